Source: an optimization exercise on an open RTL-to-GDS flow (aim: small area, a short achievable clock period and few clock cycles). Production flows keep margins and buffers that such runs may drop.
Where RTL was checked, it was by simulation tests only, not by an equivalence proof against the original.
Order is by start time. A run may have started before the one above it ended, and the first run may already hold edits.
Some runs may be left out. An edit can pass the tests and still lose a function that they never use.
Only the layout flow was run in runs 2 to 4, 8 to 11, 16, 17, 19, 22, 23, 27 to 29, 31 and 41 to 43; the RTL was not checked for function there.
The clock cells of runs 13 to 16 and 18 to 45 come from the design's own scripts or RTL, not from TritonCTS.
The clock port is modelled as an ideal driver, which makes a skipped or thinned clock tree look cheaper than it is; a real chip needs a root buffer or a tree.
Power is estimated from default activity; no workload was simulated.

$ cat run.sh
#!/bin/bash
# synth_recipe.tcl (not shown) runs the flow's synth.tcl, then flattens the netlist and writes it again
# the make line also repeats each setting of config.mk as NAME=value (left out here)
make -C /OpenROAD-flow-scripts/flow DESIGN_CONFIG=/design/flow/config.mk WORK_HOME=/design/flow/orfs CLKGATE_MAP_FILE= SYNTH_SCRIPT=/design/flow/synth_recipe.tcl finish
$ cat config.mk
export PLATFORM = sky130hd
export DESIGN_NAME = frame_codec
export DESIGN_NICKNAME = frame_codec
export VERILOG_FILES = /design/flow/design.v
export SDC_FILE = /design/flow/constraint.sdc
export NUM_CORES = 4
export LEC_CHECK = 0
export CAP_MARGIN = 20
export CORE_MARGIN = 2
export CORE_UTILIZATION = 40
export SLEW_MARGIN = 20
$ cat constraint.sdc
create_clock -name core_clock -period 6.0 [get_ports {clk}]
set_input_delay 1.2000 -clock core_clock [delete_from_list [all_inputs] [get_ports {clk}]]
set_output_delay 1.2000 -clock core_clock [all_outputs]
set_load 0.01 [all_outputs]
$ cat design.v
module message_id_packer (
    input  wire [7:0]  sid_raw,
    input  wire [7:0]  nid_raw,
    output wire        out_of_range,
    output wire [31:0] addr
);
    assign out_of_range = (sid_raw > 8'd31) || (nid_raw > 8'd63);
    assign addr = {21'd0, sid_raw[4:0], nid_raw[5:0]};
endmodule
module frame_header_encoder (
    input  wire       ft,
    input  wire       aw,
    input  wire [3:0] len,
    output wire [7:0] cfg
);
    assign cfg = {2'b11, aw, ft, len};
endmodule
module frame_serializer (
    input  wire         clk,
    input  wire         rst,
    input  wire         req_valid,
    output wire         req_ready,
    input  wire         op,           
    input  wire         ft,
    input  wire         aw,
    input  wire [31:0]  raw_id,
    input  wire [7:0]   sid_raw,
    input  wire [7:0]   nid_raw,
    input  wire [7:0]   plen,
    input  wire [119:0] pay,
    output wire         tx_valid,
    output reg  [7:0]   tx_data,
    output wire         tx_last,
    input  wire         tx_ready,
    output wire         resp_valid,
    output wire [2:0]   status,
    output wire [4:0]   wire_len
);
    localparam [2:0] ST_OK = 3'd0, ST_RANGE = 3'd1, ST_LEN = 3'd2;
    localparam [1:0] S_IDLE = 2'd0, S_SEND = 2'd1, S_ERR = 2'd2;
    reg [1:0]   state;
    reg [2:0]   r_status;
    reg         r_ft, r_aw;
    reg [31:0]  r_id;
    reg [3:0]   r_len;
    reg [119:0] r_pay;
    reg [4:0]   idx;
    wire        pack_oor;
    wire [31:0] pack_addr;
    message_id_packer u_pack (
        .sid_raw(sid_raw), .nid_raw(nid_raw),
        .out_of_range(pack_oor), .addr(pack_addr)
    );
    wire [31:0] req_id  = op ? pack_addr : raw_id;
    wire        id_oor  = op ? pack_oor : (!aw && raw_id[31:16] != 16'd0);
    wire        len_bad = plen > 8'd15;
    wire [7:0] cfg;
    frame_header_encoder u_hdr (.ft(r_ft), .aw(r_aw), .len(r_len), .cfg(cfg));
    wire [2:0] nbytes   = r_aw ? 3'd4 : 3'd2;
    wire [4:0] last_idx = 5'd2 + {2'd0, nbytes} + {1'b0, r_len};
    assign req_ready = (state == S_IDLE);
    assign tx_valid  = (state == S_SEND);
    assign tx_last   = (state == S_SEND) && (idx == last_idx);
    always @(*) begin
        if (idx == 5'd0)
            tx_data = 8'hAA;
        else if (idx == 5'd1)
            tx_data = cfg;
        else if (idx < 5'd2 + {2'd0, nbytes})
            tx_data = r_id[8*(idx-5'd2) +: 8];
        else if (idx < last_idx)
            tx_data = r_pay[8*(idx-5'd2-{2'd0, nbytes}) +: 8];
        else
            tx_data = 8'h55;
    end
    assign resp_valid = (state == S_ERR) || (tx_last && tx_ready);
    assign status     = (state == S_ERR) ? r_status : ST_OK;
    assign wire_len   = (state == S_ERR) ? 5'd0 : last_idx + 5'd1;
    always @(posedge clk) begin
        if (rst) begin
            state <= S_IDLE;
        end else begin
            case (state)
                S_IDLE: if (req_valid) begin
                    r_ft  <= ft;
                    r_aw  <= aw;
                    r_id  <= req_id;
                    r_len <= plen[3:0];
                    r_pay <= pay;
                    idx   <= 5'd0;
                    if (id_oor) begin
                        r_status <= ST_RANGE;
                        state    <= S_ERR;
                    end else if (len_bad) begin
                        r_status <= ST_LEN;
                        state    <= S_ERR;
                    end else begin
                        state <= S_SEND;
                    end
                end
                S_SEND: if (tx_ready) begin
                    if (tx_last)
                        state <= S_IDLE;
                    else
                        idx <= idx + 5'd1;
                end
                default: state <= S_IDLE;
            endcase
        end
    end
endmodule
module frame_deserializer (
    input  wire         clk,
    input  wire         rst,
    input  wire         req_valid,
    output wire         req_ready,
    input  wire         rx_valid,
    input  wire [7:0]   rx_data,
    input  wire         rx_timeout,
    output wire         rx_ready,
    output reg          resp_valid,
    output reg  [2:0]   status,
    output wire         ft,
    output wire         aw,
    output wire [25:0]  sid,
    output wire [5:0]   nid,
    output wire [3:0]   plen,
    output wire [119:0] pay
);
    localparam [2:0] ST_OK = 3'd0, ST_DESYNC = 3'd3, ST_TRUNC = 3'd4;
    localparam [2:0] S_IDLE = 3'd0, S_START = 3'd1, S_CFG = 3'd2,
                     S_ADDR = 3'd3, S_PAY = 3'd4, S_END = 3'd5;
    reg [2:0]   state;
    reg [7:0]   rx_cfg;
    reg [31:0]  rx_acc;
    reg [3:0]   rx_cnt;
    reg [119:0] rx_buf;
    assign ft   = rx_cfg[4];
    assign aw   = rx_cfg[5];
    assign plen = rx_cfg[3:0];
    assign sid  = rx_acc[31:6];
    assign nid  = rx_acc[5:0];
    assign pay  = rx_buf;
    wire [3:0] nbytes = rx_cfg[5] ? 4'd4 : 4'd2;
    assign req_ready = (state == S_IDLE);
    assign rx_ready  = (state != S_IDLE);
    wire ev_byte = rx_ready && rx_valid;
    wire ev_none = rx_ready && !rx_valid && rx_timeout;
    always @(posedge clk) begin
        if (rst) begin
            state      <= S_IDLE;
            resp_valid <= 1'b0;
        end else begin
            resp_valid <= 1'b0;
            case (state)
                S_IDLE: if (req_valid) state <= S_START;
                S_START: begin
                    if (ev_byte && rx_data == 8'hAA) begin
                        state <= S_CFG;
                    end else if (ev_byte || ev_none) begin
                        status     <= ST_DESYNC;
                        resp_valid <= 1'b1;
                        state      <= S_IDLE;
                    end
                end
                S_CFG: begin
                    if (ev_byte) begin
                        rx_cfg <= rx_data;
                        rx_acc <= 32'd0;
                        rx_cnt <= 4'd0;
                        state  <= S_ADDR;
                    end else if (ev_none) begin
                        status     <= ST_TRUNC;
                        resp_valid <= 1'b1;
                        state      <= S_IDLE;
                    end
                end
                S_ADDR: begin
                    if (ev_byte) begin
                        rx_acc[8*rx_cnt[1:0] +: 8] <= rx_data;
                        if (rx_cnt + 4'd1 < nbytes) begin
                            rx_cnt <= rx_cnt + 4'd1;
                        end else begin
                            rx_cnt <= 4'd0;
                            state  <= (rx_cfg[3:0] != 4'd0) ? S_PAY : S_END;
                        end
                    end else if (ev_none) begin
                        status     <= ST_TRUNC;
                        resp_valid <= 1'b1;
                        state      <= S_IDLE;
                    end
                end
                S_PAY: begin
                    if (ev_byte) begin
                        rx_buf[8*rx_cnt +: 8] <= rx_data;
                        if (rx_cnt + 4'd1 < rx_cfg[3:0])
                            rx_cnt <= rx_cnt + 4'd1;
                        else
                            state <= S_END;
                    end else if (ev_none) begin
                        status     <= ST_TRUNC;
                        resp_valid <= 1'b1;
                        state      <= S_IDLE;
                    end
                end
                S_END: begin
                    if (ev_byte || ev_none) begin
                        status     <= (ev_byte && rx_data == 8'h55) ? ST_OK : ST_TRUNC;
                        resp_valid <= 1'b1;
                        state      <= S_IDLE;
                    end
                end
                default: state <= S_IDLE;
            endcase
        end
    end
endmodule
module frame_codec (
    input  wire         clk,
    input  wire         rst,
    input  wire         tx_req_valid,
    output wire         tx_req_ready,
    input  wire         tx_op,
    input  wire         tx_ft,
    input  wire         tx_aw,
    input  wire [31:0]  tx_raw_id,
    input  wire [7:0]   tx_sid,
    input  wire [7:0]   tx_nid,
    input  wire [7:0]   tx_plen,
    input  wire [119:0] tx_pay,
    output wire         tx_valid,
    output wire [7:0]   tx_data,
    output wire         tx_last,
    input  wire         tx_ready,
    output wire         tx_resp_valid,
    output wire [2:0]   tx_status,
    output wire [4:0]   tx_wire_len,
    input  wire         rx_req_valid,
    output wire         rx_req_ready,
    input  wire         rx_valid,
    input  wire [7:0]   rx_data,
    input  wire         rx_timeout,
    output wire         rx_ready,
    output wire         rx_resp_valid,
    output wire [2:0]   rx_status,
    output wire         rx_ft,
    output wire         rx_aw,
    output wire [25:0]  rx_sid,
    output wire [5:0]   rx_nid,
    output wire [3:0]   rx_plen,
    output wire [119:0] rx_pay
);
    frame_serializer u_tx (
        .clk(clk), .rst(rst),
        .req_valid(tx_req_valid), .req_ready(tx_req_ready),
        .op(tx_op), .ft(tx_ft), .aw(tx_aw), .raw_id(tx_raw_id),
        .sid_raw(tx_sid), .nid_raw(tx_nid), .plen(tx_plen), .pay(tx_pay),
        .tx_valid(tx_valid), .tx_data(tx_data), .tx_last(tx_last), .tx_ready(tx_ready),
        .resp_valid(tx_resp_valid), .status(tx_status), .wire_len(tx_wire_len)
    );
    frame_deserializer u_rx (
        .clk(clk), .rst(rst),
        .req_valid(rx_req_valid), .req_ready(rx_req_ready),
        .rx_valid(rx_valid), .rx_data(rx_data), .rx_timeout(rx_timeout), .rx_ready(rx_ready),
        .resp_valid(rx_resp_valid), .status(rx_status),
        .ft(rx_ft), .aw(rx_aw), .sid(rx_sid), .nid(rx_nid), .plen(rx_plen), .pay(rx_pay)
    );
endmodule
==> flow_metrics.py, run 1 <==
metrics = {
    "synth": {
        "synth_cell_types": 69,
        "synth_simple_gate_area_share_pct": 10.4,
        "syn_avg_cell_area_um2": 14.4,
        "synth_xor_area_share_pct": 0.792,
        "synth.area.mux_share_pct": 10.6,
        "synth_compound_area_share_pct": 7.55,
        "synth_flop_cell": "edfxtp_1",
        "synth_warnings": 2,
        "synth_seq_cells": 335,
        "ys_seq_area_share_pct": 65.9,
        "synth.net_count": 1273,
        "synth_comb_area_leader": "multiplexers",
        "async_reset_ff_share_pct": 0,
        "netlist_area_um2": 15200,
        "netlist_instances": 1052,
        "synth_fa_ha_area_share_pct": 2.28,
        "synth_edf_count": 329,
    },
    "power": {
        "p_int_mw": 4.16,
        "cellPowerDensity_nw_per_um2": 256,
        "leakagePower_nw": 7.26,
        "netSwitchingFraction_pct": 21.6,
        "clockPowerShare_pct": 41.5,
        "p_sw_mw": 1.15,
        "max-vdd-ir-drop_mv": 0.137,
        "power_frac_seq_pct": 49.7,
        "power_frac_comb_pct": 8.7,
        "power.total_mw": 5.31,
    },
    "die": {
        "fp-row-count": 71,
        "die_x_um": 199,
        "die_h_um": 199,
        "io_pins": 378,
        "start_util_pct": 40.5,
        "die_area_um2": 39500,
        "core_area_um2": 37500,
    },
    "placed_design": {
        "hpwl_um": 31500,
        "dpl-instance-area_um2": 19600,
        "gp_congestion": 0.812,
        "io_buffers": 376,
    },
    "final_layout": {
        "fillers": 3165,
        "design_area_um2": 20800,
        "drive_gt1_share_pct": 13.8,
        "fin_nets": 1658,
        "fin_util_pct": 55.4,
        "synthToLayoutAreaGrowth_pct": 36.8,
        "multiInputGateArea_um2": 4820,
        "area.sequential_um2": 10000,
    },
    "global_route": {
        "track_usage_pct": 21.8,
        "grt_pass1_vias": 10200,
        "grt_pass1_wl_um": 63500,
        "grt_max_degree": 121,
        "antenna_found_initial": 3,
        "grt_overflow": 0,
    },
    "clock_tree": {
        "path_clk_slew_ns": 0.06,
        "ctsResizeCount": 0,
        "postCtsSetupBuffers": 0,
        "root_buffer": "clkbuf_16",
        "numCtsBuffers": 38,
        "cts_sinks": 335,
        "tritoncts": "done",
        "clk_latency_ns": 0.53,
        "cts_max_level": 2,
        "hold_buffers": 0,
        "clockBufferDepth": 3,
    },
    "timing": {
        "fin_worst_skew_ns": 0.0108,
        "tightest_slew_ns": 0.999,
        "rsz0062_at_grt": "false",
        "hold_viol_final": 0,
        "period_share_pct": 93.6,
        "setup_viol": 0,
        "post-route-min-period_ns": 5.62,
        "clock.fmax_mhz": 178,
        "slew_headroom_pct": 32.9,
        "slew_viol_final": 0,
    },
    "routing": {
        "initialDrtViolationCount": 751,
        "final_antenna_net_count": 0,
        "route.detailed.drc": 0,
        "drt_pass1_iterations": 5,
        "num_vias": 10300,
        "drt-total-wl_um": 43400,
        "vias_per_cell": 5.20,
        "wl_per_cell_um": 21.9,
    },
    "setup_path": {
        "critPathKind": "reg -> out",
        "cp_num_buf_inv": 4,
        "crit_family": "buffers and inverters",
        "critical_path.max_fanout": 17,
        "cp_common_cell": "o21ai_0",
        "path_cells": "buf_4 > inv_1 > ha_1 > fa_1 > buf_4 > and2_1 > a22oi_1 > o21ai_0 > o21ai_0 > o21ai_0 > a22o_1 > clkdlybuf4s50_1",
        "required_ns": 4.80,
        "cp_data_arrival_time_ns": 4.42,
        "cpPeakStageDelay_ns": 0.55,
        "end_kind": "output pin",
        "cp-start-kind": "flip-flop",
        "critPathSlowestCell": "clkdlybuf4s50_1",
    },
    "flow_run": {
        "maxCapViolCount": 0,
    },
    "run_status": {
        "status": "finished clean",
    },
    "hold_path": {
        "holdCritPathClass": "reg -> reg",
    },
}
[Yosys cell counts, types with 3 or more instances]
master | number | area share [%]
inv_1 | 24 | 0.59
nand2_1 | 85 | 2.1
a31oi_1 | 4 | 0.16
o21ai_0 | 56 | 1.8
xnor2_1 | 3 | 0.17
nand3_1 | 16 | 0.53
buf_2 | 12 | 0.40
nor2b_1 | 60 | 2.5
xor2_1 | 7 | 0.40
buf_1 | 4 | 0.099
nor2_1 | 79 | 2.0
buf_4 | 4 | 0.20
or4b_1 | 3 | 0.20
ha_1 | 26 | 2.1
nor3_1 | 6 | 0.20
o2111ai_1 | 4 | 0.23
mux2_2 | 71 | 5.3
mux4_2 | 32 | 4.8
nand2_4 | 4 | 0.30
edfxtp_1 | 329 | 65
a22o_1 | 27 | 1.6
nor4_1 | 9 | 0.37
a32o_1 | 8 | 0.53
a21oi_1 | 44 | 1.5
clkbuf_1 | 32 | 0.79
a21boi_0 | 4 | 0.20
buf_6 | 5 | 0.37
nand2b_1 | 7 | 0.29
nor3b_1 | 6 | 0.30
and2_1 | 10 | 0.41
mux2i_1 | 5 | 0.33
a22oi_1 | 6 | 0.30
mux2_1 | 3 | 0.22
nand4_1 | 7 | 0.29
dfxtp_1 | 6 | 0.79
[power groups by stage]
stage	registers, mW	logic, mW	clock network [mW]
floorplan	2.69	0.215	0
finish	2.64	0.463	2.21
global route	2.64	0.500	2.35
global placement	2.69	0.462	0
CTS	2.64	0.468	2.25
detailed placement	2.69	0.466	0
[through the flow]
stage	setup TNS, ns	setup WS [ns]	hold WS (ns)	instances
after floorplan	-0.0778	-0.0389	0.526	1052
after global placement	0	1.00	0.537	1906
after detailed placement	0	0.960	0.555	1908
after CTS	0	0.357	0.568	1978
after global routing	0	0.0487	0.579	1981
final	0	0.382	0.564	1981
[placed cells by master (no fill, tap or decap), types with 3 or more instances in the layout]
cell,Yosys,routed
nand2b_1,7,7
inv_1,24,24
edfxtp_1,329,329
nand3_1,16,16
nor4_1,9,9
a32o_1,8,8
a21boi_0,4,4
clkbuf_1,32,12
diode_2,0,3
xor2_1,7,7
xnor2_1,3,3
clkbuf_16,0,41
mux2i_1,5,5
dfxtp_1,6,6
buf_12,0,3
a22o_1,27,27
a22oi_1,6,6
a21oi_1,44,44
o2111ai_1,4,4
nor3_1,6,6
nor2_2,2,3
mux2_1,3,3
ha_1,26,25
nand2_1,85,85
mux2_2,71,71
and2_1,10,10
nand2_4,4,4
nand4_1,7,7
nor2b_1,60,59
o21ai_0,56,56
nor3b_1,6,5
mux4_2,32,32
clkdlybuf4s50_1,0,376
nor2_1,79,77
a31oi_1,4,4
buf_4,4,21
clkinv_1,1,6
clkinv_2,0,8
or4b_1,3,3
[layer usage]
layer	GRT usage [%]	vias to the layer above	wire (um)
li1	-	4778	-
met1	27.1	5080	17300
met2	37.6	371	21900
met3	4.68	67	3000
met4	7.77	0	1230
met5	0	-	0
[state kept, by name (all words and copies together), names as in the netlist]
name,flops
u_tx.r_pay,120
u_tx.r_ft,1
u_tx.idx,5
u_tx.r_aw,1
u_rx.rx_cnt,4
u_rx.rx_cfg,6
u_tx.r_status,2
u_rx.rx_acc,32
u_rx.state,3
u_tx.r_len,4
u_tx.state,2
u_rx.status,2
u_tx.r_id,32
u_rx.resp_valid,1
u_rx.rx_buf,120
[cells by family (layout without fill, tap and decap cells)]
kind of cell / after synthesis / after routing
compound gates: 173 / 173
xor+xnor: 12 / 12
fa+ha+maj: 27 / 27
buf+inv: 83 / 498
flops: 335 / 335
mux: 111 / 111
other cells: 1 / 4
simple gates: 310 / 310
[final timing paths]
kind	from	end	slack [ns]	depth (start not counted)
worst max-delay path	u_tx.idx[1]	tx_data[4]	0.38	12
worst min-delay path	u_rx.rx_buf[87]	u_rx.rx_buf[87]	0.56	1
worst max register to register	u_rx.rx_cnt[0]	u_rx.rx_buf[118]	2.28	7
worst min register to register	u_rx.rx_buf[87]	u_rx.rx_buf[87]	0.56	1
[worst register-to-register path, stage by stage (launching register included)]
cell      delay [ns]
edfxtp_1        0.64
clkinv_1        0.43
ha_1            0.65
o21bai_1        0.34
a31oi_4         0.40
and3_1          0.49
nand2_4         0.18
mux2_1          0.36
[cell type report]
| class | count | share of cell area (%) |
|---|---|---|
| clock buffer | 53 | 5.16 |
| antenna | 3 | 0.0362 |
| tap | 511 | 3.08 |
| multi-input combinational | 634 | 23.2 |
| inverter | 26 | 0.470 |
| clock inverter | 17 | 0.548 |
| timing repair buffer | 402 | 19.3 |
| sequential | 335 | 48.2 |
Testbench counts, summed over its fixed seeds: cycles 54,368.
==> run 2: changes to the inputs <==
==> design.v (replaced) <==
module frame_serializer (
    input  wire         clk,
    input  wire         rst,
    input  wire         req_valid,
    output reg          req_ready,
    input  wire         op,           
    input  wire         ft,
    input  wire         aw,
    input  wire [31:0]  raw_id,
    input  wire [7:0]   sid_raw,
    input  wire [7:0]   nid_raw,
    input  wire [7:0]   plen,
    input  wire [119:0] pay,
    output reg          tx_valid,
    output reg  [7:0]   tx_data,
    output reg          tx_last,
    input  wire         tx_ready,
    output reg          resp_valid,
    output reg  [2:0]   status,
    output reg  [4:0]   wire_len
);
    localparam [2:0] ST_OK = 3'd0, ST_RANGE = 3'd1, ST_LEN = 3'd2;
    localparam [1:0] P_AA = 2'd0, P_CFG = 2'd1, P_ADDR = 2'd2, P_PAY = 2'd3;
    reg [1:0] ph;
    reg [1:0] k;      
    reg [3:0] j;      
    wire        pack_oor = (sid_raw > 8'd31) || (nid_raw > 8'd63);
    wire [31:0] addr     = op ? {21'd0, sid_raw[4:0], nid_raw[5:0]} : raw_id;
    wire        id_oor   = op ? pack_oor : (!aw && raw_id[31:16] != 16'd0);
    wire        len_bad  = plen > 8'd15;
    wire [7:0] cfg = {2'b11, aw, ft, plen[3:0]};
    wire       take     = tx_valid && tx_ready;
    wire       addr_end = aw ? (k == 2'd0) : (k == 2'd2);
    wire       pay_end  = (j == plen[3:0]);
    always @(posedge clk) begin
        status   <= id_oor ? ST_RANGE : (len_bad ? ST_LEN : ST_OK);
        wire_len <= (id_oor || len_bad) ? 5'd0
                  : (5'd5 + {3'd0, aw, 1'b0} + {1'b0, plen[3:0]});
        if (rst) begin
            req_ready  <= 1'b1;
            tx_valid   <= 1'b0;
            tx_last    <= 1'b0;
            resp_valid <= 1'b0;
        end else begin
            resp_valid <= 1'b0;
            if (req_ready && req_valid) begin
                req_ready <= 1'b0;
                if (id_oor || len_bad) begin
                    resp_valid <= 1'b1;
                    req_ready  <= 1'b1;
                end else begin
                    tx_valid <= 1'b1;
                    tx_data  <= 8'hAA;
                    tx_last  <= 1'b0;
                    ph       <= P_AA;
                    k        <= 2'd0;
                    j        <= 4'd0;
                end
            end else if (take) begin
                if (tx_last) begin
                    tx_valid   <= 1'b0;
                    tx_last    <= 1'b0;
                    resp_valid <= 1'b1;
                    req_ready  <= 1'b1;
                end else begin
                    case (ph)
                        P_AA: begin
                            tx_data <= cfg;
                            ph      <= P_CFG;
                        end
                        P_CFG: begin
                            tx_data <= addr[7:0];
                            k       <= 2'd1;
                            ph      <= P_ADDR;
                        end
                        P_ADDR: begin
                            if (!addr_end) begin
                                tx_data <= addr[8*k +: 8];
                                k       <= k + 2'd1;
                            end else if (plen[3:0] != 4'd0) begin
                                tx_data <= pay[7:0];
                                j       <= 4'd1;
                                ph      <= P_PAY;
                            end else begin
                                tx_data <= 8'h55;
                                tx_last <= 1'b1;
                            end
                        end
                        default: begin
                            if (!pay_end) begin
                                tx_data <= pay[8*j +: 8];
                                j       <= j + 4'd1;
                            end else begin
                                tx_data <= 8'h55;
                                tx_last <= 1'b1;
                            end
                        end
                    endcase
                end
            end
        end
    end
endmodule
module frame_deserializer (
    input  wire         clk,
    input  wire         rst,
    input  wire         req_valid,
    output reg          req_ready,
    input  wire         rx_valid,
    input  wire [7:0]   rx_data,
    input  wire         rx_timeout,
    output reg          rx_ready,
    output reg          resp_valid,
    output wire [2:0]   status,
    output wire         ft,
    output wire         aw,
    output wire [25:0]  sid,
    output wire [5:0]   nid,
    output wire [3:0]   plen,
    output wire [119:0] pay
);
    localparam [2:0] S_START = 3'd0, S_CFG = 3'd1, S_ADDR = 3'd2,
                     S_PAY = 3'd3, S_END = 3'd4;
    reg [2:0]   state;
    reg [5:0]   rx_cfg;
    reg [31:0]  rx_acc;
    reg [1:0]   k;
    reg [3:0]   j;
    reg [119:0] rx_buf;
    reg         st_desync, st_trunc;
    assign status = {st_trunc, st_desync, st_desync};
    assign ft     = rx_cfg[4];
    assign aw     = rx_cfg[5];
    assign plen   = rx_cfg[3:0];
    assign sid    = rx_acc[31:6];
    assign nid    = rx_acc[5:0];
    assign pay    = rx_buf;
    wire ev_byte = rx_ready && rx_valid;
    wire ev_none = rx_ready && !rx_valid && rx_timeout;
    wire ev      = ev_byte || ev_none;
    wire addr_last = rx_cfg[5] ? (k == 2'd3) : (k == 2'd1);
    wire pay_last  = (j == rx_cfg[3:0] - 4'd1);
    integer i;
    always @(posedge clk) begin
        if (state == S_CFG)
            rx_cfg <= rx_data[5:0];
        if (state == S_START)
            rx_acc[31:16] <= 16'd0;
        for (i = 0; i < 4; i = i + 1)
            if (state == S_ADDR && k == i)
                rx_acc[8*i +: 8] <= rx_data;
        for (i = 0; i < 15; i = i + 1)
            if (state == S_PAY && j == i)
                rx_buf[8*i +: 8] <= rx_data;
        if (rst) begin
            req_ready  <= 1'b1;
            rx_ready   <= 1'b0;
            resp_valid <= 1'b0;
        end else begin
            resp_valid <= 1'b0;
            if (req_ready && req_valid) begin
                req_ready <= 1'b0;
                rx_ready  <= 1'b1;
                state     <= S_START;
            end else if (ev) begin
                case (state)
                    S_START: begin
                        if (ev_byte && rx_data == 8'hAA) begin
                            state <= S_CFG;
                        end else begin
                            st_desync  <= 1'b1;
                            st_trunc   <= 1'b0;
                            resp_valid <= 1'b1;
                            rx_ready   <= 1'b0;
                            req_ready  <= 1'b1;
                        end
                    end
                    S_CFG: begin
                        k     <= 2'd0;
                        state <= S_ADDR;
                    end
                    S_ADDR: begin
                        k <= k + 2'd1;
                        if (addr_last) begin
                            j     <= 4'd0;
                            state <= (rx_cfg[3:0] != 4'd0) ? S_PAY : S_END;
                        end
                    end
                    S_PAY: begin
                        j <= j + 4'd1;
                        if (pay_last)
                            state <= S_END;
                    end
                    default: ;
                endcase
                if (state != S_START) begin
                    if (ev_none || state == S_END) begin
                        st_desync  <= 1'b0;
                        st_trunc   <= !(ev_byte && rx_data == 8'h55);
                        resp_valid <= 1'b1;
                        rx_ready   <= 1'b0;
                        req_ready  <= 1'b1;
                    end
                end
            end
        end
    end
endmodule
module frame_codec (
    input  wire         clk,
    input  wire         rst,
    input  wire         tx_req_valid,
    output wire         tx_req_ready,
    input  wire         tx_op,
    input  wire         tx_ft,
    input  wire         tx_aw,
    input  wire [31:0]  tx_raw_id,
    input  wire [7:0]   tx_sid,
    input  wire [7:0]   tx_nid,
    input  wire [7:0]   tx_plen,
    input  wire [119:0] tx_pay,
    output wire         tx_valid,
    output wire [7:0]   tx_data,
    output wire         tx_last,
    input  wire         tx_ready,
    output wire         tx_resp_valid,
    output wire [2:0]   tx_status,
    output wire [4:0]   tx_wire_len,
    input  wire         rx_req_valid,
    output wire         rx_req_ready,
    input  wire         rx_valid,
    input  wire [7:0]   rx_data,
    input  wire         rx_timeout,
    output wire         rx_ready,
    output wire         rx_resp_valid,
    output wire [2:0]   rx_status,
    output wire         rx_ft,
    output wire         rx_aw,
    output wire [25:0]  rx_sid,
    output wire [5:0]   rx_nid,
    output wire [3:0]   rx_plen,
    output wire [119:0] rx_pay
);
    frame_serializer u_tx (
        .clk(clk), .rst(rst),
        .req_valid(tx_req_valid), .req_ready(tx_req_ready),
        .op(tx_op), .ft(tx_ft), .aw(tx_aw), .raw_id(tx_raw_id),
        .sid_raw(tx_sid), .nid_raw(tx_nid), .plen(tx_plen), .pay(tx_pay),
        .tx_valid(tx_valid), .tx_data(tx_data), .tx_last(tx_last), .tx_ready(tx_ready),
        .resp_valid(tx_resp_valid), .status(tx_status), .wire_len(tx_wire_len)
    );
    frame_deserializer u_rx (
        .clk(clk), .rst(rst),
        .req_valid(rx_req_valid), .req_ready(rx_req_ready),
        .rx_valid(rx_valid), .rx_data(rx_data), .rx_timeout(rx_timeout), .rx_ready(rx_ready),
        .resp_valid(rx_resp_valid), .status(rx_status),
        .ft(rx_ft), .aw(rx_aw), .sid(rx_sid), .nid(rx_nid), .plen(rx_plen), .pay(rx_pay)
    );
endmodule
==> flow_metrics.py, run 2 <==
metrics = {
    "run_status": {
        "status": "finished clean",
    },
    "synth": {
        "ys_seq_area_share_pct": 65.3,
        "synth_warnings": 2,
        "synth_edf_count": 185,
        "syn_avg_cell_area_um2": 14.4,
        "synth_flop_cell": "edfxtp_1",
        "synth_cell_types": 63,
        "synth_common_cells": "edfxtp_1 (185), nor2_1 (45), mux2i_1 (34), nand2_1 (29), a21oi_1 (23)",
        "netlist_area_um2": 8940,
        "synth_area_leaders": "edfxtp_1 (62%), mux4_2 (4.3%), mux2i_1 (3.8%)",
        "synth.net_count": 832,
        "synth_top_cell_area_share_pct": 62.2,
        "synth_seq_cells": 199,
        "synth_top_area_cell": "edfxtp_1",
        "netlist_instances": 619,
        "async_reset_ff_share_pct": 0,
        "synth.most_common_cell": "edfxtp_1",
    },
    "placed_design": {
        "dpl-instance-area_um2": 13000,
        "gp_congestion": 0.902,
        "io_buffers": 376,
        "hpwl_um": 22200,
    },
    "global_route": {
        "antenna_found_initial": 0,
        "grt_max_degree": 44,
        "grt_pass1_vias": 7145,
        "grt_pass1_wl_um": 42000,
        "track_usage_pct": 23.7,
        "grt_overflow": 0,
    },
    "setup_path": {
        "r2r_start": "u_tx.k[0]",
        "crit_family": "simple AND/OR/NAND/NOR gates",
        "reg2reg_depth": 7,
        "reg2reg_to": "u_tx.tx_data[3]",
        "critPathSlowestCell": "clkdlybuf4s50_1",
        "critPathKind": "in -> reg",
        "cp_common_cell": "nor2_1",
        "cp-start-kind": "input pin",
        "required_ns": 6.06,
        "cpPeakStageDelay_ns": 0.93,
        "end_kind": "flip-flop",
        "critical_path.max_fanout": 15,
        "cp_data_arrival_time_ns": 3.85,
        "path_cells": "clkdlybuf4s50_1 > or2_2 > a41oi_1 > nor4_1 > nor2_1 > nor2_1",
        "cp_num_buf_inv": 1,
        "r2r_slack_ns": 3.17,
    },
    "timing": {
        "post-route-min-period_ns": 3.78,
        "fin_worst_skew_ns": 0.00959,
        "hold_viol_final": 0,
        "tightest_slew_ns": 1.04,
        "clock.fmax_mhz": 264,
        "period_share_pct": 63.1,
        "setup_viol": 0,
        "setup_tns_ns": 0,
        "rsz0062_at_grt": "false",
        "slew_headroom_pct": 29.9,
        "slew_viol_final": 0,
    },
    "final_layout": {
        "antennaDiodeCount": 0,
        "fin_nets": 1203,
        "layout.cells.most_common_list": "clkdlybuf4s50_1 (376), edfxtp_1 (185), nor2_1 (45), mux2i_1 (34), nand2_1 (29)",
        "fillers": 1654,
        "area.sequential_um2": 5840,
        "largestRegisters": "u_rx.rx_buf (120), u_rx.rx_acc (32), u_tx.tx_data (8)",
        "drive_gt1_share_pct": 8.57,
        "regMostFlops": "u_rx.rx_buf",
        "design_area_um2": 13600,
        "multiInputGateArea_um2": 2880,
        "final_common_cell": "clkdlybuf4s50_1",
        "synthToLayoutAreaGrowth_pct": 51.9,
        "largest_reg_flops": 120,
    },
    "hold_path": {
        "holdCritPathClass": "reg -> reg",
        "hp-start": "u_rx.rx_ready",
        "hold_path_end": "u_rx.rx_ready",
        "holdPathStages": 2,
    },
    "clock_tree": {
        "postCtsSetupBuffers": 0,
        "clk_latency_ns": 0.43,
        "tritoncts": "done",
        "clockBufferDepth": 2,
        "hold_buffers": 0,
        "root_buffer": "clkbuf_16",
        "cts_max_level": 4,
        "path_clk_slew_ns": 0.07,
        "numCtsBuffers": 17,
        "cts_sinks": 199,
        "ctsResizeCount": 0,
    },
    "routing": {
        "drt-total-wl_um": 28200,
        "wl_per_cell_um": 22.0,
        "final_antenna_net_count": 0,
        "route.detailed.drc": 0,
        "drt_pass1_iterations": 4,
        "num_vias": 6811,
        "vias_per_cell": 5.31,
        "initialDrtViolationCount": 354,
    },
    "die": {
        "die_x_um": 153,
        "die_h_um": 153,
        "core_area_um2": 21900,
        "io_pins": 378,
        "start_util_pct": 40.8,
        "die_area_um2": 23600,
        "fp-row-count": 54,
    },
    "power": {
        "cellPowerDensity_nw_per_um2": 217,
        "leakagePower_nw": 4.80,
        "max-vdd-ir-drop_mv": 0.160,
    },
    "flow_run": {
        "maxCapViolCount": 0,
    },
}
run 2: area by class of cell:
cell class / instances / share of cell area, %
clock inverter: 15 / 1.26
sequential: 199 / 43.0
inverter: 21 / 0.581
timing repair buffer: 385 / 28.2
multi-input combinational: 366 / 21.2
clock buffer: 17 / 3.13
tap: 280 / 2.58
run 2: worst max-delay path by stage:
stage | from | end | slack (ns) | depth (start not counted)
after floorplan | tx_raw_id[30] | u_tx.tx_data[0] | 3.07 | 5
after global placement | tx_op | u_tx.tx_data[4] | 1.88 | 6
after detailed placement | tx_op | u_tx.tx_data[6] | 1.78 | 6
after CTS | tx_op | u_tx.tx_data[4] | 2.22 | 6
after global routing | tx_op | u_tx.tx_data[6] | 2.01 | 6
final | tx_op | u_tx.tx_data[4] | 2.22 | 6
run 2: worst reg2reg max path: stages (launching register included):
cell	delay (ns)
edfxtp_1	0.70
inv_1	0.29
ha_1	0.28
mux2i_1	0.64
nand3_1	0.18
o21ai_0	0.28
a31oi_1	0.07
o221ai_1	0.21
run 2: per-layer routing:
metal | global-route usage, % | share of wire (%) | routed length [um] | up-vias
met5 | 0 | 0 | 0 | -
met1 | 27.1 | 37 | 10400 | 3264
li1 | - | - | - | 3151
met3 | 5.90 | 7.5 | 2110 | 36
met2 | 43.5 | 53 | 15000 | 360
met4 | 7.73 | 2.4 | 688 | 0
run 2: power breakdown:
group          internal (mW)  leakage [nW]  switching [mW]
sequential              1.53          1.80         0.00863
clock                  0.564         0.291           0.547
combinational          0.176          2.71           0.119
total                   2.27          4.80           0.674
run 2: logic make-up after synthesis:
kind of cell | after synthesis | share of synthesized area [%]
buf+inv | 54 | 2.63
compound gates | 110 | 8.74
fa+ha+maj | 19 | 2.74
simple gates | 158 | 9.44
flops | 199 | 65.3
mux | 64 | 9.73
other cells | 1 | 0.0420
xor+xnor | 14 | 1.37
run 2: metrics by stage:
stage | util [%] | power (mW) | worst slack, ns | hold slack [ns] | cells
6_report | 62.0 | 2.94 | 2.22 | 0.559 | 1283
5_1_grt | 62.0 | 3.04 | 2.01 | 0.597 | 1283
4_1_cts | 61.9 | 2.97 | 2.22 | 0.564 | 1283
3_5_place_dp | 59.2 | 1.86 | 1.78 | 0.550 | 1251
3_3_place_gp | 59.2 | 1.86 | 1.88 | 0.536 | 1251
2_1_floorplan | - | 1.65 | 3.07 | 0.540 | 619
==> run 3: changes to the inputs <==
==> flow/run.sh (new file) <==
#!/bin/bash
# Standard layout, with the port buffers made of the smallest buffer cell.
set -euo pipefail
export BUFFER_PORTS_ARGS="-buffer_cell sky130_fd_sc_hd__buf_1"
bash standard.sh > flow_make.log 2>&1
==> standard.sh (new file) <==
#!/bin/bash
# synth_recipe.tcl (not shown) runs the flow's synth.tcl, then flattens the netlist and writes it again
# the make line also repeats each setting of config.mk as NAME=value (left out here)
make -C /OpenROAD-flow-scripts/flow DESIGN_CONFIG=/design/flow/config.mk WORK_HOME=/design/flow/orfs CLKGATE_MAP_FILE= SYNTH_SCRIPT=/design/flow/synth_recipe.tcl "${@:-finish}"
--- a/config.mk
+++ b/config.mk
@@ -9,3 +9,4 @@
 export CORE_MARGIN = 2
 export CORE_UTILIZATION = 40
+export SETUP_SLACK_MARGIN = 3.9
 export SLEW_MARGIN = 20
removed: run.sh
==> flow_metrics.py, run 3 <==
metrics = {
    "run_status": {
        "status": "finished clean",
    },
    "global_route": {
        "grt_overflow": 0,
        "antenna_found_initial": 3,
        "grt_pass1_vias": 7078,
        "track_usage_pct": 24.5,
        "grt_pass1_wl_um": 42600,
        "grt_max_degree": 44,
    },
    "timing": {
        "post-route-min-period_ns": 2.44,
        "setup_viol": 0,
        "setup_tns_ns": 0,
        "hold_slack_ns": 0.600,
        "hold_viol_final": 0,
        "clock.fmax_mhz": 410,
        "setup_ws_ns": 3.56,
        "slew_headroom_pct": 39.5,
        "period_share_pct": 40.7,
        "rsz0062_at_grt": "true",
        "tightest_slew_ns": 0.906,
        "fin_worst_skew_ns": 0.0119,
        "slew_viol_final": 0,
    },
    "routing": {
        "num_vias": 7160,
        "route.detailed.drc": 0,
        "drt_pass1_iterations": 5,
        "final_antenna_net_count": 0,
        "vias_per_cell": 5.32,
        "initialDrtViolationCount": 391,
        "drt-total-wl_um": 29500,
        "wl_per_cell_um": 21.9,
    },
    "synth": {
        "synth.net_count": 832,
        "synth_area_leaders": "edfxtp_1 (62%), mux4_2 (4.3%), mux2i_1 (3.8%)",
        "synth_top_cell_area_share_pct": 62.2,
        "synth_flop_cell": "edfxtp_1",
        "syn_avg_cell_area_um2": 14.4,
        "synth_seq_cells": 199,
        "synth_cell_types": 63,
        "ys_seq_area_share_pct": 65.3,
        "netlist_instances": 619,
        "synth.most_common_cell": "edfxtp_1",
        "netlist_area_um2": 8940,
        "async_reset_ff_share_pct": 0,
        "synth_common_cells": "edfxtp_1 (185), nor2_1 (45), mux2i_1 (34), nand2_1 (29), a21oi_1 (23)",
        "synth_top_area_cell": "edfxtp_1",
        "synth_edf_count": 185,
        "synth_warnings": 2,
    },
    "clock_tree": {
        "tritoncts": "done",
        "clk_latency_ns": 0.43,
        "path_clk_slew_ns": 0.08,
        "clockBufferDepth": 2,
        "cts_sinks": 199,
        "hold_buffers": 0,
        "numCtsBuffers": 17,
        "root_buffer": "clkbuf_16",
        "cts_max_level": 4,
    },
    "die": {
        "start_util_pct": 40.8,
        "die_x_um": 153,
        "die_h_um": 153,
        "core_area_um2": 21900,
        "die_area_um2": 23600,
        "io_pins": 378,
        "fp-row-count": 54,
    },
    "setup_path": {
        "reg2reg_to": "u_tx.tx_data[0]",
        "reg2reg_depth": 6,
        "cpPeakStageDelay_ns": 0.35,
        "critical_path.max_fanout": 4,
        "r2r_slack_ns": 3.91,
        "path_cells": "buf_6 > nor4_4 > a41oi_2 > or3_4 > or2_4 > a21oi_4",
        "end_kind": "flip-flop",
        "r2r_start": "u_tx.j[0]",
        "required_ns": 6.12,
        "cp-start-kind": "input pin",
        "cp_data_arrival_time_ns": 2.56,
        "critPathKind": "in -> reg",
        "critPathSlowestCell": "or3_4",
    },
    "hold_path": {
        "holdPathStages": 1,
        "holdCritPathClass": "reg -> reg",
        "hp-start": "u_rx.st_trunc",
        "hold_path_end": "u_rx.st_trunc",
    },
    "flow_run": {
        "maxCapViolCount": 0,
    },
    "final_layout": {
        "fin_nets": 1264,
        "drive_gt1_share_pct": 37.5,
        "largest_reg_flops": 120,
        "regMostFlops": "u_rx.rx_buf",
        "layout.cells.most_common_list": "buf_1 (193), edfxtp_1 (185), clkbuf_2 (113), buf_4 (50), buf_2 (35)",
        "synthToLayoutAreaGrowth_pct": 44.4,
        "largestRegisters": "u_rx.rx_buf (120), u_rx.rx_acc (32), u_tx.tx_data (8)",
        "fin_cells": 1346,
        "fillers": 1774,
        "final_common_cell": "buf_1",
        "fin_util_pct": 59.0,
    },
    "placed_design": {
        "dp_cells": 1256,
        "hpwl_um": 19600,
        "gp_congestion": 0.970,
        "io_buffers": 376,
        "dp_slack_ns": 2.65,
    },
    "power": {
        "leakagePower_nw": 4.93,
        "cellPowerDensity_nw_per_um2": 229,
        "max-vdd-ir-drop_mv": 0.150,
    },
}
-- run 3: area by class of cell --
class,count,area [um^2],share of cell area (%)
antenna,3,7.51,0.0582
clock buffer,17,425,3.30
clock inverter,14,183,1.42
inverter,21,78.8,0.611
multi-input combinational,366,3290,25.5
sequential,199,5850,45.4
tap,280,350,2.71
timing repair buffer,446,2720,21.1
-- run 3: where the power goes --
group	switching, mW	total, mW	internal [mW]
clock network	0.566	1.13	0.566
registers	0.00762	1.53	1.53
logic	0.145	0.293	0.148
-- run 3: kinds of logic (layout without fill, tap and decap cells) --
family / after synthesis / count (layout) / synth area share [%]
AND/OR/NAND/NOR: 158 / 158 / 9.44
adder cells (fa/ha/maj): 19 / 19 / 2.74
buffers and inverters: 54 / 498 / 2.63
AO/OA/AOI/OAI: 110 / 110 / 8.74
flip-flops: 199 / 199 / 65.3
other: 1 / 4 / 0.0420
multiplexers: 64 / 64 / 9.73
XOR/XNOR: 14 / 14 / 1.37
-- run 3: per-layer routing --
layer	track usage [%]	wire [um]	vias up
li1	-	-	3275
met1	28.0	10800	3451
met2	44.5	15600	387
met3	4.96	2070	47
met4	10.3	1090	0
met5	0	0	-
-- run 3: worst max-delay path by stage --
| stage | to | start |
|---|---|---|
| 2_1_floorplan | u_tx.j[0] | tx_raw_id[16] |
| 3_3_place_gp | u_tx.j[2] | tx_op |
| 3_5_place_dp | u_tx.j[2] | tx_op |
| 4_1_cts | u_tx.j[1] | tx_raw_id[23] |
| 5_1_grt | u_tx.j[2] | tx_raw_id[16] |
| 6_report | u_tx.j[2] | tx_raw_id[23] |
-- run 3: repair_timing --
action	in CTS	in global routing
resized for setup	190	170
pin swaps	31	27
endpoints found under the setup margin	341	345
setup buffers	39	10
cloned	7	0
-- run 3: worst max-delay path: cells and delay by family --
kind                   cells  cell delay (ns)
and+or+nand+nor            3             0.88
AOI/OAI and AO/OA          2             0.37
buffers and inverters      1             0.10
-- run 3: stage by stage --
step                      instance area, um^2  power [mW]
after global placement                  10800        1.77
after CTS                               12500        2.96
after global routing                    12900        3.05
after detailed placement                10800        1.77
after floorplan                          9100        1.66
final                                   12900        2.96
==> run 4: changes to the inputs <==
==> run.sh (new file) <==
#!/bin/bash
# synth_recipe.tcl (not shown) runs the flow's synth.tcl, then flattens the netlist and writes it again
# the make line also repeats each setting of config.mk as NAME=value (left out here)
make -C /OpenROAD-flow-scripts/flow DESIGN_CONFIG=/design/flow/config.mk WORK_HOME=/design/flow/orfs CLKGATE_MAP_FILE= SYNTH_SCRIPT=/design/flow/synth_recipe.tcl finish
removed: flow/run.sh
removed: standard.sh
==> flow_metrics.py, run 4 <==
metrics = {
    "synth": {
        "synth_top_cell_area_share_pct": 62.2,
        "netlist_instances": 619,
        "syn_avg_cell_area_um2": 14.4,
        "synth_cell_types": 63,
        "synth.most_common_cell": "edfxtp_1",
        "async_reset_ff_share_pct": 0,
        "synth_edf_count": 185,
        "synth_flop_cell": "edfxtp_1",
        "synth_warnings": 2,
        "synth_seq_cells": 199,
        "synth_common_cells": "edfxtp_1 (185), nor2_1 (45), mux2i_1 (34), nand2_1 (29), a21oi_1 (23)",
        "synth_area_leaders": "edfxtp_1 (62%), mux4_2 (4.3%), mux2i_1 (3.8%)",
        "ys_seq_area_share_pct": 65.3,
        "netlist_area_um2": 8940,
        "synth.net_count": 832,
        "synth_top_area_cell": "edfxtp_1",
    },
    "timing": {
        "slew_viol_final": 0,
        "setup_viol": 0,
        "clock.fmax_mhz": 401,
        "post-route-min-period_ns": 2.50,
        "hold_slack_ns": 0.611,
        "tightest_slew_ns": 0.676,
        "slew_headroom_pct": 54.9,
        "setup_tns_ns": 0,
        "setup_ws_ns": 3.50,
        "hold_viol_final": 0,
        "rsz0062_at_grt": "true",
        "period_share_pct": 41.6,
        "fin_worst_skew_ns": 0.00989,
    },
    "global_route": {
        "grt_max_degree": 44,
        "grt_pass1_wl_um": 45000,
        "grt_overflow": 0,
        "track_usage_pct": 25.6,
        "grt_pass1_vias": 7329,
        "antenna_found_initial": 0,
    },
    "clock_tree": {
        "cts_max_level": 4,
        "clk_latency_ns": 0.43,
        "tritoncts": "done",
        "numCtsBuffers": 17,
        "cts_sinks": 199,
        "clockBufferDepth": 2,
        "path_clk_slew_ns": 0.08,
        "hold_buffers": 0,
        "root_buffer": "clkbuf_16",
    },
    "routing": {
        "final_antenna_net_count": 0,
        "num_vias": 7202,
        "wl_per_cell_um": 23.1,
        "route.detailed.drc": 0,
        "initialDrtViolationCount": 452,
        "drt_pass1_iterations": 5,
        "drt-total-wl_um": 30900,
        "vias_per_cell": 5.39,
    },
    "setup_path": {
        "end_kind": "flip-flop",
        "critPathSlowestCell": "or3_4",
        "cp_data_arrival_time_ns": 2.62,
        "reg2reg_to": "u_tx.tx_data[3]",
        "r2r_start": "u_tx.j[0]",
        "cpPeakStageDelay_ns": 0.37,
        "critical_path.max_fanout": 4,
        "r2r_slack_ns": 3.87,
        "required_ns": 6.13,
        "cp-start-kind": "input pin",
        "path_cells": "buf_2 > nor4_4 > a41oi_2 > or3_4 > or2_4 > a21oi_4",
        "reg2reg_depth": 5,
        "critPathKind": "in -> reg",
    },
    "final_layout": {
        "fin_cells": 1336,
        "largest_reg_flops": 120,
        "fillers": 1693,
        "fin_nets": 1256,
        "regMostFlops": "u_rx.rx_buf",
        "fin_util_pct": 63.6,
        "design_area_um2": 13900,
        "antennaDiodeCount": 0,
        "final_common_cell": "buf_2",
        "synthToLayoutAreaGrowth_pct": 55.7,
        "drive_gt1_share_pct": 47.6,
        "layout.cells.most_common_list": "buf_2 (199), edfxtp_1 (185), buf_6 (60), clkdlybuf4s50_1 (56), buf_4 (46)",
        "largestRegisters": "u_rx.rx_buf (120), u_rx.rx_acc (32), u_tx.tx_data (8)",
    },
    "die": {
        "io_pins": 378,
        "die_x_um": 153,
        "core_area_um2": 21900,
        "start_util_pct": 40.8,
        "die_h_um": 153,
        "die_area_um2": 23600,
        "fp-row-count": 54,
    },
    "hold_path": {
        "holdCritPathClass": "reg -> reg",
        "hp-start": "u_rx.req_ready",
        "hold_path_end": "u_rx.req_ready",
        "holdPathStages": 2,
    },
    "power": {
        "cellPowerDensity_nw_per_um2": 220,
        "leakagePower_nw": 5.61,
        "max-vdd-ir-drop_mv": 0.200,
        "power.total_mw": 3.06,
    },
    "run_status": {
        "status": "finished clean",
    },
    "placed_design": {
        "dp_slack_ns": 2.27,
        "hpwl_um": 21600,
        "io_buffers": 376,
        "dp_cells": 1251,
        "gp_congestion": 0.997,
        "dpl-instance-area_um2": 13100,
    },
    "flow_run": {
        "maxCapViolCount": 0,
    },
}
run 4: cell counts after synthesis:
No cell type changed its count.
run 4: how the worst max path moves through the flow:
stage / endpoint / slack [ns] / from
after global placement: u_tx.ph[0] / 2.31 / tx_op
after detailed placement: u_tx.ph[0] / 2.27 / tx_op
after global routing: u_tx.j[1] / 3.49 / tx_raw_id[27]
after CTS: u_tx.j[1] / 3.48 / tx_raw_id[31]
after floorplan: u_tx.j[0] / 3.19 / tx_raw_id[16]
final: u_tx.j[1] / 3.50 / tx_raw_id[28]
run 4: area by class of cell:
| class | instances | area, um^2 | area share, % |
|---|---|---|---|
| tap | 280 | 350 | 2.52 |
| clock inverter | 15 | 218 | 1.56 |
| multi-input combinational | 366 | 3450 | 24.8 |
| timing repair buffer | 438 | 3540 | 25.4 |
| clock buffer | 17 | 425 | 3.06 |
| inverter | 21 | 78.8 | 0.566 |
| sequential | 199 | 5860 | 42.1 |
run 4: where the power goes:
group | internal (mW) | total [mW] | switching (mW)
logic | 0.192 | 0.338 | 0.146
clock network | 0.616 | 1.19 | 0.572
registers | 1.53 | 1.53 | 0.00865
run 4: critical path: cells and delay by family:
| family | cells | cell delay, ns |
|---|---|---|
| AND/OR/NAND/NOR | 3 | 0.91 |
| AO/OA/AOI/OAI | 2 | 0.39 |
| buffers and inverters | 1 | 0.12 |
run 4: what timing repair did:
item / 4_1_cts / 5_1_grt
gates cloned: 4 / 0
gates resized for setup: 1229 / 105
setup buffers: 35 / 14
endpoints found under the setup margin: 415 / 346
pin swaps: 57 / 47
run 4: kinds of logic (layout without fill, tap and decap cells):
group / Yosys count / count (layout) / synth area share, %
AO/OA/AOI/OAI: 110 / 110 / 8.74
XOR/XNOR: 14 / 14 / 1.37
adder cells (fa/ha/maj): 19 / 19 / 2.74
buffers and inverters: 54 / 491 / 2.63
flip-flops: 199 / 199 / 65.3
multiplexers: 64 / 64 / 9.73
other: 1 / 1 / 0.0420
AND/OR/NAND/NOR: 158 / 158 / 9.44
run 4: routing by layer:
layer  track usage [%]  share of wire, %
met1              29.0                36
met2              48.6                54
met3              6.15               8.3
met4              5.64               1.8
met5                 0                 0
==> run 5: changes to the inputs <==
--- a/design.v
+++ b/design.v
@@ -21,6 +21,5 @@
 );
     localparam [2:0] ST_OK = 3'd0, ST_RANGE = 3'd1, ST_LEN = 3'd2;
-    localparam [1:0] P_AA = 2'd0, P_CFG = 2'd1, P_ADDR = 2'd2, P_PAY = 2'd3;
-    reg [1:0] ph;
+    reg       ph_aa, ph_cfg, ph_addr, ph_pay;
     reg [1:0] k;      
     reg [3:0] j;      
@@ -30,11 +29,46 @@
     wire        len_bad  = plen > 8'd15;
     wire [7:0] cfg = {2'b11, aw, ft, plen[3:0]};
-    wire       take     = tx_valid && tx_ready;
-    wire       addr_end = aw ? (k == 2'd0) : (k == 2'd2);
-    wire       pay_end  = (j == plen[3:0]);
+    wire take     = tx_valid && tx_ready;
+    wire addr_end = aw ? (k == 2'd0) : (k == 2'd2);
+    wire in_body  = ph_pay || (ph_addr && addr_end);
+    wire body_end = (j == plen[3:0]);
+    wire sel_addr = ph_cfg || (ph_addr && !addr_end);
+    wire sel_pay  = in_body && !body_end;
+    wire sel_end  = in_body && body_end;
+    reg [7:0] addr_byte, pay_byte;
+    integer i;
+    always @(*) begin
+        addr_byte = 8'd0;
+        for (i = 0; i < 4; i = i + 1)
+            addr_byte = addr_byte | ({8{k == i}} & addr[8*i +: 8]);
+        pay_byte = 8'd0;
+        for (i = 0; i < 15; i = i + 1)
+            pay_byte = pay_byte | ({8{j == i}} & pay[8*i +: 8]);
+    end
+    wire [7:0] nxt = ({8{ph_aa}} & cfg) | ({8{sel_addr}} & addr_byte)
+                   | ({8{sel_pay}} & pay_byte) | ({8{sel_end}} & 8'h55);
     always @(posedge clk) begin
         status   <= id_oor ? ST_RANGE : (len_bad ? ST_LEN : ST_OK);
         wire_len <= (id_oor || len_bad) ? 5'd0
                   : (5'd5 + {3'd0, aw, 1'b0} + {1'b0, plen[3:0]});
+        if (rst || req_ready) begin
+            tx_data <= 8'hAA;
+            ph_aa   <= 1'b1;
+            ph_cfg  <= 1'b0;
+            ph_addr <= 1'b0;
+            ph_pay  <= 1'b0;
+            k       <= 2'd0;
+            j       <= 4'd0;
+        end else if (take) begin
+            tx_data <= nxt;
+            ph_aa   <= 1'b0;
+            ph_cfg  <= ph_aa;
+            ph_addr <= sel_addr;
+            ph_pay  <= sel_pay;
+            if (sel_addr)
+                k <= k + 2'd1;
+            if (sel_pay)
+                j <= j + 4'd1;
+        end
         if (rst) begin
             req_ready  <= 1'b1;
@@ -51,11 +85,7 @@
                 end else begin
                     tx_valid <= 1'b1;
-                    tx_data  <= 8'hAA;
-                    tx_last  <= 1'b0;
-                    ph       <= P_AA;
-                    k        <= 2'd0;
-                    j        <= 4'd0;
                 end
             end else if (take) begin
+                tx_last <= sel_end;
                 if (tx_last) begin
                     tx_valid   <= 1'b0;
@@ -63,38 +93,4 @@
                     resp_valid <= 1'b1;
                     req_ready  <= 1'b1;
-                end else begin
-                    case (ph)
-                        P_AA: begin
-                            tx_data <= cfg;
-                            ph      <= P_CFG;
-                        end
-                        P_CFG: begin
-                            tx_data <= addr[7:0];
-                            k       <= 2'd1;
-                            ph      <= P_ADDR;
-                        end
-                        P_ADDR: begin
-                            if (!addr_end) begin
-                                tx_data <= addr[8*k +: 8];
-                                k       <= k + 2'd1;
-                            end else if (plen[3:0] != 4'd0) begin
-                                tx_data <= pay[7:0];
-                                j       <= 4'd1;
-                                ph      <= P_PAY;
-                            end else begin
-                                tx_data <= 8'h55;
-                                tx_last <= 1'b1;
-                            end
-                        end
-                        default: begin
-                            if (!pay_end) begin
-                                tx_data <= pay[8*j +: 8];
-                                j       <= j + 4'd1;
-                            end else begin
-                                tx_data <= 8'h55;
-                                tx_last <= 1'b1;
-                            end
-                        end
-                    endcase
                 end
             end
==> flow/run.sh (new file) <==
#!/bin/bash
# Standard layout, with the port buffers made of the smallest buffer cell.
set -euo pipefail
export BUFFER_PORTS_ARGS="-buffer_cell sky130_fd_sc_hd__buf_1"
bash standard.sh > flow_make.log 2>&1
==> standard.sh (new file) <==
#!/bin/bash
# synth_recipe.tcl (not shown) runs the flow's synth.tcl, then flattens the netlist and writes it again
# the make line also repeats each setting of config.mk as NAME=value (left out here)
make -C /OpenROAD-flow-scripts/flow DESIGN_CONFIG=/design/flow/config.mk WORK_HOME=/design/flow/orfs CLKGATE_MAP_FILE= SYNTH_SCRIPT=/design/flow/synth_recipe.tcl "${@:-finish}"
removed: run.sh
==> flow_metrics.py, run 5 <==
metrics = {
    "run_status": {
        "status": "finished clean",
    },
    "timing": {
        "slew_headroom_pct": 51.5,
        "tightest_slew_ns": 0.724,
        "post-route-min-period_ns": 2.27,
        "rsz0062_at_grt": "true",
        "setup_tns_ns": 0,
        "fin_worst_skew_ns": 0.00819,
        "setup_viol": 0,
        "period_share_pct": 37.9,
        "hold_viol_final": 0,
        "clock.fmax_mhz": 440,
        "slew_viol_final": 0,
    },
    "global_route": {
        "grt_max_degree": 43,
        "track_usage_pct": 22.3,
        "antenna_found_initial": 1,
        "grt_pass1_vias": 6616,
        "grt_overflow": 0,
        "grt_pass1_wl_um": 38300,
    },
    "synth": {
        "ys_seq_area_share_pct": 66.1,
        "synth_cell_types": 70,
        "synth_compound_area_share_pct": 12.8,
        "netlist_area_um2": 8640,
        "synth.net_count": 856,
        "synth_common_cells": "edfxtp_1 (169), nand2_1 (43), dfxtp_1 (32), nor2_1 (31), a21oi_1 (29)",
        "async_reset_ff_share_pct": 0,
        "synth.area.mux_share_pct": 2.59,
        "synth_comb_area_leader": "compound AO/OA/AOI/OAI gates",
        "netlist_instances": 643,
        "synth_edf_count": 169,
        "synth.most_common_cell": "edfxtp_1",
        "synth_simple_gate_area_share_pct": 10.6,
        "syn_avg_cell_area_um2": 13.4,
        "synth_top_area_cell": "edfxtp_1",
        "synth_fa_ha_area_share_pct": 2.84,
        "synth_flop_cell": "edfxtp_1",
        "synth_seq_cells": 201,
        "synth_area_leaders": "edfxtp_1 (59%), dfxtp_1 (7.4%), ha_1 (2.6%)",
        "synth_xor_area_share_pct": 1.82,
        "synth_top_cell_area_share_pct": 58.7,
        "synth_warnings": 2,
    },
    "clock_tree": {
        "numCtsBuffers": 20,
        "clk_latency_ns": 0.48,
        "cts_max_level": 1,
        "clockBufferDepth": 3,
        "tritoncts": "done",
        "path_clk_slew_ns": 0.06,
        "cts_sinks": 201,
        "root_buffer": "clkbuf_16",
        "hold_buffers": 0,
    },
    "die": {
        "io_pins": 378,
        "start_util_pct": 41.0,
        "die_area_um2": 22800,
        "die_h_um": 151,
        "fp-row-count": 53,
        "die_x_um": 151,
        "core_area_um2": 21100,
    },
    "final_layout": {
        "fin_nets": 1276,
        "layout.cells.most_common_list": "buf_1 (187), edfxtp_1 (169), clkbuf_2 (106), buf_2 (51), buf_4 (43)",
        "largestRegisters": "u_rx.rx_buf (120), u_rx.rx_acc (32), u_tx.tx_data (8)",
        "synthToLayoutAreaGrowth_pct": 43.2,
        "multiInputGateArea_um2": 2970,
        "final_common_cell": "buf_1",
        "area.sequential_um2": 5750,
        "drive_gt1_share_pct": 34.5,
        "largest_reg_flops": 120,
        "regMostFlops": "u_rx.rx_buf",
        "fillers": 1783,
    },
    "setup_path": {
        "path_cells": "buf_6",
        "cp_num_buf_inv": 1,
        "cpPeakStageDelay_ns": 0.43,
        "critPathKind": "reg -> out",
        "end_kind": "output pin",
        "cp-start-kind": "flip-flop",
        "critical_path.max_fanout": 2,
        "crit_family": "flip-flops",
        "required_ns": 4.80,
        "critPathSlowestCell": "edfxtp_1",
        "cp_data_arrival_time_ns": 1.07,
    },
    "flow_run": {
        "maxCapViolCount": 0,
    },
    "placed_design": {
        "io_buffers": 376,
        "hpwl_um": 18500,
        "gp_congestion": 0.835,
    },
    "power": {
        "power.total_mw": 3.03,
        "cellPowerDensity_nw_per_um2": 244,
        "max-vdd-ir-drop_mv": 0.156,
        "leakagePower_nw": 4.68,
    },
    "routing": {
        "wl_per_cell_um": 20.4,
        "vias_per_cell": 5.21,
        "num_vias": 7049,
        "drt-total-wl_um": 27700,
        "final_antenna_net_count": 0,
        "route.detailed.drc": 0,
        "initialDrtViolationCount": 350,
        "drt_pass1_iterations": 6,
    },
    "hold_path": {
        "holdCritPathClass": "reg -> reg",
    },
}
==> run 5: changes by cell type after synthesis, sizes merged, moves of 11 or more <==
cell / delta
mux2i: -24
dfxtp: +18
edfxtp: -16
o21ai: +16
mux4: -15
nand2: +14
nand3: +14
nor2: -14
a221oi: +13
a222oi: +12
a22oi: +12
and2: +11
==> run 5: what timing repair did <==
item | 4_1_cts | 5_1_grt
cloned | 4 | 3
setup buffers | 23 | 19
pin swaps | 11 | 16
gates resized for setup | 152 | 205
hold endpoints to repair | 0 | 0
endpoints found under the setup margin | 212 | 296
==> run 5: worst paths after layout <==
check / startpoint / slack, ns / depth (start not counted) / end
setup / recovery: u_rx.rx_cfg[0] / 3.73 / 1 / rx_plen[0]
hold / removal: u_tx.ph_pay / 0.48 / 2 / u_tx.ph_pay
setup reg to reg: u_rx.rx_cfg[0] / 3.90 / 9 / u_rx.state[1]
hold reg to reg: u_tx.ph_pay / 0.48 / 2 / u_tx.ph_pay
==> run 5: power breakdown <==
group          switching, mW  internal, mW
Sequential           0.00702          1.52
Clock                  0.495         0.782
Combinational          0.112         0.107
Total                  0.613          2.41
==> run 5: area by class of cell <==
class	count	area share, %
sequential	201	46.5
timing repair buffer	438	20.6
antenna	1	0.0202
clock buffer	27	4.51
tap	275	2.78
multi-input combinational	382	24.0
inverter	20	0.627
clock inverter	9	0.970
==> run 5: logic make-up after synthesis <==
family                   Yosys count
flip-flops                       201
AND/OR/NAND/NOR                  172
AO/OA/AOI/OAI                    153
buffers and inverters             60
adder cells (fa/ha/maj)           19
multiplexers                      19
XOR/XNOR                          18
other                              1
==> run 5: stage by stage <==
| stage | worst slack, ns | hold slack (ns) | utilization, % | instance area [um^2] | cells |
|---|---|---|---|---|---|
| floorplan | 3.53 | 0.437 | - | 8740 | 643 |
| global placement | 3.09 | 0.477 | 49.2 | 10400 | 1267 |
| detailed placement | 3.01 | 0.468 | 49.2 | 10400 | 1267 |
| CTS | 3.71 | 0.476 | 55.5 | 11700 | 1330 |
| global route | 3.70 | 0.503 | 58.7 | 12400 | 1353 |
| finish | 3.73 | 0.479 | 58.7 | 12400 | 1353 |
==> run 5: routing by layer <==
metal | GRT usage [%] | share of wire, % | up-vias
li1 | - | - | 3322
met1 | 26.4 | 37 | 3341
met2 | 40.5 | 53 | 346
met3 | 4.40 | 7.3 | 40
met4 | 7.15 | 2.8 | 0
met5 | 0 | 0 | -
==> run 5: worst min-delay path, cell delays in order, from the launching register on <==
cell and delay (ns):
dfxtp_1 0.32, nand2_1 0.06, a21oi_1 0.05
Testbench counts for the RTL of run 5, summed over its fixed seeds: cycles 56,146.
==> run 6: changes to the inputs <==
--- a/config.mk
+++ b/config.mk
@@ -9,4 +9,4 @@
 export CORE_MARGIN = 2
 export CORE_UTILIZATION = 40
-export SETUP_SLACK_MARGIN = 3.9
+export SETUP_SLACK_MARGIN = 3.7
 export SLEW_MARGIN = 20
==> flow_metrics.py, run 6 <==
metrics = {
    "power": {
        "power_frac_seq_pct": 52.7,
        "clockPowerShare_pct": 41.5,
        "p_sw_mw": 0.630,
        "power_frac_comb_pct": 5.8,
        "p_int_mw": 2.27,
        "cellPowerDensity_nw_per_um2": 261,
        "power.total_mw": 2.90,
        "netSwitchingFraction_pct": 21.7,
        "leakagePower_nw": 3.71,
        "max-vdd-ir-drop_mv": 0.189,
    },
    "synth": {
        "synth_seq_cells": 201,
        "netlist_area_um2": 8640,
        "synth_cell_types": 70,
        "synth_common_cells": "edfxtp_1 (169), nand2_1 (43), dfxtp_1 (32), nor2_1 (31), a21oi_1 (29)",
        "synth_flop_cell": "edfxtp_1",
        "synth_top_cell_area_share_pct": 58.7,
        "ys_seq_area_share_pct": 66.1,
        "synth_warnings": 2,
        "synth_top_area_cell": "edfxtp_1",
        "synth_area_leaders": "edfxtp_1 (59%), dfxtp_1 (7.4%), ha_1 (2.6%)",
        "netlist_instances": 643,
        "async_reset_ff_share_pct": 0,
        "synth.most_common_cell": "edfxtp_1",
        "synth_edf_count": 169,
        "synth.net_count": 856,
        "syn_avg_cell_area_um2": 13.4,
    },
    "final_layout": {
        "design_area_um2": 11100,
        "layout.cells.most_common_list": "buf_1 (361), edfxtp_1 (169), nand2_1 (42), nor2_1 (30), dfxtp_1 (28)",
        "largestRegisters": "u_rx.rx_buf (120), u_rx.rx_acc (32), u_tx.tx_data (8)",
        "largest_reg_flops": 120,
        "regMostFlops": "u_rx.rx_buf",
        "drive_gt1_share_pct": 9.94,
        "synthToLayoutAreaGrowth_pct": 28.6,
        "fin_nets": 1234,
        "final_common_cell": "buf_1",
        "fillers": 1934,
    },
    "die": {
        "die_area_um2": 22800,
        "start_util_pct": 41.0,
        "die_h_um": 151,
        "io_pins": 378,
        "fp-row-count": 53,
        "core_area_um2": 21100,
        "die_x_um": 151,
    },
    "routing": {
        "drt-total-wl_um": 25000,
        "initialDrtViolationCount": 298,
        "final_antenna_net_count": 0,
        "num_vias": 6868,
        "route.detailed.drc": 0,
        "wl_per_cell_um": 19.1,
        "vias_per_cell": 5.23,
        "drt_pass1_iterations": 5,
    },
    "setup_path": {
        "cp-start-kind": "flip-flop",
        "critical_path.max_fanout": 3,
        "reg2reg_depth": 7,
        "required_ns": 4.80,
        "r2r_start": "u_tx.k[0]",
        "critPathKind": "reg -> out",
        "crit_family": "flip-flops",
        "reg2reg_to": "u_tx.tx_data[2]",
        "cp_num_buf_inv": 1,
        "r2r_slack_ns": 3.83,
        "critPathSlowestCell": "edfxtp_1",
        "path_cells": "buf_1",
        "cpPeakStageDelay_ns": 0.44,
        "cp_data_arrival_time_ns": 1.09,
        "end_kind": "output pin",
    },
    "timing": {
        "rsz0062_at_grt": "true",
        "post-route-min-period_ns": 2.29,
        "setup_ws_ns": 3.71,
        "slew_headroom_pct": 49.9,
        "hold_viol_final": 0,
        "fin_worst_skew_ns": 0.0204,
        "clock.fmax_mhz": 437,
        "slew_viol_final": 0,
        "period_share_pct": 38.1,
        "tightest_slew_ns": 0.751,
        "setup_tns_ns": 0,
        "setup_viol": 0,
    },
    "hold_path": {
        "hold_path_end": "u_tx.ph_pay",
        "holdPathStages": 2,
        "holdCritPathClass": "reg -> reg",
        "hp-start": "u_tx.ph_pay",
    },
    "global_route": {
        "grt_max_degree": 45,
        "track_usage_pct": 20.7,
        "grt_overflow": 0,
        "grt_pass1_vias": 6380,
        "antenna_found_initial": 3,
        "grt_pass1_wl_um": 35900,
    },
    "clock_tree": {
        "clockBufferDepth": 3,
        "path_clk_slew_ns": 0.07,
        "root_buffer": "clkbuf_16",
        "hold_buffers": 0,
        "cts_sinks": 201,
        "cts_max_level": 1,
        "clk_latency_ns": 0.50,
        "numCtsBuffers": 21,
        "tritoncts": "done",
    },
    "run_status": {
        "status": "finished clean",
    },
    "placed_design": {
        "dp_slack_ns": 2.72,
        "gp_congestion": 0.847,
        "dpl-instance-area_um2": 10300,
        "io_buffers": 376,
        "hpwl_um": 18400,
    },
    "flow_run": {
        "maxCapViolCount": 0,
    },
}
-- run 6: cell families after synthesis --
logic type | after synthesis | share of synthesized area [%]
XOR/XNOR | 18 | 1.82
other | 1 | 0.0434
adder cells (fa/ha/maj) | 19 | 2.84
AND/OR/NAND/NOR | 172 | 10.6
multiplexers | 19 | 2.59
buffers and inverters | 60 | 3.20
flip-flops | 201 | 66.1
AO/OA/AOI/OAI | 153 | 12.8
-- run 6: layout make-up --
class                   count  area (um^2)  area share [%]
diodes                      3         7.51          0.0675
multi-input cells         382         2720            24.4
inverters                  20         75.1           0.675
clock buffers              27          569            5.12
repair buffers            395         1600            14.4
well taps                 275          344            3.10
flip-flops and latches    201         5720            51.5
clock inverters            11         77.6           0.698
-- run 6: through the flow --
| step | util (%) | hold WS (ns) | std cells |
|---|---|---|---|
| floorplan | - | 0.436 | 643 |
| CTS | 52.3 | 0.467 | 1310 |
| detailed placement | 49.0 | 0.458 | 1268 |
| global route | 52.7 | 0.489 | 1314 |
| global placement | 49.0 | 0.447 | 1268 |
| finish | 52.7 | 0.462 | 1314 |
-- run 6: repair_timing --
item | 4_1_cts | 5_1_grt
setup buffers | 4 | 1
endpoints found under the setup margin | 20 | 23
pin swaps | 0 | 3
gates resized for setup | 15 | 24
-- run 6: power by group through the flow --
stage / registers [mW] / logic [mW] / clock network (mW)
floorplan: 1.57 / 0.0584 / 0
global placement: 1.56 / 0.162 / 0
detailed placement: 1.56 / 0.163 / 0
CTS: 1.53 / 0.167 / 1.23
global route: 1.53 / 0.186 / 1.29
finish: 1.53 / 0.167 / 1.21
-- run 6: how the worst max path moves through the flow --
stage | start | to | slack, ns | depth (start not counted)
3_5_place_dp | rx_data[3] | u_rx.state[1] | 2.72 | 5
4_1_cts | u_rx.st_desync | rx_status[1] | 3.68 | 1
6_report | u_rx.st_desync | rx_status[1] | 3.71 | 1
3_3_place_gp | rx_data[3] | u_rx.state[0] | 2.82 | 5
2_1_floorplan | tx_sid[6] | u_tx.req_ready | 3.53 | 4
5_1_grt | tx_aw | u_tx.tx_data[2] | 3.66 | 6
-- run 6: layer usage --
metal	wire length [um]	up-vias	GRT usage (%)	part of all wire, %
li1	-	3237	-	-
met1	9680	3260	25.8	39
met2	12700	338	37.1	51
met3	2070	33	3.70	8.3
met4	568	0	5.79	2.3
met5	0	-	0	0
==> run 7: changes to the inputs <==
--- a/config.mk
+++ b/config.mk
@@ -9,4 +9,4 @@
 export CORE_MARGIN = 2
 export CORE_UTILIZATION = 40
-export SETUP_SLACK_MARGIN = 3.7
+export SETUP_SLACK_MARGIN = 3.6
 export SLEW_MARGIN = 20
==> flow_metrics.py, run 7 <==
metrics = {
    "run_status": {
        "status": "finished clean",
    },
    "timing": {
        "tightest_slew_ns": 0.763,
        "rsz0062_at_grt": "false",
        "setup_viol": 0,
        "period_share_pct": 38.7,
        "setup_tns_ns": 0,
        "hold_slack_ns": 0.477,
        "post-route-min-period_ns": 2.32,
        "hold_viol_final": 0,
        "slew_viol_final": 0,
        "clock.fmax_mhz": 430,
        "slew_headroom_pct": 49.1,
        "fin_worst_skew_ns": 0.0173,
    },
    "synth": {
        "synth_area_leaders": "edfxtp_1 (59%), dfxtp_1 (7.4%), ha_1 (2.6%)",
        "synth_top_area_cell": "edfxtp_1",
        "netlist_instances": 643,
        "netlist_area_um2": 8640,
        "synth_seq_cells": 201,
        "synth_common_cells": "edfxtp_1 (169), nand2_1 (43), dfxtp_1 (32), nor2_1 (31), a21oi_1 (29)",
        "synth_top_cell_area_share_pct": 58.7,
        "async_reset_ff_share_pct": 0,
        "synth_edf_count": 169,
        "synth_cell_types": 70,
        "synth.most_common_cell": "edfxtp_1",
        "ys_seq_area_share_pct": 66.1,
        "synth_flop_cell": "edfxtp_1",
        "syn_avg_cell_area_um2": 13.4,
        "synth_warnings": 2,
        "synth.net_count": 856,
    },
    "global_route": {
        "grt_overflow": 0,
        "grt_pass1_wl_um": 35700,
        "track_usage_pct": 20.6,
        "grt_pass1_vias": 6403,
        "grt_max_degree": 45,
        "antenna_found_initial": 0,
    },
    "final_layout": {
        "antennaDiodeCount": 0,
        "largest_reg_flops": 120,
        "synthToLayoutAreaGrowth_pct": 27.6,
        "regMostFlops": "u_rx.rx_buf",
        "drive_gt1_share_pct": 7.66,
        "final_common_cell": "buf_1",
        "layout.cells.most_common_list": "buf_1 (372), edfxtp_1 (169), nand2_1 (43), nor2_1 (30), dfxtp_1 (30)",
        "largestRegisters": "u_rx.rx_buf (120), u_rx.rx_acc (32), u_tx.tx_data (8)",
        "fin_nets": 1229,
    },
    "routing": {
        "drt-total-wl_um": 24900,
        "final_antenna_net_count": 0,
        "wl_per_cell_um": 19.0,
        "vias_per_cell": 5.22,
        "initialDrtViolationCount": 277,
        "route.detailed.drc": 0,
        "num_vias": 6815,
        "drt_pass1_iterations": 8,
    },
    "placed_design": {
        "hpwl_um": 18000,
        "gp_congestion": 0.872,
        "io_buffers": 376,
    },
    "clock_tree": {
        "numCtsBuffers": 21,
        "tritoncts": "done",
        "postCtsSetupBuffers": 0,
        "cts_max_level": 1,
        "path_clk_slew_ns": 0.06,
        "clk_latency_ns": 0.49,
        "cts_sinks": 201,
        "root_buffer": "clkbuf_16",
        "clockBufferDepth": 3,
    },
    "die": {
        "die_x_um": 151,
        "die_h_um": 151,
        "core_area_um2": 21100,
        "start_util_pct": 41.0,
        "io_pins": 378,
        "die_area_um2": 22800,
        "fp-row-count": 53,
    },
    "power": {
        "max-vdd-ir-drop_mv": 0.131,
        "cellPowerDensity_nw_per_um2": 268,
        "leakagePower_nw": 3.66,
    },
    "hold_path": {
        "holdCritPathClass": "reg -> reg",
    },
    "flow_run": {
        "maxCapViolCount": 0,
    },
    "setup_path": {
        "end_kind": "flip-flop",
        "required_ns": 6.38,
        "critPathKind": "in -> reg",
        "cp_data_arrival_time_ns": 2.71,
        "critical_path.max_fanout": 14,
        "cp-start-kind": "input pin",
    },
}
[run 7: cell types whose count changed in the layout (fill, tap and decap cells not counted), moves of 3 or more]
cell	previous run	this run
clkinvlp_4	4	1
buf_2	6	0
buf_1	361	372
buf_4	18	11
clkbuf_2	7	4
diode_2	3	0
[run 7: critical path: stages]
cell and delay (ns):
buf_1 0.27, or2_4 0.41, or4_4 0.54, a21o_1 0.19, o311ai_1 0.09
[run 7: logic make-up after synthesis]
group | after synthesis | share of synthesized area, %
fa+ha+maj | 19 | 2.84
other cells | 1 | 0.0434
compound gates | 153 | 12.8
simple gates | 172 | 10.6
flops | 201 | 66.1
mux | 19 | 2.59
buf+inv | 60 | 3.20
xor+xnor | 18 | 1.82
[run 7: per-layer routing]
metal,GRT usage (%),part of all wire [%],routed length [um]
met1,26.0,39,9770
met2,37.4,52,12900
met3,2.92,7.3,1820
met4,4.91,1.6,408
met5,0,0,0
[run 7: timing repair]
action / 4_1_cts / 5_1_grt
endpoints found under the setup margin: 2 / 13
resized for setup: 2 / 14
hold buffers: 0 / 0
pin swaps: 0 / 2
[run 7: worst paths after layout]
kind	startpoint	endpoint	slack, ns	cells after the start
worst min-delay path	u_tx.ph_pay	u_tx.ph_pay	0.48	2
worst max-delay path	rst	u_tx.tx_data[4]	3.68	5
worst min register to register	u_tx.ph_pay	u_tx.ph_pay	0.48	2
worst max register to register	u_tx.k[0]	u_tx.tx_data[4]	3.77	7
[run 7: layout make-up]
type | instances | area [um^2]
clock buffers | 25 | 541
clock inverters | 13 | 126
fillers | 1903 | 10100
inverters | 20 | 75.1
multi-input cells | 382 | 2690
flip-flops and latches | 201 | 5720
well taps | 275 | 344
repair buffers | 390 | 1530
[run 7: metrics by stage]
stage / area (um^2) / instances / setup WS, ns / total power [mW] / utilization, %
after floorplan: 8650 / 643 / 3.52 / 1.62 / -
after global placement: 10300 / 1268 / 3.11 / 1.72 / 48.9
after detailed placement: 10300 / 1268 / 3.04 / 1.72 / 48.9
after CTS: 11000 / 1306 / 3.60 / 2.98 / 52.1
after global routing: 11000 / 1306 / 3.60 / 3.05 / 52.3
final: 11000 / 1306 / 3.68 / 2.95 / 52.3
[run 7: power by group]
part           internal [mW]  switching, mW
Clock                  0.736          0.520
Sequential              1.52        0.00713
Combinational         0.0668         0.0960
==> run 8: changes to the inputs <==
==> design.v (replaced) <==
module frame_serializer (
    input  wire         clk,
    input  wire         rst,
    input  wire         req_valid,
    output reg          req_ready,
    input  wire         op,           
    input  wire         ft,
    input  wire         aw,
    input  wire [31:0]  raw_id,
    input  wire [7:0]   sid_raw,
    input  wire [7:0]   nid_raw,
    input  wire [7:0]   plen,
    input  wire [119:0] pay,
    output reg          tx_valid,
    output reg  [7:0]   tx_data,
    output reg          tx_last,
    input  wire         tx_ready,
    output reg          resp_valid,
    output reg  [2:0]   status,
    output reg  [4:0]   wire_len
);
    localparam [2:0] ST_OK = 3'd0, ST_RANGE = 3'd1, ST_LEN = 3'd2;
    wire        pack_oor = (sid_raw > 8'd31) || (nid_raw > 8'd63);
    wire        id_oor   = op ? pack_oor : (!aw && raw_id[31:16] != 16'd0);
    wire        len_bad  = plen > 8'd15;
    wire [7:0]  a0 = op ? {sid_raw[1:0], nid_raw[5:0]} : raw_id[7:0];
    wire [7:0]  a1 = op ? {5'd0, sid_raw[4:2]}         : raw_id[15:8];
    wire [7:0]  a2 = op ? 8'd0 : raw_id[23:16];
    wire [7:0]  a3 = op ? 8'd0 : raw_id[31:24];
    wire [7:0] cfg = {2'b11, aw, ft, plen[3:0]};
    wire take = tx_valid && tx_ready;
    localparam [1:0] N_CFG = 2'd0, N_ADDR = 2'd1, N_PAY = 2'd2, N_END = 2'd3;
    reg [1:0] nph;
    reg [3:0] nidx;
    reg [7:0] nxt;
    integer i;
    always @(*) begin
        nxt = 8'd0;
        if (nph == N_CFG) nxt = nxt | cfg;
        if (nph == N_ADDR && nidx[1:0] == 2'd0) nxt = nxt | a0;
        if (nph == N_ADDR && nidx[1:0] == 2'd1) nxt = nxt | a1;
        if (nph == N_ADDR && nidx[1:0] == 2'd2) nxt = nxt | a2;
        if (nph == N_ADDR && nidx[1:0] == 2'd3) nxt = nxt | a3;
        for (i = 0; i < 15; i = i + 1)
            if (nph == N_PAY && nidx == i) nxt = nxt | pay[8*i +: 8];
        if (nph == N_END) nxt = nxt | 8'h55;
    end
    wire nxt_end  = (nph == N_END);
    wire addr_lst = (nidx[1:0] == {aw, 1'b1});
    wire pay_lst  = (nidx == plen[3:0] - 4'd1);
    wire no_pay   = (plen[3:0] == 4'd0);
    always @(posedge clk) begin
        if (rst || req_ready) begin
            tx_data <= 8'hAA;
            nph     <= N_CFG;
            nidx    <= 4'd0;
        end else if (take) begin
            tx_data <= nxt;
            case (nph)
                N_CFG:  begin nph <= N_ADDR; nidx <= 4'd0; end
                N_ADDR: if (!addr_lst) nidx <= nidx + 4'd1;
                        else begin nph <= no_pay ? N_END : N_PAY; nidx <= 4'd0; end
                N_PAY:  if (!pay_lst) nidx <= nidx + 4'd1;
                        else nph <= N_END;
                default: ;
            endcase
        end
    end
    always @(posedge clk) begin
        status   <= id_oor ? ST_RANGE : (len_bad ? ST_LEN : ST_OK);
        wire_len <= (id_oor || len_bad) ? 5'd0
                  : (5'd5 + {3'd0, aw, 1'b0} + {1'b0, plen[3:0]});
        if (rst) begin
            req_ready  <= 1'b1;
            tx_valid   <= 1'b0;
            tx_last    <= 1'b0;
            resp_valid <= 1'b0;
        end else begin
            resp_valid <= 1'b0;
            if (req_ready && req_valid) begin
                req_ready <= 1'b0;
                if (id_oor || len_bad) begin
                    resp_valid <= 1'b1;
                    req_ready  <= 1'b1;
                end else begin
                    tx_valid <= 1'b1;
                end
            end else if (take) begin
                tx_last <= nxt_end;
                if (tx_last) begin
                    tx_valid   <= 1'b0;
                    tx_last    <= 1'b0;
                    resp_valid <= 1'b1;
                    req_ready  <= 1'b1;
                end
            end
        end
    end
endmodule
module frame_deserializer (
    input  wire         clk,
    input  wire         rst,
    input  wire         req_valid,
    output reg          req_ready,
    input  wire         rx_valid,
    input  wire [7:0]   rx_data,
    input  wire         rx_timeout,
    output reg          rx_ready,
    output reg          resp_valid,
    output wire [2:0]   status,
    output wire         ft,
    output wire         aw,
    output wire [25:0]  sid,
    output wire [5:0]   nid,
    output wire [3:0]   plen,
    output wire [119:0] pay
);
    reg         st_start, st_cfg, st_addr, st_pay, st_end;
    reg [5:0]   rx_cfg;       
    wire        c_aw  = rx_cfg[5];
    wire [3:0]  c_len = rx_cfg[3:0];
    reg [31:0]  rx_acc;
    reg [1:0]   k;
    reg [3:0]   j;
    reg [119:0] rx_buf;
    reg         st_desync, st_trunc;
    assign status = {st_trunc, st_desync, st_desync};
    assign ft     = rx_cfg[4];
    assign aw     = rx_cfg[5];
    assign plen   = rx_cfg[3:0];
    assign sid    = rx_acc[31:6];
    assign nid    = rx_acc[5:0];
    assign pay    = rx_buf;
    wire is_aa = (rx_data == 8'hAA);
    wire is_55 = (rx_data == 8'h55);
    wire fin = rx_ready && ((st_start && (rx_timeout || (rx_valid && !is_aa)))
                         || ((st_cfg || st_addr || st_pay) && rx_timeout)
                         || (st_end && (rx_valid || rx_timeout)));
    wire addr_last = c_aw ? (k == 2'd3) : (k == 2'd1);
    wire no_pay    = (c_len == 4'd0);
    wire pay_last  = (j == c_len - 4'd1);
    integer i;
    always @(posedge clk) begin
        if (st_cfg)
            rx_cfg <= rx_data[5:0];
        if (st_start)
            rx_acc[31:16] <= 16'd0;
        for (i = 0; i < 4; i = i + 1)
            if (st_addr && k == i)
                rx_acc[8*i +: 8] <= rx_data;
        for (i = 0; i < 15; i = i + 1)
            if (st_pay && j == i)
                rx_buf[8*i +: 8] <= rx_data;
        st_desync <= st_start;
        st_trunc  <= !st_start && !(st_end && rx_valid && is_55);
        if (rst) begin
            req_ready  <= 1'b1;
            rx_ready   <= 1'b0;
            resp_valid <= 1'b0;
        end else begin
            resp_valid <= fin;
            if (req_ready && req_valid) begin
                req_ready <= 1'b0;
                rx_ready  <= 1'b1;
                st_start  <= 1'b1;
                st_cfg    <= 1'b0;
                st_addr   <= 1'b0;
                st_pay    <= 1'b0;
                st_end    <= 1'b0;
            end else if (fin) begin
                rx_ready  <= 1'b0;
                req_ready <= 1'b1;
            end else if (rx_ready && rx_valid) begin
                st_start <= 1'b0;
                st_cfg   <= st_start;
                st_addr  <= st_cfg || (st_addr && !addr_last);
                st_pay   <= (st_addr && addr_last && !no_pay) || (st_pay && !pay_last);
                st_end   <= (st_addr && addr_last && no_pay) || (st_pay && pay_last);
                k        <= st_addr ? k + 2'd1 : 2'd0;
                j        <= st_pay ? j + 4'd1 : 4'd0;
            end
        end
    end
endmodule
module frame_codec (
    input  wire         clk,
    input  wire         rst,
    input  wire         tx_req_valid,
    output wire         tx_req_ready,
    input  wire         tx_op,
    input  wire         tx_ft,
    input  wire         tx_aw,
    input  wire [31:0]  tx_raw_id,
    input  wire [7:0]   tx_sid,
    input  wire [7:0]   tx_nid,
    input  wire [7:0]   tx_plen,
    input  wire [119:0] tx_pay,
    output wire         tx_valid,
    output wire [7:0]   tx_data,
    output wire         tx_last,
    input  wire         tx_ready,
    output wire         tx_resp_valid,
    output wire [2:0]   tx_status,
    output wire [4:0]   tx_wire_len,
    input  wire         rx_req_valid,
    output wire         rx_req_ready,
    input  wire         rx_valid,
    input  wire [7:0]   rx_data,
    input  wire         rx_timeout,
    output wire         rx_ready,
    output wire         rx_resp_valid,
    output wire [2:0]   rx_status,
    output wire         rx_ft,
    output wire         rx_aw,
    output wire [25:0]  rx_sid,
    output wire [5:0]   rx_nid,
    output wire [3:0]   rx_plen,
    output wire [119:0] rx_pay
);
    frame_serializer u_tx (
        .clk(clk), .rst(rst),
        .req_valid(tx_req_valid), .req_ready(tx_req_ready),
        .op(tx_op), .ft(tx_ft), .aw(tx_aw), .raw_id(tx_raw_id),
        .sid_raw(tx_sid), .nid_raw(tx_nid), .plen(tx_plen), .pay(tx_pay),
        .tx_valid(tx_valid), .tx_data(tx_data), .tx_last(tx_last), .tx_ready(tx_ready),
        .resp_valid(tx_resp_valid), .status(tx_status), .wire_len(tx_wire_len)
    );
    frame_deserializer u_rx (
        .clk(clk), .rst(rst),
        .req_valid(rx_req_valid), .req_ready(rx_req_ready),
        .rx_valid(rx_valid), .rx_data(rx_data), .rx_timeout(rx_timeout), .rx_ready(rx_ready),
        .resp_valid(rx_resp_valid), .status(rx_status),
        .ft(rx_ft), .aw(rx_aw), .sid(rx_sid), .nid(rx_nid), .plen(rx_plen), .pay(rx_pay)
    );
endmodule
--- a/config.mk
+++ b/config.mk
@@ -9,4 +9,4 @@
 export CORE_MARGIN = 2
 export CORE_UTILIZATION = 40
-export SETUP_SLACK_MARGIN = 3.6
+export SETUP_SLACK_MARGIN = 3.8
 export SLEW_MARGIN = 20
==> flow_metrics.py, run 8 <==
metrics = {
    "run_status": {
        "status": "finished clean",
    },
    "final_layout": {
        "fin_nets": 1234,
        "largestRegisters": "u_rx.rx_buf (120), u_rx.rx_acc (32), u_tx.tx_data (8)",
        "largest_reg_flops": 120,
        "final_common_cell": "buf_1",
        "layout.cells.most_common_list": "buf_1 (319), edfxtp_1 (169), clkbuf_2 (37), nor2_1 (35), nand2_1 (33)",
        "synthToLayoutAreaGrowth_pct": 35.9,
        "drive_gt1_share_pct": 18.4,
        "fillers": 1856,
        "fin_cells": 1308,
        "area.sequential_um2": 5690,
        "multiInputGateArea_um2": 3000,
        "regMostFlops": "u_rx.rx_buf",
        "fin_util_pct": 55.5,
    },
    "die": {
        "die_h_um": 151,
        "die_x_um": 151,
        "die_area_um2": 22700,
        "start_util_pct": 40.8,
        "fp-row-count": 53,
        "core_area_um2": 21100,
        "io_pins": 378,
    },
    "placed_design": {
        "io_buffers": 376,
        "dp_cells": 1245,
        "hpwl_um": 21500,
        "gp_congestion": 0.899,
    },
    "routing": {
        "num_vias": 7103,
        "wl_per_cell_um": 23.1,
        "initialDrtViolationCount": 528,
        "drt_pass1_iterations": 5,
        "drt-total-wl_um": 30200,
        "vias_per_cell": 5.43,
        "final_antenna_net_count": 0,
        "route.detailed.drc": 0,
    },
    "clock_tree": {
        "clk_latency_ns": 0.44,
        "path_clk_slew_ns": 0.07,
        "cts_max_level": 4,
        "clockBufferDepth": 2,
        "hold_buffers": 0,
        "cts_sinks": 199,
        "tritoncts": "done",
        "numCtsBuffers": 17,
        "root_buffer": "clkbuf_16",
    },
    "timing": {
        "hold_viol_final": 0,
        "clock.fmax_mhz": 434,
        "setup_tns_ns": 0,
        "post-route-min-period_ns": 2.30,
        "hold_slack_ns": 0.477,
        "slew_headroom_pct": 41.2,
        "rsz0062_at_grt": "true",
        "period_share_pct": 38.4,
        "tightest_slew_ns": 0.878,
        "slew_viol_final": 0,
        "fin_worst_skew_ns": 0.0115,
        "setup_viol": 0,
    },
    "synth": {
        "synth.net_count": 836,
        "netlist_instances": 620,
        "synth_top_cell_area_share_pct": 58.9,
        "synth_edf_count": 169,
        "synth_area_leaders": "edfxtp_1 (59%), dfxtp_1 (7.0%), ha_1 (3.1%)",
        "netlist_area_um2": 8610,
        "synth_top_area_cell": "edfxtp_1",
        "synth_common_cells": "edfxtp_1 (169), nand2_1 (38), nor2_1 (36), dfxtp_1 (30), mux2i_1 (23)",
        "synth_seq_cells": 199,
        "async_reset_ff_share_pct": 0,
        "syn_avg_cell_area_um2": 13.9,
        "synth_warnings": 2,
        "synth.most_common_cell": "edfxtp_1",
        "synth_flop_cell": "edfxtp_1",
        "ys_seq_area_share_pct": 65.9,
        "synth_cell_types": 72,
    },
    "hold_path": {
        "holdCritPathClass": "reg -> reg",
        "holdPathStages": 1,
    },
    "setup_path": {
        "critPathKind": "in -> reg",
        "reg2reg_depth": 6,
        "cp-start-kind": "input pin",
        "end_kind": "flip-flop",
        "cpPeakStageDelay_ns": 0.52,
        "path_cells": "buf_12 > inv_12 > ha_4 > xnor2_4 > xnor2_4 > o41ai_4 > or4b_4 > a21boi_1",
        "cp_data_arrival_time_ns": 2.67,
        "required_ns": 6.36,
        "cp_common_cell": "xnor2_4",
        "critical_path.max_fanout": 4,
        "critPathSlowestCell": "or4b_4",
    },
    "global_route": {
        "grt_overflow": 0,
        "grt_pass1_vias": 6890,
        "antenna_found_initial": 2,
        "grt_pass1_wl_um": 42200,
        "track_usage_pct": 25.9,
        "grt_max_degree": 38,
    },
    "power": {
        "leakagePower_nw": 3.96,
        "cellPowerDensity_nw_per_um2": 245,
        "max-vdd-ir-drop_mv": 0.175,
        "power.total_mw": 2.87,
    },
    "flow_run": {
        "maxCapViolCount": 0,
    },
}
[run 8: cell types whose count changed after synthesis, moves of 9 or more]
cell / change
a21oi_1: -14
mux2i_1: +13
o21ai_0: -12
nand3_1: -10
nand2b_1: +9
[run 8: critical path: cells and delay by family]
kind	cells	cell delay [ns]
AOI/OAI and AO/OA	2	0.26
xor gates and xnor gates	2	0.38
adders and majority gates	1	0.16
buffers and inverters	2	0.14
and+or+nand+nor	1	0.52
[run 8: what timing repair did]
item / in CTS / in global routing
resized for setup: 66 / 82
setup buffers: 15 / 9
cloned: 5 / 0
pin swaps: 11 / 17
setup endpoints to repair: 43 / 79
[run 8: cell type report]
| class | instances | area share (%) |
|---|---|---|
| Clock inverter | 14 | 1.30 |
| Clock buffer | 18 | 3.67 |
| Tap cell | 275 | 2.94 |
| Multi-Input combinational cell | 366 | 25.6 |
| Sequential cell | 199 | 48.6 |
| Inverter | 19 | 0.823 |
| Antenna cell | 2 | 0.0427 |
| Timing Repair Buffer | 415 | 17.0 |
[run 8: logic make-up after synthesis]
| family | count (synthesis) | synth area share, % |
|---|---|---|
| other | 1 | 0.0435 |
| AO/OA/AOI/OAI | 122 | 10.8 |
| XOR/XNOR | 17 | 1.90 |
| AND/OR/NAND/NOR | 172 | 10.6 |
| adder cells (fa/ha/maj) | 22 | 3.28 |
| multiplexers | 32 | 4.63 |
| buffers and inverters | 55 | 2.86 |
| flip-flops | 199 | 65.9 |
[run 8: final timing paths]
| check | startpoint | endpoint | slack [ns] |
|---|---|---|---|
| setup reg to reg | u_tx.nidx[2] | u_tx.tx_data[6] | 3.86 |
| setup / recovery | tx_plen[1] | u_tx.nidx[3] | 3.70 |
| hold / removal | u_tx.req_ready | u_tx.nph[0] | 0.48 |
| hold reg to reg | u_tx.req_ready | u_tx.nph[0] | 0.48 |
[run 8: stage by stage]
stage	setup slack, ns	area [um^2]
2_1_floorplan	3.45	8780
3_3_place_gp	2.85	10400
3_5_place_dp	2.83	10400
4_1_cts	3.67	11400
5_1_grt	3.64	11700
6_report	3.70	11700
[run 8: power by group]
part           internal [mW]  total [mW]  switching (mW)  leakage (nW)
combinational         0.0965       0.213           0.117          1.86
sequential              1.51        1.52          0.0109          1.81
clock                  0.594        1.14           0.542         0.289
[run 8: per-layer routing]
| metal | routed length (um) | part of all wire, % | vias to the layer above | GRT usage (%) |
|---|---|---|---|---|
| li1 | - | - | 3201 | - |
| met1 | 11500 | 38 | 3471 | 31.1 |
| met2 | 15500 | 51 | 383 | 45.2 |
| met3 | 2050 | 6.8 | 48 | 5.24 |
| met4 | 1080 | 3.6 | 0 | 11.2 |
| met5 | 0 | 0 | - | 0 |
==> run 9: changes to the inputs <==
--- a/config.mk
+++ b/config.mk
@@ -9,4 +9,4 @@
 export CORE_MARGIN = 2
 export CORE_UTILIZATION = 40
-export SETUP_SLACK_MARGIN = 3.8
+export SETUP_SLACK_MARGIN = 3.7
 export SLEW_MARGIN = 20
==> flow_metrics.py, run 9 <==
metrics = {
    "die": {
        "die_h_um": 151,
        "start_util_pct": 40.8,
        "die_area_um2": 22700,
        "die_x_um": 151,
        "fp-row-count": 53,
        "io_pins": 378,
        "core_area_um2": 21100,
    },
    "final_layout": {
        "drive_gt1_share_pct": 11.9,
        "fin_util_pct": 54.3,
        "synthToLayoutAreaGrowth_pct": 32.9,
        "fin_cells": 1296,
        "layout.cells.most_common_list": "buf_1 (365), edfxtp_1 (169), nor2_1 (35), nand2_1 (35), dfxtp_1 (25)",
        "regMostFlops": "u_rx.rx_buf",
        "fin_nets": 1222,
        "largest_reg_flops": 120,
        "largestRegisters": "u_rx.rx_buf (120), u_rx.rx_acc (32), u_tx.tx_data (8)",
        "final_common_cell": "buf_1",
    },
    "synth": {
        "synth_area_leaders": "edfxtp_1 (59%), dfxtp_1 (7.0%), ha_1 (3.1%)",
        "synth_top_area_cell": "edfxtp_1",
        "synth_comb_area_leader": "compound AO/OA/AOI/OAI gates",
        "synth_seq_cells": 199,
        "synth_fa_ha_area_share_pct": 3.28,
        "netlist_instances": 620,
        "synth_top_cell_area_share_pct": 58.9,
        "synth_warnings": 2,
        "synth.net_count": 836,
        "synth_xor_area_share_pct": 1.90,
        "synth_common_cells": "edfxtp_1 (169), nand2_1 (38), nor2_1 (36), dfxtp_1 (30), mux2i_1 (23)",
        "async_reset_ff_share_pct": 0,
        "synth_flop_cell": "edfxtp_1",
        "synth.most_common_cell": "edfxtp_1",
        "synth_simple_gate_area_share_pct": 10.6,
        "syn_avg_cell_area_um2": 13.9,
        "synth_cell_types": 72,
        "synth.area.mux_share_pct": 4.63,
        "synth_edf_count": 169,
        "synth_compound_area_share_pct": 10.8,
        "netlist_area_um2": 8610,
        "ys_seq_area_share_pct": 65.9,
    },
    "clock_tree": {
        "numCtsBuffers": 17,
        "tritoncts": "done",
        "root_buffer": "clkbuf_16",
        "cts_max_level": 4,
        "hold_buffers": 0,
        "path_clk_slew_ns": 0.08,
        "clk_latency_ns": 0.45,
        "cts_sinks": 199,
        "clockBufferDepth": 2,
    },
    "placed_design": {
        "hpwl_um": 21100,
        "dp_cells": 1246,
        "gp_congestion": 0.945,
        "dp_slack_ns": 2.82,
        "io_buffers": 376,
    },
    "power": {
        "power.total_mw": 2.88,
        "cellPowerDensity_nw_per_um2": 251,
        "max-vdd-ir-drop_mv": 0.170,
        "leakagePower_nw": 3.76,
    },
    "global_route": {
        "grt_max_degree": 38,
        "grt_pass1_vias": 6625,
        "grt_overflow": 0,
        "grt_pass1_wl_um": 40900,
        "track_usage_pct": 25.1,
        "antenna_found_initial": 2,
    },
    "setup_path": {
        "critPathKind": "in -> reg",
        "cp_data_arrival_time_ns": 2.70,
        "r2r_start": "u_tx.nidx[0]",
        "path_cells": "buf_1 > xnor2_1 > xnor2_2 > o41ai_4 > or4b_1 > a21boi_1",
        "critPathSlowestCell": "or4b_1",
        "required_ns": 6.38,
        "reg2reg_depth": 7,
        "reg2reg_to": "u_tx.tx_data[1]",
        "cpPeakStageDelay_ns": 0.53,
        "setup.worst_path.start": "tx_plen[3]",
        "cp-start-kind": "input pin",
        "r2r_slack_ns": 3.82,
        "critical_path.max_fanout": 5,
        "end_kind": "flip-flop",
    },
    "routing": {
        "drt-total-wl_um": 29100,
        "final_antenna_net_count": 0,
        "num_vias": 6955,
        "route.detailed.drc": 0,
        "initialDrtViolationCount": 530,
        "vias_per_cell": 5.37,
        "drt_pass1_iterations": 6,
        "wl_per_cell_um": 22.5,
    },
    "timing": {
        "hold_viol_final": 0,
        "period_share_pct": 38.8,
        "slew_headroom_pct": 30.8,
        "setup_tns_ns": 0,
        "post-route-min-period_ns": 2.33,
        "setup_viol": 0,
        "fin_worst_skew_ns": 0.0172,
        "setup_ws_ns": 3.67,
        "rsz0062_at_grt": "true",
        "tightest_slew_ns": 1.03,
        "slew_viol_final": 0,
        "clock.fmax_mhz": 429,
    },
    "hold_path": {
        "holdPathStages": 1,
        "holdCritPathClass": "reg -> reg",
        "hp-start": "u_tx.req_ready",
        "hold_path_end": "u_tx.nph[0]",
    },
    "run_status": {
        "status": "finished clean",
    },
    "flow_run": {
        "maxCapViolCount": 0,
    },
}
==> run 9: changes by cell type in the layout (fill, tap and decap cells not counted), sizes merged <==
cell	change
clkbuf	-35
buf	+20
clkinv	+6
inv	-4
bufbuf	+2
bufinv	-1
==> run 9: final cells by class <==
class	count	area [um^2]
multi-input cells	366	2880
diodes	2	5.00
well taps	275	344
fillers	1875	9640
clock buffers	17	425
clock inverters	15	194
inverters	19	96.3
flip-flops and latches	199	5680
repair buffers	403	1820
==> run 9: worst max-delay path: cells and delay by family <==
family,cells,cell delay [ns]
compound gates,2,0.28
xor+xnor,2,0.44
buf+inv,1,0.26
simple gates,1,0.53
==> run 9: power by group <==
group / internal (mW) / total (mW) / switching [mW]
logic: 0.0896 / 0.200 / 0.110
registers: 1.51 / 1.52 / 0.0108
clock network: 0.569 / 1.15 / 0.584
total: 2.17 / 2.88 / 0.705
==> run 9: how the worst max path moves through the flow <==
stage                    to  slack [ns]  depth (start not counted)
2_1_floorplan  u_tx.nidx[3]        3.45                          7
3_5_place_dp   u_tx.nidx[3]        2.82                          8
4_1_cts        u_tx.nidx[3]        3.59                          8
3_3_place_gp   u_tx.nidx[3]        2.87                          8
6_report       u_tx.nidx[3]        3.67                          6
5_1_grt        u_tx.nidx[3]        3.59                          8
==> run 9: routing by layer <==
| metal | global-route usage (%) | share of wire (%) |
|---|---|---|
| met1 | 30.7 | 39 |
| met2 | 43.6 | 51 |
| met3 | 4.70 | 6.6 |
| met4 | 10.5 | 3.7 |
| met5 | 0 | 0 |
==> run 9: repair_timing <==
| item | 4_1_cts | 5_1_grt |
|---|---|---|
| gates resized for setup | 39 | 23 |
| pin swaps | 6 | 9 |
| setup endpoints to repair | 26 | 21 |
| setup buffers | 9 | 2 |
| gates cloned | 5 | 0 |
==> run 9: cells by family after synthesis <==
logic type / Yosys count
adders and majority gates: 22
and+or+nand+nor: 172
muxes: 32
other: 1
DFF: 199
buffers and inverters: 55
AOI/OAI and AO/OA: 122
xor gates and xnor gates: 17
==> run 9: stage by stage <==
step                      area (um^2)  hold slack (ns)
after global placement          10400            0.473
final                           11400            0.482
after CTS                       11300            0.502
after global routing            11400            0.500
after detailed placement        10400            0.482
after floorplan                  8760            0.421
==> run 10: changes to the inputs <==
==> design.v (replaced) <==
module frame_serializer (
    input  wire         clk,
    input  wire         rst,
    input  wire         req_valid,
    output reg          req_ready,
    input  wire         op,           
    input  wire         ft,
    input  wire         aw,
    input  wire [31:0]  raw_id,
    input  wire [7:0]   sid_raw,
    input  wire [7:0]   nid_raw,
    input  wire [7:0]   plen,
    input  wire [119:0] pay,
    output reg          tx_valid,
    output reg  [7:0]   tx_data,
    output reg          tx_last,
    input  wire         tx_ready,
    output reg          resp_valid,
    output wire [2:0]   status,
    output reg  [4:0]   wire_len
);
    wire        pack_oor = (sid_raw > 8'd31) || (nid_raw > 8'd63);
    wire        id_oor   = op ? pack_oor : (!aw && raw_id[31:16] != 16'd0);
    wire        len_bad  = plen > 8'd15;
    wire        bad      = id_oor || len_bad;
    wire [7:0]  a0 = op ? {sid_raw[1:0], nid_raw[5:0]} : raw_id[7:0];
    wire [7:0]  a1 = op ? {5'd0, sid_raw[4:2]}         : raw_id[15:8];
    wire [7:0]  a2 = op ? 8'd0 : raw_id[23:16];
    wire [7:0]  a3 = op ? 8'd0 : raw_id[31:24];
    wire [7:0] cfg = {2'b11, aw, ft, plen[3:0]};
    reg [1:0] st;
    assign status = {1'b0, st};
    reg       n_cfg, n_addr, n_pay, n_end;
    reg [3:0] nidx;
    reg       r_aw;
    reg [3:0] r_len;
    wire take     = tx_valid && tx_ready;
    wire addr_lst = (nidx[1:0] == {r_aw, 1'b1});
    wire pay_lst  = (nidx == r_len - 4'd1);
    wire no_pay   = (r_len == 4'd0);
    wire step     = (n_addr && !addr_lst) || (n_pay && !pay_lst);
    reg [7:0] nxt;
    integer i;
    always @(*) begin
        nxt = ({8{n_cfg}} & cfg) | ({8{n_end}} & 8'h55);
        if (n_addr && nidx[1:0] == 2'd0) nxt = nxt | a0;
        if (n_addr && nidx[1:0] == 2'd1) nxt = nxt | a1;
        if (n_addr && nidx[1:0] == 2'd2) nxt = nxt | a2;
        if (n_addr && nidx[1:0] == 2'd3) nxt = nxt | a3;
        for (i = 0; i < 15; i = i + 1)
            if (n_pay && nidx == i) nxt = nxt | pay[8*i +: 8];
    end
    always @(posedge clk) begin
        st       <= id_oor ? 2'd1 : (len_bad ? 2'd2 : 2'd0);
        wire_len <= bad ? 5'd0 : (5'd5 + {3'd0, aw, 1'b0} + {1'b0, plen[3:0]});
        r_aw     <= aw;
        r_len    <= plen[3:0];
        if (rst || req_ready) begin
            tx_data <= 8'hAA;
            n_cfg   <= 1'b1;
            n_addr  <= 1'b0;
            n_pay   <= 1'b0;
            n_end   <= 1'b0;
            nidx    <= 4'd0;
        end else if (take) begin
            tx_data <= nxt;
            n_cfg   <= 1'b0;
            n_addr  <= n_cfg || (n_addr && !addr_lst);
            n_pay   <= (n_addr && addr_lst && !no_pay) || (n_pay && !pay_lst);
            n_end   <= (n_addr && addr_lst && no_pay) || (n_pay && pay_lst) || n_end;
            nidx    <= step ? nidx + 4'd1 : 4'd0;
        end
        req_ready  <= rst || (req_ready && !(req_valid && !bad)) || (take && tx_last);
        tx_valid   <= !rst && ((req_ready && req_valid && !bad) || (tx_valid && !(tx_ready && tx_last)));
        resp_valid <= !rst && ((req_ready && req_valid && bad) || (take && tx_last));
        tx_last    <= !rst && tx_valid && !(tx_ready && tx_last) && (tx_ready ? n_end : tx_last);
    end
endmodule
module frame_deserializer (
    input  wire         clk,
    input  wire         rst,
    input  wire         req_valid,
    output reg          req_ready,
    input  wire         rx_valid,
    input  wire [7:0]   rx_data,
    input  wire         rx_timeout,
    output reg          rx_ready,
    output reg          resp_valid,
    output wire [2:0]   status,
    output wire         ft,
    output wire         aw,
    output wire [25:0]  sid,
    output wire [5:0]   nid,
    output wire [3:0]   plen,
    output wire [119:0] pay
);
    reg         st_start, st_cfg, st_addr, st_pay, st_end;
    reg [5:0]   rx_cfg;
    reg [31:0]  rx_acc;
    reg [1:0]   k;
    reg [3:0]   j;
    reg [119:0] rx_buf;
    reg         st_desync, st_trunc;
    assign status = {st_trunc, st_desync, st_desync};
    assign ft     = rx_cfg[4];
    assign aw     = rx_cfg[5];
    assign plen   = rx_cfg[3:0];
    assign sid    = rx_acc[31:6];
    assign nid    = rx_acc[5:0];
    assign pay    = rx_buf;
    wire is_aa = (rx_data == 8'hAA);
    wire is_55 = (rx_data == 8'h55);
    wire ev    = rx_valid || rx_timeout;
    wire acc   = req_ready && req_valid;
    wire fin = rx_ready && ((st_start && (rx_timeout || (rx_valid && !is_aa)))
                         || ((st_cfg || st_addr || st_pay) && rx_timeout)
                         || (st_end && ev));
    wire addr_lst = (k == {rx_cfg[5], 1'b1});
    wire pay_lst  = (j == rx_cfg[3:0] - 4'd1);
    wire no_pay   = (rx_cfg[3:0] == 4'd0);
    integer i;
    always @(posedge clk) begin
        if (st_cfg)
            rx_cfg <= rx_data[5:0];
        if (st_start)
            rx_acc[31:16] <= 16'd0;
        for (i = 0; i < 4; i = i + 1)
            if (st_addr && k == i)
                rx_acc[8*i +: 8] <= rx_data;
        for (i = 0; i < 15; i = i + 1)
            if (st_pay && j == i)
                rx_buf[8*i +: 8] <= rx_data;
        st_desync <= st_start;
        st_trunc  <= !st_start && !(st_end && rx_valid && is_55);
        st_start <= acc || (st_start && !ev);
        st_cfg   <= !acc && ((st_start && rx_valid) || (st_cfg && !rx_valid));
        st_addr  <= !acc && (st_cfg && rx_valid || (st_addr && !(rx_valid && addr_lst)));
        st_pay   <= !acc && ((st_addr && rx_valid && addr_lst && !no_pay)
                          || (st_pay && !(rx_valid && pay_lst)));
        st_end   <= !acc && ((st_addr && rx_valid && addr_lst && no_pay)
                          || (st_pay && rx_valid && pay_lst) || st_end);
        k        <= st_addr ? k + {1'b0, rx_valid} : 2'd0;
        j        <= st_pay ? j + {3'd0, rx_valid} : 4'd0;
        req_ready  <= rst || (req_ready && !req_valid) || fin;
        rx_ready   <= !rst && (acc || (rx_ready && !fin));
        resp_valid <= !rst && fin;
    end
endmodule
module frame_codec (
    input  wire         clk,
    input  wire         rst,
    input  wire         tx_req_valid,
    output wire         tx_req_ready,
    input  wire         tx_op,
    input  wire         tx_ft,
    input  wire         tx_aw,
    input  wire [31:0]  tx_raw_id,
    input  wire [7:0]   tx_sid,
    input  wire [7:0]   tx_nid,
    input  wire [7:0]   tx_plen,
    input  wire [119:0] tx_pay,
    output wire         tx_valid,
    output wire [7:0]   tx_data,
    output wire         tx_last,
    input  wire         tx_ready,
    output wire         tx_resp_valid,
    output wire [2:0]   tx_status,
    output wire [4:0]   tx_wire_len,
    input  wire         rx_req_valid,
    output wire         rx_req_ready,
    input  wire         rx_valid,
    input  wire [7:0]   rx_data,
    input  wire         rx_timeout,
    output wire         rx_ready,
    output wire         rx_resp_valid,
    output wire [2:0]   rx_status,
    output wire         rx_ft,
    output wire         rx_aw,
    output wire [25:0]  rx_sid,
    output wire [5:0]   rx_nid,
    output wire [3:0]   rx_plen,
    output wire [119:0] rx_pay
);
    frame_serializer u_tx (
        .clk(clk), .rst(rst),
        .req_valid(tx_req_valid), .req_ready(tx_req_ready),
        .op(tx_op), .ft(tx_ft), .aw(tx_aw), .raw_id(tx_raw_id),
        .sid_raw(tx_sid), .nid_raw(tx_nid), .plen(tx_plen), .pay(tx_pay),
        .tx_valid(tx_valid), .tx_data(tx_data), .tx_last(tx_last), .tx_ready(tx_ready),
        .resp_valid(tx_resp_valid), .status(tx_status), .wire_len(tx_wire_len)
    );
    frame_deserializer u_rx (
        .clk(clk), .rst(rst),
        .req_valid(rx_req_valid), .req_ready(rx_req_ready),
        .rx_valid(rx_valid), .rx_data(rx_data), .rx_timeout(rx_timeout), .rx_ready(rx_ready),
        .resp_valid(rx_resp_valid), .status(rx_status),
        .ft(rx_ft), .aw(rx_aw), .sid(rx_sid), .nid(rx_nid), .plen(rx_plen), .pay(rx_pay)
    );
endmodule
==> flow_metrics.py, run 10 <==
metrics = {
    "placed_design": {
        "gp_congestion": 0.857,
        "dpl-instance-area_um2": 10200,
        "dp_slack_ns": 2.83,
        "io_buffers": 376,
        "hpwl_um": 19800,
    },
    "run_status": {
        "status": "finished clean",
    },
    "clock_tree": {
        "tritoncts": "done",
        "root_buffer": "clkbuf_16",
        "cts_max_level": 1,
        "path_clk_slew_ns": 0.06,
        "clk_latency_ns": 0.49,
        "cts_sinks": 206,
        "clockBufferDepth": 3,
        "numCtsBuffers": 21,
    },
    "setup_path": {
        "end_kind": "flip-flop",
        "r2r_start": "u_tx.n_pay",
        "required_ns": 6.35,
        "path_cells": "buf_1 > nor2_2 > o2111ai_1 > a211oi_1 > a31oi_1",
        "critPathKind": "in -> reg",
        "critPathSlowestCell": "nor2_2",
        "cpPeakStageDelay_ns": 0.51,
        "reg2reg_depth": 5,
        "cp_data_arrival_time_ns": 2.67,
        "cp-start-kind": "input pin",
        "setup.worst_path.start": "rst",
        "critical_path.max_fanout": 13,
    },
    "routing": {
        "initialDrtViolationCount": 374,
        "drt-total-wl_um": 26700,
        "final_antenna_net_count": 0,
        "route.detailed.drc": 0,
        "wl_per_cell_um": 20.4,
        "num_vias": 6748,
        "drt_pass1_iterations": 7,
        "vias_per_cell": 5.16,
    },
    "synth": {
        "netlist_area_um2": 8490,
        "synth_warnings": 2,
        "synth_top_area_cell": "edfxtp_1",
        "synth.most_common_cell": "edfxtp_1",
        "synth_edf_count": 158,
        "synth_flop_cell": "edfxtp_1",
        "synth_cell_types": 64,
        "synth.net_count": 837,
        "synth.area.mux_share_pct": 4.92,
        "netlist_instances": 632,
        "synth_fa_ha_area_share_pct": 1.71,
        "synth_area_leaders": "edfxtp_1 (56%), dfxtp_1 (11%), mux2i_1 (4.5%)",
        "synth_top_cell_area_share_pct": 55.9,
        "synth_comb_area_leader": "simple AND/OR/NAND/NOR gates",
        "synth_xor_area_share_pct": 2.17,
        "syn_avg_cell_area_um2": 13.4,
        "synth_common_cells": "edfxtp_1 (158), dfxtp_1 (48), nor2_1 (44), nand2_1 (42), mux2i_1 (38)",
        "synth_simple_gate_area_share_pct": 11.5,
        "ys_seq_area_share_pct": 67.2,
        "synth_compound_area_share_pct": 10.0,
        "synth_seq_cells": 206,
        "async_reset_ff_share_pct": 0,
    },
    "power": {
        "power.total_mw": 2.97,
        "cellPowerDensity_nw_per_um2": 270,
        "leakagePower_nw": 3.56,
        "max-vdd-ir-drop_mv": 0.193,
    },
    "die": {
        "die_h_um": 150,
        "fp-row-count": 53,
        "io_pins": 378,
        "core_area_um2": 21000,
        "start_util_pct": 40.5,
        "die_x_um": 150,
        "die_area_um2": 22400,
    },
    "hold_path": {
        "holdCritPathClass": "reg -> reg",
        "hp-start": "u_rx.rx_ready",
        "holdPathStages": 2,
    },
    "global_route": {
        "grt_pass1_wl_um": 38000,
        "grt_overflow": 0,
        "grt_pass1_vias": 6404,
        "track_usage_pct": 22.7,
        "antenna_found_initial": 0,
        "grt_max_degree": 26,
    },
    "final_layout": {
        "synthToLayoutAreaGrowth_pct": 29.6,
        "layout.cells.most_common_list": "buf_1 (364), edfxtp_1 (158), nor2_1 (43), nand2_1 (42), dfxtp_1 (42)",
        "regMostFlops": "u_rx.rx_buf",
        "fin_nets": 1224,
        "multiInputGateArea_um2": 2670,
        "area.sequential_um2": 5720,
        "antennaDiodeCount": 0,
        "drive_gt1_share_pct": 8.91,
        "design_area_um2": 11000,
        "largest_reg_flops": 120,
        "largestRegisters": "u_rx.rx_buf (120), u_rx.rx_acc (32), u_tx.tx_data (8)",
        "fillers": 1880,
        "final_common_cell": "buf_1",
    },
    "timing": {
        "slew_viol_final": 0,
        "hold_slack_ns": 0.491,
        "rsz0062_at_grt": "true",
        "setup_viol": 0,
        "hold_viol_final": 0,
        "fin_worst_skew_ns": 0.00880,
        "setup_tns_ns": 0,
        "period_share_pct": 38.6,
        "slew_headroom_pct": 44.6,
        "setup_ws_ns": 3.68,
        "post-route-min-period_ns": 2.32,
        "tightest_slew_ns": 0.828,
        "clock.fmax_mhz": 432,
    },
    "flow_run": {
        "maxCapViolCount": 0,
    },
}
[run 10: cell families after synthesis]
| logic type | Yosys count |
|---|---|
| fa+ha+maj | 11 |
| flops | 206 |
| simple gates | 186 |
| xor+xnor | 21 |
| compound gates | 120 |
| other cells | 1 |
| buf+inv | 46 |
| mux | 41 |
[run 10: final timing paths]
| check | endpoint | slack [ns] |
|---|---|---|
| max reg2reg | u_tx.tx_data[5] | 3.78 |
| min reg2reg | u_rx.rx_ready | 0.49 |
| min | u_rx.rx_ready | 0.49 |
| max | u_tx.tx_data[3] | 3.68 |
[run 10: report_power, final]
part / switching [mW] / internal, mW
Combinational: 0.107 / 0.0723
Clock: 0.524 / 0.687
Sequential: 0.0150 / 1.56
[run 10: final cells by class]
type	instances	share of cell area, %
tap	275	3.13
clock buffer	21	4.78
sequential	206	52.0
clock inverter	16	1.06
inverter	15	0.512
multi-input combinational	380	24.2
timing repair buffer	395	14.3
[run 10: through the flow]
stage               cells  util [%]
CTS                  1307      52.3
floorplan             632         -
finish               1308      52.5
global placement     1267      48.8
detailed placement   1267      48.8
global route         1308      52.5
[run 10: critical path: cells and delay by family]
family          cells  cell delay, ns
simple gates        1            0.51
buf+inv             1            0.21
compound gates      3            0.75
[run 10: metal layers]
layer	vias to the layer above	track usage [%]	wire length, um
met2	375	41.4	13600
met3	49	4.15	2260
met1	3136	26.4	9860
met4	0	8.68	940
li1	3188	-	-
met5	-	0	0
[run 10: timing repair]
item	4_1_cts	5_1_grt
resized for setup	24	9
hold buffers	0	0
endpoints found under the setup margin	29	12
pin swaps	2	0
setup buffers	3	1
==> run 11: changes to the inputs <==
--- a/config.mk
+++ b/config.mk
@@ -9,4 +9,4 @@
 export CORE_MARGIN = 2
 export CORE_UTILIZATION = 40
-export SETUP_SLACK_MARGIN = 3.7
+export SETUP_SLACK_MARGIN = 3.85
 export SLEW_MARGIN = 20
==> flow_metrics.py, run 11 <==
metrics = {
    "die": {
        "io_pins": 378,
        "core_area_um2": 21000,
        "die_x_um": 150,
        "start_util_pct": 40.5,
        "die_h_um": 150,
        "fp-row-count": 53,
        "die_area_um2": 22400,
    },
    "placed_design": {
        "gp_congestion": 0.921,
        "io_buffers": 376,
        "hpwl_um": 20500,
    },
    "setup_path": {
        "setup.worst_path.start": "u_rx.rx_cfg[0]",
        "r2r_start": "u_tx.nidx[3]",
        "critPathKind": "reg -> out",
        "reg2reg_depth": 6,
        "crit_path_end": "rx_plen[0]",
        "reg2reg_to": "u_tx.tx_data[6]",
        "critPathSlowestCell": "edfxtp_1",
        "critical_path.max_fanout": 2,
        "path_cells": "buf_6",
        "crit_cells": 1,
        "r2r_slack_ns": 3.93,
        "cp-start-kind": "flip-flop",
        "cp_num_buf_inv": 1,
        "required_ns": 4.80,
        "cp_data_arrival_time_ns": 1.08,
        "crit_family": "flip-flops",
        "cpPeakStageDelay_ns": 0.43,
        "end_kind": "output pin",
    },
    "final_layout": {
        "final_common_cell": "buf_1",
        "drive_gt1_share_pct": 26.3,
        "fin_nets": 1230,
        "largestRegisters": "u_rx.rx_buf (120), u_rx.rx_acc (32), u_tx.tx_data (8)",
        "layout.cells.most_common_list": "buf_1 (211), edfxtp_1 (158), clkbuf_2 (114), nand2_1 (42), nor2_1 (42)",
        "fillers": 1823,
        "largest_reg_flops": 120,
        "multiInputGateArea_um2": 2680,
        "regMostFlops": "u_rx.rx_buf",
        "synthToLayoutAreaGrowth_pct": 35.8,
        "area.sequential_um2": 5750,
    },
    "power": {
        "leakagePower_nw": 4.13,
        "cellPowerDensity_nw_per_um2": 267,
        "power.total_mw": 3.08,
        "max-vdd-ir-drop_mv": 0.157,
    },
    "routing": {
        "num_vias": 6892,
        "final_antenna_net_count": 0,
        "route.detailed.drc": 0,
        "initialDrtViolationCount": 368,
        "wl_per_cell_um": 20.8,
        "vias_per_cell": 5.23,
        "drt_pass1_iterations": 4,
        "drt-total-wl_um": 27400,
    },
    "synth": {
        "netlist_area_um2": 8490,
        "synth_seq_cells": 206,
        "synth_cell_types": 64,
        "synth_area_leaders": "edfxtp_1 (56%), dfxtp_1 (11%), mux2i_1 (4.5%)",
        "netlist_instances": 632,
        "async_reset_ff_share_pct": 0,
        "synth.most_common_cell": "edfxtp_1",
        "synth_top_cell_area_share_pct": 55.9,
        "syn_avg_cell_area_um2": 13.4,
        "ys_seq_area_share_pct": 67.2,
        "synth.net_count": 837,
        "synth_top_area_cell": "edfxtp_1",
        "synth_edf_count": 158,
        "synth_flop_cell": "edfxtp_1",
        "synth_warnings": 2,
        "synth_common_cells": "edfxtp_1 (158), dfxtp_1 (48), nor2_1 (44), nand2_1 (42), mux2i_1 (38)",
    },
    "clock_tree": {
        "numCtsBuffers": 21,
        "path_clk_slew_ns": 0.06,
        "clockBufferDepth": 3,
        "hold_buffers": 0,
        "cts_sinks": 206,
        "cts_max_level": 1,
        "tritoncts": "done",
        "root_buffer": "clkbuf_16",
        "clk_latency_ns": 0.49,
    },
    "timing": {
        "post-route-min-period_ns": 2.28,
        "clock.fmax_mhz": 439,
        "setup_tns_ns": 0,
        "period_share_pct": 38.0,
        "slew_headroom_pct": 47.1,
        "slew_viol_final": 0,
        "fin_worst_skew_ns": 0.0112,
        "setup_viol": 0,
        "rsz0062_at_grt": "true",
        "hold_viol_final": 0,
        "tightest_slew_ns": 0.790,
        "hold_slack_ns": 0.478,
    },
    "global_route": {
        "grt_pass1_vias": 6669,
        "grt_max_degree": 29,
        "antenna_found_initial": 2,
        "grt_pass1_wl_um": 39900,
        "track_usage_pct": 23.8,
        "grt_overflow": 0,
    },
    "flow_run": {
        "maxCapViolCount": 0,
    },
    "run_status": {
        "status": "finished clean",
    },
    "hold_path": {
        "holdPathStages": 0,
        "holdCritPathClass": "reg -> reg",
    },
}
## run 11: cell type report
type	count	area share, %
clock inverters	15	1.39
clock buffers	23	4.62
diodes	2	0.0434
multi-input cells	380	23.3
well taps	275	2.99
inverters	15	0.488
flip-flops and latches	206	49.9
repair buffers	401	17.3
## run 11: layer usage
metal	track usage [%]	vias up	share of wire [%]
li1	-	3200	-
met1	28.6	3245	38
met2	42.5	389	51
met3	3.93	58	7.5
met4	9.48	0	3.4
met5	0	-	0
## run 11: worst min path at each step
stage | from | to | slack [ns]
6_report | u_rx.st_start | u_rx.st_desync | 0.48
3_5_place_dp | u_rx.st_start | u_rx.st_desync | 0.48
2_1_floorplan | u_rx.st_start | u_rx.st_desync | 0.40
3_3_place_gp | u_rx.st_start | u_rx.st_desync | 0.47
4_1_cts | u_rx.st_start | u_rx.st_desync | 0.47
5_1_grt | u_rx.st_start | u_rx.st_desync | 0.50
## run 11: timing repair
| item | in CTS | in global routing |
|---|---|---|
| pin swaps | 3 | 2 |
| resized for setup | 112 | 150 |
| endpoints found under the setup margin | 199 | 204 |
| setup buffers | 11 | 3 |
## run 11: report_power, final
group / internal [mW] / total, mW / switching [mW]
sequential: 1.56 / 1.58 / 0.0158
clock: 0.776 / 1.31 / 0.530
combinational: 0.0871 / 0.198 / 0.111
## run 11: through the flow
| stage | std cells | setup slack (ns) | utilization (%) | cell area, um^2 |
|---|---|---|---|---|
| 6_report | 1317 | 3.72 | 55.0 | 11500 |
| 3_5_place_dp | 1263 | 3.09 | 48.7 | 10200 |
| 3_3_place_gp | 1263 | 3.14 | 48.7 | 10200 |
| 5_1_grt | 1317 | 3.69 | 55.0 | 11500 |
| 4_1_cts | 1312 | 3.71 | 53.6 | 11200 |
| 2_1_floorplan | 632 | 3.47 | - | 8520 |
## run 11: logic make-up (layout without fill, tap and decap cells)
group | count (synthesis) | after routing | share of synthesized area, %
compound gates | 120 | 120 | 10.0
mux | 41 | 41 | 4.92
flops | 206 | 206 | 67.2
buf+inv | 46 | 454 | 2.48
fa+ha+maj | 11 | 11 | 1.71
simple gates | 186 | 186 | 11.5
other cells | 1 | 3 | 0.0442
xor+xnor | 21 | 21 | 2.17
==> run 12: changes to the inputs <==
==> design.v: back to that of run 5 <==
--- a/config.mk
+++ b/config.mk
@@ -9,4 +9,6 @@
 export CORE_MARGIN = 2
 export CORE_UTILIZATION = 40
-export SETUP_SLACK_MARGIN = 3.85
+export CTS_CLUSTER_DIAMETER = 60
+export CTS_CLUSTER_SIZE = 50
+export SETUP_SLACK_MARGIN = 3.7
 export SLEW_MARGIN = 20
==> flow_metrics.py, run 12 <==
metrics = {
    "synth": {
        "ys_seq_area_share_pct": 66.1,
        "syn_avg_cell_area_um2": 13.4,
        "synth_cell_types": 70,
        "synth.most_common_cell": "edfxtp_1",
        "netlist_area_um2": 8640,
        "synth_edf_count": 169,
        "synth_area_leaders": "edfxtp_1 (59%), dfxtp_1 (7.4%), ha_1 (2.6%)",
        "netlist_instances": 643,
        "synth.net_count": 856,
        "synth_common_cells": "edfxtp_1 (169), nand2_1 (43), dfxtp_1 (32), nor2_1 (31), a21oi_1 (29)",
        "synth_warnings": 2,
        "synth_flop_cell": "edfxtp_1",
        "synth_seq_cells": 201,
        "async_reset_ff_share_pct": 0,
        "synth_top_area_cell": "edfxtp_1",
        "synth_top_cell_area_share_pct": 58.7,
    },
    "setup_path": {
        "critPathSlowestCell": "edfxtp_1",
        "cp-start-kind": "flip-flop",
        "setup.worst_path.start": "u_rx.rx_cfg[1]",
        "critical_path.max_fanout": 2,
        "required_ns": 4.80,
        "r2r_start": "u_tx.k[0]",
        "reg2reg_depth": 7,
        "path_cells": "buf_6",
        "cpPeakStageDelay_ns": 0.44,
        "reg2reg_to": "u_tx.tx_data[2]",
        "end_kind": "output pin",
        "r2r_slack_ns": 3.82,
        "critPathKind": "reg -> out",
        "cp_num_buf_inv": 1,
        "cp_data_arrival_time_ns": 1.07,
        "crit_family": "flip-flops",
    },
    "run_status": {
        "status": "finished clean",
    },
    "hold_path": {
        "hold_path_end": "u_tx.ph_pay",
        "holdPathStages": 2,
        "hp-start": "u_tx.ph_pay",
        "holdCritPathClass": "reg -> reg",
    },
    "placed_design": {
        "gp_congestion": 0.847,
        "io_buffers": 376,
        "hpwl_um": 18400,
    },
    "routing": {
        "drt_pass1_iterations": 5,
        "route.detailed.drc": 0,
        "initialDrtViolationCount": 333,
        "final_antenna_net_count": 0,
        "wl_per_cell_um": 19.2,
        "vias_per_cell": 5.20,
        "num_vias": 6778,
        "drt-total-wl_um": 25000,
    },
    "global_route": {
        "grt_overflow": 0,
        "grt_pass1_vias": 6284,
        "grt_max_degree": 45,
        "grt_pass1_wl_um": 35600,
        "track_usage_pct": 20.6,
        "antenna_found_initial": 3,
    },
    "die": {
        "core_area_um2": 21100,
        "start_util_pct": 41.0,
        "io_pins": 378,
        "die_x_um": 151,
        "die_area_um2": 22800,
        "fp-row-count": 53,
        "die_h_um": 151,
    },
    "timing": {
        "slew_viol_final": 0,
        "rsz0062_at_grt": "true",
        "post-route-min-period_ns": 2.27,
        "setup_viol": 0,
        "clock.fmax_mhz": 440,
        "hold_viol_final": 0,
        "slew_headroom_pct": 48.9,
        "period_share_pct": 37.9,
        "tightest_slew_ns": 0.765,
        "fin_worst_skew_ns": 0.0262,
        "setup_tns_ns": 0,
    },
    "flow_run": {
        "maxCapViolCount": 0,
    },
    "clock_tree": {
        "numCtsBuffers": 14,
        "tritoncts": "done",
        "clockBufferDepth": 3,
        "path_clk_slew_ns": 0.10,
        "hold_buffers": 0,
        "root_buffer": "clkbuf_16",
        "clk_latency_ns": 0.49,
        "cts_max_level": 1,
        "cts_sinks": 201,
    },
    "final_layout": {
        "regMostFlops": "u_rx.rx_buf",
        "largestRegisters": "u_rx.rx_buf (120), u_rx.rx_acc (32), u_tx.tx_data (8)",
        "fillers": 1925,
        "final_common_cell": "buf_1",
        "fin_nets": 1231,
        "drive_gt1_share_pct": 10.1,
        "synthToLayoutAreaGrowth_pct": 28.3,
        "layout.cells.most_common_list": "buf_1 (356), edfxtp_1 (169), nand2_1 (42), nor2_1 (30)",
        "largest_reg_flops": 120,
    },
    "power": {
        "clockPowerShare_pct": 38.1,
        "netSwitchingFraction_pct": 23.6,
        "power_frac_comb_pct": 6.3,
        "power.total_mw": 2.75,
        "leakagePower_nw": 3.72,
        "power_frac_seq_pct": 55.6,
        "cellPowerDensity_nw_per_um2": 248,
        "max-vdd-ir-drop_mv": 0.142,
        "p_int_mw": 2.10,
        "p_sw_mw": 0.648,
    },
}
==> run 12: changes by cell type after synthesis, sizes merged, moves of 8 or more <==
cell and change:
ha +8, and3 +17, mux2i -28, edfxtp +11
a21oi +13, a221oi +11, dfxtp -16, o21ai +9
nor2 -13, o22ai -11
==> run 12: how the worst max path moves through the flow <==
stage | endpoint | slack (ns) | cells after the start
after floorplan | u_tx.req_ready | 3.53 | 4
after global placement | u_rx.state[0] | 2.82 | 5
after detailed placement | u_rx.state[1] | 2.72 | 5
after CTS | rx_plen[1] | 3.70 | 1
after global routing | u_tx.tx_data[2] | 3.67 | 6
final | rx_plen[1] | 3.73 | 1
==> run 12: cell type report <==
type	instances	area (um^2)	area share (%)
sequential	201	5720	51.6
multi-input combinational	382	2730	24.6
timing repair buffer	399	1670	15.1
clock buffer	15	375	3.38
tap	275	344	3.10
clock inverter	9	165	1.49
inverter	20	75.1	0.677
antenna	3	7.51	0.0677
==> run 12: kinds of logic after synthesis <==
kind of cell	share of synthesized area, %
compound gates	12.8
xor+xnor	1.82
other cells	0.0434
simple gates	10.6
fa+ha+maj	2.84
flops	66.1
buf+inv	3.20
mux	2.59
==> run 12: per-stage QoR <==
stage	hold WS [ns]	area (um^2)	util, %	instances	worst slack [ns]
global placement	0.447	10300	49.0	1268	2.82
finish	0.474	11100	52.6	1304	3.73
floorplan	0.436	8670	-	643	3.53
global route	0.489	11100	52.6	1304	3.67
CTS	0.477	10900	51.9	1296	3.70
detailed placement	0.458	10300	49.0	1268	2.72
==> run 12: timing repair <==
action / CTS / global route
resized for setup: 18 / 33
setup buffers: 4 / 4
endpoints found under the setup margin: 21 / 23
gates cloned: 0 / 1
pin swaps: 1 / 5
==> run 12: per-layer routing <==
layer	global-route usage [%]	part of all wire (%)	wire length [um]
met1	25.9	39	9750
met4	5.33	2.0	493
met3	3.70	7.9	1990
met5	0	0	0
met2	36.7	51	12800
==> run 12: power by group through the flow <==
stage               clock [mW]  combinational, mW  sequential, mW
global placement             0              0.162            1.56
detailed placement           0              0.163            1.56
floorplan                    0             0.0584            1.57
finish                    1.05              0.172            1.53
global route              1.14              0.191            1.53
CTS                       1.08              0.167            1.53
Testbench counts for the RTL of run 12, summed over its fixed seeds: cycles 56,146.
==> run 13: changes to the inputs <==
==> design.v (replaced) <==
module fc_nor2 (input wire a, input wire b, output wire y);
    assign y = ~(a | b);
endmodule
module fc_nand2 (input wire a, input wire b, output wire y);
    assign y = ~(a & b);
endmodule
module fc_ao21 (input wire a, input wire b, input wire c, output wire y);
    assign y = (a & b) | c;
endmodule
module frame_request_check (
    input  wire        op,
    input  wire        aw,
    input  wire [15:0] raw_hi,
    input  wire [7:0]  sid_raw,
    input  wire [7:0]  nid_raw,
    input  wire [7:0]  plen,
    output wire        ok,        
    output wire        bad,       
    output wire        oor,       
    output wire        ptl        
);
    wire [7:0] r1;
    wire [3:0] r2;
    wire [1:0] r3;
    genvar g;
    generate
        for (g = 0; g < 8; g = g + 1) begin : l1
            fc_nor2 u (.a(raw_hi[2*g]), .b(raw_hi[2*g+1]), .y(r1[g]));
        end
        for (g = 0; g < 4; g = g + 1) begin : l2
            fc_nand2 u (.a(r1[2*g]), .b(r1[2*g+1]), .y(r2[g]));
        end
        for (g = 0; g < 2; g = g + 1) begin : l3
            fc_nor2 u (.a(r2[2*g]), .b(r2[2*g+1]), .y(r3[g]));
        end
    endgenerate
    wire s1a, s1b, s2, sn_none;
    fc_nor2  u_s1a (.a(sid_raw[7]), .b(sid_raw[6]), .y(s1a));
    fc_nor2  u_s1b (.a(sid_raw[5]), .b(nid_raw[7]), .y(s1b));
    fc_nand2 u_s2  (.a(s1a), .b(s1b), .y(s2));
    fc_nor2  u_s3  (.a(s2), .b(nid_raw[6]), .y(sn_none));
    wire p1a, p1b;
    fc_nor2  u_p1a (.a(plen[7]), .b(plen[6]), .y(p1a));
    fc_nor2  u_p1b (.a(plen[5]), .b(plen[4]), .y(p1b));
    wire id_ok  = op ? sn_none : (aw | (r3[0] & r3[1]));
    assign ok   = id_ok & p1a & p1b;
    assign bad  = ~ok;
    assign oor  = ~id_ok;
    assign ptl  = id_ok & ~(p1a & p1b);
endmodule
module frame_byte_mux (
    input  wire         s_cfg,
    input  wire         s_a0r, s_a0p, s_a1r, s_a1p, s_a2r, s_a3r,
    input  wire [14:0]  s_pay,
    input  wire         s_end,
    input  wire         aw,
    input  wire         ft,
    input  wire [3:0]   plen,
    input  wire [31:0]  raw_id,
    input  wire [4:0]   sid,
    input  wire [5:0]   nid,
    input  wire [119:0] pay,
    output reg  [7:0]   y
);
    integer i;
    always @(*) begin
        y = ({8{s_cfg}} & {2'b11, aw, ft, plen})
          | ({8{s_a0r}} & raw_id[7:0])   | ({8{s_a0p}} & {sid[1:0], nid})
          | ({8{s_a1r}} & raw_id[15:8])  | ({8{s_a1p}} & {5'd0, sid[4:2]})
          | ({8{s_a2r}} & raw_id[23:16]) | ({8{s_a3r}} & raw_id[31:24])
          | ({8{s_end}} & 8'h55);
        for (i = 0; i < 15; i = i + 1)
            y = y | ({8{s_pay[i]}} & pay[8*i +: 8]);
    end
endmodule
module frame_serializer (
    input  wire         clk,
    input  wire         rst,
    input  wire         req_valid,
    output reg          req_ready,
    input  wire         op,           
    input  wire         ft,
    input  wire         aw,
    input  wire [31:0]  raw_id,
    input  wire [7:0]   sid_raw,
    input  wire [7:0]   nid_raw,
    input  wire [7:0]   plen,
    input  wire [119:0] pay,
    output reg          tx_valid,
    output reg  [7:0]   tx_data,
    output reg          tx_last,
    input  wire         tx_ready,
    output reg          resp_valid,
    output wire [2:0]   status,
    output reg  [4:0]   wire_len
);
    wire ok, bad, oor, ptl;
    frame_request_check u_chk (
        .op(op), .aw(aw), .raw_hi(raw_id[31:16]), .sid_raw(sid_raw), .nid_raw(nid_raw),
        .plen(plen), .ok(ok), .bad(bad), .oor(oor), .ptl(ptl)
    );
    reg [1:0] st;
    assign status = {1'b0, st};
    reg       n_cfg, n_addr, n_pay, n_end;
    reg [3:0] nidx;
    reg       r_op, r_aw;
    reg [3:0] r_len;
    wire take     = tx_valid && tx_ready;
    wire addr_lst = (nidx[1:0] == {r_aw, 1'b1});
    wire pay_lst  = (nidx == r_len - 4'd1);
    wire no_pay   = (r_len == 4'd0);
    wire step     = (n_addr && !addr_lst) || (n_pay && !pay_lst);
    wire [3:0]  s_addr = {4{n_addr}} & (4'b0001 << nidx[1:0]);
    reg  [14:0] s_pay;
    integer i;
    always @(*)
        for (i = 0; i < 15; i = i + 1)
            s_pay[i] = n_pay && nidx == i;
    wire [7:0] nxt;
    frame_byte_mux u_mux (
        .s_cfg(n_cfg),
        .s_a0r(s_addr[0] && !r_op), .s_a0p(s_addr[0] && r_op),
        .s_a1r(s_addr[1] && !r_op), .s_a1p(s_addr[1] && r_op),
        .s_a2r(s_addr[2] && !r_op), .s_a3r(s_addr[3] && !r_op),
        .s_pay(s_pay), .s_end(n_end),
        .aw(aw), .ft(ft), .plen(plen[3:0]), .raw_id(raw_id),
        .sid(sid_raw[4:0]), .nid(nid_raw[5:0]), .pay(pay), .y(nxt)
    );
    wire acc  = req_ready && req_valid && !rst;
    wire done = take && tx_last && !rst;
    wire tx_valid_d, resp_valid_d, req_ready_d;
    fc_ao21 u_v (.a(ok),  .b(acc), .c(!rst && tx_valid && !(tx_ready && tx_last)), .y(tx_valid_d));
    fc_ao21 u_r (.a(bad), .b(acc), .c(done), .y(resp_valid_d));
    fc_ao21 u_q (.a(bad), .b(acc), .c(rst || (req_ready && !req_valid) || done), .y(req_ready_d));
    wire [4:0] len_sum = 5'd5 + {3'd0, aw, 1'b0} + {1'b0, plen[3:0]};
    always @(posedge clk) begin
        st       <= {ptl, oor};
        wire_len <= {5{ok}} & len_sum;
        r_op     <= op;
        r_aw     <= aw;
        r_len    <= plen[3:0];
        if (req_ready) begin
            tx_data <= 8'hAA;
            n_cfg   <= 1'b1;
            n_addr  <= 1'b0;
            n_pay   <= 1'b0;
            n_end   <= 1'b0;
            nidx    <= 4'd0;
        end else if (take) begin
            tx_data <= nxt;
            n_cfg   <= 1'b0;
            n_addr  <= n_cfg || (n_addr && !addr_lst);
            n_pay   <= (n_addr && addr_lst && !no_pay) || (n_pay && !pay_lst);
            n_end   <= (n_addr && addr_lst && no_pay) || (n_pay && pay_lst) || n_end;
            nidx    <= step ? nidx + 4'd1 : 4'd0;
        end
        req_ready  <= req_ready_d;
        tx_valid   <= tx_valid_d;
        resp_valid <= resp_valid_d;
        tx_last    <= !rst && tx_valid && !(tx_ready && tx_last) && (tx_ready ? n_end : tx_last);
    end
endmodule
module frame_deserializer (
    input  wire         clk,
    input  wire         rst,
    input  wire         req_valid,
    output reg          req_ready,
    input  wire         rx_valid,
    input  wire [7:0]   rx_data,
    input  wire         rx_timeout,
    output reg          rx_ready,
    output reg          resp_valid,
    output wire [2:0]   status,
    output wire         ft,
    output wire         aw,
    output wire [25:0]  sid,
    output wire [5:0]   nid,
    output wire [3:0]   plen,
    output wire [119:0] pay
);
    reg         st_start, st_cfg, st_addr, st_pay, st_end;
    reg [5:0]   rx_cfg;
    reg [31:0]  rx_acc;
    reg [1:0]   k;
    reg [3:0]   j;
    reg [119:0] rx_buf;
    reg         st_desync, st_trunc;
    assign status = {st_trunc, st_desync, st_desync};
    assign ft     = rx_cfg[4];
    assign aw     = rx_cfg[5];
    assign plen   = rx_cfg[3:0];
    assign sid    = rx_acc[31:6];
    assign nid    = rx_acc[5:0];
    assign pay    = rx_buf;
    wire is_aa = (rx_data == 8'hAA);
    wire is_55 = (rx_data == 8'h55);
    wire ev    = rx_valid || rx_timeout;
    wire acc   = req_ready && req_valid;
    wire fin = rx_ready && ((st_start && (rx_timeout || (rx_valid && !is_aa)))
                         || ((st_cfg || st_addr || st_pay) && rx_timeout)
                         || (st_end && ev));
    wire addr_lst = (k == {rx_cfg[5], 1'b1});
    wire pay_lst  = (j == rx_cfg[3:0] - 4'd1);
    wire no_pay   = (rx_cfg[3:0] == 4'd0);
    integer i;
    always @(posedge clk) begin
        if (st_cfg)
            rx_cfg <= rx_data[5:0];
        if (st_start)
            rx_acc[31:16] <= 16'd0;
        for (i = 0; i < 4; i = i + 1)
            if (st_addr && k == i)
                rx_acc[8*i +: 8] <= rx_data;
        for (i = 0; i < 15; i = i + 1)
            if (st_pay && j == i)
                rx_buf[8*i +: 8] <= rx_data;
        st_desync <= st_start;
        st_trunc  <= !st_start && !(st_end && rx_valid && is_55);
        st_start <= acc || (st_start && !ev);
        st_cfg   <= !acc && ((st_start && rx_valid) || (st_cfg && !rx_valid));
        st_addr  <= !acc && (st_cfg && rx_valid || (st_addr && !(rx_valid && addr_lst)));
        st_pay   <= !acc && ((st_addr && rx_valid && addr_lst && !no_pay)
                          || (st_pay && !(rx_valid && pay_lst)));
        st_end   <= !acc && ((st_addr && rx_valid && addr_lst && no_pay)
                          || (st_pay && rx_valid && pay_lst) || st_end);
        k        <= st_addr ? k + {1'b0, rx_valid} : 2'd0;
        j        <= st_pay ? j + {3'd0, rx_valid} : 4'd0;
        req_ready  <= rst || (req_ready && !req_valid) || fin;
        rx_ready   <= !rst && (acc || (rx_ready && !fin));
        resp_valid <= !rst && fin;
    end
endmodule
module frame_codec (
    input  wire         clk,
    input  wire         rst,
    input  wire         tx_req_valid,
    output wire         tx_req_ready,
    input  wire         tx_op,
    input  wire         tx_ft,
    input  wire         tx_aw,
    input  wire [31:0]  tx_raw_id,
    input  wire [7:0]   tx_sid,
    input  wire [7:0]   tx_nid,
    input  wire [7:0]   tx_plen,
    input  wire [119:0] tx_pay,
    output wire         tx_valid,
    output wire [7:0]   tx_data,
    output wire         tx_last,
    input  wire         tx_ready,
    output wire         tx_resp_valid,
    output wire [2:0]   tx_status,
    output wire [4:0]   tx_wire_len,
    input  wire         rx_req_valid,
    output wire         rx_req_ready,
    input  wire         rx_valid,
    input  wire [7:0]   rx_data,
    input  wire         rx_timeout,
    output wire         rx_ready,
    output wire         rx_resp_valid,
    output wire [2:0]   rx_status,
    output wire         rx_ft,
    output wire         rx_aw,
    output wire [25:0]  rx_sid,
    output wire [5:0]   rx_nid,
    output wire [3:0]   rx_plen,
    output wire [119:0] rx_pay
);
    frame_serializer u_tx (
        .clk(clk), .rst(rst),
        .req_valid(tx_req_valid), .req_ready(tx_req_ready),
        .op(tx_op), .ft(tx_ft), .aw(tx_aw), .raw_id(tx_raw_id),
        .sid_raw(tx_sid), .nid_raw(tx_nid), .plen(tx_plen), .pay(tx_pay),
        .tx_valid(tx_valid), .tx_data(tx_data), .tx_last(tx_last), .tx_ready(tx_ready),
        .resp_valid(tx_resp_valid), .status(tx_status), .wire_len(tx_wire_len)
    );
    frame_deserializer u_rx (
        .clk(clk), .rst(rst),
        .req_valid(rx_req_valid), .req_ready(rx_req_ready),
        .rx_valid(rx_valid), .rx_data(rx_data), .rx_timeout(rx_timeout), .rx_ready(rx_ready),
        .resp_valid(rx_resp_valid), .status(rx_status),
        .ft(rx_ft), .aw(rx_aw), .sid(rx_sid), .nid(rx_nid), .plen(rx_plen), .pay(rx_pay)
    );
endmodule
==> flow/run.sh (replaced) <==
#!/bin/bash
# Standard layout, except that:
#  - the port buffers are the smallest buffer cell (buf_1);
#  - the clock tree is built by flow/manual_tree.tcl in place of TritonCTS:
#    the clock port drives 4 root buffers, each next to its share of the
#    leaf buffers, and each leaf buffer drives one balanced k-means cluster
#    of flip-flops. Everything after the tree (legalisation, timing repair,
#    routing, finishing) is the standard cts.tcl and later steps.
set -euo pipefail
here=$(pwd)
export BUFFER_PORTS_ARGS="-buffer_cell sky130_fd_sc_hd__buf_1"
bash standard.sh synth > log_synth.log 2>&1
rm -rf scripts_mt
cp -r "$FLOW_HOME/scripts" scripts_mt
python3 - "$here/scripts_mt/cts.tcl" > log_patch.log 2>&1 <<'PY'
import sys
p = sys.argv[1]
s = open(p).read()
old = "log_cmd clock_tree_synthesis {*}$cts_args"
assert s.count(old) == 1
s = s.replace(old, "source $::env(MT_TREE_TCL)\nmt_build $::env(MT_NLEAF) $::env(MT_NROOT) sky130_fd_sc_hd__clkbuf_16 sky130_fd_sc_hd__clkbuf_16")
open(p, "w").write(s)
print("patched", p)
PY
export MT_TREE_TCL="$here/flow/manual_tree.tcl"
export MT_NLEAF=${MT_NLEAF:-12}
export MT_NROOT=${MT_NROOT:-4}
bash standard.sh SCRIPTS_DIR="$here/scripts_mt" finish > log_flow.log 2>&1
==> flow/manual_tree.tcl (new file) <==
proc mt_build {nleaf use_root leaf_cell root_cell} {
  set db [ord::get_db]
  set block [ord::get_db_block]
  set clk [$block findNet clk]
  set sinks {}
  foreach it [$clk getITerms] {
    if {[$it isInputSignal] || [[$it getMTerm] getSigType] eq "CLOCK"} { lappend sinks $it }
  }
  set n [llength $sinks]
  set xs {}; set ys {}
  foreach it $sinks {
    set bb [[$it getInst] getBBox]
    lappend xs [expr {([$bb xMin] + [$bb xMax]) / 2}]
    lappend ys [expr {([$bb yMin] + [$bb yMax]) / 2}]
  }
  # k-means, seeded along a sort by angle around the centroid
  set cx 0; set cy 0
  foreach x $xs y $ys { set cx [expr {$cx + $x}]; set cy [expr {$cy + $y}] }
  set cx [expr {$cx / double($n)}]; set cy [expr {$cy / double($n)}]
  set idx {}
  for {set i 0} {$i < $n} {incr i} {
    lappend idx [list $i [expr {atan2([lindex $ys $i] - $cy, [lindex $xs $i] - $cx)}]]
  }
  set idx [lsort -real -index 1 $idx]
  set kx {}; set ky {}
  for {set c 0} {$c < $nleaf} {incr c} {
    set sx 0; set sy 0; set m 0
    for {set p [expr {$c * $n / $nleaf}]} {$p < ($c + 1) * $n / $nleaf} {incr p} {
      set i [lindex $idx $p 0]
      set sx [expr {$sx + [lindex $xs $i]}]; set sy [expr {$sy + [lindex $ys $i]}]; incr m
    }
    lappend kx [expr {$sx / double($m)}]; lappend ky [expr {$sy / double($m)}]
  }
  set cap [expr {int(ceil(double($n) / $nleaf * 1.15))}]
  for {set iter 0} {$iter < 30} {incr iter} {
    # balanced assignment: nearest centre with room
    set pairs {}
    for {set i 0} {$i < $n} {incr i} {
      for {set c 0} {$c < $nleaf} {incr c} {
        set d [expr {abs([lindex $xs $i] - [lindex $kx $c]) + abs([lindex $ys $i] - [lindex $ky $c])}]
        lappend pairs [list $i $c $d]
      }
    }
    set pairs [lsort -real -index 2 $pairs]
    set asg [lrepeat $n -1]; set cnt [lrepeat $nleaf 0]
    foreach pr $pairs {
      lassign $pr i c d
      if {[lindex $asg $i] >= 0 || [lindex $cnt $c] >= $cap} continue
      lset asg $i $c; lset cnt $c [expr {[lindex $cnt $c] + 1}]
    }
    set nx [lrepeat $nleaf 0.0]; set ny [lrepeat $nleaf 0.0]
    for {set i 0} {$i < $n} {incr i} {
      set c [lindex $asg $i]
      lset nx $c [expr {[lindex $nx $c] + [lindex $xs $i]}]
      lset ny $c [expr {[lindex $ny $c] + [lindex $ys $i]}]
    }
    for {set c 0} {$c < $nleaf} {incr c} {
      if {[lindex $cnt $c] > 0} {
        lset kx $c [expr {[lindex $nx $c] / [lindex $cnt $c]}]
        lset ky $c [expr {[lindex $ny $c] / [lindex $cnt $c]}]
      }
    }
  }
  set lm [$db findMaster $leaf_cell]
  set rm [$db findMaster $root_cell]
  # group the leaves for the roots: sort leaves by angle around the centroid
  set lidx {}
  for {set c 0} {$c < $nleaf} {incr c} {
    lappend lidx [list $c [expr {atan2([lindex $ky $c] - $cy, [lindex $kx $c] - $cx)}]]
  }
  set lidx [lsort -real -index 1 $lidx]
  set lroot [lrepeat $nleaf 0]
  if {$use_root > 0} {
    for {set p 0} {$p < $nleaf} {incr p} {
      lset lroot [lindex $lidx $p 0] [expr {$p * $use_root / $nleaf}]
    }
    set tops {}
    for {set r 0} {$r < $use_root} {incr r} {
      set sx 0; set sy 0; set m 0
      for {set c 0} {$c < $nleaf} {incr c} {
        if {[lindex $lroot $c] == $r} {
          set sx [expr {$sx + [lindex $kx $c]}]; set sy [expr {$sy + [lindex $ky $c]}]; incr m
        }
      }
      set root [odb::dbInst_create $block $rm "mt_root_$r"]
      $root setLocation [expr {int($sx / $m)}] [expr {int($sy / $m)}]
      $root setPlacementStatus PLACED
      set top [odb::dbNet_create $block "mt_clk_root_$r"]
      $top setSigType CLOCK
      [$root findITerm A] connect $clk
      [$root findITerm X] connect $top
      lappend tops $top
    }
  }
  for {set c 0} {$c < $nleaf} {incr c} {
    set b [odb::dbInst_create $block $lm "mt_leaf_$c"]
    $b setLocation [expr {int([lindex $kx $c])}] [expr {int([lindex $ky $c])}]
    $b setPlacementStatus PLACED
    set net [odb::dbNet_create $block "mt_clk_$c"]
    $net setSigType CLOCK
    if {$use_root > 0} {
      [$b findITerm A] connect [lindex $tops [lindex $lroot $c]]
    } else {
      [$b findITerm A] connect $clk
    }
    [$b findITerm X] connect $net
    for {set i 0} {$i < $n} {incr i} {
      if {[lindex $asg $i] == $c} {
        set it [lindex $sinks $i]
        $it disconnect
        $it connect $net
      }
    }
  }
  puts "manual tree: $n sinks, $nleaf leaves ([join $cnt { }]), roots $use_root"
}
--- a/config.mk
+++ b/config.mk
@@ -9,6 +9,5 @@
 export CORE_MARGIN = 2
 export CORE_UTILIZATION = 40
-export CTS_CLUSTER_DIAMETER = 60
-export CTS_CLUSTER_SIZE = 50
-export SETUP_SLACK_MARGIN = 3.7
+export SETUP_SLACK_MARGIN = 3.85
 export SLEW_MARGIN = 20
+export SYNTH_HIERARCHICAL = 1
==> flow_metrics.py, run 13 <==
metrics = {
    "synth": {
        "async_reset_ff_share_pct": 0,
        "synth_warnings": 9,
        "synth_common_cells": "edfxtp_1 (158), dfxtp_1 (49), a22oi_1 (46), and2_1 (43), nor2_1 (41)",
        "synth_cell_types": 59,
        "synth.net_count": 813,
        "synth.most_common_cell": "edfxtp_1",
        "synth_edf_count": 158,
        "netlist_area_um2": 8430,
        "syn_avg_cell_area_um2": 13.9,
        "synth_area_leaders": "edfxtp_1 (56%), dfxtp_1 (12%), a22oi_1 (4.1%)",
        "synth_seq_cells": 207,
        "synth_top_area_cell": "edfxtp_1",
        "ys_seq_area_share_pct": 67.9,
        "synth_top_cell_area_share_pct": 56.3,
        "netlist_instances": 608,
        "synth_flop_cell": "edfxtp_1",
    },
    "global_route": {
        "grt_overflow": 0,
        "grt_pass1_vias": 6629,
        "grt_pass1_wl_um": 41600,
        "grt_max_degree": 23,
        "antenna_found_initial": 6,
        "track_usage_pct": 25.3,
    },
    "routing": {
        "drt_pass1_iterations": 6,
        "drt-total-wl_um": 29600,
        "wl_per_cell_um": 23.2,
        "num_vias": 6729,
        "initialDrtViolationCount": 418,
        "route.detailed.drc": 0,
        "final_antenna_net_count": 0,
        "vias_per_cell": 5.27,
    },
    "placed_design": {
        "dp_slack_ns": 3.39,
        "hpwl_um": 20900,
        "io_buffers": 376,
        "gp_congestion": 0.939,
    },
    "final_layout": {
        "fin_nets": 1204,
        "largestRegisters": "u_rx.rx_buf (120), u_rx.rx_acc (32), u_tx.tx_data (8)",
        "fin_util_pct": 53.1,
        "synthToLayoutAreaGrowth_pct": 31.6,
        "drive_gt1_share_pct": 13.6,
        "fillers": 1874,
        "layout.cells.most_common_list": "buf_1 (351), edfxtp_1 (158), dfxtp_1 (45), a22oi_1 (41), nand2_1 (38)",
        "final_common_cell": "buf_1",
        "regMostFlops": "u_rx.rx_buf",
        "largest_reg_flops": 120,
    },
    "timing": {
        "slew_viol_final": 0,
        "tightest_slew_ns": 1.04,
        "setup_viol": 0,
        "setup_tns_ns": 0,
        "setup_ws_ns": 3.88,
        "period_share_pct": 35.3,
        "fin_worst_skew_ns": 0.0157,
        "hold_slack_ns": 0.462,
        "post-route-min-period_ns": 2.12,
        "slew_headroom_pct": 29.8,
        "rsz0062_at_grt": "true",
        "hold_viol_final": 0,
        "clock.fmax_mhz": 473,
    },
    "flow_run": {
        "maxCapViolCount": 0,
    },
    "die": {
        "io_pins": 378,
        "start_util_pct": 40.4,
        "die_area_um2": 22300,
        "fp-row-count": 53,
        "die_x_um": 149,
        "core_area_um2": 20900,
        "die_h_um": 149,
    },
    "clock_tree": {
        "path_clk_slew_ns": 0.08,
        "clk_latency_ns": 0.29,
        "hold_buffers": 0,
    },
    "run_status": {
        "status": "finished clean",
    },
    "hold_path": {
        "hold_path_end": "u_rx.st_desync",
        "hp-start": "u_rx.st_start",
        "holdCritPathClass": "reg -> reg",
        "holdPathStages": 0,
    },
    "setup_path": {
        "end_kind": "flip-flop",
        "cp-start-kind": "flip-flop",
        "cp_data_arrival_time_ns": 2.28,
        "r2r_slack_ns": 3.88,
        "reg2reg_depth": 8,
        "critical_path.max_fanout": 8,
        "r2r_start": "u_tx.nidx[1]",
        "reg2reg_to": "u_tx.tx_data[6]",
        "required_ns": 6.16,
        "critPathKind": "reg -> reg",
    },
    "power": {
        "cellPowerDensity_nw_per_um2": 243,
        "leakagePower_nw": 3.80,
        "max-vdd-ir-drop_mv": 0.152,
    },
}
run 13: cell count changes after synthesis, sizes merged, moves of 9 or more:
cell,previous run,this run
a21oi,29,13
a22oi,22,46
and2,19,43
and3,20,6
clkbuf,21,11
dfxtp,32,49
edfxtp,169,158
mux2i,10,1
nand3,22,8
nand4,0,17
nor2,31,41
o21ai,27,6
run 13: stage by stage:
stage	area, um^2	std cells	total power, mW
finish	11100	1277	2.70
global route	11100	1277	2.78
CTS	11000	1269	2.57
detailed placement	10000	1232	1.79
global placement	10000	1232	1.79
floorplan	8430	608	1.68
run 13: per-module statistics from Yosys (local to each module, per instance), a selection:
module	flops+latches	cells	copies in the design
frame_deserializer	174	289	1
fc_ao21	0	1	3
frame_byte_mux	0	129	1
fc_nor2	0	1	15
fc_nand2	0	1	5
frame_serializer	33	160	1
frame_request_check	0	7	1
run 13: kinds of logic (layout without fill, tap and decap cells):
logic type	Yosys count	count (layout)	share of synthesized area [%]
other	1	6	0.0445
multiplexers	1	1	0.119
AO/OA/AOI/OAI	120	120	11.5
flip-flops	207	207	67.9
buffers and inverters	50	439	3.44
AND/OR/NAND/NOR	198	198	12.8
adder cells (fa/ha/maj)	11	11	1.72
XOR/XNOR	20	20	2.58
run 13: worst max path at each step:
| stage | from | endpoint |
|---|---|---|
| 2_1_floorplan | tx_ready | u_tx.nidx[1] |
| 3_3_place_gp | tx_ready | u_tx.nidx[2] |
| 3_5_place_dp | tx_ready | u_tx.nidx[0] |
| 4_1_cts | tx_raw_id[26] | u_tx.wire_len[2] |
| 5_1_grt | u_tx.nidx[0] | u_tx.tx_data[1] |
| 6_report | u_tx.nidx[1] | u_tx.tx_data[6] |
run 13: area by class of cell:
cell class,instances,area [um^2],area share (%)
Sequential cell,207,5740,51.7
Tap cell,275,344,3.10
Inverter,15,56.3,0.507
Antenna cell,5,12.5,0.113
Timing Repair Buffer,408,1970,17.7
Multi-Input combinational cell,351,2580,23.3
Buffer,16,400,3.61
run 13: worst max-delay path, stage by stage, from the launching register on:
cell and delay [ns]:
dfxtp_4 0.40, inv_1 0.07, ha_1 0.23, and2_1 0.34, a222oi_1 0.43, and4_1 0.26
nand4_1 0.12, nand2_1 0.08, a21oi_1 0.05
run 13: per-layer routing:
| layer | GRT usage, % | share of wire, % | vias to the layer above |
|---|---|---|---|
| met5 | 0 | 0.044 | - |
| met4 | 13.8 | 5.9 | 2 |
| met3 | 3.91 | 8.8 | 85 |
| met2 | 46.3 | 51 | 414 |
| met1 | 28.2 | 34 | 3146 |
| li1 | - | - | 3082 |
run 13: what timing repair did:
action	CTS	global route
setup endpoints to repair	42	30
pin swaps	38	4
setup buffers	15	3
cloned	6	0
resized for setup	81	35
run 13: power breakdown:
part | switching [mW] | leakage, nW | internal [mW]
combinational | 0.121 | 1.76 | 0.0991
sequential | 0.0176 | 1.84 | 1.57
clock | 0.419 | 0.197 | 0.475
total | 0.557 | 3.80 | 2.14
Testbench counts for the RTL of run 13, summed over its fixed seeds: cycles 56,146.
==> run 14: changes to the inputs <==
--- a/config.mk
+++ b/config.mk
@@ -9,5 +9,5 @@
 export CORE_MARGIN = 2
 export CORE_UTILIZATION = 40
-export SETUP_SLACK_MARGIN = 3.85
+export SETUP_SLACK_MARGIN = 3.95
 export SLEW_MARGIN = 20
 export SYNTH_HIERARCHICAL = 1
==> flow_metrics.py, run 14 <==
metrics = {
    "run_status": {
        "status": "finished clean",
    },
    "timing": {
        "fin_worst_skew_ns": 0.0149,
        "clock.fmax_mhz": 476,
        "post-route-min-period_ns": 2.10,
        "rsz0062_at_grt": "true",
        "hold_slack_ns": 0.452,
        "hold_viol_final": 0,
        "slew_viol_final": 0,
        "setup_viol": 0,
        "period_share_pct": 35.0,
        "tightest_slew_ns": 0.841,
        "setup_tns_ns": 0,
        "slew_headroom_pct": 43.7,
    },
    "final_layout": {
        "layout.cells.most_common_list": "buf_1 (317), edfxtp_1 (158), dfxtp_1 (42), a22oi_1 (38), nand2_1 (34)",
        "multiInputGateArea_um2": 2760,
        "largest_reg_flops": 120,
        "fin_nets": 1220,
        "synthToLayoutAreaGrowth_pct": 37.9,
        "largestRegisters": "u_rx.rx_buf (120), u_rx.rx_acc (32), u_tx.tx_data (8)",
        "area.sequential_um2": 5740,
        "fillers": 1855,
        "final_common_cell": "buf_1",
        "design_area_um2": 11600,
        "regMostFlops": "u_rx.rx_buf",
        "drive_gt1_share_pct": 21.5,
    },
    "placed_design": {
        "hpwl_um": 20500,
        "gp_congestion": 0.966,
        "dpl-instance-area_um2": 10100,
        "io_buffers": 376,
    },
    "setup_path": {
        "cp-start-kind": "flip-flop",
        "r2r_slack_ns": 3.97,
        "end_kind": "output pin",
        "reg2reg_to": "u_rx.rx_buf[37]",
        "critPathKind": "reg -> out",
        "cpPeakStageDelay_ns": 0.44,
        "crit_family": "flip-flops",
        "critical_path.max_fanout": 4,
        "required_ns": 4.80,
        "cp_num_buf_inv": 1,
        "path_cells": "clkbuf_2",
        "reg2reg_depth": 3,
        "critPathSlowestCell": "edfxtp_1",
        "setup.worst_path.start": "u_rx.rx_cfg[3]",
        "cp_data_arrival_time_ns": 0.90,
        "r2r_start": "u_rx.st_pay",
    },
    "power": {
        "leakagePower_nw": 4.05,
        "max-vdd-ir-drop_mv": 0.147,
        "power.total_mw": 2.73,
        "cellPowerDensity_nw_per_um2": 234,
    },
    "synth": {
        "syn_avg_cell_area_um2": 13.9,
        "synth_flop_cell": "edfxtp_1",
        "synth_top_area_cell": "edfxtp_1",
        "synth_seq_cells": 207,
        "ys_seq_area_share_pct": 67.9,
        "synth.most_common_cell": "edfxtp_1",
        "synth_edf_count": 158,
        "synth_fa_ha_area_share_pct": 1.72,
        "synth_comb_area_leader": "simple AND/OR/NAND/NOR gates",
        "synth.net_count": 813,
        "synth_compound_area_share_pct": 11.5,
        "synth_area_leaders": "edfxtp_1 (56%), dfxtp_1 (12%), a22oi_1 (4.1%)",
        "netlist_area_um2": 8430,
        "async_reset_ff_share_pct": 0,
        "synth_xor_area_share_pct": 2.58,
        "synth.area.mux_share_pct": 0.119,
        "synth_simple_gate_area_share_pct": 12.8,
        "netlist_instances": 608,
        "synth_warnings": 9,
        "synth_common_cells": "edfxtp_1 (158), dfxtp_1 (49), a22oi_1 (46), and2_1 (43), nor2_1 (41)",
        "synth_top_cell_area_share_pct": 56.3,
        "synth_cell_types": 59,
    },
    "hold_path": {
        "holdCritPathClass": "reg -> reg",
        "hold_path_end": "u_rx.st_desync",
        "hp-start": "u_rx.st_start",
        "holdPathStages": 0,
    },
    "routing": {
        "initialDrtViolationCount": 376,
        "vias_per_cell": 5.32,
        "wl_per_cell_um": 22.1,
        "drt-total-wl_um": 28500,
        "num_vias": 6852,
        "route.detailed.drc": 0,
        "final_antenna_net_count": 0,
        "drt_pass1_iterations": 5,
    },
    "die": {
        "die_h_um": 149,
        "start_util_pct": 40.4,
        "die_x_um": 149,
        "io_pins": 378,
        "core_area_um2": 20900,
        "die_area_um2": 22300,
        "fp-row-count": 53,
    },
    "flow_run": {
        "maxCapViolCount": 0,
    },
    "global_route": {
        "antenna_found_initial": 1,
        "grt_pass1_vias": 6641,
        "grt_max_degree": 23,
        "grt_pass1_wl_um": 40200,
        "grt_overflow": 0,
        "track_usage_pct": 24.0,
    },
    "clock_tree": {
        "hold_buffers": 0,
        "clk_latency_ns": 0.29,
        "path_clk_slew_ns": 0.07,
    },
}
==> run 14: cell types whose count changed in the layout (fill, tap and decap cells not counted), moves of 4 or more <==
cell      delta
and2_1       -4
and2_4       +7
buf_1       -34
buf_4        +9
buf_6        +9
buf_8       +14
clkbuf_2    +21
diode_2      -4
nand2_1      -4
nand2_2      +4
nor2_1       -7
nor2_4       +5
==> run 14: metal layers <==
layer	track usage (%)	wire, um
met1	26.9	9950
met4	12.1	1500
met3	3.73	2060
met2	44.2	15000
met5	0	0
==> run 14: cell type report <==
class | count | area share, %
antenna | 1 | 0.0215
buffer | 16 | 3.44
inverter | 15 | 0.484
multi-input combinational | 351 | 23.7
sequential | 207 | 49.4
tap | 275 | 2.96
timing repair buffer | 424 | 20.0
==> run 14: how the worst max path moves through the flow <==
stage,to,slack [ns],depth (start not counted)
after floorplan,u_tx.tx_valid,3.91,6
after global placement,u_rx.rx_ready,3.41,4
after detailed placement,u_rx.rx_ready,3.35,4
after CTS,u_tx.tx_valid,3.61,7
after global routing,u_rx.rx_buf[23],3.83,3
final,rx_plen[3],3.90,1
==> run 14: cells by family after synthesis <==
family,Yosys count
DFF,207
and+or+nand+nor,198
AOI/OAI and AO/OA,120
buffers and inverters,50
xor gates and xnor gates,20
adders and majority gates,11
other,1
muxes,1
==> run 14: power breakdown <==
part           leakage, nW  switching, mW  internal [mW]
clock                0.197          0.424          0.476
combinational         2.01          0.123          0.120
sequential            1.85         0.0173           1.57
total                 4.05          0.564           2.16
==> run 14: per-stage QoR <==
stage               worst slack, ns  utilization (%)  instances
floorplan                      3.91                -        608
global placement               3.41             48.1       1234
detailed placement             3.35             48.1       1234
CTS                            3.61             53.8       1271
global route                   3.83             55.7       1289
finish                         3.90             55.7       1289
==> run 14: timing repair <==
action	in CTS	in global routing
setup buffers	14	16
gates resized for setup	127	121
gates cloned	7	0
pin swaps	51	19
setup endpoints to repair	67	79
==> run 14: per-module statistics from Yosys, one instance, submodules excluded, excerpt <==
module	cells	times used	area, um^2
frame_byte_mux	129	1	1010
fc_ao21	1	3	7.51
frame_request_check	7	1	45.0
fc_nor2	1	15	3.75
frame_deserializer	289	1	5780
fc_nand2	1	5	3.75
frame_serializer	160	1	1500
==> run 15: changes to the inputs <==
--- a/config.mk
+++ b/config.mk
@@ -9,5 +9,5 @@
 export CORE_MARGIN = 2
 export CORE_UTILIZATION = 40
-export SETUP_SLACK_MARGIN = 3.95
+export SETUP_SLACK_MARGIN = 3.8
 export SLEW_MARGIN = 20
 export SYNTH_HIERARCHICAL = 1
==> flow_metrics.py, run 15 <==
metrics = {
    "run_status": {
        "status": "finished clean",
    },
    "synth": {
        "synth_fa_ha_area_share_pct": 1.72,
        "synth_comb_area_leader": "simple AND/OR/NAND/NOR gates",
        "synth_common_cells": "edfxtp_1 (158), dfxtp_1 (49), a22oi_1 (46), and2_1 (43), nor2_1 (41)",
        "synth_top_cell_area_share_pct": 56.3,
        "synth_edf_count": 158,
        "synth.area.mux_share_pct": 0.119,
        "ys_seq_area_share_pct": 67.9,
        "synth_simple_gate_area_share_pct": 12.8,
        "synth_area_leaders": "edfxtp_1 (56%), dfxtp_1 (12%), a22oi_1 (4.1%)",
        "synth_warnings": 9,
        "synth_top_area_cell": "edfxtp_1",
        "synth_flop_cell": "edfxtp_1",
        "synth.net_count": 813,
        "synth_cell_types": 59,
        "netlist_instances": 608,
        "synth_seq_cells": 207,
        "synth_compound_area_share_pct": 11.5,
        "synth.most_common_cell": "edfxtp_1",
        "synth_xor_area_share_pct": 2.58,
        "netlist_area_um2": 8430,
        "async_reset_ff_share_pct": 0,
        "syn_avg_cell_area_um2": 13.9,
    },
    "power": {
        "cellPowerDensity_nw_per_um2": 244,
        "max-vdd-ir-drop_mv": 0.151,
        "leakagePower_nw": 3.76,
    },
    "setup_path": {
        "cp_data_arrival_time_ns": 2.35,
        "critPathKind": "reg -> reg",
        "end_kind": "flip-flop",
        "required_ns": 6.18,
        "path_cells": "inv_1 > ha_1 > and2_1 > a22oi_1 > nand4_1 > nor2_1 > nand4_1 > nand2_1 > a21oi_1",
        "critPathSlowestCell": "a22oi_1",
        "critical_path.max_fanout": 8,
        "cp_num_buf_inv": 1,
        "crit_family": "simple AND/OR/NAND/NOR gates",
        "cp_common_cell": "nand4_1",
        "cpPeakStageDelay_ns": 0.52,
        "cp-start-kind": "flip-flop",
    },
    "global_route": {
        "busiest_layer": "met2",
        "antenna_found_initial": 6,
        "met2_usage_pct": 46.3,
        "met3_usage_pct": 3.94,
        "grt_pass1_vias": 6627,
        "track_usage_pct": 25.3,
        "grt_overflow": 0,
        "use_met1_pct": 28.2,
        "grt_pass1_wl_um": 41600,
        "grt_max_degree": 23,
    },
    "die": {
        "die_h_um": 149,
        "fp-row-count": 53,
        "io_pins": 378,
        "die_area_um2": 22300,
        "die_x_um": 149,
        "core_area_um2": 20900,
        "start_util_pct": 40.4,
    },
    "timing": {
        "clock.fmax_mhz": 460,
        "slew_viol_final": 0,
        "tightest_slew_ns": 1.03,
        "slew_headroom_pct": 30.6,
        "period_share_pct": 36.2,
        "setup_viol": 0,
        "hold_slack_ns": 0.464,
        "fin_worst_skew_ns": 0.0167,
        "hold_viol_final": 0,
        "setup_tns_ns": 0,
        "rsz0062_at_grt": "false",
        "post-route-min-period_ns": 2.17,
    },
    "final_layout": {
        "fin_cells": 1275,
        "fin_nets": 1202,
        "final_common_cell": "buf_1",
        "layout.cells.most_common_list": "buf_1 (360), edfxtp_1 (158), dfxtp_1 (45), a22oi_1 (43), nor2_1 (39)",
        "largestRegisters": "u_rx.rx_buf (120), u_rx.rx_acc (32), u_tx.tx_data (8)",
        "drive_gt1_share_pct": 11.7,
        "largest_reg_flops": 120,
        "synthToLayoutAreaGrowth_pct": 30.9,
        "regMostFlops": "u_rx.rx_buf",
    },
    "placed_design": {
        "hpwl_um": 20900,
        "io_buffers": 376,
        "gp_congestion": 0.939,
        "dp_cells": 1232,
    },
    "routing": {
        "route.detailed.drc": 0,
        "vias_per_cell": 5.30,
        "final_antenna_net_count": 0,
        "drt_pass1_iterations": 6,
        "wl_per_cell_um": 23.1,
        "drt-total-wl_um": 29500,
        "initialDrtViolationCount": 426,
        "num_vias": 6761,
    },
    "clock_tree": {
        "clk_latency_ns": 0.29,
        "hold_buffers": 0,
        "path_clk_slew_ns": 0.07,
    },
    "flow_run": {
        "maxCapViolCount": 0,
    },
    "hold_path": {
        "holdCritPathClass": "reg -> reg",
    },
}
[run 15: cell types whose count changed in the layout (fill, tap and decap cells not counted), moves of 5 or more]
cell	delta
a22oi_2	-5
buf_6	-10
and2_1	+9
buf_1	+43
clkbuf_2	-27
and2_4	-9
nor2_1	+9
buf_4	-10
buf_8	-14
nor2_4	-5
a22oi_1	+5
[run 15: per-module statistics from Yosys (local to each module, per instance), a selection]
module | cell area, um^2 | copies in the design | cells | flops+latches
fc_ao21 | 7.51 | 3 | 1 | 0
fc_nand2 | 3.75 | 5 | 1 | 0
fc_nor2 | 3.75 | 15 | 1 | 0
frame_byte_mux | 1010 | 1 | 129 | 0
frame_deserializer | 5780 | 1 | 289 | 174
frame_request_check | 45.0 | 1 | 7 | 0
frame_serializer | 1500 | 1 | 160 | 33
[run 15: layout make-up]
cell class	instances	area (um^2)
Inverter	15	56.3
Multi-Input combinational cell	351	2550
Antenna cell	5	12.5
Fill cell	1876	9850
Sequential cell	207	5740
Buffer	16	400
Timing Repair Buffer	406	1940
Tap cell	275	344
[run 15: kinds of logic after synthesis]
group,count (synthesis)
xor+xnor,20
simple gates,198
compound gates,120
other cells,1
mux,1
fa+ha+maj,11
buf+inv,50
flops,207
[run 15: metal layers]
metal,vias up,share of wire [%]
met1,3184,35
li1,3077,-
met4,2,6.0
met2,416,51
met3,82,8.3
met5,-,0.044
[run 15: worst paths after layout]
kind	from	endpoint	slack, ns	cells past startpoint
worst min register to register	u_tx.tx_data[4]	u_tx.tx_data[4]	0.46	2
worst max-delay path	u_tx.nidx[0]	u_tx.tx_data[2]	3.83	9
worst min-delay path	u_tx.tx_data[4]	u_tx.tx_data[4]	0.46	2
worst max register to register	u_tx.nidx[0]	u_tx.tx_data[2]	3.83	9
[run 15: tightest hold or removal path, delay by kind of cell (launching register included)]
family	cells	cell delay [ns]
flops	1	0.31
compound gates	1	0.05
simple gates	1	0.05
[run 15: power by group]
part / internal [mW] / switching, mW
Sequential: 1.57 / 0.0179
Combinational: 0.0971 / 0.120
Clock: 0.476 / 0.421
Total: 2.14 / 0.559
[run 15: timing repair]
item,in CTS,in global routing
setup buffers,15,1
pin swaps,30,0
gates resized for setup,76,18
endpoints found under the setup margin,39,9
gates cloned,6,0
[run 15: stage by stage]
stage	instance area (um^2)	utilization (%)	power (mW)	worst slack [ns]
after CTS	11000	52.6	2.57	3.61
after floorplan	8430	-	1.68	3.86
after global routing	11000	52.9	2.78	3.80
after detailed placement	10000	48.0	1.79	3.39
final	11000	52.9	2.70	3.83
after global placement	10000	48.0	1.79	3.44
==> run 16: changes to the inputs <==
--- a/design.v
+++ b/design.v
@@ -73,4 +73,17 @@
             y = y | ({8{s_pay[i]}} & pay[8*i +: 8]);
     end
+endmodule
+module frame_select_decode (
+    input  wire        n_addr,
+    input  wire        n_pay,
+    input  wire [3:0]  nidx,
+    output wire [3:0]  s_addr,
+    output reg  [14:0] s_pay
+);
+    assign s_addr = {4{n_addr}} & (4'b0001 << nidx[1:0]);
+    integer i;
+    always @(*)
+        for (i = 0; i < 15; i = i + 1)
+            s_pay[i] = n_pay && nidx == i;
 endmodule
 module frame_serializer (
@@ -111,10 +124,9 @@
     wire no_pay   = (r_len == 4'd0);
     wire step     = (n_addr && !addr_lst) || (n_pay && !pay_lst);
-    wire [3:0]  s_addr = {4{n_addr}} & (4'b0001 << nidx[1:0]);
-    reg  [14:0] s_pay;
-    integer i;
-    always @(*)
-        for (i = 0; i < 15; i = i + 1)
-            s_pay[i] = n_pay && nidx == i;
+    wire [3:0]  s_addr;
+    wire [14:0] s_pay;
+    frame_select_decode u_dec (
+        .n_addr(n_addr), .n_pay(n_pay), .nidx(nidx), .s_addr(s_addr), .s_pay(s_pay)
+    );
     wire [7:0] nxt;
     frame_byte_mux u_mux (
--- a/config.mk
+++ b/config.mk
@@ -8,5 +8,5 @@
 export CAP_MARGIN = 20
 export CORE_MARGIN = 2
-export CORE_UTILIZATION = 40
+export CORE_UTILIZATION = 60
 export SETUP_SLACK_MARGIN = 3.8
 export SLEW_MARGIN = 20
==> flow_metrics.py, run 16 <==
metrics = {
    "global_route": {
        "antenna_found_initial": 3,
        "track_usage_pct": 41.6,
        "grt_pass1_vias": 7187,
        "grt_max_degree": 23,
        "grt_overflow": 0,
        "grt_pass1_wl_um": 44800,
    },
    "placed_design": {
        "dpl-instance-area_um2": 9840,
        "dp_cells": 1139,
        "gp_congestion": 1.01,
        "dp_slack_ns": 3.21,
        "io_buffers": 376,
        "hpwl_um": 21600,
    },
    "power": {
        "leakagePower_nw": 3.63,
        "p_sw_mw": 0.572,
        "clockPowerShare_pct": 33.4,
        "power_frac_comb_pct": 7.8,
        "netSwitchingFraction_pct": 21.2,
        "max-vdd-ir-drop_mv": 0.152,
        "power_frac_seq_pct": 58.8,
        "p_int_mw": 2.13,
        "cellPowerDensity_nw_per_um2": 251,
    },
    "final_layout": {
        "final_common_cell": "buf_1",
        "fin_cells": 1176,
        "regMostFlops": "u_rx.rx_buf",
        "largestRegisters": "u_rx.rx_buf (120), u_rx.rx_acc (32), u_tx.tx_data (8)",
        "drive_gt1_share_pct": 12.8,
        "design_area_um2": 10800,
        "largest_reg_flops": 120,
        "synthToLayoutAreaGrowth_pct": 28.9,
        "layout.cells.most_common_list": "buf_1 (348), edfxtp_1 (158), dfxtp_1 (46), a22oi_1 (43)",
        "fin_nets": 1196,
    },
    "timing": {
        "hold_slack_ns": 0.482,
        "tightest_slew_ns": 0.858,
        "post-route-min-period_ns": 2.25,
        "setup_tns_ns": 0,
        "period_share_pct": 37.6,
        "slew_headroom_pct": 42.5,
        "slew_viol_final": 0,
        "rsz0062_at_grt": "true",
        "hold_viol_final": 0,
        "setup_viol": 0,
        "setup_ws_ns": 3.75,
        "fin_worst_skew_ns": 0.0255,
        "clock.fmax_mhz": 444,
    },
    "synth": {
        "syn_avg_cell_area_um2": 13.7,
        "synth_flop_cell": "edfxtp_1",
        "synth_cell_types": 59,
        "synth_seq_cells": 207,
        "synth_common_cells": "edfxtp_1 (158), nor2_1 (53), dfxtp_1 (49), a22oi_1 (46), nand2_1 (39)",
        "synth_edf_count": 158,
        "synth_top_area_cell": "edfxtp_1",
        "async_reset_ff_share_pct": 0,
        "synth.most_common_cell": "edfxtp_1",
        "synth_warnings": 10,
        "netlist_instances": 609,
        "ys_seq_area_share_pct": 68.5,
        "synth_area_leaders": "edfxtp_1 (57%), dfxtp_1 (12%), a22oi_1 (4.1%)",
        "synth_top_cell_area_share_pct": 56.8,
        "synth.net_count": 811,
        "netlist_area_um2": 8350,
    },
    "routing": {
        "initialDrtViolationCount": 911,
        "final_antenna_net_count": 0,
        "drt_pass1_iterations": 5,
        "num_vias": 7445,
        "vias_per_cell": 6.33,
        "route.detailed.drc": 0,
        "drt-total-wl_um": 31800,
        "wl_per_cell_um": 27.0,
    },
    "die": {
        "io_pins": 378,
        "start_util_pct": 60.9,
        "die_area_um2": 14900,
        "fp-row-count": 43,
        "die_x_um": 122,
        "die_h_um": 122,
        "core_area_um2": 13700,
    },
    "setup_path": {
        "crit_path_end": "u_tx.tx_data[2]",
        "r2r_slack_ns": 3.75,
        "critical_path.max_fanout": 8,
        "critPathKind": "reg -> reg",
        "reg2reg_depth": 8,
        "reg2reg_to": "u_tx.tx_data[2]",
        "r2r_start": "u_tx.n_pay",
        "end_kind": "flip-flop",
        "required_ns": 6.23,
        "cp-start-kind": "flip-flop",
        "setup.worst_path.start": "u_tx.n_pay",
        "cp_data_arrival_time_ns": 2.48,
    },
    "run_status": {
        "status": "finished clean",
    },
    "hold_path": {
        "holdPathStages": 2,
        "holdCritPathClass": "reg -> reg",
        "hp-start": "u_tx.tx_data[5]",
    },
    "clock_tree": {
        "clk_latency_ns": 0.30,
        "path_clk_slew_ns": 0.08,
    },
    "flow_run": {
        "maxCapViolCount": 0,
    },
}
## run 16: cell count changes after synthesis, moves of 2 or more
cell	previous run	this run
and2_1	43	26
nor2_1	41	53
nor3_1	8	12
ha_1	10	7
nand2b_1	3	6
nor2b_1	4	7
and3_1	4	2
buf_6	10	8
nand3_1	7	9
nand3b_1	6	8
xor2_1	8	10
xor2_2	2	0
## run 16: layer usage
metal / routed length (um) / share of wire (%) / global-route usage (%) / up-vias
met5: 11 / 0.035 / 0 / -
met4: 1940 / 6.1 / 21.0 / 2
met3: 3430 / 11 / 8.29 / 140
met2: 16200 / 51 / 73.7 / 678
met1: 10200 / 32 / 47.9 / 3550
li1: - / - / - / 3075
## run 16: cell families (layout without fill, tap and decap cells)
logic type / count (synthesis) / after routing / synth area share [%]
AO/OA/AOI/OAI: 120 / 120 / 11.5
XOR/XNOR: 20 / 20 / 2.43
adder cells (fa/ha/maj): 8 / 8 / 1.29
buffers and inverters: 49 / 432 / 3.26
flip-flops: 207 / 207 / 68.5
multiplexers: 1 / 1 / 0.120
other: 1 / 5 / 0.0449
AND/OR/NAND/NOR: 203 / 203 / 12.8
## run 16: power groups by stage
stage          clock [mW]  sequential (mW)  combinational (mW)
2_1_floorplan           0             1.62              0.0512
3_3_place_gp            0             1.62               0.164
5_1_grt             0.948             1.59               0.222
3_5_place_dp            0             1.62               0.170
4_1_cts             0.730             1.62               0.201
6_report            0.902             1.59               0.211
## run 16: repair_timing
action	CTS	global route
setup buffers	9	3
pin swaps	35	0
cloned	5	0
endpoints found under the setup margin	104	34
gates resized for setup	106	12
hold buffers	0	0
## run 16: worst min-delay path by stage
stage	to	slack, ns
5_1_grt	u_rx.st_desync	0.49
6_report	u_tx.tx_data[5]	0.48
4_1_cts	u_tx.tx_data[7]	0.47
3_3_place_gp	u_tx.tx_data[6]	0.45
3_5_place_dp	u_tx.tx_data[1]	0.46
2_1_floorplan	u_rx.st_desync	0.39
## run 16: through the flow
step	power, mW	util, %
5_1_grt	2.76	78.5
2_1_floorplan	1.67	-
3_3_place_gp	1.78	71.7
3_5_place_dp	1.79	71.7
6_report	2.70	78.5
4_1_cts	2.55	77.9
## run 16: layout make-up
class	instances	area, um^2
Sequential cell	207	5730
Fill cell	811	2950
Multi-Input combinational cell	353	2530
Timing Repair Buffer	402	1820
Buffer	16	400
Tap cell	180	225
Inverter	14	52.6
Antenna cell	4	10.0
## run 16: critical path, stage by stage, from the launching register on
cell,delay [ns]
dfxtp_1,0.46
or3b_4,0.47
nor2_2,0.56
a22oi_1,0.19
nand4_1,0.14
nor2_1,0.06
nand4_1,0.12
nand2_1,0.07
a21oi_1,0.13
## run 16: per-module statistics from Yosys, one instance, submodules excluded, a selection
module	area [um^2]	flops+latches	copies in the design	cells inside
fc_ao21	7.51	0	3	1
frame_select_decode	136	0	1	27
frame_byte_mux	1010	0	1	129
fc_nand2	3.75	0	5	1
frame_request_check	45.0	0	1	7
fc_nor2	3.75	0	15	1
==> run 17: changes to the inputs <==
--- a/config.mk
+++ b/config.mk
@@ -8,6 +8,6 @@
 export CAP_MARGIN = 20
 export CORE_MARGIN = 2
-export CORE_UTILIZATION = 60
-export SETUP_SLACK_MARGIN = 3.8
+export CORE_UTILIZATION = 70
+export SETUP_SLACK_MARGIN = 3.85
 export SLEW_MARGIN = 20
 export SYNTH_HIERARCHICAL = 1
==> flow_metrics.py, run 17 <==
metrics = {
    "placed_design": {
        "dpl-instance-area_um2": 9780,
        "gp_congestion": 1.04,
        "io_buffers": 376,
        "dp_cells": 1100,
        "hpwl_um": 22700,
        "dp_slack_ns": 3.01,
    },
    "global_route": {
        "track_usage_pct": 81.7,
        "grt_overflow": 12,
        "grt_max_degree": 23,
    },
    "synth": {
        "synth_flop_cell": "edfxtp_1",
        "synth_top_area_cell": "edfxtp_1",
        "synth_common_cells": "edfxtp_1 (158), nor2_1 (53), dfxtp_1 (49), a22oi_1 (46), nand2_1 (39)",
        "async_reset_ff_share_pct": 0,
        "synth.most_common_cell": "edfxtp_1",
        "synth_area_leaders": "edfxtp_1 (57%), dfxtp_1 (12%), a22oi_1 (4.1%)",
        "synth_cell_types": 59,
        "netlist_area_um2": 8350,
        "synth_edf_count": 158,
        "syn_avg_cell_area_um2": 13.7,
        "netlist_instances": 609,
        "synth_top_cell_area_share_pct": 56.8,
        "ys_seq_area_share_pct": 68.5,
        "synth.net_count": 811,
        "synth_warnings": 10,
        "synth_seq_cells": 207,
    },
    "run_status": {
        "error": "[ERROR GRT-0232] Routing congestion too high. Check the congestion heatmap in the GUI.",
        "status": "aborted with a tool error",
        "last-stage-reached": "5_1_grt",
    },
    "clock_tree": {
        "hold_buffers": 0,
    },
    "die": {
        "fp-row-count": 39,
        "die_x_um": 113,
        "io_pins": 378,
        "start_util_pct": 72.5,
        "die_h_um": 113,
    },
    "timing": {
        "worst_endpoint": "u_tx.tx_data[7]$_SDFFE_PP1P_/D",
        "worstEpCategory": "sequential cell input",
    },
}
-- run 17: cell counts after synthesis --
No cell type changed its count.
-- run 17: repair_timing --
item                                    4_1_cts
gates resized for setup                     126
cloned                                        2
setup buffers                                 6
endpoints found under the setup margin      152
pin swaps                                    46
-- run 17: logic make-up after synthesis --
| kind of cell | share of synthesized area, % |
|---|---|
| XOR/XNOR | 2.43 |
| multiplexers | 0.120 |
| AND/OR/NAND/NOR | 12.8 |
| AO/OA/AOI/OAI | 11.5 |
| adder cells (fa/ha/maj) | 1.29 |
| buffers and inverters | 3.26 |
| other | 0.0449 |
| flip-flops | 68.5 |
-- run 17: per-stage QoR --
stage | utilization [%] | power (mW)
after detailed placement | 84.9 | 1.79
after CTS | 92.3 | 2.56
after floorplan | - | 1.67
after global placement | 84.9 | 1.78
-- run 17: metal layers --
layer,overflow,global-route usage [%]
met1,0,81.6
met2,5,95.8
met3,0,68.5
met4,7,84.6
met5,0,26.7
-- run 17: per-module statistics from Yosys, one instance, submodules excluded, a selection --
module | cell area (um^2) | flops+latches | cells inside | copies in the design
frame_deserializer | 5780 | 174 | 289 | 1
frame_serializer | 1290 | 33 | 134 | 1
frame_byte_mux | 1010 | 0 | 129 | 1
frame_select_decode | 136 | 0 | 27 | 1
frame_request_check | 45.0 | 0 | 7 | 1
fc_ao21 | 7.51 | 0 | 1 | 3
fc_nand2 | 3.75 | 0 | 1 | 5
fc_nor2 | 3.75 | 0 | 1 | 15
-- run 17: worst max path at each step --
stage,from,to,cells past startpoint,slack (ns)
floorplan,tx_raw_id[21],u_tx.tx_valid,6,3.88
global placement,rx_data[7],u_rx.rx_ready,5,3.38
CTS,tx_sid[1],u_tx.tx_data[7],7,3.60
detailed placement,rx_data[7],u_rx.rx_ready,5,3.01
-- run 17: power groups by stage --
stage          combinational (mW)  clock, mW  sequential (mW)
4_1_cts                     0.206      0.730             1.63
3_3_place_gp                0.161          0             1.62
3_5_place_dp                0.172          0             1.62
2_1_floorplan              0.0512          0             1.62
==> run 18: changes to the inputs <==
--- a/design.v
+++ b/design.v
@@ -73,17 +73,4 @@
             y = y | ({8{s_pay[i]}} & pay[8*i +: 8]);
     end
-endmodule
-module frame_select_decode (
-    input  wire        n_addr,
-    input  wire        n_pay,
-    input  wire [3:0]  nidx,
-    output wire [3:0]  s_addr,
-    output reg  [14:0] s_pay
-);
-    assign s_addr = {4{n_addr}} & (4'b0001 << nidx[1:0]);
-    integer i;
-    always @(*)
-        for (i = 0; i < 15; i = i + 1)
-            s_pay[i] = n_pay && nidx == i;
 endmodule
 module frame_serializer (
@@ -124,9 +111,10 @@
     wire no_pay   = (r_len == 4'd0);
     wire step     = (n_addr && !addr_lst) || (n_pay && !pay_lst);
-    wire [3:0]  s_addr;
-    wire [14:0] s_pay;
-    frame_select_decode u_dec (
-        .n_addr(n_addr), .n_pay(n_pay), .nidx(nidx), .s_addr(s_addr), .s_pay(s_pay)
-    );
+    wire [3:0]  s_addr = {4{n_addr}} & (4'b0001 << nidx[1:0]);
+    reg  [14:0] s_pay;
+    integer i;
+    always @(*)
+        for (i = 0; i < 15; i = i + 1)
+            s_pay[i] = n_pay && nidx == i;
     wire [7:0] nxt;
     frame_byte_mux u_mux (
--- a/config.mk
+++ b/config.mk
@@ -8,5 +8,5 @@
 export CAP_MARGIN = 20
 export CORE_MARGIN = 2
-export CORE_UTILIZATION = 70
+export CORE_UTILIZATION = 60
 export SETUP_SLACK_MARGIN = 3.85
 export SLEW_MARGIN = 20
==> flow_metrics.py, run 18 <==
metrics = {
    "routing": {
        "drt-total-wl_um": 28000,
        "initialDrtViolationCount": 675,
        "wl_per_cell_um": 23.8,
        "num_vias": 7097,
        "final_antenna_net_count": 0,
        "vias_per_cell": 6.05,
        "drt_pass1_iterations": 6,
        "route.detailed.drc": 0,
    },
    "setup_path": {
        "crit_family": "flip-flops",
        "required_ns": 4.80,
        "r2r_start": "u_tx.nidx[1]",
        "path_cells": "buf_1",
        "setup.worst_path.start": "u_rx.rx_buf[16]",
        "cp_num_buf_inv": 1,
        "critPathSlowestCell": "edfxtp_1",
        "cp_data_arrival_time_ns": 0.92,
        "end_kind": "output pin",
        "cpPeakStageDelay_ns": 0.47,
        "cp-start-kind": "flip-flop",
        "critPathKind": "reg -> out",
        "critical_path.max_fanout": 1,
    },
    "placed_design": {
        "gp_congestion": 1.04,
        "dp_cells": 1133,
        "dpl-instance-area_um2": 9870,
        "io_buffers": 376,
        "dp_slack_ns": 3.18,
        "hpwl_um": 20000,
    },
    "die": {
        "die_area_um2": 15000,
        "core_area_um2": 13800,
        "die_x_um": 123,
        "io_pins": 378,
        "start_util_pct": 61.0,
        "die_h_um": 123,
        "fp-row-count": 43,
    },
    "global_route": {
        "track_usage_pct": 35.7,
        "grt_overflow": 0,
        "grt_pass1_wl_um": 39300,
        "grt_max_degree": 23,
        "grt_pass1_vias": 6655,
        "antenna_found_initial": 5,
    },
    "clock_tree": {
        "hold_buffers": 0,
        "clk_latency_ns": 0.29,
        "path_clk_slew_ns": 0.08,
    },
    "final_layout": {
        "largest_reg_flops": 120,
        "fin_util_pct": 78.2,
        "design_area_um2": 10800,
        "multiInputGateArea_um2": 2590,
        "fin_nets": 1195,
        "layout.cells.most_common_list": "buf_1 (355), edfxtp_1 (158), dfxtp_1 (45), a22oi_1 (42), nand2_1 (38)",
        "drive_gt1_share_pct": 13.3,
        "synthToLayoutAreaGrowth_pct": 28.2,
        "fin_cells": 1174,
        "area.sequential_um2": 5740,
        "largestRegisters": "u_rx.rx_buf (120), u_rx.rx_acc (32), u_tx.tx_data (8)",
        "final_common_cell": "buf_1",
        "regMostFlops": "u_rx.rx_buf",
        "fillers": 853,
    },
    "synth": {
        "synth.most_common_cell": "edfxtp_1",
        "synth_common_cells": "edfxtp_1 (158), dfxtp_1 (49), a22oi_1 (46), and2_1 (43), nor2_1 (41)",
        "synth_flop_cell": "edfxtp_1",
        "synth_cell_types": 59,
        "synth.net_count": 813,
        "synth_edf_count": 158,
        "synth_top_area_cell": "edfxtp_1",
        "synth_top_cell_area_share_pct": 56.3,
        "netlist_instances": 608,
        "netlist_area_um2": 8430,
        "ys_seq_area_share_pct": 67.9,
        "synth_warnings": 9,
        "synth_area_leaders": "edfxtp_1 (56%), dfxtp_1 (12%), a22oi_1 (4.1%)",
        "synth_seq_cells": 207,
        "syn_avg_cell_area_um2": 13.9,
        "async_reset_ff_share_pct": 0,
    },
    "run_status": {
        "status": "finished clean",
    },
    "hold_path": {
        "hp-start": "u_rx.st_start",
        "holdCritPathClass": "reg -> reg",
    },
    "power": {
        "cellPowerDensity_nw_per_um2": 247,
        "leakagePower_nw": 3.69,
        "max-vdd-ir-drop_mv": 0.141,
        "power.total_mw": 2.67,
    },
    "timing": {
        "slew_viol_final": 0,
        "fin_worst_skew_ns": 0.0130,
        "slew_headroom_pct": 42.8,
        "setup_tns_ns": 0,
        "hold_slack_ns": 0.464,
        "post-route-min-period_ns": 2.12,
        "setup_ws_ns": 3.88,
        "period_share_pct": 35.3,
        "hold_viol_final": 0,
        "rsz0062_at_grt": "true",
        "clock.fmax_mhz": 472,
        "tightest_slew_ns": 0.855,
        "setup_viol": 0,
    },
    "flow_run": {
        "maxCapViolCount": 0,
    },
}
==> run 18: changes by cell type after synthesis, moves of 3 or more <==
| cell | before | now |
|---|---|---|
| ha_1 | 7 | 10 |
| nor2b_1 | 7 | 4 |
| and2_1 | 26 | 43 |
| nor2_1 | 53 | 41 |
| nor3_1 | 12 | 8 |
| nand2b_1 | 6 | 3 |
==> run 18: cells by family (layout without fill, tap and decap cells) <==
family | count (synthesis) | in the layout | share of synthesized area, %
flops | 207 | 207 | 67.9
simple gates | 198 | 198 | 12.8
compound gates | 120 | 120 | 11.5
buf+inv | 50 | 430 | 3.44
xor+xnor | 20 | 20 | 2.58
fa+ha+maj | 11 | 11 | 1.72
other cells | 1 | 7 | 0.0445
mux | 1 | 1 | 0.119
==> run 18: what timing repair did <==
item / CTS / global route
endpoints found under the setup margin: 147 / 18
hold endpoints to repair: 0 / 0
gates cloned: 2 / 0
setup buffers: 11 / 5
resized for setup: 101 / 34
pin swaps: 43 / 3
==> run 18: Yosys stat by module (local to each module, per instance), a selection <==
module	cell area, um^2	flip-flops and latches	copies in the design	cells inside
frame_deserializer	5780	174	1	289
frame_serializer	1500	33	1	160
frame_byte_mux	1010	0	1	129
frame_request_check	45.0	0	1	7
fc_ao21	7.51	0	3	1
fc_nand2	3.75	0	5	1
fc_nor2	3.75	0	15	1
==> run 18: path summary, 6_finish.rpt <==
check / to / slack, ns / cells past startpoint
worst max-delay path: rx_pay[16] / 3.88 / 1
worst min-delay path: u_rx.st_desync / 0.46 / 0
worst max register to register: u_tx.tx_data[6] / 3.89 / 9
worst min register to register: u_rx.st_desync / 0.46 / 0
==> run 18: layer usage <==
| metal | global-route usage, % | up-vias | wire (um) |
|---|---|---|---|
| met1 | 42.4 | 3406 | 9290 |
| li1 | - | 3069 | - |
| met4 | 16.6 | 4 | 1320 |
| met3 | 6.13 | 97 | 2800 |
| met2 | 63.2 | 521 | 14500 |
| met5 | 0 | - | 27 |
==> run 18: cell type report <==
cell class / count / area share [%]
timing repair buffer: 399 / 16.5
sequential: 207 / 53.1
tap: 180 / 2.08
antenna: 6 / 0.139
inverter: 15 / 0.521
buffer: 16 / 3.70
multi-input combinational: 351 / 24.0
==> run 18: worst reg2reg max path, cell delays in order, from the launching register on <==
cell and delay, ns:
dfxtp_4 0.40, inv_1 0.07, ha_1 0.23, and2_2 0.30, a22o_1 0.28, a221oi_2 0.19
and4_4 0.27, nand4_1 0.11, nand2_1 0.08, a21oi_1 0.06
==> run 18: report_power, final <==
part / leakage (nW) / total, mW / switching [mW] / internal, mW
logic: 1.65 / 0.198 / 0.113 / 0.0848
clock network: 0.197 / 0.890 / 0.415 / 0.475
registers: 1.84 / 1.59 / 0.0189 / 1.57
total: 3.69 / 2.67 / 0.547 / 2.13
Testbench counts for the RTL of run 18, summed over its fixed seeds: cycles 56,146.
==> run 19: changes to the inputs <==
--- a/design.v
+++ b/design.v
@@ -73,4 +73,17 @@
             y = y | ({8{s_pay[i]}} & pay[8*i +: 8]);
     end
+endmodule
+module frame_select_decode (
+    input  wire        n_addr,
+    input  wire        n_pay,
+    input  wire [3:0]  nidx,
+    output wire [3:0]  s_addr,
+    output reg  [14:0] s_pay
+);
+    assign s_addr = {4{n_addr}} & (4'b0001 << nidx[1:0]);
+    integer i;
+    always @(*)
+        for (i = 0; i < 15; i = i + 1)
+            s_pay[i] = n_pay && nidx == i;
 endmodule
 module frame_serializer (
@@ -111,10 +124,9 @@
     wire no_pay   = (r_len == 4'd0);
     wire step     = (n_addr && !addr_lst) || (n_pay && !pay_lst);
-    wire [3:0]  s_addr = {4{n_addr}} & (4'b0001 << nidx[1:0]);
-    reg  [14:0] s_pay;
-    integer i;
-    always @(*)
-        for (i = 0; i < 15; i = i + 1)
-            s_pay[i] = n_pay && nidx == i;
+    wire [3:0]  s_addr;
+    wire [14:0] s_pay;
+    frame_select_decode u_dec (
+        .n_addr(n_addr), .n_pay(n_pay), .nidx(nidx), .s_addr(s_addr), .s_pay(s_pay)
+    );
     wire [7:0] nxt;
     frame_byte_mux u_mux (
--- a/flow/run.sh
+++ b/flow/run.sh
@@ -19,10 +19,12 @@
 old = "log_cmd clock_tree_synthesis {*}$cts_args"
 assert s.count(old) == 1
-s = s.replace(old, "source $::env(MT_TREE_TCL)\nmt_build $::env(MT_NLEAF) $::env(MT_NROOT) sky130_fd_sc_hd__clkbuf_16 sky130_fd_sc_hd__clkbuf_16")
+s = s.replace(old, "source $::env(MT_TREE_TCL)\nmt_build $::env(MT_NLEAF) $::env(MT_NROOT) $::env(MT_LEAF_CELL) $::env(MT_ROOT_CELL)")
 open(p, "w").write(s)
 print("patched", p)
 PY
 export MT_TREE_TCL="$here/flow/manual_tree.tcl"
-export MT_NLEAF=${MT_NLEAF:-12}
-export MT_NROOT=${MT_NROOT:-4}
+export MT_NLEAF=12
+export MT_NROOT=4
+export MT_LEAF_CELL=sky130_fd_sc_hd__clkbuf_16
+export MT_ROOT_CELL=sky130_fd_sc_hd__clkbuf_16
 bash standard.sh SCRIPTS_DIR="$here/scripts_mt" finish > log_flow.log 2>&1
==> flow_metrics.py, run 19 <==
metrics = {
    "hold_path": {
        "hold_path_end": "u_tx.tx_data[4]",
        "holdCritPathClass": "reg -> reg",
        "holdPathStages": 2,
        "hp-start": "u_tx.tx_data[4]",
    },
    "final_layout": {
        "design_area_um2": 11000,
        "largest_reg_flops": 120,
        "layout.cells.most_common_list": "buf_1 (340), edfxtp_1 (158), dfxtp_1 (46), nand2_1 (38)",
        "drive_gt1_share_pct": 15.3,
        "largestRegisters": "u_rx.rx_buf (120), u_rx.rx_acc (32), u_tx.tx_data (8)",
        "fin_cells": 1188,
        "area.sequential_um2": 5730,
        "multiInputGateArea_um2": 2600,
        "fillers": 776,
        "regMostFlops": "u_rx.rx_buf",
        "fin_nets": 1204,
        "synthToLayoutAreaGrowth_pct": 31.5,
        "fin_util_pct": 80.1,
        "final_common_cell": "buf_1",
    },
    "synth": {
        "synth.net_count": 811,
        "synth_comb_area_leader": "simple AND/OR/NAND/NOR gates",
        "synth_top_cell_area_share_pct": 56.8,
        "synth_simple_gate_area_share_pct": 12.8,
        "synth_flop_cell": "edfxtp_1",
        "synth_fa_ha_area_share_pct": 1.29,
        "ys_seq_area_share_pct": 68.5,
        "synth_common_cells": "edfxtp_1 (158), nor2_1 (53), dfxtp_1 (49), a22oi_1 (46), nand2_1 (39)",
        "async_reset_ff_share_pct": 0,
        "syn_avg_cell_area_um2": 13.7,
        "netlist_area_um2": 8350,
        "synth_cell_types": 59,
        "synth.most_common_cell": "edfxtp_1",
        "netlist_instances": 609,
        "synth_compound_area_share_pct": 11.5,
        "synth_top_area_cell": "edfxtp_1",
        "synth_seq_cells": 207,
        "synth_edf_count": 158,
        "synth_area_leaders": "edfxtp_1 (57%), dfxtp_1 (12%), a22oi_1 (4.1%)",
        "synth_xor_area_share_pct": 2.43,
        "synth.area.mux_share_pct": 0.120,
        "synth_warnings": 10,
    },
    "setup_path": {
        "r2r_slack_ns": 3.71,
        "critPathKind": "reg -> reg",
        "end_kind": "flip-flop",
        "r2r_start": "u_rx.st_pay",
        "cp-start-kind": "flip-flop",
        "reg2reg_depth": 3,
        "cpPeakStageDelay_ns": 0.61,
        "required_ns": 5.93,
        "cp_data_arrival_time_ns": 2.22,
        "crit_cells": 3,
        "reg2reg_to": "u_rx.rx_buf[54]",
        "cp_num_buf_inv": 1,
        "critPathSlowestCell": "nor2_1",
        "critical_path.max_fanout": 8,
        "path_cells": "inv_1 > or3_1 > nor2_1",
        "setup.worst_path.start": "u_rx.st_pay",
        "crit_family": "simple AND/OR/NAND/NOR gates",
    },
    "flow_run": {
        "maxCapViolCount": 0,
    },
    "routing": {
        "num_vias": 7520,
        "drt_pass1_iterations": 7,
        "final_antenna_net_count": 0,
        "initialDrtViolationCount": 956,
        "vias_per_cell": 6.33,
        "wl_per_cell_um": 27.4,
        "drt-total-wl_um": 32500,
        "route.detailed.drc": 0,
    },
    "die": {
        "die_area_um2": 14900,
        "die_h_um": 122,
        "start_util_pct": 60.9,
        "core_area_um2": 13700,
        "fp-row-count": 43,
        "die_x_um": 122,
        "io_pins": 378,
    },
    "timing": {
        "slew_viol_final": 0,
        "setup_viol": 0,
        "setup_tns_ns": 0,
        "clock.fmax_mhz": 437,
        "slew_headroom_pct": 43.8,
        "post-route-min-period_ns": 2.29,
        "hold_viol_final": 0,
        "period_share_pct": 38.1,
        "rsz0062_at_grt": "true",
        "fin_worst_skew_ns": 0.0317,
        "tightest_slew_ns": 0.839,
    },
    "global_route": {
        "grt_pass1_vias": 7291,
        "grt_overflow": 0,
        "grt_pass1_wl_um": 45700,
        "antenna_found_initial": 8,
        "grt_max_degree": 23,
        "track_usage_pct": 42.2,
    },
    "run_status": {
        "status": "finished clean",
    },
    "power": {
        "power.total_mw": 2.72,
        "max-vdd-ir-drop_mv": 0.155,
        "leakagePower_nw": 3.72,
        "cellPowerDensity_nw_per_um2": 248,
    },
    "clock_tree": {
        "clk_latency_ns": 0.30,
        "path_clk_slew_ns": 0.08,
        "hold_buffers": 0,
    },
    "placed_design": {
        "hpwl_um": 21600,
        "dp_cells": 1139,
        "io_buffers": 376,
        "gp_congestion": 1.01,
        "dpl-instance-area_um2": 9840,
    },
}
-- run 19: cell types whose count changed in the layout (fill, tap and decap cells not counted), moves of 6 or more --
cell and delta:
buf_1 -15, and2_2 -10, buf_6 +15, buf_2 +6
and2_4 -8, nor2_2 +6
-- run 19: cells by family (layout without fill, tap and decap cells) --
logic type | Yosys count | after routing
flops | 207 | 207
compound gates | 120 | 120
xor+xnor | 20 | 20
other cells | 1 | 9
fa+ha+maj | 8 | 8
mux | 1 | 1
simple gates | 203 | 203
buf+inv | 49 | 440
-- run 19: per-layer routing --
metal	share of wire [%]	track usage (%)	vias to the layer above
li1	-	-	3089
met1	31	48.5	3535
met2	50	73.6	717
met3	12	9.60	173
met4	6.3	22.1	6
met5	0.12	0	-
-- run 19: worst max-delay path by stage --
stage | slack, ns | end
after detailed placement | 3.21 | u_rx.rx_ready
final | 3.71 | u_rx.rx_buf[54]
after global placement | 3.38 | u_rx.rx_ready
after global routing | 3.69 | u_rx.rx_buf[54]
after floorplan | 3.88 | u_tx.tx_valid
after CTS | 3.66 | u_tx.tx_data[4]
-- run 19: repair_timing --
| item | CTS | global route |
|---|---|---|
| cloned | 5 | 0 |
| endpoints found under the setup margin | 114 | 45 |
| pin swaps | 45 | 2 |
| setup buffers | 13 | 7 |
| resized for setup | 146 | 15 |
-- run 19: area by class of cell --
| cell class | instances | share of cell area (%) |
|---|---|---|
| sequential | 207 | 52.2 |
| multi-input combinational | 353 | 23.6 |
| timing repair buffer | 410 | 17.8 |
| buffer | 16 | 3.64 |
| tap | 180 | 2.05 |
| inverter | 14 | 0.478 |
| antenna | 8 | 0.182 |
-- run 19: through the flow --
stage | setup slack [ns] | hold WS, ns
after global routing | 3.69 | 0.480
after global placement | 3.38 | 0.446
final | 3.71 | 0.478
after CTS | 3.66 | 0.465
after detailed placement | 3.21 | 0.462
after floorplan | 3.88 | 0.390
-- run 19: report_power, final --
group          internal (mW)  switching, mW  total, mW
Clock                  0.476          0.432      0.907
Sequential              1.57         0.0222       1.59
Combinational         0.0966          0.128      0.225
Total                   2.14          0.582       2.72
-- run 19: per-module statistics from Yosys (local to each module, per instance), a selection --
module | cell area [um^2] | cells
frame_request_check | 45.0 | 7
fc_ao21 | 7.51 | 1
frame_select_decode | 136 | 27
frame_byte_mux | 1010 | 129
frame_serializer | 1290 | 134
frame_deserializer | 5780 | 289
fc_nor2 | 3.75 | 1
fc_nand2 | 3.75 | 1
-- run 19: tightest hold or removal path: cells and delay by family, from the launching register on --
family	cells	cell delay (ns)
AO/OA/AOI/OAI	1	0.05
flip-flops	1	0.32
AND/OR/NAND/NOR	1	0.05
==> run 20: changes to the inputs <==
--- a/design.v
+++ b/design.v
@@ -73,17 +73,4 @@
             y = y | ({8{s_pay[i]}} & pay[8*i +: 8]);
     end
-endmodule
-module frame_select_decode (
-    input  wire        n_addr,
-    input  wire        n_pay,
-    input  wire [3:0]  nidx,
-    output wire [3:0]  s_addr,
-    output reg  [14:0] s_pay
-);
-    assign s_addr = {4{n_addr}} & (4'b0001 << nidx[1:0]);
-    integer i;
-    always @(*)
-        for (i = 0; i < 15; i = i + 1)
-            s_pay[i] = n_pay && nidx == i;
 endmodule
 module frame_serializer (
@@ -124,9 +111,10 @@
     wire no_pay   = (r_len == 4'd0);
     wire step     = (n_addr && !addr_lst) || (n_pay && !pay_lst);
-    wire [3:0]  s_addr;
-    wire [14:0] s_pay;
-    frame_select_decode u_dec (
-        .n_addr(n_addr), .n_pay(n_pay), .nidx(nidx), .s_addr(s_addr), .s_pay(s_pay)
-    );
+    wire [3:0]  s_addr = {4{n_addr}} & (4'b0001 << nidx[1:0]);
+    reg  [14:0] s_pay;
+    integer i;
+    always @(*)
+        for (i = 0; i < 15; i = i + 1)
+            s_pay[i] = n_pay && nidx == i;
     wire [7:0] nxt;
     frame_byte_mux u_mux (
--- a/flow/run.sh
+++ b/flow/run.sh
@@ -24,7 +24,7 @@
 PY
 export MT_TREE_TCL="$here/flow/manual_tree.tcl"
-export MT_NLEAF=12
+export MT_NLEAF=8
 export MT_NROOT=4
 export MT_LEAF_CELL=sky130_fd_sc_hd__clkbuf_16
-export MT_ROOT_CELL=sky130_fd_sc_hd__clkbuf_16
+export MT_ROOT_CELL=sky130_fd_sc_hd__clkbuf_8
 bash standard.sh SCRIPTS_DIR="$here/scripts_mt" finish > log_flow.log 2>&1
==> flow_metrics.py, run 20 <==
metrics = {
    "synth": {
        "synth.most_common_cell": "edfxtp_1",
        "synth.net_count": 813,
        "synth_warnings": 9,
        "synth_top_area_cell": "edfxtp_1",
        "synth_top_cell_area_share_pct": 56.3,
        "synth_fa_ha_area_share_pct": 1.72,
        "async_reset_ff_share_pct": 0,
        "synth_comb_area_leader": "simple AND/OR/NAND/NOR gates",
        "syn_avg_cell_area_um2": 13.9,
        "synth_compound_area_share_pct": 11.5,
        "ys_seq_area_share_pct": 67.9,
        "synth_area_leaders": "edfxtp_1 (56%), dfxtp_1 (12%), a22oi_1 (4.1%)",
        "synth.area.mux_share_pct": 0.119,
        "synth_cell_types": 59,
        "synth_common_cells": "edfxtp_1 (158), dfxtp_1 (49), a22oi_1 (46), and2_1 (43), nor2_1 (41)",
        "netlist_instances": 608,
        "synth_flop_cell": "edfxtp_1",
        "synth_xor_area_share_pct": 2.58,
        "netlist_area_um2": 8430,
        "synth_edf_count": 158,
        "synth_seq_cells": 207,
        "synth_simple_gate_area_share_pct": 12.8,
    },
    "power": {
        "cellPowerDensity_nw_per_um2": 232,
        "max-vdd-ir-drop_mv": 0.195,
        "leakagePower_nw": 3.58,
    },
    "setup_path": {
        "cp_data_arrival_time_ns": 0.97,
        "cpPeakStageDelay_ns": 0.49,
        "critPathKind": "reg -> out",
        "path_cells": "buf_1",
        "critical_path.max_fanout": 20,
        "required_ns": 4.80,
        "crit_family": "flip-flops",
        "end_kind": "output pin",
        "cp_num_buf_inv": 1,
        "critPathSlowestCell": "dfxtp_4",
        "cp-start-kind": "flip-flop",
    },
    "clock_tree": {
        "clk_latency_ns": 0.31,
        "hold_buffers": 0,
        "path_clk_slew_ns": 0.11,
    },
    "die": {
        "die_area_um2": 15000,
        "die_x_um": 123,
        "die_h_um": 123,
        "core_area_um2": 13800,
        "io_pins": 378,
        "start_util_pct": 61.0,
        "fp-row-count": 43,
    },
    "global_route": {
        "grt_pass1_vias": 6551,
        "grt_max_degree": 31,
        "track_usage_pct": 34.5,
        "grt_pass1_wl_um": 38200,
        "antenna_found_initial": 4,
        "grt_overflow": 0,
    },
    "final_layout": {
        "layout.cells.most_common_list": "buf_1 (354), edfxtp_1 (158), dfxtp_1 (44), a22oi_1 (42), nand2_1 (38)",
        "final_common_cell": "buf_1",
        "largest_reg_flops": 120,
        "regMostFlops": "u_rx.rx_buf",
        "drive_gt1_share_pct": 12.6,
        "fin_cells": 1166,
        "fin_nets": 1187,
        "largestRegisters": "u_rx.rx_buf (120), u_rx.rx_acc (32), u_tx.tx_data (8)",
        "synthToLayoutAreaGrowth_pct": 25.4,
    },
    "routing": {
        "initialDrtViolationCount": 803,
        "final_antenna_net_count": 0,
        "num_vias": 6977,
        "wl_per_cell_um": 23.3,
        "vias_per_cell": 5.98,
        "route.detailed.drc": 0,
        "drt_pass1_iterations": 7,
        "drt-total-wl_um": 27100,
    },
    "run_status": {
        "status": "finished clean",
    },
    "timing": {
        "hold_viol_final": 0,
        "post-route-min-period_ns": 2.17,
        "slew_viol_final": 0,
        "setup_tns_ns": 0,
        "tightest_slew_ns": 1.02,
        "fin_worst_skew_ns": 0.0261,
        "clock.fmax_mhz": 461,
        "period_share_pct": 36.1,
        "slew_headroom_pct": 31.5,
        "rsz0062_at_grt": "true",
        "setup_viol": 0,
    },
    "placed_design": {
        "hpwl_um": 20000,
        "gp_congestion": 1.04,
        "dp_cells": 1133,
        "io_buffers": 376,
    },
    "hold_path": {
        "holdCritPathClass": "reg -> reg",
    },
    "flow_run": {
        "maxCapViolCount": 0,
    },
}
run 20: cell count changes after synthesis, moves of 3 or more:
cell	before	now
nand2b_1	6	3
and2_1	26	43
nor2_1	53	41
nor2b_1	7	4
nor3_1	12	8
ha_1	7	10
run 20: final cells by class:
class,count,area [um^2]
Fill cell,913,3250
Buffer,12,255
Inverter,15,56.3
Multi-Input combinational cell,351,2580
Tap cell,180,225
Timing Repair Buffer,395,1710
Antenna cell,6,15.0
Sequential cell,207,5740
run 20: path summary, 6_finish.rpt:
check                     to  cells after the start      startpoint  slack, ns
max             tx_req_ready                      1  u_tx.req_ready       3.83
min           u_rx.st_desync                      0   u_rx.st_start       0.47
max reg2reg  u_tx.tx_data[7]                      9    u_tx.nidx[0]       3.85
min reg2reg   u_rx.st_desync                      0   u_rx.st_start       0.47
run 20: repair_timing:
action,4_1_cts,5_1_grt
setup buffers,11,2
endpoints found under the setup margin,139,22
cloned,2,0
resized for setup,97,32
pin swaps,42,1
run 20: cell families after synthesis:
group,after synthesis
adders and majority gates,11
other,1
and+or+nand+nor,198
xor gates and xnor gates,20
muxes,1
DFF,207
buffers and inverters,50
AOI/OAI and AO/OA,120
run 20: per-layer routing:
| metal | track usage [%] | wire, um | vias up |
|---|---|---|---|
| li1 | - | - | 3044 |
| met1 | 40.7 | 9200 | 3343 |
| met2 | 60.3 | 14000 | 488 |
| met3 | 7.43 | 2640 | 100 |
| met4 | 16.1 | 1310 | 2 |
| met5 | 0 | 7 | - |
run 20: through the flow:
step / util [%] / setup WS [ns] / total power, mW / instance area (um^2) / hold slack [ns]
2_1_floorplan: - / 3.86 / 1.68 / 8430 / 0.390
3_3_place_gp: 71.4 / 3.33 / 1.78 / 9870 / 0.436
3_5_place_dp: 71.4 / 3.18 / 1.79 / 9870 / 0.445
4_1_cts: 75.9 / 3.57 / 2.35 / 10500 / 0.445
5_1_grt: 76.5 / 3.74 / 2.52 / 10600 / 0.478
6_report: 76.5 / 3.83 / 2.46 / 10600 / 0.466
run 20: report_power, final:
| part | internal, mW | switching (mW) |
|---|---|---|
| Sequential | 1.57 | 0.0199 |
| Clock | 0.302 | 0.375 |
| Combinational | 0.0813 | 0.111 |
run 20: modules after synthesis (local to each module, per instance), excerpt:
module | cells inside | times used | area [um^2]
fc_ao21 | 1 | 3 | 7.51
fc_nand2 | 1 | 5 | 3.75
fc_nor2 | 1 | 15 | 3.75
frame_byte_mux | 129 | 1 | 1010
frame_deserializer | 289 | 1 | 5780
frame_request_check | 7 | 1 | 45.0
frame_serializer | 160 | 1 | 1500
Testbench counts for the RTL of run 20, summed over its fixed seeds: cycles 56,146.
==> run 21: changes to the inputs <==
--- a/flow/run.sh
+++ b/flow/run.sh
@@ -24,7 +24,7 @@
 PY
 export MT_TREE_TCL="$here/flow/manual_tree.tcl"
-export MT_NLEAF=8
+export MT_NLEAF=12
 export MT_NROOT=4
 export MT_LEAF_CELL=sky130_fd_sc_hd__clkbuf_16
-export MT_ROOT_CELL=sky130_fd_sc_hd__clkbuf_8
+export MT_ROOT_CELL=sky130_fd_sc_hd__clkbuf_16
 bash standard.sh SCRIPTS_DIR="$here/scripts_mt" finish > log_flow.log 2>&1
--- a/config.mk
+++ b/config.mk
@@ -8,5 +8,5 @@
 export CAP_MARGIN = 20
 export CORE_MARGIN = 2
-export CORE_UTILIZATION = 60
+export CORE_UTILIZATION = 65
 export SETUP_SLACK_MARGIN = 3.85
 export SLEW_MARGIN = 20
==> flow_metrics.py, run 21 <==
metrics = {
    "run_status": {
        "status": "finished clean",
    },
    "timing": {
        "slew_viol_final": 0,
        "tightest_slew_ns": 1.00,
        "post-route-min-period_ns": 2.32,
        "clock.fmax_mhz": 431,
        "setup_viol": 0,
        "fin_worst_skew_ns": 0.0357,
        "slew_headroom_pct": 33.1,
        "period_share_pct": 38.7,
        "setup_tns_ns": 0,
        "hold_viol_final": 0,
        "rsz0062_at_grt": "true",
    },
    "placed_design": {
        "io_buffers": 376,
        "gp_congestion": 1.00,
        "dpl-instance-area_um2": 9860,
        "hpwl_um": 20900,
    },
    "final_layout": {
        "regMostFlops": "u_rx.rx_buf",
        "largestRegisters": "u_rx.rx_buf (120), u_rx.rx_acc (32), u_tx.tx_data (8)",
        "design_area_um2": 11000,
        "layout.cells.most_common_list": "buf_1 (343), edfxtp_1 (158), a22oi_1 (46), dfxtp_1 (45), nand2_1 (36)",
        "final_common_cell": "buf_1",
        "largest_reg_flops": 120,
        "synthToLayoutAreaGrowth_pct": 29.8,
        "drive_gt1_share_pct": 15.5,
        "fin_nets": 1192,
    },
    "synth": {
        "synth_warnings": 9,
        "synth_cell_types": 59,
        "synth_top_cell_area_share_pct": 56.3,
        "async_reset_ff_share_pct": 0,
        "synth_common_cells": "edfxtp_1 (158), dfxtp_1 (49), a22oi_1 (46), and2_1 (43), nor2_1 (41)",
        "syn_avg_cell_area_um2": 13.9,
        "synth_area_leaders": "edfxtp_1 (56%), dfxtp_1 (12%), a22oi_1 (4.1%)",
        "netlist_area_um2": 8430,
        "synth_edf_count": 158,
        "synth_seq_cells": 207,
        "synth.net_count": 813,
        "synth.most_common_cell": "edfxtp_1",
        "ys_seq_area_share_pct": 67.9,
        "synth_top_area_cell": "edfxtp_1",
        "netlist_instances": 608,
        "synth_flop_cell": "edfxtp_1",
    },
    "routing": {
        "route.detailed.drc": 0,
        "initialDrtViolationCount": 1487,
        "drt-total-wl_um": 38300,
        "wl_per_cell_um": 32.8,
        "drt_pass1_iterations": 9,
        "num_vias": 8343,
        "vias_per_cell": 7.15,
        "final_antenna_net_count": 0,
    },
    "global_route": {
        "grt_pass1_vias": 7915,
        "antenna_found_initial": 9,
        "grt_max_degree": 23,
        "grt_pass1_wl_um": 52200,
        "track_usage_pct": 50.9,
        "grt_overflow": 0,
    },
    "setup_path": {
        "path_cells": "inv_1 > or3_1 > nor3_2",
        "cp_num_buf_inv": 1,
        "critPathSlowestCell": "nor3_2",
        "critPathKind": "reg -> reg",
        "cp-start-kind": "flip-flop",
        "cpPeakStageDelay_ns": 0.63,
        "cp_data_arrival_time_ns": 2.25,
        "critical_path.max_fanout": 8,
        "crit_family": "simple AND/OR/NAND/NOR gates",
        "required_ns": 5.93,
        "end_kind": "flip-flop",
    },
    "flow_run": {
        "maxCapViolCount": 0,
    },
    "clock_tree": {
        "path_clk_slew_ns": 0.08,
        "clk_latency_ns": 0.31,
        "hold_buffers": 0,
    },
    "die": {
        "die_area_um2": 13900,
        "core_area_um2": 12600,
        "fp-row-count": 41,
        "io_pins": 378,
        "die_h_um": 118,
        "start_util_pct": 66.8,
        "die_x_um": 118,
    },
    "power": {
        "max-vdd-ir-drop_mv": 0.148,
        "cellPowerDensity_nw_per_um2": 255,
        "power.total_mw": 2.79,
        "leakagePower_nw": 3.74,
    },
    "hold_path": {
        "holdCritPathClass": "reg -> reg",
    },
}
==> run 21: cell counts after synthesis <==
No cell type changed its count.
==> run 21: report_power, final <==
part | switching [mW] | internal, mW
Clock | 0.484 | 0.478
Combinational | 0.142 | 0.0910
Sequential | 0.0265 | 1.57
Total | 0.652 | 2.14
==> run 21: worst register-to-register path: cells and delay by family, from the launching register on <==
kind	cells	cell delay, ns
flip-flops	1	0.59
buffers and inverters	1	0.21
AND/OR/NAND/NOR	2	1.14
==> run 21: final timing paths <==
path	slack, ns	endpoint	cells after the start	from
hold / removal	0.47	u_tx.tx_data[2]	2	u_tx.tx_data[2]
setup / recovery	3.68	u_rx.rx_buf[6]	3	u_rx.st_pay
setup reg to reg	3.68	u_rx.rx_buf[6]	3	u_rx.st_pay
hold reg to reg	0.47	u_tx.tx_data[2]	2	u_tx.tx_data[2]
==> run 21: timing repair <==
action                     in CTS  in global routing
setup buffers                  10                  4
setup endpoints to repair     152                 61
pin swaps                      46                 15
gates cloned                    2                  0
resized for setup             107                 71
==> run 21: cell families (layout without fill, tap and decap cells) <==
logic type               Yosys count  count (layout)  synth area share (%)
multiplexers                       1               1                 0.119
AO/OA/AOI/OAI                    120             120                  11.5
buffers and inverters             50             427                  3.44
other                              1              11                0.0445
adder cells (fa/ha/maj)           11              11                  1.72
AND/OR/NAND/NOR                  198             198                  12.8
XOR/XNOR                          20              20                  2.58
flip-flops                       207             207                  67.9
==> run 21: area by class of cell <==
| class | count | area [um^2] |
|---|---|---|
| Sequential cell | 207 | 5740 |
| Buffer | 16 | 400 |
| Tap cell | 172 | 215 |
| Fill cell | 534 | 1670 |
| Timing Repair Buffer | 396 | 1810 |
| Antenna cell | 10 | 25.0 |
| Multi-Input combinational cell | 351 | 2710 |
| Inverter | 15 | 56.3 |
==> run 21: metal layers <==
metal / routed length [um] / up-vias / track usage, % / part of all wire (%)
li1: - / 3062 / - / -
met1: 10700 / 3741 / 56.2 / 28
met2: 17000 / 1146 / 81.9 / 44
met3: 5730 / 392 / 15.4 / 15
met4: 4910 / 2 / 40.1 / 13
met5: 10 / - / 0 / 0.026
==> run 21: Yosys stat by module, one instance, submodules excluded, excerpt <==
module | flip-flops and latches | times used
fc_nand2 | 0 | 5
fc_nor2 | 0 | 15
frame_request_check | 0 | 1
frame_serializer | 33 | 1
frame_deserializer | 174 | 1
fc_ao21 | 0 | 3
==> run 21: per-stage QoR <==
stage	util, %	setup WS (ns)	hold WS, ns	std cells
floorplan	-	3.86	0.390	608
global placement	78.1	3.30	0.447	1125
detailed placement	78.1	3.15	0.457	1125
CTS	85.0	3.62	0.460	1153
global route	86.7	3.70	0.493	1165
finish	86.8	3.68	0.470	1167
==> run 22: changes to the inputs <==
--- a/design.v
+++ b/design.v
@@ -103,18 +103,19 @@
     assign status = {1'b0, st};
     reg       n_cfg, n_addr, n_pay, n_end;
-    reg [3:0] nidx;
+    reg [3:0] ilo, ihi;     
     reg       r_op, r_aw;
     reg [3:0] r_len;
     wire take     = tx_valid && tx_ready;
-    wire addr_lst = (nidx[1:0] == {r_aw, 1'b1});
-    wire pay_lst  = (nidx == r_len - 4'd1);
+    wire [3:0] lst    = r_len - 4'd1;
+    wire addr_lst = r_aw ? ilo[3] : ilo[1];
+    wire pay_lst  = ilo[lst[1:0]] && ihi[lst[3:2]];
     wire no_pay   = (r_len == 4'd0);
     wire step     = (n_addr && !addr_lst) || (n_pay && !pay_lst);
-    wire [3:0]  s_addr = {4{n_addr}} & (4'b0001 << nidx[1:0]);
+    wire [3:0]  s_addr = {4{n_addr}} & ilo;
     reg  [14:0] s_pay;
     integer i;
     always @(*)
         for (i = 0; i < 15; i = i + 1)
-            s_pay[i] = n_pay && nidx == i;
+            s_pay[i] = n_pay && ilo[i % 4] && ihi[i / 4];
     wire [7:0] nxt;
     frame_byte_mux u_mux (
@@ -146,5 +147,6 @@
             n_pay   <= 1'b0;
             n_end   <= 1'b0;
-            nidx    <= 4'd0;
+            ilo     <= 4'b0001;
+            ihi     <= 4'b0001;
         end else if (take) begin
             tx_data <= nxt;
@@ -153,5 +155,6 @@
             n_pay   <= (n_addr && addr_lst && !no_pay) || (n_pay && !pay_lst);
             n_end   <= (n_addr && addr_lst && no_pay) || (n_pay && pay_lst) || n_end;
-            nidx    <= step ? nidx + 4'd1 : 4'd0;
+            ilo     <= step ? {ilo[2:0], ilo[3]} : 4'b0001;
+            ihi     <= !step ? 4'b0001 : (ilo[3] ? {ihi[2:0], ihi[3]} : ihi);
         end
         req_ready  <= req_ready_d;
--- a/config.mk
+++ b/config.mk
@@ -8,5 +8,5 @@
 export CAP_MARGIN = 20
 export CORE_MARGIN = 2
-export CORE_UTILIZATION = 65
+export CORE_UTILIZATION = 60
 export SETUP_SLACK_MARGIN = 3.85
 export SLEW_MARGIN = 20
==> flow_metrics.py, run 22 <==
metrics = {
    "run_status": {
        "status": "finished clean",
    },
    "synth": {
        "synth_flop_cell": "edfxtp_1",
        "synth_top_area_cell": "edfxtp_1",
        "synth_top_cell_area_share_pct": 55.5,
        "synth_area_leaders": "edfxtp_1 (55%), dfxtp_1 (12%), a22oi_1 (4.0%)",
        "synth.net_count": 829,
        "synth_cell_types": 60,
        "netlist_instances": 628,
        "synth_warnings": 9,
        "synth_common_cells": "edfxtp_1 (158), dfxtp_1 (53), a22oi_1 (46), nor2_1 (45), nand2_1 (40)",
        "synth.most_common_cell": "edfxtp_1",
        "ys_seq_area_share_pct": 67.9,
        "async_reset_ff_share_pct": 0,
        "syn_avg_cell_area_um2": 13.6,
        "netlist_area_um2": 8550,
        "synth_edf_count": 158,
        "synth_seq_cells": 211,
    },
    "routing": {
        "wl_per_cell_um": 26.5,
        "drt-total-wl_um": 31800,
        "initialDrtViolationCount": 955,
        "final_antenna_net_count": 0,
        "vias_per_cell": 6.34,
        "route.detailed.drc": 0,
        "num_vias": 7602,
        "drt_pass1_iterations": 5,
    },
    "timing": {
        "period_share_pct": 36.0,
        "tightest_slew_ns": 0.836,
        "setup_viol": 0,
        "slew_headroom_pct": 44.1,
        "hold_viol_final": 0,
        "slew_viol_final": 0,
        "clock.fmax_mhz": 464,
        "rsz0062_at_grt": "true",
        "fin_worst_skew_ns": 0.0212,
        "setup_ws_ns": 3.84,
        "setup_tns_ns": 0,
        "hold_slack_ns": 0.467,
        "post-route-min-period_ns": 2.16,
    },
    "global_route": {
        "grt_max_degree": 24,
        "track_usage_pct": 40.0,
        "grt_overflow": 0,
        "grt_pass1_wl_um": 44400,
        "antenna_found_initial": 6,
        "grt_pass1_vias": 7203,
    },
    "die": {
        "die_area_um2": 15200,
        "io_pins": 378,
        "start_util_pct": 61.6,
        "fp-row-count": 43,
        "die_h_um": 123,
        "die_x_um": 123,
        "core_area_um2": 13900,
    },
    "final_layout": {
        "layout.cells.most_common_list": "buf_1 (346), edfxtp_1 (158), dfxtp_1 (49), a22oi_1 (39)",
        "largestRegisters": "u_rx.rx_buf (120), u_rx.rx_acc (32), u_tx.tx_data (8)",
        "final_common_cell": "buf_1",
        "largest_reg_flops": 120,
        "multiInputGateArea_um2": 2650,
        "drive_gt1_share_pct": 13.9,
        "fin_util_pct": 80.0,
        "synthToLayoutAreaGrowth_pct": 29.8,
        "fillers": 814,
        "area.sequential_um2": 5810,
        "regMostFlops": "u_rx.rx_buf",
        "fin_nets": 1215,
    },
    "setup_path": {
        "cpPeakStageDelay_ns": 0.49,
        "critPathSlowestCell": "dfxtp_4",
        "end_kind": "output pin",
        "cp_num_buf_inv": 1,
        "critical_path.max_fanout": 19,
        "cp_data_arrival_time_ns": 0.96,
        "critPathKind": "reg -> out",
        "path_cells": "buf_1",
        "crit_family": "flip-flops",
        "required_ns": 4.80,
        "cp-start-kind": "flip-flop",
    },
    "flow_run": {
        "maxCapViolCount": 0,
    },
    "placed_design": {
        "dp_slack_ns": 3.27,
        "hpwl_um": 21300,
        "io_buffers": 376,
        "gp_congestion": 1.04,
    },
    "power": {
        "max-vdd-ir-drop_mv": 0.141,
        "leakagePower_nw": 3.86,
        "power.total_mw": 2.74,
        "cellPowerDensity_nw_per_um2": 247,
    },
    "clock_tree": {
        "hold_buffers": 0,
        "clk_latency_ns": 0.30,
        "path_clk_slew_ns": 0.08,
    },
    "hold_path": {
        "holdCritPathClass": "reg -> reg",
    },
}
-- run 22: through the flow --
stage | cells | cell area [um^2]
after detailed placement | 1150 | 10000
after floorplan | 628 | 8560
after global placement | 1150 | 10000
after CTS | 1186 | 11000
after global routing | 1192 | 11100
final | 1199 | 11100
-- run 22: logic make-up (layout without fill, tap and decap cells) --
family          Yosys count  in the layout  synth area share, %
mux                       7              7                 1.02
other cells               1              8               0.0438
flops                   211            211                 67.9
compound gates          129            129                 12.2
simple gates            203            203                 12.6
fa+ha+maj                 7              7                 1.11
buf+inv                  57            441                 3.57
xor+xnor                 13             13                 1.58
-- run 22: layer usage --
layer  vias to the layer above  track usage, %  part of all wire (%)
met5                         -               0                 0.085
met4                         4            17.5                   5.1
met3                       127            9.46                    13
met2                       762            68.3                    50
met1                      3543            48.4                    32
li1                       3166               -                     -
-- run 22: power breakdown --
part,switching [mW],internal (mW)
clock,0.426,0.476
sequential,0.0224,1.59
combinational,0.126,0.0985
-- run 22: worst paths after layout --
kind / from / to / slack, ns / depth (start not counted)
setup reg to reg: u_rx.st_pay / u_rx.rx_buf[23] / 3.91 / 3
hold reg to reg: u_rx.st_start / u_rx.st_desync / 0.47 / 0
hold / removal: u_rx.st_start / u_rx.st_desync / 0.47 / 0
setup / recovery: u_tx.req_ready / tx_req_ready / 3.84 / 1
-- run 22: layout make-up --
type	count	area share, %
Buffer	16	3.61
Sequential cell	211	52.4
Tap cell	180	2.03
Multi-Input combinational cell	360	23.9
Timing Repair Buffer	408	17.4
Inverter	17	0.575
Antenna cell	7	0.158
-- run 22: Yosys stat by module, one instance, submodules excluded, a selection --
module               cells inside  flip-flops and latches
frame_byte_mux                129                       0
frame_serializer              180                      37
fc_nor2                         1                       0
fc_ao21                         1                       0
frame_deserializer            289                     174
fc_nand2                        1                       0
frame_request_check             7                       0
-- run 22: repair_timing --
item | CTS | global route
pin swaps | 61 | 8
resized for setup | 114 | 16
endpoints found under the setup margin | 99 | 21
gates cloned | 4 | 0
setup buffers | 16 | 6
==> run 23: changes to the inputs <==
--- a/flow/run.sh
+++ b/flow/run.sh
@@ -24,7 +24,7 @@
 PY
 export MT_TREE_TCL="$here/flow/manual_tree.tcl"
-export MT_NLEAF=12
+export MT_NLEAF=8
 export MT_NROOT=4
 export MT_LEAF_CELL=sky130_fd_sc_hd__clkbuf_16
-export MT_ROOT_CELL=sky130_fd_sc_hd__clkbuf_16
+export MT_ROOT_CELL=sky130_fd_sc_hd__clkbuf_8
 bash standard.sh SCRIPTS_DIR="$here/scripts_mt" finish > log_flow.log 2>&1
==> flow_metrics.py, run 23 <==
metrics = {
    "run_status": {
        "status": "finished clean",
    },
    "placed_design": {
        "gp_congestion": 1.04,
        "hpwl_um": 21300,
        "io_buffers": 376,
        "dp_cells": 1150,
    },
    "hold_path": {
        "hold_path_end": "u_tx.tx_data[0]",
        "holdPathStages": 2,
        "holdCritPathClass": "reg -> reg",
        "hp-start": "u_tx.tx_data[0]",
    },
    "setup_path": {
        "r2r_slack_ns": 3.92,
        "path_cells": "buf_2",
        "cp-start-kind": "flip-flop",
        "cp_data_arrival_time_ns": 0.97,
        "critPathSlowestCell": "edfxtp_1",
        "r2r_start": "u_rx.st_pay",
        "reg2reg_to": "u_rx.rx_buf[23]",
        "critical_path.max_fanout": 3,
        "required_ns": 4.80,
        "cp_num_buf_inv": 1,
        "critPathKind": "reg -> out",
        "reg2reg_depth": 3,
        "end_kind": "output pin",
        "crit_family": "flip-flops",
        "cpPeakStageDelay_ns": 0.47,
    },
    "global_route": {
        "grt_pass1_vias": 6989,
        "track_usage_pct": 38.5,
        "grt_overflow": 0,
        "grt_max_degree": 32,
        "antenna_found_initial": 9,
        "grt_pass1_wl_um": 42800,
    },
    "die": {
        "start_util_pct": 61.6,
        "die_h_um": 123,
        "fp-row-count": 43,
        "core_area_um2": 13900,
        "die_x_um": 123,
        "die_area_um2": 15200,
        "io_pins": 378,
    },
    "timing": {
        "period_share_pct": 36.1,
        "slew_viol_final": 0,
        "setup_viol": 0,
        "post-route-min-period_ns": 2.17,
        "clock.fmax_mhz": 461,
        "hold_viol_final": 0,
        "slew_headroom_pct": 44.0,
        "rsz0062_at_grt": "true",
        "setup_tns_ns": 0,
        "fin_worst_skew_ns": 0.0239,
        "tightest_slew_ns": 0.837,
    },
    "final_layout": {
        "regMostFlops": "u_rx.rx_buf",
        "largestRegisters": "u_rx.rx_buf (120), u_rx.rx_acc (32), u_tx.tx_data (8)",
        "fillers": 833,
        "drive_gt1_share_pct": 12.8,
        "final_common_cell": "buf_1",
        "largest_reg_flops": 120,
        "synthToLayoutAreaGrowth_pct": 27.6,
        "fin_nets": 1209,
        "fin_cells": 1193,
        "layout.cells.most_common_list": "buf_1 (347), edfxtp_1 (158), dfxtp_1 (49), a22oi_1 (42)",
    },
    "synth": {
        "synth_cell_types": 60,
        "synth.most_common_cell": "edfxtp_1",
        "async_reset_ff_share_pct": 0,
        "synth_edf_count": 158,
        "netlist_instances": 628,
        "synth_common_cells": "edfxtp_1 (158), dfxtp_1 (53), a22oi_1 (46), nor2_1 (45), nand2_1 (40)",
        "synth_top_cell_area_share_pct": 55.5,
        "syn_avg_cell_area_um2": 13.6,
        "synth_warnings": 9,
        "synth_seq_cells": 211,
        "netlist_area_um2": 8550,
        "ys_seq_area_share_pct": 67.9,
        "synth_top_area_cell": "edfxtp_1",
        "synth_area_leaders": "edfxtp_1 (55%), dfxtp_1 (12%), a22oi_1 (4.0%)",
        "synth.net_count": 829,
        "synth_flop_cell": "edfxtp_1",
    },
    "clock_tree": {
        "clk_latency_ns": 0.31,
        "path_clk_slew_ns": 0.11,
    },
    "routing": {
        "drt_pass1_iterations": 6,
        "wl_met3_um": 3710,
        "top_layer": "met5",
        "num_vias": 7530,
        "final_antenna_net_count": 0,
        "vias_per_cell": 6.31,
        "route.detailed.drc": 0,
        "initialDrtViolationCount": 787,
        "wl_met1_um": 10300,
        "dr_wl_met2_um": 15500,
        "drt-total-wl_um": 31200,
        "wl_per_cell_um": 26.2,
    },
    "power": {
        "leakagePower_nw": 3.77,
        "power.total_mw": 2.54,
        "cellPowerDensity_nw_per_um2": 233,
        "max-vdd-ir-drop_mv": 0.162,
    },
    "flow_run": {
        "maxCapViolCount": 0,
    },
}
## run 23: layout make-up
| cell class | instances | area [um^2] | share of cell area, % |
|---|---|---|---|
| diodes | 7 | 17.5 | 0.161 |
| multi-input cells | 360 | 2630 | 24.1 |
| repair buffers | 406 | 1900 | 17.4 |
| flip-flops and latches | 211 | 5810 | 53.3 |
| well taps | 180 | 225 | 2.06 |
| plain buffers | 12 | 255 | 2.34 |
| inverters | 17 | 63.8 | 0.585 |
## run 23: metal layers
metal  track usage [%]  vias up
met5                 0        -
met4              15.6       12
li1                  -     3158
met3              8.67      128
met2              65.6      636
met1              47.6     3596
## run 23: Yosys stat by module, one instance, submodules excluded, excerpt
module,flops+latches,cell area [um^2],copies in the design,cells inside
frame_request_check,0,45.0,1,7
fc_nor2,0,3.75,15,1
fc_ao21,0,7.51,3,1
frame_byte_mux,0,1010,1,129
frame_serializer,37,1620,1,180
frame_deserializer,174,5780,1,289
fc_nand2,0,3.75,5,1
## run 23: repair_timing
action	in CTS	in global routing
gates resized for setup	106	18
setup buffers	16	4
setup endpoints to repair	99	23
cloned	4	0
pin swaps	52	7
hold buffers	0	0
## run 23: kinds of logic (layout without fill, tap and decap cells)
logic type      after synthesis  count (layout)  synth area share [%]
flops                       211             211                  67.9
simple gates                203             203                  12.6
compound gates              129             129                  12.2
buf+inv                      57             435                  3.57
xor+xnor                     13              13                  1.58
fa+ha+maj                     7               7                  1.11
mux                           7               7                  1.02
other cells                   1               8                0.0438
## run 23: where the power goes
| group | switching [mW] | internal [mW] |
|---|---|---|
| Combinational | 0.125 | 0.0965 |
| Clock | 0.401 | 0.303 |
| Sequential | 0.0236 | 1.59 |
## run 23: per-stage QoR
step	area, um^2	hold slack, ns	util [%]	worst slack (ns)
3_3_place_gp	10000	0.449	72.0	3.38
3_5_place_dp	10000	0.455	72.0	3.27
4_1_cts	10800	0.456	77.9	3.63
2_1_floorplan	8560	0.390	-	3.88
6_report	10900	0.469	78.6	3.83
5_1_grt	10900	0.493	78.5	3.80
## run 23: worst max path at each step
stage	cells past startpoint	startpoint	to	slack, ns
6_report	1	u_rx.rx_cfg[2]	rx_plen[2]	3.83
5_1_grt	1	u_tx.req_ready	tx_req_ready	3.80
4_1_cts	8	tx_raw_id[28]	u_tx.wire_len[4]	3.63
3_5_place_dp	6	tx_ready	u_tx.ihi[0]	3.27
3_3_place_gp	6	tx_ready	u_tx.ihi[0]	3.38
2_1_floorplan	6	tx_raw_id[21]	u_tx.tx_valid	3.88
==> run 24: changes to the inputs <==
--- a/design.v
+++ b/design.v
@@ -103,19 +103,18 @@
     assign status = {1'b0, st};
     reg       n_cfg, n_addr, n_pay, n_end;
-    reg [3:0] ilo, ihi;     
+    reg [3:0] nidx;
     reg       r_op, r_aw;
     reg [3:0] r_len;
     wire take     = tx_valid && tx_ready;
-    wire [3:0] lst    = r_len - 4'd1;
-    wire addr_lst = r_aw ? ilo[3] : ilo[1];
-    wire pay_lst  = ilo[lst[1:0]] && ihi[lst[3:2]];
+    wire addr_lst = (nidx[1:0] == {r_aw, 1'b1});
+    wire pay_lst  = (nidx == r_len - 4'd1);
     wire no_pay   = (r_len == 4'd0);
     wire step     = (n_addr && !addr_lst) || (n_pay && !pay_lst);
-    wire [3:0]  s_addr = {4{n_addr}} & ilo;
+    wire [3:0]  s_addr = {4{n_addr}} & (4'b0001 << nidx[1:0]);
     reg  [14:0] s_pay;
     integer i;
     always @(*)
         for (i = 0; i < 15; i = i + 1)
-            s_pay[i] = n_pay && ilo[i % 4] && ihi[i / 4];
+            s_pay[i] = n_pay && nidx == i;
     wire [7:0] nxt;
     frame_byte_mux u_mux (
@@ -147,6 +146,5 @@
             n_pay   <= 1'b0;
             n_end   <= 1'b0;
-            ilo     <= 4'b0001;
-            ihi     <= 4'b0001;
+            nidx    <= 4'd0;
         end else if (take) begin
             tx_data <= nxt;
@@ -155,6 +153,5 @@
             n_pay   <= (n_addr && addr_lst && !no_pay) || (n_pay && !pay_lst);
             n_end   <= (n_addr && addr_lst && no_pay) || (n_pay && pay_lst) || n_end;
-            ilo     <= step ? {ilo[2:0], ilo[3]} : 4'b0001;
-            ihi     <= !step ? 4'b0001 : (ilo[3] ? {ihi[2:0], ihi[3]} : ihi);
+            nidx    <= step ? nidx + 4'd1 : 4'd0;
         end
         req_ready  <= req_ready_d;
--- a/flow/run.sh
+++ b/flow/run.sh
@@ -24,7 +24,7 @@
 PY
 export MT_TREE_TCL="$here/flow/manual_tree.tcl"
-export MT_NLEAF=8
+export MT_NLEAF=12
 export MT_NROOT=4
 export MT_LEAF_CELL=sky130_fd_sc_hd__clkbuf_16
-export MT_ROOT_CELL=sky130_fd_sc_hd__clkbuf_8
+export MT_ROOT_CELL=sky130_fd_sc_hd__clkbuf_16
 bash standard.sh SCRIPTS_DIR="$here/scripts_mt" finish > log_flow.log 2>&1
--- a/config.mk
+++ b/config.mk
@@ -8,5 +8,5 @@
 export CAP_MARGIN = 20
 export CORE_MARGIN = 2
-export CORE_UTILIZATION = 60
+export CORE_UTILIZATION = 55
 export SETUP_SLACK_MARGIN = 3.85
 export SLEW_MARGIN = 20
==> flow_metrics.py, run 24 <==
metrics = {
    "placed_design": {
        "hpwl_um": 20400,
        "gp_congestion": 1.09,
        "io_buffers": 376,
    },
    "synth": {
        "synth_area_leaders": "edfxtp_1 (56%), dfxtp_1 (12%), a22oi_1 (4.1%)",
        "synth_warnings": 9,
        "synth_common_cells": "edfxtp_1 (158), dfxtp_1 (49), a22oi_1 (46), and2_1 (43), nor2_1 (41)",
        "synth_seq_cells": 207,
        "async_reset_ff_share_pct": 0,
        "ys_seq_area_share_pct": 67.9,
        "synth_cell_types": 59,
        "netlist_area_um2": 8430,
        "synth_edf_count": 158,
        "syn_avg_cell_area_um2": 13.9,
        "synth_top_cell_area_share_pct": 56.3,
        "synth_flop_cell": "edfxtp_1",
        "synth.most_common_cell": "edfxtp_1",
        "synth_top_area_cell": "edfxtp_1",
        "netlist_instances": 608,
        "synth.net_count": 813,
    },
    "hold_path": {
        "holdCritPathClass": "reg -> reg",
        "holdPathStages": 0,
    },
    "timing": {
        "slew_headroom_pct": 27.6,
        "tightest_slew_ns": 1.08,
        "slew_viol_final": 0,
        "hold_viol_final": 0,
        "post-route-min-period_ns": 2.13,
        "setup_tns_ns": 0,
        "setup_viol": 0,
        "rsz0062_at_grt": "true",
        "clock.fmax_mhz": 470,
        "fin_worst_skew_ns": 0.0194,
        "period_share_pct": 35.4,
    },
    "global_route": {
        "grt_overflow": 0,
        "antenna_found_initial": 1,
        "grt_pass1_vias": 7012,
        "track_usage_pct": 34.3,
        "grt_pass1_wl_um": 41800,
        "grt_max_degree": 23,
    },
    "routing": {
        "final_antenna_net_count": 0,
        "wl_met3_um": 2310,
        "initialDrtViolationCount": 603,
        "vias_per_cell": 5.90,
        "wl_met1_um": 10700,
        "drt-total-wl_um": 29300,
        "wl_per_cell_um": 24.6,
        "num_vias": 7014,
        "top_layer": "met4",
        "drt_pass1_iterations": 5,
        "dr_wl_met2_um": 15100,
        "route.detailed.drc": 0,
    },
    "clock_tree": {
        "clk_latency_ns": 0.29,
        "hold_buffers": 0,
        "path_clk_slew_ns": 0.07,
    },
    "setup_path": {
        "cp-start-kind": "flip-flop",
        "cp_data_arrival_time_ns": 0.93,
        "critPathKind": "reg -> out",
        "cp_num_buf_inv": 1,
        "end_kind": "output pin",
        "reg2reg_depth": 9,
        "critPathSlowestCell": "edfxtp_1",
        "required_ns": 4.80,
        "path_cells": "clkbuf_2",
        "critical_path.max_fanout": 4,
        "crit_cells": 1,
        "crit_family": "flip-flops",
        "cpPeakStageDelay_ns": 0.46,
    },
    "die": {
        "fp-row-count": 45,
        "io_pins": 378,
        "die_x_um": 128,
        "start_util_pct": 55.9,
        "core_area_um2": 15100,
        "die_area_um2": 16300,
        "die_h_um": 128,
    },
    "final_layout": {
        "synthToLayoutAreaGrowth_pct": 30.7,
        "fin_nets": 1205,
        "largestRegisters": "u_rx.rx_buf (120), u_rx.rx_acc (32), u_tx.tx_data (8)",
        "drive_gt1_share_pct": 14.6,
        "layout.cells.most_common_list": "buf_1 (346), edfxtp_1 (158), dfxtp_1 (45), a22oi_1 (42), nand2_1 (38)",
        "regMostFlops": "u_rx.rx_buf",
        "largest_reg_flops": 120,
        "final_common_cell": "buf_1",
    },
    "power": {
        "power_frac_comb_pct": 8.2,
        "cellPowerDensity_nw_per_um2": 244,
        "p_sw_mw": 0.554,
        "power.total_mw": 2.69,
        "p_int_mw": 2.14,
        "max-vdd-ir-drop_mv": 0.189,
        "netSwitchingFraction_pct": 20.6,
        "power_frac_seq_pct": 58.8,
        "leakagePower_nw": 3.81,
        "clockPowerShare_pct": 32.9,
    },
    "flow_run": {
        "maxCapViolCount": 0,
    },
    "run_status": {
        "status": "finished clean",
    },
}
-- run 24: cell types whose count changed in the layout (fill, tap and decap cells not counted), sizes merged, moves of 5 or more --
| cell | change |
|---|---|
| and3 | -13 |
| clkbuf | +6 |
| nand3 | -5 |
| and2 | +14 |
-- run 24: power by group through the flow --
| stage | Combinational (mW) | Sequential, mW | Clock (mW) |
|---|---|---|---|
| finish | 0.221 | 1.59 | 0.888 |
| floorplan | 0.0539 | 1.62 | 0 |
| CTS | 0.215 | 1.62 | 0.730 |
| global route | 0.234 | 1.59 | 0.929 |
| detailed placement | 0.171 | 1.62 | 0 |
| global placement | 0.165 | 1.62 | 0 |
-- run 24: kinds of logic (layout without fill, tap and decap cells) --
| group | Yosys count | count (layout) | share of synthesized area [%] |
|---|---|---|---|
| xor gates and xnor gates | 20 | 20 | 2.58 |
| buffers and inverters | 50 | 440 | 3.44 |
| DFF | 207 | 207 | 67.9 |
| adders and majority gates | 11 | 11 | 1.72 |
| and+or+nand+nor | 198 | 198 | 12.8 |
| AOI/OAI and AO/OA | 120 | 120 | 11.5 |
| muxes | 1 | 1 | 0.119 |
| other | 1 | 4 | 0.0445 |
-- run 24: worst paths after layout --
path,from,slack [ns],to
hold / removal,u_rx.st_start,0.45,u_rx.st_desync
setup reg to reg,u_tx.nidx[0],3.91,u_tx.tx_data[1]
setup / recovery,u_rx.rx_cfg[2],3.87,rx_plen[2]
hold reg to reg,u_rx.st_start,0.45,u_rx.st_desync
-- run 24: routing by layer --
layer / up-vias / GRT usage (%)
met5: - / 0
met4: 0 / 12.2
met3: 84 / 5.93
met2: 423 / 62.3
met1: 3421 / 41.1
li1: 3086 / -
-- run 24: through the flow --
stage | instance area [um^2] | instances | setup slack (ns) | util [%] | hold slack (ns)
final | 11000 | 1189 | 3.87 | 73.1 | 0.448
after detailed placement | 9890 | 1143 | 3.35 | 65.6 | 0.428
after floorplan | 8430 | 608 | 3.86 | - | 0.390
after global placement | 9890 | 1143 | 3.42 | 65.6 | 0.425
after CTS | 10900 | 1180 | 3.60 | 72.2 | 0.428
after global routing | 11000 | 1186 | 3.80 | 73.0 | 0.455
-- run 24: worst register-to-register path, stage by stage, from the launching register on --
cell	delay [ns]
dfxtp_4	0.41
inv_1	0.08
ha_1	0.27
and2_4	0.20
a22o_2	0.27
a221oi_2	0.17
and4_1	0.24
nand4_1	0.16
nand2_1	0.11
nand3b_1	0.07
-- run 24: Yosys stat by module, one instance, submodules excluded, a selection --
module	copies in the design	flops+latches
fc_nor2	15	0
fc_ao21	3	0
frame_deserializer	1	174
fc_nand2	5	0
frame_byte_mux	1	0
frame_serializer	1	33
frame_request_check	1	0
-- run 24: what timing repair did --
action	CTS	global route
endpoints found under the setup margin	84	14
pin swaps	43	7
gates cloned	6	0
setup buffers	15	5
resized for setup	105	43
-- run 24: area by class of cell --
class	instances	area, um^2
Tap cell	188	235
Fill cell	1035	4060
Multi-Input combinational cell	351	2600
Timing Repair Buffer	409	1990
Inverter	15	56.3
Antenna cell	3	7.51
Sequential cell	207	5740
Buffer	16	400
Testbench counts for the RTL of run 24, summed over its fixed seeds: cycles 56,146.
==> run 25: changes to the inputs <==
--- a/config.mk
+++ b/config.mk
@@ -8,6 +8,6 @@
 export CAP_MARGIN = 20
 export CORE_MARGIN = 2
-export CORE_UTILIZATION = 55
-export SETUP_SLACK_MARGIN = 3.85
+export CORE_UTILIZATION = 60
+export SETUP_SLACK_MARGIN = 3.9
 export SLEW_MARGIN = 20
 export SYNTH_HIERARCHICAL = 1
==> flow_metrics.py, run 25 <==
metrics = {
    "run_status": {
        "status": "finished clean",
    },
    "clock_tree": {
        "path_clk_slew_ns": 0.09,
        "hold_buffers": 0,
        "clk_latency_ns": 0.29,
    },
    "routing": {
        "drt_pass1_iterations": 6,
        "num_vias": 7758,
        "route.detailed.drc": 0,
        "wl_per_cell_um": 28.7,
        "initialDrtViolationCount": 1076,
        "final_antenna_net_count": 0,
        "drt-total-wl_um": 34000,
        "vias_per_cell": 6.54,
    },
    "synth": {
        "synth_edf_count": 158,
        "netlist_area_um2": 8430,
        "synth_top_cell_area_share_pct": 56.3,
        "async_reset_ff_share_pct": 0,
        "synth_common_cells": "edfxtp_1 (158), dfxtp_1 (49), a22oi_1 (46), and2_1 (43), nor2_1 (41)",
        "synth.most_common_cell": "edfxtp_1",
        "synth_seq_cells": 207,
        "syn_avg_cell_area_um2": 13.9,
        "synth_flop_cell": "edfxtp_1",
        "netlist_instances": 608,
        "synth_area_leaders": "edfxtp_1 (56%), dfxtp_1 (12%), a22oi_1 (4.1%)",
        "synth_warnings": 9,
        "synth_top_area_cell": "edfxtp_1",
        "synth_cell_types": 59,
        "ys_seq_area_share_pct": 67.9,
        "synth.net_count": 813,
    },
    "setup_path": {
        "r2r_slack_ns": 3.78,
        "critPathKind": "reg -> reg",
        "required_ns": 6.19,
        "cp_data_arrival_time_ns": 2.41,
        "end_kind": "flip-flop",
        "critical_path.max_fanout": 8,
        "cp-start-kind": "flip-flop",
    },
    "die": {
        "die_h_um": 123,
        "die_area_um2": 15000,
        "start_util_pct": 61.0,
        "core_area_um2": 13800,
        "io_pins": 378,
        "die_x_um": 123,
        "fp-row-count": 43,
    },
    "timing": {
        "setup_viol": 0,
        "fin_worst_skew_ns": 0.0213,
        "period_share_pct": 37.0,
        "post-route-min-period_ns": 2.22,
        "setup_tns_ns": 0,
        "clock.fmax_mhz": 450,
        "hold_viol_final": 0,
        "slew_viol_final": 0,
        "slew_headroom_pct": 44.6,
        "tightest_slew_ns": 0.828,
        "rsz0062_at_grt": "true",
    },
    "power": {
        "p_sw_mw": 0.609,
        "max-vdd-ir-drop_mv": 0.157,
        "cellPowerDensity_nw_per_um2": 250,
        "netSwitchingFraction_pct": 22.1,
        "p_int_mw": 2.14,
        "power_frac_comb_pct": 8.5,
        "power_frac_seq_pct": 57.7,
        "clockPowerShare_pct": 33.8,
        "leakagePower_nw": 3.80,
    },
    "placed_design": {
        "hpwl_um": 21500,
        "io_buffers": 376,
        "gp_congestion": 0.983,
    },
    "final_layout": {
        "final_common_cell": "buf_1",
        "fin_nets": 1205,
        "multiInputGateArea_um2": 2630,
        "layout.cells.most_common_list": "buf_1 (342), edfxtp_1 (158), dfxtp_1 (45), a22oi_1 (41), nand2_1 (38)",
        "fin_util_pct": 79.7,
        "regMostFlops": "u_rx.rx_buf",
        "synthToLayoutAreaGrowth_pct": 30.7,
        "largestRegisters": "u_rx.rx_buf (120), u_rx.rx_acc (32), u_tx.tx_data (8)",
        "fillers": 775,
        "largest_reg_flops": 120,
        "area.sequential_um2": 5740,
        "drive_gt1_share_pct": 15.7,
    },
    "global_route": {
        "grt_max_degree": 23,
        "grt_overflow": 0,
        "grt_pass1_wl_um": 45700,
        "antenna_found_initial": 6,
        "grt_pass1_vias": 7283,
        "track_usage_pct": 42.2,
    },
    "flow_run": {
        "maxCapViolCount": 0,
    },
    "hold_path": {
        "holdCritPathClass": "reg -> reg",
    },
}
==> run 25: stage by stage <==
stage	instance area, um^2	total power [mW]	hold slack, ns	cells	worst slack [ns]
6_report	11000	2.75	0.469	1186	3.78
5_1_grt	11000	2.80	0.480	1182	3.77
4_1_cts	10900	2.56	0.453	1168	3.61
3_5_place_dp	9890	1.79	0.457	1135	3.10
3_3_place_gp	9890	1.78	0.447	1135	3.29
2_1_floorplan	8440	1.68	0.390	608	3.90
==> run 25: modules after synthesis, one instance, submodules excluded, a selection <==
| module | flip-flops and latches | cell area (um^2) | times used |
|---|---|---|---|
| fc_ao21 | 0 | 7.51 | 3 |
| fc_nand2 | 0 | 3.75 | 5 |
| fc_nor2 | 0 | 3.75 | 15 |
| frame_byte_mux | 0 | 1010 | 1 |
| frame_deserializer | 174 | 5780 | 1 |
| frame_request_check | 0 | 45.0 | 1 |
| frame_serializer | 33 | 1500 | 1 |
==> run 25: what timing repair did <==
item	CTS	global route
gates cloned	4	0
resized for setup	117	41
setup buffers	13	9
pin swaps	49	3
setup endpoints to repair	114	74
==> run 25: cell type report <==
class,count,share of cell area [%]
diodes,8,0.182
plain buffers,16,3.63
flip-flops and latches,207,52.1
repair buffers,409,17.7
multi-input cells,351,23.8
well taps,180,2.04
inverters,15,0.511
==> run 25: path summary, 6_finish.rpt <==
check | startpoint | end | cells past startpoint
min reg2reg | u_tx.tx_data[0] | u_tx.tx_data[0] | 2
min | u_tx.tx_data[0] | u_tx.tx_data[0] | 2
max reg2reg | u_tx.nidx[3] | u_tx.tx_data[6] | 8
max | u_tx.nidx[3] | u_tx.tx_data[6] | 8
==> run 25: metal layers <==
| metal | share of wire, % | GRT usage [%] | vias up |
|---|---|---|---|
| met5 | 0 | 0 | - |
| met4 | 6.9 | 21.6 | 0 |
| met3 | 13 | 8.78 | 195 |
| met2 | 49 | 73.9 | 828 |
| met1 | 31 | 49.0 | 3645 |
| li1 | - | - | 3090 |
==> run 25: worst max-delay path, cell delays in order (launching register included) <==
cell      delay, ns
dfxtp_1        0.50
and3b_2        0.27
and2_2         0.31
a22o_1         0.31
a221oi_2       0.19
and4_1         0.25
nand4_1        0.13
nand2_1        0.11
a21oi_1        0.07
==> run 25: cell families (layout without fill, tap and decap cells) <==
| kind of cell | Yosys count | in the layout | synth area share [%] |
|---|---|---|---|
| DFF | 207 | 207 | 67.9 |
| and+or+nand+nor | 198 | 198 | 12.8 |
| AOI/OAI and AO/OA | 120 | 120 | 11.5 |
| buffers and inverters | 50 | 440 | 3.44 |
| xor gates and xnor gates | 20 | 20 | 2.58 |
| adders and majority gates | 11 | 11 | 1.72 |
| other | 1 | 9 | 0.0445 |
| muxes | 1 | 1 | 0.119 |
==> run 25: power groups by stage <==
stage          combinational [mW]  sequential [mW]  clock [mW]
2_1_floorplan              0.0539             1.62           0
3_3_place_gp                0.163             1.62           0
3_5_place_dp                0.172             1.62           0
4_1_cts                     0.210             1.62       0.730
5_1_grt                     0.242             1.59       0.972
6_report                    0.233             1.59       0.931
==> run 26: changes to the inputs <==
--- a/config.mk
+++ b/config.mk
@@ -9,5 +9,5 @@
 export CORE_MARGIN = 2
 export CORE_UTILIZATION = 60
-export SETUP_SLACK_MARGIN = 3.9
+export SETUP_SLACK_MARGIN = 3.8
 export SLEW_MARGIN = 20
 export SYNTH_HIERARCHICAL = 1
==> flow_metrics.py, run 26 <==
metrics = {
    "run_status": {
        "status": "finished clean",
    },
    "power": {
        "leakagePower_nw": 3.63,
        "cellPowerDensity_nw_per_um2": 250,
        "max-vdd-ir-drop_mv": 0.141,
        "power.total_mw": 2.67,
    },
    "timing": {
        "fin_worst_skew_ns": 0.0151,
        "tightest_slew_ns": 0.895,
        "post-route-min-period_ns": 2.26,
        "rsz0062_at_grt": "true",
        "setup_tns_ns": 0,
        "hold_slack_ns": 0.464,
        "slew_headroom_pct": 40.1,
        "setup_viol": 0,
        "slew_viol_final": 0,
        "hold_viol_final": 0,
        "period_share_pct": 37.7,
        "clock.fmax_mhz": 442,
    },
    "hold_path": {
        "holdPathStages": 0,
        "hp-start": "u_rx.st_start",
        "hold_path_end": "u_rx.st_desync",
        "holdCritPathClass": "reg -> reg",
    },
    "setup_path": {
        "cp_data_arrival_time_ns": 1.06,
        "cp-start-kind": "flip-flop",
        "crit_family": "flip-flops",
        "critical_path.max_fanout": 20,
        "critPathSlowestCell": "dfxtp_2",
        "r2r_slack_ns": 3.81,
        "critPathKind": "reg -> out",
        "reg2reg_depth": 9,
        "reg2reg_to": "u_tx.tx_data[7]",
        "required_ns": 4.80,
        "path_cells": "buf_1",
        "r2r_start": "u_tx.nidx[1]",
        "cp_num_buf_inv": 1,
        "cpPeakStageDelay_ns": 0.58,
        "end_kind": "output pin",
    },
    "die": {
        "die_area_um2": 15000,
        "fp-row-count": 43,
        "io_pins": 378,
        "die_h_um": 123,
        "die_x_um": 123,
        "core_area_um2": 13800,
        "start_util_pct": 61.0,
    },
    "final_layout": {
        "layout.cells.most_common_list": "buf_1 (357), edfxtp_1 (158), dfxtp_1 (45), a22oi_1 (43), nand2_1 (38)",
        "largest_reg_flops": 120,
        "final_common_cell": "buf_1",
        "largestRegisters": "u_rx.rx_buf (120), u_rx.rx_acc (32), u_tx.tx_data (8)",
        "synthToLayoutAreaGrowth_pct": 26.7,
        "drive_gt1_share_pct": 11.7,
        "regMostFlops": "u_rx.rx_buf",
        "area.sequential_um2": 5730,
        "multiInputGateArea_um2": 2560,
        "fin_nets": 1188,
        "fillers": 897,
    },
    "synth": {
        "netlist_instances": 608,
        "ys_seq_area_share_pct": 67.9,
        "netlist_area_um2": 8430,
        "synth_top_cell_area_share_pct": 56.3,
        "syn_avg_cell_area_um2": 13.9,
        "synth_area_leaders": "edfxtp_1 (56%), dfxtp_1 (12%), a22oi_1 (4.1%)",
        "synth_common_cells": "edfxtp_1 (158), dfxtp_1 (49), a22oi_1 (46), and2_1 (43), nor2_1 (41)",
        "synth_warnings": 9,
        "async_reset_ff_share_pct": 0,
        "synth_edf_count": 158,
        "synth.most_common_cell": "edfxtp_1",
        "synth_seq_cells": 207,
        "synth.net_count": 813,
        "synth_cell_types": 59,
        "synth_top_area_cell": "edfxtp_1",
        "synth_flop_cell": "edfxtp_1",
    },
    "placed_design": {
        "gp_congestion": 1.04,
        "hpwl_um": 20000,
        "io_buffers": 376,
    },
    "routing": {
        "num_vias": 7038,
        "initialDrtViolationCount": 641,
        "drt-total-wl_um": 27800,
        "route.detailed.drc": 0,
        "final_antenna_net_count": 0,
        "drt_pass1_iterations": 6,
        "vias_per_cell": 6.03,
        "wl_per_cell_um": 23.9,
    },
    "clock_tree": {
        "clk_latency_ns": 0.29,
        "path_clk_slew_ns": 0.07,
    },
    "global_route": {
        "grt_pass1_vias": 6683,
        "antenna_found_initial": 5,
        "grt_pass1_wl_um": 39200,
        "grt_max_degree": 23,
        "grt_overflow": 0,
        "track_usage_pct": 35.7,
    },
    "flow_run": {
        "maxCapViolCount": 0,
    },
}
run 26: worst max-delay path by stage:
stage / start / cells after the start / end / slack [ns]
6_report: u_tx.req_ready / 1 / tx_req_ready / 3.74
5_1_grt: u_tx.req_ready / 1 / tx_req_ready / 3.71
4_1_cts: tx_pay[55] / 7 / u_tx.tx_data[7] / 3.57
3_5_place_dp: rx_data[6] / 3 / u_rx.st_trunc / 3.18
3_3_place_gp: rx_data[7] / 5 / u_rx.rx_ready / 3.33
2_1_floorplan: tx_ready / 5 / u_tx.nidx[1] / 3.86
run 26: per-module statistics from Yosys (local to each module, per instance), excerpt:
module,cells,cell area [um^2],times used,flops+latches
fc_nor2,1,3.75,15,0
frame_byte_mux,129,1010,1,0
fc_ao21,1,7.51,3,0
fc_nand2,1,3.75,5,0
frame_request_check,7,45.0,1,0
frame_serializer,160,1500,1,33
frame_deserializer,289,5780,1,174
run 26: area by class of cell:
class / instances / area share [%]
Tap cell: 180 / 2.11
Timing Repair Buffer: 392 / 15.8
Antenna cell: 6 / 0.141
Buffer: 16 / 3.75
Inverter: 15 / 0.527
Sequential cell: 207 / 53.7
Multi-Input combinational cell: 351 / 24.0
run 26: kinds of logic (layout without fill, tap and decap cells):
family / after synthesis / count (layout) / share of synthesized area (%)
AOI/OAI and AO/OA: 120 / 120 / 11.5
and+or+nand+nor: 198 / 198 / 12.8
xor gates and xnor gates: 20 / 20 / 2.58
adders and majority gates: 11 / 11 / 1.72
DFF: 207 / 207 / 67.9
muxes: 1 / 1 / 0.119
other: 1 / 7 / 0.0445
buffers and inverters: 50 / 423 / 3.44
run 26: power by group:
group / switching (mW) / leakage (nW) / internal, mW
registers: 0.0208 / 1.84 / 1.57
logic: 0.110 / 1.59 / 0.0805
clock network: 0.416 / 0.197 / 0.475
run 26: through the flow:
stage               cell area [um^2]  setup WS (ns)  util [%]  instances
finish                         10700           3.74      77.3       1167
global route                   10700           3.71      77.2       1164
CTS                            10600           3.57      76.8       1160
detailed placement              9870           3.18      71.4       1133
global placement                9870           3.33      71.4       1133
floorplan                       8430           3.86         -        608
run 26: timing repair:
action / CTS / global route
cloned: 2 / 0
setup buffers: 9 / 0
gates resized for setup: 87 / 25
pin swaps: 40 / 0
setup endpoints to repair: 120 / 17
hold buffers: 0 / 0
run 26: routing by layer:
layer	global-route usage, %	vias up	part of all wire [%]
li1	-	3049	-
met1	41.3	3404	33
met2	63.5	487	52
met3	6.83	94	9.3
met4	17.4	4	4.7
met5	0	-	0.093
==> run 27: changes to the inputs <==
--- a/design.v
+++ b/design.v
@@ -5,6 +5,15 @@
     assign y = ~(a & b);
 endmodule
-module fc_ao21 (input wire a, input wire b, input wire c, output wire y);
-    assign y = (a & b) | c;
+module fc_inv (input wire a, output wire y);
+    assign y = ~a;
+endmodule
+module fc_mux2i (input wire a, input wire b, input wire s, output wire y);
+    assign y = ~(s ? b : a);
+endmodule
+module fc_pass (input wire a, input wire b, input wire c, input wire d, output wire y);
+    assign y = (~a & ~b & c) | d;
+endmodule
+module fc_fail (input wire a, input wire b, input wire c, input wire d, output wire y);
+    assign y = ((a | b) & c) | d;
 endmodule
 module frame_request_check (
@@ -15,12 +24,11 @@
     input  wire [7:0]  nid_raw,
     input  wire [7:0]  plen,
-    output wire        ok,        
-    output wire        bad,       
     output wire        oor,       
-    output wire        ptl        
+    output wire        ptl_any    
 );
     wire [7:0] r1;
     wire [3:0] r2;
     wire [1:0] r3;
+    wire       raw_any;
     genvar g;
     generate
@@ -35,4 +43,8 @@
         end
     endgenerate
+    fc_nand2 u_r4 (.a(r3[0]), .b(r3[1]), .y(raw_any));
+    wire aw_n, raw_ok;
+    fc_inv   u_awn (.a(aw), .y(aw_n));
+    fc_nand2 u_rok (.a(aw_n), .b(raw_any), .y(raw_ok));
     wire s1a, s1b, s2, sn_none;
     fc_nor2  u_s1a (.a(sid_raw[7]), .b(sid_raw[6]), .y(s1a));
@@ -40,12 +52,9 @@
     fc_nand2 u_s2  (.a(s1a), .b(s1b), .y(s2));
     fc_nor2  u_s3  (.a(s2), .b(nid_raw[6]), .y(sn_none));
+    fc_mux2i u_oor (.a(raw_ok), .b(sn_none), .s(op), .y(oor));
     wire p1a, p1b;
     fc_nor2  u_p1a (.a(plen[7]), .b(plen[6]), .y(p1a));
     fc_nor2  u_p1b (.a(plen[5]), .b(plen[4]), .y(p1b));
-    wire id_ok  = op ? sn_none : (aw | (r3[0] & r3[1]));
-    assign ok   = id_ok & p1a & p1b;
-    assign bad  = ~ok;
-    assign oor  = ~id_ok;
-    assign ptl  = id_ok & ~(p1a & p1b);
+    fc_nand2 u_p2  (.a(p1a), .b(p1b), .y(ptl_any));
 endmodule
 module frame_byte_mux (
@@ -95,26 +104,28 @@
     output reg  [4:0]   wire_len
 );
-    wire ok, bad, oor, ptl;
+    wire oor, ptl_any;
     frame_request_check u_chk (
         .op(op), .aw(aw), .raw_hi(raw_id[31:16]), .sid_raw(sid_raw), .nid_raw(nid_raw),
-        .plen(plen), .ok(ok), .bad(bad), .oor(oor), .ptl(ptl)
-    );
+        .plen(plen), .oor(oor), .ptl_any(ptl_any)
+    );
+    wire ok = !oor && !ptl_any;
     reg [1:0] st;
     assign status = {1'b0, st};
     reg       n_cfg, n_addr, n_pay, n_end;
-    reg [3:0] nidx;
+    reg [3:0] ilo, ihi;     
     reg       r_op, r_aw;
     reg [3:0] r_len;
     wire take     = tx_valid && tx_ready;
-    wire addr_lst = (nidx[1:0] == {r_aw, 1'b1});
-    wire pay_lst  = (nidx == r_len - 4'd1);
+    wire [3:0] lst    = r_len - 4'd1;
+    wire addr_lst = r_aw ? ilo[3] : ilo[1];
+    wire pay_lst  = ilo[lst[1:0]] && ihi[lst[3:2]];
     wire no_pay   = (r_len == 4'd0);
     wire step     = (n_addr && !addr_lst) || (n_pay && !pay_lst);
-    wire [3:0]  s_addr = {4{n_addr}} & (4'b0001 << nidx[1:0]);
+    wire [3:0]  s_addr = {4{n_addr}} & ilo;
     reg  [14:0] s_pay;
     integer i;
     always @(*)
         for (i = 0; i < 15; i = i + 1)
-            s_pay[i] = n_pay && nidx == i;
+            s_pay[i] = n_pay && ilo[i % 4] && ihi[i / 4];
     wire [7:0] nxt;
     frame_byte_mux u_mux (
@@ -130,10 +141,10 @@
     wire done = take && tx_last && !rst;
     wire tx_valid_d, resp_valid_d, req_ready_d;
-    fc_ao21 u_v (.a(ok),  .b(acc), .c(!rst && tx_valid && !(tx_ready && tx_last)), .y(tx_valid_d));
-    fc_ao21 u_r (.a(bad), .b(acc), .c(done), .y(resp_valid_d));
-    fc_ao21 u_q (.a(bad), .b(acc), .c(rst || (req_ready && !req_valid) || done), .y(req_ready_d));
+    fc_pass u_v (.a(oor), .b(ptl_any), .c(acc), .d(!rst && tx_valid && !(tx_ready && tx_last)), .y(tx_valid_d));
+    fc_fail u_r (.a(oor), .b(ptl_any), .c(acc), .d(done), .y(resp_valid_d));
+    fc_fail u_q (.a(oor), .b(ptl_any), .c(acc), .d(rst || (req_ready && !req_valid) || done), .y(req_ready_d));
     wire [4:0] len_sum = 5'd5 + {3'd0, aw, 1'b0} + {1'b0, plen[3:0]};
     always @(posedge clk) begin
-        st       <= {ptl, oor};
+        st       <= {!oor && ptl_any, oor};
         wire_len <= {5{ok}} & len_sum;
         r_op     <= op;
@@ -146,5 +157,6 @@
             n_pay   <= 1'b0;
             n_end   <= 1'b0;
-            nidx    <= 4'd0;
+            ilo     <= 4'b0001;
+            ihi     <= 4'b0001;
         end else if (take) begin
             tx_data <= nxt;
@@ -153,5 +165,6 @@
             n_pay   <= (n_addr && addr_lst && !no_pay) || (n_pay && !pay_lst);
             n_end   <= (n_addr && addr_lst && no_pay) || (n_pay && pay_lst) || n_end;
-            nidx    <= step ? nidx + 4'd1 : 4'd0;
+            ilo     <= step ? {ilo[2:0], ilo[3]} : 4'b0001;
+            ihi     <= !step ? 4'b0001 : (ilo[3] ? {ihi[2:0], ihi[3]} : ihi);
         end
         req_ready  <= req_ready_d;
--- a/config.mk
+++ b/config.mk
@@ -9,5 +9,5 @@
 export CORE_MARGIN = 2
 export CORE_UTILIZATION = 60
-export SETUP_SLACK_MARGIN = 3.8
+export SETUP_SLACK_MARGIN = 3.85
 export SLEW_MARGIN = 20
 export SYNTH_HIERARCHICAL = 1
==> flow_metrics.py, run 27 <==
metrics = {
    "synth": {
        "ys_seq_area_share_pct": 67.9,
        "synth_edf_count": 158,
        "synth_top_area_cell": "edfxtp_1",
        "syn_avg_cell_area_um2": 13.6,
        "synth.most_common_cell": "edfxtp_1",
        "synth_warnings": 9,
        "synth_flop_cell": "edfxtp_1",
        "synth.net_count": 831,
        "synth_common_cells": "edfxtp_1 (158), dfxtp_1 (53), a22oi_1 (46), nor2_1 (46), nand2_1 (40)",
        "synth_seq_cells": 211,
        "netlist_area_um2": 8550,
        "synth_area_leaders": "edfxtp_1 (56%), dfxtp_1 (12%), a22oi_1 (4.0%)",
        "synth_top_cell_area_share_pct": 55.5,
        "netlist_instances": 630,
        "async_reset_ff_share_pct": 0,
        "synth_cell_types": 60,
    },
    "setup_path": {
        "cp-start-kind": "flip-flop",
        "r2r_slack_ns": 3.89,
        "reg2reg_depth": 3,
        "r2r_start": "u_rx.st_pay",
        "critPathSlowestCell": "edfxtp_1",
        "crit_cells": 1,
        "reg2reg_to": "u_rx.rx_buf[18]",
        "critPathKind": "reg -> out",
        "critical_path.max_fanout": 1,
        "cp_data_arrival_time_ns": 0.97,
        "cp_num_buf_inv": 1,
        "end_kind": "output pin",
        "path_cells": "clkbuf_2",
        "crit_family": "flip-flops",
        "cpPeakStageDelay_ns": 0.49,
        "required_ns": 4.80,
    },
    "global_route": {
        "antenna_found_initial": 6,
        "grt_pass1_vias": 7387,
        "grt_overflow": 0,
        "track_usage_pct": 40.8,
        "grt_pass1_wl_um": 44600,
        "grt_max_degree": 24,
    },
    "timing": {
        "clock.fmax_mhz": 460,
        "setup_ws_ns": 3.83,
        "hold_viol_final": 0,
        "period_share_pct": 36.2,
        "fin_worst_skew_ns": 0.0330,
        "slew_headroom_pct": 35.9,
        "post-route-min-period_ns": 2.17,
        "tightest_slew_ns": 0.958,
        "rsz0062_at_grt": "true",
        "slew_viol_final": 0,
        "setup_tns_ns": 0,
        "setup_viol": 0,
    },
    "placed_design": {
        "hpwl_um": 22500,
        "dp_slack_ns": 3.17,
        "gp_congestion": 1.05,
        "io_buffers": 376,
    },
    "die": {
        "start_util_pct": 61.6,
        "core_area_um2": 13900,
        "die_x_um": 123,
        "die_h_um": 123,
        "die_area_um2": 15200,
        "fp-row-count": 43,
        "io_pins": 378,
    },
    "routing": {
        "drt_pass1_iterations": 5,
        "route.detailed.drc": 0,
        "num_vias": 7590,
        "vias_per_cell": 6.40,
        "drt-total-wl_um": 32200,
        "wl_per_cell_um": 27.2,
        "final_antenna_net_count": 0,
        "initialDrtViolationCount": 852,
    },
    "run_status": {
        "status": "finished clean",
    },
    "power": {
        "p_int_mw": 2.16,
        "power_frac_seq_pct": 58.8,
        "p_sw_mw": 0.587,
        "netSwitchingFraction_pct": 21.4,
        "clockPowerShare_pct": 33.3,
        "leakagePower_nw": 3.77,
        "power_frac_comb_pct": 7.9,
        "max-vdd-ir-drop_mv": 0.157,
        "cellPowerDensity_nw_per_um2": 251,
    },
    "final_layout": {
        "fin_nets": 1205,
        "final_common_cell": "buf_1",
        "fillers": 822,
        "drive_gt1_share_pct": 12.9,
        "largestRegisters": "u_rx.rx_buf (120), u_rx.rx_acc (32), u_tx.tx_data (8)",
        "regMostFlops": "u_rx.rx_buf",
        "largest_reg_flops": 120,
        "synthToLayoutAreaGrowth_pct": 28.2,
        "layout.cells.most_common_list": "buf_1 (343), edfxtp_1 (158), dfxtp_1 (51), a22oi_1 (41), nor2_1 (39)",
    },
    "hold_path": {
        "holdPathStages": 0,
        "hp-start": "u_rx.st_start",
        "hold_path_end": "u_rx.st_desync",
        "holdCritPathClass": "reg -> reg",
    },
    "clock_tree": {
        "path_clk_slew_ns": 0.08,
        "clk_latency_ns": 0.30,
    },
    "flow_run": {
        "maxCapViolCount": 0,
    },
}
-- run 27: modules after synthesis (local to each module, per instance), a selection --
module | cells inside | times used | cell area, um^2 | flip-flops and latches
frame_serializer | 181 | 1 | 1620 | 37
fc_inv | 1 | 1 | 3.75 | 0
frame_deserializer | 289 | 1 | 5780 | 174
fc_pass | 2 | 1 | 11.3 | 0
fc_nand2 | 1 | 8 | 3.75 | 0
fc_fail | 2 | 2 | 11.3 | 0
frame_byte_mux | 129 | 1 | 1010 | 0
fc_mux2i | 1 | 1 | 10.0 | 0
fc_nor2 | 1 | 15 | 3.75 | 0
-- run 27: cells by family (layout without fill, tap and decap cells) --
logic type | Yosys count | in the layout | synth area share (%)
AO/OA/AOI/OAI | 128 | 128 | 12.0
XOR/XNOR | 13 | 13 | 1.58
adder cells (fa/ha/maj) | 7 | 7 | 1.11
buffers and inverters | 58 | 430 | 3.62
flip-flops | 211 | 211 | 67.9
multiplexers | 8 | 8 | 1.14
other | 1 | 5 | 0.0439
AND/OR/NAND/NOR | 204 | 204 | 12.5
-- run 27: final cells by class --
type	instances	area (um^2)	area share [%]
antenna	4	10.0	0.0914
multi-input combinational	361	2640	24.1
buffer	16	400	3.66
tap	180	225	2.06
inverter	18	70.1	0.640
timing repair buffer	396	1800	16.4
sequential	211	5810	53.1
-- run 27: worst max path at each step --
stage,end,startpoint
global route,tx_req_ready,u_tx.req_ready
finish,rx_pay[10],u_rx.rx_buf[10]
detailed placement,u_rx.rx_ready,rx_data[1]
floorplan,u_tx.ihi[0],tx_ready
global placement,u_tx.ihi[0],tx_ready
CTS,u_tx.tx_data[1],tx_raw_id[17]
-- run 27: routing by layer --
metal	wire, um	GRT usage [%]	up-vias
li1	-	-	3139
met1	10200	46.0	3627
met2	16300	71.3	674
met3	3800	10.1	144
met4	1850	21.4	6
met5	36	0	-
-- run 27: what timing repair did --
| item | 4_1_cts | 5_1_grt |
|---|---|---|
| gates resized for setup | 133 | 7 |
| gates cloned | 2 | 0 |
| pin swaps | 52 | 0 |
| hold buffers | 0 | 0 |
| endpoints found under the setup margin | 153 | 26 |
| setup buffers | 10 | 4 |
-- run 27: power by group through the flow --
stage	sequential [mW]	combinational, mW	clock [mW]
floorplan	1.65	0.0573	0
global placement	1.65	0.168	0
detailed placement	1.65	0.173	0
CTS	1.65	0.209	0.734
global route	1.62	0.229	0.961
finish	1.62	0.218	0.914
-- run 27: metrics by stage --
step | hold WS (ns) | cells | power (mW) | instance area, um^2 | util (%)
floorplan | 0.390 | 630 | 1.71 | 8550 | -
global placement | 0.443 | 1149 | 1.81 | 9970 | 71.8
detailed placement | 0.460 | 1149 | 1.82 | 9970 | 71.8
CTS | 0.460 | 1177 | 2.59 | 10900 | 78.4
global route | 0.478 | 1184 | 2.81 | 10900 | 78.9
finish | 0.466 | 1186 | 2.75 | 11000 | 78.9
-- run 27: worst register-to-register path, stage by stage, from the launching register on --
cell and delay [ns]:
dfxtp_1 0.53, inv_1 0.17, or3_1 0.47, nor2_1 0.58
==> run 28: changes to the inputs <==
--- a/flow/run.sh
+++ b/flow/run.sh
@@ -24,5 +24,5 @@
 PY
 export MT_TREE_TCL="$here/flow/manual_tree.tcl"
-export MT_NLEAF=12
+export MT_NLEAF=10
 export MT_NROOT=4
 export MT_LEAF_CELL=sky130_fd_sc_hd__clkbuf_16
==> flow_metrics.py, run 28 <==
metrics = {
    "power": {
        "clockPowerShare_pct": 30.9,
        "p_sw_mw": 0.555,
        "power_frac_seq_pct": 60.6,
        "power.total_mw": 2.66,
        "leakagePower_nw": 3.76,
        "p_int_mw": 2.10,
        "power_frac_comb_pct": 8.4,
        "cellPowerDensity_nw_per_um2": 242,
        "netSwitchingFraction_pct": 20.9,
        "max-vdd-ir-drop_mv": 0.140,
    },
    "setup_path": {
        "critPathKind": "reg -> out",
        "path_cells": "clkbuf_2",
        "cp-start-kind": "flip-flop",
        "crit_family": "flip-flops",
        "critPathSlowestCell": "edfxtp_1",
        "cp_data_arrival_time_ns": 0.97,
        "cp_num_buf_inv": 1,
        "cpPeakStageDelay_ns": 0.50,
        "r2r_slack_ns": 3.87,
        "reg2reg_depth": 3,
        "r2r_start": "u_rx.st_pay",
        "critical_path.max_fanout": 1,
        "end_kind": "output pin",
        "required_ns": 4.80,
        "setup.worst_path.start": "u_rx.rx_buf[29]",
        "reg2reg_to": "u_rx.rx_buf[4]",
    },
    "routing": {
        "initialDrtViolationCount": 786,
        "final_antenna_net_count": 0,
        "route.detailed.drc": 0,
        "drt-total-wl_um": 31800,
        "drt_pass1_iterations": 6,
        "num_vias": 7578,
        "vias_per_cell": 6.39,
        "wl_per_cell_um": 26.8,
    },
    "hold_path": {
        "holdCritPathClass": "reg -> reg",
        "holdPathStages": 0,
        "hold_path_end": "u_rx.st_desync",
        "hp-start": "u_rx.st_start",
    },
    "synth": {
        "synth_cell_types": 60,
        "synth_edf_count": 158,
        "syn_avg_cell_area_um2": 13.6,
        "synth_top_area_cell": "edfxtp_1",
        "synth.most_common_cell": "edfxtp_1",
        "synth_top_cell_area_share_pct": 55.5,
        "synth_seq_cells": 211,
        "netlist_instances": 630,
        "async_reset_ff_share_pct": 0,
        "ys_seq_area_share_pct": 67.9,
        "synth_area_leaders": "edfxtp_1 (56%), dfxtp_1 (12%), a22oi_1 (4.0%)",
        "netlist_area_um2": 8550,
        "synth_warnings": 9,
        "synth.net_count": 831,
        "synth_flop_cell": "edfxtp_1",
        "synth_common_cells": "edfxtp_1 (158), dfxtp_1 (53), a22oi_1 (46), nor2_1 (46), nand2_1 (40)",
    },
    "placed_design": {
        "gp_congestion": 1.05,
        "hpwl_um": 22500,
        "dp_cells": 1149,
        "io_buffers": 376,
    },
    "clock_tree": {
        "clk_latency_ns": 0.30,
        "path_clk_slew_ns": 0.09,
        "hold_buffers": 0,
    },
    "final_layout": {
        "final_common_cell": "buf_1",
        "synthToLayoutAreaGrowth_pct": 28.5,
        "fin_cells": 1186,
        "drive_gt1_share_pct": 13.4,
        "regMostFlops": "u_rx.rx_buf",
        "largest_reg_flops": 120,
        "layout.cells.most_common_list": "buf_1 (343), edfxtp_1 (158), dfxtp_1 (50), a22oi_1 (41), nor2_1 (38)",
        "fin_nets": 1204,
        "largestRegisters": "u_rx.rx_buf (120), u_rx.rx_acc (32), u_tx.tx_data (8)",
        "fin_util_pct": 79.1,
    },
    "global_route": {
        "grt_overflow": 0,
        "grt_pass1_vias": 7295,
        "grt_pass1_wl_um": 44100,
        "antenna_found_initial": 3,
        "grt_max_degree": 26,
        "track_usage_pct": 40.0,
    },
    "timing": {
        "setup_viol": 0,
        "clock.fmax_mhz": 462,
        "period_share_pct": 36.1,
        "fin_worst_skew_ns": 0.0280,
        "rsz0062_at_grt": "true",
        "setup_tns_ns": 0,
        "slew_viol_final": 0,
        "hold_slack_ns": 0.468,
        "slew_headroom_pct": 35.1,
        "tightest_slew_ns": 0.968,
        "hold_viol_final": 0,
        "post-route-min-period_ns": 2.17,
    },
    "die": {
        "fp-row-count": 43,
        "die_area_um2": 15200,
        "core_area_um2": 13900,
        "die_x_um": 123,
        "die_h_um": 123,
        "start_util_pct": 61.6,
        "io_pins": 378,
    },
    "flow_run": {
        "maxCapViolCount": 0,
    },
    "run_status": {
        "status": "finished clean",
    },
}
==> run 28: metrics by stage <==
stage,area [um^2],worst slack (ns)
finish,11000,3.83
global route,11000,3.81
CTS,10900,3.60
detailed placement,9970,3.17
global placement,9970,3.31
floorplan,8550,3.85
==> run 28: worst max-delay path by stage <==
stage,to,slack [ns],depth (start not counted)
4_1_cts,u_tx.tx_data[1],3.60,7
5_1_grt,rx_pay[10],3.81,1
6_report,rx_pay[29],3.83,1
2_1_floorplan,u_tx.ihi[0],3.85,5
3_3_place_gp,u_tx.ihi[0],3.31,6
3_5_place_dp,u_rx.rx_ready,3.17,5
==> run 28: layer usage <==
metal	routed length, um	vias up	track usage [%]	part of all wire, %
met2	15800	643	69.3	50
met5	13	-	0	0.041
met1	10100	3633	46.2	32
met3	3740	160	8.72	12
met4	2090	2	21.7	6.6
li1	-	3140	-	-
==> run 28: repair_timing <==
action / CTS / global route
endpoints found under the setup margin: 153 / 34
pin swaps: 54 / 0
setup buffers: 10 / 5
gates cloned: 2 / 0
gates resized for setup: 141 / 9
==> run 28: layout make-up <==
type,count,area [um^2]
flip-flops and latches,211,5810
fillers,835,2900
multi-input cells,361,2690
repair buffers,397,1820
plain buffers,14,350
well taps,180,225
inverters,18,70.1
diodes,5,12.5
==> run 28: power groups by stage <==
stage,sequential (mW),clock (mW),combinational (mW)
floorplan,1.65,0,0.0573
global placement,1.65,0,0.168
detailed placement,1.65,0,0.173
CTS,1.65,0.667,0.212
global route,1.61,0.875,0.235
finish,1.61,0.823,0.224
==> run 28: cells by family after synthesis <==
group | Yosys count | synth area share [%]
DFF | 211 | 67.9
and+or+nand+nor | 204 | 12.5
AOI/OAI and AO/OA | 128 | 12.0
buffers and inverters | 58 | 3.62
xor gates and xnor gates | 13 | 1.58
muxes | 8 | 1.14
adders and majority gates | 7 | 1.11
other | 1 | 0.0439
==> run 28: modules after synthesis (local to each module, per instance), a selection <==
| module | flops+latches | copies in the design | cells inside | cell area (um^2) |
|---|---|---|---|---|
| frame_deserializer | 174 | 1 | 289 | 5780 |
| fc_nand2 | 0 | 8 | 1 | 3.75 |
| frame_serializer | 37 | 1 | 181 | 1620 |
| fc_pass | 0 | 1 | 2 | 11.3 |
| fc_inv | 0 | 1 | 1 | 3.75 |
| frame_byte_mux | 0 | 1 | 129 | 1010 |
| fc_mux2i | 0 | 1 | 1 | 10.0 |
| fc_nor2 | 0 | 15 | 1 | 3.75 |
| fc_fail | 0 | 2 | 2 | 11.3 |
==> run 29: changes to the inputs <==
--- a/design.v
+++ b/design.v
@@ -117,4 +117,5 @@
     reg [3:0] r_len;
     wire take     = tx_valid && tx_ready;
+    reg  idle;
     wire [3:0] lst    = r_len - 4'd1;
     wire addr_lst = r_aw ? ilo[3] : ilo[1];
@@ -138,10 +139,10 @@
         .sid(sid_raw[4:0]), .nid(nid_raw[5:0]), .pay(pay), .y(nxt)
     );
-    wire acc  = req_ready && req_valid && !rst;
+    wire acc  = idle && req_valid && !rst;
     wire done = take && tx_last && !rst;
     wire tx_valid_d, resp_valid_d, req_ready_d;
     fc_pass u_v (.a(oor), .b(ptl_any), .c(acc), .d(!rst && tx_valid && !(tx_ready && tx_last)), .y(tx_valid_d));
     fc_fail u_r (.a(oor), .b(ptl_any), .c(acc), .d(done), .y(resp_valid_d));
-    fc_fail u_q (.a(oor), .b(ptl_any), .c(acc), .d(rst || (req_ready && !req_valid) || done), .y(req_ready_d));
+    fc_fail u_q (.a(oor), .b(ptl_any), .c(acc), .d(rst || (idle && !req_valid) || done), .y(req_ready_d));
     wire [4:0] len_sum = 5'd5 + {3'd0, aw, 1'b0} + {1'b0, plen[3:0]};
     always @(posedge clk) begin
@@ -151,5 +152,5 @@
         r_aw     <= aw;
         r_len    <= plen[3:0];
-        if (req_ready) begin
+        if (idle) begin
             tx_data <= 8'hAA;
             n_cfg   <= 1'b1;
@@ -169,4 +170,5 @@
         end
         req_ready  <= req_ready_d;
+        idle       <= !tx_valid_d;
         tx_valid   <= tx_valid_d;
         resp_valid <= resp_valid_d;
@@ -194,4 +196,6 @@
     reg         st_start, st_cfg, st_addr, st_pay, st_end;
     reg [5:0]   rx_cfg;
+    reg         c_aw;         
+    reg [3:0]   c_len;        
     reg [31:0]  rx_acc;
     reg [1:0]   k;
@@ -213,11 +217,15 @@
                          || ((st_cfg || st_addr || st_pay) && rx_timeout)
                          || (st_end && ev));
-    wire addr_lst = (k == {rx_cfg[5], 1'b1});
-    wire pay_lst  = (j == rx_cfg[3:0] - 4'd1);
-    wire no_pay   = (rx_cfg[3:0] == 4'd0);
+    wire addr_lst = (k == {c_aw, 1'b1});
+    wire pay_lst  = (j == c_len - 4'd1);
+    wire no_pay   = (c_len == 4'd0);
     integer i;
     always @(posedge clk) begin
         if (st_cfg)
             rx_cfg <= rx_data[5:0];
+        if (st_cfg && rx_valid) begin
+            c_aw  <= rx_data[5];
+            c_len <= rx_data[3:0];
+        end
         if (st_start)
             rx_acc[31:16] <= 16'd0;
--- a/flow/run.sh
+++ b/flow/run.sh
@@ -24,5 +24,5 @@
 PY
 export MT_TREE_TCL="$here/flow/manual_tree.tcl"
-export MT_NLEAF=10
+export MT_NLEAF=12
 export MT_NROOT=4
 export MT_LEAF_CELL=sky130_fd_sc_hd__clkbuf_16
==> flow_metrics.py, run 29 <==
metrics = {
    "synth": {
        "synth_edf_count": 163,
        "synth_compound_area_share_pct": 11.8,
        "synth_cell_types": 60,
        "synth.net_count": 839,
        "netlist_instances": 638,
        "synth_seq_cells": 217,
        "synth_common_cells": "edfxtp_1 (163), dfxtp_1 (54), a22oi_1 (46), nor2_1 (46), nand2_1 (40)",
        "synth_fa_ha_area_share_pct": 1.09,
        "synth_simple_gate_area_share_pct": 12.3,
        "synth_comb_area_leader": "simple AND/OR/NAND/NOR gates",
        "synth_area_leaders": "edfxtp_1 (56%), dfxtp_1 (12%), a22oi_1 (4.0%)",
        "synth_top_cell_area_share_pct": 56.1,
        "synth.area.mux_share_pct": 1.12,
        "async_reset_ff_share_pct": 0,
        "ys_seq_area_share_pct": 68.5,
        "synth.most_common_cell": "edfxtp_1",
        "syn_avg_cell_area_um2": 13.7,
        "synth_top_area_cell": "edfxtp_1",
        "synth_warnings": 9,
        "synth_flop_cell": "edfxtp_1",
        "netlist_area_um2": 8720,
        "synth_xor_area_share_pct": 1.55,
    },
    "setup_path": {
        "critPathSlowestCell": "dfxtp_1",
        "cpPeakStageDelay_ns": 0.43,
        "critical_path.max_fanout": 4,
        "cp_data_arrival_time_ns": 0.90,
        "critPathKind": "reg -> out",
        "required_ns": 4.80,
        "cp-start-kind": "flip-flop",
        "crit_family": "flip-flops",
        "path_cells": "buf_1",
        "end_kind": "output pin",
        "cp_num_buf_inv": 1,
    },
    "final_layout": {
        "layout.cells.most_common_list": "buf_1 (349), edfxtp_1 (163), dfxtp_1 (53), a22oi_1 (43), nor2_1 (39)",
        "largest_reg_flops": 120,
        "design_area_um2": 11400,
        "fin_nets": 1225,
        "fin_util_pct": 79.3,
        "multiInputGateArea_um2": 2700,
        "fillers": 850,
        "drive_gt1_share_pct": 13.7,
        "area.sequential_um2": 5980,
        "largestRegisters": "u_rx.rx_buf (120), u_rx.rx_acc (32), u_tx.tx_data (8)",
        "regMostFlops": "u_rx.rx_buf",
        "final_common_cell": "buf_1",
        "synthToLayoutAreaGrowth_pct": 30.6,
    },
    "power": {
        "leakagePower_nw": 3.93,
        "netSwitchingFraction_pct": 20.9,
        "power_frac_comb_pct": 8.1,
        "cellPowerDensity_nw_per_um2": 246,
        "p_int_mw": 2.22,
        "p_sw_mw": 0.587,
        "power_frac_seq_pct": 59.1,
        "clockPowerShare_pct": 32.7,
        "max-vdd-ir-drop_mv": 0.183,
    },
    "placed_design": {
        "dpl-instance-area_um2": 10200,
        "dp_slack_ns": 3.22,
        "io_buffers": 376,
        "hpwl_um": 21600,
        "gp_congestion": 1.02,
    },
    "timing": {
        "post-route-min-period_ns": 2.10,
        "tightest_slew_ns": 0.842,
        "setup_tns_ns": 0,
        "slew_viol_final": 0,
        "hold_slack_ns": 0.459,
        "setup_ws_ns": 3.90,
        "setup_viol": 0,
        "rsz0062_at_grt": "false",
        "slew_headroom_pct": 43.6,
        "hold_viol_final": 0,
        "period_share_pct": 35.0,
        "fin_worst_skew_ns": 0.0195,
        "clock.fmax_mhz": 476,
    },
    "routing": {
        "wl_per_cell_um": 25.8,
        "drt-total-wl_um": 31200,
        "vias_per_cell": 6.25,
        "initialDrtViolationCount": 795,
        "num_vias": 7568,
        "final_antenna_net_count": 0,
        "route.detailed.drc": 0,
        "drt_pass1_iterations": 6,
    },
    "die": {
        "fp-row-count": 44,
        "die_h_um": 125,
        "start_util_pct": 60.7,
        "die_x_um": 125,
        "io_pins": 378,
        "core_area_um2": 14400,
        "die_area_um2": 15500,
    },
    "clock_tree": {
        "path_clk_slew_ns": 0.08,
        "clk_latency_ns": 0.29,
    },
    "global_route": {
        "grt_pass1_vias": 7476,
        "grt_pass1_wl_um": 45700,
        "grt_max_degree": 24,
        "antenna_found_initial": 5,
        "track_usage_pct": 38.7,
        "grt_overflow": 0,
    },
    "run_status": {
        "status": "finished clean",
    },
    "flow_run": {
        "maxCapViolCount": 0,
    },
    "hold_path": {
        "holdCritPathClass": "reg -> reg",
    },
}
[run 29: worst paths after layout]
check / start / end / slack (ns) / depth (start not counted)
max reg2reg: u_rx.st_pay / u_rx.rx_buf[7] / 3.99 / 3
min: u_tx.tx_data[6] / u_tx.tx_data[6] / 0.46 / 2
min reg2reg: u_tx.tx_data[6] / u_tx.tx_data[6] / 0.46 / 2
max: u_tx.tx_valid / tx_valid / 3.90 / 1
[run 29: layout make-up]
cell class / count / share of cell area (%)
flip-flops and latches: 217 / 52.5
multi-input cells: 361 / 23.7
repair buffers: 408 / 17.6
plain buffers: 16 / 3.51
well taps: 184 / 2.02
inverters: 20 / 0.659
diodes: 5 / 0.110
[run 29: logic make-up after synthesis]
kind of cell               after synthesis
and+or+nand+nor                        204
buffers and inverters                   60
DFF                                    217
adders and majority gates                7
xor gates and xnor gates                13
AOI/OAI and AO/OA                      128
muxes                                    8
other                                    1
[run 29: power by group through the flow]
stage	Combinational, mW	Clock (mW)	Sequential (mW)
2_1_floorplan	0.0516	0	1.70
3_3_place_gp	0.167	0	1.69
3_5_place_dp	0.172	0	1.69
4_1_cts	0.224	0.740	1.69
5_1_grt	0.240	0.975	1.66
6_report	0.228	0.918	1.66
[run 29: timing repair]
action	4_1_cts	5_1_grt
gates resized for setup	134	4
setup endpoints to repair	72	11
hold buffers	0	0
gates cloned	5	0
setup buffers	20	0
pin swaps	56	2
[run 29: metal layers]
layer  routed length (um)  GRT usage (%)
met1                10600           46.0
met2                15800           68.9
met3                 3030           6.44
met4                 1730           17.6
met5                   24              0
[run 29: Yosys stat by module (local to each module, per instance), excerpt]
module,area (um^2),copies in the design,flops+latches
fc_pass,11.3,1,0
fc_nand2,3.75,8,0
frame_deserializer,5940,1,179
frame_serializer,1650,1,38
fc_nor2,3.75,15,0
fc_fail,11.3,2,0
frame_byte_mux,1010,1,0
fc_mux2i,10.0,1,0
fc_inv,3.75,1,0
[run 29: metrics by stage]
step | power [mW] | instances
floorplan | 1.75 | 638
global placement | 1.86 | 1165
detailed placement | 1.86 | 1165
CTS | 2.66 | 1206
global route | 2.88 | 1208
finish | 2.80 | 1211
==> run 30: changes to the inputs <==
==> design.v: back to that of run 13 <==
--- a/flow/run.sh
+++ b/flow/run.sh
@@ -10,4 +10,5 @@
 here=$(pwd)
 export BUFFER_PORTS_ARGS="-buffer_cell sky130_fd_sc_hd__buf_1"
+export RECOVER_POWER=100
 bash standard.sh synth > log_synth.log 2>&1
 rm -rf scripts_mt
--- a/flow/manual_tree.tcl
+++ b/flow/manual_tree.tcl
@@ -89,5 +89,5 @@
       $top setSigType CLOCK
       [$root findITerm A] connect $clk
-      [$root findITerm X] connect $top
+      [mt_out $root] connect $top
       lappend tops $top
     }
@@ -104,5 +104,5 @@
       [$b findITerm A] connect $clk
     }
-    [$b findITerm X] connect $net
+    [mt_out $b] connect $net
     for {set i 0} {$i < $n} {incr i} {
       if {[lindex $asg $i] == $c} {
@@ -115,2 +115,9 @@
   puts "manual tree: $n sinks, $nleaf leaves ([join $cnt { }]), roots $use_root"
 }
+
+# the output pin of a buffer (X) or inverter (Y)
+proc mt_out {inst} {
+  set it [$inst findITerm X]
+  if {$it eq "NULL" || $it eq ""} { set it [$inst findITerm Y] }
+  return $it
+}
==> flow_metrics.py, run 30 <==
metrics = {
    "run_status": {
        "status": "finished clean",
    },
    "timing": {
        "fin_worst_skew_ns": 0.0121,
        "setup_tns_ns": 0,
        "hold_viol_final": 0,
        "setup_viol": 0,
        "period_share_pct": 43.5,
        "clock.fmax_mhz": 383,
        "rsz0062_at_grt": "true",
        "slew_viol_final": 0,
        "post-route-min-period_ns": 2.61,
        "hold_slack_ns": 0.462,
        "tightest_slew_ns": 1.35,
        "slew_headroom_pct": 9.02,
    },
    "final_layout": {
        "largestRegisters": "u_rx.rx_buf (120), u_rx.rx_acc (32), u_tx.tx_data (8)",
        "regMostFlops": "u_rx.rx_buf",
        "largest_reg_flops": 120,
        "area.sequential_um2": 5730,
        "synthToLayoutAreaGrowth_pct": 25.2,
        "design_area_um2": 10600,
        "fillers": 913,
        "fin_cells": 1173,
        "final_common_cell": "buf_1",
        "multiInputGateArea_um2": 2530,
        "layout.cells.most_common_list": "buf_1 (354), edfxtp_1 (158), dfxtp_1 (46), a22oi_1 (42)",
        "drive_gt1_share_pct": 8.70,
        "fin_nets": 1195,
    },
    "die": {
        "die_x_um": 123,
        "die_h_um": 123,
        "fp-row-count": 43,
        "io_pins": 378,
        "core_area_um2": 13800,
        "start_util_pct": 61.0,
        "die_area_um2": 15000,
    },
    "routing": {
        "vias_per_cell": 6.04,
        "num_vias": 7080,
        "route.detailed.drc": 0,
        "drt_pass1_iterations": 5,
        "drt-total-wl_um": 27900,
        "final_antenna_net_count": 0,
        "wl_per_cell_um": 23.8,
        "initialDrtViolationCount": 710,
    },
    "clock_tree": {
        "clk_latency_ns": 0.29,
        "path_clk_slew_ns": 0.08,
        "hold_buffers": 0,
    },
    "setup_path": {
        "required_ns": 6.24,
        "cp-start-kind": "input pin",
        "critPathSlowestCell": "clkbuf_1",
        "cp_num_buf_inv": 2,
        "path_cells": "buf_1 > clkbuf_1 > nand4b_1 > a21boi_0 > o21ba_2",
        "critical_path.max_fanout": 22,
        "end_kind": "flip-flop",
        "cp_data_arrival_time_ns": 2.85,
        "cpPeakStageDelay_ns": 0.92,
        "crit_family": "buffers and inverters",
        "critPathKind": "in -> reg",
    },
    "synth": {
        "synth_simple_gate_area_share_pct": 12.8,
        "synth_common_cells": "edfxtp_1 (158), dfxtp_1 (49), a22oi_1 (46), and2_1 (43), nor2_1 (41)",
        "synth_top_area_cell": "edfxtp_1",
        "synth_warnings": 9,
        "synth_flop_cell": "edfxtp_1",
        "synth.most_common_cell": "edfxtp_1",
        "synth_fa_ha_area_share_pct": 1.72,
        "netlist_area_um2": 8430,
        "netlist_instances": 608,
        "async_reset_ff_share_pct": 0,
        "synth_seq_cells": 207,
        "synth.net_count": 813,
        "syn_avg_cell_area_um2": 13.9,
        "synth_cell_types": 59,
        "synth.area.mux_share_pct": 0.119,
        "synth_top_cell_area_share_pct": 56.3,
        "synth_edf_count": 158,
        "ys_seq_area_share_pct": 67.9,
        "synth_xor_area_share_pct": 2.58,
        "synth_comb_area_leader": "simple AND/OR/NAND/NOR gates",
        "synth_area_leaders": "edfxtp_1 (56%), dfxtp_1 (12%), a22oi_1 (4.1%)",
        "synth_compound_area_share_pct": 11.5,
    },
    "power": {
        "cellPowerDensity_nw_per_um2": 252,
        "power.total_mw": 2.66,
        "leakagePower_nw": 3.50,
        "max-vdd-ir-drop_mv": 0.140,
    },
    "global_route": {
        "grt_overflow": 0,
        "track_usage_pct": 35.7,
        "grt_max_degree": 23,
        "grt_pass1_vias": 6655,
        "antenna_found_initial": 5,
        "grt_pass1_wl_um": 39300,
    },
    "placed_design": {
        "dp_cells": 1133,
        "io_buffers": 376,
        "hpwl_um": 20000,
        "dpl-instance-area_um2": 9870,
        "gp_congestion": 1.04,
    },
    "flow_run": {
        "maxCapViolCount": 0,
    },
    "hold_path": {
        "holdCritPathClass": "reg -> reg",
    },
}
## run 30: cell count changes after synthesis, sizes merged, moves of 4 or more
cell / delta
and2: +16
dfxtp: -5
edfxtp: -5
ha: +4
nor3: -5
nor2: -5
inv: -5
nand3: -5
mux2i: -5
and3: -12
clkbuf: -4
## run 30: final cells by class
type	count	area share (%)
well taps	180	2.13
diodes	5	0.118
repair buffers	399	15.1
plain buffers	16	3.79
inverters	15	0.533
flip-flops and latches	207	54.3
multi-input cells	351	24.0
## run 30: stage by stage
stage | setup WS [ns] | util, %
2_1_floorplan | 3.86 | -
3_3_place_gp | 3.33 | 71.4
3_5_place_dp | 3.18 | 71.4
4_1_cts | 3.57 | 77.3
5_1_grt | 3.27 | 76.3
6_report | 3.39 | 76.4
## run 30: worst register-to-register path, cell delays in order, from the launching register on
cell and delay (ns):
dfxtp_1 0.41, nor3b_1 0.38, and2_0 0.71, a22oi_1 0.21, nand4_1 0.16, nor2_1 0.05, nand4_1 0.16, nand2_1 0.09
a21oi_1 0.15
## run 30: logic make-up after synthesis
group / after synthesis
AND/OR/NAND/NOR: 198
XOR/XNOR: 20
buffers and inverters: 50
AO/OA/AOI/OAI: 120
adder cells (fa/ha/maj): 11
flip-flops: 207
other: 1
multiplexers: 1
## run 30: path summary, 6_finish.rpt
| kind | startpoint | endpoint | slack [ns] | depth (start not counted) |
|---|---|---|---|---|
| max reg2reg | u_tx.n_pay | u_tx.tx_data[0] | 3.60 | 8 |
| min | u_rx.st_start | u_rx.st_desync | 0.46 | 0 |
| max | rx_data[5] | u_rx.rx_ready | 3.39 | 5 |
| min reg2reg | u_rx.st_start | u_rx.st_desync | 0.46 | 0 |
## run 30: per-module statistics from Yosys (local to each module, per instance), a selection
module / copies in the design / area, um^2
frame_serializer: 1 / 1500
frame_deserializer: 1 / 5780
fc_nand2: 5 / 3.75
fc_nor2: 15 / 3.75
fc_ao21: 3 / 7.51
frame_byte_mux: 1 / 1010
frame_request_check: 1 / 45.0
## run 30: what timing repair did
action                     in CTS  in global routing
setup buffers                  11                  5
gates cloned                    2                  0
setup endpoints to repair     147                 18
resized for setup             101                 34
pin swaps                      43                  3
## run 30: where the power goes
part / switching (mW) / leakage (nW) / internal (mW)
logic: 0.112 / 1.46 / 0.0692
clock network: 0.413 / 0.197 / 0.475
registers: 0.0187 / 1.84 / 1.57
## run 30: metal layers
| metal | share of wire, % | up-vias | GRT usage [%] |
|---|---|---|---|
| met5 | 0.086 | - | 0 |
| met2 | 51 | 519 | 63.2 |
| met1 | 33 | 3387 | 42.4 |
| met4 | 5.4 | 4 | 16.6 |
| li1 | - | 3062 | - |
| met3 | 9.6 | 108 | 6.13 |
Testbench counts for the RTL of run 30, summed over its fixed seeds: cycles 56,146.
## Run 31: large edit since run 30, in outline
design.v: 283 -> 541 lines; modules unchanged: 4
  fc_inv: new, 3 lines
  fc_nand3: new, 3 lines
  fc_nand4: new, 3 lines
  fc_nor3: new, 3 lines
  fc_nor4: new, 3 lines
  fc_a22oi: new, 3 lines
  fc_a21oi: new, 3 lines
  fc_mux2i: new, 3 lines
  fc_pass: new, 3 lines
  fc_fail: new, 3 lines
  frame_request_check: edited, 41 -> 41 lines
  frame_byte_mux: edited, 25 -> 251 lines, shown in part
  frame_serializer: edited, 87 -> 92 lines
  removed: fc_ao21
==> module fc_inv as of run 31 <==
module fc_inv (input wire a, output wire y);
    assign y = ~a;
endmodule
==> module fc_nand3 as of run 31 <==
module fc_nand3 (input wire a, input wire b, input wire c, output wire y);
    assign y = ~(a & b & c);
endmodule
==> module fc_nand4 as of run 31 <==
module fc_nand4 (input wire a, input wire b, input wire c, input wire d, output wire y);
    assign y = ~(a & b & c & d);
endmodule
==> module fc_nor3 as of run 31 <==
module fc_nor3 (input wire a, input wire b, input wire c, output wire y);
    assign y = ~(a | b | c);
endmodule
==> module fc_nor4 as of run 31 <==
module fc_nor4 (input wire a, input wire b, input wire c, input wire d, output wire y);
    assign y = ~(a | b | c | d);
endmodule
==> module fc_a22oi as of run 31 <==
module fc_a22oi (input wire a, input wire b, input wire c, input wire d, output wire y);
    assign y = ~((a & b) | (c & d));
endmodule
==> module fc_a21oi as of run 31 <==
module fc_a21oi (input wire a, input wire b, input wire c, output wire y);
    assign y = ~((a & b) | c);
endmodule
==> module fc_mux2i as of run 31 <==
module fc_mux2i (input wire a, input wire b, input wire s, output wire y);
    assign y = ~(s ? b : a);
endmodule
==> module fc_pass as of run 31 <==
module fc_pass (input wire a, input wire b, input wire c, input wire d, output wire y);
    assign y = (~a & ~b & c) | d;
endmodule
==> module fc_fail as of run 31 <==
module fc_fail (input wire a, input wire b, input wire c, input wire d, output wire y);
    assign y = ((a | b) & c) | d;
endmodule
==> module frame_request_check as of run 31 <==
module frame_request_check (
    input  wire        op,
    input  wire        aw,
    input  wire [15:0] raw_hi,
    input  wire [7:0]  sid_raw,
    input  wire [7:0]  nid_raw,
    input  wire [7:0]  plen,
    output wire        oor,       
    output wire        ptl_any    
);
    wire [7:0] r1;
    wire [3:0] r2;
    wire [1:0] r3;
    wire       raw_any;
    genvar g;
    generate
        for (g = 0; g < 8; g = g + 1) begin : l1
            fc_nor2 u (.a(raw_hi[2*g]), .b(raw_hi[2*g+1]), .y(r1[g]));
        end
        for (g = 0; g < 4; g = g + 1) begin : l2
            fc_nand2 u (.a(r1[2*g]), .b(r1[2*g+1]), .y(r2[g]));
        end
        for (g = 0; g < 2; g = g + 1) begin : l3
            fc_nor2 u (.a(r2[2*g]), .b(r2[2*g+1]), .y(r3[g]));
        end
    endgenerate
    fc_nand2 u_r4 (.a(r3[0]), .b(r3[1]), .y(raw_any));
    wire aw_n, raw_ok;
    fc_inv   u_awn (.a(aw), .y(aw_n));
    fc_nand2 u_rok (.a(aw_n), .b(raw_any), .y(raw_ok));
    wire s1a, s1b, s2, sn_none;
    fc_nor2  u_s1a (.a(sid_raw[7]), .b(sid_raw[6]), .y(s1a));
    fc_nor2  u_s1b (.a(sid_raw[5]), .b(nid_raw[7]), .y(s1b));
    fc_nand2 u_s2  (.a(s1a), .b(s1b), .y(s2));
    fc_nor2  u_s3  (.a(s2), .b(nid_raw[6]), .y(sn_none));
    fc_mux2i u_oor (.a(raw_ok), .b(sn_none), .s(op), .y(oor));
    wire p1a, p1b;
    fc_nor2  u_p1a (.a(plen[7]), .b(plen[6]), .y(p1a));
    fc_nor2  u_p1b (.a(plen[5]), .b(plen[4]), .y(p1b));
    fc_nand2 u_p2  (.a(p1a), .b(p1b), .y(ptl_any));
endmodule
==> module frame_byte_mux, changes in run 31, first 37 of 253 lines <==
@@ -11,15 +11,241 @@
     input  wire [5:0]   nid,
     input  wire [119:0] pay,
-    output reg  [7:0]   y
+    output wire [7:0]   yn         
 );
-    integer i;
-    always @(*) begin
-        y = ({8{s_cfg}} & {2'b11, aw, ft, plen})
-          | ({8{s_a0r}} & raw_id[7:0])   | ({8{s_a0p}} & {sid[1:0], nid})
-          | ({8{s_a1r}} & raw_id[15:8])  | ({8{s_a1p}} & {5'd0, sid[4:2]})
-          | ({8{s_a2r}} & raw_id[23:16]) | ({8{s_a3r}} & raw_id[31:24])
-          | ({8{s_end}} & 8'h55);
-        for (i = 0; i < 15; i = i + 1)
-            y = y | ({8{s_pay[i]}} & pay[8*i +: 8]);
-    end
+    wire b0_l1_0;
+    fc_a22oi u_b0_l1_0 (.a(s_cfg), .b(plen[0]), .c(s_a0r), .d(raw_id[0]), .y(b0_l1_0));
+    wire b0_l1_1;
+    fc_a22oi u_b0_l1_1 (.a(s_a0p), .b(nid[0]), .c(s_a1r), .d(raw_id[8]), .y(b0_l1_1));
+    wire b0_l1_2;
+    fc_a22oi u_b0_l1_2 (.a(s_a1p), .b(sid[2]), .c(s_a2r), .d(raw_id[16]), .y(b0_l1_2));
+    wire b0_l1_3;
+    fc_a22oi u_b0_l1_3 (.a(s_a3r), .b(raw_id[24]), .c(s_pay[0]), .d(pay[0]), .y(b0_l1_3));
+    wire b0_l1_4;
+    fc_a22oi u_b0_l1_4 (.a(s_pay[1]), .b(pay[8]), .c(s_pay[2]), .d(pay[16]), .y(b0_l1_4));
+    wire b0_l1_5;
+    fc_a22oi u_b0_l1_5 (.a(s_pay[3]), .b(pay[24]), .c(s_pay[4]), .d(pay[32]), .y(b0_l1_5));
+    wire b0_l1_6;
+    fc_a22oi u_b0_l1_6 (.a(s_pay[5]), .b(pay[40]), .c(s_pay[6]), .d(pay[48]), .y(b0_l1_6));
+    wire b0_l1_7;
+    fc_a22oi u_b0_l1_7 (.a(s_pay[7]), .b(pay[56]), .c(s_pay[8]), .d(pay[64]), .y(b0_l1_7));
+    wire b0_l1_8;
+    fc_a22oi u_b0_l1_8 (.a(s_pay[9]), .b(pay[72]), .c(s_pay[10]), .d(pay[80]), .y(b0_l1_8));
+    wire b0_l1_9;
+    fc_a22oi u_b0_l1_9 (.a(s_pay[11]), .b(pay[88]), .c(s_pay[12]), .d(pay[96]), .y(b0_l1_9));
+    wire b0_l1_10;
==> module frame_serializer as of run 31 <==
module frame_serializer (
    input  wire         clk,
    input  wire         rst,
    input  wire         req_valid,
    output reg          req_ready,
    input  wire         op,           
    input  wire         ft,
    input  wire         aw,
    input  wire [31:0]  raw_id,
    input  wire [7:0]   sid_raw,
    input  wire [7:0]   nid_raw,
    input  wire [7:0]   plen,
    input  wire [119:0] pay,
    output reg          tx_valid,
    output reg  [7:0]   tx_data,
    output reg          tx_last,
    input  wire         tx_ready,
    output reg          resp_valid,
    output wire [2:0]   status,
    output reg  [4:0]   wire_len
);
    wire oor, ptl_any;
    frame_request_check u_chk (
        .op(op), .aw(aw), .raw_hi(raw_id[31:16]), .sid_raw(sid_raw), .nid_raw(nid_raw),
        .plen(plen), .oor(oor), .ptl_any(ptl_any)
    );
    wire ok = !oor && !ptl_any;
    reg [1:0] st;
    assign status = {1'b0, st};
    reg       n_cfg, n_addr, n_pay, n_end;
    reg [3:0] ilo, ihi;     
    reg       r_op, r_aw;
    reg [3:0] r_len;
    wire take     = tx_valid && tx_ready;
    wire [3:0] lst    = r_len - 4'd1;
    wire addr_lst = r_aw ? ilo[3] : ilo[1];
    wire pay_lst  = ilo[lst[1:0]] && ihi[lst[3:2]];
    wire no_pay   = (r_len == 4'd0);
    wire step     = (n_addr && !addr_lst) || (n_pay && !pay_lst);
    wire [3:0]  s_addr = {4{n_addr}} & ilo;
    reg  [14:0] s_pay;
    integer i;
    always @(*)
        for (i = 0; i < 15; i = i + 1)
            s_pay[i] = n_pay && ilo[i % 4] && ihi[i / 4];
    wire [7:0] nxt_n;
    frame_byte_mux u_mux (
        .s_cfg(n_cfg),
        .s_a0r(s_addr[0] && !r_op), .s_a0p(s_addr[0] && r_op),
        .s_a1r(s_addr[1] && !r_op), .s_a1p(s_addr[1] && r_op),
        .s_a2r(s_addr[2] && !r_op), .s_a3r(s_addr[3] && !r_op),
        .s_pay(s_pay), .s_end(n_end),
        .aw(aw), .ft(ft), .plen(plen[3:0]), .raw_id(raw_id),
        .sid(sid_raw[4:0]), .nid(nid_raw[5:0]), .pay(pay), .yn(nxt_n)
    );
    wire [7:0] nxt = ~nxt_n;
    wire acc  = req_ready && req_valid && !rst;
    wire done = take && tx_last && !rst;
    wire tx_valid_d, resp_valid_d, req_ready_d;
    fc_pass u_v (.a(oor), .b(ptl_any), .c(acc), .d(!rst && tx_valid && !(tx_ready && tx_last)), .y(tx_valid_d));
    fc_fail u_r (.a(oor), .b(ptl_any), .c(acc), .d(done), .y(resp_valid_d));
    fc_fail u_q (.a(oor), .b(ptl_any), .c(acc), .d(rst || (req_ready && !req_valid) || done), .y(req_ready_d));
    wire [4:0] len_sum = 5'd5 + {3'd0, aw, 1'b0} + {1'b0, plen[3:0]};
    always @(posedge clk) begin
        st       <= {!oor && ptl_any, oor};
        wire_len <= {5{ok}} & len_sum;
        r_op     <= op;
        r_aw     <= aw;
        r_len    <= plen[3:0];
        if (req_ready) begin
            tx_data <= 8'hAA;
            n_cfg   <= 1'b1;
            n_addr  <= 1'b0;
            n_pay   <= 1'b0;
            n_end   <= 1'b0;
            ilo     <= 4'b0001;
            ihi     <= 4'b0001;
        end else if (take) begin
            tx_data <= nxt;
            n_cfg   <= 1'b0;
            n_addr  <= n_cfg || (n_addr && !addr_lst);
            n_pay   <= (n_addr && addr_lst && !no_pay) || (n_pay && !pay_lst);
            n_end   <= (n_addr && addr_lst && no_pay) || (n_pay && pay_lst) || n_end;
            ilo     <= step ? {ilo[2:0], ilo[3]} : 4'b0001;
            ihi     <= !step ? 4'b0001 : (ilo[3] ? {ihi[2:0], ihi[3]} : ihi);
        end
        req_ready  <= req_ready_d;
        tx_valid   <= tx_valid_d;
        resp_valid <= resp_valid_d;
        tx_last    <= !rst && tx_valid && !(tx_ready && tx_last) && (tx_ready ? n_end : tx_last);
    end
endmodule
==> flow_metrics.py, run 31 <==
metrics = {
    "run_status": {
        "status": "finished clean",
    },
    "timing": {
        "setup_ws_ns": 3.40,
        "tightest_slew_ns": 1.29,
        "slew_viol_final": 0,
        "period_share_pct": 43.4,
        "clock.fmax_mhz": 384,
        "hold_viol_final": 0,
        "setup_viol": 0,
        "post-route-min-period_ns": 2.60,
        "setup_tns_ns": 0,
        "fin_worst_skew_ns": 0.0243,
        "slew_headroom_pct": 13.6,
        "rsz0062_at_grt": "true",
    },
    "synth": {
        "ys_seq_area_share_pct": 65.8,
        "synth_flop_cell": "edfxtp_1",
        "synth_simple_gate_area_share_pct": 12.4,
        "netlist_instances": 615,
        "synth_seq_cells": 211,
        "synth.most_common_cell": "edfxtp_1",
        "synth_edf_count": 158,
        "synth_area_leaders": "edfxtp_1 (54%), dfxtp_1 (12%), a22oi_2 (12%)",
        "syn_avg_cell_area_um2": 14.3,
        "synth_compound_area_share_pct": 16.0,
        "synth_comb_area_leader": "compound AO/OA/AOI/OAI gates",
        "synth_warnings": 8,
        "synth.net_count": 816,
        "async_reset_ff_share_pct": 0,
        "synth_common_cells": "edfxtp_1 (158), a22oi_2 (83), dfxtp_1 (53), nor2_1 (51), and2_1 (27)",
        "synth_cell_types": 59,
        "synth_fa_ha_area_share_pct": 1.08,
        "synth_top_area_cell": "edfxtp_1",
        "synth_top_cell_area_share_pct": 53.8,
        "synth_xor_area_share_pct": 1.53,
        "synth.area.mux_share_pct": 1.11,
        "netlist_area_um2": 8820,
    },
    "final_layout": {
        "drive_gt1_share_pct": 15.0,
        "largest_reg_flops": 120,
        "design_area_um2": 11000,
        "layout.cells.most_common_list": "buf_1 (347), edfxtp_1 (158), a22oi_2 (78), dfxtp_1 (52), nor2_1 (48)",
        "fin_cells": 1191,
        "fin_nets": 1207,
        "largestRegisters": "u_rx.rx_buf (120), u_rx.rx_acc (32), u_tx.tx_data (8)",
        "synthToLayoutAreaGrowth_pct": 24.4,
        "regMostFlops": "u_rx.rx_buf",
        "final_common_cell": "buf_1",
    },
    "routing": {
        "drt_pass1_iterations": 5,
        "route.detailed.drc": 0,
        "num_vias": 7187,
        "final_antenna_net_count": 0,
        "vias_per_cell": 6.03,
        "initialDrtViolationCount": 489,
        "wl_per_cell_um": 24.1,
        "drt-total-wl_um": 28700,
    },
    "die": {
        "die_h_um": 125,
        "start_util_pct": 61.1,
        "fp-row-count": 44,
        "core_area_um2": 14400,
        "die_x_um": 125,
        "die_area_um2": 15700,
        "io_pins": 378,
    },
    "global_route": {
        "antenna_found_initial": 3,
        "grt_pass1_vias": 7099,
        "grt_max_degree": 24,
        "grt_overflow": 0,
        "track_usage_pct": 35.3,
        "grt_pass1_wl_um": 42000,
    },
    "placed_design": {
        "dp_cells": 1161,
        "hpwl_um": 20500,
        "dpl-instance-area_um2": 10400,
        "dp_slack_ns": 3.23,
        "io_buffers": 376,
        "gp_congestion": 0.974,
    },
    "flow_run": {
        "maxCapViolCount": 0,
    },
    "power": {
        "leakagePower_nw": 3.57,
        "cellPowerDensity_nw_per_um2": 247,
        "max-vdd-ir-drop_mv": 0.203,
        "power.total_mw": 2.71,
    },
    "setup_path": {
        "critPathKind": "in -> reg",
        "cp_data_arrival_time_ns": 2.84,
        "critical_path.max_fanout": 22,
        "cp-start-kind": "input pin",
        "required_ns": 6.23,
        "end_kind": "flip-flop",
    },
    "clock_tree": {
        "path_clk_slew_ns": 0.07,
        "clk_latency_ns": 0.30,
    },
    "hold_path": {
        "holdCritPathClass": "reg -> reg",
    },
}
[run 31: final cells by class]
class	count	area (um^2)
Inverter	21	78.8
Multi-Input combinational cell	365	2880
Buffer	16	400
Antenna cell	3	7.51
Tap cell	184	230
Sequential cell	211	5810
Timing Repair Buffer	391	1570
Fill cell	914	3450
[run 31: logic make-up after synthesis]
group / count (synthesis)
adders and majority gates: 7
and+or+nand+nor: 203
xor gates and xnor gates: 13
AOI/OAI and AO/OA: 132
muxes: 8
DFF: 211
other: 1
buffers and inverters: 40
[run 31: per-layer routing]
layer	track usage, %	wire (um)	vias up
li1	-	-	3143
met1	40.5	9480	3419
met2	64.3	14900	526
met3	6.50	2840	97
met4	15.7	1550	2
met5	0	13	-
[run 31: modules after synthesis (local to each module, per instance), excerpt]
| module | copies in the design | cell area [um^2] |
|---|---|---|
| fc_fail | 2 | 11.3 |
| fc_nand2 | 10 | 3.75 |
| fc_nor2 | 16 | 3.75 |
| fc_a22oi | 83 | 12.5 |
| fc_nand3 | 6 | 5.00 |
| fc_nor3 | 8 | 10.0 |
| fc_inv | 4 | 3.75 |
| fc_pass | 1 | 11.3 |
| fc_mux2i | 1 | 10.0 |
| frame_serializer | 1 | 1610 |
| fc_a21oi | 1 | 8.76 |
| frame_deserializer | 1 | 5780 |
| fc_nand4 | 18 | 6.26 |
[run 31: report_power, final]
part / switching, mW / internal, mW
sequential: 0.0201 / 1.59
combinational: 0.120 / 0.0749
clock: 0.429 / 0.476
total: 0.569 / 2.15
[run 31: path summary, 6_finish.rpt]
path | startpoint | endpoint | slack (ns) | cells past startpoint
hold reg to reg | u_rx.st_start | u_rx.st_desync | 0.46 | 0
setup / recovery | rx_data[3] | u_rx.rx_ready | 3.40 | 5
hold / removal | u_rx.st_start | u_rx.st_desync | 0.46 | 0
setup reg to reg | u_rx.st_pay | u_rx.rx_buf[2] | 3.66 | 3
[run 31: worst max-delay path, stage by stage]
cell and delay [ns]:
clkbuf_1 0.72, nor4bb_1 0.39, nand4b_1 0.15, a21boi_0 0.24, o21ba_2 0.14
[run 31: per-stage QoR]
stage	util, %	hold slack, ns
2_1_floorplan	-	0.390
6_report	76.1	0.464
5_1_grt	76.0	0.482
3_3_place_gp	72.1	0.444
3_5_place_dp	72.1	0.448
4_1_cts	77.8	0.455
[run 31: repair_timing]
| action | 4_1_cts | 5_1_grt |
|---|---|---|
| pin swaps | 58 | 0 |
| hold buffers | 0 | 0 |
| gates cloned | 3 | 0 |
| resized for setup | 111 | 12 |
| setup buffers | 8 | 0 |
| setup endpoints to repair | 125 | 22 |
==> run 32: changes to the inputs <==
==> design.v: back to that of run 13 <==
--- a/flow/run.sh
+++ b/flow/run.sh
@@ -10,5 +10,4 @@
 here=$(pwd)
 export BUFFER_PORTS_ARGS="-buffer_cell sky130_fd_sc_hd__buf_1"
-export RECOVER_POWER=100
 bash standard.sh synth > log_synth.log 2>&1
 rm -rf scripts_mt
--- a/config.mk
+++ b/config.mk
@@ -12,2 +12,3 @@
 export SLEW_MARGIN = 20
 export SYNTH_HIERARCHICAL = 1
+export TNS_END_PERCENT = 20
==> flow_metrics.py, run 32 <==
metrics = {
    "timing": {
        "setup_viol": 0,
        "period_share_pct": 36.6,
        "hold_viol_final": 0,
        "slew_viol_final": 0,
        "rsz0062_at_grt": "true",
        "tightest_slew_ns": 0.873,
        "setup_tns_ns": 0,
        "setup_ws_ns": 3.80,
        "fin_worst_skew_ns": 0.0147,
        "clock.fmax_mhz": 455,
        "slew_headroom_pct": 41.6,
        "post-route-min-period_ns": 2.20,
    },
    "final_layout": {
        "fin_nets": 1188,
        "area.sequential_um2": 5730,
        "multiInputGateArea_um2": 2530,
        "final_common_cell": "buf_1",
        "drive_gt1_share_pct": 10.2,
        "largest_reg_flops": 120,
        "largestRegisters": "u_rx.rx_buf (120), u_rx.rx_acc (32), u_tx.tx_data (8)",
        "fillers": 897,
        "layout.cells.most_common_list": "buf_1 (361), edfxtp_1 (158), a22oi_1 (46), dfxtp_1 (46)",
        "synthToLayoutAreaGrowth_pct": 26.1,
        "regMostFlops": "u_rx.rx_buf",
        "fin_util_pct": 76.9,
    },
    "global_route": {
        "met2_usage_pct": 62.9,
        "grt_overflow": 0,
        "grt_pass1_vias": 6650,
        "grt_max_degree": 23,
        "busiest_layer": "met2",
        "use_met1_pct": 41.5,
        "met3_usage_pct": 6.09,
        "antenna_found_initial": 5,
        "grt_pass1_wl_um": 39000,
        "track_usage_pct": 35.3,
    },
    "power": {
        "power_frac_comb_pct": 7.1,
        "clockPowerShare_pct": 33.4,
        "p_sw_mw": 0.546,
        "leakagePower_nw": 3.60,
        "cellPowerDensity_nw_per_um2": 251,
        "p_int_mw": 2.12,
        "netSwitchingFraction_pct": 20.5,
        "max-vdd-ir-drop_mv": 0.141,
        "power_frac_seq_pct": 59.5,
    },
    "routing": {
        "initialDrtViolationCount": 645,
        "final_antenna_net_count": 0,
        "wl_per_cell_um": 23.7,
        "route.detailed.drc": 0,
        "num_vias": 7034,
        "drt_pass1_iterations": 5,
        "drt-total-wl_um": 27700,
        "vias_per_cell": 6.04,
    },
    "placed_design": {
        "hpwl_um": 20000,
        "io_buffers": 376,
        "dp_slack_ns": 3.18,
        "gp_congestion": 1.04,
    },
    "setup_path": {
        "critPathKind": "reg -> reg",
        "end_kind": "flip-flop",
        "required_ns": 6.16,
        "r2r_slack_ns": 3.80,
        "cp-start-kind": "flip-flop",
        "critical_path.max_fanout": 8,
        "cp_data_arrival_time_ns": 2.36,
    },
    "synth": {
        "netlist_area_um2": 8430,
        "synth_edf_count": 158,
        "synth.area.mux_share_pct": 0.119,
        "synth_common_cells": "edfxtp_1 (158), dfxtp_1 (49), a22oi_1 (46), and2_1 (43), nor2_1 (41)",
        "synth_warnings": 9,
        "synth_seq_cells": 207,
        "synth_comb_area_leader": "simple AND/OR/NAND/NOR gates",
        "async_reset_ff_share_pct": 0,
        "syn_avg_cell_area_um2": 13.9,
        "synth_cell_types": 59,
        "synth_fa_ha_area_share_pct": 1.72,
        "synth_xor_area_share_pct": 2.58,
        "synth_compound_area_share_pct": 11.5,
        "synth_flop_cell": "edfxtp_1",
        "netlist_instances": 608,
        "synth_simple_gate_area_share_pct": 12.8,
        "synth_top_cell_area_share_pct": 56.3,
        "synth_area_leaders": "edfxtp_1 (56%), dfxtp_1 (12%), a22oi_1 (4.1%)",
        "ys_seq_area_share_pct": 67.9,
        "synth.net_count": 813,
        "synth_top_area_cell": "edfxtp_1",
        "synth.most_common_cell": "edfxtp_1",
    },
    "die": {
        "fp-row-count": 43,
        "die_h_um": 123,
        "start_util_pct": 61.0,
        "die_x_um": 123,
        "core_area_um2": 13800,
        "io_pins": 378,
        "die_area_um2": 15000,
    },
    "clock_tree": {
        "path_clk_slew_ns": 0.08,
        "clk_latency_ns": 0.29,
        "hold_buffers": 0,
    },
    "flow_run": {
        "maxCapViolCount": 0,
    },
    "hold_path": {
        "holdCritPathClass": "reg -> reg",
    },
    "run_status": {
        "status": "finished clean",
    },
}
run 32: cell types whose count changed after synthesis, sizes merged, moves of 10 or more:
| cell | previous run | this run |
|---|---|---|
| and3 | 18 | 6 |
| buf | 10 | 24 |
| a22oi | 84 | 46 |
| a22o | 3 | 14 |
| nor2 | 51 | 41 |
| and2 | 27 | 43 |
| nand2 | 26 | 39 |
| a221oi | 0 | 15 |
| nor3 | 21 | 8 |
run 32: kinds of logic (layout without fill, tap and decap cells):
kind of cell               after synthesis  after routing
DFF                                    207            207
and+or+nand+nor                        198            198
AOI/OAI and AO/OA                      120            120
buffers and inverters                   50            423
xor gates and xnor gates                20             20
adders and majority gates               11             11
other                                    1              5
muxes                                    1              1
run 32: repair_timing:
item                                    4_1_cts  5_1_grt
pin swaps                                    18        0
setup buffers                                 9        0
endpoints found under the setup margin      147       18
cloned                                        2        0
gates resized for setup                      71       21
run 32: path summary, 6_finish.rpt:
path                 startpoint         endpoint  depth (start not counted)
setup / recovery   u_tx.nidx[3]  u_tx.tx_data[6]                          8
hold / removal    u_rx.st_start   u_rx.st_desync                          0
setup reg to reg   u_tx.nidx[3]  u_tx.tx_data[6]                          8
hold reg to reg   u_rx.st_start   u_rx.st_desync                          0
run 32: modules after synthesis, one instance, submodules excluded, excerpt:
module | cell area [um^2] | copies in the design
frame_deserializer | 5780 | 1
frame_serializer | 1500 | 1
frame_byte_mux | 1010 | 1
frame_request_check | 45.0 | 1
fc_ao21 | 7.51 | 3
fc_nand2 | 3.75 | 5
fc_nor2 | 3.75 | 15
run 32: area by class of cell:
| type | count | area share [%] |
|---|---|---|
| Sequential cell | 207 | 53.9 |
| Multi-Input combinational cell | 351 | 23.8 |
| Timing Repair Buffer | 392 | 15.8 |
| Buffer | 16 | 3.77 |
| Tap cell | 180 | 2.12 |
| Inverter | 15 | 0.529 |
| Antenna cell | 4 | 0.0941 |
run 32: through the flow:
stage	cell area, um^2	std cells	hold WS (ns)	power, mW
6_report	10600	1165	0.461	2.67
3_5_place_dp	9870	1133	0.445	1.79
4_1_cts	10600	1160	0.445	2.54
3_3_place_gp	9870	1133	0.436	1.78
5_1_grt	10600	1164	0.481	2.74
2_1_floorplan	8430	608	0.390	1.68
run 32: worst max-delay path: stages, from the launching register on:
cell      delay, ns
dfxtp_1        0.48
and3b_2        0.27
and2_2         0.30
a22o_1         0.31
a221oi_2       0.18
and4_1         0.28
nand4_1        0.12
nand2_1        0.08
a21oi_1        0.06
run 32: power by group through the flow:
stage | clock [mW] | combinational, mW | sequential, mW
2_1_floorplan | 0 | 0.0539 | 1.62
5_1_grt | 0.948 | 0.202 | 1.59
3_5_place_dp | 0 | 0.166 | 1.62
3_3_place_gp | 0 | 0.160 | 1.62
6_report | 0.892 | 0.189 | 1.59
4_1_cts | 0.730 | 0.187 | 1.62
run 32: metal layers:
metal  share of wire (%)  up-vias  wire, um
met5                0.13        -        35
met4                 4.8        4      1320
met3                 9.5       93      2640
met2                  52      505     14400
met1                  33     3384      9230
li1                    -     3048         -
Testbench counts for the RTL of run 32, summed over its fixed seeds: cycles 56,146.
==> run 33: changes to the inputs <==
--- a/config.mk
+++ b/config.mk
@@ -12,3 +12,3 @@
 export SLEW_MARGIN = 20
 export SYNTH_HIERARCHICAL = 1
-export TNS_END_PERCENT = 20
+export TNS_END_PERCENT = 5
==> flow_metrics.py, run 33 <==
metrics = {
    "power": {
        "p_sw_mw": 0.543,
        "cellPowerDensity_nw_per_um2": 251,
        "max-vdd-ir-drop_mv": 0.141,
        "netSwitchingFraction_pct": 20.4,
        "power_frac_comb_pct": 7.0,
        "clockPowerShare_pct": 33.4,
        "power.total_mw": 2.66,
        "power_frac_seq_pct": 59.6,
        "leakagePower_nw": 3.57,
        "p_int_mw": 2.12,
    },
    "synth": {
        "netlist_instances": 608,
        "synth.most_common_cell": "edfxtp_1",
        "async_reset_ff_share_pct": 0,
        "syn_avg_cell_area_um2": 13.9,
        "synth_area_leaders": "edfxtp_1 (56%), dfxtp_1 (12%), a22oi_1 (4.1%)",
        "ys_seq_area_share_pct": 67.9,
        "synth_common_cells": "edfxtp_1 (158), dfxtp_1 (49), a22oi_1 (46), and2_1 (43), nor2_1 (41)",
        "synth_cell_types": 59,
        "synth_edf_count": 158,
        "netlist_area_um2": 8430,
        "synth_seq_cells": 207,
        "synth_top_cell_area_share_pct": 56.3,
        "synth.net_count": 813,
        "synth_warnings": 9,
        "synth_flop_cell": "edfxtp_1",
        "synth_top_area_cell": "edfxtp_1",
    },
    "die": {
        "start_util_pct": 61.0,
        "die_area_um2": 15000,
        "io_pins": 378,
        "die_x_um": 123,
        "die_h_um": 123,
        "core_area_um2": 13800,
        "fp-row-count": 43,
    },
    "global_route": {
        "track_usage_pct": 35.3,
        "grt_overflow": 0,
        "grt_pass1_wl_um": 38900,
        "grt_pass1_vias": 6640,
        "antenna_found_initial": 5,
        "grt_max_degree": 23,
    },
    "routing": {
        "num_vias": 6936,
        "wl_per_cell_um": 23.7,
        "drt-total-wl_um": 27600,
        "drt_pass1_iterations": 5,
        "initialDrtViolationCount": 670,
        "vias_per_cell": 5.95,
        "final_antenna_net_count": 0,
        "route.detailed.drc": 0,
    },
    "setup_path": {
        "end_kind": "flip-flop",
        "setup.worst_path.start": "u_tx.nidx[0]",
        "r2r_start": "u_tx.nidx[0]",
        "critPathSlowestCell": "dfxtp_4",
        "path_cells": "inv_1 > ha_1 > and2_2 > a22o_1 > a221oi_2 > and4_1 > nand4_1 > nand2_1 > nand3b_1",
        "cp-start-kind": "flip-flop",
        "required_ns": 6.18,
        "reg2reg_to": "u_tx.tx_data[7]",
        "cpPeakStageDelay_ns": 0.41,
        "critPathKind": "reg -> reg",
        "r2r_slack_ns": 3.82,
        "reg2reg_depth": 9,
        "critical_path.max_fanout": 8,
        "cp_data_arrival_time_ns": 2.35,
    },
    "timing": {
        "rsz0062_at_grt": "true",
        "fin_worst_skew_ns": 0.0145,
        "setup_viol": 0,
        "setup_tns_ns": 0,
        "tightest_slew_ns": 0.850,
        "slew_viol_final": 0,
        "post-route-min-period_ns": 2.18,
        "clock.fmax_mhz": 459,
        "period_share_pct": 36.3,
        "hold_viol_final": 0,
        "slew_headroom_pct": 43.0,
    },
    "hold_path": {
        "hp-start": "u_rx.st_start",
        "holdPathStages": 0,
        "hold_path_end": "u_rx.st_desync",
        "holdCritPathClass": "reg -> reg",
    },
    "final_layout": {
        "multiInputGateArea_um2": 2510,
        "layout.cells.most_common_list": "buf_1 (364), edfxtp_1 (158), a22oi_1 (46), dfxtp_1 (45), nor2_1 (39)",
        "regMostFlops": "u_rx.rx_buf",
        "largestRegisters": "u_rx.rx_buf (120), u_rx.rx_acc (32), u_tx.tx_data (8)",
        "fin_nets": 1187,
        "final_common_cell": "buf_1",
        "largest_reg_flops": 120,
        "drive_gt1_share_pct": 8.98,
        "synthToLayoutAreaGrowth_pct": 25.6,
        "fillers": 900,
        "area.sequential_um2": 5740,
    },
    "run_status": {
        "status": "finished clean",
    },
    "placed_design": {
        "gp_congestion": 1.04,
        "io_buffers": 376,
        "hpwl_um": 20000,
    },
    "clock_tree": {
        "path_clk_slew_ns": 0.07,
        "clk_latency_ns": 0.29,
    },
    "flow_run": {
        "maxCapViolCount": 0,
    },
}
[run 33: cells by family (layout without fill, tap and decap cells)]
family                     after synthesis  after routing  share of synthesized area (%)
muxes                                    1              1                          0.119
DFF                                    207            207                           67.9
and+or+nand+nor                        198            198                           12.8
other                                    1              7                         0.0445
AOI/OAI and AO/OA                      120            120                           11.5
adders and majority gates               11             11                           1.72
buffers and inverters                   50            422                           3.44
xor gates and xnor gates                20             20                           2.58
[run 33: worst max-delay path by stage]
stage,endpoint,cells after the start
5_1_grt,u_tx.tx_data[0],8
2_1_floorplan,u_tx.nidx[1],5
4_1_cts,u_tx.tx_data[7],7
3_3_place_gp,u_rx.rx_ready,5
3_5_place_dp,u_rx.st_trunc,3
6_report,u_tx.tx_data[7],9
[run 33: timing repair]
action	4_1_cts	5_1_grt
setup buffers	8	0
cloned	2	0
pin swaps	12	0
hold buffers	0	0
endpoints found under the setup margin	147	21
gates resized for setup	62	15
[run 33: metal layers]
layer  GRT usage, %  routed length, um  vias to the layer above
li1               -                  -                     3049
met1           41.3               9240                     3324
met2           62.7              14600                      473
met3           6.37               2540                       86
met4           16.9               1190                        4
met5              0                 28                        -
[run 33: Yosys stat by module (local to each module, per instance), a selection]
module / flops+latches / area [um^2] / cells
frame_serializer: 33 / 1500 / 160
frame_deserializer: 174 / 5780 / 289
frame_byte_mux: 0 / 1010 / 129
fc_nor2: 0 / 3.75 / 1
fc_ao21: 0 / 7.51 / 1
fc_nand2: 0 / 3.75 / 1
frame_request_check: 0 / 45.0 / 7
[run 33: power by group through the flow]
stage               sequential [mW]  combinational (mW)  clock (mW)
global placement               1.62               0.160           0
global route                   1.59               0.200       0.948
floorplan                      1.62              0.0539           0
finish                         1.59               0.186       0.889
detailed placement             1.62               0.166           0
CTS                            1.62               0.185       0.730
[run 33: final cells by class]
cell class / count / area share [%]
inverter: 15 / 0.531
multi-input combinational: 351 / 23.7
sequential: 207 / 54.1
timing repair buffer: 391 / 15.6
antenna: 6 / 0.142
tap: 180 / 2.13
buffer: 16 / 3.78
[run 33: per-stage QoR]
step	setup WS (ns)	hold WS, ns	std cells	instance area [um^2]	util [%]
floorplan	3.86	0.390	608	8430	-
global placement	3.33	0.436	1133	9870	71.4
detailed placement	3.18	0.445	1133	9870	71.4
CTS	3.57	0.445	1159	10500	76.2
global route	3.69	0.481	1163	10600	76.6
finish	3.82	0.463	1166	10600	76.6
[run 33: critical path: cells and delay by family, from the launching register on]
| kind | cells | cell delay (ns) |
|---|---|---|
| adder cells (fa/ha/maj) | 1 | 0.26 |
| AND/OR/NAND/NOR | 5 | 0.90 |
| AO/OA/AOI/OAI | 2 | 0.42 |
| flip-flops | 1 | 0.41 |
| buffers and inverters | 1 | 0.08 |
==> run 34: changes to the inputs <==
--- a/config.mk
+++ b/config.mk
@@ -9,5 +9,5 @@
 export CORE_MARGIN = 2
 export CORE_UTILIZATION = 60
-export SETUP_SLACK_MARGIN = 3.85
+export SETUP_SLACK_MARGIN = 3.95
 export SLEW_MARGIN = 20
 export SYNTH_HIERARCHICAL = 1
==> flow_metrics.py, run 34 <==
metrics = {
    "synth": {
        "async_reset_ff_share_pct": 0,
        "synth_cell_types": 59,
        "synth_area_leaders": "edfxtp_1 (56%), dfxtp_1 (12%), a22oi_1 (4.1%)",
        "synth_xor_area_share_pct": 2.58,
        "synth.most_common_cell": "edfxtp_1",
        "synth_top_area_cell": "edfxtp_1",
        "synth_compound_area_share_pct": 11.5,
        "ys_seq_area_share_pct": 67.9,
        "synth_flop_cell": "edfxtp_1",
        "synth_seq_cells": 207,
        "synth_fa_ha_area_share_pct": 1.72,
        "synth_comb_area_leader": "simple AND/OR/NAND/NOR gates",
        "synth.area.mux_share_pct": 0.119,
        "synth.net_count": 813,
        "synth_edf_count": 158,
        "synth_warnings": 9,
        "netlist_area_um2": 8430,
        "netlist_instances": 608,
        "synth_simple_gate_area_share_pct": 12.8,
        "syn_avg_cell_area_um2": 13.9,
        "synth_common_cells": "edfxtp_1 (158), dfxtp_1 (49), a22oi_1 (46), and2_1 (43), nor2_1 (41)",
        "synth_top_cell_area_share_pct": 56.3,
    },
    "die": {
        "core_area_um2": 13800,
        "start_util_pct": 61.0,
        "fp-row-count": 43,
        "die_h_um": 123,
        "die_area_um2": 15000,
        "die_x_um": 123,
        "io_pins": 378,
    },
    "timing": {
        "period_share_pct": 38.0,
        "fin_worst_skew_ns": 0.0190,
        "rsz0062_at_grt": "true",
        "slew_viol_final": 0,
        "hold_viol_final": 0,
        "slew_headroom_pct": 28.2,
        "tightest_slew_ns": 1.07,
        "hold_slack_ns": 0.474,
        "clock.fmax_mhz": 438,
        "post-route-min-period_ns": 2.28,
        "setup_ws_ns": 3.72,
        "setup_tns_ns": 0,
        "setup_viol": 0,
    },
    "final_layout": {
        "drive_gt1_share_pct": 11.9,
        "final_common_cell": "buf_1",
        "synthToLayoutAreaGrowth_pct": 28.3,
        "largest_reg_flops": 120,
        "fin_nets": 1194,
        "layout.cells.most_common_list": "buf_1 (362), edfxtp_1 (158), a22oi_1 (46), dfxtp_1 (44), nand2_1 (38)",
        "fin_cells": 1178,
        "regMostFlops": "u_rx.rx_buf",
        "largestRegisters": "u_rx.rx_buf (120), u_rx.rx_acc (32), u_tx.tx_data (8)",
    },
    "global_route": {
        "grt_pass1_wl_um": 41000,
        "track_usage_pct": 37.3,
        "grt_max_degree": 23,
        "antenna_found_initial": 7,
        "grt_pass1_vias": 6809,
        "grt_overflow": 0,
    },
    "run_status": {
        "status": "finished clean",
    },
    "setup_path": {
        "critPathKind": "reg -> out",
        "crit_family": "flip-flops",
        "cp_data_arrival_time_ns": 1.08,
        "cpPeakStageDelay_ns": 0.59,
        "cp-start-kind": "flip-flop",
        "critical_path.max_fanout": 20,
        "critPathSlowestCell": "dfxtp_2",
        "cp_num_buf_inv": 1,
        "path_cells": "buf_1",
        "end_kind": "output pin",
        "required_ns": 4.80,
    },
    "placed_design": {
        "dp_slack_ns": 3.18,
        "io_buffers": 376,
        "dp_cells": 1135,
        "gp_congestion": 1.01,
        "hpwl_um": 20100,
    },
    "power": {
        "power.total_mw": 2.68,
        "leakagePower_nw": 3.68,
        "max-vdd-ir-drop_mv": 0.157,
        "cellPowerDensity_nw_per_um2": 248,
    },
    "routing": {
        "num_vias": 7116,
        "vias_per_cell": 6.04,
        "drt-total-wl_um": 28800,
        "final_antenna_net_count": 0,
        "initialDrtViolationCount": 713,
        "wl_per_cell_um": 24.5,
        "drt_pass1_iterations": 5,
        "route.detailed.drc": 0,
    },
    "clock_tree": {
        "clk_latency_ns": 0.29,
        "hold_buffers": 0,
        "path_clk_slew_ns": 0.08,
    },
    "hold_path": {
        "holdCritPathClass": "reg -> reg",
    },
    "flow_run": {
        "maxCapViolCount": 0,
    },
}
==> run 34: cell counts after synthesis <==
Identical to the previous run, type by type.
==> run 34: final timing paths <==
kind / startpoint / endpoint / slack (ns) / cells after the start
worst max register to register: u_rx.st_pay / u_rx.rx_buf[51] / 3.81 / 3
worst min-delay path: u_rx.st_start / u_rx.st_desync / 0.47 / 0
worst min register to register: u_rx.st_start / u_rx.st_desync / 0.47 / 0
worst max-delay path: u_tx.req_ready / tx_req_ready / 3.72 / 1
==> run 34: layout make-up <==
type,instances,area (um^2)
inverter,15,56.3
tap,180,225
buffer,16,400
antenna,11,27.5
timing repair buffer,398,1790
multi-input combinational,351,2580
fill,852,3010
sequential,207,5740
==> run 34: worst reg2reg max path, stage by stage (launching register included) <==
cell and delay (ns):
dfxtp_1 0.51, inv_1 0.17, or3_1 0.45, nor2_1 0.68
==> run 34: cell families (layout without fill, tap and decap cells) <==
logic type,count (synthesis),after routing
flops,207,207
simple gates,198,198
compound gates,120,120
buf+inv,50,429
xor+xnor,20,20
fa+ha+maj,11,11
other cells,1,12
mux,1,1
==> run 34: modules after synthesis (local to each module, per instance), a selection <==
| module | cells inside | copies in the design | flip-flops and latches | cell area [um^2] |
|---|---|---|---|---|
| fc_nand2 | 1 | 5 | 0 | 3.75 |
| frame_byte_mux | 129 | 1 | 0 | 1010 |
| fc_ao21 | 1 | 3 | 0 | 7.51 |
| frame_serializer | 160 | 1 | 33 | 1500 |
| frame_deserializer | 289 | 1 | 174 | 5780 |
| fc_nor2 | 1 | 15 | 0 | 3.75 |
| frame_request_check | 7 | 1 | 0 | 45.0 |
==> run 34: report_power, final <==
group | switching (mW) | leakage (nW) | internal [mW]
Clock | 0.421 | 0.197 | 0.475
Combinational | 0.112 | 1.64 | 0.0874
Sequential | 0.0202 | 1.84 | 1.57
==> run 34: stage by stage <==
stage | instance area, um^2 | utilization (%)
floorplan | 8460 | -
global placement | 9900 | 71.6
detailed placement | 9900 | 71.6
CTS | 10700 | 77.1
global route | 10800 | 78.1
finish | 10800 | 78.2
==> run 34: timing repair <==
item | in CTS | in global routing
cloned | 4 | 0
pin swaps | 11 | 16
endpoints found under the setup margin | 114 | 106
resized for setup | 57 | 51
setup buffers | 10 | 2
==> run 34: metal layers <==
metal / part of all wire (%) / global-route usage (%) / vias up / wire length (um)
met5: 0 / 2.78 / - / 0
met4: 5.8 / 18.2 / 0 / 1670
met3: 10 / 8.32 / 126 / 2950
met2: 51 / 65.8 / 570 / 14600
met1: 33 / 42.6 / 3353 / 9610
li1: - / - / 3067 / -
==> run 35: changes to the inputs <==
--- a/config.mk
+++ b/config.mk
@@ -9,5 +9,5 @@
 export CORE_MARGIN = 2
 export CORE_UTILIZATION = 60
-export SETUP_SLACK_MARGIN = 3.95
+export SETUP_SLACK_MARGIN = 4.05
 export SLEW_MARGIN = 20
 export SYNTH_HIERARCHICAL = 1
==> flow_metrics.py, run 35 <==
metrics = {
    "placed_design": {
        "dp_cells": 1135,
        "gp_congestion": 1.01,
        "dpl-instance-area_um2": 9900,
        "dp_slack_ns": 3.18,
        "hpwl_um": 20100,
        "io_buffers": 376,
    },
    "timing": {
        "slew_headroom_pct": 28.9,
        "fin_worst_skew_ns": 0.0179,
        "setup_tns_ns": 0,
        "setup_ws_ns": 3.86,
        "hold_viol_final": 0,
        "period_share_pct": 35.6,
        "slew_viol_final": 0,
        "tightest_slew_ns": 1.06,
        "hold_slack_ns": 0.475,
        "clock.fmax_mhz": 468,
        "setup_viol": 0,
        "rsz0062_at_grt": "true",
        "post-route-min-period_ns": 2.14,
    },
    "die": {
        "die_x_um": 123,
        "start_util_pct": 61.0,
        "core_area_um2": 13800,
        "die_h_um": 123,
        "fp-row-count": 43,
        "io_pins": 378,
        "die_area_um2": 15000,
    },
    "synth": {
        "synth_top_cell_area_share_pct": 56.3,
        "netlist_instances": 608,
        "synth.most_common_cell": "edfxtp_1",
        "synth_warnings": 9,
        "synth_area_leaders": "edfxtp_1 (56%), dfxtp_1 (12%), a22oi_1 (4.1%)",
        "synth_flop_cell": "edfxtp_1",
        "netlist_area_um2": 8430,
        "synth_edf_count": 158,
        "synth_cell_types": 59,
        "synth_common_cells": "edfxtp_1 (158), dfxtp_1 (49), a22oi_1 (46), and2_1 (43), nor2_1 (41)",
        "synth_seq_cells": 207,
        "synth_top_area_cell": "edfxtp_1",
        "synth.net_count": 813,
        "async_reset_ff_share_pct": 0,
        "ys_seq_area_share_pct": 67.9,
        "syn_avg_cell_area_um2": 13.9,
    },
    "setup_path": {
        "cp_num_buf_inv": 1,
        "critPathSlowestCell": "and3b_2",
        "required_ns": 6.22,
        "cp_data_arrival_time_ns": 2.35,
        "end_kind": "flip-flop",
        "critical_path.max_fanout": 6,
        "crit_family": "simple AND/OR/NAND/NOR gates",
        "cpPeakStageDelay_ns": 0.27,
        "critPathKind": "in -> reg",
        "cp-start-kind": "input pin",
        "path_cells": "buf_2 > nor2_2 > nand2_1 > nor2_2 > a211o_1 > and3b_2 > nand2_1 > a21oi_2",
    },
    "flow_run": {
        "maxCapViolCount": 0,
    },
    "final_layout": {
        "fin_nets": 1199,
        "drive_gt1_share_pct": 14.8,
        "layout.cells.most_common_list": "buf_1 (355), edfxtp_1 (158), dfxtp_1 (44), a22oi_1 (41), nand2_1 (38)",
        "synthToLayoutAreaGrowth_pct": 29.7,
        "fin_util_pct": 79.1,
        "final_common_cell": "buf_1",
        "largest_reg_flops": 120,
        "fin_cells": 1182,
        "regMostFlops": "u_rx.rx_buf",
        "design_area_um2": 10900,
        "largestRegisters": "u_rx.rx_buf (120), u_rx.rx_acc (32), u_tx.tx_data (8)",
    },
    "power": {
        "p_int_mw": 2.13,
        "p_sw_mw": 0.555,
        "max-vdd-ir-drop_mv": 0.157,
        "power.total_mw": 2.69,
        "netSwitchingFraction_pct": 20.7,
        "power_frac_seq_pct": 58.9,
        "cellPowerDensity_nw_per_um2": 246,
        "power_frac_comb_pct": 7.8,
        "clockPowerShare_pct": 33.3,
        "leakagePower_nw": 3.73,
    },
    "routing": {
        "wl_per_cell_um": 24.5,
        "drt_pass1_iterations": 5,
        "route.detailed.drc": 0,
        "wl_met1_um": 9530,
        "dr_wl_met2_um": 14800,
        "initialDrtViolationCount": 834,
        "drt-total-wl_um": 29000,
        "vias_per_cell": 6.06,
        "final_antenna_net_count": 0,
        "top_layer": "met4",
        "num_vias": 7158,
        "wl_met3_um": 3140,
    },
    "global_route": {
        "antenna_found_initial": 7,
        "grt_max_degree": 23,
        "grt_overflow": 0,
        "track_usage_pct": 37.4,
        "grt_pass1_wl_um": 41100,
        "grt_pass1_vias": 6804,
    },
    "clock_tree": {
        "path_clk_slew_ns": 0.08,
        "clk_latency_ns": 0.29,
        "hold_buffers": 0,
    },
    "run_status": {
        "status": "finished clean",
    },
    "hold_path": {
        "holdCritPathClass": "reg -> reg",
    },
}
run 35: cell counts after synthesis:
Identical to the previous run, type by type.
run 35: cell type report:
type,count,area (um^2)
Sequential cell,207,5740
Fill cell,832,2890
Multi-Input combinational cell,351,2660
Timing Repair Buffer,403,1830
Buffer,16,400
Tap cell,180,225
Inverter,15,56.3
Antenna cell,10,25.0
run 35: modules after synthesis (local to each module, per instance), excerpt:
module	flops+latches	cells inside
frame_deserializer	174	289
frame_serializer	33	160
frame_byte_mux	0	129
frame_request_check	0	7
fc_ao21	0	1
fc_nand2	0	1
fc_nor2	0	1
run 35: what timing repair did:
action | 4_1_cts | 5_1_grt
resized for setup | 62 | 78
gates cloned | 4 | 0
setup buffers | 11 | 6
pin swaps | 13 | 26
endpoints found under the setup margin | 147 | 264
run 35: power groups by stage:
| stage | clock (mW) | combinational [mW] | sequential [mW] |
|---|---|---|---|
| global route | 0.947 | 0.223 | 1.59 |
| detailed placement | 0 | 0.167 | 1.62 |
| global placement | 0 | 0.162 | 1.62 |
| floorplan | 0 | 0.0543 | 1.62 |
| finish | 0.896 | 0.208 | 1.58 |
| CTS | 0.730 | 0.196 | 1.62 |
run 35: layer usage:
metal | GRT usage [%] | vias up
met1 | 42.8 | 3360
met2 | 66.1 | 596
met4 | 17.5 | 0
li1 | - | 3071
met3 | 8.41 | 131
met5 | 2.78 | -
run 35: path summary, 6_finish.rpt:
kind	from	cells past startpoint	slack, ns	end
setup / recovery	tx_raw_id[21]	8	3.86	u_tx.wire_len[4]
hold reg to reg	u_rx.st_start	0	0.47	u_rx.st_desync
setup reg to reg	u_tx.nidx[1]	9	3.97	u_tx.tx_data[6]
hold / removal	u_rx.st_start	0	0.47	u_rx.st_desync
run 35: kinds of logic (layout without fill, tap and decap cells):
| kind of cell | count (synthesis) | count (layout) | share of synthesized area (%) |
|---|---|---|---|
| flip-flops | 207 | 207 | 67.9 |
| other | 1 | 11 | 0.0445 |
| XOR/XNOR | 20 | 20 | 2.58 |
| adder cells (fa/ha/maj) | 11 | 11 | 1.72 |
| AO/OA/AOI/OAI | 120 | 120 | 11.5 |
| AND/OR/NAND/NOR | 198 | 198 | 12.8 |
| multiplexers | 1 | 1 | 0.119 |
| buffers and inverters | 50 | 434 | 3.44 |
==> run 36: changes to the inputs <==
--- a/config.mk
+++ b/config.mk
@@ -8,7 +8,6 @@
 export CAP_MARGIN = 20
 export CORE_MARGIN = 2
-export CORE_UTILIZATION = 60
-export SETUP_SLACK_MARGIN = 4.05
+export CORE_UTILIZATION = 58
+export SETUP_SLACK_MARGIN = 3.85
 export SLEW_MARGIN = 20
 export SYNTH_HIERARCHICAL = 1
-export TNS_END_PERCENT = 5
==> flow_metrics.py, run 36 <==
metrics = {
    "final_layout": {
        "fin_cells": 1170,
        "multiInputGateArea_um2": 2640,
        "largestRegisters": "u_rx.rx_buf (120), u_rx.rx_acc (32), u_tx.tx_data (8)",
        "layout.cells.most_common_list": "buf_1 (349), edfxtp_1 (158), dfxtp_1 (44), a22oi_1 (39), nand2_1 (36)",
        "largest_reg_flops": 120,
        "drive_gt1_share_pct": 14.2,
        "area.sequential_um2": 5740,
        "fin_nets": 1191,
        "synthToLayoutAreaGrowth_pct": 28.2,
        "final_common_cell": "buf_1",
        "regMostFlops": "u_rx.rx_buf",
        "fillers": 937,
    },
    "power": {
        "leakagePower_nw": 3.69,
        "clockPowerShare_pct": 33.5,
        "power_frac_comb_pct": 7.7,
        "cellPowerDensity_nw_per_um2": 250,
        "p_sw_mw": 0.573,
        "max-vdd-ir-drop_mv": 0.157,
        "netSwitchingFraction_pct": 21.2,
        "power.total_mw": 2.70,
        "power_frac_seq_pct": 58.7,
        "p_int_mw": 2.13,
    },
    "timing": {
        "slew_headroom_pct": 29.6,
        "tightest_slew_ns": 1.05,
        "setup_tns_ns": 0,
        "setup_viol": 0,
        "slew_viol_final": 0,
        "hold_viol_final": 0,
        "rsz0062_at_grt": "true",
        "clock.fmax_mhz": 460,
        "post-route-min-period_ns": 2.17,
        "period_share_pct": 36.2,
        "fin_worst_skew_ns": 0.0183,
    },
    "placed_design": {
        "gp_congestion": 1.02,
        "io_buffers": 376,
        "dp_cells": 1138,
        "hpwl_um": 20700,
    },
    "routing": {
        "num_vias": 7303,
        "wl_met1_um": 9900,
        "top_layer": "met5",
        "drt_pass1_iterations": 5,
        "drt-total-wl_um": 30000,
        "dr_wl_met2_um": 15100,
        "wl_met3_um": 3100,
        "vias_per_cell": 6.24,
        "final_antenna_net_count": 0,
        "wl_per_cell_um": 25.6,
        "initialDrtViolationCount": 741,
        "route.detailed.drc": 0,
    },
    "setup_path": {
        "cp_data_arrival_time_ns": 2.36,
        "crit_path_end": "u_tx.tx_valid",
        "critPathKind": "in -> reg",
        "end_kind": "flip-flop",
        "cp-start-kind": "input pin",
        "r2r_start": "u_tx.nidx[0]",
        "path_cells": "buf_1 > nor2_2 > nand2_2 > nor2_4 > a211o_1 > and3b_2 > a21o_1",
        "setup.worst_path.start": "tx_raw_id[20]",
        "critPathSlowestCell": "a211o_1",
        "r2r_slack_ns": 3.86,
        "critical_path.max_fanout": 6,
        "cpPeakStageDelay_ns": 0.33,
        "reg2reg_depth": 9,
        "required_ns": 6.18,
        "reg2reg_to": "u_tx.tx_data[1]",
    },
    "synth": {
        "synth_warnings": 9,
        "synth_simple_gate_area_share_pct": 12.8,
        "synth_area_leaders": "edfxtp_1 (56%), dfxtp_1 (12%), a22oi_1 (4.1%)",
        "synth_compound_area_share_pct": 11.5,
        "synth_top_cell_area_share_pct": 56.3,
        "synth_fa_ha_area_share_pct": 1.72,
        "ys_seq_area_share_pct": 67.9,
        "synth.most_common_cell": "edfxtp_1",
        "synth_comb_area_leader": "simple AND/OR/NAND/NOR gates",
        "netlist_instances": 608,
        "syn_avg_cell_area_um2": 13.9,
        "netlist_area_um2": 8430,
        "synth_top_area_cell": "edfxtp_1",
        "synth_xor_area_share_pct": 2.58,
        "synth_edf_count": 158,
        "synth_common_cells": "edfxtp_1 (158), dfxtp_1 (49), a22oi_1 (46), and2_1 (43), nor2_1 (41)",
        "synth_seq_cells": 207,
        "async_reset_ff_share_pct": 0,
        "synth.area.mux_share_pct": 0.119,
        "synth_cell_types": 59,
        "synth.net_count": 813,
        "synth_flop_cell": "edfxtp_1",
    },
    "die": {
        "start_util_pct": 58.7,
        "core_area_um2": 14400,
        "die_h_um": 125,
        "die_x_um": 125,
        "die_area_um2": 15500,
        "io_pins": 378,
        "fp-row-count": 44,
    },
    "clock_tree": {
        "path_clk_slew_ns": 0.07,
        "clk_latency_ns": 0.30,
        "hold_buffers": 0,
    },
    "global_route": {
        "grt_overflow": 0,
        "track_usage_pct": 37.3,
        "grt_pass1_wl_um": 44000,
        "grt_max_degree": 23,
        "grt_pass1_vias": 7344,
        "antenna_found_initial": 3,
    },
    "hold_path": {
        "hp-start": "u_tx.tx_data[6]",
        "holdCritPathClass": "reg -> reg",
        "holdPathStages": 2,
    },
    "flow_run": {
        "maxCapViolCount": 0,
    },
    "run_status": {
        "status": "finished clean",
    },
}
[run 36: cell counts after synthesis]
No cell type changed its count.
[run 36: how the worst min path moves through the flow]
stage,slack (ns),to
floorplan,0.39,u_rx.st_desync
global placement,0.45,u_tx.tx_data[6]
detailed placement,0.44,u_rx.st_desync
CTS,0.44,u_rx.st_desync
global route,0.48,u_rx.st_desync
finish,0.47,u_tx.tx_data[6]
[run 36: critical path, delay by kind of cell]
family	cells	cell delay, ns
buffers and inverters	1	0.16
and+or+nand+nor	4	0.51
AOI/OAI and AO/OA	2	0.49
[run 36: through the flow]
stage | setup WS (ns) | utilization (%) | hold WS [ns] | cell area, um^2
2_1_floorplan | 3.86 | - | 0.390 | 8430
3_3_place_gp | 3.39 | 68.8 | 0.446 | 9880
3_5_place_dp | 3.26 | 68.8 | 0.444 | 9880
4_1_cts | 3.62 | 74.5 | 0.442 | 10700
5_1_grt | 3.78 | 75.3 | 0.485 | 10800
6_report | 3.83 | 75.3 | 0.466 | 10800
[run 36: what timing repair did]
action	4_1_cts	5_1_grt
resized for setup	96	45
pin swaps	43	9
setup buffers	8	1
cloned	5	0
endpoints found under the hold margin	0	0
endpoints found under the setup margin	121	30
[run 36: area by class of cell]
class                   instances  area share, %
flip-flops and latches        207           53.1
multi-input cells             352           24.4
repair buffers                394           16.1
plain buffers                  16           3.70
well taps                     184           2.13
inverters                      15          0.521
diodes                          2         0.0463
[run 36: metal layers]
metal | vias up | GRT usage [%]
met5 | - | 0
met3 | 136 | 6.14
met2 | 621 | 65.8
met1 | 3490 | 44.6
li1 | 3054 | -
met4 | 2 | 17.6
[run 36: cells by family (layout without fill, tap and decap cells)]
group	after synthesis	after routing
AOI/OAI and AO/OA	120	120
xor gates and xnor gates	20	20
adders and majority gates	11	11
buffers and inverters	50	425
DFF	207	207
muxes	1	1
other	1	3
and+or+nand+nor	198	199
[run 36: modules after synthesis (local to each module, per instance), excerpt]
module,cells inside,flops+latches,copies in the design
frame_deserializer,289,174,1
frame_serializer,160,33,1
frame_byte_mux,129,0,1
frame_request_check,7,0,1
fc_ao21,1,0,3
fc_nand2,1,0,5
fc_nor2,1,0,15
[run 36: power groups by stage]
| stage | Clock, mW | Sequential (mW) | Combinational [mW] |
|---|---|---|---|
| 2_1_floorplan | 0 | 1.62 | 0.0539 |
| 6_report | 0.906 | 1.59 | 0.209 |
| 3_3_place_gp | 0 | 1.62 | 0.164 |
| 5_1_grt | 0.959 | 1.59 | 0.221 |
| 3_5_place_dp | 0 | 1.62 | 0.170 |
| 4_1_cts | 0.730 | 1.62 | 0.201 |
==> run 37: changes to the inputs <==
--- a/flow/run.sh
+++ b/flow/run.sh
@@ -26,5 +26,5 @@
 export MT_NLEAF=12
 export MT_NROOT=4
-export MT_LEAF_CELL=sky130_fd_sc_hd__clkbuf_16
+export MT_LEAF_CELL=sky130_fd_sc_hd__clkbuf_8
 export MT_ROOT_CELL=sky130_fd_sc_hd__clkbuf_16
 bash standard.sh SCRIPTS_DIR="$here/scripts_mt" finish > log_flow.log 2>&1
--- a/config.mk
+++ b/config.mk
@@ -8,5 +8,5 @@
 export CAP_MARGIN = 20
 export CORE_MARGIN = 2
-export CORE_UTILIZATION = 58
+export CORE_UTILIZATION = 60
 export SETUP_SLACK_MARGIN = 3.85
 export SLEW_MARGIN = 20
==> flow_metrics.py, run 37 <==
metrics = {
    "setup_path": {
        "reg2reg_depth": 9,
        "end_kind": "flip-flop",
        "critPathKind": "reg -> reg",
        "required_ns": 6.17,
        "cpPeakStageDelay_ns": 0.42,
        "crit_cells": 9,
        "cp_data_arrival_time_ns": 2.37,
        "cp-start-kind": "flip-flop",
        "crit_family": "simple AND/OR/NAND/NOR gates",
        "critPathSlowestCell": "dfxtp_4",
        "path_cells": "inv_1 > ha_1 > and2_2 > a22o_1 > a221oi_1 > and4_4 > nand4_1 > nand2_1 > a21oi_1",
        "cp_num_buf_inv": 1,
        "critical_path.max_fanout": 8,
    },
    "final_layout": {
        "area.sequential_um2": 5740,
        "fillers": 913,
        "design_area_um2": 10600,
        "final_common_cell": "buf_1",
        "largest_reg_flops": 120,
        "fin_nets": 1191,
        "drive_gt1_share_pct": 12.9,
        "fin_cells": 1168,
        "largestRegisters": "u_rx.rx_buf (120), u_rx.rx_acc (32), u_tx.tx_data (8)",
        "layout.cells.most_common_list": "buf_1 (355), edfxtp_1 (158), dfxtp_1 (44), a22oi_1 (42), nand2_1 (38)",
        "regMostFlops": "u_rx.rx_buf",
        "multiInputGateArea_um2": 2590,
        "synthToLayoutAreaGrowth_pct": 25.5,
    },
    "power": {
        "power_frac_seq_pct": 64.4,
        "cellPowerDensity_nw_per_um2": 233,
        "netSwitchingFraction_pct": 20.9,
        "clockPowerShare_pct": 27.8,
        "max-vdd-ir-drop_mv": 0.122,
        "leakagePower_nw": 3.58,
        "p_sw_mw": 0.515,
        "power.total_mw": 2.46,
        "power_frac_comb_pct": 7.8,
        "p_int_mw": 1.95,
    },
    "synth": {
        "synth_xor_area_share_pct": 2.58,
        "synth_fa_ha_area_share_pct": 1.72,
        "synth_cell_types": 59,
        "synth_warnings": 9,
        "synth.area.mux_share_pct": 0.119,
        "synth.net_count": 813,
        "ys_seq_area_share_pct": 67.9,
        "synth_comb_area_leader": "simple AND/OR/NAND/NOR gates",
        "synth_flop_cell": "edfxtp_1",
        "synth_edf_count": 158,
        "synth_common_cells": "edfxtp_1 (158), dfxtp_1 (49), a22oi_1 (46), and2_1 (43), nor2_1 (41)",
        "syn_avg_cell_area_um2": 13.9,
        "netlist_area_um2": 8430,
        "async_reset_ff_share_pct": 0,
        "netlist_instances": 608,
        "synth_top_cell_area_share_pct": 56.3,
        "synth_area_leaders": "edfxtp_1 (56%), dfxtp_1 (12%), a22oi_1 (4.1%)",
        "synth_simple_gate_area_share_pct": 12.8,
        "synth_top_area_cell": "edfxtp_1",
        "synth.most_common_cell": "edfxtp_1",
        "synth_compound_area_share_pct": 11.5,
        "synth_seq_cells": 207,
    },
    "routing": {
        "initialDrtViolationCount": 747,
        "route.detailed.drc": 0,
        "drt_pass1_iterations": 6,
        "num_vias": 7052,
        "drt-total-wl_um": 27500,
        "vias_per_cell": 6.04,
        "final_antenna_net_count": 0,
        "wl_per_cell_um": 23.5,
    },
    "die": {
        "core_area_um2": 13800,
        "io_pins": 378,
        "die_h_um": 123,
        "die_area_um2": 15000,
        "start_util_pct": 61.0,
        "fp-row-count": 43,
        "die_x_um": 123,
    },
    "timing": {
        "rsz0062_at_grt": "true",
        "post-route-min-period_ns": 2.19,
        "slew_viol_final": 0,
        "period_share_pct": 36.6,
        "clock.fmax_mhz": 456,
        "slew_headroom_pct": 43.3,
        "hold_viol_final": 0,
        "setup_viol": 0,
        "fin_worst_skew_ns": 0.0256,
        "tightest_slew_ns": 0.847,
        "setup_tns_ns": 0,
    },
    "placed_design": {
        "dpl-instance-area_um2": 9870,
        "hpwl_um": 20000,
        "io_buffers": 376,
        "dp_cells": 1133,
        "gp_congestion": 1.04,
    },
    "global_route": {
        "grt_overflow": 0,
        "grt_max_degree": 23,
        "antenna_found_initial": 5,
        "grt_pass1_vias": 6625,
        "grt_pass1_wl_um": 38700,
        "track_usage_pct": 34.9,
    },
    "clock_tree": {
        "path_clk_slew_ns": 0.11,
        "hold_buffers": 0,
        "clk_latency_ns": 0.30,
    },
    "run_status": {
        "status": "finished clean",
    },
    "flow_run": {
        "maxCapViolCount": 0,
    },
    "hold_path": {
        "holdPathStages": 2,
        "holdCritPathClass": "reg -> reg",
    },
}
-- run 37: per-stage QoR --
stage | setup slack (ns) | utilization [%] | hold WS (ns)
final | 3.81 | 76.6 | 0.475
after CTS | 3.57 | 75.9 | 0.445
after global placement | 3.33 | 71.4 | 0.436
after floorplan | 3.86 | - | 0.390
after detailed placement | 3.18 | 71.4 | 0.445
after global routing | 3.73 | 76.6 | 0.483
-- run 37: path summary, 6_finish.rpt --
check                         end       startpoint  slack [ns]
setup reg to reg  u_tx.tx_data[4]     u_tx.nidx[0]        3.81
setup / recovery  u_tx.tx_data[4]     u_tx.nidx[0]        3.81
hold reg to reg   u_tx.tx_data[2]  u_tx.tx_data[2]        0.47
hold / removal    u_tx.tx_data[2]  u_tx.tx_data[2]        0.47
-- run 37: worst min-delay path: stages, from the launching register on --
cell and delay [ns]:
dfxtp_1 0.33, nand2_1 0.05, a21oi_1 0.05
-- run 37: per-layer routing --
layer	GRT usage (%)	wire (um)
met5	0	25
met4	16.7	1460
met3	6.13	2660
met2	61.8	14200
met1	41.1	9190
-- run 37: per-module statistics from Yosys (local to each module, per instance), excerpt --
module | cells | copies in the design | flip-flops and latches | area [um^2]
fc_nor2 | 1 | 15 | 0 | 3.75
frame_deserializer | 289 | 1 | 174 | 5780
fc_nand2 | 1 | 5 | 0 | 3.75
fc_ao21 | 1 | 3 | 0 | 7.51
frame_byte_mux | 129 | 1 | 0 | 1010
frame_request_check | 7 | 1 | 0 | 45.0
frame_serializer | 160 | 1 | 33 | 1500
-- run 37: cells by family (layout without fill, tap and decap cells) --
family                   Yosys count  after routing
flip-flops                       207            207
AND/OR/NAND/NOR                  198            198
AO/OA/AOI/OAI                    120            120
buffers and inverters             50            426
XOR/XNOR                          20             20
adder cells (fa/ha/maj)           11             11
other                              1              5
multiplexers                       1              1
-- run 37: what timing repair did --
action                                  in CTS  in global routing
resized for setup                           96                 32
pin swaps                                   42                  1
cloned                                       2                  0
setup buffers                               10                  3
endpoints found under the setup margin     139                 29
-- run 37: power by group through the flow --
stage | Combinational [mW] | Sequential (mW) | Clock, mW
finish | 0.193 | 1.59 | 0.684
global route | 0.207 | 1.59 | 0.736
CTS | 0.187 | 1.62 | 0.531
detailed placement | 0.166 | 1.62 | 0
global placement | 0.160 | 1.62 | 0
floorplan | 0.0539 | 1.62 | 0
-- run 37: area by class of cell --
| type | count | area share, % |
|---|---|---|
| Inverter | 15 | 0.532 |
| Multi-Input combinational cell | 351 | 24.4 |
| Antenna cell | 4 | 0.0945 |
| Buffer | 16 | 2.51 |
| Tap cell | 180 | 2.13 |
| Sequential cell | 207 | 54.2 |
| Timing Repair Buffer | 395 | 16.1 |
==> run 38: changes to the inputs <==
--- a/flow/run.sh
+++ b/flow/run.sh
@@ -26,5 +26,5 @@
 export MT_NLEAF=12
 export MT_NROOT=4
-export MT_LEAF_CELL=sky130_fd_sc_hd__clkbuf_8
+export MT_LEAF_CELL=sky130_fd_sc_hd__clkbuf_16
 export MT_ROOT_CELL=sky130_fd_sc_hd__clkbuf_16
 bash standard.sh SCRIPTS_DIR="$here/scripts_mt" finish > log_flow.log 2>&1
--- a/config.mk
+++ b/config.mk
@@ -6,8 +6,8 @@
 export NUM_CORES = 4
 export LEC_CHECK = 0
-export CAP_MARGIN = 20
+export CAP_MARGIN = 10
 export CORE_MARGIN = 2
 export CORE_UTILIZATION = 60
 export SETUP_SLACK_MARGIN = 3.85
-export SLEW_MARGIN = 20
+export SLEW_MARGIN = 10
 export SYNTH_HIERARCHICAL = 1
==> flow_metrics.py, run 38 <==
metrics = {
    "timing": {
        "tightest_slew_ns": 1.01,
        "fin_worst_skew_ns": 0.0133,
        "hold_viol_final": 0,
        "period_share_pct": 35.2,
        "setup_viol": 0,
        "slew_headroom_pct": 31.9,
        "setup_tns_ns": 0,
        "rsz0062_at_grt": "true",
        "slew_viol_final": 0,
        "clock.fmax_mhz": 474,
        "post-route-min-period_ns": 2.11,
    },
    "final_layout": {
        "largestRegisters": "u_rx.rx_buf (120), u_rx.rx_acc (32), u_tx.tx_data (8)",
        "layout.cells.most_common_list": "buf_1 (355), edfxtp_1 (158), dfxtp_1 (45), a22oi_1 (42), nand2_1 (38)",
        "fin_nets": 1194,
        "drive_gt1_share_pct": 13.2,
        "synthToLayoutAreaGrowth_pct": 28.1,
        "regMostFlops": "u_rx.rx_buf",
        "largest_reg_flops": 120,
        "fillers": 856,
        "fin_util_pct": 78.1,
        "final_common_cell": "buf_1",
    },
    "synth": {
        "synth_cell_types": 59,
        "ys_seq_area_share_pct": 67.9,
        "synth_top_cell_area_share_pct": 56.3,
        "netlist_instances": 608,
        "synth_warnings": 9,
        "synth_edf_count": 158,
        "syn_avg_cell_area_um2": 13.9,
        "synth_area_leaders": "edfxtp_1 (56%), dfxtp_1 (12%), a22oi_1 (4.1%)",
        "synth_seq_cells": 207,
        "async_reset_ff_share_pct": 0,
        "netlist_area_um2": 8430,
        "synth_top_area_cell": "edfxtp_1",
        "synth_flop_cell": "edfxtp_1",
        "synth_common_cells": "edfxtp_1 (158), dfxtp_1 (49), a22oi_1 (46), and2_1 (43), nor2_1 (41)",
        "synth.most_common_cell": "edfxtp_1",
        "synth.net_count": 813,
    },
    "hold_path": {
        "holdCritPathClass": "reg -> reg",
        "hp-start": "u_rx.st_start",
        "holdPathStages": 0,
        "hold_path_end": "u_rx.st_desync",
    },
    "routing": {
        "drt_pass1_iterations": 7,
        "num_vias": 7062,
        "final_antenna_net_count": 0,
        "vias_per_cell": 6.03,
        "route.detailed.drc": 0,
        "drt-total-wl_um": 27900,
        "initialDrtViolationCount": 764,
        "wl_per_cell_um": 23.8,
    },
    "die": {
        "fp-row-count": 43,
        "die_h_um": 123,
        "die_area_um2": 15000,
        "die_x_um": 123,
        "core_area_um2": 13800,
        "io_pins": 378,
        "start_util_pct": 61.0,
    },
    "setup_path": {
        "critPathSlowestCell": "edfxtp_1",
        "path_cells": "buf_1",
        "r2r_slack_ns": 3.91,
        "reg2reg_depth": 9,
        "cpPeakStageDelay_ns": 0.40,
        "reg2reg_to": "u_tx.tx_data[6]",
        "cp_data_arrival_time_ns": 0.91,
        "critPathKind": "reg -> out",
        "cp_num_buf_inv": 1,
        "cp-start-kind": "flip-flop",
        "critical_path.max_fanout": 4,
        "end_kind": "output pin",
        "r2r_start": "u_tx.nidx[1]",
        "required_ns": 4.80,
        "crit_family": "flip-flops",
    },
    "power": {
        "leakagePower_nw": 3.68,
        "cellPowerDensity_nw_per_um2": 247,
        "max-vdd-ir-drop_mv": 0.140,
    },
    "run_status": {
        "status": "finished clean",
    },
    "placed_design": {
        "gp_congestion": 1.04,
        "hpwl_um": 20000,
        "io_buffers": 376,
    },
    "global_route": {
        "grt_pass1_vias": 6655,
        "grt_overflow": 0,
        "grt_pass1_wl_um": 39300,
        "track_usage_pct": 35.7,
        "antenna_found_initial": 5,
        "grt_max_degree": 23,
    },
    "clock_tree": {
        "path_clk_slew_ns": 0.08,
        "hold_buffers": 0,
        "clk_latency_ns": 0.29,
    },
    "flow_run": {
        "maxCapViolCount": 0,
    },
}
## run 38: cell counts after synthesis
No cell type changed its count.
## run 38: how the worst max path moves through the flow
stage                                  to           start  cells after the start  slack, ns
after floorplan              u_tx.nidx[1]        tx_ready                      5       3.86
after global placement      u_rx.rx_ready      rx_data[7]                      5       3.33
after detailed placement    u_rx.st_trunc      rx_data[6]                      3       3.18
after CTS                 u_tx.tx_data[7]      tx_pay[55]                      7       3.57
after global routing      u_tx.tx_data[0]      u_tx.n_pay                      8       3.78
final                          rx_plen[0]  u_rx.rx_cfg[0]                      1       3.89
## run 38: stage by stage
| stage | power [mW] | cells | setup WS, ns | instance area, um^2 | hold WS (ns) |
|---|---|---|---|---|---|
| floorplan | 1.68 | 608 | 3.86 | 8430 | 0.390 |
| global placement | 1.78 | 1133 | 3.33 | 9870 | 0.436 |
| detailed placement | 1.79 | 1133 | 3.18 | 9870 | 0.445 |
| CTS | 2.54 | 1162 | 3.57 | 10700 | 0.445 |
| global route | 2.74 | 1170 | 3.78 | 10800 | 0.477 |
| finish | 2.67 | 1172 | 3.89 | 10800 | 0.468 |
## run 38: report_power, final
part	total [mW]	internal (mW)	switching (mW)
clock	0.888	0.475	0.413
combinational	0.198	0.0848	0.113
sequential	1.58	1.57	0.0187
total	2.67	2.13	0.544
## run 38: repair_timing
item | CTS | global route
endpoints found under the setup margin | 147 | 26
resized for setup | 101 | 35
setup buffers | 11 | 5
pin swaps | 43 | 3
gates cloned | 2 | 0
## run 38: logic make-up (layout without fill, tap and decap cells)
kind of cell	Yosys count	count (layout)	share of synthesized area, %
XOR/XNOR	20	20	2.58
flip-flops	207	207	67.9
AND/OR/NAND/NOR	198	198	12.8
buffers and inverters	50	429	3.44
AO/OA/AOI/OAI	120	120	11.5
other	1	6	0.0445
multiplexers	1	1	0.119
adder cells (fa/ha/maj)	11	11	1.72
## run 38: cell type report
| cell class | instances | area (um^2) | share of cell area [%] |
|---|---|---|---|
| Antenna cell | 5 | 12.5 | 0.116 |
| Buffer | 16 | 400 | 3.71 |
| Inverter | 15 | 56.3 | 0.521 |
| Multi-Input combinational cell | 351 | 2590 | 24.0 |
| Sequential cell | 207 | 5740 | 53.1 |
| Tap cell | 180 | 225 | 2.08 |
| Timing Repair Buffer | 398 | 1780 | 16.5 |
## run 38: per-layer routing
layer / track usage (%) / share of wire [%]
met1: 42.4 / 33
met3: 6.13 / 10
met5: 0 / 0.090
met4: 16.6 / 4.5
met2: 63.2 / 52
## run 38: worst reg2reg max path, cell delays in order (launching register included)
cell and delay [ns]:
dfxtp_4 0.40, inv_1 0.07, ha_1 0.23, and2_2 0.30, a22o_1 0.28, a221oi_2 0.19, and4_4 0.27, nand4_1 0.10
nand2_1 0.08, a21oi_1 0.06
## run 38: modules after synthesis, one instance, submodules excluded, excerpt
module / area (um^2) / times used
fc_ao21: 7.51 / 3
frame_byte_mux: 1010 / 1
frame_request_check: 45.0 / 1
frame_serializer: 1500 / 1
frame_deserializer: 5780 / 1
fc_nand2: 3.75 / 5
==> run 39: changes to the inputs <==
--- a/config.mk
+++ b/config.mk
@@ -6,8 +6,8 @@
 export NUM_CORES = 4
 export LEC_CHECK = 0
-export CAP_MARGIN = 10
+export CAP_MARGIN = 0
 export CORE_MARGIN = 2
 export CORE_UTILIZATION = 60
 export SETUP_SLACK_MARGIN = 3.85
-export SLEW_MARGIN = 10
+export SLEW_MARGIN = 0
 export SYNTH_HIERARCHICAL = 1
==> flow_metrics.py, run 39 <==
metrics = {
    "hold_path": {
        "holdCritPathClass": "reg -> reg",
        "holdPathStages": 0,
        "hold_path_end": "u_rx.st_desync",
        "hp-start": "u_rx.st_start",
    },
    "run_status": {
        "status": "finished clean",
    },
    "timing": {
        "rsz0062_at_grt": "true",
        "post-route-min-period_ns": 2.11,
        "setup_viol": 0,
        "slew_headroom_pct": 31.9,
        "hold_slack_ns": 0.468,
        "tightest_slew_ns": 1.01,
        "period_share_pct": 35.2,
        "hold_viol_final": 0,
        "fin_worst_skew_ns": 0.0133,
        "clock.fmax_mhz": 474,
        "setup_tns_ns": 0,
        "slew_viol_final": 0,
    },
    "placed_design": {
        "io_buffers": 376,
        "gp_congestion": 1.04,
        "hpwl_um": 20000,
        "dpl-instance-area_um2": 9870,
    },
    "synth": {
        "synth_warnings": 9,
        "synth_fa_ha_area_share_pct": 1.72,
        "netlist_instances": 608,
        "synth_top_area_cell": "edfxtp_1",
        "synth_compound_area_share_pct": 11.5,
        "synth_cell_types": 59,
        "synth_edf_count": 158,
        "syn_avg_cell_area_um2": 13.9,
        "async_reset_ff_share_pct": 0,
        "netlist_area_um2": 8430,
        "synth_area_leaders": "edfxtp_1 (56%), dfxtp_1 (12%), a22oi_1 (4.1%)",
        "synth_flop_cell": "edfxtp_1",
        "ys_seq_area_share_pct": 67.9,
        "synth.area.mux_share_pct": 0.119,
        "synth_xor_area_share_pct": 2.58,
        "synth_common_cells": "edfxtp_1 (158), dfxtp_1 (49), a22oi_1 (46), and2_1 (43), nor2_1 (41)",
        "synth.most_common_cell": "edfxtp_1",
        "synth_simple_gate_area_share_pct": 12.8,
        "synth_top_cell_area_share_pct": 56.3,
        "synth.net_count": 813,
        "synth_seq_cells": 207,
        "synth_comb_area_leader": "simple AND/OR/NAND/NOR gates",
    },
    "routing": {
        "drt_pass1_iterations": 7,
        "wl_per_cell_um": 23.8,
        "initialDrtViolationCount": 764,
        "num_vias": 7062,
        "route.detailed.drc": 0,
        "vias_per_cell": 6.03,
        "final_antenna_net_count": 0,
        "drt-total-wl_um": 27900,
    },
    "power": {
        "cellPowerDensity_nw_per_um2": 247,
        "max-vdd-ir-drop_mv": 0.140,
        "leakagePower_nw": 3.68,
        "power.total_mw": 2.67,
    },
    "setup_path": {
        "reg2reg_depth": 9,
        "end_kind": "output pin",
        "r2r_slack_ns": 3.91,
        "critPathSlowestCell": "edfxtp_1",
        "crit_cells": 1,
        "required_ns": 4.80,
        "path_cells": "buf_1",
        "cp_data_arrival_time_ns": 0.91,
        "critPathKind": "reg -> out",
        "r2r_start": "u_tx.nidx[1]",
        "cp-start-kind": "flip-flop",
        "critical_path.max_fanout": 4,
        "cpPeakStageDelay_ns": 0.40,
        "cp_num_buf_inv": 1,
        "reg2reg_to": "u_tx.tx_data[6]",
        "crit_family": "flip-flops",
    },
    "global_route": {
        "grt_overflow": 0,
        "antenna_found_initial": 5,
        "grt_pass1_wl_um": 39300,
        "grt_pass1_vias": 6655,
        "grt_max_degree": 23,
        "track_usage_pct": 35.7,
    },
    "flow_run": {
        "maxCapViolCount": 0,
    },
    "final_layout": {
        "layout.cells.most_common_list": "buf_1 (355), edfxtp_1 (158), dfxtp_1 (45), a22oi_1 (42), nand2_1 (38)",
        "largest_reg_flops": 120,
        "fin_nets": 1194,
        "design_area_um2": 10800,
        "synthToLayoutAreaGrowth_pct": 28.1,
        "regMostFlops": "u_rx.rx_buf",
        "largestRegisters": "u_rx.rx_buf (120), u_rx.rx_acc (32), u_tx.tx_data (8)",
        "final_common_cell": "buf_1",
        "drive_gt1_share_pct": 13.2,
    },
    "die": {
        "io_pins": 378,
        "die_area_um2": 15000,
        "core_area_um2": 13800,
        "die_x_um": 123,
        "die_h_um": 123,
        "fp-row-count": 43,
        "start_util_pct": 61.0,
    },
    "clock_tree": {
        "hold_buffers": 0,
        "clk_latency_ns": 0.29,
        "path_clk_slew_ns": 0.08,
    },
}
[run 39: cell counts after synthesis]
No cell type changed its count.
[run 39: repair_timing]
item                                    in CTS  in global routing
endpoints found under the setup margin     147                 26
pin swaps                                   43                  3
gates resized for setup                    101                 35
gates cloned                                 2                  0
setup buffers                               11                  5
[run 39: worst max path at each step]
stage                 endpoint  slack (ns)            from
6_report            rx_plen[0]        3.89  u_rx.rx_cfg[0]
5_1_grt        u_tx.tx_data[0]        3.78      u_tx.n_pay
4_1_cts        u_tx.tx_data[7]        3.57      tx_pay[55]
3_5_place_dp     u_rx.st_trunc        3.18      rx_data[6]
3_3_place_gp     u_rx.rx_ready        3.33      rx_data[7]
2_1_floorplan     u_tx.nidx[1]        3.86        tx_ready
[run 39: cells by family after synthesis]
| logic type | Yosys count |
|---|---|
| other | 1 |
| DFF | 207 |
| xor gates and xnor gates | 20 |
| buffers and inverters | 50 |
| AOI/OAI and AO/OA | 120 |
| and+or+nand+nor | 198 |
| adders and majority gates | 11 |
| muxes | 1 |
[run 39: area by class of cell]
type,instances,area (um^2)
plain buffers,16,400
repair buffers,398,1780
inverters,15,56.3
multi-input cells,351,2590
fillers,856,3020
well taps,180,225
diodes,5,12.5
flip-flops and latches,207,5740
[run 39: stage by stage]
| stage | setup WS, ns | cells | util [%] |
|---|---|---|---|
| 3_5_place_dp | 3.18 | 1133 | 71.4 |
| 5_1_grt | 3.78 | 1170 | 78.1 |
| 2_1_floorplan | 3.86 | 608 | - |
| 3_3_place_gp | 3.33 | 1133 | 71.4 |
| 6_report | 3.89 | 1172 | 78.1 |
| 4_1_cts | 3.57 | 1162 | 77.3 |
[run 39: per-layer routing]
layer  part of all wire (%)  up-vias  global-route usage, %
li1                       -     3063                      -
met1                     33     3368                   42.4
met2                     52      539                   63.2
met3                     10       88                   6.13
met4                    4.5        4                   16.6
met5                  0.090        -                      0
[run 39: where the power goes]
| part | switching, mW | internal (mW) | leakage (nW) | total [mW] |
|---|---|---|---|---|
| clock network | 0.413 | 0.475 | 0.197 | 0.888 |
| registers | 0.0187 | 1.57 | 1.84 | 1.58 |
| logic | 0.113 | 0.0848 | 1.64 | 0.198 |
| total | 0.544 | 2.13 | 3.68 | 2.67 |
[run 39: Yosys stat by module, one instance, submodules excluded, excerpt]
module	area, um^2	cells	copies in the design
fc_nand2	3.75	1	5
frame_byte_mux	1010	129	1
frame_deserializer	5780	289	1
fc_ao21	7.51	1	3
frame_request_check	45.0	7	1
fc_nor2	3.75	1	15
frame_serializer	1500	160	1
==> run 40: changes to the inputs <==
--- a/config.mk
+++ b/config.mk
@@ -6,8 +6,8 @@
 export NUM_CORES = 4
 export LEC_CHECK = 0
-export CAP_MARGIN = 0
+export CAP_MARGIN = 10
 export CORE_MARGIN = 2
 export CORE_UTILIZATION = 60
-export SETUP_SLACK_MARGIN = 3.85
-export SLEW_MARGIN = 0
+export SETUP_SLACK_MARGIN = 3.9
+export SLEW_MARGIN = 10
 export SYNTH_HIERARCHICAL = 1
==> flow_metrics.py, run 40 <==
metrics = {
    "run_status": {
        "status": "finished clean",
    },
    "clock_tree": {
        "path_clk_slew_ns": 0.08,
        "clk_latency_ns": 0.30,
        "hold_buffers": 0,
    },
    "global_route": {
        "grt_max_degree": 23,
        "track_usage_pct": 42.2,
        "grt_overflow": 0,
        "antenna_found_initial": 6,
        "grt_pass1_wl_um": 45700,
        "grt_pass1_vias": 7283,
    },
    "setup_path": {
        "cp_data_arrival_time_ns": 2.43,
        "path_cells": "and3b_2 > and2_2 > a22o_1 > a221oi_2 > and4_1 > nand4_1 > nand2_1 > a21oi_1",
        "required_ns": 6.19,
        "cp-start-kind": "flip-flop",
        "cpPeakStageDelay_ns": 0.50,
        "critical_path.max_fanout": 8,
        "critPathSlowestCell": "dfxtp_1",
        "end_kind": "flip-flop",
        "critPathKind": "reg -> reg",
        "crit_family": "simple AND/OR/NAND/NOR gates",
        "cp_num_buf_inv": 0,
    },
    "die": {
        "io_pins": 378,
        "die_h_um": 123,
        "core_area_um2": 13800,
        "start_util_pct": 61.0,
        "die_area_um2": 15000,
        "die_x_um": 123,
        "fp-row-count": 43,
    },
    "hold_path": {
        "holdCritPathClass": "reg -> reg",
    },
    "synth": {
        "ys_seq_area_share_pct": 67.9,
        "synth_seq_cells": 207,
        "synth_flop_cell": "edfxtp_1",
        "synth_top_cell_area_share_pct": 56.3,
        "synth.most_common_cell": "edfxtp_1",
        "syn_avg_cell_area_um2": 13.9,
        "netlist_instances": 608,
        "synth_common_cells": "edfxtp_1 (158), dfxtp_1 (49), a22oi_1 (46), and2_1 (43), nor2_1 (41)",
        "netlist_area_um2": 8430,
        "async_reset_ff_share_pct": 0,
        "synth_edf_count": 158,
        "synth_warnings": 9,
        "synth_top_area_cell": "edfxtp_1",
        "synth.net_count": 813,
        "synth_cell_types": 59,
        "synth_area_leaders": "edfxtp_1 (56%), dfxtp_1 (12%), a22oi_1 (4.1%)",
    },
    "final_layout": {
        "fin_nets": 1204,
        "largest_reg_flops": 120,
        "area.sequential_um2": 5740,
        "multiInputGateArea_um2": 2620,
        "fin_cells": 1184,
        "drive_gt1_share_pct": 15.6,
        "regMostFlops": "u_rx.rx_buf",
        "fillers": 779,
        "layout.cells.most_common_list": "buf_1 (342), edfxtp_1 (158), dfxtp_1 (45), a22oi_1 (41), nand2_1 (38)",
        "synthToLayoutAreaGrowth_pct": 30.5,
        "final_common_cell": "buf_1",
        "largestRegisters": "u_rx.rx_buf (120), u_rx.rx_acc (32), u_tx.tx_data (8)",
    },
    "power": {
        "cellPowerDensity_nw_per_um2": 250,
        "power_frac_comb_pct": 8.4,
        "p_sw_mw": 0.609,
        "p_int_mw": 2.14,
        "power_frac_seq_pct": 57.7,
        "max-vdd-ir-drop_mv": 0.157,
        "power.total_mw": 2.75,
        "clockPowerShare_pct": 33.8,
        "leakagePower_nw": 3.80,
        "netSwitchingFraction_pct": 22.1,
    },
    "placed_design": {
        "dp_cells": 1135,
        "gp_congestion": 0.983,
        "hpwl_um": 21500,
        "io_buffers": 376,
    },
    "routing": {
        "drt-total-wl_um": 33900,
        "route.detailed.drc": 0,
        "wl_per_cell_um": 28.6,
        "initialDrtViolationCount": 1068,
        "final_antenna_net_count": 0,
        "vias_per_cell": 6.62,
        "num_vias": 7839,
        "drt_pass1_iterations": 7,
    },
    "timing": {
        "rsz0062_at_grt": "true",
        "period_share_pct": 37.4,
        "tightest_slew_ns": 0.919,
        "slew_headroom_pct": 38.4,
        "fin_worst_skew_ns": 0.0236,
        "slew_viol_final": 0,
        "hold_viol_final": 0,
        "setup_viol": 0,
        "clock.fmax_mhz": 446,
        "setup_tns_ns": 0,
        "post-route-min-period_ns": 2.24,
    },
    "flow_run": {
        "maxCapViolCount": 0,
    },
}
==> run 40: cell counts after synthesis <==
Identical to the previous run, type by type.
==> run 40: path summary, 6_finish.rpt <==
kind	start	endpoint	slack (ns)	cells past startpoint
worst max-delay path	u_tx.nidx[3]	u_tx.tx_data[6]	3.76	8
worst min-delay path	u_tx.tx_data[0]	u_tx.tx_data[0]	0.47	2
worst max register to register	u_tx.nidx[3]	u_tx.tx_data[6]	3.76	8
worst min register to register	u_tx.tx_data[0]	u_tx.tx_data[0]	0.47	2
==> run 40: worst min-delay path: cells and delay by family (launching register included) <==
family,cells,cell delay (ns)
simple gates,1,0.05
compound gates,1,0.05
flops,1,0.32
==> run 40: logic make-up (layout without fill, tap and decap cells) <==
group / Yosys count / after routing / share of synthesized area, %
buf+inv: 50 / 439 / 3.44
fa+ha+maj: 11 / 11 / 1.72
flops: 207 / 207 / 67.9
other cells: 1 / 8 / 0.0445
mux: 1 / 1 / 0.119
simple gates: 198 / 198 / 12.8
compound gates: 120 / 120 / 11.5
xor+xnor: 20 / 20 / 2.58
==> run 40: final cells by class <==
type / instances / area share, %
antenna: 7 / 0.159
buffer: 16 / 3.64
inverter: 15 / 0.511
multi-input combinational: 351 / 23.8
sequential: 207 / 52.1
tap: 180 / 2.05
timing repair buffer: 408 / 17.7
==> run 40: through the flow <==
step	cell area (um^2)	hold WS (ns)	setup slack [ns]	util (%)
2_1_floorplan	8440	0.390	3.90	-
3_3_place_gp	9890	0.447	3.29	71.5
3_5_place_dp	9890	0.457	3.10	71.5
4_1_cts	10900	0.453	3.61	78.5
5_1_grt	11000	0.480	3.77	79.6
6_report	11000	0.468	3.76	79.6
==> run 40: Yosys stat by module, one instance, submodules excluded, excerpt <==
| module | copies in the design | cells inside | flip-flops and latches |
|---|---|---|---|
| frame_deserializer | 1 | 289 | 174 |
| frame_request_check | 1 | 7 | 0 |
| fc_nand2 | 5 | 1 | 0 |
| fc_ao21 | 3 | 1 | 0 |
| fc_nor2 | 15 | 1 | 0 |
| frame_serializer | 1 | 160 | 33 |
| frame_byte_mux | 1 | 129 | 0 |
==> run 40: power by group through the flow <==
stage / Sequential (mW) / Clock [mW] / Combinational, mW
4_1_cts: 1.62 / 0.730 / 0.210
3_5_place_dp: 1.62 / 0 / 0.172
5_1_grt: 1.59 / 0.972 / 0.242
2_1_floorplan: 1.62 / 0 / 0.0539
6_report: 1.59 / 0.930 / 0.232
3_3_place_gp: 1.62 / 0 / 0.163
==> run 40: what timing repair did <==
action                     in CTS  in global routing
pin swaps                      49                  3
setup endpoints to repair     114                 81
gates resized for setup       117                 41
gates cloned                    4                  0
setup buffers                  13                  9
==> run 40: per-layer routing <==
layer | GRT usage [%] | part of all wire, % | vias to the layer above
li1 | - | - | 3089
met1 | 49.0 | 31 | 3690
met2 | 73.9 | 49 | 837
met3 | 8.78 | 13 | 221
met4 | 21.6 | 7.7 | 2
met5 | 0 | 0.071 | -
==> run 41: changes to the inputs <==
==> design.v: back to that of run 27 <==
--- a/config.mk
+++ b/config.mk
@@ -9,5 +9,5 @@
 export CORE_MARGIN = 2
 export CORE_UTILIZATION = 60
-export SETUP_SLACK_MARGIN = 3.9
+export SETUP_SLACK_MARGIN = 3.85
 export SLEW_MARGIN = 10
 export SYNTH_HIERARCHICAL = 1
==> flow_metrics.py, run 41 <==
metrics = {
    "routing": {
        "num_vias": 7619,
        "route.detailed.drc": 0,
        "drt-total-wl_um": 32200,
        "initialDrtViolationCount": 874,
        "wl_per_cell_um": 27.2,
        "vias_per_cell": 6.43,
        "drt_pass1_iterations": 5,
        "final_antenna_net_count": 0,
    },
    "synth": {
        "synth.net_count": 831,
        "synth_cell_types": 60,
        "async_reset_ff_share_pct": 0,
        "synth_common_cells": "edfxtp_1 (158), dfxtp_1 (53), a22oi_1 (46), nor2_1 (46), nand2_1 (40)",
        "synth.most_common_cell": "edfxtp_1",
        "synth_top_cell_area_share_pct": 55.5,
        "synth_edf_count": 158,
        "synth_warnings": 9,
        "netlist_instances": 630,
        "ys_seq_area_share_pct": 67.9,
        "netlist_area_um2": 8550,
        "syn_avg_cell_area_um2": 13.6,
        "synth_top_area_cell": "edfxtp_1",
        "synth_area_leaders": "edfxtp_1 (56%), dfxtp_1 (12%), a22oi_1 (4.0%)",
        "synth_seq_cells": 211,
        "synth_flop_cell": "edfxtp_1",
    },
    "timing": {
        "slew_viol_final": 0,
        "clock.fmax_mhz": 459,
        "setup_tns_ns": 0,
        "hold_viol_final": 0,
        "rsz0062_at_grt": "true",
        "tightest_slew_ns": 1.18,
        "period_share_pct": 36.3,
        "setup_ws_ns": 3.82,
        "fin_worst_skew_ns": 0.0331,
        "post-route-min-period_ns": 2.18,
        "setup_viol": 0,
        "slew_headroom_pct": 20.9,
    },
    "final_layout": {
        "synthToLayoutAreaGrowth_pct": 28.0,
        "fillers": 827,
        "largest_reg_flops": 120,
        "regMostFlops": "u_rx.rx_buf",
        "design_area_um2": 10900,
        "final_common_cell": "buf_1",
        "layout.cells.most_common_list": "buf_1 (343), edfxtp_1 (158), dfxtp_1 (51), a22oi_1 (41), nor2_1 (39)",
        "fin_nets": 1205,
        "drive_gt1_share_pct": 12.7,
        "fin_util_pct": 78.8,
        "largestRegisters": "u_rx.rx_buf (120), u_rx.rx_acc (32), u_tx.tx_data (8)",
    },
    "placed_design": {
        "gp_congestion": 1.05,
        "dpl-instance-area_um2": 9970,
        "io_buffers": 376,
        "dp_slack_ns": 3.17,
        "hpwl_um": 22500,
    },
    "power": {
        "leakagePower_nw": 3.76,
        "max-vdd-ir-drop_mv": 0.158,
        "power.total_mw": 2.75,
        "cellPowerDensity_nw_per_um2": 251,
    },
    "flow_run": {
        "maxCapViolCount": 0,
    },
    "global_route": {
        "antenna_found_initial": 6,
        "grt_pass1_wl_um": 44600,
        "grt_pass1_vias": 7387,
        "track_usage_pct": 40.8,
        "grt_overflow": 0,
        "grt_max_degree": 24,
    },
    "setup_path": {
        "critPathKind": "reg -> out",
        "path_cells": "clkbuf_2",
        "required_ns": 4.80,
        "cp_num_buf_inv": 1,
        "cp-start-kind": "flip-flop",
        "critPathSlowestCell": "edfxtp_1",
        "cp_data_arrival_time_ns": 0.98,
        "critical_path.max_fanout": 1,
        "end_kind": "output pin",
        "crit_family": "flip-flops",
        "cpPeakStageDelay_ns": 0.50,
    },
    "die": {
        "core_area_um2": 13900,
        "io_pins": 378,
        "die_h_um": 123,
        "start_util_pct": 61.6,
        "fp-row-count": 43,
        "die_area_um2": 15200,
        "die_x_um": 123,
    },
    "clock_tree": {
        "path_clk_slew_ns": 0.08,
        "clk_latency_ns": 0.30,
    },
    "hold_path": {
        "holdCritPathClass": "reg -> reg",
    },
    "run_status": {
        "status": "finished clean",
    },
}
==> run 41: changes by cell type in the layout (fill, tap and decap cells not counted), moves of 5 or more <==
cell      previous run  this run
nor2_1              29        39
buf_6               15        10
and3_1               3        18
nand3_1              7        13
ha_1                 9         4
clkbuf_2             9         4
and2_2              14         0
nor2_2              12         5
dfxtp_1             45        51
==> run 41: logic make-up (layout without fill, tap and decap cells) <==
family / count (synthesis) / count (layout) / synth area share, %
xor gates and xnor gates: 13 / 13 / 1.58
other: 1 / 4 / 0.0439
DFF: 211 / 211 / 67.9
muxes: 8 / 8 / 1.14
buffers and inverters: 58 / 430 / 3.62
and+or+nand+nor: 204 / 204 / 12.5
AOI/OAI and AO/OA: 128 / 128 / 12.0
adders and majority gates: 7 / 7 / 1.11
==> run 41: per-module statistics from Yosys (local to each module, per instance), a selection <==
| module | cells inside | copies in the design | cell area, um^2 | flops+latches |
|---|---|---|---|---|
| frame_deserializer | 289 | 1 | 5780 | 174 |
| frame_serializer | 181 | 1 | 1620 | 37 |
| frame_byte_mux | 129 | 1 | 1010 | 0 |
| fc_fail | 2 | 2 | 11.3 | 0 |
| fc_pass | 2 | 1 | 11.3 | 0 |
| fc_mux2i | 1 | 1 | 10.0 | 0 |
| fc_inv | 1 | 1 | 3.75 | 0 |
| fc_nand2 | 1 | 8 | 3.75 | 0 |
| fc_nor2 | 1 | 15 | 3.75 | 0 |
==> run 41: worst paths after layout <==
kind	startpoint	end	slack, ns	depth (start not counted)
setup / recovery	u_rx.rx_buf[10]	rx_pay[10]	3.82	1
hold / removal	u_rx.st_start	u_rx.st_desync	0.46	0
setup reg to reg	u_rx.st_pay	u_rx.rx_buf[18]	3.88	3
hold reg to reg	u_rx.st_start	u_rx.st_desync	0.46	0
==> run 41: cell type report <==
| class | count | area, um^2 | area share, % |
|---|---|---|---|
| inverters | 18 | 70.1 | 0.641 |
| diodes | 3 | 7.51 | 0.0686 |
| multi-input cells | 361 | 2630 | 24.0 |
| flip-flops and latches | 211 | 5810 | 53.1 |
| repair buffers | 396 | 1800 | 16.4 |
| well taps | 180 | 225 | 2.06 |
| plain buffers | 16 | 400 | 3.66 |
==> run 41: per-layer routing <==
layer / global-route usage, % / routed length [um] / vias up
met2: 71.3 / 16400 / 690
met3: 10.1 / 3800 / 156
li1: - / - / 3137
met1: 46.0 / 10200 / 3630
met4: 21.4 / 1880 / 6
met5: 0 / 36 / -
==> run 41: where the power goes <==
group	internal (mW)	switching (mW)
clock network	0.476	0.440
registers	1.59	0.0217
logic	0.0902	0.127
total	2.16	0.589
==> run 41: what timing repair did <==
| action | in CTS | in global routing |
|---|---|---|
| pin swaps | 52 | 0 |
| setup buffers | 10 | 4 |
| gates cloned | 2 | 0 |
| endpoints found under the setup margin | 153 | 26 |
| hold buffers | 0 | 0 |
| resized for setup | 133 | 7 |
==> run 41: per-stage QoR <==
step	hold slack [ns]	std cells
5_1_grt	0.478	1184
6_report	0.459	1185
4_1_cts	0.460	1177
3_3_place_gp	0.443	1149
2_1_floorplan	0.390	630
3_5_place_dp	0.460	1149
==> run 42: changes to the inputs <==
--- a/design.v
+++ b/design.v
@@ -117,4 +117,5 @@
     reg [3:0] r_len;
     wire take     = tx_valid && tx_ready;
+    reg  idle;
     wire [3:0] lst    = r_len - 4'd1;
     wire addr_lst = r_aw ? ilo[3] : ilo[1];
@@ -138,10 +139,10 @@
         .sid(sid_raw[4:0]), .nid(nid_raw[5:0]), .pay(pay), .y(nxt)
     );
-    wire acc  = req_ready && req_valid && !rst;
+    wire acc  = idle && req_valid && !rst;
     wire done = take && tx_last && !rst;
     wire tx_valid_d, resp_valid_d, req_ready_d;
     fc_pass u_v (.a(oor), .b(ptl_any), .c(acc), .d(!rst && tx_valid && !(tx_ready && tx_last)), .y(tx_valid_d));
     fc_fail u_r (.a(oor), .b(ptl_any), .c(acc), .d(done), .y(resp_valid_d));
-    fc_fail u_q (.a(oor), .b(ptl_any), .c(acc), .d(rst || (req_ready && !req_valid) || done), .y(req_ready_d));
+    fc_fail u_q (.a(oor), .b(ptl_any), .c(acc), .d(rst || (idle && !req_valid) || done), .y(req_ready_d));
     wire [4:0] len_sum = 5'd5 + {3'd0, aw, 1'b0} + {1'b0, plen[3:0]};
     always @(posedge clk) begin
@@ -151,5 +152,5 @@
         r_aw     <= aw;
         r_len    <= plen[3:0];
-        if (req_ready) begin
+        if (idle) begin
             tx_data <= 8'hAA;
             n_cfg   <= 1'b1;
@@ -169,4 +170,5 @@
         end
         req_ready  <= req_ready_d;
+        idle       <= !tx_valid_d;
         tx_valid   <= tx_valid_d;
         resp_valid <= resp_valid_d;
@@ -194,4 +196,6 @@
     reg         st_start, st_cfg, st_addr, st_pay, st_end;
     reg [5:0]   rx_cfg;
+    reg         c_aw;         
+    reg [3:0]   c_len;        
     reg [31:0]  rx_acc;
     reg [1:0]   k;
@@ -213,11 +217,15 @@
                          || ((st_cfg || st_addr || st_pay) && rx_timeout)
                          || (st_end && ev));
-    wire addr_lst = (k == {rx_cfg[5], 1'b1});
-    wire pay_lst  = (j == rx_cfg[3:0] - 4'd1);
-    wire no_pay   = (rx_cfg[3:0] == 4'd0);
+    wire addr_lst = (k == {c_aw, 1'b1});
+    wire pay_lst  = (j == c_len - 4'd1);
+    wire no_pay   = (c_len == 4'd0);
     integer i;
     always @(posedge clk) begin
         if (st_cfg)
             rx_cfg <= rx_data[5:0];
+        if (st_cfg && rx_valid) begin
+            c_aw  <= rx_data[5];
+            c_len <= rx_data[3:0];
+        end
         if (st_start)
             rx_acc[31:16] <= 16'd0;
==> flow_metrics.py, run 42 <==
metrics = {
    "global_route": {
        "track_usage_pct": 38.7,
        "grt_overflow": 0,
        "grt_pass1_vias": 7476,
        "antenna_found_initial": 5,
        "grt_pass1_wl_um": 45700,
        "grt_max_degree": 24,
    },
    "synth": {
        "async_reset_ff_share_pct": 0,
        "synth_top_area_cell": "edfxtp_1",
        "synth.most_common_cell": "edfxtp_1",
        "syn_avg_cell_area_um2": 13.7,
        "synth_area_leaders": "edfxtp_1 (56%), dfxtp_1 (12%), a22oi_1 (4.0%)",
        "synth.net_count": 839,
        "synth_edf_count": 163,
        "synth_top_cell_area_share_pct": 56.1,
        "synth_common_cells": "edfxtp_1 (163), dfxtp_1 (54), a22oi_1 (46), nor2_1 (46), nand2_1 (40)",
        "synth_seq_cells": 217,
        "netlist_area_um2": 8720,
        "ys_seq_area_share_pct": 68.5,
        "synth_cell_types": 60,
        "synth_warnings": 9,
        "netlist_instances": 638,
        "synth_flop_cell": "edfxtp_1",
    },
    "setup_path": {
        "cp_num_buf_inv": 1,
        "cp-start-kind": "flip-flop",
        "required_ns": 4.80,
        "reg2reg_depth": 7,
        "cpPeakStageDelay_ns": 0.43,
        "crit_cells": 1,
        "critPathSlowestCell": "dfxtp_1",
        "critical_path.max_fanout": 4,
        "crit_family": "flip-flops",
        "critPathKind": "reg -> out",
        "end_kind": "output pin",
        "r2r_slack_ns": 3.98,
        "path_cells": "buf_1",
        "cp_data_arrival_time_ns": 0.91,
    },
    "timing": {
        "clock.fmax_mhz": 475,
        "setup_tns_ns": 0,
        "post-route-min-period_ns": 2.11,
        "setup_viol": 0,
        "period_share_pct": 35.1,
        "slew_viol_final": 0,
        "rsz0062_at_grt": "false",
        "fin_worst_skew_ns": 0.0200,
        "slew_headroom_pct": 20.6,
        "hold_viol_final": 0,
        "tightest_slew_ns": 1.19,
    },
    "power": {
        "clockPowerShare_pct": 32.7,
        "leakagePower_nw": 3.92,
        "p_sw_mw": 0.584,
        "power_frac_seq_pct": 59.2,
        "cellPowerDensity_nw_per_um2": 246,
        "p_int_mw": 2.22,
        "power.total_mw": 2.80,
        "power_frac_comb_pct": 8.2,
        "max-vdd-ir-drop_mv": 0.183,
        "netSwitchingFraction_pct": 20.9,
    },
    "routing": {
        "initialDrtViolationCount": 797,
        "route.detailed.drc": 0,
        "vias_per_cell": 6.25,
        "drt-total-wl_um": 31200,
        "num_vias": 7575,
        "final_antenna_net_count": 0,
        "wl_per_cell_um": 25.7,
        "drt_pass1_iterations": 5,
    },
    "placed_design": {
        "hpwl_um": 21600,
        "io_buffers": 376,
        "gp_congestion": 1.02,
    },
    "final_layout": {
        "synthToLayoutAreaGrowth_pct": 30.5,
        "regMostFlops": "u_rx.rx_buf",
        "largest_reg_flops": 120,
        "fillers": 855,
        "drive_gt1_share_pct": 13.4,
        "multiInputGateArea_um2": 2680,
        "layout.cells.most_common_list": "buf_1 (349), edfxtp_1 (163), dfxtp_1 (53), a22oi_1 (43), nor2_1 (40)",
        "largestRegisters": "u_rx.rx_buf (120), u_rx.rx_acc (32), u_tx.tx_data (8)",
        "area.sequential_um2": 5980,
        "final_common_cell": "buf_1",
        "fin_nets": 1226,
    },
    "clock_tree": {
        "path_clk_slew_ns": 0.08,
        "hold_buffers": 0,
        "clk_latency_ns": 0.29,
    },
    "hold_path": {
        "holdCritPathClass": "reg -> reg",
        "holdPathStages": 2,
    },
    "flow_run": {
        "maxCapViolCount": 0,
    },
    "die": {
        "die_x_um": 125,
        "die_area_um2": 15500,
        "start_util_pct": 60.7,
        "io_pins": 378,
        "fp-row-count": 44,
        "core_area_um2": 14400,
        "die_h_um": 125,
    },
    "run_status": {
        "status": "finished clean",
    },
}
[run 42: path summary, 6_finish.rpt]
kind | from | to
setup reg to reg | u_tx.ilo[1] | u_tx.tx_data[4]
hold / removal | u_tx.tx_data[6] | u_tx.tx_data[6]
setup / recovery | u_tx.tx_valid | tx_valid
hold reg to reg | u_tx.tx_data[6] | u_tx.tx_data[6]
[run 42: cell families after synthesis]
family	count (synthesis)	share of synthesized area (%)
other	1	0.0430
AND/OR/NAND/NOR	204	12.3
adder cells (fa/ha/maj)	7	1.09
multiplexers	8	1.12
AO/OA/AOI/OAI	128	11.8
XOR/XNOR	13	1.55
flip-flops	217	68.5
buffers and inverters	60	3.63
[run 42: final cells by class]
type / instances / share of cell area, %
Tap cell: 184 / 2.02
Timing Repair Buffer: 409 / 17.7
Sequential cell: 217 / 52.5
Inverter: 20 / 0.660
Buffer: 16 / 3.52
Multi-Input combinational cell: 361 / 23.5
Antenna cell: 5 / 0.110
[run 42: repair_timing]
item / in CTS / in global routing
setup buffers: 20 / 0
gates cloned: 5 / 0
setup endpoints to repair: 72 / 17
resized for setup: 134 / 4
pin swaps: 56 / 2
[run 42: tightest hold or removal path: cells and delay by family (launching register included)]
kind | cells | cell delay (ns)
flip-flops | 1 | 0.31
AND/OR/NAND/NOR | 1 | 0.05
AO/OA/AOI/OAI | 1 | 0.05
[run 42: per-module statistics from Yosys (local to each module, per instance), a selection]
module | cells inside | flip-flops and latches | times used | cell area [um^2]
frame_serializer | 183 | 38 | 1 | 1650
fc_pass | 2 | 0 | 1 | 11.3
fc_inv | 1 | 0 | 1 | 3.75
fc_mux2i | 1 | 0 | 1 | 10.0
frame_byte_mux | 129 | 0 | 1 | 1010
frame_deserializer | 295 | 179 | 1 | 5940
fc_nand2 | 1 | 0 | 8 | 3.75
fc_nor2 | 1 | 0 | 15 | 3.75
fc_fail | 2 | 0 | 2 | 11.3
[run 42: layer usage]
| metal | track usage, % | vias up | routed length, um |
|---|---|---|---|
| met1 | 46.0 | 3618 | 10500 |
| li1 | - | 3199 | - |
| met2 | 68.9 | 635 | 15700 |
| met3 | 6.44 | 119 | 3180 |
| met4 | 17.6 | 4 | 1830 |
| met5 | 0 | - | 27 |
[run 42: metrics by stage]
| stage | cell area (um^2) | cells | util [%] | hold WS (ns) | worst slack, ns |
|---|---|---|---|---|---|
| floorplan | 8730 | 638 | - | 0.390 | 3.85 |
| global placement | 10200 | 1165 | 70.9 | 0.448 | 3.33 |
| detailed placement | 10200 | 1165 | 70.9 | 0.452 | 3.22 |
| CTS | 11400 | 1206 | 79.0 | 0.452 | 3.63 |
| global route | 11400 | 1209 | 79.2 | 0.478 | 3.86 |
| finish | 11400 | 1212 | 79.2 | 0.459 | 3.89 |
[run 42: power groups by stage]
stage / Clock, mW / Sequential [mW] / Combinational [mW]
2_1_floorplan: 0 / 1.70 / 0.0516
3_3_place_gp: 0 / 1.69 / 0.167
3_5_place_dp: 0 / 1.69 / 0.172
4_1_cts: 0.740 / 1.69 / 0.224
5_1_grt: 0.975 / 1.66 / 0.240
6_report: 0.915 / 1.66 / 0.229
==> run 43: changes to the inputs <==
--- a/design.v
+++ b/design.v
@@ -5,15 +5,6 @@
     assign y = ~(a & b);
 endmodule
-module fc_inv (input wire a, output wire y);
-    assign y = ~a;
-endmodule
-module fc_mux2i (input wire a, input wire b, input wire s, output wire y);
-    assign y = ~(s ? b : a);
-endmodule
-module fc_pass (input wire a, input wire b, input wire c, input wire d, output wire y);
-    assign y = (~a & ~b & c) | d;
-endmodule
-module fc_fail (input wire a, input wire b, input wire c, input wire d, output wire y);
-    assign y = ((a | b) & c) | d;
+module fc_ao21 (input wire a, input wire b, input wire c, output wire y);
+    assign y = (a & b) | c;
 endmodule
 module frame_request_check (
@@ -24,11 +15,12 @@
     input  wire [7:0]  nid_raw,
     input  wire [7:0]  plen,
+    output wire        ok,        
+    output wire        bad,       
     output wire        oor,       
-    output wire        ptl_any    
+    output wire        ptl        
 );
     wire [7:0] r1;
     wire [3:0] r2;
     wire [1:0] r3;
-    wire       raw_any;
     genvar g;
     generate
@@ -43,8 +35,4 @@
         end
     endgenerate
-    fc_nand2 u_r4 (.a(r3[0]), .b(r3[1]), .y(raw_any));
-    wire aw_n, raw_ok;
-    fc_inv   u_awn (.a(aw), .y(aw_n));
-    fc_nand2 u_rok (.a(aw_n), .b(raw_any), .y(raw_ok));
     wire s1a, s1b, s2, sn_none;
     fc_nor2  u_s1a (.a(sid_raw[7]), .b(sid_raw[6]), .y(s1a));
@@ -52,9 +40,12 @@
     fc_nand2 u_s2  (.a(s1a), .b(s1b), .y(s2));
     fc_nor2  u_s3  (.a(s2), .b(nid_raw[6]), .y(sn_none));
-    fc_mux2i u_oor (.a(raw_ok), .b(sn_none), .s(op), .y(oor));
     wire p1a, p1b;
     fc_nor2  u_p1a (.a(plen[7]), .b(plen[6]), .y(p1a));
     fc_nor2  u_p1b (.a(plen[5]), .b(plen[4]), .y(p1b));
-    fc_nand2 u_p2  (.a(p1a), .b(p1b), .y(ptl_any));
+    wire id_ok  = op ? sn_none : (aw | (r3[0] & r3[1]));
+    assign ok   = id_ok & p1a & p1b;
+    assign bad  = ~ok;
+    assign oor  = ~id_ok;
+    assign ptl  = id_ok & ~(p1a & p1b);
 endmodule
 module frame_byte_mux (
@@ -104,29 +95,26 @@
     output reg  [4:0]   wire_len
 );
-    wire oor, ptl_any;
+    wire ok, bad, oor, ptl;
     frame_request_check u_chk (
         .op(op), .aw(aw), .raw_hi(raw_id[31:16]), .sid_raw(sid_raw), .nid_raw(nid_raw),
-        .plen(plen), .oor(oor), .ptl_any(ptl_any)
-    );
-    wire ok = !oor && !ptl_any;
+        .plen(plen), .ok(ok), .bad(bad), .oor(oor), .ptl(ptl)
+    );
     reg [1:0] st;
     assign status = {1'b0, st};
     reg       n_cfg, n_addr, n_pay, n_end;
-    reg [3:0] ilo, ihi;     
+    reg [3:0] nidx;
     reg       r_op, r_aw;
     reg [3:0] r_len;
     wire take     = tx_valid && tx_ready;
-    reg  idle;
-    wire [3:0] lst    = r_len - 4'd1;
-    wire addr_lst = r_aw ? ilo[3] : ilo[1];
-    wire pay_lst  = ilo[lst[1:0]] && ihi[lst[3:2]];
+    wire addr_lst = (nidx[1:0] == {r_aw, 1'b1});
+    wire pay_lst  = (nidx == r_len - 4'd1);
     wire no_pay   = (r_len == 4'd0);
     wire step     = (n_addr && !addr_lst) || (n_pay && !pay_lst);
-    wire [3:0]  s_addr = {4{n_addr}} & ilo;
+    wire [3:0]  s_addr = {4{n_addr}} & (4'b0001 << nidx[1:0]);
     reg  [14:0] s_pay;
     integer i;
     always @(*)
         for (i = 0; i < 15; i = i + 1)
-            s_pay[i] = n_pay && ilo[i % 4] && ihi[i / 4];
+            s_pay[i] = n_pay && nidx == i;
     wire [7:0] nxt;
     frame_byte_mux u_mux (
@@ -139,18 +127,18 @@
         .sid(sid_raw[4:0]), .nid(nid_raw[5:0]), .pay(pay), .y(nxt)
     );
-    wire acc  = idle && req_valid && !rst;
+    wire acc  = req_ready && req_valid && !rst;
     wire done = take && tx_last && !rst;
     wire tx_valid_d, resp_valid_d, req_ready_d;
-    fc_pass u_v (.a(oor), .b(ptl_any), .c(acc), .d(!rst && tx_valid && !(tx_ready && tx_last)), .y(tx_valid_d));
-    fc_fail u_r (.a(oor), .b(ptl_any), .c(acc), .d(done), .y(resp_valid_d));
-    fc_fail u_q (.a(oor), .b(ptl_any), .c(acc), .d(rst || (idle && !req_valid) || done), .y(req_ready_d));
+    fc_ao21 u_v (.a(ok),  .b(acc), .c(!rst && tx_valid && !(tx_ready && tx_last)), .y(tx_valid_d));
+    fc_ao21 u_r (.a(bad), .b(acc), .c(done), .y(resp_valid_d));
+    fc_ao21 u_q (.a(bad), .b(acc), .c(rst || (req_ready && !req_valid) || done), .y(req_ready_d));
     wire [4:0] len_sum = 5'd5 + {3'd0, aw, 1'b0} + {1'b0, plen[3:0]};
     always @(posedge clk) begin
-        st       <= {!oor && ptl_any, oor};
+        st       <= {ptl, oor};
         wire_len <= {5{ok}} & len_sum;
         r_op     <= op;
         r_aw     <= aw;
         r_len    <= plen[3:0];
-        if (idle) begin
+        if (req_ready) begin
             tx_data <= 8'hAA;
             n_cfg   <= 1'b1;
@@ -158,6 +146,5 @@
             n_pay   <= 1'b0;
             n_end   <= 1'b0;
-            ilo     <= 4'b0001;
-            ihi     <= 4'b0001;
+            nidx    <= 4'd0;
         end else if (take) begin
             tx_data <= nxt;
@@ -166,9 +153,7 @@
             n_pay   <= (n_addr && addr_lst && !no_pay) || (n_pay && !pay_lst);
             n_end   <= (n_addr && addr_lst && no_pay) || (n_pay && pay_lst) || n_end;
-            ilo     <= step ? {ilo[2:0], ilo[3]} : 4'b0001;
-            ihi     <= !step ? 4'b0001 : (ilo[3] ? {ihi[2:0], ihi[3]} : ihi);
+            nidx    <= step ? nidx + 4'd1 : 4'd0;
         end
         req_ready  <= req_ready_d;
-        idle       <= !tx_valid_d;
         tx_valid   <= tx_valid_d;
         resp_valid <= resp_valid_d;
@@ -196,6 +181,4 @@
     reg         st_start, st_cfg, st_addr, st_pay, st_end;
     reg [5:0]   rx_cfg;
-    reg         c_aw;         
-    reg [3:0]   c_len;        
     reg [31:0]  rx_acc;
     reg [1:0]   k;
@@ -210,4 +193,5 @@
     assign nid    = rx_acc[5:0];
     assign pay    = rx_buf;
+    wire [7:0] acc_hi = {8{!st_start}} & rx_data;
     wire is_aa = (rx_data == 8'hAA);
     wire is_55 = (rx_data == 8'h55);
@@ -217,20 +201,17 @@
                          || ((st_cfg || st_addr || st_pay) && rx_timeout)
                          || (st_end && ev));
-    wire addr_lst = (k == {c_aw, 1'b1});
-    wire pay_lst  = (j == c_len - 4'd1);
-    wire no_pay   = (c_len == 4'd0);
+    wire addr_lst = (k == {rx_cfg[5], 1'b1});
+    wire pay_lst  = (j == rx_cfg[3:0] - 4'd1);
+    wire no_pay   = (rx_cfg[3:0] == 4'd0);
     integer i;
     always @(posedge clk) begin
         if (st_cfg)
             rx_cfg <= rx_data[5:0];
-        if (st_cfg && rx_valid) begin
-            c_aw  <= rx_data[5];
-            c_len <= rx_data[3:0];
-        end
-        if (st_start)
-            rx_acc[31:16] <= 16'd0;
-        for (i = 0; i < 4; i = i + 1)
+        for (i = 0; i < 2; i = i + 1)
             if (st_addr && k == i)
                 rx_acc[8*i +: 8] <= rx_data;
+        for (i = 2; i < 4; i = i + 1)
+            if (st_start || (st_addr && k == i))
+                rx_acc[8*i +: 8] <= acc_hi;
         for (i = 0; i < 15; i = i + 1)
             if (st_pay && j == i)
==> flow_metrics.py, run 43 <==
metrics = {
    "run_status": {
        "status": "finished clean",
    },
    "final_layout": {
        "layout.cells.most_common_list": "buf_1 (349), edfxtp_1 (158), dfxtp_1 (45), a22oi_1 (43), nand2_1 (36)",
        "design_area_um2": 10700,
        "fin_nets": 1181,
        "regMostFlops": "u_rx.rx_buf",
        "synthToLayoutAreaGrowth_pct": 27.4,
        "largest_reg_flops": 120,
        "fin_util_pct": 77.5,
        "drive_gt1_share_pct": 14.1,
        "fin_cells": 1156,
        "largestRegisters": "u_rx.rx_buf (120), u_rx.rx_acc (32), u_tx.tx_data (8)",
        "final_common_cell": "buf_1",
    },
    "power": {
        "leakagePower_nw": 3.61,
        "max-vdd-ir-drop_mv": 0.171,
        "power.total_mw": 2.69,
        "cellPowerDensity_nw_per_um2": 252,
    },
    "synth": {
        "synth_common_cells": "edfxtp_1 (158), dfxtp_1 (49), a22oi_1 (46), nand2_1 (38), nor2_1 (38)",
        "synth_area_leaders": "edfxtp_1 (57%), dfxtp_1 (12%), a22oi_1 (4.1%)",
        "synth_simple_gate_area_share_pct": 11.8,
        "synth.most_common_cell": "edfxtp_1",
        "synth_flop_cell": "edfxtp_1",
        "synth_comb_area_leader": "compound AO/OA/AOI/OAI gates",
        "synth_top_area_cell": "edfxtp_1",
        "synth.net_count": 801,
        "synth_cell_types": 61,
        "synth_top_cell_area_share_pct": 56.6,
        "netlist_instances": 596,
        "synth.area.mux_share_pct": 0.119,
        "ys_seq_area_share_pct": 68.3,
        "netlist_area_um2": 8380,
        "async_reset_ff_share_pct": 0,
        "synth_fa_ha_area_share_pct": 1.73,
        "synth_xor_area_share_pct": 2.60,
        "synth_seq_cells": 207,
        "synth_edf_count": 158,
        "synth_compound_area_share_pct": 11.9,
        "synth_warnings": 9,
        "syn_avg_cell_area_um2": 14.1,
    },
    "die": {
        "start_util_pct": 60.8,
        "die_h_um": 122,
        "io_pins": 378,
        "fp-row-count": 43,
        "core_area_um2": 13800,
        "die_x_um": 122,
        "die_area_um2": 14900,
    },
    "placed_design": {
        "io_buffers": 376,
        "dp_cells": 1123,
        "gp_congestion": 1.03,
        "dpl-instance-area_um2": 9830,
        "hpwl_um": 19700,
    },
    "timing": {
        "clock.fmax_mhz": 438,
        "slew_headroom_pct": 24.1,
        "hold_viol_final": 0,
        "post-route-min-period_ns": 2.29,
        "tightest_slew_ns": 1.13,
        "period_share_pct": 38.1,
        "rsz0062_at_grt": "true",
        "setup_tns_ns": 0,
        "slew_viol_final": 0,
        "fin_worst_skew_ns": 0.0210,
        "setup_viol": 0,
    },
    "routing": {
        "num_vias": 7020,
        "drt_pass1_iterations": 8,
        "vias_per_cell": 6.07,
        "wl_per_cell_um": 23.8,
        "drt-total-wl_um": 27500,
        "route.detailed.drc": 0,
        "initialDrtViolationCount": 686,
        "final_antenna_net_count": 0,
    },
    "global_route": {
        "grt_pass1_vias": 6533,
        "grt_max_degree": 22,
        "antenna_found_initial": 1,
        "grt_overflow": 0,
        "track_usage_pct": 35.1,
        "grt_pass1_wl_um": 38600,
    },
    "clock_tree": {
        "hold_buffers": 0,
        "clk_latency_ns": 0.29,
        "path_clk_slew_ns": 0.08,
    },
    "setup_path": {
        "end_kind": "flip-flop",
        "required_ns": 6.18,
        "critical_path.max_fanout": 3,
        "cp_data_arrival_time_ns": 2.47,
        "cp-start-kind": "input pin",
        "critPathKind": "in -> reg",
        "r2r_slack_ns": 3.89,
    },
    "hold_path": {
        "holdCritPathClass": "reg -> reg",
    },
    "flow_run": {
        "maxCapViolCount": 0,
    },
}
run 43: cell count changes after synthesis, moves of 5 or more:
cell,before,now
and3_1,18,3
nor2b_1,3,12
nor2_1,46,38
nand3_1,13,6
dfxtp_1,54,49
edfxtp_1,163,158
mux2i_1,6,1
nor3_1,13,8
run 43: final cells by class:
cell class / instances / area, um^2
fill: 891 / 3100
inverter: 15 / 56.3
timing repair buffer: 398 / 1700
antenna: 2 / 5.00
buffer: 16 / 400
multi-input combinational: 338 / 2550
sequential: 207 / 5740
tap: 180 / 225
run 43: what timing repair did:
action / in CTS / in global routing
cloned: 2 / 0
setup buffers: 7 / 6
resized for setup: 83 / 52
pin swaps: 44 / 10
setup endpoints to repair: 84 / 23
run 43: power by group:
group	internal, mW	switching (mW)	total, mW
Sequential	1.57	0.0225	1.60
Clock	0.475	0.414	0.889
Combinational	0.0831	0.119	0.202
run 43: critical path, cell delays in order:
cell     delay, ns
buf_8         0.10
buf_6         0.12
or4b_4        0.52
nor4_4        0.15
a21oi_2       0.07
a221o_1       0.31
run 43: kinds of logic (layout without fill, tap and decap cells):
group / Yosys count / in the layout
flip-flops: 207 / 207
AND/OR/NAND/NOR: 182 / 182
AO/OA/AOI/OAI: 123 / 123
buffers and inverters: 51 / 429
XOR/XNOR: 20 / 20
adder cells (fa/ha/maj): 11 / 11
other: 1 / 3
multiplexers: 1 / 1
run 43: final timing paths:
| kind | depth (start not counted) | start | to |
|---|---|---|---|
| max reg2reg | 9 | u_tx.nidx[0] | u_tx.tx_data[7] |
| min reg2reg | 2 | u_tx.tx_data[0] | u_tx.tx_data[0] |
| max | 6 | rx_data[4] | u_rx.req_ready |
| min | 2 | u_tx.tx_data[0] | u_tx.tx_data[0] |
run 43: layer usage:
layer  global-route usage (%)  share of wire, %  up-vias  routed length [um]
met2                     61.1                50      557               13800
met4                     13.1               4.6        0                1280
met3                     6.23                11      109                2890
li1                         -                 -     3023                   -
met5                        0                 0        -                   0
met1                     44.1                35     3331                9560
run 43: stage by stage:
stage,setup WS [ns],hold WS (ns)
floorplan,3.57,0.387
finish,3.71,0.455
CTS,3.41,0.451
detailed placement,2.80,0.455
global placement,2.93,0.448
global route,3.70,0.475
run 43: Yosys stat by module (local to each module, per instance), a selection:
| module | area [um^2] | cells inside | flops+latches | times used |
|---|---|---|---|---|
| fc_ao21 | 7.51 | 1 | 0 | 3 |
| fc_nand2 | 3.75 | 1 | 0 | 5 |
| fc_nor2 | 3.75 | 1 | 0 | 15 |
| frame_byte_mux | 1010 | 129 | 0 | 1 |
| frame_deserializer | 5730 | 277 | 174 | 1 |
| frame_request_check | 45.0 | 7 | 0 | 1 |
| frame_serializer | 1500 | 160 | 33 | 1 |
==> run 44: changes to the inputs <==
--- a/design.v
+++ b/design.v
@@ -193,5 +193,4 @@
     assign nid    = rx_acc[5:0];
     assign pay    = rx_buf;
-    wire [7:0] acc_hi = {8{!st_start}} & rx_data;
     wire is_aa = (rx_data == 8'hAA);
     wire is_55 = (rx_data == 8'h55);
@@ -208,10 +207,9 @@
         if (st_cfg)
             rx_cfg <= rx_data[5:0];
-        for (i = 0; i < 2; i = i + 1)
+        if (st_start)
+            rx_acc[31:16] <= 16'd0;
+        for (i = 0; i < 4; i = i + 1)
             if (st_addr && k == i)
                 rx_acc[8*i +: 8] <= rx_data;
-        for (i = 2; i < 4; i = i + 1)
-            if (st_start || (st_addr && k == i))
-                rx_acc[8*i +: 8] <= acc_hi;
         for (i = 0; i < 15; i = i + 1)
             if (st_pay && j == i)
--- a/flow/run.sh
+++ b/flow/run.sh
@@ -24,5 +24,5 @@
 PY
 export MT_TREE_TCL="$here/flow/manual_tree.tcl"
-export MT_NLEAF=12
+export MT_NLEAF=10
 export MT_NROOT=4
 export MT_LEAF_CELL=sky130_fd_sc_hd__clkbuf_16
==> flow_metrics.py, run 44 <==
metrics = {
    "synth": {
        "synth_top_area_cell": "edfxtp_1",
        "synth_top_cell_area_share_pct": 56.3,
        "ys_seq_area_share_pct": 67.9,
        "synth_edf_count": 158,
        "synth_common_cells": "edfxtp_1 (158), dfxtp_1 (49), a22oi_1 (46), and2_1 (43), nor2_1 (41)",
        "synth_seq_cells": 207,
        "synth_area_leaders": "edfxtp_1 (56%), dfxtp_1 (12%), a22oi_1 (4.1%)",
        "netlist_instances": 608,
        "netlist_area_um2": 8430,
        "synth_cell_types": 59,
        "synth.most_common_cell": "edfxtp_1",
        "synth.net_count": 813,
        "synth_warnings": 9,
        "async_reset_ff_share_pct": 0,
        "synth_flop_cell": "edfxtp_1",
        "syn_avg_cell_area_um2": 13.9,
    },
    "clock_tree": {
        "path_clk_slew_ns": 0.09,
        "clk_latency_ns": 0.29,
        "hold_buffers": 0,
    },
    "global_route": {
        "grt_pass1_vias": 6699,
        "antenna_found_initial": 5,
        "track_usage_pct": 35.8,
        "grt_overflow": 0,
        "grt_pass1_wl_um": 39600,
        "grt_max_degree": 25,
    },
    "timing": {
        "period_share_pct": 35.5,
        "slew_headroom_pct": 28.1,
        "rsz0062_at_grt": "true",
        "hold_viol_final": 0,
        "clock.fmax_mhz": 469,
        "setup_tns_ns": 0,
        "post-route-min-period_ns": 2.13,
        "tightest_slew_ns": 1.07,
        "setup_viol": 0,
        "fin_worst_skew_ns": 0.0238,
        "slew_viol_final": 0,
    },
    "final_layout": {
        "fin_nets": 1191,
        "layout.cells.most_common_list": "buf_1 (356), edfxtp_1 (158), dfxtp_1 (44), a22oi_1 (42), nand2_1 (38)",
        "largest_reg_flops": 120,
        "fin_cells": 1167,
        "regMostFlops": "u_rx.rx_buf",
        "synthToLayoutAreaGrowth_pct": 26.8,
        "final_common_cell": "buf_1",
        "drive_gt1_share_pct": 12.7,
        "largestRegisters": "u_rx.rx_buf (120), u_rx.rx_acc (32), u_tx.tx_data (8)",
    },
    "die": {
        "fp-row-count": 43,
        "core_area_um2": 13800,
        "start_util_pct": 61.0,
        "die_area_um2": 15000,
        "die_h_um": 123,
        "die_x_um": 123,
        "io_pins": 378,
    },
    "routing": {
        "wl_per_cell_um": 24.1,
        "num_vias": 7111,
        "drt_pass1_iterations": 6,
        "final_antenna_net_count": 0,
        "dr_wl_met2_um": 14500,
        "initialDrtViolationCount": 718,
        "drt-total-wl_um": 28100,
        "top_layer": "met5",
        "wl_met3_um": 2870,
        "route.detailed.drc": 0,
        "vias_per_cell": 6.09,
        "wl_met1_um": 9280,
    },
    "placed_design": {
        "dp_cells": 1133,
        "io_buffers": 376,
        "hpwl_um": 20000,
        "gp_congestion": 1.04,
    },
    "run_status": {
        "status": "finished clean",
    },
    "setup_path": {
        "path_cells": "buf_1",
        "cp_num_buf_inv": 1,
        "reg2reg_depth": 9,
        "required_ns": 4.80,
        "cpPeakStageDelay_ns": 0.42,
        "end_kind": "output pin",
        "crit_cells": 1,
        "critPathKind": "reg -> out",
        "critPathSlowestCell": "edfxtp_1",
        "cp_data_arrival_time_ns": 0.93,
        "cp-start-kind": "flip-flop",
        "crit_family": "flip-flops",
        "critical_path.max_fanout": 4,
    },
    "power": {
        "max-vdd-ir-drop_mv": 0.160,
        "cellPowerDensity_nw_per_um2": 243,
        "leakagePower_nw": 3.63,
    },
    "hold_path": {
        "holdCritPathClass": "reg -> reg",
        "holdPathStages": 2,
    },
    "flow_run": {
        "maxCapViolCount": 0,
    },
}
[run 44: cell types whose count changed after synthesis, sizes merged, moves of 2 or more]
cell and delta:
nor4bb +2, nand2b -2, a31o -2, nor2 +3
and2 +17, o22ai -2, nor2b -8, or2 +2
[run 44: per-module statistics from Yosys (local to each module, per instance), a selection]
module	cells	cell area [um^2]	copies in the design
fc_nand2	1	3.75	5
frame_request_check	7	45.0	1
fc_ao21	1	7.51	3
frame_serializer	160	1500	1
fc_nor2	1	3.75	15
frame_byte_mux	129	1010	1
frame_deserializer	289	5780	1
[run 44: worst paths after layout]
check             startpoint              end  slack (ns)
max           u_rx.rx_cfg[0]       rx_plen[0]        3.87
min          u_tx.tx_data[2]  u_tx.tx_data[2]        0.47
max reg2reg     u_tx.nidx[0]  u_tx.tx_data[7]        3.89
min reg2reg  u_tx.tx_data[2]  u_tx.tx_data[2]        0.47
[run 44: cells by family (layout without fill, tap and decap cells)]
logic type / count (synthesis) / after routing / synth area share [%]
buffers and inverters: 50 / 426 / 3.44
adder cells (fa/ha/maj): 11 / 11 / 1.72
AO/OA/AOI/OAI: 120 / 120 / 11.5
AND/OR/NAND/NOR: 198 / 198 / 12.8
multiplexers: 1 / 1 / 0.119
other: 1 / 4 / 0.0445
XOR/XNOR: 20 / 20 / 2.58
flip-flops: 207 / 207 / 67.9
[run 44: cell type report]
cell class / instances / area (um^2)
buffer: 14 / 350
tap: 180 / 225
inverter: 15 / 56.3
timing repair buffer: 397 / 1720
antenna: 3 / 7.51
sequential: 207 / 5740
fill: 907 / 3140
multi-input combinational: 351 / 2590
[run 44: per-stage QoR]
| step | utilization (%) | hold WS, ns | worst slack (ns) | instance area (um^2) | power [mW] |
|---|---|---|---|---|---|
| floorplan | - | 0.390 | 3.86 | 8430 | 1.68 |
| global placement | 71.4 | 0.436 | 3.33 | 9870 | 1.78 |
| detailed placement | 71.4 | 0.445 | 3.18 | 9870 | 1.79 |
| CTS | 76.7 | 0.445 | 3.57 | 10600 | 2.47 |
| global route | 77.3 | 0.480 | 3.79 | 10700 | 2.67 |
| finish | 77.3 | 0.471 | 3.87 | 10700 | 2.60 |
[run 44: worst register-to-register path, stage by stage (launching register included)]
cell,delay [ns]
dfxtp_4,0.41
inv_1,0.08
ha_1,0.25
and2_2,0.28
a22o_1,0.25
a221oi_2,0.16
and4_1,0.20
nand4_1,0.18
nand2_1,0.14
nand3b_1,0.08
[run 44: what timing repair did]
item | CTS | global route
cloned | 2 | 0
setup buffers | 12 | 3
gates resized for setup | 98 | 33
pin swaps | 42 | 1
endpoints found under the setup margin | 139 | 28
[run 44: metal layers]
metal  global-route usage (%)  up-vias
met5                        0        -
met4                     16.1        4
met3                     6.83      106
met2                     63.4      520
met1                     42.2     3437
li1                         -     3044
[run 44: power by group]
part	leakage, nW	internal (mW)	switching (mW)
Combinational	1.62	0.0826	0.114
Sequential	1.84	1.57	0.0196
Clock	0.173	0.418	0.402
Testbench counts for the RTL of run 44, summed over its fixed seeds: cycles 56,146.
==> run 45: changes to the inputs <==
--- a/config.mk
+++ b/config.mk
@@ -8,5 +8,5 @@
 export CAP_MARGIN = 10
 export CORE_MARGIN = 2
-export CORE_UTILIZATION = 60
+export CORE_UTILIZATION = 62
 export SETUP_SLACK_MARGIN = 3.85
 export SLEW_MARGIN = 10
==> flow_metrics.py, run 45 <==
metrics = {
    "run_status": {
        "status": "finished clean",
    },
    "clock_tree": {
        "path_clk_slew_ns": 0.10,
        "clk_latency_ns": 0.31,
    },
    "synth": {
        "synth_area_leaders": "edfxtp_1 (56%), dfxtp_1 (12%), a22oi_1 (4.1%)",
        "synth_common_cells": "edfxtp_1 (158), dfxtp_1 (49), a22oi_1 (46), and2_1 (43), nor2_1 (41)",
        "ys_seq_area_share_pct": 67.9,
        "synth_seq_cells": 207,
        "async_reset_ff_share_pct": 0,
        "netlist_instances": 608,
        "synth_simple_gate_area_share_pct": 12.8,
        "synth_cell_types": 59,
        "synth_comb_area_leader": "simple AND/OR/NAND/NOR gates",
        "synth_flop_cell": "edfxtp_1",
        "synth_fa_ha_area_share_pct": 1.72,
        "synth_warnings": 9,
        "synth.area.mux_share_pct": 0.119,
        "synth_xor_area_share_pct": 2.58,
        "synth_edf_count": 158,
        "synth_compound_area_share_pct": 11.5,
        "netlist_area_um2": 8430,
        "synth.most_common_cell": "edfxtp_1",
        "synth_top_area_cell": "edfxtp_1",
        "synth_top_cell_area_share_pct": 56.3,
        "synth.net_count": 813,
        "syn_avg_cell_area_um2": 13.9,
    },
    "setup_path": {
        "setup.worst_path.start": "u_rx.st_pay",
        "end_kind": "flip-flop",
        "required_ns": 5.92,
        "cp-start-kind": "flip-flop",
        "crit_path_end": "u_rx.rx_buf[19]",
        "critical_path.max_fanout": 8,
        "r2r_start": "u_rx.st_pay",
        "r2r_slack_ns": 3.67,
        "reg2reg_depth": 3,
        "cp_data_arrival_time_ns": 2.25,
        "reg2reg_to": "u_rx.rx_buf[19]",
        "critPathKind": "reg -> reg",
    },
    "timing": {
        "rsz0062_at_grt": "true",
        "fin_worst_skew_ns": 0.0265,
        "setup_viol": 0,
        "period_share_pct": 38.8,
        "slew_viol_final": 0,
        "setup_ws_ns": 3.67,
        "clock.fmax_mhz": 429,
        "slew_headroom_pct": 35.9,
        "post-route-min-period_ns": 2.33,
        "setup_tns_ns": 0,
        "tightest_slew_ns": 0.958,
        "hold_slack_ns": 0.465,
        "hold_viol_final": 0,
    },
    "final_layout": {
        "regMostFlops": "u_rx.rx_buf",
        "design_area_um2": 10900,
        "largest_reg_flops": 120,
        "final_common_cell": "buf_1",
        "fillers": 700,
        "drive_gt1_share_pct": 15.0,
        "largestRegisters": "u_rx.rx_buf (120), u_rx.rx_acc (32), u_tx.tx_data (8)",
        "synthToLayoutAreaGrowth_pct": 29.0,
        "fin_cells": 1174,
        "fin_nets": 1198,
        "fin_util_pct": 82.1,
        "layout.cells.most_common_list": "buf_1 (346), edfxtp_1 (158), dfxtp_1 (45), a22oi_1 (42), nand2_1 (36)",
    },
    "power": {
        "cellPowerDensity_nw_per_um2": 245,
        "max-vdd-ir-drop_mv": 0.163,
        "power_frac_seq_pct": 59.7,
        "clockPowerShare_pct": 31.8,
        "power.total_mw": 2.66,
        "leakagePower_nw": 3.73,
        "p_int_mw": 2.08,
        "power_frac_comb_pct": 8.5,
        "p_sw_mw": 0.586,
        "netSwitchingFraction_pct": 22.0,
    },
    "global_route": {
        "track_usage_pct": 44.0,
        "grt_pass1_vias": 7440,
        "antenna_found_initial": 7,
        "grt_pass1_wl_um": 46600,
        "grt_overflow": 0,
        "grt_max_degree": 25,
    },
    "flow_run": {
        "maxCapViolCount": 0,
    },
    "routing": {
        "route.detailed.drc": 0,
        "final_antenna_net_count": 0,
        "drt-total-wl_um": 33100,
        "num_vias": 7641,
        "vias_per_cell": 6.51,
        "wl_per_cell_um": 28.2,
        "initialDrtViolationCount": 1149,
        "drt_pass1_iterations": 7,
    },
    "placed_design": {
        "gp_congestion": 0.993,
        "io_buffers": 376,
        "dp_cells": 1130,
        "hpwl_um": 21200,
        "dp_slack_ns": 3.11,
        "dpl-instance-area_um2": 9870,
    },
    "die": {
        "die_area_um2": 14600,
        "io_pins": 378,
        "die_x_um": 121,
        "core_area_um2": 13200,
        "die_h_um": 121,
        "start_util_pct": 63.7,
        "fp-row-count": 42,
    },
    "hold_path": {
        "holdCritPathClass": "reg -> reg",
    },
}
-- run 45: how the worst min path moves through the flow --
stage | from | to | slack [ns] | cells after the start
after floorplan | u_rx.st_start | u_rx.st_desync | 0.39 | 0
after global placement | u_rx.st_start | u_rx.st_desync | 0.44 | 0
after detailed placement | u_rx.st_start | u_rx.st_desync | 0.45 | 0
after CTS | u_rx.st_start | u_rx.st_desync | 0.45 | 0
after global routing | u_tx.tx_data[0] | u_tx.tx_data[0] | 0.48 | 2
final | u_tx.tx_data[0] | u_tx.tx_data[0] | 0.47 | 2
-- run 45: modules after synthesis (local to each module, per instance), a selection --
module | flops+latches | cell area [um^2]
fc_nand2 | 0 | 3.75
fc_nor2 | 0 | 3.75
fc_ao21 | 0 | 7.51
frame_byte_mux | 0 | 1010
frame_deserializer | 174 | 5780
frame_request_check | 0 | 45.0
frame_serializer | 33 | 1500
-- run 45: logic make-up after synthesis --
family	after synthesis
other	1
muxes	1
xor gates and xnor gates	20
AOI/OAI and AO/OA	120
adders and majority gates	11
and+or+nand+nor	198
buffers and inverters	50
DFF	207
-- run 45: final cells by class --
type                            count  area [um^2]  share of cell area [%]
Buffer                             14          350                    3.22
Inverter                           15         56.3                   0.518
Timing Repair Buffer              404         1870                    17.2
Tap cell                          176          220                    2.02
Antenna cell                        7         17.5                   0.161
Sequential cell                   207         5740                    52.7
Multi-Input combinational cell    351         2630                    24.2
-- run 45: worst max-delay path, cell delays in order (launching register included) --
cell,delay [ns]
dfxtp_1,0.58
inv_1,0.22
or3_1,0.47
nor2_1,0.68
-- run 45: power groups by stage --
stage | sequential [mW] | combinational [mW] | clock (mW)
2_1_floorplan | 1.62 | 0.0539 | 0
3_3_place_gp | 1.62 | 0.165 | 0
3_5_place_dp | 1.62 | 0.172 | 0
4_1_cts | 1.62 | 0.207 | 0.663
5_1_grt | 1.59 | 0.235 | 0.883
6_report | 1.59 | 0.226 | 0.848
-- run 45: what timing repair did --
action | CTS | global route
endpoints found under the hold margin | 0 | 0
gates cloned | 3 | 0
pin swaps | 51 | 6
gates resized for setup | 111 | 43
hold buffers | 0 | 0
setup buffers | 11 | 8
endpoints found under the setup margin | 129 | 49
-- run 45: layer usage --
metal	vias up	track usage [%]	wire length (um)
met5	-	0	0
met1	3512	50.1	10100
met3	199	9.43	4170
met4	0	26.8	2780
li1	3068	-	-
met2	862	75.9	16100

-- afterwards: timing with drivers on the ports --
No port has a modelled driver above. Below, the same layouts with a new extraction and two added sets of constraints. Step 1 (the two cells are an assumption about what drives the block):
set clk [get_ports {clk}]
set_driving_cell -lib_cell sky130_fd_sc_hd__clkbuf_16 $clk
set_driving_cell -lib_cell sky130_fd_sc_hd__buf_2 [delete_from_list [all_inputs] $clk]
Step 2 adds t to the input delays and takes it off the output delays; t is the mean of the earliest and latest rising clock arrival at the registers after step 1. Input paths then give back, and output paths get back, about the clock's delay inside the block. Slacks: no drivers / after step 1 / after step 2; pairs: no drivers / after step 1.
run	shift t [ns]	setup WS [ns]	hold slack, ns	latest minus earliest clock arrival (ns)
run 1	0.577	0.382 / 0.326 / 0.903	0.564 / 0.564 / 0.564	0.013 / 0.013
run 2	0.471	2.217 / 2.239 / 1.768	0.559 / 0.559 / 0.559	0.015 / 0.014
run 3	0.467	3.561 / 3.568 / 3.101	0.600 / 0.600 / 0.600	0.013 / 0.013
run 4	0.472	3.503 / 3.515 / 3.043	0.611 / 0.611 / 0.611	0.010 / 0.010
run 5	0.528	3.727 / 3.679 / 3.338	0.479 / 0.479 / 0.479	0.009 / 0.009
run 6	0.538	3.712 / 3.665 / 3.238	0.462 / 0.462 / 0.462	0.021 / 0.021
run 7	0.530	3.675 / 3.644 / 3.170	0.477 / 0.477 / 0.477	0.019 / 0.019
run 8	0.477	3.698 / 3.676 / 3.199	0.477 / 0.477 / 0.477	0.015 / 0.015
run 9	0.482	3.671 / 3.688 / 3.211	0.482 / 0.482 / 0.482	0.018 / 0.017
run 10	0.528	3.684 / 3.673 / 3.179	0.491 / 0.491 / 0.491	0.012 / 0.011
run 11	0.534	3.723 / 3.677 / 3.331	0.478 / 0.478 / 0.478	0.011 / 0.011
run 12	0.518	3.725 / 3.677 / 3.250	0.474 / 0.474 / 0.474	0.036 / 0.036
run 13	0.374	3.885 / 3.799 / 3.584	0.462 / 0.462 / 0.462	0.016 / 0.016
run 14	0.374	3.897 / 3.805 / 3.609	0.452 / 0.452 / 0.452	0.020 / 0.019
run 15	0.373	3.826 / 3.782 / 3.554	0.464 / 0.464 / 0.464	0.017 / 0.017
run 16	0.387	3.747 / 3.703 / 3.514	0.482 / 0.482 / 0.482	0.025 / 0.025
run 18	0.370	3.880 / 3.791 / 3.542	0.464 / 0.464 / 0.464	0.015 / 0.015
run 19	0.391	3.711 / 3.711 / 3.547	0.478 / 0.478 / 0.478	0.032 / 0.032
run 20	0.369	3.831 / 3.762 / 3.508	0.466 / 0.466 / 0.466	0.026 / 0.026
run 21	0.382	3.680 / 3.680 / 3.388	0.470 / 0.470 / 0.470	0.039 / 0.038
run 22	0.383	3.843 / 3.743 / 3.434	0.467 / 0.467 / 0.467	0.030 / 0.030
run 23	0.376	3.831 / 3.754 / 3.461	0.469 / 0.469 / 0.469	0.030 / 0.030
run 24	0.378	3.874 / 3.780 / 3.546	0.448 / 0.448 / 0.448	0.020 / 0.019
run 25	0.385	3.777 / 3.730 / 3.538	0.469 / 0.469 / 0.469	0.026 / 0.027
run 26	0.368	3.736 / 3.648 / 3.517	0.464 / 0.464 / 0.464	0.017 / 0.017
run 27	0.379	3.827 / 3.734 / 3.545	0.466 / 0.466 / 0.466	0.034 / 0.034
run 28	0.377	3.834 / 3.738 / 3.592	0.468 / 0.468 / 0.468	0.040 / 0.040
run 29	0.377	3.897 / 3.804 / 3.565	0.459 / 0.459 / 0.459	0.021 / 0.022
run 30	0.371	3.391 / 3.458 / 3.086	0.462 / 0.462 / 0.462	0.015 / 0.015
run 31	0.383	3.395 / 3.398 / 3.067	0.464 / 0.464 / 0.464	0.026 / 0.025
run 32	0.368	3.802 / 3.755 / 3.520	0.461 / 0.461 / 0.461	0.016 / 0.017
run 33	0.367	3.821 / 3.760 / 3.479	0.463 / 0.463 / 0.463	0.017 / 0.017
run 34	0.374	3.719 / 3.631 / 3.486	0.474 / 0.474 / 0.474	0.027 / 0.028
run 35	0.373	3.864 / 3.790 / 3.509	0.475 / 0.475 / 0.475	0.025 / 0.025
run 36	0.371	3.828 / 3.766 / 3.491	0.466 / 0.466 / 0.466	0.019 / 0.019
run 37	0.381	3.805 / 3.730 / 3.511	0.475 / 0.475 / 0.475	0.026 / 0.026
run 38	0.371	3.891 / 3.801 / 3.542	0.468 / 0.468 / 0.468	0.015 / 0.016
run 39	0.371	3.891 / 3.801 / 3.542	0.468 / 0.468 / 0.468	0.015 / 0.016
run 40	0.384	3.756 / 3.720 / 3.530	0.468 / 0.468 / 0.468	0.027 / 0.026
run 41	0.381	3.821 / 3.727 / 3.533	0.459 / 0.459 / 0.459	0.036 / 0.036
run 42	0.378	3.894 / 3.800 / 3.575	0.459 / 0.459 / 0.459	0.021 / 0.021
run 43	0.368	3.715 / 3.756 / 3.387	0.455 / 0.455 / 0.455	0.030 / 0.029
run 44	0.383	3.868 / 3.769 / 3.522	0.471 / 0.471 / 0.471	0.026 / 0.026
run 45	0.390	3.671 / 3.671 / 3.434	0.465 / 0.465 / 0.465	0.032 / 0.033
After both steps setup and hold are still met in every run listed.
